What follows belongs to an exercise in optimizing a design on an open flow for small area and a short achievable clock period; a production flow would make more cautious choices. Where RTL was checked, it was by simulation tests only, not by an equivalence proof against the original. Runs are listed by start time; runs that overlapped did not see each other's results, and the first one shown may already differ from the original design. The series may have gaps, and a smaller design here may also do less where the tests do not look. Function not checked in runs 3 to 7, 11 and 18: the RTL went through the layout flow alone. The flow treats the clock pin as an ideal source, which a real chip does not have.

$ cat flow/run.sh
#!/bin/bash
# synth_recipe.tcl (not shown) runs the flow's synth.tcl, then flattens the netlist and writes it again
# the make line also repeats each setting of config.mk as NAME=value (left out here)
make -C /OpenROAD-flow-scripts/flow DESIGN_CONFIG=/design/flow/config.mk WORK_HOME=/design/flow/orfs CLKGATE_MAP_FILE= SYNTH_SCRIPT=/design/flow/synth_recipe.tcl finish
$ cat flow/constraint.sdc
create_clock -name core_clock -period 110.0 [get_ports {clk}]
set_input_delay 22.0000 -clock core_clock [delete_from_list [all_inputs] [get_ports {clk}]]
set_output_delay 22.0000 -clock core_clock [all_outputs]
set_load 0.01 [all_outputs]
$ cat flow/config.mk
export PLATFORM = sky130hd
export DESIGN_NAME = lrdcc
export DESIGN_NICKNAME = lrdcc
export VERILOG_FILES = /design/flow/design.v
export SDC_FILE = /design/flow/constraint.sdc
export NUM_CORES = 4
export LEC_CHECK = 0
export CAP_MARGIN = 20
export CORE_MARGIN = 2
export CORE_UTILIZATION = 40
export SLEW_MARGIN = 20
$ cat flow/design.v
module lrdcc (
    input  wire        clk,
    input  wire        rst,        
    input  wire [6:0]  ev,         
    output reg         sc_valid,   
    output reg  [32:0] sc_word,    
    output reg  [7:0]  disp_out,
    output reg         act_up,
    output reg         act_dn
);
    localparam integer CNT_W   = 16;
    localparam integer FT_W    = 16;
    localparam integer SPEED_W = 32;
    localparam integer LIT_W   = 40;
    localparam integer SEG_W   = 8;
    localparam [31:0] TICK_RATE      = 32'd1000000;
    localparam [31:0] PPR            = 32'd2;
    localparam [31:0] MAX_SPEED      = 32'd10000;
    localparam [31:0] REDLINE_MARGIN = 32'd400;
    localparam [31:0] CEIL           = MAX_SPEED - REDLINE_MARGIN;
    localparam [31:0] RATE_NUM       = TICK_RATE * 60;
    localparam [7:0]  N_GREEN  = 8'd10;
    localparam [7:0]  N_YELLOW = 8'd10;
    localparam [7:0]  N_RED    = 8'd10;
    localparam [7:0]  TOTAL    = N_GREEN + N_YELLOW + N_RED;
    localparam [7:0]  BRIGHTNESS   = 8'h10;
    localparam [23:0] COLOR_GREEN  = 24'h00FF00;
    localparam [23:0] COLOR_YELLOW = 24'hFFFF00;
    localparam [23:0] COLOR_RED    = 24'hFF0000;
    localparam [23:0] COLOR_ALERT  = 24'hFF0000;
    localparam [FT_W-1:0] FLASH_PERIOD = 16'd1000;
    localparam [2:0]  GEAR_RESET = 3'd1;
    localparam [3:0] P_CHKS = 4'd0,  P_EST  = 4'd1,  P_MAP  = 4'd2,
                     P_CLR  = 4'd3,  P_SEG  = 4'd4,  P_CHKC = 4'd5,
                     P_SHUP = 4'd6,  P_DAU  = 4'd7,  P_DMU  = 4'd8,
                     P_CLU  = 4'd9,  P_SHDN = 4'd10, P_DAD  = 4'd11,
                     P_DMD  = 4'd12, P_CLD  = 4'd13;
    function [7:0] disp_assert;
        input [3:0] g;
        case (g)
            4'd1:    disp_assert = 8'h06;
            4'd2:    disp_assert = 8'h5B;
            4'd3:    disp_assert = 8'h4F;
            4'd4:    disp_assert = 8'h66;
            4'd5:    disp_assert = 8'h6D;
            4'd6:    disp_assert = 8'h7D;
            4'd7:    disp_assert = 8'h07;
            4'd8:    disp_assert = 8'h7F;
            4'd9:    disp_assert = 8'h6F;
            4'd10:   disp_assert = 8'h3F;
            default: disp_assert = 8'h00;
        endcase
    endfunction
    function [7:0] disp_deassert;
        input [3:0] g;
        case (g)
            4'd1:    disp_deassert = 8'h79;
            4'd2:    disp_deassert = 8'h24;
            4'd3:    disp_deassert = 8'h30;
            4'd4:    disp_deassert = 8'h19;
            4'd5:    disp_deassert = 8'h12;
            4'd6:    disp_deassert = 8'h02;
            4'd7:    disp_deassert = 8'h78;
            4'd8:    disp_deassert = 8'h00;
            4'd9:    disp_deassert = 8'h10;
            4'd10:   disp_deassert = 8'h40;
            default: disp_deassert = 8'h00;
        endcase
    endfunction
    function [23:0] seg_color;
        input [SEG_W-1:0] i;
        if (i < N_GREEN)
            seg_color = COLOR_GREEN;
        else if (i < N_GREEN + N_YELLOW)
            seg_color = COLOR_YELLOW;
        else
            seg_color = COLOR_RED;
    endfunction
    localparam [7:0] DISP_RESET = (8'h00 | disp_assert({1'b0, GEAR_RESET}))
                                  & ~disp_deassert({1'b0, GEAR_RESET});
    reg [CNT_W-1:0]   interval_counter;
    reg [CNT_W-1:0]   capture_sample;
    reg               speed_ready;
    reg [CNT_W-1:0]   sample_latch;
    reg [SPEED_W-1:0] speed_value;
    reg [FT_W-1:0]    flash_timer;
    reg [FT_W-1:0]    flash_compare;
    reg               flash_phase;
    reg [LIT_W-1:0]   lit_count;
    reg               redline;
    reg               phase_latch;
    reg [SEG_W-1:0]   seg_end;
    reg [SEG_W-1:0]   seg_idx;
    reg               req_up, req_dn;
    reg               confirm_up, confirm_dn;
    reg [2:0]         gear_index;
    reg [3:0]         phase;
    reg [CNT_W-1:0]   interval_counter_n;
    reg [CNT_W-1:0]   capture_sample_n;
    reg               speed_ready_n;
    reg [CNT_W-1:0]   sample_latch_n;
    reg [SPEED_W-1:0] speed_value_n;
    reg [FT_W-1:0]    flash_timer_n;
    reg [FT_W-1:0]    flash_compare_n;
    reg               flash_phase_n;
    reg [LIT_W-1:0]   lit_count_n;
    reg               redline_n;
    reg               phase_latch_n;
    reg [SEG_W-1:0]   seg_end_n;
    reg [SEG_W-1:0]   seg_idx_n;
    reg               act_up_n, act_dn_n;
    reg               req_up_n, req_dn_n;
    reg               confirm_up_n, confirm_dn_n;
    reg [2:0]         gear_index_n;
    reg [7:0]         disp_out_n;
    reg [3:0]         phase_n;
    reg               sc_valid_n;
    reg [32:0]        sc_word_n;
    wire [CNT_W+7:0]   est_divisor = sample_latch * PPR[7:0];
    wire [SPEED_W-1:0] est_dividend = RATE_NUM;
    wire [LIT_W-1:0]   map_product = speed_value * TOTAL;
    wire [13:0]        map_divisor = CEIL[13:0];
    reg [SPEED_W-1:0] est_quot;
    reg [CNT_W+8:0]   est_rem;
    reg [LIT_W-1:0]   map_lit;
    reg [14:0]        map_rem;
    integer k;
    always @* begin
        est_rem  = 0;
        est_quot = 0;
        for (k = SPEED_W - 1; k >= 0; k = k - 1) begin
            est_rem = {est_rem[CNT_W+7:0], est_dividend[k]};
            if (est_rem >= {1'b0, est_divisor}) begin
                est_rem     = est_rem - {1'b0, est_divisor};
                est_quot[k] = 1'b1;
            end
        end
    end
    always @* begin
        map_rem = 0;
        map_lit = 0;
        for (k = LIT_W - 1; k >= 0; k = k - 1) begin
            map_rem = {map_rem[13:0], map_product[k]};
            if (map_rem >= {1'b0, map_divisor}) begin
                map_rem    = map_rem - {1'b0, map_divisor};
                map_lit[k] = 1'b1;
            end
        end
    end
    wire map_red = (map_lit > TOTAL);
    reg [FT_W-1:0] ft_inc;
    always @* begin
        interval_counter_n = interval_counter;
        capture_sample_n   = capture_sample;
        speed_ready_n      = speed_ready;
        sample_latch_n     = sample_latch;
        speed_value_n      = speed_value;
        flash_timer_n      = flash_timer;
        flash_compare_n    = flash_compare;
        flash_phase_n      = flash_phase;
        lit_count_n        = lit_count;
        redline_n          = redline;
        phase_latch_n      = phase_latch;
        seg_end_n          = seg_end;
        seg_idx_n          = seg_idx;
        act_up_n           = act_up;
        act_dn_n           = act_dn;
        req_up_n           = req_up;
        req_dn_n           = req_dn;
        confirm_up_n       = confirm_up;
        confirm_dn_n       = confirm_dn;
        gear_index_n       = gear_index;
        disp_out_n         = disp_out;
        phase_n            = phase;
        sc_valid_n         = 1'b0;
        sc_word_n          = 33'd0;
        ft_inc             = flash_timer + 1'b1;
        case (phase)
            P_CHKS: begin
                if (speed_ready) begin
                    sample_latch_n = capture_sample;
                    speed_ready_n  = 1'b0;
                    phase_n        = P_EST;
                end else begin
                    phase_n = P_CHKC;
                end
            end
            P_EST: begin
                if (sample_latch == 0)
                    speed_value_n = 0;
                else
                    speed_value_n = est_quot;
                phase_n = P_MAP;
            end
            P_MAP: begin
                lit_count_n   = map_lit;
                redline_n     = map_red;
                phase_latch_n = flash_phase;
                if (map_red)
                    seg_end_n = flash_phase ? TOTAL : 8'd0;
                else
                    seg_end_n = map_lit[SEG_W-1:0];
                seg_idx_n = 0;
                phase_n   = P_CLR;
            end
            P_CLR: begin
                sc_valid_n = 1'b1;
                sc_word_n  = 33'd0;
                phase_n    = P_SEG;
            end
            P_SEG: begin
                if (seg_idx < seg_end) begin
                    sc_valid_n = 1'b1;
                    sc_word_n  = {1'b1, BRIGHTNESS,
                                  redline ? COLOR_ALERT : seg_color(seg_idx)};
                    seg_idx_n  = seg_idx + 1'b1;
                end else begin
                    phase_n = P_CHKC;
                end
            end
            P_CHKC: begin
                if (confirm_up || confirm_dn)
                    phase_n = P_SHUP;
                else
                    phase_n = P_CHKS;
            end
            P_SHUP: begin
                if (confirm_up && gear_index < 3'd6) begin
                    gear_index_n = gear_index + 1'b1;
                    phase_n      = P_DAU;
                end else begin
                    phase_n = P_SHDN;
                end
            end
            P_DAU: begin
                disp_out_n = disp_out | disp_assert({1'b0, gear_index});
                phase_n    = P_DMU;
            end
            P_DMU: begin
                disp_out_n = disp_out & ~disp_deassert({1'b0, gear_index});
                phase_n    = P_CLU;
            end
            P_CLU: begin
                confirm_up_n = 1'b0;
                phase_n      = P_SHDN;
            end
            P_SHDN: begin
                if (confirm_dn && gear_index > 3'd1) begin
                    gear_index_n = gear_index - 1'b1;
                    phase_n      = P_DAD;
                end else begin
                    phase_n = P_CHKS;
                end
            end
            P_DAD: begin
                disp_out_n = disp_out | disp_assert({1'b0, gear_index});
                phase_n    = P_DMD;
            end
            P_DMD: begin
                disp_out_n = disp_out & ~disp_deassert({1'b0, gear_index});
                phase_n    = P_CLD;
            end
            P_CLD: begin
                confirm_dn_n = 1'b0;
                phase_n      = P_CHKS;
            end
            default: phase_n = P_CHKS;
        endcase
        if (ev[6])                       
            interval_counter_n = interval_counter + 1'b1;
        if (ev[5]) begin                 
            flash_timer_n = ft_inc;
            if (ft_inc == flash_compare) begin
                flash_phase_n   = ~flash_phase;
                flash_compare_n = flash_compare + FLASH_PERIOD;
            end
        end
        if (ev[4]) begin                 
            capture_sample_n   = interval_counter_n;
            interval_counter_n = 0;
            speed_ready_n      = 1'b1;
        end
        if (ev[3]) begin                 
            act_up_n = 1'b1; act_dn_n = 1'b0;
            req_up_n = 1'b1; req_dn_n = 1'b0;
        end else if (ev[2]) begin        
            act_up_n = 1'b0; act_dn_n = 1'b1;
            req_up_n = 1'b0; req_dn_n = 1'b1;
        end else if (ev[1]) begin        
            act_up_n = 1'b0; act_dn_n = 1'b0;
            req_up_n = 1'b0; req_dn_n = 1'b0;
            confirm_up_n = 1'b1;
        end else if (ev[0]) begin        
            act_up_n = 1'b0; act_dn_n = 1'b0;
            req_up_n = 1'b0; req_dn_n = 1'b0;
            confirm_dn_n = 1'b1;
        end
    end
    always @(posedge clk) begin
        if (rst) begin
            interval_counter <= 0;
            capture_sample   <= 0;
            speed_ready      <= 1'b0;
            sample_latch     <= 0;
            speed_value      <= 0;
            flash_timer      <= 0;
            flash_compare    <= FLASH_PERIOD;
            flash_phase      <= 1'b0;
            lit_count        <= 0;
            redline          <= 1'b0;
            phase_latch      <= 1'b0;
            seg_end          <= 0;
            seg_idx          <= 0;
            act_up           <= 1'b0;
            act_dn           <= 1'b0;
            req_up           <= 1'b0;
            req_dn           <= 1'b0;
            confirm_up       <= 1'b0;
            confirm_dn       <= 1'b0;
            gear_index       <= GEAR_RESET;
            disp_out         <= DISP_RESET;
            phase            <= P_CHKS;
            sc_valid         <= 1'b0;
            sc_word          <= 33'd0;
        end else begin
            interval_counter <= interval_counter_n;
            capture_sample   <= capture_sample_n;
            speed_ready      <= speed_ready_n;
            sample_latch     <= sample_latch_n;
            speed_value      <= speed_value_n;
            flash_timer      <= flash_timer_n;
            flash_compare    <= flash_compare_n;
            flash_phase      <= flash_phase_n;
            lit_count        <= lit_count_n;
            redline          <= redline_n;
            phase_latch      <= phase_latch_n;
            seg_end          <= seg_end_n;
            seg_idx          <= seg_idx_n;
            act_up           <= act_up_n;
            act_dn           <= act_dn_n;
            req_up           <= req_up_n;
            req_dn           <= req_dn_n;
            confirm_up       <= confirm_up_n;
            confirm_dn       <= confirm_dn_n;
            gear_index       <= gear_index_n;
            disp_out         <= disp_out_n;
            phase            <= phase_n;
            sc_valid         <= sc_valid_n;
            sc_word          <= sc_word_n;
        end
    end
endmodule
==> impl_metrics.env, run 1 <==
export IMPL_slowest_stage="or4_4"
export IMPL_relSlewSlack_pct=22.49
export IMPL_worst_path_max_fanout=14
export IMPL_antenna_found_initial=2
export IMPL_grt_busiest_layer="met2"
export IMPL_seqCellArea_mm2=0.003005
export IMPL_timing_final_crit_share_pct=94.12
export IMPL_clock_latency_ps=490
export IMPL_cts_tree="done"
export IMPL_met2_usage_pct=40.19
export IMPL_endpoint_kind="flip-flop"
export IMPL_via_per_inst=6.114
export IMPL_crit_start="sample_latch[0]"
export IMPL_drive_above_1_share_pct=19.28
export IMPL_grt_ovfl_total=0
export IMPL_min_path_cells=2
export IMPL_finalSetupTns_ps=0
export IMPL_largest_register="speed_value"
export IMPL_drc=0
export IMPL_dp_hpwl_mm=141.5
export IMPL_drt_pass1_iter_count=5
export IMPL_yosysTopAreaCell="ha_1"
export IMPL_core_mm2=0.1358
export IMPL_finalSetupViolations=0
export IMPL_dieArea_mm2=0.1401
export IMPL_seq_area_frac_synth_pct=5.473
export IMPL_max_cap_viol_count=0
export IMPL_cts_max_path_buffers=2
export IMPL_r2r_end="speed_value[0]"
export IMPL_yosys_top_cells_count="nor2_1, a21oi_1, nand2_1, ha_1, o21ai_0"
export IMPL_synth_flop_cell="dfxtp_1"
export IMPL_ys_warn_count=1
export IMPL_fin_crit_ps=103530
export IMPL_portBuffers=36
export IMPL_area_growth_pct=11.98
export IMPL_reg2reg_depth=654
export IMPL_crit_type="flip-flop to flip-flop"
export IMPL_die_y_um=374.4
export IMPL_cts_buffers=17
export IMPL_status="complete, no violations"
export IMPL_drv_slew=0
export IMPL_synth_top_area_share_pct=12.52
export IMPL_clk_pin_slew_ps=80
export IMPL_required_ps=110360
export IMPL_gr_usage_met3_pct=2.505
export IMPL_drtAntennaViolNets=0
export IMPL_n_fill_cell=13810
export IMPL_cts_sinks=150
export IMPL_gp_congestion=0.9503
export IMPL_synth_edff_count=0
export IMPL_ios=53
export IMPL_h_tree_depth=4
export IMPL_synth_seq_cells=150
export IMPL_critPathTopFamily="compound AO/OA/AOI/OAI gates"
export IMPL_synthDistinctLibCells=196
export IMPL_grt_pass1_wl_mm=288.0
export IMPL_cts_hold_buffers_added=0
export IMPL_synthTopCellsByArea="ha_1, a21oi_1, dfxtp_1, nor2_1, xnor2_1"
export IMPL_synth_most_common_cell="nor2_1"
export IMPL_min_from="seg_end[7]"
export IMPL_fin_worst_skew_ps=13.83
export IMPL_fin_nets=8412
export IMPL_min_to="seg_end[7]"
export IMPL_netlist_area_mm2=0.05487
export IMPL_wl_per_cell_um=19.16
export IMPL_grtUsageMet1_pct=33.75
export IMPL_timing_fmax_mhz=9.659
export IMPL_floorplan_rows=135
export IMPL_setup_worst_path_end="speed_value[0]"
export IMPL_multiInputGateArea_mm2=0.05038
export IMPL_startpoint_type="flip-flop"
export IMPL_root_buffer="clkbuf_16"
export IMPL_regToRegStartpoint="sample_latch[0]"
export IMPL_largest_reg_flops=32
export IMPL_cp_num_buf_inv=27
export IMPL_grt_use_total_pct=24.50
export IMPL_place_ws_ps=-1891
export IMPL_crit_top_cell="a21o_1"
export IMPL_slowest_delay_ps=570
export IMPL_r2r_setup_slack_ps=6470
export IMPL_via_count=58560
export IMPL_avgSynthCellArea_um2=7.276
export IMPL_tightest_slew_ps=1154
export IMPL_syn_inst=7541
export IMPL_grt_pass1_vias=53650
export IMPL_hold_viol=0
export IMPL_crit_arrival_ps=103890
export IMPL_chipWidth_um=374.4
export IMPL_drtIter0Drc=4601
export IMPL_initial_core_util_pct=40.40
export IMPL_drt_total_wl_mm=183.5
export IMPL_worstSetupPathDepth=654
export IMPL_hp_class="flip-flop to flip-flop"
export IMPL_fin_ws_ps=6467
export IMPL_grt_max_degree=68
export IMPL_async_flop_share_pct=0
-- cells in the final DEF (no fill, tap or decap), types with 227 or more instances in the layout --
| cell | synthesis | layout |
|---|---|---|
| a21o_1 | 282 | 280 |
| a21oi_1 | 634 | 561 |
| buf_4 | 43 | 427 |
| ha_1 | 549 | 532 |
| inv_1 | 318 | 295 |
| nand2_1 | 586 | 574 |
| nand3_1 | 233 | 227 |
| nor2_1 | 775 | 760 |
| o21ai_0 | 419 | 304 |
| xnor2_1 | 332 | 329 |
-- area by class of cell --
type,count,area share [%]
flip-flops and latches,150,4.891
clock buffers,18,0.7148
multi-input cells,6798,82.00
diodes,1,0.004073
inverters,327,2.002
repair buffers,489,6.433
well taps,1781,3.627
clock inverters,14,0.3279
-- routing by layer --
metal | up-vias | routed length [µm] | share of wire (%)
met5 | - | 0 | 0
met4 | 0 | 4892 | 2.7
met3 | 250 | 9183 | 5.0
met2 | 1623 | 83960 | 46
met1 | 27890 | 85510 | 47
li1 | 28800 | - | -
-- through the flow --
stage	instances	util, %	cell area, µm²	hold WS [ps]
after floorplan	7556	-	55680	422.0
after global placement	9348	42.65	57930	438.7
after detailed placement	9348	42.66	57930	438.1
after CTS	9394	43.26	58750	449.4
after global routing	9577	45.24	61440	472.3
final	9578	45.24	61440	442.8
-- logic make-up (layout without fill, tap and decap cells) --
family / count (synthesis) / after routing / synth area share [%]
xor+xnor: 487 / 487 / 7.888
buf+inv: 615 / 848 / 5.881
flops: 150 / 150 / 5.473
compound gates: 2659 / 2661 / 34.64
other cells: 1 / 17 / 0.006834
mux: 199 / 199 / 4.016
fa+ha+maj: 620 / 620 / 15.11
simple gates: 2810 / 2815 / 26.99
-- timing repair --
| item | in CTS | in global routing |
|---|---|---|
| resized for setup | 11 | 340 |
| pin swaps | 8 | 221 |
| setup endpoints to repair | 2 | 4 |
| gates cloned | 3 | 8 |
| setup buffers | 11 | 174 |
Power of run 1 is not shown: the default activity estimate is doubtful for this run.
==> run 2: changes to the inputs <==
==> flow/design.v (replaced) <==
module lrdcc (
    input  wire        clk,
    input  wire        rst,        
    input  wire [6:0]  ev,         
    output wire        sc_valid,   
    output wire [32:0] sc_word,    
    output wire [7:0]  disp_out,
    output wire        act_up,
    output wire        act_dn
);
    localparam [3:0] P_CHKS = 4'd0,  P_EST  = 4'd1,  P_MAP  = 4'd2,
                     P_CLR  = 4'd3,  P_SEG  = 4'd4,  P_CHKC = 4'd5,
                     P_SHUP = 4'd6,  P_DAU  = 4'd7,  P_DMU  = 4'd8,
                     P_CLU  = 4'd9,  P_SHDN = 4'd10, P_DAD  = 4'd11,
                     P_DMD  = 4'd12, P_CLD  = 4'd13;
    localparam [9:0] FTERM = 10'h2B2;    
    wire tkc = ev[6], tkf = ev[5], tach = ev[4];
    wire pu = ev[3], pd = ev[2], cu = ev[1], cd = ev[0];
    function [6:0] seg7;
        input [2:0] g;
        case (g)
            3'd1:    seg7 = 7'h06;
            3'd2:    seg7 = 7'h5B;
            3'd3:    seg7 = 7'h4F;
            3'd4:    seg7 = 7'h66;
            3'd5:    seg7 = 7'h6D;
            3'd6:    seg7 = 7'h7D;
            default: seg7 = 7'h00;
        endcase
    endfunction
    reg [3:0]  ph;
    reg [15:0] cnt;      
    reg [4:0]  cls;      
    reg [4:0]  ccap;     
    reg        rdy;      
    reg [4:0]  n;        
    reg [4:0]  i;        
    reg [9:0]  ft;       
    reg        fph;      
    reg [2:0]  gear;
    reg        cfu, cfd;
    reg [6:0]  disp;
    reg        act_u, act_d;
    reg        sv, op, cr, cg;
    assign sc_valid = sv;
    assign sc_word  = {op, 3'b000, op, 4'b0000, {8{cr}}, {8{cg}}, 8'h00};
    assign disp_out = {1'b0, disp};
    assign act_up   = act_u;
    assign act_dn   = act_d;
    reg hit;
    always @* begin
        case (cls)
            5'd1: hit = (cnt == 16'h8000);
            5'd2: hit = (cnt == 16'hBD85);
            5'd3: hit = (cnt == 16'h8CD5);
            5'd4: hit = (cnt == 16'hC396);
            5'd5: hit = (cnt == 16'hD0DC);
            5'd6: hit = (cnt == 16'h733E);
            5'd7: hit = (cnt == 16'hB55F);
            5'd8: hit = (cnt == 16'hD4D1);
            5'd9: hit = (cnt == 16'hCEAF);
            5'd10: hit = (cnt == 16'h493B);
            5'd11: hit = (cnt == 16'h11E7);
            5'd12: hit = (cnt == 16'h4023);
            5'd13: hit = (cnt == 16'h0ED8);
            5'd14: hit = (cnt == 16'h4C2C);
            5'd15: hit = (cnt == 16'h4031);
            5'd16: hit = (cnt == 16'h6637);
            5'd17: hit = (cnt == 16'h36AB);
            5'd18: hit = (cnt == 16'hB631);
            5'd19: hit = (cnt == 16'hB178);
            5'd20: hit = (cnt == 16'hED0B);
            5'd21: hit = (cnt == 16'h4F2E);
            5'd22: hit = (cnt == 16'h0A9F);
            5'd23: hit = (cnt == 16'h5207);
            5'd24: hit = (cnt == 16'h1475);
            5'd25: hit = (cnt == 16'hB1B9);
            5'd26: hit = (cnt == 16'h28F0);
            5'd27: hit = (cnt == 16'h35ED);
            5'd28: hit = (cnt == 16'h9B2C);
            5'd29: hit = (cnt == 16'h22DD);
            5'd30: hit = (cnt == 16'h3E32);
            5'd31: hit = (cnt == 16'h311E);
            default: hit = 1'b0;
        endcase
    end
    wire        cstep   = hit | (cls == 5'd0);
    wire [4:0]  cls_dec = cls - 1'b1;
    wire [15:0] cnt_adv = {cnt[14:0], ~(cnt[15] ^ cnt[14] ^ cnt[12] ^ cnt[3])};
    wire [9:0]  ft_adv  = {ft[8:0], ~(ft[9] ^ ft[6])};
    wire red  = (n == 5'd31);
    wire emit = !((i == n) || (i == 5'd30));
    always @(posedge clk) begin
        if (rst || tach) begin
            cnt <= 16'd0;
            cls <= 5'd0;
        end else if (tkc) begin
            if (cls != 5'd0) cnt <= cnt_adv;
            if (cstep)       cls <= cls_dec;
        end
        if (tach)
            ccap <= (tkc && cstep) ? cls_dec : cls;
        if (rst)
            rdy <= 1'b0;
        else if (tach)
            rdy <= 1'b1;
        else if (ph == P_CHKS)
            rdy <= 1'b0;
    end
    always @(posedge clk) begin
        if (rst) begin
            ft  <= 10'd0;
            fph <= 1'b0;
        end else if (tkf) begin
            if (ft == FTERM) begin
                ft  <= 10'd0;
                fph <= ~fph;
            end else begin
                ft  <= ft_adv;
            end
        end
    end
    always @(posedge clk) begin
        if (ph == P_CHKS && rdy)
            n <= ccap;
        else if (ph == P_MAP && red && !fph)
            n <= 5'd0;
        if (ph == P_MAP)
            i <= 5'd0;
        else if (ph == P_SEG && emit)
            i <= i + 1'b1;
        sv <= !rst && (ph == P_CLR || (ph == P_SEG && emit));
        op <= (ph == P_SEG);
        cr <= (ph == P_SEG) && (red || i >= 5'd10);
        cg <= (ph == P_SEG) && !red && (i < 5'd20);
    end
    reg [3:0] ph_n;
    always @* begin
        case (ph)
            P_CHKS:  ph_n = rdy ? P_EST : P_CHKC;
            P_EST:   ph_n = P_MAP;
            P_MAP:   ph_n = P_CLR;
            P_CLR:   ph_n = P_SEG;
            P_SEG:   ph_n = emit ? P_SEG : P_CHKC;
            P_CHKC:  ph_n = (cfu || cfd) ? P_SHUP : P_CHKS;
            P_SHUP:  ph_n = (cfu && gear != 3'd6) ? P_DAU : P_SHDN;
            P_DAU:   ph_n = P_DMU;
            P_DMU:   ph_n = P_CLU;
            P_CLU:   ph_n = P_SHDN;
            P_SHDN:  ph_n = (cfd && gear != 3'd1) ? P_DAD : P_CHKS;
            P_DAD:   ph_n = P_DMD;
            P_DMD:   ph_n = P_CLD;
            default: ph_n = P_CHKS;
        endcase
    end
    always @(posedge clk) begin
        if (rst) begin
            ph    <= P_CHKS;
            gear  <= 3'd1;
            disp  <= 7'h06;
            cfu   <= 1'b0;
            cfd   <= 1'b0;
            act_u <= 1'b0;
            act_d <= 1'b0;
        end else begin
            ph <= ph_n;
            if (ph == P_SHUP && cfu && gear != 3'd6)
                gear <= gear + 1'b1;
            else if (ph == P_SHDN && cfd && gear != 3'd1)
                gear <= gear - 1'b1;
            if (ph == P_DAU || ph == P_DAD)
                disp <= disp | seg7(gear);
            else if (ph == P_DMU || ph == P_DMD)
                disp <= seg7(gear);
            if (!pu && !pd && cu)
                cfu <= 1'b1;
            else if (ph == P_CLU)
                cfu <= 1'b0;
            if (!pu && !pd && !cu && cd)
                cfd <= 1'b1;
            else if (ph == P_CLD)
                cfd <= 1'b0;
            if (pu) begin
                act_u <= 1'b1; act_d <= 1'b0;
            end else if (pd) begin
                act_u <= 1'b0; act_d <= 1'b1;
            end else if (cu || cd) begin
                act_u <= 1'b0; act_d <= 1'b0;
            end
        end
    end
endmodule
==> impl_metrics.env, run 2 <==
export IMPL_cts_hold_buffers_added=0
export IMPL_synth_edff_count=10
export IMPL_clk_pin_slew_ps=50
export IMPL_endpoint_kind="flip-flop"
export IMPL_core_mm2=0.01147
export IMPL_drt_total_wl_mm=10.70
export IMPL_crit_arrival_ps=23450
export IMPL_drtAntennaViolNets=0
export IMPL_relSlewSlack_pct=46.27
export IMPL_muxShareOfSynthArea_pct=3.206
export IMPL_root_buffer="clkbuf_16"
export IMPL_synth_top_area_share_pct=25.44
export IMPL_synth_xor_area_share_pct=5.379
export IMPL_dp_hpwl_mm=7.478
export IMPL_clock_latency_ps=320
export IMPL_drc=0
export IMPL_fin_worst_skew_ps=4.432
export IMPL_syn_inst=589
export IMPL_cts_max_path_buffers=2
export IMPL_synth_comb_area_leader="compound AO/OA/AOI/OAI gates"
export IMPL_largest_reg_flops=16
export IMPL_cts_buffers=9
export IMPL_synthSimpleGateAreaFrac_pct=22.13
export IMPL_largest_register="cnt"
export IMPL_worst_path_max_fanout=10
export IMPL_synth_seq_cells=70
export IMPL_finalSetupViolations=0
export IMPL_grt_pass1_wl_mm=18.15
export IMPL_mostFrequentLayoutCell="nand2_1"
export IMPL_synthDistinctLibCells=77
export IMPL_tightest_slew_ps=806.0
export IMPL_crit_type="primary input to flip-flop"
export IMPL_fin_crit_ps=23380
export IMPL_slowest_delay_ps=630
export IMPL_yosys_top_cells_count="nand2_1, dfxtp_1, nor2_1, a21oi_1, buf_4"
export IMPL_drtIter0Drc=303
export IMPL_postCtsSetupBuffers=0
export IMPL_synthTopCellsByArea="dfxtp_1, edfxtp_1, buf_4, a21oi_1, nand2_1"
export IMPL_max_cap_viol_count=0
export IMPL_drv_slew=0
export IMPL_finalSetupTns_ps=0
export IMPL_grt_pass1_vias=3858
export IMPL_cp_cell_sequence="clkdlybuf4s50_1 -> nor4b_1 -> a21oi_1 -> or2_2"
export IMPL_chipWidth_um=112.7
export IMPL_drt_pass1_iter_count=5
export IMPL_hold_viol=0
export IMPL_seq_area_frac_synth_pct=31.80
export IMPL_yosysTopAreaCell="dfxtp_1"
export IMPL_yosys_area_share_adder_pct=3.710
export IMPL_avgSynthCellArea_um2=8.017
export IMPL_diodes=0
export IMPL_h_tree_depth=3
export IMPL_antenna_found_initial=0
export IMPL_drive_above_1_share_pct=7.119
export IMPL_gp_congestion=0.9184
export IMPL_grt_use_total_pct=17.29
export IMPL_initial_core_util_pct=41.18
export IMPL_synth_most_common_cell="nand2_1"
export IMPL_netlist_area_mm2=0.004722
export IMPL_die_y_um=112.7
export IMPL_synth_flop_cell="dfxtp_1"
export IMPL_fin_nets=608
export IMPL_via_per_inst=5.577
export IMPL_hp_class="flip-flop to flip-flop"
export IMPL_slowest_stage="clkdlybuf4s50_1"
export IMPL_final_cell_mix="nand2_1, dfxtp_1, nor2_1, a21oi_1, clkdlybuf4s50_1"
export IMPL_status="complete, no violations"
export IMPL_required_ps=110070
export IMPL_timing_fmax_mhz=42.77
export IMPL_via_count=4088
export IMPL_portBuffers=36
export IMPL_rsz0062_at_grt="no"
export IMPL_async_flop_share_pct=0
export IMPL_ys_warn_count=1
export IMPL_ios=53
export IMPL_cts_sinks=70
export IMPL_reg_largest_list="cnt (16), ft (10), disp (7)"
export IMPL_grt_max_degree=44
export IMPL_wl_per_cell_um=14.60
export IMPL_post_cts_resized=0
export IMPL_cts_tree="done"
export IMPL_grt_ovfl_total=0
export IMPL_area_growth_pct=10.12
export IMPL_floorplan_rows=39
export IMPL_startpoint_type="primary input"
export IMPL_synth_compound_area_share_pct=23.05
export IMPL_timing_final_crit_share_pct=21.25
export IMPL_dieArea_mm2=0.01269
[run 2: cell types whose count changed after synthesis, moves of 225 or more]
cell,previous run,this run
nor2_1,775,57
a21oi_1,634,51
ha_1,549,14
nand2_1,586,66
o21ai_0,419,26
xnor2_1,332,19
inv_1,318,16
a21o_1,282,2
nand3_1,233,8
[run 2: cell families after synthesis]
kind of cell / after synthesis
buffers and inverters: 89
other: 1
multiplexers: 15
adder cells (fa/ha/maj): 14
XOR/XNOR: 29
AO/OA/AOI/OAI: 159
AND/OR/NAND/NOR: 212
flip-flops: 70
[run 2: final cells by class]
| cell class | count | area (µm²) |
|---|---|---|
| Fill cell | 1136 | 6267 |
| Multi-Input combinational cell | 445 | 2774 |
| Sequential cell | 70 | 1501 |
| Timing Repair Buffer | 40 | 390.4 |
| Clock buffer | 12 | 236.5 |
| Tap cell | 143 | 178.9 |
| Inverter | 19 | 71.32 |
| Clock inverter | 4 | 47.55 |
[run 2: critical path: cells and delay by family]
family | cells | cell delay, ps
AO/OA/AOI/OAI | 1 | 150
buffers and inverters | 1 | 630
AND/OR/NAND/NOR | 2 | 660
[run 2: through the flow]
| stage | worst slack (ps) | utilization (%) | instances | instance area [µm²] | hold slack [ps] |
|---|---|---|---|---|---|
| CTS | 86640 | 45.35 | 733 | 5200 | 454.6 |
| detailed placement | 86320 | 42.87 | 717 | 4916 | 447.0 |
| floorplan | 86810 | - | 604 | 4778 | 453.5 |
| global placement | 86300 | 42.87 | 717 | 4916 | 442.4 |
| finish | 86620 | 45.35 | 733 | 5200 | 449.7 |
| global route | 86520 | 45.35 | 733 | 5200 | 479.6 |
[run 2: layer usage]
| metal | up-vias | GRT usage [%] | routed length (µm) |
|---|---|---|---|
| li1 | 2027 | - | - |
| met1 | 1901 | 21.67 | 4736 |
| met2 | 142 | 29.42 | 5236 |
| met3 | 18 | 3.402 | 523 |
| met4 | 0 | 6.423 | 202 |
| met5 | - | 0 | 0 |
[run 2: path summary, 6_finish.rpt]
path,start,endpoint,slack (ps),cells past startpoint
worst max-delay path,ev[6],ccap[3],86620,4
worst min-delay path,disp[5],disp[5],450,2
worst max register to register,cls[0],ccap[3],105950,10
worst min register to register,disp[5],disp[5],450,2
Power of run 2 is not shown: the default activity estimate is doubtful for this run.
==> run 3: changes to the inputs <==
--- a/flow/design.v
+++ b/flow/design.v
@@ -29,7 +29,7 @@
         endcase
     endfunction
     reg [3:0]  ph;
-    reg [15:0] cnt;      
+    reg [14:0] cnt;      
     reg [4:0]  cls;      
     reg [4:0]  ccap;     
     reg        rdy;      
@@ -47,56 +47,54 @@
     assign disp_out = {1'b0, disp};
     assign act_up   = act_u;
     assign act_dn   = act_d;
-    reg hit;
-    always @* begin
-        case (cls)
-            5'd1: hit = (cnt == 16'h8000);
-            5'd2: hit = (cnt == 16'hBD85);
-            5'd3: hit = (cnt == 16'h8CD5);
-            5'd4: hit = (cnt == 16'hC396);
-            5'd5: hit = (cnt == 16'hD0DC);
-            5'd6: hit = (cnt == 16'h733E);
-            5'd7: hit = (cnt == 16'hB55F);
-            5'd8: hit = (cnt == 16'hD4D1);
-            5'd9: hit = (cnt == 16'hCEAF);
-            5'd10: hit = (cnt == 16'h493B);
-            5'd11: hit = (cnt == 16'h11E7);
-            5'd12: hit = (cnt == 16'h4023);
-            5'd13: hit = (cnt == 16'h0ED8);
-            5'd14: hit = (cnt == 16'h4C2C);
-            5'd15: hit = (cnt == 16'h4031);
-            5'd16: hit = (cnt == 16'h6637);
-            5'd17: hit = (cnt == 16'h36AB);
-            5'd18: hit = (cnt == 16'hB631);
-            5'd19: hit = (cnt == 16'hB178);
-            5'd20: hit = (cnt == 16'hED0B);
-            5'd21: hit = (cnt == 16'h4F2E);
-            5'd22: hit = (cnt == 16'h0A9F);
-            5'd23: hit = (cnt == 16'h5207);
-            5'd24: hit = (cnt == 16'h1475);
-            5'd25: hit = (cnt == 16'hB1B9);
-            5'd26: hit = (cnt == 16'h28F0);
-            5'd27: hit = (cnt == 16'h35ED);
-            5'd28: hit = (cnt == 16'h9B2C);
-            5'd29: hit = (cnt == 16'h22DD);
-            5'd30: hit = (cnt == 16'h3E32);
-            5'd31: hit = (cnt == 16'h311E);
-            default: hit = 1'b0;
-        endcase
-    end
-    wire        cstep   = hit | (cls == 5'd0);
+    wire hit =
+        ((cls == 5'd1) & &(cnt | ~15'h48E3)) |
+        ((cls == 5'd2) & &(cnt | ~15'h3D08)) |
+        ((cls == 5'd3) & &(cnt | ~15'h1E84)) |
+        ((cls == 5'd4) & &(cnt | ~15'h124E)) |
+        ((cls == 5'd5) & &(cnt | ~15'h0C34)) |
+        ((cls == 5'd6) & &(cnt | ~15'h08B8)) |
+        ((cls == 5'd7) & &(cnt | ~15'h0689)) |
+        ((cls == 5'd8) & &(cnt | ~15'h0515)) |
+        ((cls == 5'd9) & &(cnt | ~15'h0410)) |
+        ((cls == 5'd10) & &(cnt | ~15'h0354)) |
+        ((cls == 5'd11) & &(cnt | ~15'h02C5)) |
+        ((cls == 5'd12) & &(cnt | ~15'h0258)) |
+        ((cls == 5'd13) & &(cnt | ~15'h0202)) |
+        ((cls == 5'd14) & &(cnt | ~15'h01BD)) |
+        ((cls == 5'd15) & &(cnt | ~15'h0186)) |
+        ((cls == 5'd16) & &(cnt | ~15'h0158)) |
+        ((cls == 5'd17) & &(cnt | ~15'h0131)) |
+        ((cls == 5'd18) & &(cnt | ~15'h0111)) |
+        ((cls == 5'd19) & &(cnt | ~15'h00F6)) |
+        ((cls == 5'd20) & &(cnt | ~15'h00DE)) |
+        ((cls == 5'd21) & &(cnt | ~15'h00CA)) |
+        ((cls == 5'd22) & &(cnt | ~15'h00B8)) |
+        ((cls == 5'd23) & &(cnt | ~15'h00A9)) |
+        ((cls == 5'd24) & &(cnt | ~15'h009B)) |
+        ((cls == 5'd25) & &(cnt | ~15'h0090)) |
+        ((cls == 5'd26) & &(cnt | ~15'h0084)) |
+        ((cls == 5'd27) & &(cnt | ~15'h007B)) |
+        ((cls == 5'd28) & &(cnt | ~15'h0073)) |
+        ((cls == 5'd29) & &(cnt | ~15'h006A)) |
+        ((cls == 5'd30) & &(cnt | ~15'h0064)) |
+        ((cls == 5'd31) & &(cnt | ~15'h0BCF));
+    wire        cstep   = hit || (cls == 5'd0);
     wire [4:0]  cls_dec = cls - 1'b1;
-    wire [15:0] cnt_adv = {cnt[14:0], ~(cnt[15] ^ cnt[14] ^ cnt[12] ^ cnt[3])};
     wire [9:0]  ft_adv  = {ft[8:0], ~(ft[9] ^ ft[6])};
     wire red  = (n == 5'd31);
     wire emit = !((i == n) || (i == 5'd30));
     always @(posedge clk) begin
         if (rst || tach) begin
-            cnt <= 16'd0;
+            cnt <= 15'd0;
             cls <= 5'd0;
         end else if (tkc) begin
-            if (cls != 5'd0) cnt <= cnt_adv;
-            if (cstep)       cls <= cls_dec;
+            if (cstep) begin
+                cnt <= 15'd0;
+                cls <= cls_dec;
+            end else begin
+                cnt <= cnt + 1'b1;
+            end
         end
         if (tach)
             ccap <= (tkc && cstep) ? cls_dec : cls;
==> flow/flow/run.sh (new file) <==
#!/bin/bash
# Standard ORFS flow (standard.sh, standard synthesis unchanged) with
# smaller port buffers and a smaller clock tree.
set -uo pipefail
export BUFFER_PORTS_ARGS="-buffer_cell sky130_fd_sc_hd__buf_1"
export CTS_ARGS="-sink_clustering_enable -repair_clock_nets -buf_list sky130_fd_sc_hd__clkbuf_4 -root_buf sky130_fd_sc_hd__clkbuf_4 -sink_clustering_size 30 -dont_use_dummy_load"
bash standard.sh finish > flow.log 2>&1
rc=$?
cp orfs/logs/sky130hd/lrdcc/base/*.log . 2>/dev/null
exit $rc
==> flow/standard.sh (new file) <==
#!/bin/bash
# synth_recipe.tcl (not shown) runs the flow's synth.tcl, then flattens the netlist and writes it again
# the make line also repeats each setting of config.mk as NAME=value (left out here)
make -C /OpenROAD-flow-scripts/flow DESIGN_CONFIG=/design/flow/config.mk WORK_HOME=/design/flow/orfs CLKGATE_MAP_FILE= SYNTH_SCRIPT=/design/flow/synth_recipe.tcl "${@:-finish}"
--- a/flow/config.mk
+++ b/flow/config.mk
@@ -7,5 +7,5 @@
 export LEC_CHECK = 0
 export CAP_MARGIN = 20
 export CORE_MARGIN = 2
-export CORE_UTILIZATION = 40
+export CORE_UTILIZATION = 70
 export SLEW_MARGIN = 20
removed: flow/run.sh
==> impl_metrics.env, run 3 <==
export IMPL_min_path_cells=2
export IMPL_cts_max_path_buffers=2
export IMPL_core_mm2=0.005540
export IMPL_slowest_stage="nor4_1"
export IMPL_clock_latency_ps=410
export IMPL_grt_pass1_wl_mm=13.27
export IMPL_status="complete, no violations"
export IMPL_fin_nets=498
export IMPL_wl_per_cell_um=14.41
export IMPL_final_cell_mix="dfxtp_1, nor2_1, nand2_1, buf_1, nand4_1"
export IMPL_synthTopCellsByArea="dfxtp_1, edfxtp_1, buf_4, ha_1, nor2_1"
export IMPL_synth_flop_cell="dfxtp_1"
export IMPL_finalSetupTns_ps=0
export IMPL_chipWidth_um=80.14
export IMPL_fin_hold_ws_ps=460.1
export IMPL_finalSetupViolations=0
export IMPL_synth_seq_cells=69
export IMPL_gp_congestion=0.9341
export IMPL_via_count=3275
export IMPL_antenna_found_initial=0
export IMPL_ios=53
export IMPL_synth_edff_count=10
export IMPL_critPathTopFamily="simple AND/OR/NAND/NOR gates"
export IMPL_slowest_delay_ps=480
export IMPL_cp_num_buf_inv=1
export IMPL_cts_tree="done"
export IMPL_r2r_end="cnt[11]"
export IMPL_fin_worst_skew_ps=32.32
export IMPL_grt_max_degree=30
export IMPL_async_flop_share_pct=0
export IMPL_postCtsSetupBuffers=0
export IMPL_portBuffers=36
export IMPL_hold_viol=0
export IMPL_relSlewSlack_pct=46.09
export IMPL_worst_path_max_fanout=14
export IMPL_grt_ovfl_total=0
export IMPL_cts_sinks=69
export IMPL_grt_use_total_pct=26.21
export IMPL_mostFrequentLayoutCell="dfxtp_1"
export IMPL_dp_hpwl_mm=5.559
export IMPL_drive_above_1_share_pct=5.297
export IMPL_r2r_setup_slack_ps=107130
export IMPL_ys_warn_count=1
export IMPL_initial_core_util_pct=73.24
export IMPL_h_tree_depth=3
export IMPL_yosysTopAreaCell="dfxtp_1"
export IMPL_crit_arrival_ps=23850
export IMPL_area_growth_pct=-1.418
export IMPL_largest_register="cnt"
export IMPL_netlist_area_mm2=0.004058
export IMPL_drtAntennaViolNets=0
export IMPL_avgSynthCellArea_um2=8.524
export IMPL_min_to="disp[3]"
export IMPL_min_from="disp[3]"
export IMPL_timing_final_crit_share_pct=21.38
export IMPL_drt_pass1_iter_count=5
export IMPL_seq_area_frac_synth_pct=36.51
export IMPL_rsz0062_at_grt="no"
export IMPL_drt_total_wl_mm=7.838
export IMPL_largest_reg_flops=15
export IMPL_regToRegStartpoint="cls[0]"
export IMPL_crit_type="primary input to flip-flop"
export IMPL_endpoint_kind="flip-flop"
export IMPL_synth_most_common_cell="dfxtp_1"
export IMPL_required_ps=110330
export IMPL_die_y_um=80.14
export IMPL_dieArea_mm2=0.006422
export IMPL_via_per_inst=6.020
export IMPL_synth_top_area_share_pct=29.11
export IMPL_drv_slew=0
export IMPL_cp_cell_sequence="buf_1 -> nand3_1 -> nor4_1 -> nand4_1 -> or3_1 -> a21oi_1"
export IMPL_fin_crit_ps=23520
export IMPL_reg_largest_list="cnt (15), ft (10), disp (7)"
export IMPL_grt_pass1_vias=2894
export IMPL_max_cap_viol_count=0
export IMPL_syn_inst=476
export IMPL_timing_fmax_mhz=42.52
export IMPL_cts_hold_buffers_added=0
export IMPL_post_cts_resized=0
export IMPL_clk_pin_slew_ps=90
export IMPL_floorplan_rows=27
export IMPL_startpoint_type="primary input"
export IMPL_reg2reg_depth=9
export IMPL_hp_class="flip-flop to flip-flop"
export IMPL_drc=0
export IMPL_yosys_top_cells_count="dfxtp_1, nor2_1, nand2_1, buf_4, nand4_1"
export IMPL_tightest_slew_ps=807.5
export IMPL_drtIter0Drc=224
export IMPL_root_buffer="clkbuf_4"
export IMPL_cts_buffers=9
export IMPL_diodes=0
export IMPL_synthDistinctLibCells=58
-- run 3: cell count changes after synthesis, moves of 6 or more --
cell	previous run	this run
a21oi_1	51	18
nand2_1	66	45
nand4_1	5	21
o21ai_0	26	11
nand3_1	8	20
nor2_4	0	10
nand2b_1	13	5
nor2b_1	12	4
nor2_1	57	50
nor4_1	3	9
or3_1	1	7
-- run 3: worst max-delay path by stage --
stage / start / endpoint / slack (ps) / cells past startpoint
finish: ev[6] / cnt[11] / 86480 / 6
global route: ev[6] / cnt[11] / 86350 / 6
CTS: ev[6] / cnt[11] / 86530 / 6
detailed placement: ev[6] / cnt[11] / 86110 / 6
global placement: ev[6] / cnt[11] / 86200 / 6
floorplan: ev[6] / cnt[11] / 86880 / 5
-- run 3: kinds of logic (layout without fill, tap and decap cells) --
logic type	Yosys count	after routing	synth area share, %
AO/OA/AOI/OAI	62	62	10.27
buffers and inverters	80	61	11.59
flip-flops	69	69	36.51
adder cells (fa/ha/maj)	15	15	4.625
other	1	16	0.09242
multiplexers	18	18	4.471
XOR/XNOR	28	28	6.044
AND/OR/NAND/NOR	203	203	26.40
-- run 3: worst min-delay path: cells and delay by family, from the launching register on --
family,cells,cell delay [ps]
simple gates,1,50
compound gates,1,50
flops,1,320
-- run 3: through the flow --
step                setup WS [ps]  cell area, µm²  utilization, %  instances
CTS                         86530            4000           72.20        544
global route                86350            4000           72.20        544
floorplan                   86880            4114               -        491
finish                      86480            4000           72.20        544
detailed placement          86110            3933           70.98        535
global placement            86200            3933           70.98        535
-- run 3: per-layer routing --
metal  vias to the layer above  GRT usage, %  share of wire, %
met5                         -             0                 0
met4                         0         12.20               2.7
met3                        22         4.382               7.5
met2                       156         40.33                45
met1                      1491         35.93                45
li1                       1606             -                 -
-- run 3: cell type report --
class,count,area (µm²)
Clock buffer,9,67.56
Fill cell,467,1540
Inverter,15,56.30
Multi-Input combinational cell,342,2162
Sequential cell,69,1481
Tap cell,72,90.09
Timing Repair Buffer,37,142.6
Power of run 3 is not shown: the default activity estimate is doubtful for this run.
==> run 4: changes to the inputs <==
==> flow/flow/run.sh (replaced) <==
#!/bin/bash
# Standard ORFS flow (standard.sh, standard synthesis unchanged) with
# smaller port buffers and a smaller clock tree.
set -uo pipefail
export BUFFER_PORTS_ARGS="-buffer_cell sky130_fd_sc_hd__buf_1"
export CTS_ARGS="-sink_clustering_enable -repair_clock_nets -buf_list \"sky130_fd_sc_hd__clkbuf_2 sky130_fd_sc_hd__clkbuf_4 sky130_fd_sc_hd__clkbuf_8\" -dont_use_dummy_load"
bash standard.sh finish > flow.log 2>&1
rc=$?
cp orfs/logs/sky130hd/lrdcc/base/*.log . 2>/dev/null
exit $rc
==> impl_metrics.env, run 4 <==
export IMPL_relSlewSlack_pct=45.46
export IMPL_cts_hold_buffers_added=0
export IMPL_drt_total_wl_mm=7.889
export IMPL_r2r_setup_slack_ps=107140
export IMPL_root_buffer="clkbuf_8"
export IMPL_drv_slew=0
export IMPL_crit_type="primary input to flip-flop"
export IMPL_initial_core_util_pct=73.24
export IMPL_dieArea_mm2=0.006422
export IMPL_worst_path_max_fanout=14
export IMPL_mostFrequentLayoutCell="dfxtp_1"
export IMPL_synth_seq_cells=69
export IMPL_grt_pass1_wl_mm=13.30
export IMPL_grt_use_total_pct=26.37
export IMPL_async_flop_share_pct=0
export IMPL_hold_viol=0
export IMPL_synth_edff_count=10
export IMPL_min_from="disp[3]"
export IMPL_avgSynthCellArea_um2=8.524
export IMPL_antenna_found_initial=0
export IMPL_fin_crit_ps=23580
export IMPL_timing_fmax_mhz=42.41
export IMPL_floorplan_rows=27
export IMPL_synth_flop_cell="dfxtp_1"
export IMPL_postCtsSetupBuffers=0
export IMPL_placed_area_mm2=0.003933
export IMPL_cp_num_buf_inv=1
export IMPL_rsz0062_at_grt="no"
export IMPL_synth_top_area_share_pct=29.11
export IMPL_critPathTopFamily="simple AND/OR/NAND/NOR gates"
export IMPL_n_fill_cell=457
export IMPL_largest_register="cnt"
export IMPL_grt_ovfl_total=0
export IMPL_seq_area_frac_synth_pct=36.51
export IMPL_dp_hpwl_mm=5.559
export IMPL_finalSetupTns_ps=0
export IMPL_reg_largest_list="cnt (15), ft (10), disp (7)"
export IMPL_crit_arrival_ps=23840
export IMPL_timing_final_crit_share_pct=21.44
export IMPL_ys_warn_count=1
export IMPL_drc=0
export IMPL_min_path_cells=2
export IMPL_drive_above_1_share_pct=5.297
export IMPL_finalSetupViolations=0
export IMPL_final_cell_mix="dfxtp_1, nor2_1, nand2_1, buf_1, nand4_1"
export IMPL_yosys_top_cells_count="dfxtp_1, nor2_1, nand2_1, buf_4, nand4_1"
export IMPL_synthTopCellsByArea="dfxtp_1, edfxtp_1, buf_4, ha_1, nor2_1"
export IMPL_drtAntennaViolNets=0
export IMPL_synthDistinctLibCells=58
export IMPL_drtIter0Drc=174
export IMPL_fin_hold_ws_ps=455.3
export IMPL_yosysTopAreaCell="dfxtp_1"
export IMPL_fin_worst_skew_ps=18.82
export IMPL_status="complete, no violations"
export IMPL_cts_sinks=69
export IMPL_syn_inst=476
export IMPL_portBuffers=36
export IMPL_clk_pin_slew_ps=60
export IMPL_reg2reg_depth=9
export IMPL_slowest_stage="nor4_1"
export IMPL_r2r_end="cnt[11]"
export IMPL_multiInputGateArea_mm2=0.002162
export IMPL_h_tree_depth=3
export IMPL_hp_class="flip-flop to flip-flop"
export IMPL_grt_pass1_vias=2904
export IMPL_cp_cell_sequence="buf_1 -> nand3_1 -> nor4_1 -> nand4_1 -> or3_1 -> a21oi_1"
export IMPL_cts_max_path_buffers=2
export IMPL_core_mm2=0.005540
export IMPL_via_per_inst=6.055
export IMPL_netlist_area_mm2=0.004058
export IMPL_chipWidth_um=80.14
export IMPL_regToRegStartpoint="cls[0]"
export IMPL_area_growth_pct=-0.03086
export IMPL_die_y_um=80.14
export IMPL_drt_pass1_iter_count=7
export IMPL_grt_max_degree=30
export IMPL_via_count=3294
export IMPL_startpoint_type="primary input"
export IMPL_wl_per_cell_um=14.50
export IMPL_cts_tree="done"
export IMPL_slowest_delay_ps=480
export IMPL_required_ps=110260
export IMPL_endpoint_kind="flip-flop"
export IMPL_fin_nets=498
export IMPL_clock_latency_ps=340
export IMPL_diodes=0
export IMPL_tightest_slew_ps=817.0
export IMPL_largest_reg_flops=15
export IMPL_max_cap_viol_count=0
export IMPL_min_to="disp[3]"
export IMPL_post_cts_resized=0
export IMPL_synth_most_common_cell="dfxtp_1"
export IMPL_final_area_mm2=0.004056
export IMPL_seqCellArea_mm2=0.001481
export IMPL_gp_congestion=0.9341
export IMPL_cts_buffers=9
export IMPL_ios=53
## run 4: layout make-up
| type | count | area share (%) |
|---|---|---|
| Inverter | 15 | 1.388 |
| Sequential cell | 69 | 36.52 |
| Multi-Input combinational cell | 342 | 53.30 |
| Tap cell | 72 | 2.221 |
| Timing Repair Buffer | 37 | 3.516 |
| Clock buffer | 9 | 3.054 |
## run 4: per-stage QoR
stage	cells	utilization, %	setup slack (ps)
floorplan	491	-	86880
global placement	535	70.98	86200
detailed placement	535	70.98	86110
CTS	544	73.22	86460
global route	544	73.22	86280
finish	544	73.22	86420
## run 4: worst max path at each step
stage,startpoint,end,depth (start not counted)
floorplan,ev[6],cnt[11],5
detailed placement,ev[6],cnt[11],6
CTS,ev[6],cnt[11],6
finish,ev[6],cnt[11],6
global placement,ev[6],cnt[11],6
global route,ev[6],cnt[11],6
## run 4: cell families (layout without fill, tap and decap cells)
kind of cell / count (synthesis) / count (layout) / share of synthesized area [%]
and+or+nand+nor: 203 / 203 / 26.40
buffers and inverters: 80 / 61 / 11.59
DFF: 69 / 69 / 36.51
AOI/OAI and AO/OA: 62 / 62 / 10.27
xor gates and xnor gates: 28 / 28 / 6.044
muxes: 18 / 18 / 4.471
adders and majority gates: 15 / 15 / 4.625
other: 1 / 16 / 0.09242
## run 4: metal layers
metal,track usage (%),wire (µm),vias up
li1,-,-,1597
met3,4.494,556,31
met2,40.08,3574,160
met4,13.22,236,0
met5,0,0,-
met1,36.14,3522,1506
## run 4: worst register-to-register path: cells and delay by family, from the launching register on
kind                     cells  cell delay (ps)
AND/OR/NAND/NOR              3              680
flip-flops                   1              440
buffers and inverters        1              130
AO/OA/AOI/OAI                4             1230
adder cells (fa/ha/maj)      1              300
Power of run 4 is not shown: the default activity estimate is doubtful for this run.
==> run 5: changes to the inputs <==
--- a/flow/design.v
+++ b/flow/design.v
@@ -86,16 +86,14 @@
     wire emit = !((i == n) || (i == 5'd30));
     always @(posedge clk) begin
         if (rst || tach) begin
+            cls <= 5'd0;
+        end else if (tkc && cstep) begin
+            cls <= cls_dec;
+        end
+        if (tkc && cstep)
             cnt <= 15'd0;
-            cls <= 5'd0;
-        end else if (tkc) begin
-            if (cstep) begin
-                cnt <= 15'd0;
-                cls <= cls_dec;
-            end else begin
-                cnt <= cnt + 1'b1;
-            end
-        end
+        else if (tkc)
+            cnt <= cnt + 1'b1;
         if (tach)
             ccap <= (tkc && cstep) ? cls_dec : cls;
         if (rst)
==> flow/flow/run.sh (replaced) <==
#!/bin/bash
# Standard ORFS flow (standard.sh, standard synthesis unchanged) with
# smaller port buffers and a smaller clock tree.
set -uo pipefail
export BUFFER_PORTS_ARGS="-buffer_cell sky130_fd_sc_hd__buf_1"
export CTS_ARGS="-sink_clustering_enable -repair_clock_nets -buf_list sky130_fd_sc_hd__clkbuf_4 -root_buf sky130_fd_sc_hd__clkbuf_4 -sink_clustering_size 30 -dont_use_dummy_load"
bash standard.sh finish > flow.log 2>&1
rc=$?
cp orfs/logs/sky130hd/lrdcc/base/*.log . 2>/dev/null
exit $rc
==> impl_metrics.env, run 5 <==
export IMPL_reg2reg_depth=8
export IMPL_clk_pin_slew_ps=90
export IMPL_cp_cell_sequence="buf_1 -> nand2_1 -> or3_1 -> nor2_1 -> nand4_1 -> xor2_1 -> a21oi_1"
export IMPL_via_count=3246
export IMPL_fin_ws_ps=86450
export IMPL_status="complete, no violations"
export IMPL_core_mm2=0.005507
export IMPL_crit_type="primary input to flip-flop"
export IMPL_synth_top_area_share_pct=29.71
export IMPL_grt_use_total_pct=25.99
export IMPL_rsz0062_at_grt="no"
export IMPL_worst_path_max_fanout=21
export IMPL_grt_max_degree=28
export IMPL_initial_core_util_pct=72.19
export IMPL_chipWidth_um=79.36
export IMPL_dp_hpwl_mm=5.549
export IMPL_async_flop_share_pct=0
export IMPL_ys_warn_count=1
export IMPL_slowest_delay_ps=660
export IMPL_yosysTopAreaCell="dfxtp_1"
export IMPL_avgSynthCellArea_um2=8.476
export IMPL_hp_class="flip-flop to flip-flop"
export IMPL_regToRegStartpoint="cls[0]"
export IMPL_r2r_end="cls[3]"
export IMPL_antenna_found_initial=0
export IMPL_fin_nets=494
export IMPL_fin_hold_ws_ps=460.9
export IMPL_synth_most_common_cell="dfxtp_1"
export IMPL_hold_viol=0
export IMPL_die_y_um=79.36
export IMPL_cts_hold_buffers_added=0
export IMPL_portBuffers=36
export IMPL_h_tree_depth=3
export IMPL_relSlewSlack_pct=39.48
export IMPL_mostFrequentLayoutCell="dfxtp_1"
export IMPL_tightest_slew_ps=907.8
export IMPL_drtAntennaViolNets=0
export IMPL_syn_inst=469
export IMPL_endpoint_kind="flip-flop"
export IMPL_cts_buffers=9
export IMPL_grt_ovfl_total=0
export IMPL_final_area_mm2=0.003940
export IMPL_postCtsSetupBuffers=0
export IMPL_via_per_inst=6.000
export IMPL_cts_max_path_buffers=2
export IMPL_cts_sinks=69
export IMPL_synth_edff_count=10
export IMPL_wl_per_cell_um=14.24
export IMPL_floorplan_rows=27
export IMPL_diodes=0
export IMPL_root_buffer="clkbuf_4"
export IMPL_fin_crit_ps=23550
export IMPL_drv_slew=0
export IMPL_finalSetupViolations=0
export IMPL_clock_latency_ps=390
export IMPL_netlist_area_mm2=0.003975
export IMPL_gp_congestion=0.9082
export IMPL_synth_seq_cells=69
export IMPL_synthTopCellsByArea="dfxtp_1, edfxtp_1, buf_4, nor2_1, a21oi_1"
export IMPL_min_from="disp[3]"
export IMPL_post_cts_resized=0
export IMPL_drive_above_1_share_pct=4.264
export IMPL_n_fill_cell=443
export IMPL_required_ps=110230
export IMPL_drtIter0Drc=158
export IMPL_seq_area_frac_synth_pct=37.27
export IMPL_final_cell_mix="dfxtp_1, nor2_1, buf_1, nand2_1, a21oi_1"
export IMPL_startpoint_type="primary input"
export IMPL_r2r_setup_slack_ps=107070
export IMPL_drc=0
export IMPL_yosys_top_cells_count="dfxtp_1, nor2_1, buf_4, a21oi_1, nand2_1"
export IMPL_drt_pass1_iter_count=5
export IMPL_min_to="disp[3]"
export IMPL_cts_tree="done"
export IMPL_dieArea_mm2=0.006297
export IMPL_max_cap_viol_count=0
export IMPL_placed_area_mm2=0.003872
export IMPL_largest_register="cnt"
export IMPL_place_ws_ps=86100
export IMPL_min_path_cells=2
export IMPL_grt_pass1_vias=2848
export IMPL_synthDistinctLibCells=55
export IMPL_synth_flop_cell="dfxtp_1"
export IMPL_finalSetupTns_ps=0
export IMPL_grt_pass1_wl_mm=12.92
export IMPL_reg_largest_list="cnt (15), ft (10), disp (7)"
export IMPL_timing_final_crit_share_pct=21.41
export IMPL_slowest_stage="buf_1"
export IMPL_area_growth_pct=-0.8813
export IMPL_fin_worst_skew_ps=36.22
export IMPL_largest_reg_flops=15
export IMPL_crit_arrival_ps=23780
export IMPL_timing_fmax_mhz=42.46
export IMPL_drt_total_wl_mm=7.705
export IMPL_ios=53
==> run 5: changes by cell type after synthesis, sizes merged, moves of 4 or more <==
cell,previous run,this run
clkbuf,17,13
o31ai,1,5
mux2i,17,11
xnor2,17,12
nand4,21,12
nand2,45,35
a21oi,18,35
nor2,61,47
==> run 5: how the worst max path moves through the flow <==
stage                     start  cells after the start       to
after detailed placement  ev[6]                      7  cnt[13]
after global routing      ev[6]                      7  cnt[13]
final                     ev[6]                      7  cnt[13]
after global placement    ev[6]                      7  cnt[13]
after floorplan           ev[6]                      7  cnt[12]
after CTS                 ev[6]                      7  cnt[13]
==> run 5: stage by stage <==
step                      util, %  instances
after global routing        71.55        541
after detailed placement    70.32        532
final                       71.55        541
after floorplan                 -        484
after CTS                   71.55        541
after global placement      70.32        532
==> run 5: worst max-delay path, delay by kind of cell <==
| kind | cells | cell delay [ps] |
|---|---|---|
| and+or+nand+nor | 4 | 910 |
| buffers and inverters | 1 | 660 |
| xor gates and xnor gates | 1 | 160 |
| AOI/OAI and AO/OA | 1 | 50 |
==> run 5: cells by family (layout without fill, tap and decap cells) <==
logic type,count (synthesis),in the layout,share of synthesized area (%)
DFF,69,69,37.27
AOI/OAI and AO/OA,88,88,14.20
xor gates and xnor gates,24,24,5.288
muxes,14,14,3.620
other,1,16,0.09434
and+or+nand+nor,180,180,23.58
adders and majority gates,14,14,4.407
buffers and inverters,79,64,11.55
==> run 5: final cells by class <==
class | instances | area (µm²) | share of cell area (%)
clock buffers | 9 | 67.56 | 1.715
inverters | 18 | 67.56 | 1.715
multi-input cells | 336 | 2091 | 53.06
flip-flops and latches | 69 | 1481 | 37.60
repair buffers | 37 | 142.6 | 3.620
well taps | 72 | 90.09 | 2.286
==> run 5: routing by layer <==
layer,vias to the layer above,share of wire (%),GRT usage [%]
met1,1487,43,32.58
li1,1603,-,-
met5,-,0,0
met4,0,1.5,10.86
met2,139,49,42.03
met3,17,7.4,7.386
Power of run 5 is not shown: the default activity estimate is doubtful for this run.
==> run 6: changes to the inputs <==
--- a/flow/flow/run.sh
+++ b/flow/flow/run.sh
@@ -4,7 +4,7 @@
 set -uo pipefail
 export BUFFER_PORTS_ARGS="-buffer_cell sky130_fd_sc_hd__buf_1"
 export CTS_ARGS="-sink_clustering_enable -repair_clock_nets -buf_list sky130_fd_sc_hd__clkbuf_4 -root_buf sky130_fd_sc_hd__clkbuf_4 -sink_clustering_size 30 -dont_use_dummy_load"
-bash standard.sh finish > flow.log 2>&1
+bash standard.sh SETUP_SLACK_MARGIN=87 finish > flow.log 2>&1
 rc=$?
 cp orfs/logs/sky130hd/lrdcc/base/*.log . 2>/dev/null
 exit $rc
==> impl_metrics.env, run 6 <==
export IMPL_status="complete, no violations"
export IMPL_fin_nets=494
export IMPL_yosys_top_cells_count="dfxtp_1, nor2_1, buf_4, a21oi_1, nand2_1"
export IMPL_timing_final_crit_share_pct=20.92
export IMPL_ios=53
export IMPL_cp_num_buf_inv=1
export IMPL_synth_most_common_cell="dfxtp_1"
export IMPL_max_cap_viol_count=0
export IMPL_synth_seq_cells=69
export IMPL_drt_total_wl_mm=8.102
export IMPL_grt_max_degree=28
export IMPL_mostFrequentLayoutCell="dfxtp_1"
export IMPL_gp_congestion=0.9173
export IMPL_synth_edff_count=10
export IMPL_slowest_stage="dfxtp_4"
export IMPL_grt_ovfl_total=0
export IMPL_netlist_area_mm2=0.003975
export IMPL_async_flop_share_pct=0
export IMPL_synthDistinctLibCells=55
export IMPL_antenna_found_initial=0
export IMPL_clock_latency_ps=420
export IMPL_ys_warn_count=1
export IMPL_drtAntennaViolNets=0
export IMPL_cts_buffers=9
export IMPL_finalSetupTns_ps=0
export IMPL_grt_pass1_wl_mm=13.41
export IMPL_largest_register="cnt"
export IMPL_fin_crit_ps=23010
export IMPL_root_buffer="clkbuf_4"
export IMPL_hp_class="flip-flop to flip-flop"
export IMPL_crit_arrival_ps=1010
export IMPL_floorplan_rows=27
export IMPL_slowest_delay_ps=430
export IMPL_via_count=3286
export IMPL_drv_slew=0
export IMPL_portBuffers=36
export IMPL_grt_pass1_vias=2929
export IMPL_reg_largest_list="cnt (15), ft (10), disp (7)"
export IMPL_cts_tree="done"
export IMPL_seqCellArea_mm2=0.001489
export IMPL_n_fill_cell=423
export IMPL_worst_path_max_fanout=8
export IMPL_syn_inst=469
export IMPL_avgSynthCellArea_um2=8.476
export IMPL_drtIter0Drc=203
export IMPL_h_tree_depth=3
export IMPL_drive_above_1_share_pct=8.529
export IMPL_final_cell_mix="dfxtp_1, nor2_1, nand2_1, a21oi_1, nand3_1"
export IMPL_clk_pin_slew_ps=120
export IMPL_required_ps=88000
export IMPL_wl_per_cell_um=14.98
export IMPL_timing_fmax_mhz=43.46
export IMPL_cp_cell_sequence="buf_2"
export IMPL_rsz0062_at_grt="yes"
export IMPL_hold_viol=0
export IMPL_critPathTopFamily="flip-flops"
export IMPL_cts_sinks=69
export IMPL_synth_top_area_share_pct=29.71
export IMPL_crit_start="cg"
export IMPL_core_mm2=0.005507
export IMPL_chipWidth_um=79.36
export IMPL_crit_type="flip-flop to output pin"
export IMPL_drt_pass1_iter_count=7
export IMPL_yosysTopAreaCell="dfxtp_1"
export IMPL_seq_area_frac_synth_pct=37.27
export IMPL_dp_hpwl_mm=5.511
export IMPL_dieArea_mm2=0.006297
export IMPL_grt_use_total_pct=27.11
export IMPL_endpoint_kind="output pin"
export IMPL_drc=0
export IMPL_relSlewSlack_pct=49.83
export IMPL_regToRegStartpoint="cls[2]"
export IMPL_min_from="disp[5]"
export IMPL_die_y_um=79.36
export IMPL_initial_core_util_pct=72.19
export IMPL_startpoint_type="flip-flop"
export IMPL_tightest_slew_ps=746.9
export IMPL_synthTopCellsByArea="dfxtp_1, edfxtp_1, buf_4, nor2_1, a21oi_1"
export IMPL_cts_hold_buffers_added=0
export IMPL_synth_flop_cell="dfxtp_1"
export IMPL_finalSetupViolations=0
export IMPL_diodes=0
export IMPL_multiInputGateArea_mm2=0.002091
export IMPL_cts_max_path_buffers=2
export IMPL_postCtsSetupBuffers=0
export IMPL_via_per_inst=6.074
export IMPL_fin_worst_skew_ps=23.53
export IMPL_largest_reg_flops=15
export IMPL_area_growth_pct=2.298
## run 6: logic make-up after synthesis
family / count (synthesis) / share of synthesized area [%]
simple gates: 180 / 23.58
compound gates: 88 / 14.20
buf+inv: 79 / 11.55
flops: 69 / 37.27
xor+xnor: 24 / 5.288
fa+ha+maj: 14 / 4.407
mux: 14 / 3.620
other cells: 1 / 0.09434
## run 6: worst paths after layout
check	to	slack, ps	cells after the start
max	sc_word[9]	86990	1
min	disp[5]	460	2
max reg2reg	cls[3]	107090	7
min reg2reg	disp[5]	460	2
## run 6: layer usage
metal | GRT usage (%) | routed length [µm]
met1 | 33.74 | 3372
met4 | 11.21 | 160
met2 | 43.73 | 3926
met3 | 8.295 | 643
met5 | 0 | 0
## run 6: through the flow
step	hold WS [ps]	area (µm²)	util, %	cells	setup slack (ps)
final	455.6	4066	73.85	541	86990
after global routing	481.9	4066	73.85	541	86920
after CTS	459.3	3958	71.87	541	86990
after floorplan	465.7	4033	-	484	87030
after detailed placement	445.4	3872	70.32	532	86130
after global placement	436.4	3872	70.32	532	86210
## run 6: timing repair
action                     in CTS  in global routing
pin swaps                       0                  0
resized for setup              16                 35
setup endpoints to repair      30                 25
## run 6: cell type report
| class | count | area share (%) |
|---|---|---|
| multi-input cells | 336 | 51.42 |
| flip-flops and latches | 69 | 36.62 |
| repair buffers | 37 | 6.431 |
| well taps | 72 | 2.215 |
| clock buffers | 9 | 1.662 |
| inverters | 18 | 1.662 |
Power of run 6 is not shown: the default activity estimate is doubtful for this run.
==> run 7: changes to the inputs <==
==> flow/flow/run.sh (replaced) <==
#!/bin/bash
# The standard layout (standard.sh, standard synthesis unchanged) with
# buf_1 port buffers, a clock tree of clkbuf_4 without dummy loads, and the
# post-CTS and post-global-route timing repair aimed at a small setup margin
# above the design's own slack (paths above that margin are left alone).
set -uo pipefail
export BUFFER_PORTS_ARGS="-buffer_cell sky130_fd_sc_hd__buf_1"
export CTS_ARGS="-sink_clustering_enable -repair_clock_nets -buf_list sky130_fd_sc_hd__clkbuf_4 -root_buf sky130_fd_sc_hd__clkbuf_4 -sink_clustering_size 30 -dont_use_dummy_load"
bash standard.sh place > flow_place.log 2>&1 || exit 1
bash standard.sh SETUP_SLACK_MARGIN=${MARGIN:-86.9} finish > flow_finish.log 2>&1
rc=$?
cp orfs/logs/sky130hd/lrdcc/base/*.log . 2>/dev/null
exit $rc
==> impl_metrics.env, run 7 <==
export IMPL_status="complete, no violations"
export IMPL_portBuffers=36
export IMPL_clk_pin_slew_ps=90
export IMPL_placed_area_mm2=0.003872
export IMPL_drtAntennaViolNets=0
export IMPL_endpoint_kind="flip-flop"
export IMPL_grt_pass1_wl_mm=12.92
export IMPL_critPathTopFamily="simple AND/OR/NAND/NOR gates"
export IMPL_synth_xor_area_share_pct=5.288
export IMPL_yosys_area_share_adder_pct=4.407
export IMPL_multiInputGateArea_mm2=0.002091
export IMPL_grt_max_degree=28
export IMPL_yosysTopAreaCell="dfxtp_1"
export IMPL_drt_total_wl_mm=7.703
export IMPL_chipWidth_um=79.36
export IMPL_n_fill_cell=439
export IMPL_floorplan_rows=27
export IMPL_cp_cell_sequence="clkbuf_4 -> nand2_1 -> or3_1 -> nor2_1 -> nand4_1 -> xor2_1 -> a21oi_1"
export IMPL_fin_worst_skew_ps=37.70
export IMPL_netlist_area_mm2=0.003975
export IMPL_clock_latency_ps=400
export IMPL_avgSynthCellArea_um2=8.476
export IMPL_grt_pass1_vias=2848
export IMPL_ios=53
export IMPL_h_tree_depth=3
export IMPL_slowest_delay_ps=380
export IMPL_largest_register="cnt"
export IMPL_drtIter0Drc=147
export IMPL_cts_max_path_buffers=2
export IMPL_synth_most_common_cell="dfxtp_1"
export IMPL_grt_use_total_pct=25.99
export IMPL_via_count=3235
export IMPL_reg_largest_list="cnt (15), ft (10), disp (7)"
export IMPL_hp_class="flip-flop to flip-flop"
export IMPL_cts_sinks=69
export IMPL_antenna_found_initial=0
export IMPL_synth_edff_count=10
export IMPL_synthDistinctLibCells=55
export IMPL_crit_arrival_ps=23320
export IMPL_regToRegStartpoint="cls[1]"
export IMPL_final_area_mm2=0.003948
export IMPL_tightest_slew_ps=660.9
export IMPL_timing_fmax_mhz=43.48
export IMPL_seqCellArea_mm2=0.001484
export IMPL_max_cap_viol_count=0
export IMPL_fin_crit_ps=23000
export IMPL_yosys_top_cells_count="dfxtp_1, nor2_1, buf_4, a21oi_1, nand2_1"
export IMPL_cp_num_buf_inv=1
export IMPL_root_buffer="clkbuf_4"
export IMPL_ys_warn_count=1
export IMPL_synthSimpleGateAreaFrac_pct=23.58
export IMPL_syn_inst=469
export IMPL_fin_nets=494
export IMPL_crit_start="ev[6]"
export IMPL_largest_reg_flops=15
export IMPL_cts_hold_buffers_added=0
export IMPL_min_from="disp[5]"
export IMPL_slowest_stage="or3_1"
export IMPL_via_per_inst=5.980
export IMPL_synthTopCellsByArea="dfxtp_1, edfxtp_1, buf_4, nor2_1, a21oi_1"
export IMPL_postCtsSetupBuffers=0
export IMPL_hold_viol=0
export IMPL_initial_core_util_pct=72.19
export IMPL_timing_final_crit_share_pct=20.91
export IMPL_grt_ovfl_total=0
export IMPL_synth_top_area_share_pct=29.71
export IMPL_drt_pass1_iter_count=5
export IMPL_dieArea_mm2=0.006297
export IMPL_mostFrequentLayoutCell="dfxtp_1"
export IMPL_worst_path_max_fanout=21
export IMPL_cts_buffers=9
export IMPL_dp_hpwl_mm=5.549
export IMPL_muxShareOfSynthArea_pct=3.620
export IMPL_final_cell_mix="dfxtp_1, nor2_1, nand2_1, a21oi_1, buf_1"
export IMPL_die_y_um=79.36
export IMPL_rsz0062_at_grt="no"
export IMPL_synth_compound_area_share_pct=14.20
export IMPL_cts_tree="done"
export IMPL_startpoint_type="primary input"
export IMPL_seq_area_frac_synth_pct=37.27
export IMPL_drive_above_1_share_pct=5.117
export IMPL_synth_flop_cell="dfxtp_1"
export IMPL_crit_type="primary input to flip-flop"
export IMPL_wl_per_cell_um=14.24
export IMPL_gp_congestion=0.9082
export IMPL_async_flop_share_pct=0
export IMPL_drv_slew=0
export IMPL_relSlewSlack_pct=55.60
export IMPL_drc=0
export IMPL_area_growth_pct=-0.6924
export IMPL_required_ps=110320
export IMPL_finalSetupViolations=0
export IMPL_synth_comb_area_leader="simple AND/OR/NAND/NOR gates"
export IMPL_core_mm2=0.005507
export IMPL_synth_seq_cells=69
export IMPL_finalSetupTns_ps=0
export IMPL_diodes=0
-- run 7: changes by cell type in the layout (fill, tap and decap cells not counted) --
cell     delta
dfxtp_2     +2
buf_2       -1
buf_6      -15
buf_1      +16
dfxtp_4     -2
-- run 7: worst register-to-register path, stage by stage, from the launching register on --
cell     delay, ps
dfxtp_1        420
inv_1          120
ha_1           310
and4_1         270
a41o_1         240
a31oi_1        180
a41oi_1        130
or3_1          640
or3b_1         440
o21ai_0         70
-- run 7: per-layer routing --
metal	up-vias	global-route usage [%]	wire length [µm]
met2	131	42.03	3757
li1	1603	-	-
met4	0	10.86	128
met3	19	7.386	544
met5	-	0	0
met1	1482	32.58	3272
-- run 7: logic make-up (layout without fill, tap and decap cells) --
group	count (synthesis)	count (layout)
buffers and inverters	79	64
and+or+nand+nor	180	180
muxes	14	14
AOI/OAI and AO/OA	88	88
DFF	69	69
other	1	16
adders and majority gates	14	14
xor gates and xnor gates	24	24
-- run 7: worst paths after layout --
| path | endpoint | slack, ps | cells after the start |
|---|---|---|---|
| max | cnt[13] | 87000 | 7 |
| min | disp[5] | 460 | 2 |
| max reg2reg | cnt[0] | 107070 | 9 |
| min reg2reg | disp[5] | 460 | 2 |
-- run 7: cell type report --
cell class,count,area share [%]
Multi-Input combinational cell,336,52.96
Sequential cell,69,37.59
Timing Repair Buffer,37,3.740
Tap cell,72,2.282
Clock buffer,9,1.712
Inverter,18,1.712
-- run 7: timing repair --
action                                  CTS  global route
gates cloned                              0             0
endpoints found under the setup margin   11            16
gates resized for setup                   4             4
pin swaps                                 0             0
endpoints found under the hold margin     0             0
-- run 7: metrics by stage --
step / hold slack [ps] / cells / setup WS, ps / utilization, %
2_1_floorplan: 465.7 / 484 / 86930 / -
3_3_place_gp: 438.9 / 532 / 86200 / 70.32
3_5_place_dp: 448.1 / 532 / 86100 / 70.32
4_1_cts: 462.0 / 541 / 86930 / 71.57
5_1_grt: 503.3 / 541 / 86900 / 71.69
6_report: 461.1 / 541 / 87000 / 71.69
Power of run 7 is not shown: the default activity estimate is doubtful for this run.
==> run 8: changes to the inputs <==
--- a/flow/design.v
+++ b/flow/design.v
@@ -8,25 +8,24 @@
     output wire        act_up,
     output wire        act_dn
 );
-    localparam [3:0] P_CHKS = 4'd0,  P_EST  = 4'd1,  P_MAP  = 4'd2,
-                     P_CLR  = 4'd3,  P_SEG  = 4'd4,  P_CHKC = 4'd5,
-                     P_SHUP = 4'd6,  P_DAU  = 4'd7,  P_DMU  = 4'd8,
-                     P_CLU  = 4'd9,  P_SHDN = 4'd10, P_DAD  = 4'd11,
-                     P_DMD  = 4'd12, P_CLD  = 4'd13;
+    localparam [3:0] P_CHKS = 4'b0000, P_EST  = 4'b0001, P_MAP  = 4'b0011,
+                     P_CLR  = 4'b0010, P_SEG  = 4'b0110, P_CHKC = 4'b0100,
+                     P_SHUP = 4'b1000, P_DAU  = 4'b1001, P_DMU  = 4'b1011,
+                     P_CLU  = 4'b1010, P_SHDN = 4'b1100, P_DAD  = 4'b1101,
+                     P_DMD  = 4'b1111, P_CLD  = 4'b1110;
     localparam [9:0] FTERM = 10'h2B2;    
     wire tkc = ev[6], tkf = ev[5], tach = ev[4];
     wire pu = ev[3], pd = ev[2], cu = ev[1], cd = ev[0];
+    localparam [2:0] G_1 = 3'b000, G_6 = 3'b100;
     function [6:0] seg7;
         input [2:0] g;
-        case (g)
-            3'd1:    seg7 = 7'h06;
-            3'd2:    seg7 = 7'h5B;
-            3'd3:    seg7 = 7'h4F;
-            3'd4:    seg7 = 7'h66;
-            3'd5:    seg7 = 7'h6D;
-            3'd6:    seg7 = 7'h7D;
-            default: seg7 = 7'h00;
-        endcase
+        seg7 = {g[2] | g[1] | g[0],       
+                g[2],                     
+                ~g[1] & (g[2] ^ g[0]),    
+                g[2] ^ g[0],              
+                g[2] | g[1] | ~g[0],      
+                ~g[2] | g[0],             
+                g[2] ^ g[0]};             
     endfunction
     reg [3:0]  ph;
     reg [14:0] cnt;      
@@ -126,9 +125,9 @@
         else if (ph == P_SEG && emit)
             i <= i + 1'b1;
         sv <= !rst && (ph == P_CLR || (ph == P_SEG && emit));
-        op <= (ph == P_SEG);
-        cr <= (ph == P_SEG) && (red || i >= 5'd10);
-        cg <= (ph == P_SEG) && !red && (i < 5'd20);
+        op <= ph[2];
+        cr <= ph[2] && (red || i >= 5'd10);
+        cg <= ph[2] && !red && (i < 5'd20);
     end
     reg [3:0] ph_n;
     always @* begin
@@ -139,11 +138,11 @@
             P_CLR:   ph_n = P_SEG;
             P_SEG:   ph_n = emit ? P_SEG : P_CHKC;
             P_CHKC:  ph_n = (cfu || cfd) ? P_SHUP : P_CHKS;
-            P_SHUP:  ph_n = (cfu && gear != 3'd6) ? P_DAU : P_SHDN;
+            P_SHUP:  ph_n = (cfu && gear != G_6) ? P_DAU : P_SHDN;
             P_DAU:   ph_n = P_DMU;
             P_DMU:   ph_n = P_CLU;
             P_CLU:   ph_n = P_SHDN;
-            P_SHDN:  ph_n = (cfd && gear != 3'd1) ? P_DAD : P_CHKS;
+            P_SHDN:  ph_n = (cfd && gear != G_1) ? P_DAD : P_CHKS;
             P_DAD:   ph_n = P_DMD;
             P_DMD:   ph_n = P_CLD;
             default: ph_n = P_CHKS;
@@ -152,7 +151,7 @@
     always @(posedge clk) begin
         if (rst) begin
             ph    <= P_CHKS;
-            gear  <= 3'd1;
+            gear  <= G_1;
             disp  <= 7'h06;
             cfu   <= 1'b0;
             cfd   <= 1'b0;
@@ -160,10 +159,10 @@
             act_d <= 1'b0;
         end else begin
             ph <= ph_n;
-            if (ph == P_SHUP && cfu && gear != 3'd6)
-                gear <= gear + 1'b1;
-            else if (ph == P_SHDN && cfd && gear != 3'd1)
-                gear <= gear - 1'b1;
+            if (ph == P_SHUP && cfu && gear != G_6)
+                gear <= {gear[1:0], ~gear[2]};
+            else if (ph == P_SHDN && cfd && gear != G_1)
+                gear <= {~gear[0], gear[2:1]};
             if (ph == P_DAU || ph == P_DAD)
                 disp <= disp | seg7(gear);
             else if (ph == P_DMU || ph == P_DMD)
==> impl_metrics.env, run 8 <==
export IMPL_finalSetupViolations=0
export IMPL_hold_viol=0
export IMPL_rsz0062_at_grt="no"
export IMPL_tightest_slew_ps=785.7
export IMPL_startpoint_type="flip-flop"
export IMPL_cp_num_buf_inv=1
export IMPL_grt_ovfl_total=0
export IMPL_die_y_um=78.76
export IMPL_portBuffers=36
export IMPL_clock_latency_ps=400
export IMPL_synth_flop_cell="dfxtp_1"
export IMPL_largest_register="cnt"
export IMPL_worstSetupPathDepth=1
export IMPL_max_cap_viol_count=0
export IMPL_drtIter0Drc=156
export IMPL_cts_tree="done"
export IMPL_r2r_setup_slack_ps=106890
export IMPL_critPathTopFamily="flip-flops"
export IMPL_min_from="disp[1]"
export IMPL_ios=53
export IMPL_cp_cell_sequence="buf_1"
export IMPL_grt_pass1_vias=2930
export IMPL_fin_crit_ps=23000
export IMPL_netlist_area_mm2=0.003913
export IMPL_synth_edff_count=10
export IMPL_slowest_stage="dfxtp_1"
export IMPL_crit_arrival_ps=1000
export IMPL_cts_max_path_buffers=2
export IMPL_relSlewSlack_pct=47.14
export IMPL_final_cell_mix="dfxtp_1, nor2_1, nand2_1, buf_1, a21oi_1"
export IMPL_drc=0
export IMPL_avgSynthCellArea_um2=8.656
export IMPL_core_mm2=0.005439
export IMPL_cts_sinks=69
export IMPL_required_ps=88000
export IMPL_synth_seq_cells=69
export IMPL_via_count=3209
export IMPL_largest_reg_flops=15
export IMPL_r2r_end="ccap[1]"
export IMPL_synthDistinctLibCells=68
export IMPL_gp_congestion=0.9012
export IMPL_finalSetupTns_ps=0
export IMPL_fin_nets=473
export IMPL_drive_above_1_share_pct=5.960
export IMPL_grt_pass1_wl_mm=13.46
export IMPL_root_buffer="clkbuf_4"
export IMPL_grt_max_degree=27
export IMPL_synth_top_area_share_pct=30.19
export IMPL_dieArea_mm2=0.006203
export IMPL_h_tree_depth=3
export IMPL_reg_largest_list="cnt (15), ft (10), disp (7)"
export IMPL_syn_inst=452
export IMPL_chipWidth_um=78.76
export IMPL_n_fill_cell=443
export IMPL_synthTopCellsByArea="dfxtp_1, edfxtp_1, buf_4, nor2_1, nand2_1"
export IMPL_cts_buffers=9
export IMPL_wl_per_cell_um=14.96
export IMPL_initial_core_util_pct=71.93
export IMPL_min_to="disp[1]"
export IMPL_crit_type="flip-flop to output pin"
export IMPL_diodes=0
export IMPL_drtAntennaViolNets=0
export IMPL_min_path_cells=1
export IMPL_status="complete, no violations"
export IMPL_fin_worst_skew_ps=29.79
export IMPL_yosys_top_cells_count="dfxtp_1, nor2_1, nand2_1, buf_4, a21oi_1"
export IMPL_seq_area_frac_synth_pct=37.86
export IMPL_antenna_found_initial=0
export IMPL_drt_total_wl_mm=7.852
export IMPL_cts_hold_buffers_added=0
export IMPL_mostFrequentLayoutCell="dfxtp_1"
export IMPL_synth_most_common_cell="dfxtp_1"
export IMPL_regToRegStartpoint="cls[2]"
export IMPL_slowest_delay_ps=430
export IMPL_yosysTopAreaCell="dfxtp_1"
export IMPL_reg2reg_depth=6
export IMPL_async_flop_share_pct=0
export IMPL_endpoint_kind="output pin"
export IMPL_drt_pass1_iter_count=7
export IMPL_hp_class="flip-flop to flip-flop"
export IMPL_via_per_inst=6.112
export IMPL_drv_slew=0
export IMPL_clk_pin_slew_ps=120
export IMPL_ys_warn_count=1
export IMPL_area_growth_pct=-1.247
export IMPL_timing_final_crit_share_pct=20.91
export IMPL_floorplan_rows=27
export IMPL_dp_hpwl_mm=5.512
export IMPL_grt_use_total_pct=27.22
export IMPL_timing_fmax_mhz=43.47
export IMPL_worst_path_max_fanout=8
## run 8: per-stage QoR
step                      setup WS, ps  std cells  instance area (µm²)  hold WS (ps)  utilization, %
after floorplan                  86840        467                 3969         411.7               -
after global placement           86390        516                 3780         443.4           69.50
after detailed placement         86260        516                 3780         457.4           69.50
after CTS                        86940        525                 3861         484.0           70.99
after global routing             86900        525                 3864         499.3           71.04
final                            87000        525                 3864         481.0           71.04
## run 8: repair_timing
action	in CTS	in global routing
pin swaps	0	0
hold endpoints to repair	0	0
setup buffers	0	0
endpoints found under the setup margin	14	9
resized for setup	4	2
## run 8: final cells by class
| type | instances | area [µm²] | area share, % |
|---|---|---|---|
| clock buffer | 9 | 67.56 | 1.749 |
| timing repair buffer | 37 | 145.1 | 3.756 |
| tap | 72 | 90.09 | 2.332 |
| inverter | 11 | 42.54 | 1.101 |
| multi-input combinational | 327 | 2037 | 52.72 |
| sequential | 69 | 1481 | 38.34 |
## run 8: cells by family (layout without fill, tap and decap cells)
logic type	count (synthesis)	count (layout)	synth area share, %
other	1	16	0.09585
muxes	12	12	3.070
adders and majority gates	9	9	2.878
AOI/OAI and AO/OA	74	74	13.05
xor gates and xnor gates	24	24	5.373
buffers and inverters	71	57	11.83
DFF	69	69	37.86
and+or+nand+nor	192	192	25.84
## run 8: worst max path at each step
stage | slack, ps | endpoint | start
after global placement | 86390 | ccap[0] | ev[6]
final | 87000 | sc_word[22] | cr
after global routing | 86900 | sc_word[18] | cr
after detailed placement | 86260 | ccap[0] | ev[6]
after floorplan | 86840 | cnt[13] | ev[6]
after CTS | 86940 | cnt[13] | ev[6]
## run 8: layer usage
metal	up-vias	routed length, µm	global-route usage, %
li1	1558	-	-
met1	1496	3402	35.00
met2	135	3786	44.02
met3	20	481	5.455
met4	0	182	12.98
met5	-	0	0
Power of run 8 is not shown: the default activity estimate is doubtful for this run.
==> run 9: changes to the inputs <==
==> flow/flow/run.sh (replaced) <==
#!/bin/bash
# The standard layout (standard.sh, standard synthesis unchanged) with:
# buf_1 port buffers; a one-level clock tree (flow/owncts.tcl: the
# flip-flops split by position into CLK_GROUPS balanced groups, each driven
# by one clock buffer fed from the clock port) in place of TritonCTS; and
# the post-CTS / post-global-route timing repair aimed at a setup margin
# just above the design's own slack.
set -uo pipefail
export BUFFER_PORTS_ARGS="-buffer_cell sky130_fd_sc_hd__buf_1"
bash standard.sh place > flow_place.log 2>&1 || exit 1
export RESULTS_DIR=$PWD/orfs/results/sky130hd/lrdcc/base
export PLATFORM_DIR=$FLOW_HOME/platforms/sky130hd
export LIB_FILE=$PLATFORM_DIR/lib/sky130_fd_sc_hd__tt_025C_1v80.lib
export CLK_BUF=sky130_fd_sc_hd__clkbuf_8
export CLK_GROUPS=4
openroad -no_init -exit flow/owncts.tcl > owncts.log 2>&1 || exit 1
bash standard.sh SETUP_SLACK_MARGIN=86.9 finish > flow_finish.log 2>&1
rc=$?
cp orfs/logs/sky130hd/lrdcc/base/*.log . 2>/dev/null
exit $rc
==> flow/flow/owncts.tcl (new file) <==
# Clock tree: the flip-flops are split by position into CLK_GROUPS groups of
# about equal size, and each group is driven by one clock buffer, placed at
# the group's centre and fed from the clock port.
read_liberty $::env(LIB_FILE)
read_db $::env(RESULTS_DIR)/3_place.odb
read_sdc $::env(RESULTS_DIR)/3_place.sdc
source $::env(PLATFORM_DIR)/setRC.tcl
set block [ord::get_db_block]
set dbu [$block getDbUnitsPerMicron]
set k $::env(CLK_GROUPS)

set pts {}
foreach pin [get_pins -of_objects [get_nets clk]] {
  if {[get_property $pin direction] ne "input"} { continue }
  set it [sta::sta_to_db_pin $pin]
  set b [[$it getInst] getBBox]
  lappend pts [list [expr {([$b xMin] + [$b xMax]) / 2.0 / $dbu}] [expr {([$b yMin] + [$b yMax]) / 2.0 / $dbu}] $pin]
}
set n [llength $pts]
puts "clock sinks: $n"

# balanced recursive bisection: split along the longer side into parts
proc split_pts {pts k} {
  if {$k <= 1} { return [list $pts] }
  set xs [lmap p $pts {lindex $p 0}]; set ys [lmap p $pts {lindex $p 1}]
  set w [expr {[tcl::mathfunc::max {*}$xs] - [tcl::mathfunc::min {*}$xs]}]
  set h [expr {[tcl::mathfunc::max {*}$ys] - [tcl::mathfunc::min {*}$ys]}]
  set idx [expr {$w >= $h ? 0 : 1}]
  set s [lsort -real -index $idx $pts]
  set k1 [expr {$k / 2}]
  set n1 [expr {int(round([llength $s] * double($k1) / $k))}]
  return [concat [split_pts [lrange $s 0 [expr {$n1 - 1}]] $k1] [split_pts [lrange $s $n1 end] [expr {$k - $k1}]]]
}
set groups [split_pts $pts $k]
set cnt [lmap g $groups {llength $g}]
puts "group sizes: $cnt"
set g 0
foreach grp $groups {
  set loads [lmap p $grp {lindex $p 2}]
  set cx 0.0; set cy 0.0
  foreach p $grp { set cx [expr {$cx + [lindex $p 0]}]; set cy [expr {$cy + [lindex $p 1]}] }
  set cx [expr {$cx / [llength $grp]}]; set cy [expr {$cy / [llength $grp]}]
  insert_buffer -buffer_cell $::env(CLK_BUF) -net clk -load_pins $loads \
    -location [list $cx $cy] -buffer_name clkbuf_leaf_$g -net_name clk_leaf_$g
  incr g
}
foreach net [$block getNets] {
  if {[string match clk_leaf_* [$net getName]] || [$net getName] eq "clk"} { $net setSigType CLOCK }
}
detailed_placement
check_placement -verbose
set_propagated_clock [all_clocks]
estimate_parasitics -placement
report_checks -path_delay min_max -format end -group_path_count 3
report_clock_skew
report_clock_min_period
set worst 0
foreach pin [get_pins -of_objects [get_nets clk_leaf_*]] {
  if {[get_property $pin direction] ne "input"} { continue }
  foreach e {slew_max_rise slew_max_fall} {
    set s [get_property $pin $e]
    if {$s > $worst} { set worst $s }
  }
}
puts "worst clock pin slew (estimated): $worst"
write_db $::env(RESULTS_DIR)/4_1_cts.odb
write_sdc -no_timestamp $::env(RESULTS_DIR)/4_cts.sdc
==> impl_metrics.env, run 9 <==
export IMPL_avgSynthCellArea_um2=8.656
export IMPL_grt_ovfl_total=0
export IMPL_mostFrequentLayoutCell="dfxtp_1"
export IMPL_drive_above_1_share_pct=5.765
export IMPL_slowest_stage="or3_4"
export IMPL_finalSetupViolations=0
export IMPL_reg_largest_list="cnt (15), ft (10), disp (7)"
export IMPL_netlist_area_mm2=0.003913
export IMPL_finalSetupTns_ps=0
export IMPL_drv_slew=0
export IMPL_startpoint_type="primary input"
export IMPL_async_flop_share_pct=0
export IMPL_dieArea_mm2=0.006203
export IMPL_cp_num_buf_inv=2
export IMPL_synth_edff_count=10
export IMPL_grt_use_total_pct=24.90
export IMPL_dp_hpwl_mm=5.512
export IMPL_rsz0062_at_grt="no"
export IMPL_via_per_inst=6.050
export IMPL_max_cap_viol_count=0
export IMPL_die_y_um=78.76
export IMPL_gp_congestion=0.9012
export IMPL_drt_pass1_iter_count=5
export IMPL_via_count=3164
export IMPL_required_ps=110060
export IMPL_clock_latency_ps=160
export IMPL_initial_core_util_pct=71.93
export IMPL_cp_cell_sequence="buf_4 -> inv_4 -> or3_4 -> nor2_4 -> nand4_1 -> xor2_1 -> nor2_2"
export IMPL_timing_final_crit_share_pct=20.93
export IMPL_fin_worst_skew_ps=8.329
export IMPL_drc=0
export IMPL_timing_fmax_mhz=43.44
export IMPL_diodes=0
export IMPL_synthDistinctLibCells=68
export IMPL_largest_reg_flops=15
export IMPL_core_mm2=0.005439
export IMPL_worst_path_max_fanout=10
export IMPL_area_growth_pct=-0.5756
export IMPL_chipWidth_um=78.76
export IMPL_yosys_top_cells_count="dfxtp_1, nor2_1, nand2_1, buf_4, a21oi_1"
export IMPL_synth_top_area_share_pct=30.19
export IMPL_yosysTopAreaCell="dfxtp_1"
export IMPL_antenna_found_initial=0
export IMPL_endpoint_kind="flip-flop"
export IMPL_syn_inst=452
export IMPL_hp_class="flip-flop to flip-flop"
export IMPL_final_cell_mix="dfxtp_1, nor2_1, nand2_1, buf_1, a21oi_1"
export IMPL_critPathTopFamily="simple AND/OR/NAND/NOR gates"
export IMPL_fin_nets=471
export IMPL_clk_pin_slew_ps=100
export IMPL_portBuffers=36
export IMPL_hold_viol=0
export IMPL_crit_type="primary input to flip-flop"
export IMPL_drtIter0Drc=166
export IMPL_wl_per_cell_um=14.66
export IMPL_synth_seq_cells=69
export IMPL_floorplan_rows=27
export IMPL_slowest_delay_ps=410
export IMPL_grt_pass1_vias=2887
export IMPL_synthTopCellsByArea="dfxtp_1, edfxtp_1, buf_4, nor2_1, nand2_1"
export IMPL_ios=53
export IMPL_min_from="disp[1]"
export IMPL_synth_flop_cell="dfxtp_1"
export IMPL_crit_arrival_ps=23080
export IMPL_n_fill_cell=443
export IMPL_relSlewSlack_pct=50.05
export IMPL_largest_register="cnt"
export IMPL_regToRegStartpoint="cls[2]"
export IMPL_ys_warn_count=1
export IMPL_tightest_slew_ps=738.8
export IMPL_seq_area_frac_synth_pct=37.86
export IMPL_crit_start="ev[6]"
export IMPL_grt_max_degree=27
export IMPL_drt_total_wl_mm=7.665
export IMPL_status="complete, no violations"
export IMPL_grt_pass1_wl_mm=13.01
export IMPL_fin_crit_ps=23020
export IMPL_drtAntennaViolNets=0
export IMPL_synth_most_common_cell="dfxtp_1"
[run 9: changes by cell type in the layout (fill, tap and decap cells not counted)]
cell and delta:
clkinv_2 -1, buf_4 +4, clkbuf_2 -2, inv_4 +1, or2_2 -1, clkbuf_8 +4
or2_4 +1, clkbuf_4 -8, nor2_4 +1, nor2_1 -1
[run 9: worst register-to-register path, stage by stage, from the launching register on]
cell and delay (ps):
dfxtp_1 820, nand2b_1 240, a2111oi_0 90, nor4_1 680, a41oi_2 320, or2_4 370
o21a_1 180
[run 9: metal layers]
| metal | share of wire (%) | global-route usage (%) | wire (µm) |
|---|---|---|---|
| met3 | 6.0 | 2.045 | 458 |
| met1 | 45 | 33.46 | 3411 |
| met5 | 0 | 0 | 0 |
| met4 | 2.0 | 6.491 | 153 |
| met2 | 48 | 43.42 | 3642 |
[run 9: stage by stage]
stage	utilization, %	instances	area, µm²	hold WS (ps)	setup slack (ps)
floorplan	-	467	3969	411.7	86840
global placement	69.50	516	3780	443.4	86390
detailed placement	69.50	516	3780	457.4	86260
global route	71.52	523	3890	497.8	86910
finish	71.52	523	3890	477.1	86980
[run 9: path summary, 6_finish.rpt]
path	endpoint	slack (ps)	depth (start not counted)
max reg2reg	ccap[1]	107070	6
min	disp[1]	480	1
max	cnt[13]	86980	7
min reg2reg	disp[1]	480	1
[run 9: kinds of logic (layout without fill, tap and decap cells)]
family | after synthesis | after routing | synth area share, %
DFF | 69 | 69 | 37.86
xor gates and xnor gates | 24 | 24 | 5.373
buffers and inverters | 71 | 55 | 11.83
muxes | 12 | 12 | 3.070
adders and majority gates | 9 | 9 | 2.878
and+or+nand+nor | 192 | 192 | 25.84
other | 1 | 16 | 0.09585
AOI/OAI and AO/OA | 74 | 74 | 13.05
[run 9: layout make-up]
type	count	area, µm²	area share (%)
inverters	11	43.79	1.126
well taps	72	90.09	2.316
flip-flops and latches	69	1481	38.08
clock buffers	4	55.05	1.415
multi-input cells	327	2047	52.62
repair buffers	40	172.7	4.439
Power of run 9 is not shown: the default activity estimate is doubtful for this run.
==> run 10: changes to the inputs <==
--- a/flow/flow/run.sh
+++ b/flow/flow/run.sh
@@ -14,7 +14,7 @@
 export CLK_BUF=sky130_fd_sc_hd__clkbuf_8
 export CLK_GROUPS=4
 openroad -no_init -exit flow/owncts.tcl > owncts.log 2>&1 || exit 1
-bash standard.sh SETUP_SLACK_MARGIN=86.9 finish > flow_finish.log 2>&1
+bash standard.sh SETUP_SLACK_MARGIN=87.2 finish > flow_finish.log 2>&1
 rc=$?
 cp orfs/logs/sky130hd/lrdcc/base/*.log . 2>/dev/null
 exit $rc
==> impl_metrics.env, run 10 <==
export IMPL_status="complete, no violations"
export IMPL_mostFrequentLayoutCell="dfxtp_1"
export IMPL_largest_register="cnt"
export IMPL_required_ps=110070
export IMPL_fin_nets=473
export IMPL_grt_max_degree=27
export IMPL_cp_num_buf_inv=2
export IMPL_synth_compound_area_share_pct=13.05
export IMPL_via_count=3222
export IMPL_timing_final_crit_share_pct=20.85
export IMPL_synth_comb_area_leader="simple AND/OR/NAND/NOR gates"
export IMPL_muxShareOfSynthArea_pct=3.070
export IMPL_synth_top_area_share_pct=30.19
export IMPL_reg_largest_list="cnt (15), ft (10), disp (7)"
export IMPL_synthSimpleGateAreaFrac_pct=25.84
export IMPL_portBuffers=36
export IMPL_grt_ovfl_total=0
export IMPL_hp_class="flip-flop to flip-flop"
export IMPL_max_cap_viol_count=0
export IMPL_avgSynthCellArea_um2=8.656
export IMPL_worst_path_max_fanout=10
export IMPL_tightest_slew_ps=771.2
export IMPL_drc=0
export IMPL_initial_core_util_pct=71.93
export IMPL_met2_usage_pct=43.42
export IMPL_reg2reg_depth=8
export IMPL_synth_edff_count=10
export IMPL_ios=53
export IMPL_final_area_mm2=0.003981
export IMPL_rsz0062_at_grt="yes"
export IMPL_clock_latency_ps=160
export IMPL_ys_warn_count=1
export IMPL_area_growth_pct=1.759
export IMPL_timing_fmax_mhz=43.60
export IMPL_slowest_stage="or3_4"
export IMPL_synth_xor_area_share_pct=5.373
export IMPL_crit_arrival_ps=23000
export IMPL_yosys_top_cells_count="dfxtp_1, nor2_1, nand2_1, buf_4, a21oi_1"
export IMPL_finalSetupTns_ps=0
export IMPL_slowest_delay_ps=400
export IMPL_cp_cell_sequence="buf_12 -> inv_8 -> or3_4 -> nor2_4 -> nand4_1 -> xor2_1 -> nor2_2"
export IMPL_chipWidth_um=78.76
export IMPL_drt_total_wl_mm=7.778
export IMPL_synth_seq_cells=69
export IMPL_seq_area_frac_synth_pct=37.86
export IMPL_synth_flop_cell="dfxtp_1"
export IMPL_dp_hpwl_mm=5.512
export IMPL_grtUsageMet1_pct=33.46
export IMPL_drtIter0Drc=125
export IMPL_largest_reg_flops=15
export IMPL_startpoint_type="primary input"
export IMPL_diodes=0
export IMPL_crit_type="primary input to flip-flop"
export IMPL_antenna_found_initial=0
export IMPL_gp_congestion=0.9012
export IMPL_syn_inst=452
export IMPL_finalSetupViolations=0
export IMPL_clk_pin_slew_ps=100
export IMPL_yosysTopAreaCell="dfxtp_1"
export IMPL_final_cell_mix="dfxtp_1, nor2_1, nand2_1, buf_1, a21oi_1"
export IMPL_synthDistinctLibCells=68
export IMPL_grt_pass1_wl_mm=13.01
export IMPL_core_mm2=0.005439
export IMPL_netlist_area_mm2=0.003913
export IMPL_drv_slew=0
export IMPL_gr_usage_met3_pct=2.045
export IMPL_synthTopCellsByArea="dfxtp_1, edfxtp_1, buf_4, nor2_1, nand2_1"
export IMPL_worstSetupPathDepth=7
export IMPL_wl_per_cell_um=14.82
export IMPL_endpoint_kind="flip-flop"
export IMPL_drt_pass1_iter_count=5
export IMPL_placed_area_mm2=0.003780
export IMPL_min_path_cells=1
export IMPL_grt_pass1_vias=2887
export IMPL_hold_viol=0
export IMPL_fin_ws_ps=87060
export IMPL_async_flop_share_pct=0
export IMPL_drtAntennaViolNets=0
export IMPL_die_y_um=78.76
export IMPL_critPathTopFamily="simple AND/OR/NAND/NOR gates"
export IMPL_fin_worst_skew_ps=8.352
export IMPL_floorplan_rows=27
export IMPL_drive_above_1_share_pct=7.947
export IMPL_yosys_area_share_adder_pct=2.878
export IMPL_grt_busiest_layer="met2"
export IMPL_via_per_inst=6.137
export IMPL_grt_use_total_pct=24.90
export IMPL_fin_crit_ps=22940
export IMPL_relSlewSlack_pct=48.11
export IMPL_synth_most_common_cell="dfxtp_1"
export IMPL_dieArea_mm2=0.006203
export IMPL_place_ws_ps=86260
## run 10: layer usage
metal	vias up	share of wire, %
met5	-	0
met4	0	2.0
met3	17	6.2
met2	138	48
met1	1510	44
li1	1557	-
## run 10: cell type report
| type | instances | area, µm² |
|---|---|---|
| repair buffers | 42 | 225.2 |
| flip-flops and latches | 69 | 1484 |
| fillers | 427 | 1458 |
| multi-input cells | 327 | 2078 |
| clock buffers | 4 | 55.05 |
| inverters | 11 | 48.80 |
| well taps | 72 | 90.09 |
## run 10: worst paths after layout
path                 from  slack, ps      end
hold reg to reg   disp[1]        480  disp[1]
hold / removal    disp[1]        480  disp[1]
setup / recovery    ev[6]      87060  cnt[13]
setup reg to reg   cls[1]     107000  ccap[1]
## run 10: kinds of logic (layout without fill, tap and decap cells)
kind of cell | after synthesis | count (layout)
XOR/XNOR | 24 | 24
other | 1 | 16
AND/OR/NAND/NOR | 192 | 192
buffers and inverters | 71 | 57
adder cells (fa/ha/maj) | 9 | 9
AO/OA/AOI/OAI | 74 | 74
flip-flops | 69 | 69
multiplexers | 12 | 12
## run 10: per-stage QoR
stage / std cells / util (%) / hold WS (ps)
2_1_floorplan: 467 / - / 411.7
3_3_place_gp: 516 / 69.50 / 443.4
5_1_grt: 525 / 73.20 / 497.8
6_report: 525 / 73.20 / 478.7
3_5_place_dp: 516 / 69.50 / 457.4
Power of run 10 is not shown: the default activity estimate is doubtful for this run.
==> run 11: changes to the inputs <==
--- a/flow/design.v
+++ b/flow/design.v
@@ -38,12 +38,15 @@
     reg        fph;      
     reg [2:0]  gear;
     reg        cfu, cfd;
-    reg [6:0]  disp;
     reg        act_u, act_d;
     reg        sv, op, cr, cg;
     assign sc_valid = sv;
     assign sc_word  = {op, 3'b000, op, 4'b0000, {8{cr}}, {8{cg}}, 8'h00};
-    assign disp_out = {1'b0, disp};
+    wire [2:0] gear_prev = ph[2] ? {gear[1:0], ~gear[2]} : {~gear[0], gear[2:1]};
+    wire       in_da     = ph[3] & ~ph[1] & ph[0];
+    wire       in_dm     = ph[3] & ph[1] & ph[0];
+    assign disp_out = {1'b0, ({7{in_da | in_dm}} & seg7(gear_prev)) |
+                             ({7{~in_da}} & seg7(gear))};
     assign act_up   = act_u;
     assign act_dn   = act_d;
     wire hit =
@@ -152,7 +155,6 @@
         if (rst) begin
             ph    <= P_CHKS;
             gear  <= G_1;
-            disp  <= 7'h06;
             cfu   <= 1'b0;
             cfd   <= 1'b0;
             act_u <= 1'b0;
@@ -163,10 +165,6 @@
                 gear <= {gear[1:0], ~gear[2]};
             else if (ph == P_SHDN && cfd && gear != G_1)
                 gear <= {~gear[0], gear[2:1]};
-            if (ph == P_DAU || ph == P_DAD)
-                disp <= disp | seg7(gear);
-            else if (ph == P_DMU || ph == P_DMD)
-                disp <= seg7(gear);
             if (!pu && !pd && cu)
                 cfu <= 1'b1;
             else if (ph == P_CLU)
--- a/flow/flow/run.sh
+++ b/flow/flow/run.sh
@@ -14,7 +14,7 @@
 export CLK_BUF=sky130_fd_sc_hd__clkbuf_8
 export CLK_GROUPS=4
 openroad -no_init -exit flow/owncts.tcl > owncts.log 2>&1 || exit 1
-bash standard.sh SETUP_SLACK_MARGIN=87.2 finish > flow_finish.log 2>&1
+bash standard.sh SETUP_SLACK_MARGIN=86.9 finish > flow_finish.log 2>&1
 rc=$?
 cp orfs/logs/sky130hd/lrdcc/base/*.log . 2>/dev/null
 exit $rc
==> impl_metrics.env, run 11 <==
export IMPL_grt_use_total_pct=25.37
export IMPL_drive_above_1_share_pct=11.30
export IMPL_netlist_area_mm2=0.003822
export IMPL_synth_edff_count=10
export IMPL_via_per_inst=6.199
export IMPL_initial_core_util_pct=73.90
export IMPL_syn_inst=469
export IMPL_largest_register="cnt"
export IMPL_antenna_found_initial=0
export IMPL_yosys_top_cells_count="nor2_1, dfxtp_1, nand2_1, buf_4, nand3_1"
export IMPL_dr_wl_met3_um=594
export IMPL_finalSetupViolations=0
export IMPL_drt_pass1_iter_count=5
export IMPL_crit_type="flip-flop to output pin"
export IMPL_chipWidth_um=77.90
export IMPL_area_growth_pct=3.502
export IMPL_synthTopCellsByArea="dfxtp_1, edfxtp_1, buf_4, nor2_1, mux2i_1"
export IMPL_synthDistinctLibCells=57
export IMPL_fin_worst_skew_ps=9.892
export IMPL_hp_class="flip-flop to flip-flop"
export IMPL_grt_pass1_wl_mm=13.16
export IMPL_final_cell_mix="nor2_1, dfxtp_1, nand2_1, buf_1, nand3_1"
export IMPL_diodes=0
export IMPL_status="complete, no violations"
export IMPL_async_flop_share_pct=0
export IMPL_timing_fmax_mhz=42.50
export IMPL_startpoint_type="flip-flop"
export IMPL_slowest_delay_ps=450
export IMPL_dieArea_mm2=0.006068
export IMPL_timing_final_crit_share_pct=21.39
export IMPL_synth_top_area_share_pct=27.23
export IMPL_avgSynthCellArea_um2=8.150
export IMPL_drc=0
export IMPL_drtIter0Drc=223
export IMPL_mostFrequentLayoutCell="nor2_1"
export IMPL_synth_flop_cell="dfxtp_1"
export IMPL_gp_congestion=0.9731
export IMPL_relSlewSlack_pct=56.67
export IMPL_wl_met1_mm=3.505
export IMPL_seq_area_frac_synth_pct=35.09
export IMPL_crit_arrival_ps=1530
export IMPL_drtAntennaViolNets=0
export IMPL_fin_nets=499
export IMPL_wl_per_cell_um=15.65
export IMPL_clock_latency_ps=150
export IMPL_tightest_slew_ps=646.9
export IMPL_grt_ovfl_total=0
export IMPL_multiInputGateArea_mm2=0.002125
export IMPL_grt_pass1_vias=2926
export IMPL_hold_viol=0
export IMPL_wl_met2_mm=4.310
export IMPL_n_fill_cell=379
export IMPL_via_count=3397
export IMPL_clk_pin_slew_ps=100
export IMPL_die_y_um=77.90
export IMPL_reg_largest_list="cnt (15), ft (10)"
export IMPL_ys_warn_count=1
export IMPL_drt_total_wl_mm=8.578
export IMPL_finalSetupTns_ps=0
export IMPL_seqCellArea_mm2=0.001363
export IMPL_synth_most_common_cell="nor2_1"
export IMPL_endpoint_kind="output pin"
export IMPL_dp_hpwl_mm=5.743
export IMPL_worst_path_max_fanout=12
export IMPL_cp_cell_sequence="inv_1 -> ha_1 -> o31ai_1 -> buf_2"
export IMPL_maxUsedRoutingLayer="met4"
export IMPL_fin_crit_ps=23530
export IMPL_portBuffers=36
export IMPL_largest_reg_flops=15
export IMPL_synth_seq_cells=62
export IMPL_required_ps=88000
export IMPL_ios=53
export IMPL_floorplan_rows=26
export IMPL_grt_max_degree=23
export IMPL_rsz0062_at_grt="yes"
export IMPL_slowest_stage="dfxtp_2"
export IMPL_max_cap_viol_count=0
export IMPL_yosysTopAreaCell="dfxtp_1"
export IMPL_drv_slew=0
export IMPL_core_mm2=0.005172
run 11: kinds of logic (layout without fill, tap and decap cells):
| kind of cell | Yosys count | in the layout | share of synthesized area, % |
|---|---|---|---|
| xor+xnor | 24 | 24 | 5.499 |
| fa+ha+maj | 10 | 10 | 3.273 |
| simple gates | 207 | 207 | 27.40 |
| buf+inv | 78 | 72 | 12.14 |
| flops | 62 | 62 | 35.09 |
| compound gates | 71 | 71 | 12.18 |
| mux | 16 | 16 | 4.321 |
| other cells | 1 | 16 | 0.09811 |
run 11: layout make-up:
cell class / instances / area share, %
Tap cell: 70 / 2.214
Inverter: 17 / 1.613
Timing Repair Buffer: 51 / 6.641
Multi-Input combinational cell: 344 / 53.70
Clock buffer: 4 / 1.392
Sequential cell: 62 / 34.44
run 11: metrics by stage:
step | hold slack, ps | utilization [%] | setup slack (ps) | area [µm²] | std cells
after floorplan | 375.4 | - | 86460 | 3879 | 484
after global placement | 473.8 | 71.55 | 86480 | 3701 | 529
after detailed placement | 482.2 | 71.55 | 86420 | 3701 | 529
after global routing | 547.6 | 76.49 | 86390 | 3956 | 548
final | 496.3 | 76.49 | 86470 | 3956 | 548
run 11: critical path: cells and delay by family, from the launching register on:
kind,cells,cell delay [ps]
AO/OA/AOI/OAI,1,280
buffers and inverters,2,300
flip-flops,1,450
adder cells (fa/ha/maj),1,340
run 11: final timing paths:
path                start     endpoint  slack (ps)  depth (start not counted)
hold reg to reg     ft[4]        ft[5]         500                          2
setup / recovery  gear[0]  disp_out[4]       86470                          4
setup reg to reg   cls[0]       cls[0]      106990                          9
hold / removal      ft[4]        ft[5]         500                          2
run 11: metal layers:
| metal | vias to the layer above | track usage [%] |
|---|---|---|
| li1 | 1614 | - |
| met1 | 1599 | 32.42 |
| met2 | 166 | 46.81 |
| met3 | 18 | 1.860 |
| met4 | 0 | 5.439 |
| met5 | - | 0 |
Power of run 11 is not shown: the default activity estimate is doubtful for this run.
==> run 12: changes to the inputs <==
--- a/flow/design.v
+++ b/flow/design.v
@@ -38,15 +38,12 @@
     reg        fph;      
     reg [2:0]  gear;
     reg        cfu, cfd;
+    reg [6:0]  disp;
     reg        act_u, act_d;
     reg        sv, op, cr, cg;
     assign sc_valid = sv;
     assign sc_word  = {op, 3'b000, op, 4'b0000, {8{cr}}, {8{cg}}, 8'h00};
-    wire [2:0] gear_prev = ph[2] ? {gear[1:0], ~gear[2]} : {~gear[0], gear[2:1]};
-    wire       in_da     = ph[3] & ~ph[1] & ph[0];
-    wire       in_dm     = ph[3] & ph[1] & ph[0];
-    assign disp_out = {1'b0, ({7{in_da | in_dm}} & seg7(gear_prev)) |
-                             ({7{~in_da}} & seg7(gear))};
+    assign disp_out = {1'b0, disp};
     assign act_up   = act_u;
     assign act_dn   = act_d;
     wire hit =
@@ -155,6 +152,7 @@
         if (rst) begin
             ph    <= P_CHKS;
             gear  <= G_1;
+            disp  <= 7'h06;
             cfu   <= 1'b0;
             cfd   <= 1'b0;
             act_u <= 1'b0;
@@ -165,6 +163,10 @@
                 gear <= {gear[1:0], ~gear[2]};
             else if (ph == P_SHDN && cfd && gear != G_1)
                 gear <= {~gear[0], gear[2:1]};
+            if (ph == P_DAU || ph == P_DAD)
+                disp <= disp | seg7(gear);
+            else if (ph == P_DMU || ph == P_DMD)
+                disp <= seg7(gear);
             if (!pu && !pd && cu)
                 cfu <= 1'b1;
             else if (ph == P_CLU)
==> flow/flow/run.sh (replaced) <==
#!/bin/bash
# The standard layout (standard.sh, standard synthesis unchanged) with:
# buf_1 port buffers; after placement, the resizer's power recovery
# downsizes cells where timing allows (flow/downsize.tcl); a clock tree of
# clkbuf_4 without dummy loads; and the post-CTS / post-global-route timing
# repair aimed at a setup margin just above the design's own slack.
set -uo pipefail
export BUFFER_PORTS_ARGS="-buffer_cell sky130_fd_sc_hd__buf_1"
export CTS_ARGS="-sink_clustering_enable -repair_clock_nets -buf_list sky130_fd_sc_hd__clkbuf_4 -root_buf sky130_fd_sc_hd__clkbuf_4 -sink_clustering_size 30 -dont_use_dummy_load"
bash standard.sh place > flow_place.log 2>&1 || exit 1
export RESULTS_DIR=$PWD/orfs/results/sky130hd/lrdcc/base
export PLATFORM_DIR=$FLOW_HOME/platforms/sky130hd
export LIB_FILE=$PLATFORM_DIR/lib/sky130_fd_sc_hd__tt_025C_1v80.lib
openroad -no_init -exit flow/downsize.tcl > downsize.log 2>&1 || exit 1
bash standard.sh SETUP_SLACK_MARGIN=86.9 finish > flow_finish.log 2>&1
rc=$?
cp orfs/logs/sky130hd/lrdcc/base/*.log . 2>/dev/null
exit $rc
==> flow/flow/downsize.tcl (new file) <==
# Downsize cells that synthesis sized up where timing allows (power
# recovery of the resizer), then legalize again.
read_liberty $::env(LIB_FILE)
read_db $::env(RESULTS_DIR)/3_place.odb
read_sdc $::env(RESULTS_DIR)/3_place.sdc
source $::env(PLATFORM_DIR)/setRC.tcl
set_dont_use [list sky130_fd_sc_hd__probe_p_8 sky130_fd_sc_hd__probec_p_8 sky130_fd_sc_hd__lpflow_*]
estimate_parasitics -placement
report_design_area
repair_timing -recover_power 100 -setup_margin 86.9 -verbose
report_design_area
detailed_placement
check_placement -verbose
write_db $::env(RESULTS_DIR)/3_place.odb
removed: flow/flow/owncts.tcl
==> impl_metrics.env, run 12 <==
export IMPL_chipWidth_um=78.76
export IMPL_post_cts_resized=6
export IMPL_final_area_mm2=0.003837
export IMPL_drt_pass1_iter_count=5
export IMPL_postCtsSetupBuffers=0
export IMPL_synthTopCellsByArea="dfxtp_1, edfxtp_1, buf_4, nor2_1, nand2_1"
export IMPL_die_y_um=78.76
export IMPL_synth_top_area_share_pct=30.19
export IMPL_status="complete, no violations"
export IMPL_drtIter0Drc=161
export IMPL_diodes=0
export IMPL_grt_max_degree=27
export IMPL_drv_slew=0
export IMPL_fin_worst_skew_ps=28.39
export IMPL_ios=53
export IMPL_root_buffer="clkbuf_4"
export IMPL_n_fill_cell=453
export IMPL_gp_congestion=0.9012
export IMPL_fin_hold_ws_ps=482.6
export IMPL_syn_inst=452
export IMPL_relSlewSlack_pct=48.80
export IMPL_finalSetupTns_ps=0
export IMPL_via_per_inst=6.097
export IMPL_largest_reg_flops=15
export IMPL_clock_latency_ps=400
export IMPL_finalSetupViolations=0
export IMPL_yosysTopAreaCell="dfxtp_1"
export IMPL_grt_use_total_pct=26.88
export IMPL_cts_hold_buffers_added=0
export IMPL_fin_crit_ps=23010
export IMPL_initial_core_util_pct=71.93
export IMPL_grt_ovfl_total=0
export IMPL_cts_tree="done"
export IMPL_dieArea_mm2=0.006203
export IMPL_crit_arrival_ps=23280
export IMPL_dp_hpwl_mm=5.512
export IMPL_max_cap_viol_count=0
export IMPL_area_growth_pct=-1.919
export IMPL_async_flop_share_pct=0
export IMPL_drc=0
export IMPL_crit_type="primary input to flip-flop"
export IMPL_drive_above_1_share_pct=5.519
export IMPL_floorplan_rows=27
export IMPL_hold_viol=0
export IMPL_synthDistinctLibCells=68
export IMPL_hp_class="flip-flop to flip-flop"
export IMPL_mostFrequentLayoutCell="dfxtp_1"
export IMPL_wl_per_cell_um=14.85
export IMPL_synth_edff_count=10
export IMPL_cts_buffers=9
export IMPL_worst_path_max_fanout=10
export IMPL_synth_flop_cell="dfxtp_1"
export IMPL_reg_largest_list="cnt (15), ft (10), disp (7)"
export IMPL_grt_pass1_wl_mm=13.22
export IMPL_endpoint_kind="flip-flop"
export IMPL_avgSynthCellArea_um2=8.656
export IMPL_synth_seq_cells=69
export IMPL_rsz0062_at_grt="no"
export IMPL_drt_total_wl_mm=7.798
export IMPL_tightest_slew_ps=766.9
export IMPL_fin_nets=473
export IMPL_antenna_found_initial=0
export IMPL_clk_pin_slew_ps=120
export IMPL_yosys_top_cells_count="dfxtp_1, nor2_1, nand2_1, buf_4, a21oi_1"
export IMPL_grt_pass1_vias=2939
export IMPL_final_cell_mix="dfxtp_1, nor2_1, nand2_1, buf_1, a21oi_1"
export IMPL_seq_area_frac_synth_pct=37.86
export IMPL_drtAntennaViolNets=0
export IMPL_required_ps=110270
export IMPL_timing_fmax_mhz=43.46
export IMPL_startpoint_type="primary input"
export IMPL_h_tree_depth=3
export IMPL_placed_area_mm2=0.003780
export IMPL_core_mm2=0.005439
export IMPL_timing_final_crit_share_pct=20.92
export IMPL_synth_most_common_cell="dfxtp_1"
export IMPL_netlist_area_mm2=0.003913
export IMPL_via_count=3201
export IMPL_portBuffers=36
export IMPL_cts_sinks=69
export IMPL_cts_max_path_buffers=2
export IMPL_largest_register="cnt"
export IMPL_ys_warn_count=1
-- run 12: changes by cell type in the layout (fill, tap and decap cells not counted), sizes merged, moves of 6 or more --
cell   delta
buf      -12
dfxtp     +7
inv       -7
nand3     -6
nand4     +6
nor3      -9
-- run 12: kinds of logic after synthesis --
group	synth area share, %
buffers and inverters	11.83
adder cells (fa/ha/maj)	2.878
XOR/XNOR	5.373
AO/OA/AOI/OAI	13.05
AND/OR/NAND/NOR	25.84
multiplexers	3.070
flip-flops	37.86
other	0.09585
-- run 12: final timing paths --
check / from / endpoint / slack, ps / cells after the start
max: ev[6] / cnt[13] / 86990 / 7
min reg2reg: disp[1] / disp[1] / 480 / 1
max reg2reg: cls[2] / ccap[1] / 106960 / 6
min: disp[1] / disp[1] / 480 / 1
-- run 12: layout make-up --
class | count | area (µm²) | area share (%)
Timing Repair Buffer | 37 | 142.6 | 3.717
Tap cell | 72 | 90.09 | 2.348
Sequential cell | 69 | 1481 | 38.60
Multi-Input combinational cell | 327 | 2013 | 52.46
Clock buffer | 9 | 67.56 | 1.761
Inverter | 11 | 42.54 | 1.109
-- run 12: through the flow --
step | worst slack [ps] | utilization, % | instances
4_1_cts | 86960 | 70.53 | 525
2_1_floorplan | 86840 | - | 467
3_5_place_dp | 86260 | 69.50 | 516
3_3_place_gp | 86390 | 69.50 | 516
6_report | 86990 | 70.55 | 525
5_1_grt | 86900 | 70.55 | 525
-- run 12: critical path, stage by stage --
cell and delay (ps):
buf_2 140, clkinv_2 140, or3_1 490, nor2_1 170, nand4_1 120, xor2_1 190
nor2_2 40
-- run 12: routing by layer --
metal | wire [µm] | track usage (%) | part of all wire (%)
met1 | 3402 | 33.90 | 44
met2 | 3626 | 43.08 | 46
met3 | 529 | 6.932 | 6.8
met4 | 240 | 12.81 | 3.1
met5 | 0 | 0 | 0
Power of run 12 is not shown: the default activity estimate is doubtful for this run.
==> run 13: changes to the inputs <==
==> flow/flow/run.sh (replaced) <==
#!/bin/bash
# The standard layout (standard.sh, standard synthesis unchanged) with
# buf_1 port buffers, a clock tree of clkbuf_4 without dummy loads, and the
# post-CTS and post-global-route timing repair aimed at a small setup margin
# above the design's own slack (paths above that margin are left alone).
set -uo pipefail
export BUFFER_PORTS_ARGS="-buffer_cell sky130_fd_sc_hd__buf_1"
export CTS_ARGS="-sink_clustering_enable -repair_clock_nets -buf_list sky130_fd_sc_hd__clkbuf_4 -root_buf sky130_fd_sc_hd__clkbuf_4 -sink_clustering_size 30 -dont_use_dummy_load"
bash standard.sh SKIP_REPAIR_TIE_FANOUT=1 place > flow_place.log 2>&1 || exit 1
bash standard.sh SETUP_SLACK_MARGIN=${MARGIN:-86.9} finish > flow_finish.log 2>&1
rc=$?
cp orfs/logs/sky130hd/lrdcc/base/*.log . 2>/dev/null
exit $rc
removed: flow/flow/downsize.tcl
==> impl_metrics.env, run 13 <==
export IMPL_status="complete, no violations"
export IMPL_ios=53
export IMPL_synth_seq_cells=69
export IMPL_grt_max_degree=27
export IMPL_antenna_found_initial=0
export IMPL_drc=0
export IMPL_hold_viol=0
export IMPL_hp_class="flip-flop to flip-flop"
export IMPL_cts_max_path_buffers=2
export IMPL_synth_top_area_share_pct=30.19
export IMPL_ys_warn_count=1
export IMPL_fin_worst_skew_ps=26.52
export IMPL_crit_type="flip-flop to output pin"
export IMPL_yosys_top_cells_count="dfxtp_1, nor2_1, nand2_1, buf_4, a21oi_1"
export IMPL_finalSetupTns_ps=0
export IMPL_rsz0062_at_grt="no"
export IMPL_endpoint_kind="output pin"
export IMPL_floorplan_rows=27
export IMPL_tightest_slew_ps=775.3
export IMPL_grt_pass1_vias=2844
export IMPL_via_count=3118
export IMPL_dp_cells=501
export IMPL_synthDistinctLibCells=68
export IMPL_max_cap_viol_count=0
export IMPL_drv_slew=0
export IMPL_cts_buffers=9
export IMPL_drtAntennaViolNets=0
export IMPL_required_ps=88000
export IMPL_synth_most_common_cell="dfxtp_1"
export IMPL_diodes=0
export IMPL_via_per_inst=6.114
export IMPL_core_mm2=0.005439
export IMPL_portBuffers=36
export IMPL_seq_area_frac_synth_pct=37.86
export IMPL_mostFrequentLayoutCell="dfxtp_1"
export IMPL_fin_crit_ps=23010
export IMPL_largest_reg_flops=15
export IMPL_chipWidth_um=78.76
export IMPL_critPathTopFamily="flip-flops"
export IMPL_drive_above_1_share_pct=5.708
export IMPL_wl_per_cell_um=14.82
export IMPL_relSlewSlack_pct=47.58
export IMPL_clock_latency_ps=410
export IMPL_dieArea_mm2=0.006203
export IMPL_crit_arrival_ps=1010
export IMPL_drtIter0Drc=128
export IMPL_timing_fmax_mhz=43.46
export IMPL_syn_inst=452
export IMPL_grt_use_total_pct=26.52
export IMPL_gp_congestion=0.8646
export IMPL_worst_path_max_fanout=8
export IMPL_clk_pin_slew_ps=100
export IMPL_cp_num_buf_inv=1
export IMPL_avgSynthCellArea_um2=8.656
export IMPL_drt_pass1_iter_count=4
export IMPL_die_y_um=78.76
export IMPL_root_buffer="clkbuf_4"
export IMPL_area_growth_pct=-2.942
export IMPL_h_tree_depth=3
export IMPL_cp_cell_sequence="buf_1"
export IMPL_initial_core_util_pct=71.93
export IMPL_final_cell_mix="dfxtp_1, nor2_1, nand2_1, buf_1, a21oi_1"
export IMPL_largest_register="cnt"
export IMPL_grt_pass1_wl_mm=13.05
export IMPL_cts_sinks=69
export IMPL_dp_hpwl_mm=5.302
export IMPL_startpoint_type="flip-flop"
export IMPL_slowest_delay_ps=430
export IMPL_drt_total_wl_mm=7.557
export IMPL_synth_edff_count=10
export IMPL_reg_largest_list="cnt (15), ft (10), disp (7)"
export IMPL_slowest_stage="dfxtp_1"
export IMPL_fin_nets=458
export IMPL_finalSetupViolations=0
export IMPL_final_cells=510
export IMPL_netlist_area_mm2=0.003913
export IMPL_synthTopCellsByArea="dfxtp_1, edfxtp_1, buf_4, nor2_1, nand2_1"
export IMPL_cts_tree="done"
export IMPL_async_flop_share_pct=0
export IMPL_synth_flop_cell="dfxtp_1"
export IMPL_grt_ovfl_total=0
export IMPL_yosysTopAreaCell="dfxtp_1"
export IMPL_timing_final_crit_share_pct=20.92
[run 13: changes by cell type in the layout (fill, tap and decap cells not counted), sizes merged]
| cell | before | now |
|---|---|---|
| conb | 16 | 1 |
| buf | 34 | 35 |
| clkbuf | 12 | 11 |
[run 13: routing by layer]
metal	vias up	wire, µm	GRT usage [%]
li1	1536	-	-
met1	1428	3332	34.90
met2	133	3486	41.11
met3	21	517	5.114
met4	0	220	14.74
met5	-	0	0
[run 13: timing repair]
item | 4_1_cts | 5_1_grt
setup endpoints to repair | 14 | 12
gates resized for setup | 2 | 2
setup buffers | 0 | 0
hold buffers | 0 | 0
hold endpoints to repair | 0 | 0
[run 13: area by class of cell]
class	count	area [µm²]
Clock buffer	9	67.56
Fill cell	459	1642
Inverter	11	42.54
Multi-Input combinational cell	312	1971
Sequential cell	69	1481
Tap cell	72	90.09
Timing Repair Buffer	37	145.1
[run 13: cell families after synthesis]
| logic type | Yosys count | synth area share (%) |
|---|---|---|
| adder cells (fa/ha/maj) | 9 | 2.878 |
| other | 1 | 0.09585 |
| flip-flops | 69 | 37.86 |
| buffers and inverters | 71 | 11.83 |
| XOR/XNOR | 24 | 5.373 |
| AND/OR/NAND/NOR | 192 | 25.84 |
| multiplexers | 12 | 3.070 |
| AO/OA/AOI/OAI | 74 | 13.05 |
[run 13: stage by stage]
| stage | setup WS (ps) | hold slack (ps) | area (µm²) | utilization (%) |
|---|---|---|---|---|
| 2_1_floorplan | 86840 | 411.7 | 3913 | - |
| 3_3_place_gp | 86400 | 443.3 | 3724 | 68.46 |
| 3_5_place_dp | 86270 | 452.1 | 3724 | 68.46 |
| 4_1_cts | 86910 | 476.5 | 3795 | 69.77 |
| 5_1_grt | 86900 | 499.6 | 3797 | 69.82 |
| 6_report | 86990 | 470.2 | 3797 | 69.82 |
[run 13: path summary, 6_finish.rpt]
path / start / cells after the start / slack, ps / end
max reg2reg: cls[2] / 6 / 107100 / ccap[1]
min reg2reg: disp[1] / 1 / 470 / disp[1]
min: disp[1] / 1 / 470 / disp[1]
max: cr / 1 / 86990 / sc_word[17]
Power of run 13 is not shown: the default activity estimate is doubtful for this run.
==> run 14: changes to the inputs <==
--- a/flow/design.v
+++ b/flow/design.v
@@ -46,38 +46,40 @@
     assign disp_out = {1'b0, disp};
     assign act_up   = act_u;
     assign act_dn   = act_d;
+    wire [3:0] od = 4'b1 << {cls[4], cls[3]};
+    wire [7:0] id = 8'b1 << {cls[2], cls[1], cls[0]};
     wire hit =
-        ((cls == 5'd1) & &(cnt | ~15'h48E3)) |
-        ((cls == 5'd2) & &(cnt | ~15'h3D08)) |
-        ((cls == 5'd3) & &(cnt | ~15'h1E84)) |
-        ((cls == 5'd4) & &(cnt | ~15'h124E)) |
-        ((cls == 5'd5) & &(cnt | ~15'h0C34)) |
-        ((cls == 5'd6) & &(cnt | ~15'h08B8)) |
-        ((cls == 5'd7) & &(cnt | ~15'h0689)) |
-        ((cls == 5'd8) & &(cnt | ~15'h0515)) |
-        ((cls == 5'd9) & &(cnt | ~15'h0410)) |
-        ((cls == 5'd10) & &(cnt | ~15'h0354)) |
-        ((cls == 5'd11) & &(cnt | ~15'h02C5)) |
-        ((cls == 5'd12) & &(cnt | ~15'h0258)) |
-        ((cls == 5'd13) & &(cnt | ~15'h0202)) |
-        ((cls == 5'd14) & &(cnt | ~15'h01BD)) |
-        ((cls == 5'd15) & &(cnt | ~15'h0186)) |
-        ((cls == 5'd16) & &(cnt | ~15'h0158)) |
-        ((cls == 5'd17) & &(cnt | ~15'h0131)) |
-        ((cls == 5'd18) & &(cnt | ~15'h0111)) |
-        ((cls == 5'd19) & &(cnt | ~15'h00F6)) |
-        ((cls == 5'd20) & &(cnt | ~15'h00DE)) |
-        ((cls == 5'd21) & &(cnt | ~15'h00CA)) |
-        ((cls == 5'd22) & &(cnt | ~15'h00B8)) |
-        ((cls == 5'd23) & &(cnt | ~15'h00A9)) |
-        ((cls == 5'd24) & &(cnt | ~15'h009B)) |
-        ((cls == 5'd25) & &(cnt | ~15'h0090)) |
-        ((cls == 5'd26) & &(cnt | ~15'h0084)) |
-        ((cls == 5'd27) & &(cnt | ~15'h007B)) |
-        ((cls == 5'd28) & &(cnt | ~15'h0073)) |
-        ((cls == 5'd29) & &(cnt | ~15'h006A)) |
-        ((cls == 5'd30) & &(cnt | ~15'h0064)) |
-        ((cls == 5'd31) & &(cnt | ~15'h0BCF));
+        (od[0] & ((id[1] & &(cnt | ~15'h48E3)) |
+            (id[2] & &(cnt | ~15'h3D08)) |
+            (id[3] & &(cnt | ~15'h1E84)) |
+            (id[4] & &(cnt | ~15'h124E)) |
+            (id[5] & &(cnt | ~15'h0C34)) |
+            (id[6] & &(cnt | ~15'h08B8)) |
+            (id[7] & &(cnt | ~15'h0689)))) |
+        (od[1] & ((id[0] & &(cnt | ~15'h0515)) |
+            (id[1] & &(cnt | ~15'h0410)) |
+            (id[2] & &(cnt | ~15'h0354)) |
+            (id[3] & &(cnt | ~15'h02C5)) |
+            (id[4] & &(cnt | ~15'h0258)) |
+            (id[5] & &(cnt | ~15'h0202)) |
+            (id[6] & &(cnt | ~15'h01BD)) |
+            (id[7] & &(cnt | ~15'h0186)))) |
+        (od[2] & ((id[0] & &(cnt | ~15'h0158)) |
+            (id[1] & &(cnt | ~15'h0131)) |
+            (id[2] & &(cnt | ~15'h0111)) |
+            (id[3] & &(cnt | ~15'h00F6)) |
+            (id[4] & &(cnt | ~15'h00DE)) |
+            (id[5] & &(cnt | ~15'h00CA)) |
+            (id[6] & &(cnt | ~15'h00B8)) |
+            (id[7] & &(cnt | ~15'h00A9)))) |
+        (od[3] & ((id[0] & &(cnt | ~15'h009B)) |
+            (id[1] & &(cnt | ~15'h0090)) |
+            (id[2] & &(cnt | ~15'h0084)) |
+            (id[3] & &(cnt | ~15'h007B)) |
+            (id[4] & &(cnt | ~15'h0073)) |
+            (id[5] & &(cnt | ~15'h006A)) |
+            (id[6] & &(cnt | ~15'h0064)) |
+            (id[7] & &(cnt | ~15'h0BCF))));
     wire        cstep   = hit || (cls == 5'd0);
     wire [4:0]  cls_dec = cls - 1'b1;
     wire [9:0]  ft_adv  = {ft[8:0], ~(ft[9] ^ ft[6])};
==> flow/flow/run.sh (replaced) <==
#!/bin/bash
# The standard layout (standard.sh, standard synthesis unchanged) with:
# buf_1 port buffers; one tie cell per constant value (no tie fan-out
# repair); after placement, the resizer's power recovery downsizes cells
# where timing allows (flow/downsize.tcl); a clock tree of clkbuf_4 without
# dummy loads; and the post-CTS / post-global-route timing repair aimed at
# a setup margin just above the design's own slack.
set -uo pipefail
export BUFFER_PORTS_ARGS="-buffer_cell sky130_fd_sc_hd__buf_1"
export CTS_ARGS="-sink_clustering_enable -repair_clock_nets -buf_list sky130_fd_sc_hd__clkbuf_4 -root_buf sky130_fd_sc_hd__clkbuf_4 -sink_clustering_size 30 -dont_use_dummy_load"
bash standard.sh SKIP_REPAIR_TIE_FANOUT=1 place > flow_place.log 2>&1 || exit 1
export RESULTS_DIR=$PWD/orfs/results/sky130hd/lrdcc/base
export PLATFORM_DIR=$FLOW_HOME/platforms/sky130hd
export LIB_FILE=$PLATFORM_DIR/lib/sky130_fd_sc_hd__tt_025C_1v80.lib
openroad -no_init -exit flow/downsize.tcl > downsize.log 2>&1 || exit 1
bash standard.sh SKIP_REPAIR_TIE_FANOUT=1 SETUP_SLACK_MARGIN=86.9 finish > flow_finish.log 2>&1
rc=$?
cp orfs/logs/sky130hd/lrdcc/base/*.log . 2>/dev/null
exit $rc
==> flow/flow/downsize.tcl (new file) <==
# Downsize cells that synthesis sized up where timing allows (power
# recovery of the resizer), then legalize again.
read_liberty $::env(LIB_FILE)
read_db $::env(RESULTS_DIR)/3_place.odb
read_sdc $::env(RESULTS_DIR)/3_place.sdc
source $::env(PLATFORM_DIR)/setRC.tcl
set_dont_use [list sky130_fd_sc_hd__probe_p_8 sky130_fd_sc_hd__probec_p_8 sky130_fd_sc_hd__lpflow_*]
estimate_parasitics -placement
report_design_area
repair_timing -recover_power 100 -setup_margin 86.9 -verbose
report_design_area
detailed_placement
check_placement -verbose
write_db $::env(RESULTS_DIR)/3_place.odb
==> impl_metrics.env, run 14 <==
export IMPL_status="complete, no violations"
export IMPL_via_per_inst=6.020
export IMPL_synthTopCellsByArea="dfxtp_1, edfxtp_1, buf_4, nor2_1, mux2i_1"
export IMPL_grtUsageMet1_pct=34.47
export IMPL_startpoint_type="primary input"
export IMPL_largest_register="cnt"
export IMPL_finalSetupTns_ps=0
export IMPL_fin_worst_skew_ps=28.42
export IMPL_n_fill_cell=440
export IMPL_fin_nets=439
export IMPL_cts_hold_buffers_added=0
export IMPL_finalSetupViolations=0
export IMPL_grt_ovfl_total=0
export IMPL_rsz0062_at_grt="no"
export IMPL_worst_path_max_fanout=15
export IMPL_h_tree_depth=3
export IMPL_gp_congestion=0.8927
export IMPL_ios=53
export IMPL_r2r_setup_slack_ps=107210
export IMPL_drt_pass1_iter_count=5
export IMPL_grt_max_degree=28
export IMPL_max_cap_viol_count=0
export IMPL_die_y_um=76.86
export IMPL_largest_reg_flops=15
export IMPL_root_buffer="clkbuf_4"
export IMPL_dp_hpwl_mm=5.155
export IMPL_reg_largest_list="cnt (15), ft (10), disp (7)"
export IMPL_drive_above_1_share_pct=4.296
export IMPL_cts_max_path_buffers=2
export IMPL_clk_pin_slew_ps=110
export IMPL_dieArea_mm2=0.005907
export IMPL_drt_total_wl_mm=7.190
export IMPL_initial_core_util_pct=72.76
export IMPL_timing_fmax_mhz=43.41
export IMPL_crit_type="primary input to flip-flop"
export IMPL_core_mm2=0.005107
export IMPL_grt_use_total_pct=26.00
export IMPL_relSlewSlack_pct=46.71
export IMPL_antenna_found_initial=0
export IMPL_async_flop_share_pct=0
export IMPL_gr_usage_met3_pct=6.000
export IMPL_final_util_pct=71.26
export IMPL_crit_arrival_ps=23170
export IMPL_yosys_top_cells_count="nor2_1, dfxtp_1, buf_4, nand2_1, a21oi_1"
export IMPL_synth_seq_cells=69
export IMPL_tightest_slew_ps=798.3
export IMPL_cts_tree="done"
export IMPL_required_ps=110130
export IMPL_hold_viol=0
export IMPL_grt_busiest_layer="met2"
export IMPL_diodes=0
export IMPL_endpoint_kind="flip-flop"
export IMPL_area_growth_pct=-2.054
export IMPL_synth_most_common_cell="nor2_1"
export IMPL_dp_cells=480
export IMPL_postCtsSetupBuffers=0
export IMPL_hp_class="flip-flop to flip-flop"
export IMPL_final_cell_mix="nor2_1, dfxtp_1, buf_1, nand2_1, a21oi_1"
export IMPL_mostFrequentLayoutCell="nor2_1"
export IMPL_multiInputGateArea_mm2=0.001819
export IMPL_seqCellArea_mm2=0.001483
export IMPL_fin_crit_ps=23040
export IMPL_avgSynthCellArea_um2=8.622
export IMPL_timing_final_crit_share_pct=20.94
export IMPL_synth_top_area_share_pct=31.78
export IMPL_via_count=2944
export IMPL_ys_warn_count=1
export IMPL_yosysTopAreaCell="dfxtp_1"
export IMPL_cts_buffers=9
export IMPL_clock_latency_ps=410
export IMPL_drc=0
export IMPL_chipWidth_um=76.86
export IMPL_seq_area_frac_synth_pct=39.87
export IMPL_synthDistinctLibCells=58
export IMPL_synth_flop_cell="dfxtp_1"
export IMPL_wl_per_cell_um=14.70
export IMPL_netlist_area_mm2=0.003716
export IMPL_synth_edff_count=10
export IMPL_met2_usage_pct=41.75
export IMPL_cts_sinks=69
export IMPL_final_cells=489
export IMPL_drv_slew=0
export IMPL_syn_inst=431
export IMPL_floorplan_rows=26
export IMPL_grt_pass1_vias=2759
export IMPL_grt_pass1_wl_mm=12.50
export IMPL_drtAntennaViolNets=0
export IMPL_drtIter0Drc=226
export IMPL_portBuffers=36
[run 14: worst paths after layout]
check	endpoint	cells past startpoint	start
max	ccap[2]	6	ev[6]
min	disp[2]	1	disp[2]
max reg2reg	ccap[2]	8	cnt[0]
min reg2reg	disp[2]	1	disp[2]
[run 14: timing repair]
action,4_1_cts,5_1_grt
hold endpoints to repair,0,0
resized for setup,3,2
setup endpoints to repair,8,4
cloned,0,0
[run 14: kinds of logic (layout without fill, tap and decap cells)]
kind of cell,Yosys count,count (layout),share of synthesized area (%)
buf+inv,69,57,11.41
mux,13,13,3.535
simple gates,174,174,23.27
other cells,1,1,0.1009
compound gates,71,71,12.90
flops,69,69,39.87
xor+xnor,25,25,5.892
fa+ha+maj,9,9,3.030
[run 14: final cells by class]
type,instances,area share (%)
flip-flops and latches,69,40.74
clock buffers,9,1.856
inverters,11,1.134
repair buffers,37,3.885
well taps,70,2.406
multi-input cells,293,49.98
[run 14: stage by stage]
| stage | setup WS, ps | hold WS (ps) | instance area (µm²) |
|---|---|---|---|
| after floorplan | 86870 | 325.8 | 3716 |
| after global placement | 86270 | 443.8 | 3563 |
| after detailed placement | 86180 | 452.4 | 3563 |
| after CTS | 86970 | 480.4 | 3630 |
| after global routing | 86900 | 506.4 | 3640 |
| final | 86960 | 475.1 | 3640 |
[run 14: worst max-delay path, stage by stage]
cell	delay [ps]
clkbuf_2	230
nand2b_1	100
a221oi_1	330
a31o_4	270
nand2_1	120
xnor2_1	130
[run 14: routing by layer]
layer	vias to the layer above	wire length [µm]
met5	-	0
met4	0	90
met3	15	540
met2	137	3362
met1	1344	3197
li1	1448	-
Power of run 14 is not shown: the default activity estimate is doubtful for this run.
==> run 15: changes to the inputs <==
--- a/flow/flow/run.sh
+++ b/flow/flow/run.sh
@@ -7,12 +7,16 @@
 # a setup margin just above the design's own slack.
 set -uo pipefail
 export BUFFER_PORTS_ARGS="-buffer_cell sky130_fd_sc_hd__buf_1"
-export CTS_ARGS="-sink_clustering_enable -repair_clock_nets -buf_list sky130_fd_sc_hd__clkbuf_4 -root_buf sky130_fd_sc_hd__clkbuf_4 -sink_clustering_size 30 -dont_use_dummy_load"
+#export CTS_ARGS="-sink_clustering_enable -repair_clock_nets -buf_list sky130_fd_sc_hd__clkbuf_4 -root_buf sky130_fd_sc_hd__clkbuf_4 -sink_clustering_size 30 -dont_use_dummy_load"
 bash standard.sh SKIP_REPAIR_TIE_FANOUT=1 place > flow_place.log 2>&1 || exit 1
 export RESULTS_DIR=$PWD/orfs/results/sky130hd/lrdcc/base
 export PLATFORM_DIR=$FLOW_HOME/platforms/sky130hd
 export LIB_FILE=$PLATFORM_DIR/lib/sky130_fd_sc_hd__tt_025C_1v80.lib
 openroad -no_init -exit flow/downsize.tcl > downsize.log 2>&1 || exit 1
+export CLK_BUF=sky130_fd_sc_hd__clkbuf_8
+export CLK_GROUPS=4
+cp $RESULTS_DIR/3_place.odb $RESULTS_DIR/3_place_pre_cts.odb
+openroad -no_init -exit flow/owncts.tcl > owncts.log 2>&1 || exit 1
 bash standard.sh SKIP_REPAIR_TIE_FANOUT=1 SETUP_SLACK_MARGIN=86.9 finish > flow_finish.log 2>&1
 rc=$?
 cp orfs/logs/sky130hd/lrdcc/base/*.log . 2>/dev/null
==> flow/flow/owncts.tcl: back to that of run 9 <==
==> impl_metrics.env, run 15 <==
export IMPL_status="complete, no violations"
export IMPL_drt_total_wl_mm=7.149
export IMPL_grt_ovfl_total=0
export IMPL_drt_pass1_iter_count=5
export IMPL_core_mm2=0.005107
export IMPL_die_y_um=76.86
export IMPL_synth_comb_area_leader="simple AND/OR/NAND/NOR gates"
export IMPL_rsz0062_at_grt="no"
export IMPL_synth_xor_area_share_pct=5.892
export IMPL_fin_nets=436
export IMPL_synthSimpleGateAreaFrac_pct=23.27
export IMPL_drv_slew=0
export IMPL_synthDistinctLibCells=58
export IMPL_finalSetupViolations=0
export IMPL_synth_seq_cells=69
export IMPL_avgSynthCellArea_um2=8.622
export IMPL_seqCellArea_mm2=0.001481
export IMPL_muxShareOfSynthArea_pct=3.535
export IMPL_grt_use_total_pct=24.41
export IMPL_synth_most_common_cell="nor2_1"
export IMPL_synth_top_area_share_pct=31.78
export IMPL_final_cells=486
export IMPL_clock_latency_ps=160
export IMPL_slowest_stage="nor4b_1"
export IMPL_dp_cells=480
export IMPL_crit_arrival_ps=22960
export IMPL_syn_inst=431
export IMPL_chipWidth_um=76.86
export IMPL_hp_class="flip-flop to flip-flop"
export IMPL_reg_largest_list="cnt (15), ft (10), disp (7)"
export IMPL_grt_pass1_wl_mm=12.43
export IMPL_max_cap_viol_count=0
export IMPL_via_per_inst=6.047
export IMPL_ys_warn_count=1
export IMPL_fin_worst_skew_ps=4.235
export IMPL_cp_cell_sequence="clkbuf_4 -> nor4b_1 -> nand3_1 -> a22o_1"
export IMPL_relSlewSlack_pct=45.58
export IMPL_gp_congestion=0.8927
export IMPL_mostFrequentLayoutCell="dfxtp_1"
export IMPL_synth_edff_count=10
export IMPL_floorplan_rows=26
export IMPL_crit_type="primary input to flip-flop"
export IMPL_area_growth_pct=-1.616
export IMPL_hold_viol=0
export IMPL_worst_path_max_fanout=13
export IMPL_tightest_slew_ps=815.1
export IMPL_dieArea_mm2=0.005907
export IMPL_yosysTopAreaCell="dfxtp_1"
export IMPL_clk_pin_slew_ps=100
export IMPL_drtIter0Drc=206
export IMPL_largest_register="cnt"
export IMPL_final_cell_mix="dfxtp_1, nor2_1, buf_1, nand2_1, a21oi_1"
export IMPL_diodes=0
export IMPL_n_fill_cell=441
export IMPL_seq_area_frac_synth_pct=39.87
export IMPL_async_flop_share_pct=0
export IMPL_timing_fmax_mhz=43.41
export IMPL_portBuffers=36
export IMPL_startpoint_type="primary input"
export IMPL_grt_pass1_vias=2738
export IMPL_drive_above_1_share_pct=4.327
export IMPL_synth_flop_cell="dfxtp_1"
export IMPL_yosys_top_cells_count="nor2_1, dfxtp_1, buf_4, nand2_1, a21oi_1"
export IMPL_via_count=2939
export IMPL_synthTopCellsByArea="dfxtp_1, edfxtp_1, buf_4, nor2_1, mux2i_1"
export IMPL_wl_per_cell_um=14.71
export IMPL_synth_compound_area_share_pct=12.90
export IMPL_netlist_area_mm2=0.003716
export IMPL_finalSetupTns_ps=0
export IMPL_multiInputGateArea_mm2=0.001831
export IMPL_drc=0
export IMPL_slowest_delay_ps=370
export IMPL_grt_max_degree=28
export IMPL_endpoint_kind="flip-flop"
export IMPL_fin_crit_ps=23030
export IMPL_yosys_area_share_adder_pct=3.030
export IMPL_timing_final_crit_share_pct=20.94
export IMPL_required_ps=109920
export IMPL_drtAntennaViolNets=0
export IMPL_antenna_found_initial=0
export IMPL_ios=53
export IMPL_largest_reg_flops=15
export IMPL_initial_core_util_pct=72.76
export IMPL_dp_hpwl_mm=5.155
-- run 15: cell types whose count changed in the layout (fill, tap and decap cells not counted), sizes merged --
cell,delta
clkbuf,-5
buf,+2
-- run 15: per-stage QoR --
step	hold slack [ps]	util, %	cell area (µm²)	setup WS, ps
3_5_place_dp	452.4	69.77	3563	86180
2_1_floorplan	325.8	-	3716	86870
5_1_grt	504.3	71.58	3656	86900
3_3_place_gp	443.8	69.77	3563	86270
6_report	473.0	71.58	3656	86970
-- run 15: final cells by class --
class,instances,area share (%)
clock buffer,4,1.506
inverter,11,1.129
multi-input combinational,293,50.07
sequential,69,40.52
tap,70,2.396
timing repair buffer,39,4.381
-- run 15: metal layers --
layer / vias up / part of all wire [%] / track usage [%]
met3: 18 / 7.2 / 1.294
li1: 1444 / - / -
met4: 0 / 1.8 / 4.545
met5: - / 0 / 0
met1: 1345 / 44 / 34.39
met2: 132 / 47 / 42.02
-- run 15: path summary, 6_finish.rpt --
check	startpoint	endpoint	slack (ps)	depth (start not counted)
worst min register to register	disp[2]	disp[2]	470	1
worst max register to register	cls[2]	ccap[4]	107260	6
worst min-delay path	disp[2]	disp[2]	470	1
worst max-delay path	ev[6]	ccap[3]	86970	4
-- run 15: cells by family after synthesis --
logic type | count (synthesis)
AOI/OAI and AO/OA | 71
buffers and inverters | 69
DFF | 69
muxes | 13
xor gates and xnor gates | 25
and+or+nand+nor | 174
other | 1
adders and majority gates | 9
-- run 15: worst max-delay path: cells and delay by family --
family	cells	cell delay, ps
buffers and inverters	1	190
AO/OA/AOI/OAI	1	260
AND/OR/NAND/NOR	2	510
Power of run 15 is not shown: the default activity estimate is doubtful for this run.
==> run 16: changes to the inputs <==
==> flow/flow/run.sh (replaced) <==
#!/bin/bash
# The standard layout (standard.sh, standard synthesis unchanged) with:
# buf_1 port buffers; one tie cell per constant value (no tie fan-out
# repair); after placement, the resizer's power recovery downsizes cells
# where timing allows (flow/downsize.tcl); a clock tree of clkbuf_4 without
# dummy loads; and the post-CTS / post-global-route timing repair aimed at
# a setup margin just above the design's own slack.
set -uo pipefail
export BUFFER_PORTS_ARGS="-buffer_cell sky130_fd_sc_hd__buf_1"
export CTS_ARGS="-sink_clustering_enable -repair_clock_nets -buf_list sky130_fd_sc_hd__clkbuf_4 -root_buf sky130_fd_sc_hd__clkbuf_4 -sink_clustering_size 30 -dont_use_dummy_load"
bash standard.sh SKIP_REPAIR_TIE_FANOUT=1 place > flow_place.log 2>&1 || exit 1
export RESULTS_DIR=$PWD/orfs/results/sky130hd/lrdcc/base
export PLATFORM_DIR=$FLOW_HOME/platforms/sky130hd
export LIB_FILE=$PLATFORM_DIR/lib/sky130_fd_sc_hd__tt_025C_1v80.lib
openroad -no_init -exit flow/downsize.tcl > downsize.log 2>&1 || exit 1
bash standard.sh SKIP_REPAIR_TIE_FANOUT=1 SETUP_SLACK_MARGIN=86.9 finish > flow_finish.log 2>&1
rc=$?
cp orfs/logs/sky130hd/lrdcc/base/*.log . 2>/dev/null
exit $rc
--- a/flow/config.mk
+++ b/flow/config.mk
@@ -7,5 +7,5 @@
 export LEC_CHECK = 0
 export CAP_MARGIN = 20
 export CORE_MARGIN = 2
-export CORE_UTILIZATION = 70
+export CORE_UTILIZATION = 85
 export SLEW_MARGIN = 20
removed: flow/flow/owncts.tcl
==> impl_metrics.env, run 16 <==
export IMPL_chipWidth_um=70.12
export IMPL_dp_cells=462
export IMPL_ios=53
export IMPL_grt_ovfl_total=0
export IMPL_portBuffers=36
export IMPL_drv_slew=0
export IMPL_crit_arrival_ps=1010
export IMPL_drtAntennaViolNets=0
export IMPL_tightest_slew_ps=817.6
export IMPL_max_cap_viol_count=0
export IMPL_drt_total_wl_mm=7.267
export IMPL_crit_type="flip-flop to output pin"
export IMPL_finalSetupTns_ps=0
export IMPL_reg2reg_depth=7
export IMPL_drtIter0Drc=330
export IMPL_via_count=2979
export IMPL_grt_max_degree=28
export IMPL_min_path_cells=1
export IMPL_status="complete, no violations"
export IMPL_synthDistinctLibCells=58
export IMPL_root_buffer="clkbuf_4"
export IMPL_critPathTopFamily="flip-flops"
export IMPL_dp_hpwl_mm=5.234
export IMPL_fin_nets=442
export IMPL_largest_register="cnt"
export IMPL_cts_sinks=69
export IMPL_core_mm2=0.004294
export IMPL_yosysTopAreaCell="dfxtp_1"
export IMPL_worst_path_max_fanout=8
export IMPL_floorplan_rows=24
export IMPL_gp_congestion=0.9222
export IMPL_endpoint_kind="output pin"
export IMPL_worstSetupPathDepth=1
export IMPL_final_cells=474
export IMPL_diodes=0
export IMPL_synth_flop_cell="dfxtp_1"
export IMPL_h_tree_depth=3
export IMPL_synth_top_area_share_pct=31.78
export IMPL_finalSetupViolations=0
export IMPL_final_util_pct=84.56
export IMPL_dieArea_mm2=0.004917
export IMPL_final_area_mm2=0.003631
export IMPL_clk_pin_slew_ps=110
export IMPL_hold_viol=0
export IMPL_largest_reg_flops=15
export IMPL_drt_pass1_iter_count=7
export IMPL_grt_pass1_vias=2799
export IMPL_slowest_stage="dfxtp_1"
export IMPL_mostFrequentLayoutCell="nor2_1"
export IMPL_via_per_inst=6.285
export IMPL_startpoint_type="flip-flop"
export IMPL_async_flop_share_pct=0
export IMPL_clock_latency_ps=420
export IMPL_hp_class="flip-flop to flip-flop"
export IMPL_slowest_delay_ps=430
export IMPL_grt_pass1_wl_mm=12.43
export IMPL_wl_per_cell_um=15.33
export IMPL_cts_max_path_buffers=2
export IMPL_synth_edff_count=10
export IMPL_final_cell_mix="nor2_1, dfxtp_1, buf_1, nand2_1, a21oi_1"
export IMPL_drive_above_1_share_pct=4.976
export IMPL_area_growth_pct=-2.290
export IMPL_seq_area_frac_synth_pct=39.87
export IMPL_ys_warn_count=1
export IMPL_timing_final_crit_share_pct=20.92
export IMPL_yosys_top_cells_count="nor2_1, dfxtp_1, buf_4, nand2_1, a21oi_1"
export IMPL_initial_core_util_pct=86.54
export IMPL_synth_most_common_cell="nor2_1"
export IMPL_relSlewSlack_pct=45.42
export IMPL_cts_buffers=9
export IMPL_antenna_found_initial=0
export IMPL_fin_worst_skew_ps=22.82
export IMPL_avgSynthCellArea_um2=8.622
export IMPL_cp_cell_sequence="buf_1"
export IMPL_placed_area_mm2=0.003541
export IMPL_timing_fmax_mhz=43.46
export IMPL_grt_use_total_pct=31.33
export IMPL_syn_inst=431
export IMPL_cts_tree="done"
export IMPL_required_ps=88000
export IMPL_netlist_area_mm2=0.003716
export IMPL_synthTopCellsByArea="dfxtp_1, edfxtp_1, buf_4, nor2_1, mux2i_1"
export IMPL_synth_seq_cells=69
export IMPL_reg_largest_list="cnt (15), ft (10), disp (7)"
export IMPL_die_y_um=70.12
export IMPL_rsz0062_at_grt="no"
export IMPL_fin_crit_ps=23010
export IMPL_drc=0
export IMPL_cp_num_buf_inv=1
==> run 16: cell counts after synthesis <==
No cell type changed its count.
==> run 16: path summary, 6_finish.rpt <==
kind | from | end | slack (ps)
setup / recovery | cr | sc_word[19] | 86990
setup reg to reg | cnt[0] | ccap[4] | 107250
hold reg to reg | disp[1] | disp[1] | 490
hold / removal | disp[1] | disp[1] | 490
==> run 16: per-stage QoR <==
stage          hold WS (ps)  setup WS [ps]
5_1_grt               510.3          86920
3_3_place_gp          442.7          86280
4_1_cts               496.2          86950
2_1_floorplan         325.8          86870
6_report              492.0          86990
3_5_place_dp          469.6          86210
==> run 16: what timing repair did <==
| action | CTS | global route |
|---|---|---|
| endpoints found under the setup margin | 6 | 10 |
| setup buffers | 3 | 0 |
| hold buffers | 0 | 0 |
| hold endpoints to repair | 0 | 0 |
| resized for setup | 2 | 4 |
==> run 16: final cells by class <==
type                    instances  area (µm²)
flip-flops and latches         69        1481
repair buffers                 40       165.2
fillers                       272       663.1
multi-input cells             293        1810
clock buffers                   9       67.56
well taps                      52       65.06
inverters                      11       41.29
==> run 16: cell families (layout without fill, tap and decap cells) <==
group           after synthesis  count (layout)  synth area share (%)
compound gates               71              71                 12.90
simple gates                174             174                 23.27
fa+ha+maj                     9               9                 3.030
other cells                   1               1                0.1009
mux                          13              13                 3.535
buf+inv                      69              60                 11.41
xor+xnor                     25              25                 5.892
flops                        69              69                 39.87
==> run 16: per-layer routing <==
metal	GRT usage, %	up-vias	wire length, µm
li1	-	1464	-
met1	39.96	1363	2976
met2	51.85	124	3595
met3	5.051	28	516
met4	15.17	0	178
met5	0	-	0
Power of run 16 is not shown: the default activity estimate is doubtful for this run.
==> run 17: changes to the inputs <==
--- a/flow/config.mk
+++ b/flow/config.mk
@@ -7,5 +7,6 @@
 export LEC_CHECK = 0
 export CAP_MARGIN = 20
 export CORE_MARGIN = 2
-export CORE_UTILIZATION = 85
+export CORE_UTILIZATION = 70
+export PLACE_DENSITY = 0.9
 export SLEW_MARGIN = 20
==> impl_metrics.env, run 17 <==
export IMPL_endpoint_kind="output pin"
export IMPL_final_cell_mix="nor2_1, dfxtp_1, buf_1, nand2_1, a21oi_1"
export IMPL_wl_per_cell_um=14.63
export IMPL_netlist_area_mm2=0.003716
export IMPL_chipWidth_um=76.86
export IMPL_worst_path_max_fanout=8
export IMPL_drv_slew=0
export IMPL_ys_warn_count=1
export IMPL_via_per_inst=6.035
export IMPL_hp_class="flip-flop to flip-flop"
export IMPL_max_cap_viol_count=0
export IMPL_root_buffer="clkbuf_4"
export IMPL_tightest_slew_ps=783.5
export IMPL_drt_pass1_iter_count=4
export IMPL_synth_flop_cell="dfxtp_1"
export IMPL_place_ws_ps=86140
export IMPL_reg2reg_depth=8
export IMPL_cts_buffers=9
export IMPL_critPathTopFamily="flip-flops"
export IMPL_drtIter0Drc=338
export IMPL_antenna_found_initial=0
export IMPL_diodes=0
export IMPL_drc=0
export IMPL_startpoint_type="flip-flop"
export IMPL_die_y_um=76.86
export IMPL_relSlewSlack_pct=47.69
export IMPL_dp_hpwl_mm=5.063
export IMPL_synth_most_common_cell="nor2_1"
export IMPL_r2r_setup_slack_ps=107260
export IMPL_grt_pass1_vias=2674
export IMPL_crit_type="flip-flop to output pin"
export IMPL_avgSynthCellArea_um2=8.622
export IMPL_finalSetupViolations=0
export IMPL_timing_final_crit_share_pct=20.93
export IMPL_cts_tree="done"
export IMPL_worstSetupPathDepth=1
export IMPL_crit_arrival_ps=1020
export IMPL_postCtsSetupBuffers=0
export IMPL_synthDistinctLibCells=58
export IMPL_largest_register="cnt"
export IMPL_reg_largest_list="cnt (15), ft (10), disp (7)"
export IMPL_fin_worst_skew_ps=28.56
export IMPL_largest_reg_flops=15
export IMPL_setup_worst_path_end="sc_word[19]"
export IMPL_yosysTopAreaCell="dfxtp_1"
export IMPL_timing_fmax_mhz=43.44
export IMPL_finalSetupTns_ps=0
export IMPL_portBuffers=36
export IMPL_drtAntennaViolNets=0
export IMPL_fin_ws_ps=86980
export IMPL_grt_use_total_pct=25.69
export IMPL_rsz0062_at_grt="no"
export IMPL_cp_cell_sequence="buf_1"
export IMPL_dieArea_mm2=0.005907
export IMPL_clk_pin_slew_ps=110
export IMPL_synthTopCellsByArea="dfxtp_1, edfxtp_1, buf_4, nor2_1, mux2i_1"
export IMPL_drive_above_1_share_pct=4.296
export IMPL_yosys_top_cells_count="nor2_1, dfxtp_1, buf_4, nand2_1, a21oi_1"
export IMPL_regToRegStartpoint="cnt[0]"
export IMPL_slowest_delay_ps=430
export IMPL_synth_seq_cells=69
export IMPL_grt_pass1_wl_mm=12.22
export IMPL_required_ps=88000
export IMPL_fin_hold_ws_ps=494.6
export IMPL_cts_max_path_buffers=2
export IMPL_grt_ovfl_total=0
export IMPL_seq_area_frac_synth_pct=39.87
export IMPL_syn_inst=431
export IMPL_hold_viol=0
export IMPL_clock_latency_ps=400
export IMPL_ios=53
export IMPL_cts_sinks=69
export IMPL_gp_congestion=0.9699
export IMPL_fin_nets=439
export IMPL_synth_top_area_share_pct=31.78
export IMPL_mostFrequentLayoutCell="nor2_1"
export IMPL_fin_crit_ps=23020
export IMPL_cp_num_buf_inv=1
export IMPL_async_flop_share_pct=0
export IMPL_core_mm2=0.005107
export IMPL_status="complete, no violations"
export IMPL_floorplan_rows=26
export IMPL_grt_max_degree=28
export IMPL_synth_edff_count=10
export IMPL_r2r_end="ccap[2]"
export IMPL_final_util_pct=71.26
export IMPL_h_tree_depth=3
export IMPL_via_count=2951
export IMPL_area_growth_pct=-2.054
export IMPL_drt_total_wl_mm=7.156
export IMPL_crit_start="cr"
export IMPL_slowest_stage="dfxtp_1"
export IMPL_initial_core_util_pct=72.76
run 17: cell counts after synthesis:
No cell type changed its count.
run 17: what timing repair did:
item	CTS	global route
endpoints found under the setup margin	14	7
resized for setup	3	2
hold buffers	0	0
endpoints found under the hold margin	0	0
run 17: worst min-delay path by stage:
stage                     startpoint      end  slack (ps)  cells after the start
after floorplan                ph[2]       op         330                      0
after global placement       disp[1]  disp[1]         450                      1
after detailed placement     disp[1]  disp[1]         470                      1
after CTS                    ccap[4]     n[4]         500                      1
after global routing         ccap[4]     n[4]         520                      1
final                        disp[1]  disp[1]         490                      1
run 17: logic make-up (layout without fill, tap and decap cells):
logic type	count (synthesis)	in the layout	share of synthesized area (%)
DFF	69	69	39.87
other	1	1	0.1009
xor gates and xnor gates	25	25	5.892
and+or+nand+nor	174	174	23.27
muxes	13	13	3.535
buffers and inverters	69	57	11.41
AOI/OAI and AO/OA	71	71	12.90
adders and majority gates	9	9	3.030
run 17: metal layers:
metal  track usage, %  wire (µm)  up-vias
met5                0          0        -
met4            12.00        156        0
met3            5.176        562       19
met2            39.30       3236      129
met1            34.94       3200     1347
li1                 -          -     1456
run 17: through the flow:
step           cells  area [µm²]
3_3_place_gp     480        3563
2_1_floorplan    431        3716
5_1_grt          489        3640
6_report         489        3640
3_5_place_dp     480        3563
4_1_cts          489        3630
run 17: cell type report:
class                           count  area [µm²]
Inverter                           11       41.29
Timing Repair Buffer               37       141.4
Tap cell                           70       87.58
Multi-Input combinational cell    293        1819
Clock buffer                        9       67.56
Fill cell                         423        1468
Sequential cell                    69        1483
Power of run 17 is not shown: the default activity estimate is doubtful for this run.
==> run 18: changes to the inputs <==
==> flow/design.v (replaced) <==
module lrdcc(clk, rst, ev, sc_valid, sc_word, disp_out, act_up, act_dn);
  input clk;
  wire clk;
  input rst;
  wire rst;
  input [6:0] ev;
  wire [6:0] ev;
  output sc_valid;
  wire sc_valid;
  output [32:0] sc_word;
  wire [32:0] sc_word;
  output [7:0] disp_out;
  wire [7:0] disp_out;
  output act_up;
  reg act_up;
  output act_dn;
  reg act_dn;
  wire _0000_;
  wire _0001_;
  wire _0002_;
  wire _0003_;
  wire _0004_;
  wire _0005_;
  wire _0006_;
  wire _0007_;
  wire _0008_;
  wire _0009_;
  wire _0010_;
  wire _0011_;
  wire _0012_;
  wire _0013_;
  wire _0014_;
  wire _0015_;
  wire _0016_;
  wire _0017_;
  wire _0018_;
  wire _0019_;
  wire _0020_;
  wire _0021_;
  wire _0022_;
  wire _0023_;
  wire _0024_;
  wire _0025_;
  wire _0026_;
  wire _0027_;
  wire _0028_;
  wire _0029_;
  wire _0030_;
  wire _0031_;
  wire _0032_;
  wire _0033_;
  wire _0034_;
  wire _0035_;
  wire _0036_;
  wire _0037_;
  wire _0038_;
  wire _0039_;
  wire _0040_;
  wire _0041_;
  wire _0042_;
  wire _0043_;
  wire _0044_;
  wire _0045_;
  wire _0046_;
  wire _0047_;
  wire _0048_;
  wire _0049_;
  wire _0050_;
  wire _0051_;
  wire _0052_;
  wire _0053_;
  wire _0054_;
  wire _0055_;
  wire _0056_;
  wire _0057_;
  wire _0058_;
  wire _0059_;
  wire _0060_;
  wire _0061_;
  wire _0062_;
  wire _0063_;
  wire _0064_;
  wire _0065_;
  wire _0066_;
  wire _0067_;
  wire _0068_;
  wire _0069_;
  wire _0070_;
  wire _0071_;
  wire _0072_;
  wire _0073_;
  wire _0074_;
  wire _0075_;
  wire _0076_;
  wire _0077_;
  wire _0078_;
  wire _0079_;
  wire _0080_;
  wire _0081_;
  wire _0082_;
  wire _0083_;
  wire _0084_;
  wire _0085_;
  wire _0086_;
  wire _0087_;
  wire _0088_;
  wire _0089_;
  wire _0090_;
  wire _0091_;
  wire _0092_;
  wire _0093_;
  wire _0094_;
  wire _0095_;
  wire _0096_;
  wire _0097_;
  wire _0098_;
  wire _0099_;
  wire _0100_;
  wire _0101_;
  wire _0102_;
  wire _0103_;
  wire _0104_;
  wire _0105_;
  wire _0106_;
  wire _0107_;
  wire _0108_;
  wire _0109_;
  wire _0110_;
  wire _0111_;
  wire _0112_;
  wire _0113_;
  wire _0114_;
  wire _0115_;
  wire _0116_;
  wire _0117_;
  wire _0118_;
  wire _0119_;
  wire _0120_;
  wire _0121_;
  wire _0122_;
  wire _0123_;
  wire _0124_;
  wire _0125_;
  wire _0126_;
  wire _0127_;
  wire _0128_;
  wire _0129_;
  wire _0130_;
  wire _0131_;
  wire _0132_;
  wire _0133_;
  wire _0134_;
  wire _0135_;
  wire _0136_;
  wire _0137_;
  wire _0138_;
  wire _0139_;
  wire _0140_;
  wire _0141_;
  wire _0142_;
  wire _0143_;
  wire _0144_;
  wire _0145_;
  wire _0146_;
  wire _0147_;
  wire _0148_;
  wire _0149_;
  wire _0150_;
  wire _0151_;
  wire _0152_;
  wire _0153_;
  wire _0154_;
  wire _0155_;
  wire _0156_;
  wire _0157_;
  wire _0158_;
  wire _0159_;
  wire _0160_;
  wire _0161_;
  wire _0162_;
  wire _0163_;
  wire _0164_;
  wire _0165_;
  wire _0166_;
  wire _0167_;
  wire _0168_;
  wire _0169_;
  wire _0170_;
  wire _0171_;
  wire _0172_;
  wire _0173_;
  wire _0174_;
  wire _0175_;
  wire _0176_;
  wire _0177_;
  wire _0178_;
  wire _0179_;
  wire _0180_;
  wire _0181_;
  wire _0182_;
  wire _0183_;
  wire _0184_;
  wire _0185_;
  wire _0186_;
  wire _0187_;
  wire _0188_;
  wire _0189_;
  wire _0190_;
  wire _0191_;
  wire _0192_;
  wire _0193_;
  wire _0194_;
  wire _0195_;
  wire _0196_;
  wire _0197_;
  wire _0198_;
  wire _0199_;
  wire _0200_;
  wire _0201_;
  wire _0202_;
  wire _0203_;
  wire _0204_;
  wire _0205_;
  wire _0206_;
  wire _0207_;
  wire _0208_;
  wire _0209_;
  wire _0210_;
  wire _0211_;
  wire _0212_;
  wire _0213_;
  wire _0214_;
  wire _0215_;
  wire _0216_;
  wire _0217_;
  wire _0218_;
  wire _0219_;
  wire _0220_;
  wire _0221_;
  wire _0222_;
  wire _0223_;
  wire _0224_;
  wire _0225_;
  wire _0226_;
  wire _0227_;
  wire _0228_;
  wire _0229_;
  wire _0230_;
  wire _0231_;
  wire _0232_;
  wire _0233_;
  wire _0234_;
  wire _0235_;
  wire _0236_;
  wire _0237_;
  wire _0238_;
  wire _0239_;
  wire _0240_;
  wire _0241_;
  wire _0242_;
  wire _0243_;
  wire _0244_;
  wire _0245_;
  wire _0246_;
  wire _0247_;
  wire _0248_;
  wire _0249_;
  wire _0250_;
  wire _0251_;
  wire _0252_;
  wire _0253_;
  wire _0254_;
  wire _0255_;
  wire _0256_;
  wire _0257_;
  wire _0258_;
  wire _0259_;
  wire _0260_;
  wire _0261_;
  wire _0262_;
  wire _0263_;
  wire _0264_;
  wire _0265_;
  wire _0266_;
  wire _0267_;
  wire _0268_;
  wire _0269_;
  wire _0270_;
  wire _0271_;
  wire _0272_;
  wire _0273_;
  wire _0274_;
  wire _0275_;
  wire _0276_;
  wire _0277_;
  wire _0278_;
  wire _0279_;
  wire _0280_;
  wire _0281_;
  wire _0282_;
  wire _0283_;
  wire _0284_;
  wire _0285_;
  wire _0286_;
  wire _0287_;
  wire _0288_;
  wire _0289_;
  wire _0290_;
  wire _0291_;
  wire _0292_;
  wire _0293_;
  wire _0294_;
  wire _0295_;
  wire _0296_;
  wire _0297_;
  wire _0298_;
  wire _0299_;
  wire _0300_;
  wire _0301_;
  wire _0302_;
  wire _0303_;
  wire _0304_;
  wire _0305_;
  wire _0306_;
  wire _0307_;
  wire _0308_;
  wire _0309_;
  wire _0310_;
  wire _0311_;
  wire _0312_;
  wire _0313_;
  wire _0314_;
  wire _0315_;
  wire _0316_;
  wire _0317_;
  wire _0318_;
  wire _0319_;
  wire _0320_;
  wire _0321_;
  wire _0322_;
  wire _0323_;
  wire _0324_;
  wire _0325_;
  wire _0326_;
  wire _0327_;
  wire _0328_;
  wire _0329_;
  wire _0330_;
  wire _0331_;
  wire _0332_;
  wire _0333_;
  wire _0334_;
  wire _0335_;
  wire _0336_;
  wire _0337_;
  wire _0338_;
  wire _0339_;
  wire _0340_;
  wire _0341_;
  wire _0342_;
  wire _0343_;
  wire _0344_;
  wire _0345_;
  wire _0346_;
  wire _0347_;
  wire _0348_;
  wire _0349_;
  wire _0350_;
  wire _0351_;
  wire _0352_;
  wire _0353_;
  wire _0354_;
  wire _0355_;
  wire _0356_;
  wire _0357_;
  wire _0358_;
  wire _0359_;
  wire _0360_;
  wire _0361_;
  wire _0362_;
  wire _0363_;
  wire _0364_;
  wire _0365_;
  wire _0366_;
  wire _0367_;
  wire _0368_;
  wire _0369_;
  wire _0370_;
  wire _0371_;
  wire _0372_;
  wire _0373_;
  wire _0374_;
  wire _0375_;
  wire _0376_;
  wire _0377_;
  wire _0378_;
  wire _0379_;
  wire _0380_;
  wire _0381_;
  wire _0382_;
  wire _0383_;
  wire _0384_;
  wire _0385_;
  wire _0386_;
  wire _0387_;
  wire _0388_;
  wire _0389_;
  wire _0390_;
  wire _0391_;
  wire _0392_;
  wire _0393_;
  wire _0394_;
  wire _0395_;
  wire _0396_;
  wire _0397_;
  wire _0398_;
  wire _0399_;
  wire _0400_;
  wire _0401_;
  wire _0402_;
  wire _0403_;
  wire _0404_;
  wire _0405_;
  wire _0406_;
  wire _0407_;
  wire _0408_;
  wire _0409_;
  wire _0410_;
  wire _0411_;
  wire _0412_;
  wire _0413_;
  wire _0414_;
  wire _0415_;
  wire _0416_;
  wire _0417_;
  wire _0418_;
  wire _0419_;
  wire _0420_;
  wire _0421_;
  wire _0422_;
  wire _0423_;
  wire _0424_;
  wire _0425_;
  wire _0426_;
  wire _0427_;
  wire _0428_;
  wire _0429_;
  wire _0430_;
  wire _0431_;
  wire _0432_;
  wire _0433_;
  wire _0434_;
  wire _0435_;
  wire _0436_;
  wire _0437_;
  wire _0438_;
  wire _0439_;
  wire _0440_;
  wire _0441_;
  wire _0442_;
  wire _0443_;
  wire _0444_;
  wire _0445_;
  wire _0446_;
  wire _0447_;
  wire _0448_;
  wire _0449_;
  wire _0450_;
  wire _0451_;
  wire _0452_;
  wire _0453_;
  wire _0454_;
  wire _0455_;
  wire _0456_;
  wire _0457_;
  wire _0458_;
  wire _0459_;
  wire _0460_;
  wire _0461_;
  wire _0462_;
  wire _0463_;
  wire _0464_;
  wire _0465_;
  wire _0466_;
  wire _0467_;
  wire _0468_;
  wire _0469_;
  wire _0470_;
  wire _0471_;
  wire _0472_;
  wire _0473_;
  wire _0474_;
  wire _0475_;
  wire _0476_;
  wire _0477_;
  wire _0478_;
  wire _0479_;
  wire _0480_;
  wire _0481_;
  wire _0482_;
  wire _0483_;
  wire _0484_;
  wire _0485_;
  wire _0486_;
  wire _0487_;
  wire _0488_;
  wire _0489_;
  wire _0490_;
  wire _0491_;
  wire _0492_;
  wire _0493_;
  wire _0494_;
  wire _0495_;
  wire _0496_;
  wire _0497_;
  wire _0498_;
  wire _0499_;
  wire _0500_;
  wire _0501_;
  wire _0502_;
  wire _0503_;
  wire _0504_;
  wire _0505_;
  wire _0506_;
  wire _0507_;
  wire _0508_;
  wire _0509_;
  wire _0510_;
  wire _0511_;
  wire _0512_;
  wire _0513_;
  wire _0514_;
  wire _0515_;
  wire _0516_;
  wire _0517_;
  wire _0518_;
  wire _0519_;
  wire _0520_;
  wire _0521_;
  wire _0522_;
  wire _0523_;
  wire _0524_;
  wire _0525_;
  wire _0526_;
  wire _0527_;
  wire _0528_;
  wire _0529_;
  wire _0530_;
  wire _0531_;
  wire _0532_;
  wire _0533_;
  wire _0534_;
  wire _0535_;
  wire _0536_;
  wire _0537_;
  wire _0538_;
  wire _0539_;
  wire _0540_;
  wire _0541_;
  wire _0542_;
  wire _0543_;
  wire _0544_;
  wire _0545_;
  wire _0546_;
  wire _0547_;
  wire _0548_;
  wire _0549_;
  wire _0550_;
  wire _0551_;
  wire _0552_;
  wire _0553_;
  wire _0554_;
  wire _0555_;
  wire _0556_;
  wire _0557_;
  wire _0558_;
  wire _0559_;
  wire _0560_;
  wire _0561_;
  wire _0562_;
  wire _0563_;
  wire _0564_;
  wire _0565_;
  wire _0566_;
  wire _0567_;
  wire _0568_;
  wire _0569_;
  wire _0570_;
  wire _0571_;
  wire _0572_;
  wire _0573_;
  wire _0574_;
  wire _0575_;
  wire _0576_;
  wire _0577_;
  wire _0578_;
  wire _0579_;
  wire _0580_;
  wire _0581_;
  wire _0582_;
  wire _0583_;
  wire _0584_;
  wire _0585_;
  wire _0586_;
  wire _0587_;
  wire _0588_;
  wire _0589_;
  wire _0590_;
  wire _0591_;
  wire _0592_;
  wire _0593_;
  wire _0594_;
  wire _0595_;
  wire _0596_;
  wire _0597_;
  wire _0598_;
  wire _0599_;
  wire _0600_;
  wire _0601_;
  wire _0602_;
  wire _0603_;
  wire _0604_;
  wire _0605_;
  wire _0606_;
  wire _0607_;
  wire _0608_;
  wire _0609_;
  wire _0610_;
  wire _0611_;
  wire _0612_;
  wire _0613_;
  wire _0614_;
  wire _0615_;
  wire _0616_;
  wire _0617_;
  wire _0618_;
  wire _0619_;
  wire _0620_;
  wire _0621_;
  wire _0622_;
  wire _0623_;
  wire _0624_;
  wire _0625_;
  wire _0626_;
  wire _0627_;
  wire _0628_;
  wire _0629_;
  wire _0630_;
  wire _0631_;
  wire _0632_;
  wire _0633_;
  wire _0634_;
  wire _0635_;
  wire _0636_;
  wire _0637_;
  wire _0638_;
  wire _0639_;
  wire _0640_;
  wire _0641_;
  wire _0642_;
  wire _0643_;
  wire _0644_;
  wire _0645_;
  wire _0646_;
  wire _0647_;
  wire _0648_;
  wire _0649_;
  wire _0650_;
  wire _0651_;
  wire _0652_;
  wire _0653_;
  wire _0654_;
  wire _0655_;
  wire _0656_;
  wire _0657_;
  wire _0658_;
  wire _0659_;
  wire _0660_;
  wire _0661_;
  wire _0662_;
  wire _0663_;
  wire _0664_;
  wire _0665_;
  wire _0666_;
  wire _0667_;
  wire _0668_;
  wire _0669_;
  wire _0670_;
  wire _0671_;
  wire _0672_;
  wire _0673_;
  wire _0674_;
  wire _0675_;
  wire _0676_;
  wire _0677_;
  wire _0678_;
  wire _0679_;
  wire _0680_;
  wire _0681_;
  wire _0682_;
  wire _0683_;
  wire _0684_;
  wire _0685_;
  wire _0686_;
  wire _0687_;
  wire _0688_;
  wire _0689_;
  wire _0690_;
  wire _0691_;
  wire _0692_;
  wire _0693_;
  wire _0694_;
  wire _0695_;
  wire _0696_;
  wire _0697_;
  wire _0698_;
  wire _0699_;
  wire _0700_;
  wire _0701_;
  wire _0702_;
  wire _0703_;
  wire _0704_;
  wire _0705_;
  wire _0706_;
  wire _0707_;
  wire _0708_;
  wire _0709_;
  wire _0710_;
  wire _0711_;
  wire _0712_;
  wire _0713_;
  wire _0714_;
  wire _0715_;
  wire _0716_;
  wire _0717_;
  wire _0718_;
  wire _0719_;
  wire _0720_;
  wire _0721_;
  wire _0722_;
  wire _0723_;
  wire _0724_;
  wire _0725_;
  wire _0726_;
  wire _0727_;
  wire _0728_;
  wire _0729_;
  wire _0730_;
  wire _0731_;
  wire _0732_;
  wire _0733_;
  wire _0734_;
  wire _0735_;
  wire _0736_;
  wire _0737_;
  wire _0738_;
  wire _0739_;
  wire _0740_;
  wire _0741_;
  wire _0742_;
  wire _0743_;
  wire _0744_;
  wire _0745_;
  wire _0746_;
  wire _0747_;
  wire _0748_;
  wire _0749_;
  wire _0750_;
  wire _0751_;
  wire _0752_;
  wire _0753_;
  wire _0754_;
  wire _0755_;
  wire _0756_;
  wire _0757_;
  wire _0758_;
  wire _0759_;
  wire _0760_;
  wire _0761_;
  wire _0762_;
  wire _0763_;
  wire _0764_;
  wire _0765_;
  wire _0766_;
  wire _0767_;
  wire _0768_;
  wire _0769_;
  wire _0770_;
  wire _0771_;
  wire _0772_;
  wire _0773_;
  wire _0774_;
  wire _0775_;
  wire _0776_;
  wire _0777_;
  wire _0778_;
  wire _0779_;
  wire _0780_;
  wire _0781_;
  wire _0782_;
  wire _0783_;
  wire _0784_;
  wire _0785_;
  wire _0786_;
  wire _0787_;
  wire _0788_;
  wire _0789_;
  wire _0790_;
  wire _0791_;
  wire _0792_;
  wire _0793_;
  wire _0794_;
  wire _0795_;
  wire _0796_;
  wire _0797_;
  wire _0798_;
  wire _0799_;
  wire _0800_;
  wire _0801_;
  wire _0802_;
  wire _0803_;
  wire _0804_;
  wire _0805_;
  wire _0806_;
  wire _0807_;
  wire _0808_;
  wire _0809_;
  wire _0810_;
  wire _0811_;
  wire _0812_;
  wire _0813_;
  wire _0814_;
  wire _0815_;
  wire _0816_;
  wire _0817_;
  wire _0818_;
  wire _0819_;
  wire _0820_;
  wire _0821_;
  wire _0822_;
  wire _0823_;
  wire _0824_;
  wire _0825_;
  wire _0826_;
  wire _0827_;
  wire _0828_;
  wire _0829_;
  wire _0830_;
  wire _0831_;
  wire _0832_;
  wire _0833_;
  wire _0834_;
  wire _0835_;
  wire _0836_;
  wire _0837_;
  wire _0838_;
  wire _0839_;
  wire _0840_;
  wire _0841_;
  wire _0842_;
  wire _0843_;
  wire _0844_;
  wire _0845_;
  wire _0846_;
  wire _0847_;
  wire _0848_;
  wire _0849_;
  wire _0850_;
  wire _0851_;
  wire _0852_;
  wire _0853_;
  wire _0854_;
  wire _0855_;
  wire _0856_;
  wire _0857_;
  wire _0858_;
  wire _0859_;
  wire _0860_;
  wire _0861_;
  wire _0862_;
  wire _0863_;
  wire _0864_;
  wire _0865_;
  wire _0866_;
  wire _0867_;
  wire _0868_;
  wire _0869_;
  wire _0870_;
  wire _0871_;
  wire _0872_;
  wire _0873_;
  wire _0874_;
  wire _0875_;
  wire _0876_;
  wire _0877_;
  wire _0878_;
  wire _0879_;
  wire _0880_;
  wire _0881_;
  wire _0882_;
  wire _0883_;
  wire _0884_;
  wire _0885_;
  wire _0886_;
  wire _0887_;
  wire _0888_;
  wire _0889_;
  wire _0890_;
  wire _0891_;
  wire _0892_;
  wire _0893_;
  wire _0894_;
  wire _0895_;
  wire _0896_;
  wire _0897_;
  wire _0898_;
  wire _0899_;
  wire _0900_;
  wire _0901_;
  wire _0902_;
  wire _0903_;
  wire _0904_;
  wire _0905_;
  wire _0906_;
  wire _0907_;
  wire _0908_;
  wire _0909_;
  wire _0910_;
  wire _0911_;
  wire _0912_;
  wire _0913_;
  wire _0914_;
  wire _0915_;
  wire _0916_;
  wire _0917_;
  wire _0918_;
  wire _0919_;
  wire _0920_;
  wire _0921_;
  wire _0922_;
  wire _0923_;
  wire _0924_;
  wire _0925_;
  wire _0926_;
  wire _0927_;
  wire _0928_;
  wire _0929_;
  wire _0930_;
  wire _0931_;
  wire _0932_;
  wire _0933_;
  wire _0934_;
  wire _0935_;
  wire _0936_;
  wire _0937_;
  wire _0938_;
  wire _0939_;
  wire _0940_;
  wire _0941_;
  wire _0942_;
  wire _0943_;
  wire _0944_;
  wire _0945_;
  wire _0946_;
  wire _0947_;
  wire _0948_;
  wire _0949_;
  wire _0950_;
  wire _0951_;
  wire _0952_;
  wire _0953_;
  wire _0954_;
  wire _0955_;
  wire _0956_;
  wire _0957_;
  wire _0958_;
  wire _0959_;
  wire _0960_;
  wire _0961_;
  wire _0962_;
  wire _0963_;
  wire _0964_;
  wire _0965_;
  wire _0966_;
  wire _0967_;
  wire _0968_;
  wire _0969_;
  wire _0970_;
  wire _0971_;
  wire _0972_;
  wire _0973_;
  wire _0974_;
  wire _0975_;
  wire _0976_;
  wire _0977_;
  wire _0978_;
  wire _0979_;
  wire _0980_;
  wire _0981_;
  wire _0982_;
  wire _0983_;
  wire _0984_;
  wire _0985_;
  wire _0986_;
  wire _0987_;
  wire _0988_;
  wire _0989_;
  wire _0990_;
  wire _0991_;
  wire _0992_;
  wire _0993_;
  wire _0994_;
  wire _0995_;
  wire _0996_;
  wire _0997_;
  wire _0998_;
  wire _0999_;
  wire _1000_;
  wire _1001_;
  wire _1002_;
  wire _1003_;
  wire _1004_;
  wire _1005_;
  wire _1006_;
  wire _1007_;
  wire _1008_;
  wire _1009_;
  wire _1010_;
  wire _1011_;
  wire _1012_;
  wire _1013_;
  wire _1014_;
  wire _1015_;
  wire _1016_;
  wire _1017_;
  wire _1018_;
  wire _1019_;
  wire _1020_;
  wire _1021_;
  wire _1022_;
  wire _1023_;
  wire _1024_;
  wire _1025_;
  wire _1026_;
  wire _1027_;
  wire _1028_;
  wire _1029_;
  wire _1030_;
  wire _1031_;
  wire _1032_;
  wire _1033_;
  wire _1034_;
  wire _1035_;
  wire _1036_;
  wire _1037_;
  wire _1038_;
  wire _1039_;
  wire _1040_;
  wire _1041_;
  wire _1042_;
  wire _1043_;
  wire _1044_;
  wire _1045_;
  wire _1046_;
  wire _1047_;
  wire _1048_;
  wire _1049_;
  wire _1050_;
  wire _1051_;
  wire _1052_;
  wire _1053_;
  wire _1054_;
  wire _1055_;
  wire _1056_;
  wire _1057_;
  wire _1058_;
  wire _1059_;
  wire _1060_;
  wire _1061_;
  wire _1062_;
  wire _1063_;
  wire _1064_;
  wire _1065_;
  wire _1066_;
  wire _1067_;
  wire _1068_;
  wire _1069_;
  wire _1070_;
  wire _1071_;
  wire _1072_;
  wire _1073_;
  wire _1074_;
  wire _1075_;
  wire _1076_;
  wire _1077_;
  wire _1078_;
  wire _1079_;
  wire _1080_;
  wire _1081_;
  wire _1082_;
  wire _1083_;
  wire _1084_;
  wire _1085_;
  wire _1086_;
  wire _1087_;
  wire _1088_;
  wire _1089_;
  wire _1090_;
  wire _1091_;
  wire _1092_;
  wire _1093_;
  wire _1094_;
  wire _1095_;
  wire _1096_;
  wire _1097_;
  wire _1098_;
  wire _1099_;
  wire _1100_;
  wire _1101_;
  wire _1102_;
  wire _1103_;
  wire _1104_;
  wire _1105_;
  wire _1106_;
  wire _1107_;
  wire _1108_;
  wire _1109_;
  wire _1110_;
  wire _1111_;
  wire _1112_;
  wire _1113_;
  wire _1114_;
  wire _1115_;
  wire _1116_;
  wire _1117_;
  wire _1118_;
  wire _1119_;
  wire _1120_;
  wire _1121_;
  wire _1122_;
  wire _1123_;
  wire _1124_;
  wire _1125_;
  wire _1126_;
  wire _1127_;
  wire _1128_;
  wire _1129_;
  wire _1130_;
  wire _1131_;
  wire _1132_;
  wire _1133_;
  wire _1134_;
  wire _1135_;
  wire _1136_;
  wire _1137_;
  wire _1138_;
  wire _1139_;
  wire _1140_;
  wire _1141_;
  wire _1142_;
  wire _1143_;
  wire _1144_;
  wire _1145_;
  wire _1146_;
  wire _1147_;
  wire _1148_;
  wire _1149_;
  wire _1150_;
  wire _1151_;
  wire _1152_;
  wire _1153_;
  wire _1154_;
  wire _1155_;
  wire _1156_;
  wire _1157_;
  wire _1158_;
  wire _1159_;
  wire _1160_;
  wire _1161_;
  wire _1162_;
  wire _1163_;
  wire _1164_;
  wire _1165_;
  wire _1166_;
  wire _1167_;
  wire _1168_;
  wire _1169_;
  wire _1170_;
  wire _1171_;
  wire _1172_;
  wire _1173_;
  wire _1174_;
  wire _1175_;
  wire _1176_;
  wire _1177_;
  wire _1178_;
  wire _1179_;
  wire _1180_;
  wire _1181_;
  wire _1182_;
  wire _1183_;
  wire _1184_;
  wire _1185_;
  wire _1186_;
  wire _1187_;
  wire _1188_;
  wire _1189_;
  wire _1190_;
  wire _1191_;
  wire _1192_;
  wire _1193_;
  wire _1194_;
  wire _1195_;
  wire _1196_;
  wire _1197_;
  wire _1198_;
  wire _1199_;
  wire _1200_;
  wire _1201_;
  wire _1202_;
  wire _1203_;
  wire _1204_;
  wire _1205_;
  wire _1206_;
  wire _1207_;
  wire _1208_;
  wire _1209_;
  wire _1210_;
  wire _1211_;
  wire _1212_;
  wire _1213_;
  wire _1214_;
  wire _1215_;
  wire _1216_;
  wire _1217_;
  wire _1218_;
  wire _1219_;
  wire _1220_;
  wire _1221_;
  wire _1222_;
  wire _1223_;
  wire _1224_;
  wire _1225_;
  wire _1226_;
  wire _1227_;
  wire _1228_;
  wire _1229_;
  wire _1230_;
  wire _1231_;
  wire _1232_;
  wire _1233_;
  wire _1234_;
  wire _1235_;
  wire _1236_;
  wire _1237_;
  wire _1238_;
  wire _1239_;
  wire _1240_;
  wire _1241_;
  wire _1242_;
  wire _1243_;
  wire _1244_;
  wire _1245_;
  wire _1246_;
  wire _1247_;
  wire _1248_;
  wire _1249_;
  wire _1250_;
  wire _1251_;
  wire _1252_;
  wire _1253_;
  wire _1254_;
  wire _1255_;
  wire _1256_;
  wire _1257_;
  wire _1258_;
  wire _1259_;
  wire _1260_;
  wire _1261_;
  wire _1262_;
  wire _1263_;
  wire _1264_;
  wire _1265_;
  wire _1266_;
  wire _1267_;
  wire _1268_;
  wire _1269_;
  wire _1270_;
  wire _1271_;
  wire _1272_;
  wire _1273_;
  wire _1274_;
  wire _1275_;
  wire _1276_;
  wire _1277_;
  wire _1278_;
  wire _1279_;
  wire _1280_;
  wire _1281_;
  wire _1282_;
  wire _1283_;
  wire _1284_;
  wire _1285_;
  wire _1286_;
  wire _1287_;
  wire _1288_;
  wire _1289_;
  wire _1290_;
  wire _1291_;
  wire _1292_;
  wire _1293_;
  wire _1294_;
  wire _1295_;
  wire _1296_;
  wire _1297_;
  wire _1298_;
  wire _1299_;
  wire _1300_;
  wire _1301_;
  wire _1302_;
  wire _1303_;
  wire _1304_;
  wire _1305_;
  wire _1306_;
  wire _1307_;
  wire _1308_;
  wire _1309_;
  wire _1310_;
  wire _1311_;
  wire _1312_;
  wire _1313_;
  wire _1314_;
  wire _1315_;
  wire _1316_;
  wire _1317_;
  wire _1318_;
  wire _1319_;
  wire _1320_;
  wire _1321_;
  wire _1322_;
  wire _1323_;
  wire _1324_;
  wire _1325_;
  wire _1326_;
  wire _1327_;
  wire _1328_;
  wire _1329_;
  wire _1330_;
  wire _1331_;
  wire _1332_;
  wire _1333_;
  wire _1334_;
  wire _1335_;
  wire _1336_;
  wire _1337_;
  wire _1338_;
  wire _1339_;
  wire _1340_;
  wire _1341_;
  wire _1342_;
  wire _1343_;
  wire _1344_;
  wire _1345_;
  wire _1346_;
  wire _1347_;
  wire _1348_;
  wire _1349_;
  wire _1350_;
  wire _1351_;
  wire _1352_;
  wire _1353_;
  wire _1354_;
  wire _1355_;
  wire _1356_;
  wire _1357_;
  wire _1358_;
  wire _1359_;
  wire _1360_;
  wire _1361_;
  wire _1362_;
  wire _1363_;
  wire _1364_;
  wire _1365_;
  wire _1366_;
  wire _1367_;
  wire _1368_;
  wire _1369_;
  wire _1370_;
  wire _1371_;
  wire _1372_;
  wire _1373_;
  wire _1374_;
  wire _1375_;
  wire _1376_;
  wire _1377_;
  wire _1378_;
  wire _1379_;
  wire _1380_;
  wire _1381_;
  wire _1382_;
  wire _1383_;
  wire _1384_;
  wire _1385_;
  wire _1386_;
  wire _1387_;
  wire _1388_;
  wire _1389_;
  wire _1390_;
  wire _1391_;
  wire _1392_;
  wire _1393_;
  wire _1394_;
  wire _1395_;
  wire _1396_;
  wire _1397_;
  wire _1398_;
  wire _1399_;
  wire _1400_;
  wire _1401_;
  wire _1402_;
  wire _1403_;
  wire _1404_;
  wire _1405_;
  wire _1406_;
  wire _1407_;
  wire _1408_;
  wire _1409_;
  wire _1410_;
  reg [4:0] ccap;
  reg cfd;
  reg cfu;
  reg cg;
  reg [4:0] cls;
  reg [14:0] cnt;
  reg cr;
  reg fph;
  reg [9:0] ft;
  reg [2:0] gear;
  reg [4:0] i;
  reg [4:0] n;
  reg op;
  reg [3:0] ph;
  reg rdy;
  assign _0031_ = ~cnt[4];
  assign _0048_ = ~cnt[5];
  assign _0000_ = ~cnt[8];
  assign _0015_ = ~cnt[9];
  assign _0096_ = ~i[0];
  assign _0095_ = ~n[3];
  assign _0110_ = ~ph[1];
  assign _0284_ = _0281_ & _0282_;
  assign _0006_ = _0284_ & _0283_;
  assign _0281_ = ~cls[2];
  assign _0282_ = ~cls[1];
  assign _0283_ = ~cls[0];
  assign _0285_ = cls[2] | cls[1];
  assign _0030_ = _0285_ | cls[0];
  assign _0043_ = _0286_ | _0287_;
  assign _0286_ = ~cnt[6];
  assign _0287_ = ~cnt[7];
  assign _0291_ = _0288_ | _0289_;
  assign _0003_ = _0291_ | _0290_;
  assign _0288_ = ~cnt[6];
  assign _0289_ = ~cnt[7];
  assign _0290_ = ~cnt[9];
  assign _0294_ = cls[2] | _0292_;
  assign _0004_ = _0294_ | _0293_;
  assign _0292_ = ~cls[1];
  assign _0293_ = ~cls[0];
  assign _0297_ = cls[0] | _0295_;
  assign _0001_ = _0297_ | _0296_;
  assign _0295_ = ~cls[1];
  assign _0296_ = ~cls[2];
  assign _0302_ = _0298_ | _0299_;
  assign _0303_ = _0302_ | _0300_;
  assign _0002_ = _0303_ | _0301_;
  assign _0298_ = ~cnt[3];
  assign _0299_ = ~cnt[4];
  assign _0300_ = ~cnt[5];
  assign _0301_ = ~cnt[7];
  assign _0309_ = _0304_ & _0305_;
  assign _0310_ = _0309_ & _0306_;
  assign _0311_ = _0307_ & _0308_;
  assign _0008_ = _0310_ | _0311_;
  assign _0304_ = ~_0000_;
  assign _0305_ = ~_0001_;
  assign _0306_ = ~_0002_;
  assign _0307_ = ~_0003_;
  assign _0308_ = ~_0004_;
  assign _0005_ = _0312_ | _0313_;
  assign _0312_ = ~cnt[0];
  assign _0313_ = ~cnt[4];
  assign _0007_ = _0314_ & _0315_;
  assign _0314_ = ~_0000_;
  assign _0315_ = ~_0005_;
  assign _0316_ = cnt[10] & _0006_;
  assign _0011_ = _0316_ & _0007_;
  assign _0318_ = cls[2] | cls[0];
  assign _0009_ = _0318_ | _0317_;
  assign _0317_ = ~cls[1];
  assign _0044_ = _0319_ | _0320_;
  assign _0319_ = ~cnt[6];
  assign _0320_ = ~cnt[8];
  assign _0325_ = _0321_ | _0322_;
  assign _0326_ = _0325_ | _0323_;
  assign _0010_ = _0326_ | _0324_;
  assign _0321_ = ~cnt[4];
  assign _0322_ = ~cnt[6];
  assign _0323_ = ~cnt[8];
  assign _0324_ = ~cnt[9];
  assign _0329_ = _0327_ & _0328_;
  assign _0330_ = cnt[0] & _0008_;
  assign _0012_ = _0329_ | _0330_;
  assign _0327_ = ~_0009_;
  assign _0328_ = ~_0010_;
  assign _0334_ = _0331_ & _0332_;
  assign _0040_ = _0334_ | _0333_;
  assign _0331_ = ~_0011_;
  assign _0332_ = ~_0012_;
  assign _0333_ = ~cnt[2];
  assign _0337_ = cls[1] | _0335_;
  assign _0016_ = _0337_ | _0336_;
  assign _0335_ = ~cls[0];
  assign _0336_ = ~cls[2];
  assign _0341_ = _0338_ | _0339_;
  assign _0013_ = _0341_ | _0340_;
  assign _0338_ = ~cls[2];
  assign _0339_ = ~cls[1];
  assign _0340_ = ~cls[0];
  assign _0036_ = _0342_ & _0343_;
  assign _0342_ = ~_0000_;
  assign _0343_ = ~_0013_;
  assign _0014_ = _0344_ | _0345_;
  assign _0344_ = ~cnt[2];
  assign _0345_ = ~cnt[7];
  assign _0351_ = _0346_ & _0347_;
  assign _0352_ = _0351_ & _0348_;
  assign _0353_ = _0349_ & _0350_;
  assign _0021_ = _0352_ | _0353_;
  assign _0346_ = ~_0000_;
  assign _0347_ = ~_0013_;
  assign _0348_ = ~_0014_;
  assign _0349_ = ~_0015_;
  assign _0350_ = ~_0016_;
  assign _0355_ = cls[2] | cls[1];
  assign _0017_ = _0355_ | _0354_;
  assign _0354_ = ~cls[0];
  assign _0018_ = _0356_ | _0357_;
  assign _0356_ = ~cnt[4];
  assign _0357_ = ~cnt[10];
  assign _0359_ = cls[1] | cls[0];
  assign _0019_ = _0359_ | _0358_;
  assign _0358_ = ~cls[2];
  assign _0364_ = _0360_ | _0361_;
  assign _0365_ = _0364_ | _0362_;
  assign _0020_ = _0365_ | _0363_;
  assign _0360_ = ~cnt[3];
  assign _0361_ = ~cnt[4];
  assign _0362_ = ~cnt[6];
  assign _0363_ = ~cnt[9];
  assign _0370_ = _0366_ & _0367_;
  assign _0371_ = _0368_ & _0369_;
  assign _0022_ = _0370_ | _0371_;
  assign _0366_ = ~_0019_;
  assign _0367_ = ~_0020_;
  assign _0368_ = ~_0017_;
  assign _0369_ = ~_0018_;
  assign _0378_ = _0372_ & _0373_;
  assign _0379_ = _0378_ & _0374_;
  assign _0380_ = _0375_ & _0376_;
  assign _0381_ = _0380_ & _0377_;
  assign _0041_ = _0379_ | _0381_;
  assign _0372_ = ~cnt[1];
  assign _0373_ = ~_0022_;
  assign _0374_ = ~cls[4];
  assign _0375_ = ~_0021_;
  assign _0376_ = ~_0022_;
  assign _0377_ = ~cls[4];
  assign _0027_ = _0382_ | _0383_;
  assign _0382_ = ~cnt[5];
  assign _0383_ = ~cnt[6];
  assign _0387_ = _0384_ | _0385_;
  assign _0024_ = _0387_ | _0386_;
  assign _0384_ = ~cnt[0];
  assign _0385_ = ~cnt[5];
  assign _0386_ = ~cnt[6];
  assign _0025_ = _0388_ | _0389_;
  assign _0388_ = ~cnt[1];
  assign _0389_ = ~cnt[4];
  assign _0046_ = _0390_ | _0391_;
  assign _0390_ = ~cnt[2];
  assign _0391_ = ~cnt[5];
  assign _0395_ = _0392_ | _0393_;
  assign _0023_ = _0395_ | _0394_;
  assign _0392_ = ~cnt[2];
  assign _0393_ = ~cnt[5];
  assign _0394_ = ~cnt[6];
  assign _0396_ = _0009_ & _0023_;
  assign _0397_ = _0014_ & _0023_;
  assign _0398_ = _0009_ & _0001_;
  assign _0399_ = _0014_ & _0001_;
  assign _0400_ = _0396_ | _0397_;
  assign _0401_ = _0400_ | _0398_;
  assign _0026_ = _0401_ | _0399_;
  assign _0407_ = _0402_ & _0403_;
  assign _0408_ = _0407_ & _0404_;
  assign _0409_ = _0408_ | _0405_;
  assign _0037_ = _0409_ | _0406_;
  assign _0402_ = ~_0019_;
  assign _0403_ = ~_0024_;
  assign _0404_ = ~_0025_;
  assign _0405_ = ~_0026_;
  assign _0406_ = ~cls[4];
  assign _0410_ = _0004_ & _0016_;
  assign _0411_ = _0005_ & _0016_;
  assign _0028_ = _0410_ | _0411_;
  assign _0029_ = _0412_ | _0413_;
  assign _0412_ = ~cnt[1];
  assign _0413_ = ~cnt[3];
  assign _0417_ = _0414_ & _0415_;
  assign _0038_ = _0417_ & _0416_;
  assign _0414_ = ~_0027_;
  assign _0415_ = ~_0028_;
  assign _0416_ = ~_0029_;
  assign _0423_ = _0418_ & _0419_;
  assign _0424_ = _0423_ & _0420_;
  assign _0425_ = _0421_ & _0422_;
  assign _0034_ = _0424_ | _0425_;
  assign _0418_ = ~_0030_;
  assign _0419_ = ~_0005_;
  assign _0420_ = ~_0029_;
  assign _0421_ = ~_0017_;
  assign _0422_ = ~_0031_;
  assign _0032_ = _0426_ | _0427_;
  assign _0426_ = ~cnt[1];
  assign _0427_ = ~cnt[2];
  assign _0431_ = _0428_ | _0429_;
  assign _0033_ = _0431_ | _0430_;
  assign _0428_ = ~cnt[0];
  assign _0429_ = ~cnt[3];
  assign _0430_ = ~cnt[11];
  assign _0435_ = _0432_ & _0433_;
  assign _0035_ = _0435_ & _0434_;
  assign _0432_ = ~_0003_;
  assign _0433_ = ~_0032_;
  assign _0434_ = ~_0033_;
  assign _0436_ = _0035_ & _0036_;
  assign _0437_ = cnt[7] & _0034_;
  assign _0039_ = _0436_ | _0437_;
  assign _0442_ = _0438_ & _0439_;
  assign _0443_ = _0442_ & _0440_;
  assign _0042_ = _0443_ | _0441_;
  assign _0438_ = ~_0037_;
  assign _0439_ = ~_0038_;
  assign _0440_ = ~_0039_;
  assign _0441_ = ~cls[3];
  assign _0448_ = _0444_ & _0445_;
  assign _0449_ = _0446_ & _0447_;
  assign _0071_ = _0448_ | _0449_;
  assign _0444_ = ~_0040_;
  assign _0445_ = ~_0042_;
  assign _0446_ = ~_0041_;
  assign _0447_ = ~_0042_;
  assign _0455_ = _0450_ & _0451_;
  assign _0456_ = _0455_ & _0452_;
  assign _0457_ = _0453_ & _0454_;
  assign _0045_ = _0456_ | _0457_;
  assign _0450_ = ~_0043_;
  assign _0451_ = ~_0019_;
  assign _0452_ = ~_0032_;
  assign _0453_ = ~_0044_;
  assign _0454_ = ~_0030_;
  assign _0461_ = _0458_ | _0459_;
  assign _0067_ = _0461_ | _0460_;
  assign _0458_ = ~cnt[3];
  assign _0459_ = ~cnt[4];
  assign _0460_ = ~_0045_;
  assign _0467_ = _0462_ & _0463_;
  assign _0468_ = _0467_ & _0464_;
  assign _0469_ = _0465_ & _0466_;
  assign _0047_ = _0468_ | _0469_;
  assign _0462_ = ~_0004_;
  assign _0463_ = ~_0025_;
  assign _0464_ = ~_0046_;
  assign _0465_ = ~_0029_;
  assign _0466_ = ~_0016_;
  assign _0473_ = _0470_ | _0471_;
  assign _0068_ = _0473_ | _0472_;
  assign _0470_ = ~cnt[6];
  assign _0471_ = ~cnt[7];
  assign _0472_ = ~_0047_;
  assign _0477_ = _0474_ & _0475_;
  assign _0050_ = _0477_ | _0476_;
  assign _0474_ = ~_0048_;
  assign _0475_ = ~_0017_;
  assign _0476_ = ~_0009_;
  assign _0481_ = _0478_ | _0479_;
  assign _0049_ = _0481_ | _0480_;
  assign _0478_ = ~cnt[0];
  assign _0479_ = ~cnt[3];
  assign _0480_ = ~cnt[7];
  assign _0485_ = _0482_ & _0483_;
  assign _0051_ = _0485_ & _0484_;
  assign _0482_ = ~_0048_;
  assign _0483_ = ~_0013_;
  assign _0484_ = ~_0049_;
  assign _0489_ = _0486_ & _0487_;
  assign _0052_ = _0489_ | _0488_;
  assign _0486_ = ~_0001_;
  assign _0487_ = ~_0002_;
  assign _0488_ = ~cls[4];
  assign _0496_ = _0490_ & _0491_;
  assign _0497_ = _0496_ & _0492_;
  assign _0498_ = _0493_ & _0494_;
  assign _0499_ = _0498_ & _0495_;
  assign _0069_ = _0497_ | _0499_;
  assign _0490_ = ~_0007_;
  assign _0491_ = ~_0051_;
  assign _0492_ = ~_0052_;
  assign _0493_ = ~_0050_;
  assign _0494_ = ~_0051_;
  assign _0495_ = ~_0052_;
  assign _0504_ = _0500_ | _0501_;
  assign _0505_ = _0504_ | _0502_;
  assign _0053_ = _0505_ | _0503_;
  assign _0500_ = ~cnt[2];
  assign _0501_ = ~cnt[4];
  assign _0502_ = ~cnt[5];
  assign _0503_ = ~cnt[10];
  assign _0510_ = _0506_ & _0507_;
  assign _0511_ = _0508_ & _0509_;
  assign _0062_ = _0510_ | _0511_;
  assign _0506_ = ~_0016_;
  assign _0507_ = ~_0053_;
  assign _0508_ = ~_0001_;
  assign _0509_ = ~_0002_;
  assign _0057_ = _0512_ | _0513_;
  assign _0512_ = ~cnt[11];
  assign _0513_ = ~cnt[12];
  assign _0518_ = _0514_ | _0515_;
  assign _0519_ = _0518_ | _0516_;
  assign _0054_ = _0519_ | _0517_;
  assign _0514_ = ~cnt[2];
  assign _0515_ = ~cnt[7];
  assign _0516_ = ~cnt[11];
  assign _0517_ = ~cnt[12];
  assign _0524_ = _0520_ & _0521_;
  assign _0525_ = _0522_ & _0523_;
  assign _0055_ = _0524_ | _0525_;
  assign _0520_ = ~_0054_;
  assign _0521_ = ~_0004_;
  assign _0522_ = ~_0013_;
  assign _0523_ = ~_0049_;
  assign _0529_ = _0526_ | _0527_;
  assign _0064_ = _0529_ | _0528_;
  assign _0526_ = ~cnt[9];
  assign _0527_ = ~cnt[10];
  assign _0528_ = ~_0055_;
  assign _0534_ = _0530_ | _0531_;
  assign _0535_ = _0534_ | _0532_;
  assign _0056_ = _0535_ | _0533_;
  assign _0530_ = ~cnt[14];
  assign _0531_ = ~cnt[1];
  assign _0532_ = ~cnt[7];
  assign _0533_ = ~cnt[11];
  assign _0539_ = _0536_ & _0537_;
  assign _0063_ = _0539_ & _0538_;
  assign _0536_ = ~_0017_;
  assign _0537_ = ~_0024_;
  assign _0538_ = ~_0056_;
  assign _0544_ = _0540_ | _0541_;
  assign _0545_ = _0544_ | _0542_;
  assign _0058_ = _0545_ | _0543_;
  assign _0540_ = ~cnt[3];
  assign _0541_ = ~cnt[8];
  assign _0542_ = ~cnt[10];
  assign _0543_ = ~cnt[13];
  assign _0549_ = _0546_ & _0547_;
  assign _0061_ = _0549_ & _0548_;
  assign _0546_ = ~_0009_;
  assign _0547_ = ~_0057_;
  assign _0548_ = ~_0058_;
  assign _0553_ = _0550_ | _0551_;
  assign _0059_ = _0553_ | _0552_;
  assign _0550_ = ~cnt[3];
  assign _0551_ = ~cnt[6];
  assign _0552_ = ~cnt[9];
  assign _0557_ = _0554_ & _0555_;
  assign _0060_ = _0557_ & _0556_;
  assign _0554_ = ~_0019_;
  assign _0555_ = ~_0032_;
  assign _0556_ = ~_0059_;
  assign _0562_ = _0558_ & _0559_;
  assign _0563_ = _0560_ & _0561_;
  assign _0065_ = _0562_ | _0563_;
  assign _0558_ = ~cnt[12];
  assign _0559_ = ~_0061_;
  assign _0560_ = ~_0060_;
  assign _0561_ = ~_0061_;
  assign _0572_ = _0564_ & _0565_;
  assign _0573_ = _0572_ & _0566_;
  assign _0574_ = _0573_ & _0567_;
  assign _0575_ = _0568_ & _0569_;
  assign _0576_ = _0575_ & _0570_;
  assign _0577_ = _0576_ & _0571_;
  assign _0066_ = _0574_ | _0577_;
  assign _0564_ = ~cnt[11];
  assign _0565_ = ~_0063_;
  assign _0566_ = ~cls[4];
  assign _0567_ = ~_0006_;
  assign _0568_ = ~_0062_;
  assign _0569_ = ~_0063_;
  assign _0570_ = ~cls[4];
  assign _0571_ = ~_0006_;
  assign _0578_ = _0064_ & _0065_;
  assign _0579_ = _0578_ & _0066_;
  assign _0070_ = _0579_ | cls[3];
  assign _0586_ = _0580_ & _0581_;
  assign _0587_ = _0582_ & _0583_;
  assign _0588_ = _0584_ & _0585_;
  assign _0589_ = _0586_ | _0587_;
  assign _0072_ = _0589_ | _0588_;
  assign _0580_ = ~_0067_;
  assign _0581_ = ~_0070_;
  assign _0582_ = ~_0068_;
  assign _0583_ = ~_0070_;
  assign _0584_ = ~_0069_;
  assign _0585_ = ~_0070_;
  assign _0590_ = _0071_ & ev[6];
  assign _0591_ = _0072_ & ev[6];
  assign _0073_ = _0590_ | _0591_;
  assign _0595_ = _0592_ & _0593_;
  assign _0074_ = _0595_ | _0594_;
  assign _0592_ = ~_0071_;
  assign _0593_ = ~_0072_;
  assign _0594_ = ~ev[6];
  assign _0077_ = _0596_ | _0597_;
  assign _0596_ = ~_0006_;
  assign _0597_ = ~_0073_;
  assign _0598_ = cls[3] | _0030_;
  assign _0075_ = _0598_ | _0074_;
  assign _0602_ = _0599_ & _0600_;
  assign _0076_ = _0602_ | _0601_;
  assign _0599_ = ~_0030_;
  assign _0600_ = ~_0074_;
  assign _0601_ = ~cls[3];
  assign _0278_ = _0603_ | _0604_;
  assign _0603_ = ~_0075_;
  assign _0604_ = ~_0076_;
  assign _0605_ = cls[1] | cls[0];
  assign _0079_ = _0605_ | _0074_;
  assign _0610_ = _0606_ & _0607_;
  assign _0611_ = _0610_ & _0608_;
  assign _0078_ = _0611_ | _0609_;
  assign _0606_ = ~cls[1];
  assign _0607_ = ~cls[0];
  assign _0608_ = ~_0074_;
  assign _0609_ = ~cls[2];
  assign _0277_ = _0612_ | _0613_;
  assign _0612_ = ~_0077_;
  assign _0613_ = ~_0078_;
  assign _0617_ = _0614_ & _0615_;
  assign _0080_ = _0617_ | _0616_;
  assign _0614_ = ~cls[0];
  assign _0615_ = ~_0074_;
  assign _0616_ = ~cls[1];
  assign _0276_ = _0618_ | _0619_;
  assign _0618_ = ~_0079_;
  assign _0619_ = ~_0080_;
  assign _0622_ = _0620_ & _0621_;
  assign _0623_ = cls[0] & _0074_;
  assign _0165_ = _0622_ | _0623_;
  assign _0620_ = ~cls[0];
  assign _0621_ = ~_0074_;
  assign _0624_ = n[1] & n[2];
  assign _0081_ = _0624_ & n[4];
  assign _0628_ = _0625_ | _0626_;
  assign _0082_ = _0628_ | _0627_;
  assign _0625_ = ~n[3];
  assign _0626_ = ~n[0];
  assign _0627_ = ~_0081_;
  assign _0632_ = _0629_ & _0630_;
  assign _0083_ = _0632_ | _0631_;
  assign _0629_ = ~i[2];
  assign _0630_ = ~i[3];
  assign _0631_ = ~i[4];
  assign _0633_ = ph[2] & _0082_;
  assign _0215_ = _0633_ & _0083_;
  assign _0101_ = _0634_ | _0635_;
  assign _0634_ = ~i[2];
  assign _0635_ = ~i[3];
  assign _0639_ = _0636_ & _0637_;
  assign _0084_ = _0639_ | _0638_;
  assign _0636_ = ~i[2];
  assign _0637_ = ~i[1];
  assign _0638_ = ~i[3];
  assign _0085_ = _0640_ | _0641_;
  assign _0640_ = ~_0082_;
  assign _0641_ = ~_0084_;
  assign _0642_ = i[4] & ph[2];
  assign _0643_ = _0085_ & ph[2];
  assign _0214_ = _0642_ | _0643_;
  assign _0648_ = _0644_ & _0645_;
  assign _0649_ = _0648_ & _0646_;
  assign _0086_ = _0649_ | _0647_;
  assign _0644_ = ~cls[3];
  assign _0645_ = ~_0030_;
  assign _0646_ = ~_0074_;
  assign _0647_ = ~cls[4];
  assign _0650_ = cls[4] | cls[3];
  assign _0651_ = _0650_ | _0030_;
  assign _0087_ = _0651_ | _0074_;
  assign _0279_ = _0652_ | _0653_;
  assign _0652_ = ~_0086_;
  assign _0653_ = ~_0087_;
  assign _0088_ = _0654_ & _0655_;
  assign _0654_ = ~ph[3];
  assign _0655_ = ~ph[2];
  assign _0089_ = _0656_ & _0657_;
  assign _0656_ = ~ph[1];
  assign _0657_ = ~ph[0];
  assign _0151_ = _0658_ | _0659_;
  assign _0658_ = ~_0088_;
  assign _0659_ = ~_0089_;
  assign _0660_ = rdy & _0088_;
  assign _0091_ = _0660_ & _0089_;
  assign _0661_ = ph[1] & ph[0];
  assign _0162_ = _0661_ & _0088_;
  assign _0665_ = _0662_ | _0663_;
  assign _0090_ = _0665_ | _0664_;
  assign _0662_ = ~ph[1];
  assign _0663_ = ~ph[0];
  assign _0664_ = ~_0088_;
  assign _0669_ = _0666_ & _0667_;
  assign _0092_ = _0669_ & _0668_;
  assign _0666_ = ~fph;
  assign _0667_ = ~_0082_;
  assign _0668_ = ~_0090_;
  assign _0217_ = _0091_ | _0092_;
  assign _0093_ = _0670_ & ph[2];
  assign _0670_ = ~ph[3];
  assign _0094_ = _0671_ | _0672_;
  assign _0671_ = ~ph[1];
  assign _0672_ = ~_0093_;
  assign sc_valid = ~_0094_;
  assign _0675_ = _0673_ & _0674_;
  assign _0676_ = i[1] & n[1];
  assign _0098_ = _0675_ | _0676_;
  assign _0673_ = ~i[1];
  assign _0674_ = ~n[1];
  assign _0099_ = i[3] | _0677_;
  assign _0677_ = ~n[3];
  assign _0680_ = _0678_ & _0679_;
  assign _0681_ = i[4] & n[4];
  assign _0100_ = _0680_ | _0681_;
  assign _0678_ = ~i[4];
  assign _0679_ = ~n[4];
  assign _0684_ = i[2] & _0682_;
  assign _0685_ = _0683_ & n[2];
  assign _0097_ = _0684_ | _0685_;
  assign _0682_ = ~n[2];
  assign _0683_ = ~i[2];
  assign _0698_ = _0686_ & _0687_;
  assign _0699_ = _0698_ & _0688_;
  assign _0700_ = _0689_ & _0690_;
  assign _0701_ = _0700_ & _0691_;
  assign _0702_ = _0692_ & _0693_;
  assign _0703_ = _0702_ & _0694_;
  assign _0704_ = _0695_ & _0696_;
  assign _0705_ = _0704_ & _0697_;
  assign _0706_ = _0699_ | _0701_;
  assign _0707_ = _0706_ | _0703_;
  assign _0103_ = _0707_ | _0705_;
  assign _0686_ = ~i[3];
  assign _0687_ = ~n[0];
  assign _0688_ = ~_0097_;
  assign _0689_ = ~i[3];
  assign _0690_ = ~_0096_;
  assign _0691_ = ~_0097_;
  assign _0692_ = ~_0095_;
  assign _0693_ = ~n[0];
  assign _0694_ = ~_0097_;
  assign _0695_ = ~_0095_;
  assign _0696_ = ~_0096_;
  assign _0697_ = ~_0097_;
  assign _0708_ = _0096_ & _0098_;
  assign _0709_ = _0708_ & _0099_;
  assign _0710_ = _0709_ & _0100_;
  assign _0711_ = n[0] & _0098_;
  assign _0712_ = _0711_ & _0099_;
  assign _0713_ = _0712_ & _0100_;
  assign _0104_ = _0710_ | _0713_;
  assign _0102_ = _0714_ | _0715_;
  assign _0714_ = ~i[4];
  assign _0715_ = ~i[1];
  assign _0719_ = _0716_ & _0717_;
  assign _0105_ = _0719_ & _0718_;
  assign _0716_ = ~i[0];
  assign _0717_ = ~_0101_;
  assign _0718_ = ~_0102_;
  assign _0728_ = _0720_ & _0721_;
  assign _0729_ = _0728_ & _0722_;
  assign _0730_ = _0729_ & _0723_;
  assign _0731_ = _0724_ & _0725_;
  assign _0732_ = _0731_ & _0726_;
  assign _0733_ = _0732_ & _0727_;
  assign _0106_ = _0730_ | _0733_;
  assign _0720_ = ~_0103_;
  assign _0721_ = ~_0105_;
  assign _0722_ = ~_0094_;
  assign _0723_ = ~ph[0];
  assign _0724_ = ~_0104_;
  assign _0725_ = ~_0105_;
  assign _0726_ = ~_0094_;
  assign _0727_ = ~ph[0];
  assign _0107_ = i[0] & _0106_;
  assign _0734_ = i[0] & i[1];
  assign _0108_ = _0734_ & _0106_;
  assign _0738_ = _0735_ & _0736_;
  assign _0109_ = _0738_ | _0737_;
  assign _0735_ = ~i[1];
  assign _0736_ = ~_0107_;
  assign _0737_ = ~_0090_;
  assign _0241_ = _0739_ & _0740_;
  assign _0739_ = ~_0108_;
  assign _0740_ = ~_0109_;
  assign _0112_ = _0741_ & _0742_;
  assign _0741_ = ~ev[2];
  assign _0742_ = ~ev[3];
  assign _0111_ = ph[2] | _0743_;
  assign _0743_ = ~ph[3];
  assign _0744_ = _0110_ | ph[0];
  assign _0113_ = _0744_ | _0111_;
  assign _0753_ = _0745_ & _0746_;
  assign _0754_ = _0747_ & _0748_;
  assign _0755_ = _0749_ & _0750_;
  assign _0756_ = _0751_ & _0752_;
  assign _0757_ = _0753_ | _0754_;
  assign _0758_ = _0757_ | _0755_;
  assign _0114_ = _0758_ | _0756_;
  assign _0745_ = ~ev[1];
  assign _0746_ = ~_0113_;
  assign _0747_ = ~ev[1];
  assign _0748_ = ~cfu;
  assign _0749_ = ~_0112_;
  assign _0750_ = ~_0113_;
  assign _0751_ = ~_0112_;
  assign _0752_ = ~cfu;
  assign _0229_ = _0759_ & _0760_;
  assign _0759_ = ~rst;
  assign _0760_ = ~_0114_;
  assign _0220_ = ccap[3] & _0091_;
  assign _0219_ = ccap[2] & _0091_;
  assign _0218_ = ccap[1] & _0091_;
  assign _0216_ = ccap[0] & _0091_;
  assign _0764_ = _0761_ & _0762_;
  assign _0115_ = _0764_ | _0763_;
  assign _0761_ = ~i[0];
  assign _0762_ = ~_0106_;
  assign _0763_ = ~_0090_;
  assign _0240_ = _0765_ & _0766_;
  assign _0765_ = ~_0107_;
  assign _0766_ = ~_0115_;
  assign _0770_ = ph[0] | _0767_;
  assign _0771_ = _0770_ | _0768_;
  assign _0116_ = _0771_ | _0769_;
  assign _0767_ = ~ph[3];
  assign _0768_ = ~ph[2];
  assign _0769_ = ~ph[1];
  assign _0775_ = _0772_ & _0773_;
  assign _0117_ = _0775_ & _0774_;
  assign _0772_ = ~ev[2];
  assign _0773_ = ~ev[3];
  assign _0774_ = ~ev[1];
  assign _0784_ = _0776_ & _0777_;
  assign _0785_ = _0778_ & _0779_;
  assign _0786_ = _0780_ & _0781_;
  assign _0787_ = _0782_ & _0783_;
  assign _0788_ = _0784_ | _0785_;
  assign _0789_ = _0788_ | _0786_;
  assign _0118_ = _0789_ | _0787_;
  assign _0776_ = ~cfd;
  assign _0777_ = ~_0117_;
  assign _0778_ = ~cfd;
  assign _0779_ = ~ev[0];
  assign _0780_ = ~_0116_;
  assign _0781_ = ~_0117_;
  assign _0782_ = ~_0116_;
  assign _0783_ = ~ev[0];
  assign _0230_ = _0790_ & _0791_;
  assign _0790_ = ~rst;
  assign _0791_ = ~_0118_;
  assign _0795_ = _0792_ | _0793_;
  assign _0119_ = _0795_ | _0794_;
  assign _0792_ = ~ph[1];
  assign _0793_ = ~ph[0];
  assign _0794_ = ~ph[3];
  assign _0808_ = _0796_ & _0797_;
  assign _0809_ = _0798_ & _0799_;
  assign _0810_ = _0800_ & _0801_;
  assign _0811_ = _0802_ & _0803_;
  assign _0812_ = _0804_ & _0805_;
  assign _0813_ = _0806_ & _0807_;
  assign _0814_ = _0808_ | _0809_;
  assign _0815_ = _0814_ | _0810_;
  assign _0816_ = _0815_ | _0811_;
  assign _0817_ = _0816_ | _0812_;
  assign _0120_ = _0817_ | _0813_;
  assign _0796_ = ~gear[2];
  assign _0797_ = ~_0119_;
  assign _0798_ = ~gear[2];
  assign _0799_ = ~disp_out[5];
  assign _0800_ = ~ph[0];
  assign _0801_ = ~_0119_;
  assign _0802_ = ~ph[3];
  assign _0803_ = ~_0119_;
  assign _0804_ = ~ph[0];
  assign _0805_ = ~disp_out[5];
  assign _0806_ = ~ph[3];
  assign _0807_ = ~disp_out[5];
  assign _0236_ = _0818_ & _0819_;
  assign _0818_ = ~rst;
  assign _0819_ = ~_0120_;
  assign _0132_ = gear[0] | _0820_;
  assign _0820_ = ~gear[2];
  assign _0823_ = gear[2] & _0821_;
  assign _0824_ = _0822_ & gear[0];
  assign _0121_ = _0823_ | _0824_;
  assign _0821_ = ~gear[0];
  assign _0822_ = ~gear[2];
  assign _0828_ = _0825_ | _0826_;
  assign _0122_ = _0828_ | _0827_;
  assign _0825_ = ~ph[0];
  assign _0826_ = ~ph[3];
  assign _0827_ = ~_0121_;
  assign _0123_ = _0829_ & _0830_;
  assign _0829_ = ~gear[1];
  assign _0830_ = ~_0122_;
  assign _0835_ = _0831_ & _0832_;
  assign _0836_ = _0833_ & _0834_;
  assign _0124_ = _0835_ | _0836_;
  assign _0831_ = ~disp_out[4];
  assign _0832_ = ~_0123_;
  assign _0833_ = ~_0119_;
  assign _0834_ = ~_0123_;
  assign _0235_ = _0837_ & _0838_;
  assign _0837_ = ~rst;
  assign _0838_ = ~_0124_;
  assign _0128_ = _0839_ & _0840_;
  assign _0839_ = ~gear[2];
  assign _0840_ = ~gear[1];
  assign _0841_ = gear[2] | gear[0];
  assign _0125_ = _0841_ | gear[1];
  assign _0854_ = _0842_ & _0843_;
  assign _0855_ = _0844_ & _0845_;
  assign _0856_ = _0846_ & _0847_;
  assign _0857_ = _0848_ & _0849_;
  assign _0858_ = _0850_ & _0851_;
  assign _0859_ = _0852_ & _0853_;
  assign _0860_ = _0854_ | _0855_;
  assign _0861_ = _0860_ | _0856_;
  assign _0862_ = _0861_ | _0857_;
  assign _0863_ = _0862_ | _0858_;
  assign _0126_ = _0863_ | _0859_;
  assign _0842_ = ~ph[0];
  assign _0843_ = ~_0119_;
  assign _0844_ = ~ph[0];
  assign _0845_ = ~disp_out[6];
  assign _0846_ = ~ph[3];
  assign _0847_ = ~_0119_;
  assign _0848_ = ~_0125_;
  assign _0849_ = ~_0119_;
  assign _0850_ = ~ph[3];
  assign _0851_ = ~disp_out[6];
  assign _0852_ = ~_0125_;
  assign _0853_ = ~disp_out[6];
  assign _0237_ = _0864_ & _0865_;
  assign _0864_ = ~rst;
  assign _0865_ = ~_0126_;
  assign _0127_ = _0866_ | _0867_;
  assign _0866_ = ~disp_out[3];
  assign _0867_ = ~_0119_;
  assign _0872_ = _0868_ & _0869_;
  assign _0873_ = _0870_ & _0871_;
  assign _0234_ = _0872_ | _0873_;
  assign _0868_ = ~_0122_;
  assign _0869_ = ~rst;
  assign _0870_ = ~_0127_;
  assign _0871_ = ~rst;
  assign _0129_ = _0874_ | _0875_;
  assign _0874_ = ~gear[0];
  assign _0875_ = ~_0128_;
  assign _0879_ = _0876_ | _0877_;
  assign _0130_ = _0879_ | _0878_;
  assign _0876_ = ~ph[0];
  assign _0877_ = ~ph[3];
  assign _0878_ = ~_0129_;
  assign _0884_ = _0880_ & _0881_;
  assign _0885_ = _0882_ & _0883_;
  assign _0131_ = _0884_ | _0885_;
  assign _0880_ = ~disp_out[2];
  assign _0881_ = ~rst;
  assign _0882_ = ~_0119_;
  assign _0883_ = ~rst;
  assign _0233_ = _0886_ | _0887_;
  assign _0886_ = ~_0130_;
  assign _0887_ = ~_0131_;
  assign _0891_ = _0888_ | _0889_;
  assign _0133_ = _0891_ | _0890_;
  assign _0888_ = ~ph[0];
  assign _0889_ = ~ph[3];
  assign _0890_ = ~_0132_;
  assign _0896_ = _0892_ & _0893_;
  assign _0897_ = _0894_ & _0895_;
  assign _0134_ = _0896_ | _0897_;
  assign _0892_ = ~disp_out[1];
  assign _0893_ = ~rst;
  assign _0894_ = ~_0119_;
  assign _0895_ = ~rst;
  assign _0232_ = _0898_ | _0899_;
  assign _0898_ = ~_0133_;
  assign _0899_ = ~_0134_;
  assign _0903_ = _0900_ & _0901_;
  assign _0135_ = _0903_ & _0902_;
  assign _0900_ = ~ev[2];
  assign _0901_ = ~ev[0];
  assign _0902_ = ~ev[1];
  assign _0908_ = _0904_ & _0905_;
  assign _0909_ = _0906_ & _0907_;
  assign _0136_ = _0908_ | _0909_;
  assign _0904_ = ~act_up;
  assign _0905_ = ~ev[3];
  assign _0906_ = ~_0135_;
  assign _0907_ = ~ev[3];
  assign _0238_ = _0910_ & _0911_;
  assign _0910_ = ~rst;
  assign _0911_ = ~_0136_;
  assign _0137_ = _0912_ | _0913_;
  assign _0912_ = ~disp_out[0];
  assign _0913_ = ~_0119_;
  assign _0918_ = _0914_ & _0915_;
  assign _0919_ = _0916_ & _0917_;
  assign _0231_ = _0918_ | _0919_;
  assign _0914_ = ~_0122_;
  assign _0915_ = ~rst;
  assign _0916_ = ~_0137_;
  assign _0917_ = ~rst;
  assign _0920_ = cfd & ph[3];
  assign _0138_ = _0920_ & ph[2];
  assign _0924_ = _0921_ | _0922_;
  assign _0139_ = _0924_ | _0923_;
  assign _0921_ = ~_0089_;
  assign _0922_ = ~_0125_;
  assign _0923_ = ~_0138_;
  assign _0144_ = gear[2] | _0139_;
  assign _0928_ = _0925_ & _0926_;
  assign _0152_ = _0928_ & _0927_;
  assign _0925_ = ~ph[1];
  assign _0926_ = ~ph[0];
  assign _0927_ = ~_0111_;
  assign _0932_ = _0929_ & _0930_;
  assign _0140_ = _0932_ | _0931_;
  assign _0929_ = ~gear[1];
  assign _0930_ = ~_0132_;
  assign _0931_ = ~cfu;
  assign _0937_ = _0933_ & _0934_;
  assign _0938_ = _0937_ & _0935_;
  assign _0141_ = _0938_ & _0936_;
  assign _0933_ = ~ph[1];
  assign _0934_ = ~ph[0];
  assign _0935_ = ~_0111_;
  assign _0936_ = ~_0140_;
  assign _0142_ = ~_0141_;
  assign _0143_ = _0939_ | _0940_;
  assign _0939_ = ~_0139_;
  assign _0940_ = ~_0142_;
  assign _0145_ = _0941_ & _0942_;
  assign _0941_ = ~gear[1];
  assign _0942_ = ~_0143_;
  assign _0946_ = _0943_ & _0944_;
  assign _0146_ = _0946_ | _0945_;
  assign _0943_ = ~gear[0];
  assign _0944_ = ~_0142_;
  assign _0945_ = ~_0144_;
  assign _0950_ = _0947_ & _0948_;
  assign _0227_ = _0950_ & _0949_;
  assign _0947_ = ~rst;
  assign _0948_ = ~_0145_;
  assign _0949_ = ~_0146_;
  assign _0148_ = _0951_ & _0952_;
  assign _0951_ = ~gear[0];
  assign _0952_ = ~_0143_;
  assign _0147_ = _0953_ | _0954_;
  assign _0953_ = ~gear[2];
  assign _0954_ = ~_0141_;
  assign _0958_ = _0955_ & _0956_;
  assign _0149_ = _0958_ | _0957_;
  assign _0955_ = ~gear[1];
  assign _0956_ = ~_0139_;
  assign _0957_ = ~_0147_;
  assign _0962_ = _0959_ & _0960_;
  assign _0226_ = _0962_ & _0961_;
  assign _0959_ = ~rst;
  assign _0960_ = ~_0148_;
  assign _0961_ = ~_0149_;
  assign _0967_ = _0963_ & _0964_;
  assign _0968_ = _0965_ & _0966_;
  assign _0150_ = _0967_ | _0968_;
  assign _0963_ = ~act_dn;
  assign _0964_ = ~ev[2];
  assign _0965_ = ~_0135_;
  assign _0966_ = ~ev[2];
  assign _0972_ = _0969_ & _0970_;
  assign _0239_ = _0972_ & _0971_;
  assign _0969_ = ~ev[3];
  assign _0970_ = ~rst;
  assign _0971_ = ~_0150_;
  assign _0976_ = _0973_ | _0974_;
  assign _0154_ = _0976_ | _0975_;
  assign _0973_ = ~ph[0];
  assign _0974_ = ~ph[3];
  assign _0975_ = ~ph[2];
  assign _0982_ = _0977_ & _0978_;
  assign _0983_ = _0982_ & _0979_;
  assign _0984_ = _0980_ & _0981_;
  assign _0153_ = _0983_ | _0984_;
  assign _0977_ = ~_0110_;
  assign _0978_ = ~ph[0];
  assign _0979_ = ~ph[3];
  assign _0980_ = ~_0151_;
  assign _0981_ = ~rdy;
  assign _0989_ = _0985_ & _0986_;
  assign _0990_ = _0987_ & _0988_;
  assign _0155_ = _0989_ | _0990_;
  assign _0985_ = ~_0152_;
  assign _0986_ = ~_0153_;
  assign _0987_ = ~_0140_;
  assign _0988_ = ~_0153_;
  assign _0999_ = _0991_ & _0992_;
  assign _1000_ = _0993_ & _0994_;
  assign _1001_ = _0995_ & _0996_;
  assign _1002_ = _0997_ & _0998_;
  assign _1003_ = _0999_ | _1000_;
  assign _1004_ = _1003_ | _1001_;
  assign _0224_ = _1004_ | _1002_;
  assign _0991_ = ~_0113_;
  assign _0992_ = ~rst;
  assign _0993_ = ~_0139_;
  assign _0994_ = ~rst;
  assign _0995_ = ~_0154_;
  assign _0996_ = ~rst;
  assign _0997_ = ~_0155_;
  assign _0998_ = ~rst;
  assign _1008_ = _1005_ & _1006_;
  assign _0156_ = _1008_ | _1007_;
  assign _1005_ = ~ph[1];
  assign _1006_ = ~ph[0];
  assign _1007_ = ~_0088_;
  assign _1013_ = _1009_ & _1010_;
  assign _1014_ = _1011_ & _1012_;
  assign _0157_ = _1013_ | _1014_;
  assign _1009_ = ~ph[0];
  assign _1010_ = ~_0106_;
  assign _1011_ = ~ph[3];
  assign _1012_ = ~_0106_;
  assign _1019_ = _1015_ & _1016_;
  assign _1020_ = _1017_ & _1018_;
  assign _0223_ = _1019_ | _1020_;
  assign _1015_ = ~_0156_;
  assign _1016_ = ~rst;
  assign _1017_ = ~_0157_;
  assign _1018_ = ~rst;
  assign _1023_ = _1021_ & _1022_;
  assign _0158_ = _1023_ & ph[0];
  assign _1021_ = ~ph[1];
  assign _1022_ = ~_0093_;
  assign _1027_ = _1024_ & _1025_;
  assign _0159_ = _1027_ & _1026_;
  assign _1024_ = ~_0091_;
  assign _1025_ = ~_0143_;
  assign _1026_ = ~_0158_;
  assign _0222_ = _1028_ & _1029_;
  assign _1028_ = ~rst;
  assign _1029_ = ~_0159_;
  assign _0160_ = i[2] & _0108_;
  assign _0161_ = _1030_ | _1031_;
  assign _1030_ = ~i[3];
  assign _1031_ = ~_0160_;
  assign _1034_ = i[4] & _1032_;
  assign _1035_ = _1033_ & _0161_;
  assign _0163_ = _1034_ | _1035_;
  assign _1032_ = ~_0161_;
  assign _1033_ = ~i[4];
  assign _0244_ = _1036_ & _1037_;
  assign _1036_ = ~_0162_;
  assign _1037_ = ~_0163_;
  assign _0221_ = ccap[4] & _0091_;
  assign _0164_ = ev[4] | rst;
  assign _1042_ = _1038_ & _1039_;
  assign _1043_ = _1040_ & _1041_;
  assign _0274_ = _1042_ | _1043_;
  assign _1038_ = ~_0075_;
  assign _1039_ = ~_0164_;
  assign _1040_ = ~_0076_;
  assign _1041_ = ~_0164_;
  assign _1048_ = _1044_ & _1045_;
  assign _1049_ = _1046_ & _1047_;
  assign _0273_ = _1048_ | _1049_;
  assign _1044_ = ~_0077_;
  assign _1045_ = ~_0164_;
  assign _1046_ = ~_0078_;
  assign _1047_ = ~_0164_;
  assign _1054_ = _1050_ & _1051_;
  assign _1055_ = _1052_ & _1053_;
  assign _0272_ = _1054_ | _1055_;
  assign _1050_ = ~_0079_;
  assign _1051_ = ~_0164_;
  assign _1052_ = ~_0080_;
  assign _1053_ = ~_0164_;
  assign _0271_ = _1056_ & _0165_;
  assign _1056_ = ~_0164_;
  assign _1057_ = ev[6] & cnt[0];
  assign _0192_ = _1057_ & cnt[1];
  assign _1058_ = ev[6] & cnt[0];
  assign _1059_ = _1058_ & cnt[1];
  assign _0166_ = _1059_ & cnt[2];
  assign _1060_ = cnt[3] & cnt[4];
  assign _0167_ = _1060_ & _0166_;
  assign _0168_ = _1061_ & _0167_;
  assign _1061_ = ~_0027_;
  assign _1062_ = cnt[7] & cnt[8];
  assign _0169_ = _1062_ & _0168_;
  assign _1066_ = _1063_ | _1064_;
  assign _0170_ = _1066_ | _1065_;
  assign _1063_ = ~cnt[9];
  assign _1064_ = ~cnt[10];
  assign _1065_ = ~_0169_;
  assign _0171_ = _1067_ & _1068_;
  assign _1067_ = ~_0057_;
  assign _1068_ = ~_0170_;
  assign _1069_ = cnt[9] & cnt[10];
  assign _0173_ = _1069_ & _0169_;
  assign _1072_ = _1070_ & _1071_;
  assign _1073_ = cnt[13] & _0171_;
  assign _0172_ = _1072_ | _1073_;
  assign _1070_ = ~cnt[13];
  assign _1071_ = ~_0171_;
  assign _0269_ = _1074_ & _1075_;
  assign _1074_ = ~_0073_;
  assign _1075_ = ~_0172_;
  assign _1080_ = _1076_ & _1077_;
  assign _1081_ = _1078_ & _1079_;
  assign _0174_ = _1080_ | _1081_;
  assign _1076_ = ~cnt[11];
  assign _1077_ = ~cnt[12];
  assign _1078_ = ~_0173_;
  assign _1079_ = ~cnt[12];
  assign _1085_ = _1082_ & _1083_;
  assign _0268_ = _1085_ & _1084_;
  assign _1082_ = ~_0073_;
  assign _1083_ = ~_0171_;
  assign _1084_ = ~_0174_;
  assign _1089_ = _1086_ & _1087_;
  assign _0175_ = _1089_ | _1088_;
  assign _1086_ = ~cnt[11];
  assign _1087_ = ~_0173_;
  assign _1088_ = ~_0074_;
  assign _1094_ = _1090_ & _1091_;
  assign _1095_ = _1092_ & _1093_;
  assign _0267_ = _1094_ | _1095_;
  assign _1090_ = ~cnt[11];
  assign _1091_ = ~_0175_;
  assign _1092_ = ~_0173_;
  assign _1093_ = ~_0175_;
  assign _1100_ = _1096_ & _1097_;
  assign _1101_ = _1098_ & _1099_;
  assign _0176_ = _1100_ | _1101_;
  assign _1096_ = ~cnt[9];
  assign _1097_ = ~cnt[10];
  assign _1098_ = ~_0169_;
  assign _1099_ = ~cnt[10];
  assign _1105_ = _1102_ & _1103_;
  assign _0266_ = _1105_ & _1104_;
  assign _1102_ = ~_0073_;
  assign _1103_ = ~_0173_;
  assign _1104_ = ~_0176_;
  assign _1108_ = _1106_ & _1107_;
  assign _1109_ = cnt[9] & _0169_;
  assign _0177_ = _1108_ | _1109_;
  assign _1106_ = ~cnt[9];
  assign _1107_ = ~_0169_;
  assign _0265_ = _1110_ & _1111_;
  assign _1110_ = ~_0073_;
  assign _1111_ = ~_0177_;
  assign _1116_ = _1112_ & _1113_;
  assign _1117_ = _1114_ & _1115_;
  assign _0178_ = _1116_ | _1117_;
  assign _1112_ = ~cnt[7];
  assign _1113_ = ~cnt[8];
  assign _1114_ = ~_0168_;
  assign _1115_ = ~cnt[8];
  assign _1121_ = _1118_ & _1119_;
  assign _0264_ = _1121_ & _1120_;
  assign _1118_ = ~_0073_;
  assign _1119_ = ~_0169_;
  assign _1120_ = ~_0178_;
  assign _1124_ = _1122_ & _1123_;
  assign _1125_ = cnt[7] & _0168_;
  assign _0179_ = _1124_ | _1125_;
  assign _1122_ = ~cnt[7];
  assign _1123_ = ~_0168_;
  assign _0263_ = _1126_ & _1127_;
  assign _1126_ = ~_0073_;
  assign _1127_ = ~_0179_;
  assign _1132_ = _1128_ & _1129_;
  assign _1133_ = _1130_ & _1131_;
  assign _0180_ = _1132_ | _1133_;
  assign _1128_ = ~cnt[5];
  assign _1129_ = ~cnt[6];
  assign _1130_ = ~_0167_;
  assign _1131_ = ~cnt[6];
  assign _1137_ = _1134_ & _1135_;
  assign _0262_ = _1137_ & _1136_;
  assign _1134_ = ~_0073_;
  assign _1135_ = ~_0168_;
  assign _1136_ = ~_0180_;
  assign _1141_ = _1138_ & _1139_;
  assign _1142_ = _1140_ & ev[5];
  assign _0181_ = _1141_ | _1142_;
  assign _1138_ = ~ft[9];
  assign _1139_ = ~ev[5];
  assign _1140_ = ~ft[8];
  assign _0254_ = _1143_ & _1144_;
  assign _1143_ = ~rst;
  assign _1144_ = ~_0181_;
  assign _1147_ = _1145_ & _1146_;
  assign _1148_ = cnt[5] & _0167_;
  assign _0182_ = _1147_ | _1148_;
  assign _1145_ = ~cnt[5];
  assign _1146_ = ~_0167_;
  assign _0261_ = _1149_ & _1150_;
  assign _1149_ = ~_0073_;
  assign _1150_ = ~_0182_;
  assign _1155_ = _1151_ & _1152_;
  assign _1156_ = _1153_ & _1154_;
  assign _0183_ = _1155_ | _1156_;
  assign _1151_ = ~cnt[3];
  assign _1152_ = ~cnt[4];
  assign _1153_ = ~_0166_;
  assign _1154_ = ~cnt[4];
  assign _1160_ = _1157_ & _1158_;
  assign _0260_ = _1160_ & _1159_;
  assign _1157_ = ~_0073_;
  assign _1158_ = ~_0167_;
  assign _1159_ = ~_0183_;
  assign _1163_ = _1161_ & _1162_;
  assign _1164_ = cnt[3] & _0166_;
  assign _0184_ = _1163_ | _1164_;
  assign _1161_ = ~cnt[3];
  assign _1162_ = ~_0166_;
  assign _0259_ = _1165_ & _1166_;
  assign _1165_ = ~_0073_;
  assign _1166_ = ~_0184_;
  assign _0187_ = _1167_ | _1168_;
  assign _1167_ = ~ft[5];
  assign _1168_ = ~ft[7];
  assign _0185_ = _1169_ & ev[5];
  assign _1169_ = ~ft[0];
  assign _0186_ = _1170_ & _1171_;
  assign _1170_ = ~ft[2];
  assign _1171_ = ~ft[3];
  assign _0188_ = _1172_ | _1173_;
  assign _1172_ = ~_0185_;
  assign _1173_ = ~_0186_;
  assign _1177_ = ft[6] | _1174_;
  assign _1178_ = _1177_ | _1175_;
  assign _0189_ = _1178_ | _1176_;
  assign _1174_ = ~ft[9];
  assign _1175_ = ~ft[1];
  assign _1176_ = ~ft[4];
  assign _1183_ = _1179_ & _1180_;
  assign _1184_ = _1183_ & _1181_;
  assign _0190_ = _1184_ & _1182_;
  assign _1179_ = ~ft[8];
  assign _1180_ = ~_0187_;
  assign _1181_ = ~_0188_;
  assign _1182_ = ~_0189_;
  assign _1187_ = _1185_ & _1186_;
  assign _0191_ = _1187_ | rst;
  assign _1185_ = ~fph;
  assign _1186_ = ~_0190_;
  assign _1192_ = _1188_ & _1189_;
  assign _1193_ = _1190_ & _1191_;
  assign _0255_ = _1192_ | _1193_;
  assign _1188_ = ~fph;
  assign _1189_ = ~_0191_;
  assign _1190_ = ~_0190_;
  assign _1191_ = ~_0191_;
  assign _0193_ = _1194_ & _1195_;
  assign _1194_ = ~cnt[2];
  assign _1195_ = ~_0192_;
  assign _1199_ = _1196_ & _1197_;
  assign _0258_ = _1199_ & _1198_;
  assign _1196_ = ~_0073_;
  assign _1197_ = ~_0166_;
  assign _1198_ = ~_0193_;
  assign _1204_ = _1200_ & _1201_;
  assign _1205_ = _1202_ & _1203_;
  assign _0194_ = _1204_ | _1205_;
  assign _1200_ = ~ev[6];
  assign _1201_ = ~cnt[1];
  assign _1202_ = ~cnt[0];
  assign _1203_ = ~cnt[1];
  assign _1209_ = _1206_ & _1207_;
  assign _0257_ = _1209_ & _1208_;
  assign _1206_ = ~_0073_;
  assign _1207_ = ~_0192_;
  assign _1208_ = ~_0194_;
  assign _1212_ = _1210_ & _1211_;
  assign _1213_ = ev[6] & cnt[0];
  assign _0195_ = _1212_ | _1213_;
  assign _1210_ = ~ev[6];
  assign _1211_ = ~cnt[0];
  assign _0256_ = _1214_ & _1215_;
  assign _1214_ = ~_0073_;
  assign _1215_ = ~_0195_;
  assign _1220_ = _1216_ & _1217_;
  assign _1221_ = _1218_ & _1219_;
  assign _0196_ = _1220_ | _1221_;
  assign _1216_ = ~cnt[13];
  assign _1217_ = ~cnt[14];
  assign _1218_ = ~_0171_;
  assign _1219_ = ~cnt[14];
  assign _0270_ = _1222_ & _1223_;
  assign _1222_ = ~_0073_;
  assign _1223_ = ~_0196_;
  assign _1227_ = _1224_ & _1225_;
  assign _1228_ = _1226_ & ev[5];
  assign _0197_ = _1227_ | _1228_;
  assign _1224_ = ~ft[8];
  assign _1225_ = ~ev[5];
  assign _1226_ = ~ft[7];
  assign _1232_ = _1229_ & _1230_;
  assign _0253_ = _1232_ & _1231_;
  assign _1229_ = ~rst;
  assign _1230_ = ~_0190_;
  assign _1231_ = ~_0197_;
  assign _1236_ = _1233_ & _1234_;
  assign _1237_ = _1235_ & ev[5];
  assign _0198_ = _1236_ | _1237_;
  assign _1233_ = ~ft[7];
  assign _1234_ = ~ev[5];
  assign _1235_ = ~ft[6];
  assign _0252_ = _1238_ & _1239_;
  assign _1238_ = ~rst;
  assign _1239_ = ~_0198_;
  assign _1243_ = _1240_ & _1241_;
  assign _1244_ = _1242_ & ev[5];
  assign _0199_ = _1243_ | _1244_;
  assign _1240_ = ~ft[6];
  assign _1241_ = ~ev[5];
  assign _1242_ = ~ft[5];
  assign _1248_ = _1245_ & _1246_;
  assign _0251_ = _1248_ & _1247_;
  assign _1245_ = ~rst;
  assign _1246_ = ~_0190_;
  assign _1247_ = ~_0199_;
  assign _1253_ = _1249_ & _1250_;
  assign _1254_ = _1251_ & _1252_;
  assign _0275_ = _1253_ | _1254_;
  assign _1249_ = ~_0086_;
  assign _1250_ = ~_0164_;
  assign _1251_ = ~_0087_;
  assign _1252_ = ~_0164_;
  assign _1258_ = _1255_ & _1256_;
  assign _1259_ = _1257_ & ev[5];
  assign _0200_ = _1258_ | _1259_;
  assign _1255_ = ~ft[5];
  assign _1256_ = ~ev[5];
  assign _1257_ = ~ft[4];
  assign _1263_ = _1260_ & _1261_;
  assign _0250_ = _1263_ & _1262_;
  assign _1260_ = ~rst;
  assign _1261_ = ~_0190_;
  assign _1262_ = ~_0200_;
  assign _1267_ = _1264_ & _1265_;
  assign _1268_ = _1266_ & ev[5];
  assign _0201_ = _1267_ | _1268_;
  assign _1264_ = ~ft[4];
  assign _1265_ = ~ev[5];
  assign _1266_ = ~ft[3];
  assign _0249_ = _1269_ & _1270_;
  assign _1269_ = ~rst;
  assign _1270_ = ~_0201_;
  assign _1274_ = _1271_ & _1272_;
  assign _1275_ = _1273_ & ev[5];
  assign _0202_ = _1274_ | _1275_;
  assign _1271_ = ~ft[3];
  assign _1272_ = ~ev[5];
  assign _1273_ = ~ft[2];
  assign _0248_ = _1276_ & _1277_;
  assign _1276_ = ~rst;
  assign _1277_ = ~_0202_;
  assign _1281_ = _1278_ & _1279_;
  assign _1282_ = _1280_ & ev[5];
  assign _0203_ = _1281_ | _1282_;
  assign _1278_ = ~ft[2];
  assign _1279_ = ~ev[5];
  assign _1280_ = ~ft[1];
  assign _1286_ = _1283_ & _1284_;
  assign _0247_ = _1286_ & _1285_;
  assign _1283_ = ~rst;
  assign _1284_ = ~_0190_;
  assign _1285_ = ~_0203_;
  assign _1291_ = _1287_ & _1288_;
  assign _1292_ = _1291_ | _1289_;
  assign _0204_ = _1292_ | _1290_;
  assign _1287_ = ~cfd;
  assign _1288_ = ~cfu;
  assign _1289_ = ~_0089_;
  assign _1290_ = ~_0093_;
  assign _1301_ = _1293_ & _1294_;
  assign _1302_ = _1295_ & _1296_;
  assign _1303_ = _1297_ & _1298_;
  assign _1304_ = _1299_ & _1300_;
  assign _1305_ = _1301_ | _1302_;
  assign _1306_ = _1305_ | _1303_;
  assign _0225_ = _1306_ | _1304_;
  assign _1293_ = ~_0111_;
  assign _1294_ = ~rst;
  assign _1295_ = ~_0139_;
  assign _1296_ = ~rst;
  assign _1297_ = ~_0154_;
  assign _1298_ = ~rst;
  assign _1299_ = ~_0204_;
  assign _1300_ = ~rst;
  assign _1311_ = _1307_ & _1308_;
  assign _1312_ = _1309_ & _1310_;
  assign _0205_ = _1311_ | _1312_;
  assign _1307_ = ~rdy;
  assign _1308_ = ~ev[4];
  assign _1309_ = ~_0151_;
  assign _1310_ = ~ev[4];
  assign _0280_ = _1313_ & _1314_;
  assign _1313_ = ~rst;
  assign _1314_ = ~_0205_;
  assign _0206_ = _1315_ & _1316_;
  assign _1315_ = ~ev[5];
  assign _1316_ = ~ft[1];
  assign _1320_ = _1317_ & _1318_;
  assign _0246_ = _1320_ & _1319_;
  assign _1317_ = ~rst;
  assign _1318_ = ~_0185_;
  assign _1319_ = ~_0206_;
  assign _1323_ = ft[6] & _1321_;
  assign _1324_ = _1322_ & ft[9];
  assign _0207_ = _1323_ | _1324_;
  assign _1321_ = ~ft[9];
  assign _1322_ = ~ft[6];
  assign _0208_ = _1325_ & _1326_;
  assign _1325_ = ~ft[0];
  assign _1326_ = ~ev[5];
  assign _1333_ = _1327_ & _1328_;
  assign _1334_ = _1333_ & _1329_;
  assign _1335_ = _1330_ & _1331_;
  assign _1336_ = _1335_ & _1332_;
  assign _0245_ = _1334_ | _1336_;
  assign _1327_ = ~ev[5];
  assign _1328_ = ~_0208_;
  assign _1329_ = ~rst;
  assign _1330_ = ~_0207_;
  assign _1331_ = ~_0208_;
  assign _1332_ = ~rst;
  assign _1340_ = _1337_ & _1338_;
  assign _0209_ = _1340_ | _1339_;
  assign _1337_ = ~i[3];
  assign _1338_ = ~_0160_;
  assign _1339_ = ~_0090_;
  assign _1345_ = _1341_ & _1342_;
  assign _1346_ = _1343_ & _1344_;
  assign _0243_ = _1345_ | _1346_;
  assign _1341_ = ~i[3];
  assign _1342_ = ~_0209_;
  assign _1343_ = ~_0160_;
  assign _1344_ = ~_0209_;
  assign _0210_ = _1347_ | _1348_;
  assign _1347_ = ~gear[1];
  assign _1348_ = ~_0141_;
  assign _1352_ = _1349_ & _1350_;
  assign _0211_ = _1352_ | _1351_;
  assign _1349_ = ~gear[0];
  assign _1350_ = ~_0139_;
  assign _1351_ = ~_0210_;
  assign _1359_ = _1353_ & _1354_;
  assign _1360_ = _1355_ & _1356_;
  assign _1361_ = _1357_ & _1358_;
  assign _1362_ = _1359_ | _1360_;
  assign _0212_ = _1362_ | _1361_;
  assign _1353_ = ~gear[2];
  assign _1354_ = ~_0211_;
  assign _1355_ = ~_0139_;
  assign _1356_ = ~_0211_;
  assign _1357_ = ~_0142_;
  assign _1358_ = ~_0211_;
  assign _0228_ = _1363_ & _1364_;
  assign _1363_ = ~rst;
  assign _1364_ = ~_0212_;
  assign _0213_ = _1365_ & _1366_;
  assign _1365_ = ~i[2];
  assign _1366_ = ~_0108_;
  assign _1370_ = _1367_ & _1368_;
  assign _0242_ = _1370_ & _1369_;
  assign _1367_ = ~_0162_;
  assign _1368_ = ~_0160_;
  assign _1369_ = ~_0213_;
  always @(posedge clk)
    op <= ph[2];
  always @(posedge clk)
    cr <= _0214_;
  always @(posedge clk)
    cg <= _0215_;
  assign _1372_ = _0216_ & _0217_;
  assign _1373_ = n[0] & _1371_;
  assign _1374_ = _1372_ | _1373_;
  always @(posedge clk)
    n[0] <= _1374_;
  assign _1371_ = ~_0217_;
  assign _1376_ = _0218_ & _0217_;
  assign _1377_ = n[1] & _1375_;
  assign _1378_ = _1376_ | _1377_;
  always @(posedge clk)
    n[1] <= _1378_;
  assign _1375_ = ~_0217_;
  assign _1380_ = _0219_ & _0217_;
  assign _1381_ = n[2] & _1379_;
  assign _1382_ = _1380_ | _1381_;
  always @(posedge clk)
    n[2] <= _1382_;
  assign _1379_ = ~_0217_;
  assign _1384_ = _0220_ & _0217_;
  assign _1385_ = n[3] & _1383_;
  assign _1386_ = _1384_ | _1385_;
  always @(posedge clk)
    n[3] <= _1386_;
  assign _1383_ = ~_0217_;
  assign _1388_ = _0221_ & _0217_;
  assign _1389_ = n[4] & _1387_;
  assign _1390_ = _1388_ | _1389_;
  always @(posedge clk)
    n[4] <= _1390_;
  assign _1387_ = ~_0217_;
  always @(posedge clk)
    ph[0] <= _0222_;
  always @(posedge clk)
    ph[1] <= _0223_;
  always @(posedge clk)
    ph[2] <= _0224_;
  always @(posedge clk)
    ph[3] <= _0225_;
  always @(posedge clk)
    gear[0] <= _0226_;
  always @(posedge clk)
    gear[1] <= _0227_;
  always @(posedge clk)
    gear[2] <= _0228_;
  always @(posedge clk)
    cfu <= _0229_;
  always @(posedge clk)
    cfd <= _0230_;
  reg \disp_out_reg[0] ;
  always @(posedge clk)
    \disp_out_reg[0]  <= _0231_;
  assign disp_out[0] = \disp_out_reg[0] ;
  reg \disp_out_reg[1] ;
  always @(posedge clk)
    \disp_out_reg[1]  <= _0232_;
  assign disp_out[1] = \disp_out_reg[1] ;
  reg \disp_out_reg[2] ;
  always @(posedge clk)
    \disp_out_reg[2]  <= _0233_;
  assign disp_out[2] = \disp_out_reg[2] ;
  reg \disp_out_reg[3] ;
  always @(posedge clk)
    \disp_out_reg[3]  <= _0234_;
  assign disp_out[3] = \disp_out_reg[3] ;
  reg \disp_out_reg[4] ;
  always @(posedge clk)
    \disp_out_reg[4]  <= _0235_;
  assign disp_out[4] = \disp_out_reg[4] ;
  reg \disp_out_reg[5] ;
  always @(posedge clk)
    \disp_out_reg[5]  <= _0236_;
  assign disp_out[5] = \disp_out_reg[5] ;
  reg \disp_out_reg[6] ;
  always @(posedge clk)
    \disp_out_reg[6]  <= _0237_;
  assign disp_out[6] = \disp_out_reg[6] ;
  always @(posedge clk)
    act_up <= _0238_;
  always @(posedge clk)
    act_dn <= _0239_;
  always @(posedge clk)
    i[0] <= _0240_;
  always @(posedge clk)
    i[1] <= _0241_;
  always @(posedge clk)
    i[2] <= _0242_;
  always @(posedge clk)
    i[3] <= _0243_;
  always @(posedge clk)
    i[4] <= _0244_;
  always @(posedge clk)
    ft[0] <= _0245_;
  always @(posedge clk)
    ft[1] <= _0246_;
  always @(posedge clk)
    ft[2] <= _0247_;
  always @(posedge clk)
    ft[3] <= _0248_;
  always @(posedge clk)
    ft[4] <= _0249_;
  always @(posedge clk)
    ft[5] <= _0250_;
  always @(posedge clk)
    ft[6] <= _0251_;
  always @(posedge clk)
    ft[7] <= _0252_;
  always @(posedge clk)
    ft[8] <= _0253_;
  always @(posedge clk)
    ft[9] <= _0254_;
  always @(posedge clk)
    fph <= _0255_;
  always @(posedge clk)
    cnt[0] <= _0256_;
  always @(posedge clk)
    cnt[1] <= _0257_;
  always @(posedge clk)
    cnt[2] <= _0258_;
  always @(posedge clk)
    cnt[3] <= _0259_;
  always @(posedge clk)
    cnt[4] <= _0260_;
  always @(posedge clk)
    cnt[5] <= _0261_;
  always @(posedge clk)
    cnt[6] <= _0262_;
  always @(posedge clk)
    cnt[7] <= _0263_;
  always @(posedge clk)
    cnt[8] <= _0264_;
  always @(posedge clk)
    cnt[9] <= _0265_;
  always @(posedge clk)
    cnt[10] <= _0266_;
  always @(posedge clk)
    cnt[11] <= _0267_;
  always @(posedge clk)
    cnt[12] <= _0268_;
  always @(posedge clk)
    cnt[13] <= _0269_;
  always @(posedge clk)
    cnt[14] <= _0270_;
  always @(posedge clk)
    cls[0] <= _0271_;
  always @(posedge clk)
    cls[1] <= _0272_;
  always @(posedge clk)
    cls[2] <= _0273_;
  always @(posedge clk)
    cls[3] <= _0274_;
  always @(posedge clk)
    cls[4] <= _0275_;
  assign _1392_ = _0165_ & ev[4];
  assign _1393_ = ccap[0] & _1391_;
  assign _1394_ = _1392_ | _1393_;
  always @(posedge clk)
    ccap[0] <= _1394_;
  assign _1391_ = ~ev[4];
  assign _1396_ = _0276_ & ev[4];
  assign _1397_ = ccap[1] & _1395_;
  assign _1398_ = _1396_ | _1397_;
  always @(posedge clk)
    ccap[1] <= _1398_;
  assign _1395_ = ~ev[4];
  assign _1400_ = _0277_ & ev[4];
  assign _1401_ = ccap[2] & _1399_;
  assign _1402_ = _1400_ | _1401_;
  always @(posedge clk)
    ccap[2] <= _1402_;
  assign _1399_ = ~ev[4];
  assign _1404_ = _0278_ & ev[4];
  assign _1405_ = ccap[3] & _1403_;
  assign _1406_ = _1404_ | _1405_;
  always @(posedge clk)
    ccap[3] <= _1406_;
  assign _1403_ = ~ev[4];
  assign _1408_ = _0279_ & ev[4];
  assign _1409_ = ccap[4] & _1407_;
  assign _1410_ = _1408_ | _1409_;
  always @(posedge clk)
    ccap[4] <= _1410_;
  assign _1407_ = ~ev[4];
  always @(posedge clk)
    rdy <= _0280_;
  assign disp_out[7] = 1'h0;
  assign sc_word = { op, 3'h0, op, 4'h0, cr, cr, cr, cr, cr, cr, cr, cr, cg, cg, cg, cg, cg, cg, cg, cg, 8'h00 };
endmodule
--- a/flow/config.mk
+++ b/flow/config.mk
@@ -8,5 +8,4 @@
 export CAP_MARGIN = 20
 export CORE_MARGIN = 2
 export CORE_UTILIZATION = 70
-export PLACE_DENSITY = 0.9
 export SLEW_MARGIN = 20
==> impl_metrics.env, run 18 <==
export IMPL_status="complete, no violations"
export IMPL_chipWidth_um=76.87
export IMPL_fin_worst_skew_ps=34.51
export IMPL_hp_class="flip-flop to flip-flop"
export IMPL_timing_fmax_mhz=43.26
export IMPL_crit_type="flip-flop to output pin"
export IMPL_synth_compound_area_share_pct=10.67
export IMPL_drc=0
export IMPL_dp_cells=477
export IMPL_clk_pin_slew_ps=120
export IMPL_cp_cell_sequence="nor2b_4 -> and2_4 -> buf_6"
export IMPL_die_y_um=76.87
export IMPL_diodes=0
export IMPL_drt_pass1_iter_count=4
export IMPL_cts_max_path_buffers=2
export IMPL_fin_nets=438
export IMPL_slowest_stage="dfxtp_4"
export IMPL_synthTopCellsByArea="dfxtp_1, buf_4, edfxtp_1, nor2_1, nand2_1"
export IMPL_startpoint_type="flip-flop"
export IMPL_max_cap_viol_count=0
export IMPL_ios=53
export IMPL_drt_total_wl_mm=7.186
export IMPL_avgSynthCellArea_um2=8.526
export IMPL_finalSetupViolations=0
export IMPL_fin_crit_ps=23110
export IMPL_n_fill_cell=400
export IMPL_hold_viol=0
export IMPL_gp_congestion=0.9546
export IMPL_grt_pass1_wl_mm=12.17
export IMPL_core_mm2=0.005107
export IMPL_area_growth_pct=-2.188
export IMPL_synth_edff_count=10
export IMPL_synth_flop_cell="dfxtp_1"
export IMPL_antenna_found_initial=0
export IMPL_final_cell_mix="nor2_1, dfxtp_1, nand2_1, buf_1, a21oi_1"
export IMPL_placed_area_mm2=0.003503
export IMPL_grt_ovfl_total=0
export IMPL_synth_xor_area_share_pct=5.890
export IMPL_synth_comb_area_leader="simple AND/OR/NAND/NOR gates"
export IMPL_required_ps=88000
export IMPL_final_area_mm2=0.003636
export IMPL_synthSimpleGateAreaFrac_pct=25.31
export IMPL_grt_max_degree=31
export IMPL_portBuffers=36
export IMPL_final_cells=492
export IMPL_grt_pass1_vias=2656
export IMPL_timing_final_crit_share_pct=21.01
export IMPL_dp_hpwl_mm=5.110
export IMPL_drv_slew=0
export IMPL_fin_hold_ws_ps=462.3
export IMPL_dieArea_mm2=0.005909
export IMPL_wl_per_cell_um=14.61
export IMPL_async_flop_share_pct=0
export IMPL_ys_warn_count=1
export IMPL_floorplan_rows=26
export IMPL_cts_tree="done"
export IMPL_cts_sinks=68
export IMPL_synth_most_common_cell="nor2_1"
export IMPL_worst_path_max_fanout=2
export IMPL_yosys_area_share_adder_pct=1.683
export IMPL_seq_area_frac_synth_pct=39.31
export IMPL_root_buffer="clkbuf_4"
export IMPL_rsz0062_at_grt="yes"
export IMPL_synth_seq_cells=68
export IMPL_via_per_inst=5.846
export IMPL_grt_use_total_pct=25.74
export IMPL_yosysTopAreaCell="dfxtp_1"
export IMPL_syn_inst=436
export IMPL_mostFrequentLayoutCell="nor2_1"
export IMPL_drive_above_1_share_pct=8.531
export IMPL_h_tree_depth=3
export IMPL_endpoint_kind="output pin"
export IMPL_synth_top_area_share_pct=31.24
export IMPL_tightest_slew_ps=687.5
export IMPL_drtAntennaViolNets=0
export IMPL_clock_latency_ps=420
export IMPL_critPathTopFamily="flip-flops"
export IMPL_crit_arrival_ps=1110
export IMPL_drtIter0Drc=157
export IMPL_netlist_area_mm2=0.003717
export IMPL_via_count=2876
export IMPL_slowest_delay_ps=350
export IMPL_relSlewSlack_pct=54.11
export IMPL_synthDistinctLibCells=53
export IMPL_muxShareOfSynthArea_pct=3.568
export IMPL_yosys_top_cells_count="nor2_1, dfxtp_1, buf_4, nand2_1, a21oi_1"
export IMPL_cts_hold_buffers_added=0
export IMPL_finalSetupTns_ps=0
export IMPL_initial_core_util_pct=72.78
export IMPL_cts_buffers=9
export IMPL_cp_num_buf_inv=1
==> run 18: changes by cell type after synthesis, sizes merged, moves of 3 or more <==
cell and change:
nand4b +4, nand2b +4, or2 +5, buf +10, a21oi -3, inv +4
nand2 +5, ha -4
==> run 18: worst paths after layout <==
path,start,endpoint,slack [ps],cells after the start
max,ph[2],sc_valid,86890,3
min,disp_out_reg[3],disp_out_reg[3],460,2
max reg2reg,cls[2],flip-flop,107360,6
min reg2reg,disp_out_reg[3],disp_out_reg[3],460,2
==> run 18: through the flow <==
stage	util, %	setup WS, ps
2_1_floorplan	-	86760
3_3_place_gp	68.59	86400
3_5_place_dp	68.59	86300
4_1_cts	70.82	86860
5_1_grt	71.19	86830
6_report	71.19	86890
==> run 18: final cells by class <==
type | instances | area (µm²) | share of cell area, %
clock buffers | 9 | 67.56 | 1.858
inverters | 15 | 56.30 | 1.549
well taps | 70 | 87.58 | 2.409
multi-input cells | 287 | 1759 | 48.38
repair buffers | 43 | 195.2 | 5.368
flip-flops and latches | 68 | 1470 | 40.43
==> run 18: what timing repair did <==
item                       CTS  global route
setup buffers                5             1
pin swaps                    2             1
resized for setup           13             5
setup endpoints to repair   20            10
==> run 18: worst reg2reg max path: stages (launching register included) <==
cell and delay, ps:
dfxtp_1 770, nand4_1 180, a2111o_1 470, nand4_2 140, o31ai_4 100, o31ai_1 570, xor2_1 130
==> run 18: logic make-up (layout without fill, tap and decap cells) <==
kind of cell | Yosys count | after routing
and+or+nand+nor | 188 | 188
buffers and inverters | 81 | 67
DFF | 68 | 68
AOI/OAI and AO/OA | 55 | 55
xor gates and xnor gates | 25 | 25
muxes | 13 | 13
adders and majority gates | 5 | 5
other | 1 | 1
==> run 18: layer usage <==
layer | GRT usage [%] | part of all wire, %
met5 | 0 | 0
met4 | 10.00 | 1.7
met3 | 5.294 | 5.4
met2 | 43.51 | 48
met1 | 32.25 | 45
Power of run 18 is not shown: the default activity estimate is doubtful for this run.
==> run 19: changes to the inputs <==
==> flow/design.v (replaced) <==
module lrdcc(clk, rst, ev, sc_valid, sc_word, disp_out, act_up, act_dn);
  input clk;
  wire clk;
  input rst;
  wire rst;
  input [6:0] ev;
  wire [6:0] ev;
  output sc_valid;
  reg sc_valid;
  output [32:0] sc_word;
  wire [32:0] sc_word;
  output [7:0] disp_out;
  wire [7:0] disp_out;
  output act_up;
  reg act_up;
  output act_dn;
  reg act_dn;
  wire _0000_;
  wire _0001_;
  wire _0002_;
  wire _0003_;
  wire _0004_;
  wire _0005_;
  wire _0006_;
  wire _0007_;
  wire _0008_;
  wire _0009_;
  wire _0010_;
  wire _0011_;
  wire _0012_;
  wire _0013_;
  wire _0014_;
  wire _0015_;
  wire _0016_;
  wire _0017_;
  wire _0018_;
  wire _0019_;
  wire _0020_;
  wire _0021_;
  wire _0022_;
  wire _0023_;
  wire _0024_;
  wire _0025_;
  wire _0026_;
  wire _0027_;
  wire _0028_;
  wire _0029_;
  wire _0030_;
  wire _0031_;
  wire _0032_;
  wire _0033_;
  wire _0034_;
  wire _0035_;
  wire _0036_;
  wire _0037_;
  wire _0038_;
  wire _0039_;
  wire _0040_;
  wire _0041_;
  wire _0042_;
  wire _0043_;
  wire _0044_;
  wire _0045_;
  wire _0046_;
  wire _0047_;
  wire _0048_;
  wire _0049_;
  wire _0050_;
  wire _0051_;
  wire _0052_;
  wire _0053_;
  wire _0054_;
  wire _0055_;
  wire _0056_;
  wire _0057_;
  wire _0058_;
  wire _0059_;
  wire _0060_;
  wire _0061_;
  wire _0062_;
  wire _0063_;
  wire _0064_;
  wire _0065_;
  wire _0066_;
  wire _0067_;
  wire _0068_;
  wire _0069_;
  wire _0070_;
  wire _0071_;
  wire _0072_;
  wire _0073_;
  wire _0074_;
  wire _0075_;
  wire _0076_;
  wire _0077_;
  wire _0078_;
  wire _0079_;
  wire _0080_;
  wire _0081_;
  wire _0082_;
  wire _0083_;
  wire _0084_;
  wire _0085_;
  wire _0086_;
  wire _0087_;
  wire _0088_;
  wire _0089_;
  wire _0090_;
  wire _0091_;
  wire _0092_;
  wire _0093_;
  wire _0094_;
  wire _0095_;
  wire _0096_;
  wire _0097_;
  wire _0098_;
  wire _0099_;
  wire _0100_;
  wire _0101_;
  wire _0102_;
  wire _0103_;
  wire _0104_;
  wire _0105_;
  wire _0106_;
  wire _0107_;
  wire _0108_;
  wire _0109_;
  wire _0110_;
  wire _0111_;
  wire _0112_;
  wire _0113_;
  wire _0114_;
  wire _0115_;
  wire _0116_;
  wire _0117_;
  wire _0118_;
  wire _0119_;
  wire _0120_;
  wire _0121_;
  wire _0122_;
  wire _0123_;
  wire _0124_;
  wire _0125_;
  wire _0126_;
  wire _0127_;
  wire _0128_;
  wire _0129_;
  wire _0130_;
  wire _0131_;
  wire _0132_;
  wire _0133_;
  wire _0134_;
  wire _0135_;
  wire _0136_;
  wire _0137_;
  wire _0138_;
  wire _0139_;
  wire _0140_;
  wire _0141_;
  wire _0142_;
  wire _0143_;
  wire _0144_;
  wire _0145_;
  wire _0146_;
  wire _0147_;
  wire _0148_;
  wire _0149_;
  wire _0150_;
  wire _0151_;
  wire _0152_;
  wire _0153_;
  wire _0154_;
  wire _0155_;
  wire _0156_;
  wire _0157_;
  wire _0158_;
  wire _0159_;
  wire _0160_;
  wire _0161_;
  wire _0162_;
  wire _0163_;
  wire _0164_;
  wire _0165_;
  wire _0166_;
  wire _0167_;
  wire _0168_;
  wire _0169_;
  wire _0170_;
  wire _0171_;
  wire _0172_;
  wire _0173_;
  wire _0174_;
  wire _0175_;
  wire _0176_;
  wire _0177_;
  wire _0178_;
  wire _0179_;
  wire _0180_;
  wire _0181_;
  wire _0182_;
  wire _0183_;
  wire _0184_;
  wire _0185_;
  wire _0186_;
  wire _0187_;
  wire _0188_;
  wire _0189_;
  wire _0190_;
  wire _0191_;
  wire _0192_;
  wire _0193_;
  wire _0194_;
  wire _0195_;
  wire _0196_;
  wire _0197_;
  wire _0198_;
  wire _0199_;
  wire _0200_;
  wire _0201_;
  wire _0202_;
  wire _0203_;
  wire _0204_;
  wire _0205_;
  wire _0206_;
  wire _0207_;
  wire _0208_;
  wire _0209_;
  wire _0210_;
  wire _0211_;
  wire _0212_;
  wire _0213_;
  wire _0214_;
  wire _0215_;
  wire _0216_;
  wire _0217_;
  wire _0218_;
  wire _0219_;
  wire _0220_;
  wire _0221_;
  wire _0222_;
  wire _0223_;
  wire _0224_;
  wire _0225_;
  wire _0226_;
  wire _0227_;
  wire _0228_;
  wire _0229_;
  wire _0230_;
  wire _0231_;
  wire _0232_;
  wire _0233_;
  wire _0234_;
  wire _0235_;
  wire _0236_;
  wire _0237_;
  wire _0238_;
  wire _0239_;
  wire _0240_;
  wire _0241_;
  wire _0242_;
  wire _0243_;
  wire _0244_;
  wire _0245_;
  wire _0246_;
  wire _0247_;
  wire _0248_;
  wire _0249_;
  wire _0250_;
  wire _0251_;
  wire _0252_;
  wire _0253_;
  wire _0254_;
  wire _0255_;
  wire _0256_;
  wire _0257_;
  wire _0258_;
  wire _0259_;
  wire _0260_;
  wire _0261_;
  wire _0262_;
  wire _0263_;
  wire _0264_;
  wire _0265_;
  wire _0266_;
  wire _0267_;
  wire _0268_;
  wire _0269_;
  wire _0270_;
  wire _0271_;
  wire _0272_;
  wire _0273_;
  wire _0274_;
  wire _0275_;
  wire _0276_;
  wire _0277_;
  wire _0278_;
  wire _0279_;
  wire _0280_;
  wire _0281_;
  wire _0282_;
  wire _0283_;
  wire _0284_;
  wire _0285_;
  wire _0286_;
  wire _0287_;
  wire _0288_;
  wire _0289_;
  wire _0290_;
  wire _0291_;
  wire _0292_;
  wire _0293_;
  wire _0294_;
  wire _0295_;
  wire _0296_;
  wire _0297_;
  wire _0298_;
  wire _0299_;
  wire _0300_;
  wire _0301_;
  wire _0302_;
  wire _0303_;
  wire _0304_;
  wire _0305_;
  wire _0306_;
  wire _0307_;
  wire _0308_;
  wire _0309_;
  wire _0310_;
  wire _0311_;
  wire _0312_;
  wire _0313_;
  wire _0314_;
  wire _0315_;
  wire _0316_;
  wire _0317_;
  wire _0318_;
  wire _0319_;
  wire _0320_;
  wire _0321_;
  wire _0322_;
  wire _0323_;
  wire _0324_;
  wire _0325_;
  wire _0326_;
  wire _0327_;
  wire _0328_;
  wire _0329_;
  wire _0330_;
  wire _0331_;
  wire _0332_;
  wire _0333_;
  wire _0334_;
  wire _0335_;
  wire _0336_;
  wire _0337_;
  wire _0338_;
  wire _0339_;
  wire _0340_;
  wire _0341_;
  wire _0342_;
  wire _0343_;
  wire _0344_;
  wire _0345_;
  wire _0346_;
  wire _0347_;
  wire _0348_;
  wire _0349_;
  wire _0350_;
  wire _0351_;
  wire _0352_;
  wire _0353_;
  wire _0354_;
  wire _0355_;
  wire _0356_;
  wire _0357_;
  wire _0358_;
  wire _0359_;
  wire _0360_;
  wire _0361_;
  wire _0362_;
  wire _0363_;
  wire _0364_;
  wire _0365_;
  wire _0366_;
  wire _0367_;
  wire _0368_;
  wire _0369_;
  wire _0370_;
  wire _0371_;
  wire _0372_;
  wire _0373_;
  wire _0374_;
  wire _0375_;
  wire _0376_;
  wire _0377_;
  wire _0378_;
  wire _0379_;
  wire _0380_;
  wire _0381_;
  wire _0382_;
  wire _0383_;
  wire _0384_;
  wire _0385_;
  wire _0386_;
  wire _0387_;
  wire _0388_;
  wire _0389_;
  wire _0390_;
  wire _0391_;
  wire _0392_;
  wire _0393_;
  wire _0394_;
  wire _0395_;
  wire _0396_;
  wire _0397_;
  wire _0398_;
  wire _0399_;
  wire _0400_;
  wire _0401_;
  wire _0402_;
  wire _0403_;
  wire _0404_;
  wire _0405_;
  wire _0406_;
  wire _0407_;
  wire _0408_;
  wire _0409_;
  wire _0410_;
  wire _0411_;
  wire _0412_;
  wire _0413_;
  wire _0414_;
  wire _0415_;
  wire _0416_;
  wire _0417_;
  wire _0418_;
  wire _0419_;
  wire _0420_;
  wire _0421_;
  wire _0422_;
  wire _0423_;
  wire _0424_;
  wire _0425_;
  wire _0426_;
  wire _0427_;
  wire _0428_;
  wire _0429_;
  wire _0430_;
  wire _0431_;
  wire _0432_;
  wire _0433_;
  wire _0434_;
  wire _0435_;
  wire _0436_;
  wire _0437_;
  wire _0438_;
  wire _0439_;
  wire _0440_;
  wire _0441_;
  wire _0442_;
  wire _0443_;
  wire _0444_;
  wire _0445_;
  wire _0446_;
  wire _0447_;
  wire _0448_;
  wire _0449_;
  wire _0450_;
  wire _0451_;
  wire _0452_;
  wire _0453_;
  wire _0454_;
  wire _0455_;
  wire _0456_;
  wire _0457_;
  wire _0458_;
  wire _0459_;
  wire _0460_;
  wire _0461_;
  wire _0462_;
  wire _0463_;
  wire _0464_;
  wire _0465_;
  wire _0466_;
  wire _0467_;
  wire _0468_;
  wire _0469_;
  wire _0470_;
  wire _0471_;
  wire _0472_;
  wire _0473_;
  wire _0474_;
  wire _0475_;
  wire _0476_;
  wire _0477_;
  wire _0478_;
  wire _0479_;
  wire _0480_;
  wire _0481_;
  wire _0482_;
  wire _0483_;
  wire _0484_;
  wire _0485_;
  wire _0486_;
  wire _0487_;
  wire _0488_;
  wire _0489_;
  wire _0490_;
  wire _0491_;
  wire _0492_;
  wire _0493_;
  wire _0494_;
  wire _0495_;
  wire _0496_;
  wire _0497_;
  wire _0498_;
  wire _0499_;
  wire _0500_;
  wire _0501_;
  wire _0502_;
  wire _0503_;
  wire _0504_;
  wire _0505_;
  wire _0506_;
  wire _0507_;
  wire _0508_;
  wire _0509_;
  wire _0510_;
  wire _0511_;
  wire _0512_;
  wire _0513_;
  wire _0514_;
  wire _0515_;
  wire _0516_;
  wire _0517_;
  wire _0518_;
  wire _0519_;
  wire _0520_;
  wire _0521_;
  wire _0522_;
  wire _0523_;
  wire _0524_;
  wire _0525_;
  wire _0526_;
  wire _0527_;
  wire _0528_;
  wire _0529_;
  wire _0530_;
  wire _0531_;
  wire _0532_;
  wire _0533_;
  wire _0534_;
  wire _0535_;
  wire _0536_;
  wire _0537_;
  wire _0538_;
  wire _0539_;
  wire _0540_;
  wire _0541_;
  wire _0542_;
  wire _0543_;
  wire _0544_;
  wire _0545_;
  wire _0546_;
  wire _0547_;
  wire _0548_;
  wire _0549_;
  wire _0550_;
  wire _0551_;
  wire _0552_;
  wire _0553_;
  wire _0554_;
  wire _0555_;
  wire _0556_;
  wire _0557_;
  wire _0558_;
  wire _0559_;
  wire _0560_;
  wire _0561_;
  wire _0562_;
  wire _0563_;
  wire _0564_;
  wire _0565_;
  wire _0566_;
  wire _0567_;
  wire _0568_;
  wire _0569_;
  wire _0570_;
  wire _0571_;
  wire _0572_;
  wire _0573_;
  wire _0574_;
  wire _0575_;
  wire _0576_;
  wire _0577_;
  wire _0578_;
  wire _0579_;
  wire _0580_;
  wire _0581_;
  wire _0582_;
  wire _0583_;
  wire _0584_;
  wire _0585_;
  wire _0586_;
  wire _0587_;
  wire _0588_;
  wire _0589_;
  wire _0590_;
  wire _0591_;
  wire _0592_;
  wire _0593_;
  wire _0594_;
  wire _0595_;
  wire _0596_;
  wire _0597_;
  wire _0598_;
  wire _0599_;
  wire _0600_;
  wire _0601_;
  wire _0602_;
  wire _0603_;
  wire _0604_;
  wire _0605_;
  wire _0606_;
  wire _0607_;
  wire _0608_;
  wire _0609_;
  wire _0610_;
  wire _0611_;
  wire _0612_;
  wire _0613_;
  wire _0614_;
  wire _0615_;
  wire _0616_;
  wire _0617_;
  wire _0618_;
  wire _0619_;
  wire _0620_;
  wire _0621_;
  wire _0622_;
  wire _0623_;
  wire _0624_;
  wire _0625_;
  wire _0626_;
  wire _0627_;
  wire _0628_;
  wire _0629_;
  wire _0630_;
  wire _0631_;
  wire _0632_;
  wire _0633_;
  wire _0634_;
  wire _0635_;
  wire _0636_;
  wire _0637_;
  wire _0638_;
  wire _0639_;
  wire _0640_;
  wire _0641_;
  wire _0642_;
  wire _0643_;
  wire _0644_;
  wire _0645_;
  wire _0646_;
  wire _0647_;
  wire _0648_;
  wire _0649_;
  wire _0650_;
  wire _0651_;
  wire _0652_;
  wire _0653_;
  wire _0654_;
  wire _0655_;
  wire _0656_;
  wire _0657_;
  wire _0658_;
  wire _0659_;
  wire _0660_;
  wire _0661_;
  wire _0662_;
  wire _0663_;
  wire _0664_;
  wire _0665_;
  wire _0666_;
  wire _0667_;
  wire _0668_;
  wire _0669_;
  wire _0670_;
  wire _0671_;
  wire _0672_;
  wire _0673_;
  wire _0674_;
  wire _0675_;
  wire _0676_;
  wire _0677_;
  wire _0678_;
  wire _0679_;
  wire _0680_;
  wire _0681_;
  wire _0682_;
  wire _0683_;
  wire _0684_;
  wire _0685_;
  wire _0686_;
  wire _0687_;
  wire _0688_;
  wire _0689_;
  wire _0690_;
  wire _0691_;
  wire _0692_;
  wire _0693_;
  wire _0694_;
  wire _0695_;
  wire _0696_;
  wire _0697_;
  wire _0698_;
  wire _0699_;
  wire _0700_;
  wire _0701_;
  wire _0702_;
  wire _0703_;
  wire _0704_;
  wire _0705_;
  wire _0706_;
  wire _0707_;
  wire _0708_;
  wire _0709_;
  wire _0710_;
  wire _0711_;
  wire _0712_;
  wire _0713_;
  wire _0714_;
  wire _0715_;
  wire _0716_;
  wire _0717_;
  wire _0718_;
  wire _0719_;
  wire _0720_;
  wire _0721_;
  wire _0722_;
  wire _0723_;
  wire _0724_;
  wire _0725_;
  wire _0726_;
  wire _0727_;
  wire _0728_;
  wire _0729_;
  wire _0730_;
  wire _0731_;
  wire _0732_;
  wire _0733_;
  wire _0734_;
  wire _0735_;
  wire _0736_;
  wire _0737_;
  wire _0738_;
  wire _0739_;
  wire _0740_;
  wire _0741_;
  wire _0742_;
  wire _0743_;
  wire _0744_;
  wire _0745_;
  wire _0746_;
  wire _0747_;
  wire _0748_;
  wire _0749_;
  wire _0750_;
  wire _0751_;
  wire _0752_;
  wire _0753_;
  wire _0754_;
  wire _0755_;
  wire _0756_;
  wire _0757_;
  wire _0758_;
  wire _0759_;
  wire _0760_;
  wire _0761_;
  wire _0762_;
  wire _0763_;
  wire _0764_;
  wire _0765_;
  wire _0766_;
  wire _0767_;
  wire _0768_;
  wire _0769_;
  wire _0770_;
  wire _0771_;
  wire _0772_;
  wire _0773_;
  wire _0774_;
  wire _0775_;
  wire _0776_;
  wire _0777_;
  wire _0778_;
  wire _0779_;
  wire _0780_;
  wire _0781_;
  wire _0782_;
  wire _0783_;
  wire _0784_;
  wire _0785_;
  wire _0786_;
  wire _0787_;
  wire _0788_;
  wire _0789_;
  wire _0790_;
  wire _0791_;
  wire _0792_;
  wire _0793_;
  wire _0794_;
  wire _0795_;
  wire _0796_;
  wire _0797_;
  wire _0798_;
  wire _0799_;
  wire _0800_;
  wire _0801_;
  wire _0802_;
  wire _0803_;
  wire _0804_;
  wire _0805_;
  wire _0806_;
  wire _0807_;
  wire _0808_;
  wire _0809_;
  wire _0810_;
  wire _0811_;
  wire _0812_;
  wire _0813_;
  wire _0814_;
  wire _0815_;
  wire _0816_;
  wire _0817_;
  wire _0818_;
  wire _0819_;
  wire _0820_;
  wire _0821_;
  wire _0822_;
  wire _0823_;
  wire _0824_;
  wire _0825_;
  wire _0826_;
  wire _0827_;
  wire _0828_;
  wire _0829_;
  wire _0830_;
  wire _0831_;
  wire _0832_;
  wire _0833_;
  wire _0834_;
  wire _0835_;
  wire _0836_;
  wire _0837_;
  wire _0838_;
  wire _0839_;
  wire _0840_;
  wire _0841_;
  wire _0842_;
  wire _0843_;
  wire _0844_;
  wire _0845_;
  wire _0846_;
  wire _0847_;
  wire _0848_;
  wire _0849_;
  wire _0850_;
  wire _0851_;
  wire _0852_;
  wire _0853_;
  wire _0854_;
  wire _0855_;
  wire _0856_;
  wire _0857_;
  wire _0858_;
  wire _0859_;
  wire _0860_;
  wire _0861_;
  wire _0862_;
  wire _0863_;
  wire _0864_;
  wire _0865_;
  wire _0866_;
  wire _0867_;
  wire _0868_;
  wire _0869_;
  wire _0870_;
  wire _0871_;
  wire _0872_;
  wire _0873_;
  wire _0874_;
  wire _0875_;
  wire _0876_;
  wire _0877_;
  wire _0878_;
  wire _0879_;
  wire _0880_;
  wire _0881_;
  wire _0882_;
  wire _0883_;
  wire _0884_;
  wire _0885_;
  wire _0886_;
  wire _0887_;
  wire _0888_;
  wire _0889_;
  wire _0890_;
  wire _0891_;
  wire _0892_;
  wire _0893_;
  wire _0894_;
  wire _0895_;
  wire _0896_;
  wire _0897_;
  wire _0898_;
  wire _0899_;
  wire _0900_;
  wire _0901_;
  wire _0902_;
  wire _0903_;
  wire _0904_;
  wire _0905_;
  wire _0906_;
  wire _0907_;
  wire _0908_;
  wire _0909_;
  wire _0910_;
  wire _0911_;
  wire _0912_;
  wire _0913_;
  wire _0914_;
  wire _0915_;
  wire _0916_;
  wire _0917_;
  wire _0918_;
  wire _0919_;
  wire _0920_;
  wire _0921_;
  wire _0922_;
  wire _0923_;
  wire _0924_;
  wire _0925_;
  wire _0926_;
  wire _0927_;
  wire _0928_;
  wire _0929_;
  wire _0930_;
  wire _0931_;
  wire _0932_;
  wire _0933_;
  wire _0934_;
  wire _0935_;
  wire _0936_;
  wire _0937_;
  wire _0938_;
  wire _0939_;
  wire _0940_;
  wire _0941_;
  wire _0942_;
  wire _0943_;
  wire _0944_;
  wire _0945_;
  wire _0946_;
  wire _0947_;
  wire _0948_;
  wire _0949_;
  wire _0950_;
  wire _0951_;
  wire _0952_;
  wire _0953_;
  wire _0954_;
  wire _0955_;
  wire _0956_;
  wire _0957_;
  wire _0958_;
  wire _0959_;
  wire _0960_;
  wire _0961_;
  wire _0962_;
  wire _0963_;
  wire _0964_;
  wire _0965_;
  wire _0966_;
  wire _0967_;
  wire _0968_;
  wire _0969_;
  wire _0970_;
  wire _0971_;
  wire _0972_;
  wire _0973_;
  wire _0974_;
  wire _0975_;
  wire _0976_;
  wire _0977_;
  wire _0978_;
  wire _0979_;
  wire _0980_;
  wire _0981_;
  wire _0982_;
  wire _0983_;
  wire _0984_;
  wire _0985_;
  wire _0986_;
  wire _0987_;
  wire _0988_;
  wire _0989_;
  wire _0990_;
  wire _0991_;
  wire _0992_;
  wire _0993_;
  wire _0994_;
  wire _0995_;
  wire _0996_;
  wire _0997_;
  wire _0998_;
  wire _0999_;
  wire _1000_;
  wire _1001_;
  wire _1002_;
  wire _1003_;
  wire _1004_;
  wire _1005_;
  wire _1006_;
  wire _1007_;
  wire _1008_;
  wire _1009_;
  wire _1010_;
  wire _1011_;
  wire _1012_;
  wire _1013_;
  wire _1014_;
  wire _1015_;
  wire _1016_;
  wire _1017_;
  wire _1018_;
  wire _1019_;
  wire _1020_;
  wire _1021_;
  wire _1022_;
  wire _1023_;
  wire _1024_;
  wire _1025_;
  wire _1026_;
  wire _1027_;
  wire _1028_;
  wire _1029_;
  wire _1030_;
  wire _1031_;
  wire _1032_;
  wire _1033_;
  wire _1034_;
  wire _1035_;
  wire _1036_;
  wire _1037_;
  wire _1038_;
  wire _1039_;
  wire _1040_;
  wire _1041_;
  wire _1042_;
  wire _1043_;
  wire _1044_;
  wire _1045_;
  wire _1046_;
  wire _1047_;
  wire _1048_;
  wire _1049_;
  wire _1050_;
  wire _1051_;
  wire _1052_;
  wire _1053_;
  wire _1054_;
  wire _1055_;
  wire _1056_;
  wire _1057_;
  wire _1058_;
  wire _1059_;
  wire _1060_;
  wire _1061_;
  wire _1062_;
  wire _1063_;
  wire _1064_;
  wire _1065_;
  wire _1066_;
  wire _1067_;
  wire _1068_;
  wire _1069_;
  wire _1070_;
  wire _1071_;
  wire _1072_;
  wire _1073_;
  wire _1074_;
  wire _1075_;
  wire _1076_;
  wire _1077_;
  wire _1078_;
  wire _1079_;
  wire _1080_;
  wire _1081_;
  wire _1082_;
  wire _1083_;
  wire _1084_;
  wire _1085_;
  wire _1086_;
  wire _1087_;
  wire _1088_;
  wire _1089_;
  wire _1090_;
  wire _1091_;
  wire _1092_;
  wire _1093_;
  wire _1094_;
  wire _1095_;
  wire _1096_;
  wire _1097_;
  wire _1098_;
  wire _1099_;
  wire _1100_;
  wire _1101_;
  wire _1102_;
  wire _1103_;
  wire _1104_;
  wire _1105_;
  wire _1106_;
  wire _1107_;
  wire _1108_;
  wire _1109_;
  wire _1110_;
  wire _1111_;
  wire _1112_;
  wire _1113_;
  wire _1114_;
  wire _1115_;
  wire _1116_;
  wire _1117_;
  wire _1118_;
  wire _1119_;
  wire _1120_;
  wire _1121_;
  wire _1122_;
  wire _1123_;
  wire _1124_;
  wire _1125_;
  wire _1126_;
  wire _1127_;
  wire _1128_;
  wire _1129_;
  wire _1130_;
  wire _1131_;
  wire _1132_;
  wire _1133_;
  wire _1134_;
  wire _1135_;
  wire _1136_;
  wire _1137_;
  wire _1138_;
  wire _1139_;
  wire _1140_;
  wire _1141_;
  wire _1142_;
  wire _1143_;
  wire _1144_;
  wire _1145_;
  wire _1146_;
  wire _1147_;
  wire _1148_;
  wire _1149_;
  wire _1150_;
  wire _1151_;
  wire _1152_;
  wire _1153_;
  wire _1154_;
  wire _1155_;
  wire _1156_;
  wire _1157_;
  wire _1158_;
  wire _1159_;
  wire _1160_;
  wire _1161_;
  wire _1162_;
  wire _1163_;
  wire _1164_;
  wire _1165_;
  wire _1166_;
  wire _1167_;
  wire _1168_;
  wire _1169_;
  wire _1170_;
  wire _1171_;
  wire _1172_;
  wire _1173_;
  wire _1174_;
  wire _1175_;
  wire _1176_;
  wire _1177_;
  wire _1178_;
  wire _1179_;
  wire _1180_;
  wire _1181_;
  wire _1182_;
  wire _1183_;
  wire _1184_;
  wire _1185_;
  wire _1186_;
  wire _1187_;
  wire _1188_;
  wire _1189_;
  wire _1190_;
  wire _1191_;
  wire _1192_;
  wire _1193_;
  wire _1194_;
  wire _1195_;
  wire _1196_;
  wire _1197_;
  wire _1198_;
  wire _1199_;
  wire _1200_;
  wire _1201_;
  wire _1202_;
  wire _1203_;
  wire _1204_;
  wire _1205_;
  wire _1206_;
  wire _1207_;
  wire _1208_;
  wire _1209_;
  wire _1210_;
  wire _1211_;
  wire _1212_;
  wire _1213_;
  wire _1214_;
  wire _1215_;
  wire _1216_;
  wire _1217_;
  wire _1218_;
  wire _1219_;
  wire _1220_;
  wire _1221_;
  wire _1222_;
  wire _1223_;
  wire _1224_;
  wire _1225_;
  wire _1226_;
  wire _1227_;
  wire _1228_;
  wire _1229_;
  wire _1230_;
  wire _1231_;
  wire _1232_;
  wire _1233_;
  wire _1234_;
  wire _1235_;
  wire _1236_;
  wire _1237_;
  wire _1238_;
  wire _1239_;
  wire _1240_;
  wire _1241_;
  wire _1242_;
  wire _1243_;
  wire _1244_;
  wire _1245_;
  wire _1246_;
  wire _1247_;
  wire _1248_;
  wire _1249_;
  wire _1250_;
  wire _1251_;
  wire _1252_;
  wire _1253_;
  wire _1254_;
  wire _1255_;
  wire _1256_;
  wire _1257_;
  wire _1258_;
  wire _1259_;
  wire _1260_;
  wire _1261_;
  wire _1262_;
  wire _1263_;
  wire _1264_;
  wire _1265_;
  wire _1266_;
  wire _1267_;
  wire _1268_;
  wire _1269_;
  wire _1270_;
  wire _1271_;
  wire _1272_;
  wire _1273_;
  wire _1274_;
  wire _1275_;
  wire _1276_;
  wire _1277_;
  wire _1278_;
  wire _1279_;
  wire _1280_;
  wire _1281_;
  wire _1282_;
  wire _1283_;
  wire _1284_;
  wire _1285_;
  wire _1286_;
  wire _1287_;
  wire _1288_;
  wire _1289_;
  wire _1290_;
  wire _1291_;
  wire _1292_;
  wire _1293_;
  wire _1294_;
  wire _1295_;
  wire _1296_;
  wire _1297_;
  wire _1298_;
  wire _1299_;
  wire _1300_;
  wire _1301_;
  wire _1302_;
  wire _1303_;
  wire _1304_;
  wire _1305_;
  wire _1306_;
  wire _1307_;
  wire _1308_;
  wire _1309_;
  wire _1310_;
  wire _1311_;
  wire _1312_;
  wire _1313_;
  wire _1314_;
  wire _1315_;
  wire _1316_;
  wire _1317_;
  wire _1318_;
  wire _1319_;
  wire _1320_;
  wire _1321_;
  wire _1322_;
  wire _1323_;
  wire _1324_;
  wire _1325_;
  wire _1326_;
  wire _1327_;
  wire _1328_;
  wire _1329_;
  wire _1330_;
  wire _1331_;
  wire _1332_;
  wire _1333_;
  wire _1334_;
  wire _1335_;
  wire _1336_;
  wire _1337_;
  wire _1338_;
  wire _1339_;
  wire _1340_;
  wire _1341_;
  wire _1342_;
  wire _1343_;
  wire _1344_;
  wire _1345_;
  wire _1346_;
  wire _1347_;
  wire _1348_;
  wire _1349_;
  wire _1350_;
  wire _1351_;
  wire _1352_;
  wire _1353_;
  wire _1354_;
  wire _1355_;
  wire _1356_;
  wire _1357_;
  wire _1358_;
  wire _1359_;
  wire _1360_;
  wire _1361_;
  wire _1362_;
  wire _1363_;
  wire _1364_;
  wire _1365_;
  wire _1366_;
  wire _1367_;
  wire _1368_;
  wire _1369_;
  wire _1370_;
  wire _1371_;
  wire _1372_;
  wire _1373_;
  wire _1374_;
  wire _1375_;
  wire _1376_;
  wire _1377_;
  wire _1378_;
  wire _1379_;
  wire _1380_;
  wire _1381_;
  wire _1382_;
  wire _1383_;
  wire _1384_;
  wire _1385_;
  wire _1386_;
  wire _1387_;
  wire _1388_;
  wire _1389_;
  wire _1390_;
  wire _1391_;
  wire _1392_;
  wire _1393_;
  wire _1394_;
  wire _1395_;
  wire _1396_;
  wire _1397_;
  wire _1398_;
  wire _1399_;
  wire _1400_;
  wire _1401_;
  wire _1402_;
  wire _1403_;
  wire _1404_;
  wire _1405_;
  wire _1406_;
  wire _1407_;
  wire _1408_;
  wire _1409_;
  wire _1410_;
  wire _1411_;
  wire _1412_;
  wire _1413_;
  wire _1414_;
  wire _1415_;
  wire _1416_;
  wire _1417_;
  wire _1418_;
  wire _1419_;
  wire _1420_;
  wire _1421_;
  wire _1422_;
  wire _1423_;
  wire _1424_;
  reg [4:0] ccap;
  reg cfd;
  reg cfu;
  reg cg;
  reg [4:0] cls;
  reg [14:0] cnt;
  reg cr;
  reg fph;
  reg [9:0] ft;
  reg [2:0] gear;
  reg [4:0] i;
  reg [4:0] n;
  reg op;
  reg [3:0] ph;
  reg rdy;
  assign _0073_ = ~ev[6];
  assign _0020_ = ~cnt[2];
  assign _0016_ = ~cnt[4];
  assign _0000_ = ~cnt[8];
  assign _0011_ = ~cnt[9];
  assign _0036_ = ~cnt[11];
  assign _0096_ = ~ph[1];
  assign _0050_ = ~cls[2];
  assign _0077_ = ~cls[0];
  assign _0156_ = ~rst;
  assign _0025_ = _0282_ & _0283_;
  assign _0282_ = ~cls[1];
  assign _0283_ = ~cls[0];
  assign _0284_ = cls[2] | cls[1];
  assign _0008_ = _0284_ | cls[0];
  assign _0287_ = cls[2] | _0285_;
  assign _0003_ = _0287_ | _0286_;
  assign _0285_ = ~cls[1];
  assign _0286_ = ~cls[0];
  assign _0058_ = _0288_ | _0289_;
  assign _0288_ = ~cnt[6];
  assign _0289_ = ~cnt[7];
  assign _0293_ = _0290_ | _0291_;
  assign _0004_ = _0293_ | _0292_;
  assign _0290_ = ~cnt[6];
  assign _0291_ = ~cnt[7];
  assign _0292_ = ~cnt[9];
  assign _0296_ = cls[0] | _0294_;
  assign _0001_ = _0296_ | _0295_;
  assign _0294_ = ~cls[1];
  assign _0295_ = ~cls[2];
  assign _0061_ = _0297_ | _0298_;
  assign _0297_ = ~cnt[4];
  assign _0298_ = ~cnt[5];
  assign _0303_ = _0299_ | _0300_;
  assign _0304_ = _0303_ | _0301_;
  assign _0002_ = _0304_ | _0302_;
  assign _0299_ = ~cnt[3];
  assign _0300_ = ~cnt[4];
  assign _0301_ = ~cnt[5];
  assign _0302_ = ~cnt[7];
  assign _0310_ = _0305_ & _0306_;
  assign _0311_ = _0310_ & _0307_;
  assign _0312_ = _0308_ & _0309_;
  assign _0009_ = _0311_ | _0312_;
  assign _0305_ = ~_0000_;
  assign _0306_ = ~_0001_;
  assign _0307_ = ~_0002_;
  assign _0308_ = ~_0003_;
  assign _0309_ = ~_0004_;
  assign _0314_ = cls[2] | cls[0];
  assign _0005_ = _0314_ | _0313_;
  assign _0313_ = ~cls[1];
  assign _0059_ = _0315_ | _0316_;
  assign _0315_ = ~cnt[6];
  assign _0316_ = ~cnt[8];
  assign _0321_ = _0317_ | _0318_;
  assign _0322_ = _0321_ | _0319_;
  assign _0006_ = _0322_ | _0320_;
  assign _0317_ = ~cnt[4];
  assign _0318_ = ~cnt[6];
  assign _0319_ = ~cnt[8];
  assign _0320_ = ~cnt[9];
  assign _0031_ = _0323_ | _0324_;
  assign _0323_ = ~cnt[0];
  assign _0324_ = ~cnt[4];
  assign _0329_ = _0325_ | _0326_;
  assign _0330_ = _0329_ | _0327_;
  assign _0007_ = _0330_ | _0328_;
  assign _0325_ = ~cnt[0];
  assign _0326_ = ~cnt[4];
  assign _0327_ = ~cnt[8];
  assign _0328_ = ~cnt[10];
  assign _0335_ = _0331_ & _0332_;
  assign _0336_ = _0333_ & _0334_;
  assign _0010_ = _0335_ | _0336_;
  assign _0331_ = ~_0007_;
  assign _0332_ = ~_0008_;
  assign _0333_ = ~_0005_;
  assign _0334_ = ~_0006_;
  assign _0341_ = _0337_ & _0338_;
  assign _0342_ = _0339_ & _0340_;
  assign _0021_ = _0341_ | _0342_;
  assign _0337_ = ~cnt[0];
  assign _0338_ = ~_0010_;
  assign _0339_ = ~_0009_;
  assign _0340_ = ~_0010_;
  assign _0345_ = cls[1] | _0343_;
  assign _0012_ = _0345_ | _0344_;
  assign _0343_ = ~cls[0];
  assign _0344_ = ~cls[2];
  assign _0013_ = _0346_ | _0347_;
  assign _0346_ = ~cnt[2];
  assign _0347_ = ~cnt[7];
  assign _0351_ = _0348_ | _0349_;
  assign _0045_ = _0351_ | _0350_;
  assign _0348_ = ~cls[2];
  assign _0349_ = ~cls[1];
  assign _0350_ = ~cls[0];
  assign _0356_ = _0352_ | _0353_;
  assign _0357_ = _0356_ | _0354_;
  assign _0014_ = _0357_ | _0355_;
  assign _0352_ = ~cnt[8];
  assign _0353_ = ~cls[2];
  assign _0354_ = ~cls[1];
  assign _0355_ = ~cls[0];
  assign _0362_ = _0358_ & _0359_;
  assign _0363_ = _0360_ & _0361_;
  assign _0015_ = _0362_ | _0363_;
  assign _0358_ = ~_0013_;
  assign _0359_ = ~_0014_;
  assign _0360_ = ~_0011_;
  assign _0361_ = ~_0012_;
  assign _0022_ = _0364_ | _0365_;
  assign _0364_ = ~cnt[1];
  assign _0365_ = ~_0015_;
  assign _0367_ = cls[1] | cls[0];
  assign _0017_ = _0367_ | _0366_;
  assign _0366_ = ~cls[2];
  assign _0371_ = _0368_ | _0369_;
  assign _0018_ = _0371_ | _0370_;
  assign _0368_ = ~cnt[3];
  assign _0369_ = ~cnt[6];
  assign _0370_ = ~cnt[9];
  assign _0372_ = _0016_ | _0017_;
  assign _0023_ = _0372_ | _0018_;
  assign _0375_ = _0373_ & _0374_;
  assign _0019_ = _0375_ & cls[0];
  assign _0373_ = ~cls[2];
  assign _0374_ = ~cls[1];
  assign _0382_ = _0376_ & _0377_;
  assign _0383_ = _0378_ & _0379_;
  assign _0384_ = _0380_ & _0381_;
  assign _0385_ = _0382_ | _0383_;
  assign _0024_ = _0385_ | _0384_;
  assign _0376_ = ~cnt[4];
  assign _0377_ = ~cls[4];
  assign _0378_ = ~cnt[10];
  assign _0379_ = ~cls[4];
  assign _0380_ = ~_0019_;
  assign _0381_ = ~cls[4];
  assign _0391_ = _0386_ & _0387_;
  assign _0392_ = _0391_ | _0388_;
  assign _0393_ = _0392_ | _0389_;
  assign _0069_ = _0393_ | _0390_;
  assign _0386_ = ~_0020_;
  assign _0387_ = ~_0021_;
  assign _0388_ = ~_0022_;
  assign _0389_ = ~_0023_;
  assign _0390_ = ~_0024_;
  assign _0032_ = _0394_ | _0395_;
  assign _0394_ = ~cnt[5];
  assign _0395_ = ~cnt[6];
  assign _0396_ = cnt[0] & cnt[1];
  assign _0397_ = _0396_ & cnt[5];
  assign _0026_ = _0397_ & cnt[6];
  assign _0402_ = _0398_ | _0399_;
  assign _0403_ = _0402_ | _0400_;
  assign _0028_ = _0403_ | _0401_;
  assign _0398_ = ~cnt[4];
  assign _0399_ = ~cls[2];
  assign _0400_ = ~_0025_;
  assign _0401_ = ~_0026_;
  assign _0407_ = _0404_ | _0405_;
  assign _0027_ = _0407_ | _0406_;
  assign _0404_ = ~cnt[2];
  assign _0405_ = ~cnt[5];
  assign _0406_ = ~cnt[6];
  assign _0408_ = _0005_ & _0027_;
  assign _0409_ = _0013_ & _0027_;
  assign _0410_ = _0005_ & _0001_;
  assign _0411_ = _0013_ & _0001_;
  assign _0412_ = _0408_ | _0409_;
  assign _0413_ = _0412_ | _0410_;
  assign _0029_ = _0413_ | _0411_;
  assign _0414_ = cls[4] & _0028_;
  assign _0040_ = _0414_ & _0029_;
  assign _0052_ = _0415_ | _0416_;
  assign _0415_ = ~cnt[1];
  assign _0416_ = ~cnt[2];
  assign _0033_ = _0417_ | _0418_;
  assign _0417_ = ~cnt[1];
  assign _0418_ = ~cnt[3];
  assign _0423_ = _0419_ | _0420_;
  assign _0424_ = _0423_ | _0421_;
  assign _0037_ = _0424_ | _0422_;
  assign _0419_ = ~cnt[0];
  assign _0420_ = ~cnt[1];
  assign _0421_ = ~cnt[2];
  assign _0422_ = ~cnt[3];
  assign _0429_ = _0425_ | _0426_;
  assign _0430_ = _0429_ | _0427_;
  assign _0030_ = _0430_ | _0428_;
  assign _0425_ = ~cnt[0];
  assign _0426_ = ~cnt[1];
  assign _0427_ = ~cnt[3];
  assign _0428_ = ~cnt[4];
  assign _0433_ = _0431_ & _0432_;
  assign _0434_ = cnt[4] & _0019_;
  assign _0038_ = _0433_ | _0434_;
  assign _0431_ = ~_0030_;
  assign _0432_ = ~_0008_;
  assign _0438_ = _0435_ & _0436_;
  assign _0034_ = _0438_ | _0437_;
  assign _0435_ = ~_0003_;
  assign _0436_ = ~_0031_;
  assign _0437_ = ~_0012_;
  assign _0035_ = _0439_ & _0440_;
  assign _0439_ = ~_0032_;
  assign _0440_ = ~_0033_;
  assign _0041_ = _0441_ | _0442_;
  assign _0441_ = ~_0034_;
  assign _0442_ = ~_0035_;
  assign _0447_ = _0443_ & _0444_;
  assign _0448_ = _0447_ & _0445_;
  assign _0039_ = _0448_ & _0446_;
  assign _0443_ = ~_0036_;
  assign _0444_ = ~_0004_;
  assign _0445_ = ~_0014_;
  assign _0446_ = ~_0037_;
  assign _0453_ = _0449_ & _0450_;
  assign _0454_ = _0451_ & _0452_;
  assign _0042_ = _0453_ | _0454_;
  assign _0449_ = ~cnt[7];
  assign _0450_ = ~_0039_;
  assign _0451_ = ~_0038_;
  assign _0452_ = ~_0039_;
  assign _0458_ = _0455_ | _0456_;
  assign _0070_ = _0458_ | _0457_;
  assign _0455_ = ~_0040_;
  assign _0456_ = ~_0041_;
  assign _0457_ = ~_0042_;
  assign _0463_ = _0459_ | _0460_;
  assign _0464_ = _0463_ | _0461_;
  assign _0043_ = _0464_ | _0462_;
  assign _0459_ = ~cnt[2];
  assign _0460_ = ~cnt[4];
  assign _0461_ = ~cnt[5];
  assign _0462_ = ~cnt[10];
  assign _0469_ = _0465_ & _0466_;
  assign _0470_ = _0467_ & _0468_;
  assign _0044_ = _0469_ | _0470_;
  assign _0465_ = ~_0012_;
  assign _0466_ = ~_0043_;
  assign _0467_ = ~_0001_;
  assign _0468_ = ~_0002_;
  assign _0479_ = _0471_ & _0472_;
  assign _0480_ = _0473_ & _0474_;
  assign _0481_ = _0475_ & _0476_;
  assign _0482_ = _0477_ & _0478_;
  assign _0483_ = _0479_ | _0480_;
  assign _0484_ = _0483_ | _0481_;
  assign _0055_ = _0484_ | _0482_;
  assign _0471_ = ~cnt[14];
  assign _0472_ = ~_0044_;
  assign _0473_ = ~cnt[7];
  assign _0474_ = ~_0044_;
  assign _0475_ = ~_0019_;
  assign _0476_ = ~_0044_;
  assign _0477_ = ~_0026_;
  assign _0478_ = ~_0044_;
  assign _0488_ = _0485_ | _0486_;
  assign _0046_ = _0488_ | _0487_;
  assign _0485_ = ~cnt[0];
  assign _0486_ = ~cnt[3];
  assign _0487_ = ~cnt[7];
  assign _0062_ = _0489_ & _0490_;
  assign _0489_ = ~_0045_;
  assign _0490_ = ~_0046_;
  assign _0048_ = _0491_ | _0492_;
  assign _0491_ = ~cnt[11];
  assign _0492_ = ~cnt[12];
  assign _0497_ = _0493_ | _0494_;
  assign _0498_ = _0497_ | _0495_;
  assign _0047_ = _0498_ | _0496_;
  assign _0493_ = ~cnt[2];
  assign _0494_ = ~cnt[7];
  assign _0495_ = ~cnt[11];
  assign _0496_ = ~cnt[12];
  assign _0503_ = _0499_ & _0500_;
  assign _0504_ = _0501_ & _0502_;
  assign _0053_ = _0503_ | _0504_;
  assign _0499_ = ~_0047_;
  assign _0500_ = ~_0003_;
  assign _0501_ = ~_0045_;
  assign _0502_ = ~_0046_;
  assign _0509_ = _0505_ | _0506_;
  assign _0510_ = _0509_ | _0507_;
  assign _0049_ = _0510_ | _0508_;
  assign _0505_ = ~cnt[3];
  assign _0506_ = ~cnt[8];
  assign _0507_ = ~cnt[10];
  assign _0508_ = ~cnt[13];
  assign _0514_ = _0511_ & _0512_;
  assign _0051_ = _0514_ & _0513_;
  assign _0511_ = ~_0005_;
  assign _0512_ = ~_0048_;
  assign _0513_ = ~_0049_;
  assign _0521_ = _0515_ & _0516_;
  assign _0522_ = _0521_ & _0517_;
  assign _0523_ = _0518_ & _0519_;
  assign _0524_ = _0523_ & _0520_;
  assign _0056_ = _0522_ | _0524_;
  assign _0515_ = ~_0050_;
  assign _0516_ = ~_0051_;
  assign _0517_ = ~cls[4];
  assign _0518_ = ~_0025_;
  assign _0519_ = ~_0051_;
  assign _0520_ = ~cls[4];
  assign _0528_ = _0525_ & _0526_;
  assign _0054_ = _0528_ & _0527_;
  assign _0525_ = ~_0017_;
  assign _0526_ = ~_0018_;
  assign _0527_ = ~_0052_;
  assign _0541_ = _0529_ & _0530_;
  assign _0542_ = _0531_ & _0532_;
  assign _0543_ = _0533_ & _0534_;
  assign _0544_ = _0535_ & _0536_;
  assign _0545_ = _0537_ & _0538_;
  assign _0546_ = _0539_ & _0540_;
  assign _0547_ = _0541_ | _0542_;
  assign _0548_ = _0547_ | _0543_;
  assign _0549_ = _0548_ | _0544_;
  assign _0550_ = _0549_ | _0545_;
  assign _0057_ = _0550_ | _0546_;
  assign _0529_ = ~cnt[9];
  assign _0530_ = ~_0054_;
  assign _0531_ = ~cnt[9];
  assign _0532_ = ~cnt[12];
  assign _0533_ = ~cnt[10];
  assign _0534_ = ~_0054_;
  assign _0535_ = ~_0053_;
  assign _0536_ = ~_0054_;
  assign _0537_ = ~cnt[10];
  assign _0538_ = ~cnt[12];
  assign _0539_ = ~_0053_;
  assign _0540_ = ~cnt[12];
  assign _0555_ = _0551_ & _0552_;
  assign _0556_ = _0555_ | _0553_;
  assign _0071_ = _0556_ | _0554_;
  assign _0551_ = ~_0036_;
  assign _0552_ = ~_0055_;
  assign _0553_ = ~_0056_;
  assign _0554_ = ~_0057_;
  assign _0562_ = _0557_ & _0558_;
  assign _0563_ = _0562_ & _0559_;
  assign _0564_ = _0560_ & _0561_;
  assign _0060_ = _0563_ | _0564_;
  assign _0557_ = ~_0058_;
  assign _0558_ = ~_0017_;
  assign _0559_ = ~_0052_;
  assign _0560_ = ~_0059_;
  assign _0561_ = ~_0008_;
  assign _0568_ = _0565_ | _0566_;
  assign _0066_ = _0568_ | _0567_;
  assign _0565_ = ~cnt[3];
  assign _0566_ = ~cnt[4];
  assign _0567_ = ~_0060_;
  assign _0571_ = _0569_ & _0005_;
  assign _0572_ = _0570_ & _0005_;
  assign _0064_ = _0571_ | _0572_;
  assign _0569_ = ~cnt[5];
  assign _0570_ = ~_0019_;
  assign _0573_ = _0003_ & _0033_;
  assign _0574_ = _0003_ & _0012_;
  assign _0575_ = _0061_ & _0033_;
  assign _0576_ = _0052_ & _0033_;
  assign _0577_ = _0061_ & _0012_;
  assign _0578_ = _0052_ & _0012_;
  assign _0579_ = _0573_ | _0574_;
  assign _0580_ = _0579_ | _0575_;
  assign _0581_ = _0580_ | _0576_;
  assign _0582_ = _0581_ | _0577_;
  assign _0065_ = _0582_ | _0578_;
  assign _0586_ = _0583_ & _0584_;
  assign _0063_ = _0586_ | _0585_;
  assign _0583_ = ~_0001_;
  assign _0584_ = ~_0002_;
  assign _0585_ = ~cls[4];
  assign _0591_ = _0587_ & _0588_;
  assign _0592_ = _0589_ & _0590_;
  assign _0067_ = _0591_ | _0592_;
  assign _0587_ = ~cnt[5];
  assign _0588_ = ~_0063_;
  assign _0589_ = ~_0062_;
  assign _0590_ = ~_0063_;
  assign _0593_ = _0000_ & _0065_;
  assign _0594_ = _0000_ & _0058_;
  assign _0595_ = _0031_ & _0065_;
  assign _0596_ = _0064_ & _0065_;
  assign _0597_ = _0031_ & _0058_;
  assign _0598_ = _0064_ & _0058_;
  assign _0599_ = _0593_ | _0594_;
  assign _0600_ = _0599_ | _0595_;
  assign _0601_ = _0600_ | _0596_;
  assign _0602_ = _0601_ | _0597_;
  assign _0068_ = _0602_ | _0598_;
  assign _0609_ = _0603_ & _0604_;
  assign _0610_ = _0605_ & _0606_;
  assign _0611_ = _0607_ & _0608_;
  assign _0612_ = _0609_ | _0610_;
  assign _0072_ = _0612_ | _0611_;
  assign _0603_ = ~_0066_;
  assign _0604_ = ~cls[3];
  assign _0605_ = ~_0067_;
  assign _0606_ = ~cls[3];
  assign _0607_ = ~_0068_;
  assign _0608_ = ~cls[3];
  assign _0625_ = _0613_ & _0614_;
  assign _0626_ = _0615_ & _0616_;
  assign _0627_ = _0617_ & _0618_;
  assign _0628_ = _0619_ & _0620_;
  assign _0629_ = _0621_ & _0622_;
  assign _0630_ = _0623_ & _0624_;
  assign _0631_ = _0625_ | _0626_;
  assign _0632_ = _0631_ | _0627_;
  assign _0633_ = _0632_ | _0628_;
  assign _0634_ = _0633_ | _0629_;
  assign _0074_ = _0634_ | _0630_;
  assign _0613_ = ~cls[3];
  assign _0614_ = ~_0071_;
  assign _0615_ = ~cls[3];
  assign _0616_ = ~_0072_;
  assign _0617_ = ~_0069_;
  assign _0618_ = ~_0071_;
  assign _0619_ = ~_0070_;
  assign _0620_ = ~_0071_;
  assign _0621_ = ~_0069_;
  assign _0622_ = ~_0072_;
  assign _0623_ = ~_0070_;
  assign _0624_ = ~_0072_;
  assign _0078_ = _0635_ & _0636_;
  assign _0635_ = ~_0073_;
  assign _0636_ = ~_0074_;
  assign _0637_ = _0073_ | _0008_;
  assign _0075_ = _0637_ | _0074_;
  assign _0642_ = _0638_ & _0639_;
  assign _0643_ = _0642_ & _0640_;
  assign _0105_ = _0643_ & _0641_;
  assign _0638_ = ~_0073_;
  assign _0639_ = ~cls[3];
  assign _0640_ = ~_0008_;
  assign _0641_ = ~_0074_;
  assign _0646_ = _0644_ & _0645_;
  assign _0647_ = cls[3] & _0075_;
  assign _0163_ = _0646_ | _0647_;
  assign _0644_ = ~cls[3];
  assign _0645_ = ~_0075_;
  assign _0652_ = _0648_ & _0649_;
  assign _0653_ = _0652_ & _0650_;
  assign _0076_ = _0653_ & _0651_;
  assign _0648_ = ~_0073_;
  assign _0649_ = ~cls[1];
  assign _0650_ = ~cls[0];
  assign _0651_ = ~_0074_;
  assign _0657_ = _0654_ & _0655_;
  assign _0165_ = _0657_ | _0656_;
  assign _0654_ = ~_0050_;
  assign _0655_ = ~_0076_;
  assign _0656_ = ~_0075_;
  assign _0660_ = _0658_ & cls[1];
  assign _0661_ = _0659_ & cls[1];
  assign _0079_ = _0660_ | _0661_;
  assign _0658_ = ~_0077_;
  assign _0659_ = ~_0078_;
  assign _0280_ = _0076_ | _0079_;
  assign _0664_ = _0662_ & _0663_;
  assign _0665_ = _0077_ & _0078_;
  assign _0166_ = _0664_ | _0665_;
  assign _0662_ = ~_0077_;
  assign _0663_ = ~_0078_;
  assign _0080_ = _0666_ & _0667_;
  assign _0666_ = ~ph[3];
  assign _0667_ = ~ph[2];
  assign _0081_ = _0668_ & _0669_;
  assign _0668_ = ~ph[1];
  assign _0669_ = ~ph[0];
  assign _0151_ = _0670_ | _0671_;
  assign _0670_ = ~_0080_;
  assign _0671_ = ~_0081_;
  assign _0672_ = rdy & _0080_;
  assign _0085_ = _0672_ & _0081_;
  assign _0673_ = n[0] & n[1];
  assign _0082_ = _0673_ & n[3];
  assign _0677_ = _0674_ | _0675_;
  assign _0083_ = _0677_ | _0676_;
  assign _0674_ = ~n[2];
  assign _0675_ = ~n[4];
  assign _0676_ = ~_0082_;
  assign _0678_ = ph[1] & ph[0];
  assign _0116_ = _0678_ & _0080_;
  assign _0682_ = _0679_ | _0680_;
  assign _0084_ = _0682_ | _0681_;
  assign _0679_ = ~ph[1];
  assign _0680_ = ~ph[0];
  assign _0681_ = ~_0080_;
  assign _0686_ = _0683_ & _0684_;
  assign _0086_ = _0686_ & _0685_;
  assign _0683_ = ~fph;
  assign _0684_ = ~_0083_;
  assign _0685_ = ~_0084_;
  assign _0221_ = _0085_ | _0086_;
  assign _0690_ = _0687_ & _0688_;
  assign _0087_ = _0690_ | _0689_;
  assign _0687_ = ~i[2];
  assign _0688_ = ~i[3];
  assign _0689_ = ~i[4];
  assign _0691_ = ph[2] & _0083_;
  assign _0219_ = _0691_ & _0087_;
  assign _0695_ = _0692_ & _0693_;
  assign _0088_ = _0695_ | _0694_;
  assign _0692_ = ~i[2];
  assign _0693_ = ~i[1];
  assign _0694_ = ~i[3];
  assign _0089_ = _0696_ | _0697_;
  assign _0696_ = ~_0083_;
  assign _0697_ = ~_0088_;
  assign _0698_ = i[4] & ph[2];
  assign _0699_ = _0089_ & ph[2];
  assign _0218_ = _0698_ | _0699_;
  assign _0702_ = i[0] & _0700_;
  assign _0703_ = _0701_ & n[0];
  assign _0093_ = _0702_ | _0703_;
  assign _0700_ = ~n[0];
  assign _0701_ = ~i[0];
  assign _0706_ = i[3] & _0704_;
  assign _0707_ = _0705_ & n[3];
  assign _0094_ = _0706_ | _0707_;
  assign _0704_ = ~n[3];
  assign _0705_ = ~i[3];
  assign _0710_ = _0708_ & _0709_;
  assign _0711_ = i[2] & n[2];
  assign _0090_ = _0710_ | _0711_;
  assign _0708_ = ~i[2];
  assign _0709_ = ~n[2];
  assign _0714_ = _0712_ & _0713_;
  assign _0715_ = i[1] & n[1];
  assign _0091_ = _0714_ | _0715_;
  assign _0712_ = ~i[1];
  assign _0713_ = ~n[1];
  assign _0718_ = _0716_ & _0717_;
  assign _0719_ = i[4] & n[4];
  assign _0092_ = _0718_ | _0719_;
  assign _0716_ = ~i[4];
  assign _0717_ = ~n[4];
  assign _0723_ = _0720_ | _0721_;
  assign _0095_ = _0723_ | _0722_;
  assign _0720_ = ~_0090_;
  assign _0721_ = ~_0091_;
  assign _0722_ = ~_0092_;
  assign _0727_ = _0724_ & _0725_;
  assign _0097_ = _0727_ & _0726_;
  assign _0724_ = ~_0093_;
  assign _0725_ = ~_0094_;
  assign _0726_ = ~_0095_;
  assign _0100_ = _0728_ & _0729_;
  assign _0728_ = ~_0096_;
  assign _0729_ = ~ph[0];
  assign _0098_ = ph[0] | _0730_;
  assign _0730_ = ~ph[1];
  assign _0207_ = _0731_ & ph[2];
  assign _0731_ = ~ph[3];
  assign _0099_ = ph[3] | _0732_;
  assign _0732_ = ~ph[2];
  assign _0736_ = _0733_ & _0734_;
  assign _0101_ = _0736_ & _0735_;
  assign _0733_ = ~_0097_;
  assign _0734_ = ~_0098_;
  assign _0735_ = ~_0099_;
  assign _0741_ = _0737_ | _0738_;
  assign _0742_ = _0741_ | _0739_;
  assign _0102_ = _0742_ | _0740_;
  assign _0737_ = ~i[2];
  assign _0738_ = ~i[3];
  assign _0739_ = ~i[4];
  assign _0740_ = ~i[1];
  assign _0103_ = _0743_ | _0744_;
  assign _0743_ = ~_0080_;
  assign _0744_ = ~_0100_;
  assign _0106_ = i[0] & _0101_;
  assign _0748_ = _0745_ & _0746_;
  assign _0104_ = _0748_ | _0747_;
  assign _0745_ = ~i[0];
  assign _0746_ = ~_0102_;
  assign _0747_ = ~_0101_;
  assign _0753_ = _0749_ & _0750_;
  assign _0754_ = _0751_ & _0752_;
  assign _0157_ = _0753_ | _0754_;
  assign _0749_ = ~_0103_;
  assign _0750_ = ~rst;
  assign _0751_ = ~_0104_;
  assign _0752_ = ~rst;
  assign _0757_ = cls[4] & _0755_;
  assign _0758_ = _0756_ & _0105_;
  assign _0205_ = _0757_ | _0758_;
  assign _0755_ = ~_0105_;
  assign _0756_ = ~cls[4];
  assign _0759_ = i[0] & i[1];
  assign _0107_ = _0759_ & _0101_;
  assign _0763_ = _0760_ & _0761_;
  assign _0108_ = _0763_ | _0762_;
  assign _0760_ = ~i[1];
  assign _0761_ = ~_0106_;
  assign _0762_ = ~_0084_;
  assign _0245_ = _0764_ & _0765_;
  assign _0764_ = ~_0107_;
  assign _0765_ = ~_0108_;
  assign _0224_ = ccap[3] & _0085_;
  assign _0109_ = _0766_ & _0767_;
  assign _0766_ = ~ev[2];
  assign _0767_ = ~ev[3];
  assign _0111_ = _0768_ | _0769_;
  assign _0768_ = ~ev[1];
  assign _0769_ = ~_0109_;
  assign _0152_ = _0770_ & ph[3];
  assign _0770_ = ~ph[2];
  assign _0110_ = ph[2] | _0771_;
  assign _0771_ = ~ph[3];
  assign _0775_ = _0772_ & _0773_;
  assign _0112_ = _0775_ | _0774_;
  assign _0772_ = ~_0098_;
  assign _0773_ = ~_0110_;
  assign _0774_ = ~cfu;
  assign _0780_ = _0776_ & _0777_;
  assign _0781_ = _0778_ & _0779_;
  assign _0233_ = _0780_ | _0781_;
  assign _0776_ = ~_0111_;
  assign _0777_ = ~rst;
  assign _0778_ = ~_0112_;
  assign _0779_ = ~rst;
  assign _0223_ = ccap[2] & _0085_;
  assign _0222_ = ccap[1] & _0085_;
  assign _0785_ = _0782_ | _0783_;
  assign _0113_ = _0785_ | _0784_;
  assign _0782_ = ~ph[3];
  assign _0783_ = ~ph[2];
  assign _0784_ = ~_0100_;
  assign _0789_ = _0786_ & _0787_;
  assign _0114_ = _0789_ & _0788_;
  assign _0786_ = ~ev[2];
  assign _0787_ = ~ev[3];
  assign _0788_ = ~ev[1];
  assign _0798_ = _0790_ & _0791_;
  assign _0799_ = _0792_ & _0793_;
  assign _0800_ = _0794_ & _0795_;
  assign _0801_ = _0796_ & _0797_;
  assign _0802_ = _0798_ | _0799_;
  assign _0803_ = _0802_ | _0800_;
  assign _0115_ = _0803_ | _0801_;
  assign _0790_ = ~cfd;
  assign _0791_ = ~_0114_;
  assign _0792_ = ~cfd;
  assign _0793_ = ~ev[0];
  assign _0794_ = ~_0113_;
  assign _0795_ = ~_0114_;
  assign _0796_ = ~_0113_;
  assign _0797_ = ~ev[0];
  assign _0234_ = _0804_ & _0805_;
  assign _0804_ = ~rst;
  assign _0805_ = ~_0115_;
  assign _0220_ = ccap[0] & _0085_;
  assign _0810_ = _0806_ & _0807_;
  assign _0811_ = _0808_ & _0809_;
  assign _0117_ = _0810_ | _0811_;
  assign _0806_ = ~_0101_;
  assign _0807_ = ~i[0];
  assign _0808_ = ~_0102_;
  assign _0809_ = ~i[0];
  assign _0815_ = _0812_ & _0813_;
  assign _0244_ = _0815_ & _0814_;
  assign _0812_ = ~_0116_;
  assign _0813_ = ~_0106_;
  assign _0814_ = ~_0117_;
  assign _0819_ = _0816_ | _0817_;
  assign _0118_ = _0819_ | _0818_;
  assign _0816_ = ~ph[3];
  assign _0817_ = ~ph[1];
  assign _0818_ = ~ph[0];
  assign _0832_ = _0820_ & _0821_;
  assign _0833_ = _0822_ & _0823_;
  assign _0834_ = _0824_ & _0825_;
  assign _0835_ = _0826_ & _0827_;
  assign _0836_ = _0828_ & _0829_;
  assign _0837_ = _0830_ & _0831_;
  assign _0838_ = _0832_ | _0833_;
  assign _0839_ = _0838_ | _0834_;
  assign _0840_ = _0839_ | _0835_;
  assign _0841_ = _0840_ | _0836_;
  assign _0119_ = _0841_ | _0837_;
  assign _0820_ = ~gear[2];
  assign _0821_ = ~_0118_;
  assign _0822_ = ~gear[2];
  assign _0823_ = ~disp_out[5];
  assign _0824_ = ~ph[3];
  assign _0825_ = ~_0118_;
  assign _0826_ = ~ph[0];
  assign _0827_ = ~_0118_;
  assign _0828_ = ~ph[3];
  assign _0829_ = ~disp_out[5];
  assign _0830_ = ~ph[0];
  assign _0831_ = ~disp_out[5];
  assign _0240_ = _0842_ & _0843_;
  assign _0842_ = ~rst;
  assign _0843_ = ~_0119_;
  assign _0131_ = gear[0] | _0844_;
  assign _0844_ = ~gear[2];
  assign _0847_ = gear[2] & _0845_;
  assign _0848_ = _0846_ & gear[0];
  assign _0120_ = _0847_ | _0848_;
  assign _0845_ = ~gear[0];
  assign _0846_ = ~gear[2];
  assign _0852_ = _0849_ | _0850_;
  assign _0121_ = _0852_ | _0851_;
  assign _0849_ = ~ph[3];
  assign _0850_ = ~ph[0];
  assign _0851_ = ~_0120_;
  assign _0122_ = _0853_ & _0854_;
  assign _0853_ = ~gear[1];
  assign _0854_ = ~_0121_;
  assign _0859_ = _0855_ & _0856_;
  assign _0860_ = _0857_ & _0858_;
  assign _0123_ = _0859_ | _0860_;
  assign _0855_ = ~disp_out[4];
  assign _0856_ = ~_0122_;
  assign _0857_ = ~_0118_;
  assign _0858_ = ~_0122_;
  assign _0239_ = _0861_ & _0862_;
  assign _0861_ = ~rst;
  assign _0862_ = ~_0123_;
  assign _0127_ = _0863_ & _0864_;
  assign _0863_ = ~gear[2];
  assign _0864_ = ~gear[1];
  assign _0865_ = gear[2] | gear[0];
  assign _0124_ = _0865_ | gear[1];
  assign _0878_ = _0866_ & _0867_;
  assign _0879_ = _0868_ & _0869_;
  assign _0880_ = _0870_ & _0871_;
  assign _0881_ = _0872_ & _0873_;
  assign _0882_ = _0874_ & _0875_;
  assign _0883_ = _0876_ & _0877_;
  assign _0884_ = _0878_ | _0879_;
  assign _0885_ = _0884_ | _0880_;
  assign _0886_ = _0885_ | _0881_;
  assign _0887_ = _0886_ | _0882_;
  assign _0125_ = _0887_ | _0883_;
  assign _0866_ = ~ph[3];
  assign _0867_ = ~_0118_;
  assign _0868_ = ~ph[3];
  assign _0869_ = ~disp_out[6];
  assign _0870_ = ~ph[0];
  assign _0871_ = ~_0118_;
  assign _0872_ = ~_0124_;
  assign _0873_ = ~_0118_;
  assign _0874_ = ~ph[0];
  assign _0875_ = ~disp_out[6];
  assign _0876_ = ~_0124_;
  assign _0877_ = ~disp_out[6];
  assign _0241_ = _0888_ & _0889_;
  assign _0888_ = ~rst;
  assign _0889_ = ~_0125_;
  assign _0126_ = _0890_ | _0891_;
  assign _0890_ = ~disp_out[3];
  assign _0891_ = ~_0118_;
  assign _0896_ = _0892_ & _0893_;
  assign _0897_ = _0894_ & _0895_;
  assign _0238_ = _0896_ | _0897_;
  assign _0892_ = ~_0121_;
  assign _0893_ = ~rst;
  assign _0894_ = ~_0126_;
  assign _0895_ = ~rst;
  assign _0128_ = _0898_ | _0899_;
  assign _0898_ = ~gear[0];
  assign _0899_ = ~_0127_;
  assign _0903_ = _0900_ | _0901_;
  assign _0129_ = _0903_ | _0902_;
  assign _0900_ = ~ph[3];
  assign _0901_ = ~ph[0];
  assign _0902_ = ~_0128_;
  assign _0908_ = _0904_ & _0905_;
  assign _0909_ = _0906_ & _0907_;
  assign _0130_ = _0908_ | _0909_;
  assign _0904_ = ~disp_out[2];
  assign _0905_ = ~rst;
  assign _0906_ = ~_0118_;
  assign _0907_ = ~rst;
  assign _0237_ = _0910_ | _0911_;
  assign _0910_ = ~_0129_;
  assign _0911_ = ~_0130_;
  assign _0915_ = _0912_ | _0913_;
  assign _0132_ = _0915_ | _0914_;
  assign _0912_ = ~ph[3];
  assign _0913_ = ~ph[0];
  assign _0914_ = ~_0131_;
  assign _0920_ = _0916_ & _0917_;
  assign _0921_ = _0918_ & _0919_;
  assign _0133_ = _0920_ | _0921_;
  assign _0916_ = ~disp_out[1];
  assign _0917_ = ~rst;
  assign _0918_ = ~_0118_;
  assign _0919_ = ~rst;
  assign _0236_ = _0922_ | _0923_;
  assign _0922_ = ~_0132_;
  assign _0923_ = ~_0133_;
  assign _0927_ = _0924_ & _0925_;
  assign _0134_ = _0927_ & _0926_;
  assign _0924_ = ~ev[2];
  assign _0925_ = ~ev[0];
  assign _0926_ = ~ev[1];
  assign _0932_ = _0928_ & _0929_;
  assign _0933_ = _0930_ & _0931_;
  assign _0135_ = _0932_ | _0933_;
  assign _0928_ = ~act_up;
  assign _0929_ = ~ev[3];
  assign _0930_ = ~_0134_;
  assign _0931_ = ~ev[3];
  assign _0242_ = _0934_ & _0935_;
  assign _0934_ = ~rst;
  assign _0935_ = ~_0135_;
  assign _0136_ = _0936_ | _0937_;
  assign _0936_ = ~disp_out[0];
  assign _0937_ = ~_0118_;
  assign _0942_ = _0938_ & _0939_;
  assign _0943_ = _0940_ & _0941_;
  assign _0235_ = _0942_ | _0943_;
  assign _0938_ = ~_0121_;
  assign _0939_ = ~rst;
  assign _0940_ = ~_0136_;
  assign _0941_ = ~rst;
  assign _0944_ = cfd & ph[3];
  assign _0137_ = _0944_ & ph[2];
  assign _0948_ = _0945_ | _0946_;
  assign _0138_ = _0948_ | _0947_;
  assign _0945_ = ~_0081_;
  assign _0946_ = ~_0124_;
  assign _0947_ = ~_0137_;
  assign _0143_ = gear[2] | _0138_;
  assign _0952_ = _0949_ & _0950_;
  assign _0139_ = _0952_ | _0951_;
  assign _0949_ = ~gear[1];
  assign _0950_ = ~_0131_;
  assign _0951_ = ~cfu;
  assign _0957_ = _0953_ & _0954_;
  assign _0958_ = _0957_ & _0955_;
  assign _0140_ = _0958_ & _0956_;
  assign _0953_ = ~ph[1];
  assign _0954_ = ~ph[0];
  assign _0955_ = ~_0110_;
  assign _0956_ = ~_0139_;
  assign _0141_ = ~_0140_;
  assign _0965_ = _0959_ & _0960_;
  assign _0966_ = _0961_ & _0962_;
  assign _0967_ = _0963_ & _0964_;
  assign _0968_ = _0965_ | _0966_;
  assign _0158_ = _0968_ | _0967_;
  assign _0959_ = ~_0081_;
  assign _0960_ = ~_0140_;
  assign _0961_ = ~_0124_;
  assign _0962_ = ~_0140_;
  assign _0963_ = ~_0137_;
  assign _0964_ = ~_0140_;
  assign _0142_ = _0969_ | _0970_;
  assign _0969_ = ~_0138_;
  assign _0970_ = ~_0141_;
  assign _0144_ = _0971_ & _0972_;
  assign _0971_ = ~gear[1];
  assign _0972_ = ~_0142_;
  assign _0976_ = _0973_ & _0974_;
  assign _0145_ = _0976_ | _0975_;
  assign _0973_ = ~gear[0];
  assign _0974_ = ~_0141_;
  assign _0975_ = ~_0143_;
  assign _0980_ = _0977_ & _0978_;
  assign _0231_ = _0980_ & _0979_;
  assign _0977_ = ~rst;
  assign _0978_ = ~_0144_;
  assign _0979_ = ~_0145_;
  assign _0147_ = _0981_ & _0982_;
  assign _0981_ = ~gear[0];
  assign _0982_ = ~_0142_;
  assign _0146_ = _0983_ | _0984_;
  assign _0983_ = ~gear[2];
  assign _0984_ = ~_0140_;
  assign _0988_ = _0985_ & _0986_;
  assign _0148_ = _0988_ | _0987_;
  assign _0985_ = ~gear[1];
  assign _0986_ = ~_0138_;
  assign _0987_ = ~_0146_;
  assign _0992_ = _0989_ & _0990_;
  assign _0230_ = _0992_ & _0991_;
  assign _0989_ = ~rst;
  assign _0990_ = ~_0147_;
  assign _0991_ = ~_0148_;
  assign _0997_ = _0993_ & _0994_;
  assign _0998_ = _0995_ & _0996_;
  assign _0149_ = _0997_ | _0998_;
  assign _0993_ = ~act_dn;
  assign _0994_ = ~ev[2];
  assign _0995_ = ~_0134_;
  assign _0996_ = ~ev[2];
  assign _1002_ = _0999_ & _1000_;
  assign _0243_ = _1002_ & _1001_;
  assign _0999_ = ~ev[3];
  assign _1000_ = ~rst;
  assign _1001_ = ~_0149_;
  assign _1006_ = _1003_ & _1004_;
  assign _0150_ = _1006_ | _1005_;
  assign _1003_ = ~_0098_;
  assign _1004_ = ~_0110_;
  assign _1005_ = ~_0138_;
  assign _1013_ = _1007_ & _1008_;
  assign _1014_ = _1009_ & _1010_;
  assign _1015_ = _1011_ & _1012_;
  assign _1016_ = _1013_ | _1014_;
  assign _0154_ = _1016_ | _1015_;
  assign _1007_ = ~ph[3];
  assign _1008_ = ~_0150_;
  assign _1009_ = ~ph[2];
  assign _1010_ = ~_0150_;
  assign _1011_ = ~ph[0];
  assign _1012_ = ~_0150_;
  assign _1021_ = _1017_ & _1018_;
  assign _1022_ = _1019_ & _1020_;
  assign _0153_ = _1021_ | _1022_;
  assign _1017_ = ~_0098_;
  assign _1018_ = ~ph[3];
  assign _1019_ = ~rdy;
  assign _1020_ = ~_0151_;
  assign _1029_ = _1023_ & _1024_;
  assign _1030_ = _1025_ & _1026_;
  assign _1031_ = _1027_ & _1028_;
  assign _1032_ = _1029_ | _1030_;
  assign _0155_ = _1032_ | _1031_;
  assign _1023_ = ~_0081_;
  assign _1024_ = ~_0153_;
  assign _1025_ = ~_0152_;
  assign _1026_ = ~_0153_;
  assign _1027_ = ~_0139_;
  assign _1028_ = ~_0153_;
  assign _1037_ = _1033_ & _1034_;
  assign _1038_ = _1035_ & _1036_;
  assign _0228_ = _1037_ | _1038_;
  assign _1033_ = ~_0154_;
  assign _1034_ = ~rst;
  assign _1035_ = ~_0155_;
  assign _1036_ = ~rst;
  assign _1039_ = ph[0] & _0156_;
  assign _1040_ = _1039_ & _0099_;
  assign _0227_ = _1040_ | _0157_;
  assign _1047_ = _1041_ & _1042_;
  assign _1048_ = _1043_ & _1044_;
  assign _1049_ = _1045_ & _1046_;
  assign _1050_ = _1047_ | _1048_;
  assign _0159_ = _1050_ | _1049_;
  assign _1041_ = ~_0096_;
  assign _1042_ = ~_0085_;
  assign _1043_ = ~ph[0];
  assign _1044_ = ~_0085_;
  assign _1045_ = ~_0099_;
  assign _1046_ = ~_0085_;
  assign _1055_ = _1051_ & _1052_;
  assign _1056_ = _1053_ & _1054_;
  assign _0226_ = _1055_ | _1056_;
  assign _1051_ = ~_0158_;
  assign _1052_ = ~rst;
  assign _1053_ = ~_0159_;
  assign _1054_ = ~rst;
  assign _0160_ = i[2] & _0107_;
  assign _1061_ = _1057_ & _1058_;
  assign _1062_ = _1059_ & _1060_;
  assign _0161_ = _1061_ | _1062_;
  assign _1057_ = ~i[3];
  assign _1058_ = ~i[4];
  assign _1059_ = ~_0160_;
  assign _1060_ = ~i[4];
  assign _0162_ = _1063_ & _0106_;
  assign _1063_ = ~_0102_;
  assign _1067_ = _1064_ & _1065_;
  assign _0248_ = _1067_ & _1066_;
  assign _1064_ = ~_0116_;
  assign _1065_ = ~_0161_;
  assign _1066_ = ~_0162_;
  assign _0225_ = ccap[4] & _0085_;
  assign _0164_ = _1068_ & _1069_;
  assign _1068_ = ~ev[4];
  assign _1069_ = ~rst;
  assign _0278_ = _0163_ & _0164_;
  assign _0277_ = _0165_ & _0164_;
  assign _1070_ = _0076_ & _0164_;
  assign _1071_ = _0079_ & _0164_;
  assign _0276_ = _1070_ | _1071_;
  assign _0275_ = _0166_ & _0164_;
  assign _1072_ = ev[6] & cnt[0];
  assign _0167_ = _1072_ & cnt[1];
  assign _0168_ = cnt[2] & _0167_;
  assign _1073_ = cnt[3] & cnt[4];
  assign _0183_ = _1073_ & _0168_;
  assign _1077_ = _1074_ & _1075_;
  assign _0180_ = _1077_ & _1076_;
  assign _1074_ = ~_0073_;
  assign _1075_ = ~_0061_;
  assign _1076_ = ~_0037_;
  assign _1082_ = _1078_ & _1079_;
  assign _1083_ = _1082_ & _1080_;
  assign _0169_ = _1083_ & _1081_;
  assign _1078_ = ~_0073_;
  assign _1079_ = ~_0058_;
  assign _1080_ = ~_0061_;
  assign _1081_ = ~_0037_;
  assign _0170_ = cnt[8] & _0169_;
  assign _1087_ = _1084_ | _1085_;
  assign _0171_ = _1087_ | _1086_;
  assign _1084_ = ~cnt[9];
  assign _1085_ = ~cnt[10];
  assign _1086_ = ~_0170_;
  assign _0172_ = _1088_ & _1089_;
  assign _1088_ = ~_0048_;
  assign _1089_ = ~_0171_;
  assign _1090_ = cnt[9] & cnt[10];
  assign _0174_ = _1090_ & _0170_;
  assign _1093_ = _1091_ & _1092_;
  assign _1094_ = cnt[13] & _0172_;
  assign _0173_ = _1093_ | _1094_;
  assign _1091_ = ~cnt[13];
  assign _1092_ = ~_0172_;
  assign _0273_ = _1095_ & _1096_;
  assign _1095_ = ~_0078_;
  assign _1096_ = ~_0173_;
  assign _1101_ = _1097_ & _1098_;
  assign _1102_ = _1099_ & _1100_;
  assign _0175_ = _1101_ | _1102_;
  assign _1097_ = ~cnt[11];
  assign _1098_ = ~cnt[12];
  assign _1099_ = ~_0174_;
  assign _1100_ = ~cnt[12];
  assign _1106_ = _1103_ & _1104_;
  assign _0272_ = _1106_ & _1105_;
  assign _1103_ = ~_0078_;
  assign _1104_ = ~_0172_;
  assign _1105_ = ~_0175_;
  assign _1109_ = _1107_ & _1108_;
  assign _1110_ = _0036_ & _0171_;
  assign _0176_ = _1109_ | _1110_;
  assign _1107_ = ~_0036_;
  assign _1108_ = ~_0171_;
  assign _0271_ = _1111_ & _1112_;
  assign _1111_ = ~_0078_;
  assign _1112_ = ~_0176_;
  assign _1117_ = _1113_ & _1114_;
  assign _1118_ = _1115_ & _1116_;
  assign _0177_ = _1117_ | _1118_;
  assign _1113_ = ~cnt[9];
  assign _1114_ = ~cnt[10];
  assign _1115_ = ~_0170_;
  assign _1116_ = ~cnt[10];
  assign _1122_ = _1119_ & _1120_;
  assign _0270_ = _1122_ & _1121_;
  assign _1119_ = ~_0078_;
  assign _1120_ = ~_0174_;
  assign _1121_ = ~_0177_;
  assign _1125_ = _1123_ & _1124_;
  assign _1126_ = cnt[9] & _0170_;
  assign _0178_ = _1125_ | _1126_;
  assign _1123_ = ~cnt[9];
  assign _1124_ = ~_0170_;
  assign _0269_ = _1127_ & _1128_;
  assign _1127_ = ~_0078_;
  assign _1128_ = ~_0178_;
  assign _0179_ = _1129_ & _1130_;
  assign _1129_ = ~cnt[8];
  assign _1130_ = ~_0169_;
  assign _1134_ = _1131_ & _1132_;
  assign _0268_ = _1134_ & _1133_;
  assign _1131_ = ~_0078_;
  assign _1132_ = ~_0170_;
  assign _1133_ = ~_0179_;
  assign _1139_ = _1135_ & _1136_;
  assign _1140_ = _1137_ & _1138_;
  assign _0181_ = _1139_ | _1140_;
  assign _1135_ = ~cnt[6];
  assign _1136_ = ~cnt[7];
  assign _1137_ = ~_0180_;
  assign _1138_ = ~cnt[7];
  assign _1144_ = _1141_ & _1142_;
  assign _0267_ = _1144_ & _1143_;
  assign _1141_ = ~_0078_;
  assign _1142_ = ~_0169_;
  assign _1143_ = ~_0181_;
  assign _1147_ = _1145_ & _1146_;
  assign _1148_ = cnt[6] & _0180_;
  assign _0182_ = _1147_ | _1148_;
  assign _1145_ = ~cnt[6];
  assign _1146_ = ~_0180_;
  assign _0266_ = _1149_ & _1150_;
  assign _1149_ = ~_0078_;
  assign _1150_ = ~_0182_;
  assign _0184_ = _1151_ & _1152_;
  assign _1151_ = ~cnt[5];
  assign _1152_ = ~_0183_;
  assign _1156_ = _1153_ & _1154_;
  assign _0265_ = _1156_ & _1155_;
  assign _1153_ = ~_0078_;
  assign _1154_ = ~_0180_;
  assign _1155_ = ~_0184_;
  assign _1161_ = _1157_ & _1158_;
  assign _1162_ = _1159_ & _1160_;
  assign _0185_ = _1161_ | _1162_;
  assign _1157_ = ~cnt[3];
  assign _1158_ = ~cnt[4];
  assign _1159_ = ~_0168_;
  assign _1160_ = ~cnt[4];
  assign _1166_ = _1163_ & _1164_;
  assign _0264_ = _1166_ & _1165_;
  assign _1163_ = ~_0078_;
  assign _1164_ = ~_0183_;
  assign _1165_ = ~_0185_;
  assign _1169_ = _1167_ & _1168_;
  assign _1170_ = cnt[3] & _0168_;
  assign _0186_ = _1169_ | _1170_;
  assign _1167_ = ~cnt[3];
  assign _1168_ = ~_0168_;
  assign _0263_ = _1171_ & _1172_;
  assign _1171_ = ~_0078_;
  assign _1172_ = ~_0186_;
  assign _1176_ = _1173_ & _1174_;
  assign _1177_ = _1175_ & ev[5];
  assign _0187_ = _1176_ | _1177_;
  assign _1173_ = ~ft[9];
  assign _1174_ = ~ev[5];
  assign _1175_ = ~ft[8];
  assign _0258_ = _1178_ & _1179_;
  assign _1178_ = ~rst;
  assign _1179_ = ~_0187_;
  assign _0188_ = _1180_ & _1181_;
  assign _1180_ = ~cnt[2];
  assign _1181_ = ~_0167_;
  assign _1185_ = _1182_ & _1183_;
  assign _0262_ = _1185_ & _1184_;
  assign _1182_ = ~_0078_;
  assign _1183_ = ~_0168_;
  assign _1184_ = ~_0188_;
  assign _1190_ = _1186_ & _1187_;
  assign _1191_ = _1188_ & _1189_;
  assign _0189_ = _1190_ | _1191_;
  assign _1186_ = ~ev[6];
  assign _1187_ = ~cnt[1];
  assign _1188_ = ~cnt[0];
  assign _1189_ = ~cnt[1];
  assign _1195_ = _1192_ & _1193_;
  assign _0261_ = _1195_ & _1194_;
  assign _1192_ = ~_0078_;
  assign _1193_ = ~_0167_;
  assign _1194_ = ~_0189_;
  assign _1198_ = _1196_ & _1197_;
  assign _1199_ = ev[6] & cnt[0];
  assign _0190_ = _1198_ | _1199_;
  assign _1196_ = ~ev[6];
  assign _1197_ = ~cnt[0];
  assign _0260_ = _1200_ & _1201_;
  assign _1200_ = ~_0078_;
  assign _1201_ = ~_0190_;
  assign _0193_ = _1202_ | _1203_;
  assign _1202_ = ~ft[5];
  assign _1203_ = ~ft[7];
  assign _0191_ = _1204_ & ev[5];
  assign _1204_ = ~ft[0];
  assign _0192_ = _1205_ & _1206_;
  assign _1205_ = ~ft[2];
  assign _1206_ = ~ft[3];
  assign _0194_ = _1207_ | _1208_;
  assign _1207_ = ~_0191_;
  assign _1208_ = ~_0192_;
  assign _1212_ = ft[6] | _1209_;
  assign _1213_ = _1212_ | _1210_;
  assign _0195_ = _1213_ | _1211_;
  assign _1209_ = ~ft[9];
  assign _1210_ = ~ft[1];
  assign _1211_ = ~ft[4];
  assign _1218_ = _1214_ & _1215_;
  assign _1219_ = _1218_ & _1216_;
  assign _0196_ = _1219_ & _1217_;
  assign _1214_ = ~ft[8];
  assign _1215_ = ~_0193_;
  assign _1216_ = ~_0194_;
  assign _1217_ = ~_0195_;
  assign _1223_ = _1220_ & _1221_;
  assign _0197_ = _1223_ | _1222_;
  assign _1220_ = ~fph;
  assign _1221_ = ~_0196_;
  assign _1222_ = ~_0156_;
  assign _1228_ = _1224_ & _1225_;
  assign _1229_ = _1226_ & _1227_;
  assign _0259_ = _1228_ | _1229_;
  assign _1224_ = ~fph;
  assign _1225_ = ~_0197_;
  assign _1226_ = ~_0196_;
  assign _1227_ = ~_0197_;
  assign _1233_ = _1230_ & _1231_;
  assign _1234_ = _1232_ & ev[5];
  assign _0198_ = _1233_ | _1234_;
  assign _1230_ = ~ft[8];
  assign _1231_ = ~ev[5];
  assign _1232_ = ~ft[7];
  assign _1238_ = _1235_ & _1236_;
  assign _0257_ = _1238_ & _1237_;
  assign _1235_ = ~rst;
  assign _1236_ = ~_0196_;
  assign _1237_ = ~_0198_;
  assign _1242_ = _1239_ & _1240_;
  assign _1243_ = _1241_ & ev[5];
  assign _0199_ = _1242_ | _1243_;
  assign _1239_ = ~ft[7];
  assign _1240_ = ~ev[5];
  assign _1241_ = ~ft[6];
  assign _0256_ = _1244_ & _1245_;
  assign _1244_ = ~rst;
  assign _1245_ = ~_0199_;
  assign _1249_ = _1246_ & _1247_;
  assign _1250_ = _1248_ & ev[5];
  assign _0200_ = _1249_ | _1250_;
  assign _1246_ = ~ft[6];
  assign _1247_ = ~ev[5];
  assign _1248_ = ~ft[5];
  assign _1254_ = _1251_ & _1252_;
  assign _0255_ = _1254_ & _1253_;
  assign _1251_ = ~rst;
  assign _1252_ = ~_0196_;
  assign _1253_ = ~_0200_;
  assign _1259_ = _1255_ & _1256_;
  assign _1260_ = _1257_ & _1258_;
  assign _0201_ = _1259_ | _1260_;
  assign _1255_ = ~cnt[13];
  assign _1256_ = ~cnt[14];
  assign _1257_ = ~_0172_;
  assign _1258_ = ~cnt[14];
  assign _0274_ = _1261_ & _1262_;
  assign _1261_ = ~_0078_;
  assign _1262_ = ~_0201_;
  assign _1266_ = _1263_ & _1264_;
  assign _1267_ = _1265_ & ev[5];
  assign _0202_ = _1266_ | _1267_;
  assign _1263_ = ~ft[5];
  assign _1264_ = ~ev[5];
  assign _1265_ = ~ft[4];
  assign _1271_ = _1268_ & _1269_;
  assign _0254_ = _1271_ & _1270_;
  assign _1268_ = ~rst;
  assign _1269_ = ~_0196_;
  assign _1270_ = ~_0202_;
  assign _1275_ = _1272_ & _1273_;
  assign _1276_ = _1274_ & ev[5];
  assign _0203_ = _1275_ | _1276_;
  assign _1272_ = ~ft[4];
  assign _1273_ = ~ev[5];
  assign _1274_ = ~ft[3];
  assign _0253_ = _1277_ & _1278_;
  assign _1277_ = ~rst;
  assign _1278_ = ~_0203_;
  assign _1282_ = _1279_ & _1280_;
  assign _1283_ = _1281_ & ev[5];
  assign _0204_ = _1282_ | _1283_;
  assign _1279_ = ~ft[3];
  assign _1280_ = ~ev[5];
  assign _1281_ = ~ft[2];
  assign _0252_ = _1284_ & _1285_;
  assign _1284_ = ~rst;
  assign _1285_ = ~_0204_;
  assign _0279_ = _0205_ & _0164_;
  assign _1289_ = _1286_ & _1287_;
  assign _1290_ = _1288_ & ev[5];
  assign _0206_ = _1289_ | _1290_;
  assign _1286_ = ~ft[2];
  assign _1287_ = ~ev[5];
  assign _1288_ = ~ft[1];
  assign _1294_ = _1291_ & _1292_;
  assign _0251_ = _1294_ & _1293_;
  assign _1291_ = ~rst;
  assign _1292_ = ~_0196_;
  assign _1293_ = ~_0206_;
  assign _0208_ = _1295_ | _1296_;
  assign _1295_ = ~_0098_;
  assign _1296_ = ~_0152_;
  assign _1301_ = _1297_ & _1298_;
  assign _1302_ = _1301_ | _1299_;
  assign _0209_ = _1302_ | _1300_;
  assign _1297_ = ~cfd;
  assign _1298_ = ~cfu;
  assign _1299_ = ~_0081_;
  assign _1300_ = ~_0207_;
  assign _1309_ = _1303_ & _1304_;
  assign _1310_ = _1305_ & _1306_;
  assign _1311_ = _1307_ & _1308_;
  assign _1312_ = _1309_ | _1310_;
  assign _0229_ = _1312_ | _1311_;
  assign _1303_ = ~_0154_;
  assign _1304_ = ~rst;
  assign _1305_ = ~_0208_;
  assign _1306_ = ~rst;
  assign _1307_ = ~_0209_;
  assign _1308_ = ~rst;
  assign _0210_ = _1313_ & _1314_;
  assign _1313_ = ~ev[5];
  assign _1314_ = ~ft[1];
  assign _1318_ = _1315_ & _1316_;
  assign _0250_ = _1318_ & _1317_;
  assign _1315_ = ~rst;
  assign _1316_ = ~_0191_;
  assign _1317_ = ~_0210_;
  assign _1321_ = ft[6] & _1319_;
  assign _1322_ = _1320_ & ft[9];
  assign _0211_ = _1321_ | _1322_;
  assign _1319_ = ~ft[9];
  assign _1320_ = ~ft[6];
  assign _0212_ = _1323_ & _1324_;
  assign _1323_ = ~ft[0];
  assign _1324_ = ~ev[5];
  assign _1331_ = _1325_ & _1326_;
  assign _1332_ = _1331_ & _1327_;
  assign _1333_ = _1328_ & _1329_;
  assign _1334_ = _1333_ & _1330_;
  assign _0249_ = _1332_ | _1334_;
  assign _1325_ = ~ev[5];
  assign _1326_ = ~_0212_;
  assign _1327_ = ~rst;
  assign _1328_ = ~_0211_;
  assign _1329_ = ~_0212_;
  assign _1330_ = ~rst;
  assign _1338_ = _1335_ & _1336_;
  assign _0213_ = _1338_ | _1337_;
  assign _1335_ = ~i[3];
  assign _1336_ = ~_0160_;
  assign _1337_ = ~_0084_;
  assign _1343_ = _1339_ & _1340_;
  assign _1344_ = _1341_ & _1342_;
  assign _0247_ = _1343_ | _1344_;
  assign _1339_ = ~i[3];
  assign _1340_ = ~_0213_;
  assign _1341_ = ~_0160_;
  assign _1342_ = ~_0213_;
  assign _1349_ = _1345_ & _1346_;
  assign _1350_ = _1347_ & _1348_;
  assign _0214_ = _1349_ | _1350_;
  assign _1345_ = ~rdy;
  assign _1346_ = ~ev[4];
  assign _1347_ = ~_0151_;
  assign _1348_ = ~ev[4];
  assign _0281_ = _1351_ & _1352_;
  assign _1351_ = ~rst;
  assign _1352_ = ~_0214_;
  assign _0215_ = _1353_ & _1354_;
  assign _1353_ = ~gear[0];
  assign _1354_ = ~_0138_;
  assign _1367_ = _1355_ & _1356_;
  assign _1368_ = _1367_ & _1357_;
  assign _1369_ = _1358_ & _1359_;
  assign _1370_ = _1369_ & _1360_;
  assign _1371_ = _1361_ & _1362_;
  assign _1372_ = _1371_ & _1363_;
  assign _1373_ = _1364_ & _1365_;
  assign _1374_ = _1373_ & _1366_;
  assign _1375_ = _1368_ | _1370_;
  assign _1376_ = _1375_ | _1372_;
  assign _0216_ = _1376_ | _1374_;
  assign _1355_ = ~gear[1];
  assign _1356_ = ~_0158_;
  assign _1357_ = ~_0215_;
  assign _1358_ = ~gear[1];
  assign _1359_ = ~gear[2];
  assign _1360_ = ~_0215_;
  assign _1361_ = ~_0140_;
  assign _1362_ = ~_0158_;
  assign _1363_ = ~_0215_;
  assign _1364_ = ~_0140_;
  assign _1365_ = ~gear[2];
  assign _1366_ = ~_0215_;
  assign _0232_ = _1377_ & _1378_;
  assign _1377_ = ~rst;
  assign _1378_ = ~_0216_;
  assign _1382_ = _1379_ & _1380_;
  assign _0217_ = _1382_ | _1381_;
  assign _1379_ = ~i[2];
  assign _1380_ = ~_0107_;
  assign _1381_ = ~_0084_;
  assign _0246_ = _1383_ & _1384_;
  assign _1383_ = ~_0160_;
  assign _1384_ = ~_0217_;
  always @(posedge clk)
    sc_valid <= _0157_;
  always @(posedge clk)
    op <= ph[2];
  always @(posedge clk)
    cr <= _0218_;
  always @(posedge clk)
    cg <= _0219_;
  assign _1386_ = _0220_ & _0221_;
  assign _1387_ = n[0] & _1385_;
  assign _1388_ = _1386_ | _1387_;
  always @(posedge clk)
    n[0] <= _1388_;
  assign _1385_ = ~_0221_;
  assign _1390_ = _0222_ & _0221_;
  assign _1391_ = n[1] & _1389_;
  assign _1392_ = _1390_ | _1391_;
  always @(posedge clk)
    n[1] <= _1392_;
  assign _1389_ = ~_0221_;
  assign _1394_ = _0223_ & _0221_;
  assign _1395_ = n[2] & _1393_;
  assign _1396_ = _1394_ | _1395_;
  always @(posedge clk)
    n[2] <= _1396_;
  assign _1393_ = ~_0221_;
  assign _1398_ = _0224_ & _0221_;
  assign _1399_ = n[3] & _1397_;
  assign _1400_ = _1398_ | _1399_;
  always @(posedge clk)
    n[3] <= _1400_;
  assign _1397_ = ~_0221_;
  assign _1402_ = _0225_ & _0221_;
  assign _1403_ = n[4] & _1401_;
  assign _1404_ = _1402_ | _1403_;
  always @(posedge clk)
    n[4] <= _1404_;
  assign _1401_ = ~_0221_;
  always @(posedge clk)
    ph[0] <= _0226_;
  always @(posedge clk)
    ph[1] <= _0227_;
  always @(posedge clk)
    ph[2] <= _0228_;
  always @(posedge clk)
    ph[3] <= _0229_;
  always @(posedge clk)
    gear[0] <= _0230_;
  always @(posedge clk)
    gear[1] <= _0231_;
  always @(posedge clk)
    gear[2] <= _0232_;
  always @(posedge clk)
    cfu <= _0233_;
  always @(posedge clk)
    cfd <= _0234_;
  reg \disp_out_reg[0] ;
  always @(posedge clk)
    \disp_out_reg[0]  <= _0235_;
  assign disp_out[0] = \disp_out_reg[0] ;
  reg \disp_out_reg[1] ;
  always @(posedge clk)
    \disp_out_reg[1]  <= _0236_;
  assign disp_out[1] = \disp_out_reg[1] ;
  reg \disp_out_reg[2] ;
  always @(posedge clk)
    \disp_out_reg[2]  <= _0237_;
  assign disp_out[2] = \disp_out_reg[2] ;
  reg \disp_out_reg[3] ;
  always @(posedge clk)
    \disp_out_reg[3]  <= _0238_;
  assign disp_out[3] = \disp_out_reg[3] ;
  reg \disp_out_reg[4] ;
  always @(posedge clk)
    \disp_out_reg[4]  <= _0239_;
  assign disp_out[4] = \disp_out_reg[4] ;
  reg \disp_out_reg[5] ;
  always @(posedge clk)
    \disp_out_reg[5]  <= _0240_;
  assign disp_out[5] = \disp_out_reg[5] ;
  reg \disp_out_reg[6] ;
  always @(posedge clk)
    \disp_out_reg[6]  <= _0241_;
  assign disp_out[6] = \disp_out_reg[6] ;
  always @(posedge clk)
    act_up <= _0242_;
  always @(posedge clk)
    act_dn <= _0243_;
  always @(posedge clk)
    i[0] <= _0244_;
  always @(posedge clk)
    i[1] <= _0245_;
  always @(posedge clk)
    i[2] <= _0246_;
  always @(posedge clk)
    i[3] <= _0247_;
  always @(posedge clk)
    i[4] <= _0248_;
  always @(posedge clk)
    ft[0] <= _0249_;
  always @(posedge clk)
    ft[1] <= _0250_;
  always @(posedge clk)
    ft[2] <= _0251_;
  always @(posedge clk)
    ft[3] <= _0252_;
  always @(posedge clk)
    ft[4] <= _0253_;
  always @(posedge clk)
    ft[5] <= _0254_;
  always @(posedge clk)
    ft[6] <= _0255_;
  always @(posedge clk)
    ft[7] <= _0256_;
  always @(posedge clk)
    ft[8] <= _0257_;
  always @(posedge clk)
    ft[9] <= _0258_;
  always @(posedge clk)
    fph <= _0259_;
  always @(posedge clk)
    cnt[0] <= _0260_;
  always @(posedge clk)
    cnt[1] <= _0261_;
  always @(posedge clk)
    cnt[2] <= _0262_;
  always @(posedge clk)
    cnt[3] <= _0263_;
  always @(posedge clk)
    cnt[4] <= _0264_;
  always @(posedge clk)
    cnt[5] <= _0265_;
  always @(posedge clk)
    cnt[6] <= _0266_;
  always @(posedge clk)
    cnt[7] <= _0267_;
  always @(posedge clk)
    cnt[8] <= _0268_;
  always @(posedge clk)
    cnt[9] <= _0269_;
  always @(posedge clk)
    cnt[10] <= _0270_;
  always @(posedge clk)
    cnt[11] <= _0271_;
  always @(posedge clk)
    cnt[12] <= _0272_;
  always @(posedge clk)
    cnt[13] <= _0273_;
  always @(posedge clk)
    cnt[14] <= _0274_;
  always @(posedge clk)
    cls[0] <= _0275_;
  always @(posedge clk)
    cls[1] <= _0276_;
  always @(posedge clk)
    cls[2] <= _0277_;
  always @(posedge clk)
    cls[3] <= _0278_;
  always @(posedge clk)
    cls[4] <= _0279_;
  assign _1406_ = _0166_ & ev[4];
  assign _1407_ = ccap[0] & _1405_;
  assign _1408_ = _1406_ | _1407_;
  always @(posedge clk)
    ccap[0] <= _1408_;
  assign _1405_ = ~ev[4];
  assign _1410_ = _0280_ & ev[4];
  assign _1411_ = ccap[1] & _1409_;
  assign _1412_ = _1410_ | _1411_;
  always @(posedge clk)
    ccap[1] <= _1412_;
  assign _1409_ = ~ev[4];
  assign _1414_ = _0165_ & ev[4];
  assign _1415_ = ccap[2] & _1413_;
  assign _1416_ = _1414_ | _1415_;
  always @(posedge clk)
    ccap[2] <= _1416_;
  assign _1413_ = ~ev[4];
  assign _1418_ = _0163_ & ev[4];
  assign _1419_ = ccap[3] & _1417_;
  assign _1420_ = _1418_ | _1419_;
  always @(posedge clk)
    ccap[3] <= _1420_;
  assign _1417_ = ~ev[4];
  assign _1422_ = _0205_ & ev[4];
  assign _1423_ = ccap[4] & _1421_;
  assign _1424_ = _1422_ | _1423_;
  always @(posedge clk)
    ccap[4] <= _1424_;
  assign _1421_ = ~ev[4];
  always @(posedge clk)
    rdy <= _0281_;
  assign disp_out[7] = 1'h0;
  assign sc_word = { op, 3'h0, op, 4'h0, cr, cr, cr, cr, cr, cr, cr, cr, cg, cg, cg, cg, cg, cg, cg, cg, 8'h00 };
endmodule
==> impl_metrics.env, run 19 <==
export IMPL_status="complete, no violations"
export IMPL_synth_comb_area_leader="simple AND/OR/NAND/NOR gates"
export IMPL_finalSetupTns_ps=0
export IMPL_wl_per_cell_um=13.88
export IMPL_yosys_area_share_adder_pct=1.338
export IMPL_endpoint_kind="flip-flop"
export IMPL_diodes=0
export IMPL_final_util_pct=70.23
export IMPL_rsz0062_at_grt="yes"
export IMPL_fin_nets=426
export IMPL_synth_top_area_share_pct=31.57
export IMPL_clock_latency_ps=410
export IMPL_seq_area_frac_synth_pct=39.60
export IMPL_synth_flop_cell="dfxtp_1"
export IMPL_finalSetupViolations=0
export IMPL_synth_seq_cells=69
export IMPL_r2r_setup_slack_ps=107320
export IMPL_drive_above_1_share_pct=7.056
export IMPL_antenna_found_initial=0
export IMPL_mostFrequentLayoutCell="dfxtp_1"
export IMPL_cts_max_path_buffers=2
export IMPL_grt_use_total_pct=24.17
export IMPL_dp_hpwl_mm=4.657
export IMPL_async_flop_share_pct=0
export IMPL_drtIter0Drc=102
export IMPL_synthDistinctLibCells=59
export IMPL_tightest_slew_ps=730.1
export IMPL_netlist_area_mm2=0.003741
export IMPL_h_tree_depth=3
export IMPL_regToRegStartpoint="cls[1]"
export IMPL_synth_most_common_cell="dfxtp_1"
export IMPL_worst_path_max_fanout=5
export IMPL_min_to="disp_out_reg[0]"
export IMPL_required_ps=110160
export IMPL_yosys_top_cells_count="dfxtp_1, nor2_1, buf_4, nand2_1, a21oi_1"
export IMPL_via_per_inst=5.913
export IMPL_synthTopCellsByArea="dfxtp_1, buf_4, edfxtp_1, nor2_1, mux2i_1"
export IMPL_grt_max_degree=32
export IMPL_crit_type="primary input to flip-flop"
export IMPL_reg2reg_depth=7
export IMPL_syn_inst=432
export IMPL_timing_final_crit_share_pct=20.95
export IMPL_ys_warn_count=1
export IMPL_startpoint_type="primary input"
export IMPL_core_mm2=0.005140
export IMPL_ios=53
export IMPL_relSlewSlack_pct=51.26
export IMPL_cts_hold_buffers_added=0
export IMPL_crit_arrival_ps=23200
export IMPL_min_from="disp_out_reg[0]"
export IMPL_muxShareOfSynthArea_pct=3.813
export IMPL_hp_class="flip-flop to flip-flop"
export IMPL_via_count=2844
export IMPL_area_growth_pct=-3.512
export IMPL_fin_crit_ps=23050
export IMPL_timing_fmax_mhz=43.39
export IMPL_final_cell_mix="dfxtp_1, nor2_1, buf_1, nand2_1, a21oi_1"
export IMPL_cts_tree="done"
export IMPL_synth_xor_area_share_pct=5.385
export IMPL_synth_compound_area_share_pct=12.64
export IMPL_clk_pin_slew_ps=120
export IMPL_cts_sinks=69
export IMPL_drv_slew=0
export IMPL_synth_edff_count=10
export IMPL_grt_pass1_vias=2623
export IMPL_floorplan_rows=26
export IMPL_avgSynthCellArea_um2=8.660
export IMPL_fin_hold_ws_ps=478.8
export IMPL_max_cap_viol_count=0
export IMPL_chipWidth_um=77.11
export IMPL_initial_core_util_pct=72.78
export IMPL_portBuffers=36
export IMPL_gp_congestion=0.8730
export IMPL_fin_worst_skew_ps=34.91
export IMPL_multiInputGateArea_mm2=0.001768
export IMPL_die_y_um=77.11
export IMPL_drtAntennaViolNets=0
export IMPL_root_buffer="clkbuf_4"
export IMPL_seqCellArea_mm2=0.001481
export IMPL_drt_pass1_iter_count=4
export IMPL_dieArea_mm2=0.005945
export IMPL_synthSimpleGateAreaFrac_pct=23.38
export IMPL_min_path_cells=2
export IMPL_yosysTopAreaCell="dfxtp_1"
export IMPL_grt_ovfl_total=0
export IMPL_cts_buffers=9
export IMPL_drt_total_wl_mm=6.675
export IMPL_n_fill_cell=430
export IMPL_drc=0
export IMPL_hold_viol=0
export IMPL_grt_pass1_wl_mm=11.74
[run 19: stage by stage]
step / worst slack, ps / area (µm²) / std cells
after floorplan: 86740 / 3741 / 432
after global placement: 86480 / 3506 / 470
after detailed placement: 86330 / 3506 / 470
after CTS: 86930 / 3581 / 479
after global routing: 86880 / 3610 / 481
final: 86950 / 3610 / 481
[run 19: cells by family (layout without fill, tap and decap cells)]
group / count (synthesis) / after routing
and+or+nand+nor: 170 / 170
other: 1 / 1
DFF: 69 / 69
AOI/OAI and AO/OA: 69 / 69
xor gates and xnor gates: 23 / 23
muxes: 14 / 14
buffers and inverters: 82 / 61
adders and majority gates: 4 / 4
[run 19: critical path, stage by stage]
cell      delay, ps
buf_1           160
inv_1           130
a311oi_2        270
a32oi_2         120
or3_4           390
xnor2_1         130
[run 19: worst max path at each step]
stage                      from        end  slack [ps]  cells past startpoint
after floorplan           ev[6]  flip-flop       86740                      6
after CTS                 ev[6]  flip-flop       86930                      6
after global placement    ev[6]    cnt[13]       86480                      7
after detailed placement  ev[6]    cnt[13]       86330                      7
after global routing      ev[6]  flip-flop       86880                      6
final                     ev[6]  flip-flop       86950                      6
[run 19: final cells by class]
class,instances,area share (%)
multi-input combinational,281,48.98
clock buffer,9,1.872
inverter,13,1.352
tap,70,2.426
timing repair buffer,39,4.333
sequential,69,41.04
[run 19: layer usage]
layer | up-vias | global-route usage [%] | part of all wire (%)
met5 | - | 0 | 0
met4 | 0 | 11.43 | 2.1
met3 | 16 | 4.588 | 5.2
met2 | 84 | 39.65 | 48
met1 | 1329 | 30.80 | 45
li1 | 1415 | - | -
[run 19: repair_timing]
item / CTS / global route
gates resized for setup: 4 / 4
setup buffers: 0 / 2
pin swaps: 0 / 1
setup endpoints to repair: 5 / 12
Power of run 19 is not shown: the default activity estimate is doubtful for this run.

## afterwards: timing with drivers on the ports
No port has a modelled driver above. Below, the same layouts with a new extraction and two added sets of constraints.
Step 1, drivers: a clkbuf_16 drives clk and a buf_2 each remaining input, both assumed.
Step 2 also shifts input and output timing later by t, the mid clock arrival at the registers, as if the neighbouring blocks saw the same clock.
a / b / c = no drivers / after step 1 / after step 2; a / b = the first two.
run | t, ns | slack for setup (ns) | clock arrival spread, ns
run 1 | 0.536 | 6.467 / 6.467 / 6.467 | 0.015 / 0.014
run 2 | 0.353 | 86.622 / 86.621 / 86.268 | 0.007 / 0.006
run 3 | 0.423 | 86.480 / 86.487 / 86.064 | 0.033 / 0.034
run 4 | 0.362 | 86.419 / 86.428 / 86.066 | 0.020 / 0.020
run 5 | 0.401 | 86.446 / 86.447 / 86.045 | 0.037 / 0.037
run 6 | 0.433 | 86.989 / 86.961 / 86.616 | 0.036 / 0.036
run 7 | 0.407 | 87.000 / 87.002 / 86.595 | 0.038 / 0.038
run 8 | 0.414 | 86.997 / 86.967 / 86.624 | 0.030 / 0.030
run 9 | 0.214 | 86.981 / 87.014 / 86.800 | 0.009 / 0.009
run 10 | 0.214 | 87.064 / 87.059 / 86.845 | 0.009 / 0.009
run 11 | 0.208 | 86.468 / 86.411 / 86.619 | 0.011 / 0.011
run 12 | 0.417 | 86.990 / 86.971 / 86.583 | 0.029 / 0.029
run 13 | 0.425 | 86.989 / 86.960 / 86.583 | 0.036 / 0.037
run 14 | 0.418 | 86.962 / 86.966 / 86.548 | 0.028 / 0.028
run 15 | 0.219 | 86.966 / 87.006 / 86.787 | 0.004 / 0.004
run 16 | 0.427 | 86.988 / 86.962 / 86.670 | 0.031 / 0.032
run 17 | 0.419 | 86.979 / 86.952 / 86.576 | 0.035 / 0.035
run 18 | 0.428 | 86.885 / 86.858 / 86.661 | 0.035 / 0.035
run 19 | 0.419 | 86.952 / 86.956 / 86.537 | 0.040 / 0.040
After both steps setup and hold are still met in every run listed. The setup slack of run 3, which loses most, moves by +0.007 ns with the drivers and by -0.416 ns with both steps.
